Context: an optimization exercise on an open-source flow, tuned for small area. The choices shown serve that exercise and are no tape-out recipe. At most, simulation tests tie the RTL to the original design; equivalence was not proved. Order is by start time. A run may have started before the one above it ended, and the first run may already hold edits. Some runs may be left out. An edit can pass the tests and still lose a function that they never use. For runs 1, 3 to 6, 11, 12 and 22, only the layout was checked, not whether the RTL still works. Power figures rest on the tool's default switching activity, not on a simulated workload.

File: design/flow/run.sh
#!/bin/bash
# synth_recipe.tcl (not shown) runs the flow's synth.tcl, then flattens the netlist and writes it again
# the make line also repeats each setting of config.mk as NAME=value (left out here)
make -C /OpenROAD-flow-scripts/flow DESIGN_CONFIG=/design/flow/config.mk WORK_HOME=/design/flow/orfs CLKGATE_MAP_FILE= SYNTH_SCRIPT=/design/flow/synth_recipe.tcl finish
File: design/flow/config.mk
export PLATFORM = sky130hd
export DESIGN_NAME = pms_codec
export DESIGN_NICKNAME = pms_codec
export VERILOG_FILES = /design/flow/design.v
export SDC_FILE = /design/flow/constraint.sdc
export NUM_CORES = 4
export LEC_CHECK = 0
export CAP_MARGIN = 20
export CORE_MARGIN = 2
export CORE_UTILIZATION = 40
export SLEW_MARGIN = 20
File: design/flow/constraint.sdc
create_clock -name core_clock -period 12.0 [get_ports {clk}]
set_input_delay 2.4000 -clock core_clock [delete_from_list [all_inputs] [get_ports {clk}]]
set_output_delay 2.4000 -clock core_clock [all_outputs]
set_load 0.01 [all_outputs]
File: design/flow/design.v
module pms_codec #(
    parameter STRICT_LEN = 0
) (
    input             clk,
    input             rst,         
    input             req_valid,
    input      [31:0] req,
    output reg        rsp_valid,
    output reg [15:0] rsp_data
);
    localparam [7:0] START1 = 8'h42;
    localparam [7:0] START2 = 8'h4D;
    localparam [7:0] OP_READ = 8'hE2;
    localparam [7:0] OP_CHANGEMODE = 8'hE1;
    localparam [7:0] OP_SLEEPSET = 8'hE4;
    wire [3:0] func = req[31:28];
    wire fire = req_valid && !rst;
    wire is_push   = fire && (func == 4'h1) && (req[27:8] == 20'd0);
    wire is_clr    = fire && (func == 4'h2) && (req[27:0] == 28'd0);
    wire is_decode = fire && (func == 4'h3) && (req[27:0] == 28'd0);
    wire is_encode = fire && (func == 4'h4) && (req[27:24] == 4'd0);
    wire is_regrd  = fire && (func == 4'h5) && (req[27:8] == 20'd0);
    reg [7:0]  rx_buf [0:31];
    reg [5:0]  rx_cnt;
    reg        rx_ovf;
    reg        d_done;
    reg        d_ok;
    reg [15:0] meas [0:11];
    reg [15:0] csum_in;
    integer i;
    always @(*) begin
        csum_in = 16'd0;
        for (i = 0; i < 30; i = i + 1)
            csum_in = csum_in + {8'd0, rx_buf[i]};
    end
    wire marker_ok = (rx_buf[0] == START1) && (rx_buf[1] == START2);
    wire declen_ok = (STRICT_LEN == 0) || ({rx_buf[2], rx_buf[3]} == 16'h001C);
    wire csum_ok   = (csum_in == {rx_buf[30], rx_buf[31]});
    wire len_ok    = !rx_ovf && (rx_cnt == 6'd32);
    wire frame_ok  = len_ok && marker_ok && declen_ok && csum_ok;
    always @(posedge clk) begin
        if (rst) begin
            rx_cnt <= 6'd0;
            rx_ovf <= 1'b0;
            d_done <= 1'b0;
            d_ok   <= 1'b0;
        end else if (is_push) begin
            if (rx_cnt < 6'd32)
                rx_cnt <= rx_cnt + 6'd1;
            else
                rx_ovf <= 1'b1;
        end else if (is_clr) begin
            rx_cnt <= 6'd0;
            rx_ovf <= 1'b0;
        end else if (is_decode) begin
            d_done <= 1'b1;
            d_ok   <= frame_ok;
            rx_cnt <= 6'd0;
            rx_ovf <= 1'b0;
        end
    end
    always @(posedge clk) begin
        if (is_push && rx_cnt < 6'd32)
            rx_buf[rx_cnt[4:0]] <= req[7:0];
    end
    integer k;
    always @(posedge clk) begin
        if (is_decode && frame_ok) begin
            for (k = 0; k < 12; k = k + 1)
                meas[k] <= {rx_buf[4 + 2 * k], rx_buf[5 + 2 * k]};
        end
    end
    reg       tx_valid;
    reg [7:0] tx_buf [0:6];
    wire [7:0]  enc_op   = req[23:16];
    wire [15:0] enc_data = req[15:0];
    wire        op_ok    = (enc_op == OP_READ) || (enc_op == OP_CHANGEMODE) ||
                           (enc_op == OP_SLEEPSET);
    wire [15:0] csum_out = {8'd0, START1} + {8'd0, START2} + {8'd0, enc_op} +
                           {8'd0, enc_data[15:8]} + {8'd0, enc_data[7:0]};
    always @(posedge clk) begin
        if (rst)
            tx_valid <= 1'b0;
        else if (is_encode)
            tx_valid <= op_ok;
    end
    always @(posedge clk) begin
        if (is_encode && op_ok) begin
            tx_buf[0] <= START1;
            tx_buf[1] <= START2;
            tx_buf[2] <= enc_op;
            tx_buf[3] <= enc_data[15:8];
            tx_buf[4] <= enc_data[7:0];
            tx_buf[5] <= csum_out[15:8];
            tx_buf[6] <= csum_out[7:0];
        end
    end
    wire [7:0] regnum = req[7:0];
    reg [15:0] reg_value;
    always @(*) begin
        reg_value = 16'd0;
        case (regnum)
            8'h00: reg_value = {14'd0, d_ok, d_done};
            8'h01: reg_value = {8'd0, rx_ovf, 1'b0, rx_cnt};
            8'h02: reg_value = {15'd0, tx_valid};
            8'h10, 8'h11, 8'h12, 8'h13, 8'h14, 8'h15,
            8'h16, 8'h17, 8'h18, 8'h19, 8'h1A, 8'h1B:
                reg_value = meas[regnum[3:0]];
            8'h20, 8'h21, 8'h22, 8'h23, 8'h24, 8'h25, 8'h26:
                reg_value = {8'd0, tx_buf[regnum[2:0]]};
            default: reg_value = 16'd0;
        endcase
    end
    always @(posedge clk) begin
        if (rst)
            rsp_valid <= 1'b0;
        else
            rsp_valid <= is_regrd;
    end
    always @(posedge clk) begin
        if (is_regrd)
            rsp_data <= reg_value;
    end
endmodule
==> results of run 1 <==
[cell families (layout without fill, tap and decap cells)]
| group | count (synthesis) | count (layout) | synth area share |
|---|---|---|---|
| xor+xnor | 30 | 30 | 0.0113 |
| compound gates | 182 | 182 | 0.0518 |
| mux | 17 | 17 | 0.00705 |
| buf+inv | 268 | 418 | 0.0417 |
| flops | 509 | 509 | 0.619 |
| fa+ha+maj | 286 | 286 | 0.215 |
| simple gates | 225 | 225 | 0.0533 |
[worst reg2reg max path, delay by kind of cell, from the launching register on]
family | cells | cell delay [ns]
AOI/OAI and AO/OA | 3 | 0.91
xor gates and xnor gates | 1 | 0.20
adders and majority gates | 9 | 4.41
buffers and inverters | 3 | 0.82
DFF | 1 | 0.42
and+or+nand+nor | 2 | 0.52
[layout make-up]
| type | count | area [sq um] |
|---|---|---|
| repair buffers | 84 | 751 |
| clock inverters | 42 | 502 |
| multi-input cells | 740 | 8420 |
| fillers | 5180 | 32400 |
| inverters | 234 | 878 |
| well taps | 782 | 978 |
| clock buffers | 58 | 1370 |
| flip-flops and latches | 509 | 15200 |
[power groups by stage]
stage               combinational (mW)  clock [mW]  sequential [mW]
floorplan                       0.0800           0             1.98
global placement                 0.151           0             1.98
detailed placement               0.154           0             1.98
CTS                              0.155        1.77             1.94
global route                     0.168        1.84             1.94
finish                           0.154        1.74             1.94
[metrics by stage]
step / utilization / instance area (sq um)
2_1_floorplan: - / 24500
3_3_place_gp: 0.433 / 26200
3_5_place_dp: 0.433 / 26200
4_1_cts: 0.464 / 28000
5_1_grt: 0.464 / 28100
6_report: 0.464 / 28100
[worst paths after layout]
path                 startpoint          end  slack, ns
setup / recovery   rx_buf[8][3]   meas[7][5]       4.10
hold / removal    rx_buf[25][0]  meas[10][0]       0.45
setup reg to reg   rx_buf[8][3]   meas[7][5]       4.10
hold reg to reg   rx_buf[25][0]  meas[10][0]       0.45
[registers in the layout, indices dropped and copies added, names as in the netlist]
register and cells:
d_done 1, d_ok 1, meas 192, rsp_data 16
rsp_valid 1, rx_buf 256, rx_cnt 6, rx_ovf 1
tx_buf 34, tx_valid 1
[placed cells by master, fill, tap and decap left out, types with 29 or more instances in the layout]
| cell type | count |
|---|---|
| sky130_fd_sc_hd__ha_1 | 59 |
| sky130_fd_sc_hd__clkbuf_16 | 54 |
| sky130_fd_sc_hd__buf_4 | 32 |
| sky130_fd_sc_hd__nor2_1 | 69 |
| sky130_fd_sc_hd__nand2_1 | 30 |
| sky130_fd_sc_hd__a21oi_1 | 29 |
| sky130_fd_sc_hd__inv_1 | 232 |
| sky130_fd_sc_hd__fa_1 | 225 |
| sky130_fd_sc_hd__clkdlybuf4s50_1 | 47 |
| sky130_fd_sc_hd__edfxtp_1 | 498 |
| sky130_fd_sc_hd__a22oi_1 | 40 |
[synthesized netlist by cell type, types with 13 or more instances]
master,count
sky130_fd_sc_hd__nand4_1,17
sky130_fd_sc_hd__nor3_1,20
sky130_fd_sc_hd__nand3_1,14
sky130_fd_sc_hd__o22ai_1,17
sky130_fd_sc_hd__clkbuf_1,22
sky130_fd_sc_hd__a22oi_1,40
sky130_fd_sc_hd__fa_1,226
sky130_fd_sc_hd__ha_1,60
sky130_fd_sc_hd__edfxtp_1,498
sky130_fd_sc_hd__mux2i_1,15
sky130_fd_sc_hd__a22o_1,13
sky130_fd_sc_hd__nor2_1,75
sky130_fd_sc_hd__a21oi_1,31
sky130_fd_sc_hd__inv_1,233
sky130_fd_sc_hd__o21ai_0,23
sky130_fd_sc_hd__nand2_1,30
sky130_fd_sc_hd__xnor2_1,21
sky130_fd_sc_hd__a222oi_1,13
[routing by layer]
layer | track usage | routed length (um) | vias to the layer above
met5 | 0 | 8 | -
met4 | 0.0735 | 2070 | 2
met3 | 0.0280 | 3600 | 110
met2 | 0.336 | 30700 | 471
met1 | 0.270 | 26100 | 6836
li1 | - | - | 5662
==> qor.txt, run 1 <==
WORST SETUP PATH
----------------------------------------------------------------------------------------
CP Data Arrival Time                                                             8.15 ns
Kind of cell adding the most delay to the critical path                      adder cells
Critical setup path kind                                                    flip-flop to flip-flop
Critical path cell sequence                                                 fa_1 > inv_1 > fa_1 > fa_1 > fa_1 > fa_1 > fa_1 > fa_1 > fa_1 > inv_1 > ha_1 > a211oi_1 > o21ai_0 > a21oi_1 > xor2_1 > nand3_1 > nor4b_4 > buf_12
Cell repeated most along the worst path                                     sky130_fd_sc_hd__fa_1
Number of buffers and inverters on the critical path                                   3
Crit end category                                                              flip-flop
Required time reported for the critical path endpoint                           12.25 ns
Cell type of the slowest stage on the worst timing path                     sky130_fd_sc_hd__buf_12
Critical path depth                                                                   18
Startpoint kind of the worst setup timing path                                 flip-flop
Reg2Reg Depth                                                                         18
Critical path's largest stage delay                                              0.71 ns
Peak fanout along the critical path                                                  192

FLOORPLAN
----------------------------------------------------------------------------------------
Core Area                                                                    60500 sq um
Io pins                                                                               52
Effective utilization at floorplan                                                 0.405
Die span in y                                                                     251 um
Count of standard-cell rows                                                           90
Width of the die                                                                  251 um
Die ar.                                                                      63200 sq um

CLOCKING
----------------------------------------------------------------------------------------
Total number of clock tree sinks                                                     509
Number of buffers created by CTS                                                      54
Clock latency at the later pin of the worst-skew pair                            0.64 ns
Hold buffers post-CTS                                                                  0
Cell at the root of the clock tree                                          sky130_fd_sc_hd__clkbuf_16
Cts repair resizes                                                                     0
Clock-pin slew on the worst setup and hold paths                                 0.07 ns
Post-CTS setup repair buffer count                                                     0
Clock tree from TritonCTS                                                          built
CTS H-tree lvls                                                                        2
Clock tree buffer depth                                                                3

TIMING
----------------------------------------------------------------------------------------
Normalized max-slew margin                                                         0.247
Clock period minus final worst setup slack                                       7.90 ns
Max Slew Vio Count                                                                     0
Min setup slack post-route                                                       4.10 ns
Total of endpoints with negative setup slack in the final report                       0
Pin slew with the least headroom to its limit                                    1.12 ns
Setup repair after global routing missed its margin                                   no
Number of hold-slack violations in the final timing report                             0
Final sum of negative setup slack                                                   0 ns
Maximum clock rate                                                             0.127 GHz
Crit share post-route                                                              0.658
Largest clock skew in the final design                                         0.0404 ns
Final-layout worst hold slack                                                   0.447 ns

ROUTE
----------------------------------------------------------------------------------------
Routed via count                                                                   13100
# DRC                                                                                  0
WL per Instance                                                                  25.5 um
Initial DRC count                                                                   1293
Aggregate routed wire length                                                    62400 um
Number of search-and-repair iterations in the first detailed-routing pass              6
Post-detailed-route via-to-cell ratio                                               5.34
Antenna violation net count after detailed routing                                     0

SYNTH
----------------------------------------------------------------------------------------
Dominant cells by area after synthesis                                      sky130_fd_sc_hd__edfxtp_1 61%, sky130_fd_sc_hd__fa_1 18%, sky130_fd_sc_hd__inv_1 3.6%
Post-Syn Area per Cell                                                        16.1 sq um
Sequential area share after synthesis                                              0.619
Yosys cell types                                                                      68
Number of warnings reported in the yosys synthesis log                                 3
Net count after synthesis                                                           1838
Fraction of registers with async set/reset                                             0
Synthesis-stage register bit count                                                   509
Main synth FF type                                                          sky130_fd_sc_hd__edfxtp_1
Number of synthesized flops with an enable pin                                       498
Number of instances in the synthesized netlist                                      1517
Netlist area before placement                                                24500 sq um
Biggest area consumer among synthesized cells                               sky130_fd_sc_hd__edfxtp_1
Area share of the leading cell type in the synthesized netlist                     0.610

GLOBAL ROUTING
----------------------------------------------------------------------------------------
Antenna violations before repair                                                       4
Global Route Usage Sum                                                             0.201
Maximum number of pins on one net before global-route repair                         193
Total overflow reported by the global router                                           0
Global-route wire length before repair                                          91700 um
Vias in the first global route                                                     14200

PLACEMENT
----------------------------------------------------------------------------------------
Detailed-placement wirelength estimate                                          46500 um
Quantity of I/O buffers inserted on ports                                             51
Weighted congestion at the end of routability-driven global placement              0.895
Placed insts                                                                        2349
Pre-CTS setup slack                                                              4.11 ns

POWER AND IR DROP
----------------------------------------------------------------------------------------
P_leak                                                                           10.1 nW
Post-route total power                                                           3.84 mW
Internal Pwr Total                                                               3.01 mW
Combinational group share of total power                                           0.040
Reported net switching power                                                    0.832 mW
Power per standard cell area                                                 137 nW/um^2
Sequential cell fraction of total power                                            0.506
Share of power burned in the clock network                                         0.454
Sw frac                                                                            0.217
IR Drop Worst-Case VDD                                                        0.000109 V

WORST HOLD PATH
----------------------------------------------------------------------------------------
Type of the tightest min-delay check                                        flip-flop to flip-flop
WHS Path Cells                                                                         0

CELLS AND AREA
----------------------------------------------------------------------------------------
Layout cell share with drive strength beyond 1                                    0.0978
Post-Layout Cell Count                                                              2449
Relative area change from synthesis to final layout                                14.6%
Nets                                                                                1944
Antenna Cells                                                                          0

JOB
----------------------------------------------------------------------------------------
Maxcap violations                                                                      0

RUN STATUS
----------------------------------------------------------------------------------------
Result of the run                                       no timing/DRC/antenna violations

==> run 2: changes to the inputs <==
==> design/flow/design.v (replaced) <==
module pms_codec #(
    parameter STRICT_LEN = 0
) (
    input             clk,
    input             rst,         
    input             req_valid,
    input      [31:0] req,
    output reg        rsp_valid,
    output reg [15:0] rsp_data
);
    localparam [7:0] START1 = 8'h42;
    localparam [7:0] START2 = 8'h4D;
    wire [3:0] func = req[31:28];
    wire fire = req_valid && !rst;
    wire mid_zero  = (req[27:8] == 20'd0);
    wire is_push   = fire && (func == 4'h1) && mid_zero;
    wire is_clr    = fire && (func == 4'h2) && mid_zero && (req[7:0] == 8'd0);
    wire is_decode = fire && (func == 4'h3) && mid_zero && (req[7:0] == 8'd0);
    wire is_encode = fire && (func == 4'h4) && (req[27:24] == 4'd0);
    wire is_regrd  = fire && (func == 4'h5) && mid_zero;
    wire [7:0] byte_in = req[7:0];
    reg [5:0]  rx_cnt;
    reg        rx_ovf;
    reg        d_done;
    reg        d_ok;
    reg        good;           
    reg [12:0] acc;            
    reg [7:0]  stage [0:23];   
    reg [15:0] meas  [0:11];
    wire cnt_full = rx_cnt[5];               
    wire push_in  = is_push && !cnt_full;
    wire at0      = (rx_cnt[4:0] == 5'd0);
    wire at1      = (rx_cnt[4:0] == 5'd1);
    wire at30     = (rx_cnt[4:0] == 5'd30);
    wire at31     = (rx_cnt[4:0] == 5'd31);
    reg [7:0] exp_b;
    always @(*) begin
        exp_b = acc[7:0];
        if (at0)       exp_b = START1;
        else if (at1)  exp_b = START2;
        else if (at30) exp_b = {3'd0, acc[12:8]};
    end
    wire checked  = at0 || at1 || at30 || at31;
    wire match    = (byte_in == exp_b);
    wire good_nxt = (at0 || good) && (!checked || match);
    wire frame_ok = cnt_full && !rx_ovf && good;
    always @(posedge clk) begin
        if (rst) begin
            rx_cnt <= 6'd0;
            rx_ovf <= 1'b0;
            d_done <= 1'b0;
            d_ok   <= 1'b0;
        end else if (is_push) begin
            if (!cnt_full)
                rx_cnt <= rx_cnt + 6'd1;
            else
                rx_ovf <= 1'b1;
        end else if (is_clr) begin
            rx_cnt <= 6'd0;
            rx_ovf <= 1'b0;
        end else if (is_decode) begin
            d_done <= 1'b1;
            d_ok   <= frame_ok;
            rx_cnt <= 6'd0;
            rx_ovf <= 1'b0;
        end
    end
    always @(posedge clk) begin
        if (push_in)
            good <= good_nxt;
    end
    always @(posedge clk) begin
        if (push_in && !at30 && !at31)
            acc <= (at0 ? 13'd0 : acc) + {5'd0, byte_in};
    end
    wire shift_in = push_in && (rx_cnt[4:0] >= 5'd4) && (rx_cnt[4:0] <= 5'd27);
    integer i;
    always @(posedge clk) begin
        if (shift_in) begin
            for (i = 0; i < 23; i = i + 1)
                stage[i] <= stage[i + 1];
            stage[23] <= byte_in;
        end
    end
    integer k;
    always @(posedge clk) begin
        if (is_decode && frame_ok) begin
            for (k = 0; k < 12; k = k + 1)
                meas[k] <= {stage[2 * k], stage[2 * k + 1]};
        end
    end
    reg        tx_valid;
    reg [1:0]  tx_op;       
    reg [15:0] tx_data;
    wire [7:0] enc_op = req[23:16];
    wire op_ok = (enc_op == 8'hE1) || (enc_op == 8'hE2) || (enc_op == 8'hE4);
    always @(posedge clk) begin
        if (rst)
            tx_valid <= 1'b0;
        else if (is_encode)
            tx_valid <= op_ok;
    end
    always @(posedge clk) begin
        if (is_encode) begin
            tx_op   <= enc_op[1:0];
            tx_data <= req[15:0];
        end
    end
    wire [7:0] tx_opb = {5'b11100, ~tx_op[1] & ~tx_op[0], tx_op};
    wire [9:0] tx_csum = 10'h08F + {2'd0, tx_opb} + {2'd0, tx_data[15:8]} + {2'd0, tx_data[7:0]};
    reg [5:0] rd_num;
    always @(posedge clk) begin
        rd_num <= req[5:0];
        if (rst)
            rsp_valid <= 1'b0;
        else
            rsp_valid <= is_regrd;
    end
    reg [7:0]  tx_byte;
    reg [15:0] meas_sel;
    reg [7:0]  stat;
    always @(*) begin
        case (rd_num[2:0])
            3'd0:    tx_byte = START1;
            3'd1:    tx_byte = START2;
            3'd2:    tx_byte = tx_opb;
            3'd3:    tx_byte = tx_data[15:8];
            3'd4:    tx_byte = tx_data[7:0];
            3'd5:    tx_byte = {6'd0, tx_csum[9:8]};
            default: tx_byte = tx_csum[7:0];
        endcase
        if (rd_num[3])
            meas_sel = meas[{2'b10, rd_num[1:0]}];
        else
            meas_sel = meas[{1'b0, rd_num[2:0]}];
        case (rd_num[1:0])
            2'd0:    stat = {6'd0, d_ok, d_done};
            2'd1:    stat = {rx_ovf, 1'b0, rx_cnt};
            default: stat = {7'd0, tx_valid};
        endcase
        if (rd_num[4])
            rsp_data = meas_sel;
        else if (rd_num[5])
            rsp_data = {8'd0, tx_byte};
        else
            rsp_data = {8'd0, stat};
    end
endmodule
==> run 2 against run 1 <==
  * Via count shrank 32%
  * First-iteration DRC count shrank 32%
  * Still clean on timing, DRC and antenna
  * Global-route usage shrank 4.4 points
  * Critical endpoint is now rsp_data[7]
==> qor.txt, run 2 <==
TIMING
----------------------------------------------------------------------------------------
Normalized max-slew margin                                                         0.186
Number of hold-slack violations in the final timing report                             0
Setup repair after global routing missed its margin                                   no
Min setup slack post-route                                                       5.16 ns
Final sum of negative setup slack                                                   0 ns
Largest clock skew in the final design                                         0.0177 ns
Pin slew with the least headroom to its limit                                    1.22 ns
Total of endpoints with negative setup slack in the final report                       0
Maximum clock rate                                                             0.146 GHz
Clock period minus final worst setup slack                                       6.84 ns
Crit share post-route                                                              0.570
Max Slew Vio Count                                                                     0

WORST HOLD PATH
----------------------------------------------------------------------------------------
Type of the tightest min-delay check                                        flip-flop to flip-flop
Launch point of the worst hold path                                          stage[0][3]
WHS Path Cells                                                                         0
Destination of the worst hold path                                           meas[0][11]

CLOCKING
----------------------------------------------------------------------------------------
Cts repair resizes                                                                     0
Clock latency at the later pin of the worst-skew pair                            0.55 ns
Clock tree buffer depth                                                                3
Cell at the root of the clock tree                                          sky130_fd_sc_hd__clkbuf_16
Clock-pin slew on the worst setup and hold paths                                 0.06 ns
Clock tree from TritonCTS                                                          built
Number of buffers created by CTS                                                      43
CTS H-tree lvls                                                                        2
Post-CTS setup repair buffer count                                                     0
Hold buffers post-CTS                                                                  0
Total number of clock tree sinks                                                     433

ROUTE
----------------------------------------------------------------------------------------
Post-detailed-route via-to-cell ratio                                               5.46
Aggregate routed wire length                                                    34600 um
WL per Instance                                                                  21.1 um
Routed via count                                                                    8947
# DRC                                                                                  0
Antenna violation net count after detailed routing                                     0
Number of search-and-repair iterations in the first detailed-routing pass              5
Initial DRC count                                                                    877

WORST SETUP PATH
----------------------------------------------------------------------------------------
Critical setup path kind                                                    flip-flop to output pin
Required time reported for the critical path endpoint                            9.60 ns
Reg-to-reg setup timing slack                                                    8.49 ns
Crit end category                                                             output pin
Critical path's largest stage delay                                              0.67 ns
Reg2Reg Depth                                                                         10
Crit Reg-Reg Startpoint                                                        rx_cnt[3]
Cell type of the slowest stage on the worst timing path                     sky130_fd_sc_hd__clkdlybuf4s50_1
Worst flop-to-flop path endpoint                                                  acc[9]
Critical path cell sequence                                                 inv_2 > ha_1 > inv_1 > fa_1 > ha_1 > inv_1 > fa_1 > nand2b_1 > a21oi_1 > o21a_1 > or3_1 > a21oi_1 > o31ai_1 > clkdlybuf4s50_1
CP Data Arrival Time                                                             4.44 ns
Peak fanout along the critical path                                                    4
Startpoint kind of the worst setup timing path                                 flip-flop

FLOORPLAN
----------------------------------------------------------------------------------------
Io pins                                                                               52
Die span in y                                                                     209 um
Die ar.                                                                      43700 sq um
Count of standard-cell rows                                                           75
Width of the die                                                                  209 um
Effective utilization at floorplan                                                 0.403
Core Area                                                                    41800 sq um

GLOBAL ROUTING
----------------------------------------------------------------------------------------
Maximum number of pins on one net before global-route repair                         194
Vias in the first global route                                                      8873
Global Route Usage Sum                                                             0.158
Antenna violations before repair                                                       0
Global-route wire length before repair                                          52600 um
Total overflow reported by the global router                                           0

SYNTH
----------------------------------------------------------------------------------------
Number of warnings reported in the yosys synthesis log                                 3
Dominant cells by area after synthesis                                      sky130_fd_sc_hd__edfxtp_1 74%, sky130_fd_sc_hd__mux4_2 3.5%, sky130_fd_sc_hd__ha_1 2.6%
Netlist area before placement                                                16800 sq um
Synthesis-stage register bit count                                                   433
Number of synthesized flops with an enable pin                                       416
Area share of the leading cell type in the synthesized netlist                     0.742
Sequential area share after synthesis                                              0.762
Ranking of synthesized cells by instance count                              416 x sky130_fd_sc_hd__edfxtp_1, 65 x sky130_fd_sc_hd__nor2_1, 46 x sky130_fd_sc_hd__nand2_1, 41 x sky130_fd_sc_hd__inv_1, 35 x sky130_fd_sc_hd__ha_1
Main synth FF type                                                          sky130_fd_sc_hd__edfxtp_1
Number of instances in the synthesized netlist                                       994
Fraction of registers with async set/reset                                             0
Net count after synthesis                                                           1069
Biggest area consumer among synthesized cells                               sky130_fd_sc_hd__edfxtp_1
Yosys cell types                                                                      71
Post-Syn Area per Cell                                                        16.9 sq um
Count leader, synth                                                         sky130_fd_sc_hd__edfxtp_1

JOB
----------------------------------------------------------------------------------------
Maxcap violations                                                                      0

PLACEMENT
----------------------------------------------------------------------------------------
Weighted congestion at the end of routability-driven global placement              0.851
Quantity of I/O buffers inserted on ports                                             51
Detailed-placement wirelength estimate                                          21000 um
Pre-CTS setup slack                                                              5.63 ns
Placed insts                                                                        1562

CELLS AND AREA
----------------------------------------------------------------------------------------
Post-Layout Cell Count                                                              1638
Total area of sequential cells                                               12800 sq um
Most used cells in the layout excluding fill and tap cells                  416 x sky130_fd_sc_hd__edfxtp_1, 65 x sky130_fd_sc_hd__nor2_1, 51 x sky130_fd_sc_hd__clkdlybuf4s50_1
Fillers                                                                             3512
Area of combinational cells with multiple inputs                              3720 sq um
Nets                                                                                1143
Most common library cell in the layout ignoring fill and taps               sky130_fd_sc_hd__edfxtp_1
Layout cell share with drive strength beyond 1                                     0.105
Antenna Cells                                                                          0
Relative area change from synthesis to final layout                                15.4%

RUN STATUS
----------------------------------------------------------------------------------------
Result of the run                                       no timing/DRC/antenna violations

POWER AND IR DROP
----------------------------------------------------------------------------------------
Power per standard cell area                                                 158 nW/um^2
IR Drop Worst-Case VDD                                                       0.0000886 V
P_leak                                                                           6.39 nW

==> run 2: kinds of logic after synthesis <==
family	synth area share
flops	0.762
simple gates	0.0586
compound gates	0.0682
buf+inv	0.0193
mux	0.0529
fa+ha+maj	0.0320
xor+xnor	0.00676
==> run 2: where the power goes <==
group	leakage, nW	switching (mW)	total [mW]	internal, mW
combinational	1.85	0.0588	0.104	0.0447
sequential	3.87	0.00613	1.64	1.63
clock	0.665	0.541	1.33	0.791
==> run 2: critical path: cells and delay by family, from the launching register on <==
| kind | cells | cell delay, ns |
|---|---|---|
| buffers and inverters | 4 | 0.84 |
| AND/OR/NAND/NOR | 2 | 0.30 |
| flip-flops | 1 | 0.34 |
| adder cells (fa/ha/maj) | 4 | 1.37 |
| AO/OA/AOI/OAI | 4 | 1.07 |
==> run 2: metrics by stage <==
| step | power, mW | hold WS (ns) | util | area (sq um) |
|---|---|---|---|---|
| finish | 3.07 | 0.418 | 0.465 | 19400 |
| global route | 3.17 | 0.428 | 0.465 | 19400 |
| CTS | 3.11 | 0.419 | 0.465 | 19400 |
| detailed placement | 1.78 | 0.405 | 0.432 | 18000 |
| global placement | 1.78 | 0.402 | 0.432 | 18000 |
| floorplan | 1.72 | 0.400 | - | 16900 |
==> run 2: layer usage <==
| metal | part of all wire | track usage | up-vias |
|---|---|---|---|
| met1 | 0.48 | 0.240 | 4557 |
| li1 | - | - | 4044 |
| met4 | 0.023 | 0.0468 | 0 |
| met2 | 0.44 | 0.234 | 291 |
| met3 | 0.057 | 0.0258 | 55 |
| met5 | 0 | 0 | - |
==> run 2: worst max-delay path by stage <==
stage	startpoint	end	slack (ns)
after floorplan	req[25]	meas[0][0]	2.19
after global placement	tx_data[10]	rsp_data[0]	5.70
after detailed placement	req[11]	stage[5][6]	5.63
after CTS	tx_data[10]	rsp_data[0]	5.16
after global routing	tx_data[2]	rsp_data[0]	4.90
final	tx_op[1]	rsp_data[7]	5.16
==> run 2: layout make-up <==
cell class	instances	share of cell area
sequential	433	0.661
clock inverter	20	0.0134
multi-input combinational	478	0.192
tap	539	0.0347
timing repair buffer	63	0.0316
inverter	49	0.00947
clock buffer	56	0.0579
==> run 3: changes to the inputs <==
--- a/design/flow/design.v
+++ b/design/flow/design.v
@@ -71,5 +71,17 @@
     end
+    wire [12:0] acc_a = at0 ? 13'd0 : acc;
+    wire [13:0] acc_c;
+    wire [12:0] acc_nxt;
+    assign acc_c[0] = 1'b0;
+    genvar ga;
+    generate
+        for (ga = 0; ga < 13; ga = ga + 1) begin : g_acc
+            wire b = (ga < 8) ? byte_in[ga] : 1'b0;
+            assign acc_nxt[ga]  = acc_a[ga] ^ b ^ acc_c[ga];
+            assign acc_c[ga + 1] = (acc_a[ga] & b) | (acc_c[ga] & (acc_a[ga] ^ b));
+        end
+    endgenerate
     always @(posedge clk) begin
         if (push_in && !at30 && !at31)
-            acc <= (at0 ? 13'd0 : acc) + {5'd0, byte_in};
+            acc <= acc_nxt;
     end
@@ -104,3 +116,3 @@
         if (is_encode) begin
-            tx_op   <= enc_op[1:0];
+            tx_op   <= {enc_op[2], enc_op[2] | enc_op[1]};
             tx_data <= req[15:0];
@@ -108,4 +120,25 @@
     end
-    wire [7:0] tx_opb = {5'b11100, ~tx_op[1] & ~tx_op[0], tx_op};
-    wire [9:0] tx_csum = 10'h08F + {2'd0, tx_opb} + {2'd0, tx_data[15:8]} + {2'd0, tx_data[7:0]};
+    wire [7:0] tx_opb = {5'b11100, tx_op[1], tx_op[0] & ~tx_op[1], ~tx_op[0]};
+    wire [8:0] cs_c;
+    wire [7:0] cs_s;
+    assign cs_c[0] = tx_op[0];
+    genvar gc;
+    generate
+        for (gc = 0; gc < 8; gc = gc + 1) begin : g_cs
+            assign cs_s[gc]     = tx_data[8 + gc] ^ tx_data[gc] ^ cs_c[gc];
+            assign cs_c[gc + 1] = (tx_data[8 + gc] & tx_data[gc]) |
+                                  (cs_c[gc] & (tx_data[8 + gc] ^ tx_data[gc]));
+        end
+    endgenerate
+    wire [9:0]  cs_a = {1'b0, cs_c[8], cs_s};
+    wire [9:0]  cs_k = {6'b010111, 2'b00, tx_op[1], 1'b0};
+    wire [10:0] cs_q;
+    wire [9:0]  tx_csum;
+    assign cs_q[0] = 1'b0;
+    generate
+        for (gc = 0; gc < 10; gc = gc + 1) begin : g_cs2
+            assign tx_csum[gc]  = cs_a[gc] ^ cs_k[gc] ^ cs_q[gc];
+            assign cs_q[gc + 1] = (cs_a[gc] & cs_k[gc]) | (cs_q[gc] & (cs_a[gc] ^ cs_k[gc]));
+        end
+    endgenerate
     reg [5:0] rd_num;
@@ -118,31 +151,67 @@
     end
-    reg [7:0]  tx_byte;
-    reg [15:0] meas_sel;
-    reg [7:0]  stat;
-    always @(*) begin
-        case (rd_num[2:0])
-            3'd0:    tx_byte = START1;
-            3'd1:    tx_byte = START2;
-            3'd2:    tx_byte = tx_opb;
-            3'd3:    tx_byte = tx_data[15:8];
-            3'd4:    tx_byte = tx_data[7:0];
-            3'd5:    tx_byte = {6'd0, tx_csum[9:8]};
-            default: tx_byte = tx_csum[7:0];
-        endcase
-        if (rd_num[3])
-            meas_sel = meas[{2'b10, rd_num[1:0]}];
-        else
-            meas_sel = meas[{1'b0, rd_num[2:0]}];
-        case (rd_num[1:0])
-            2'd0:    stat = {6'd0, d_ok, d_done};
-            2'd1:    stat = {rx_ovf, 1'b0, rx_cnt};
-            default: stat = {7'd0, tx_valid};
-        endcase
-        if (rd_num[4])
-            rsp_data = meas_sel;
-        else if (rd_num[5])
-            rsp_data = {8'd0, tx_byte};
-        else
-            rsp_data = {8'd0, stat};
-    end
+    wire [11:0] sm;                  
+    wire [6:0]  st;                  
+    wire [2:0]  ss;                  
+    genvar gs;
+    generate
+        for (gs = 0; gs < 12; gs = gs + 1) begin : g_sm
+            if (gs < 8)
+                assign sm[gs] = rd_num[4] && !rd_num[3] && (rd_num[2:0] == gs);
+            else
+                assign sm[gs] = rd_num[4] && rd_num[3] && (rd_num[1:0] == gs - 8);
+        end
+        for (gs = 0; gs < 6; gs = gs + 1) begin : g_st
+            assign st[gs] = !rd_num[4] && rd_num[5] && (rd_num[2:0] == gs);
+        end
+    endgenerate
+    assign st[6] = !rd_num[4] && rd_num[5] && (rd_num[2:1] == 2'b11);
+    assign ss[0] = !rd_num[4] && !rd_num[5] && (rd_num[1:0] == 2'd0);
+    assign ss[1] = !rd_num[4] && !rd_num[5] && (rd_num[1:0] == 2'd1);
+    assign ss[2] = !rd_num[4] && !rd_num[5] && rd_num[1];
+    genvar gb, gk;
+    generate
+        for (gb = 0; gb < 8; gb = gb + 1) begin : g_hi
+            wire [3:0] n;
+            for (gk = 0; gk < 4; gk = gk + 1) begin : g_k
+                pms_aoi222 u_aoi (
+                    .a1(sm[3 * gk]),     .a2(meas[3 * gk][8 + gb]),
+                    .b1(sm[3 * gk + 1]), .b2(meas[3 * gk + 1][8 + gb]),
+                    .c1(sm[3 * gk + 2]), .c2(meas[3 * gk + 2][8 + gb]),
+                    .y(n[gk]));
+            end
+            always @(*) rsp_data[8 + gb] = ~&n;
+        end
+    endgenerate
+    wire [7:0] tx_cs_hi = {6'd0, tx_csum[9:8]};
+    wire [7:0] stat0 = {6'd0, d_ok, d_done};
+    wire [7:0] stat1 = {rx_ovf, 1'b0, rx_cnt};
+    wire [7:0] const_lo = {st[2], st[0] | st[1] | st[2], st[2], 1'b0, st[1],
+                           st[1] | st[2] & tx_opb[2], st[0] | st[2] & tx_opb[1],
+                           st[1] | st[2] & tx_opb[0]};
+    generate
+        for (gb = 0; gb < 8; gb = gb + 1) begin : g_lo
+            wire [5:0] n;
+            for (gk = 0; gk < 4; gk = gk + 1) begin : g_k
+                pms_aoi222 u_aoi (
+                    .a1(sm[3 * gk]),     .a2(meas[3 * gk][gb]),
+                    .b1(sm[3 * gk + 1]), .b2(meas[3 * gk + 1][gb]),
+                    .c1(sm[3 * gk + 2]), .c2(meas[3 * gk + 2][gb]),
+                    .y(n[gk]));
+            end
+            pms_aoi222 u_tx (
+                .a1(st[3]), .a2(tx_data[8 + gb]),
+                .b1(st[4]), .b2(tx_data[gb]),
+                .c1(st[6]), .c2(tx_csum[gb]),
+                .y(n[4]));
+            assign n[5] = ~(st[5] & tx_cs_hi[gb] | ss[0] & stat0[gb] |
+                            ss[1] & stat1[gb] | ss[2] & (gb == 0 ? tx_valid : 1'b0));
+            always @(*) rsp_data[gb] = ~&n | const_lo[gb];
+        end
+    endgenerate
 endmodule
+module pms_aoi222 (
+    input  a1, a2, b1, b2, c1, c2,
+    output y
+);
+    assign y = ~(a1 & a2 | b1 & b2 | c1 & c2);
+endmodule
--- a/design/flow/config.mk
+++ b/design/flow/config.mk
@@ -10,2 +10,4 @@
 export CORE_UTILIZATION = 40
+export CTS_BUF_LIST = sky130_fd_sc_hd__clkbuf_4
 export SLEW_MARGIN = 20
+export SYNTH_HIERARCHICAL = 1
==> run 3 against run 2 <==
  * Design area is 6.8% lower
  * Clock skew grew 0.046 ns
  * Via count down 9.1%
  * Sequential cell count is the same
  * Highest routed layer unchanged
==> qor.txt, run 3 <==
CLOCKING
----------------------------------------------------------------------------------------
Cts repair resizes                                                                     0
Number of buffers created by CTS                                                     105
Clock tree from TritonCTS                                                          built
Clock-pin slew on the worst setup and hold paths                                 0.07 ns
CTS H-tree lvls                                                                        3
Clock latency at the later pin of the worst-skew pair                            0.80 ns
Cell at the root of the clock tree                                          sky130_fd_sc_hd__clkbuf_4
Post-CTS setup repair buffer count                                                     0
Hold buffers post-CTS                                                                  0
Clock tree buffer depth                                                                3
Total number of clock tree sinks                                                     433

PLACEMENT
----------------------------------------------------------------------------------------
Placed Instance Area                                                         16800 sq um
Weighted congestion at the end of routability-driven global placement              0.850
Detailed-placement wirelength estimate                                          19400 um
Quantity of I/O buffers inserted on ports                                             51
Pre-CTS setup slack                                                              4.71 ns

WORST SETUP PATH
----------------------------------------------------------------------------------------
Crit end category                                                             output pin
Peak fanout along the critical path                                                    2
Startpoint kind of the worst setup timing path                                 flip-flop
Crit Reg-Reg Startpoint                                                        rx_cnt[1]
CP Data Arrival Time                                                             5.71 ns
Start point of the critical path                                              tx_data[0]
Critical setup path kind                                                    flip-flop to output pin
Reg-to-reg setup timing slack                                                    6.61 ns
Required time reported for the critical path endpoint                            9.60 ns

CELLS AND AREA
----------------------------------------------------------------------------------------
Most used cells in the layout excluding fill and tap cells                  416 x sky130_fd_sc_hd__edfxtp_1, 146 x sky130_fd_sc_hd__clkbuf_4, 72 x sky130_fd_sc_hd__a222oi_1
Nets                                                                                1022
Final Cell Area                                                              18100 sq um
End-of-flow core utilization                                                       0.471
Relative area change from synthesis to final layout                                16.9%
Most common library cell in the layout ignoring fill and taps               sky130_fd_sc_hd__edfxtp_1
Layout cell share with drive strength beyond 1                                     0.182

TIMING
----------------------------------------------------------------------------------------
Min setup slack post-route                                                       3.89 ns
Final sum of negative setup slack                                                   0 ns
Maximum clock rate                                                             0.123 GHz
Total of endpoints with negative setup slack in the final report                       0
Setup repair after global routing missed its margin                                   no
Normalized max-slew margin                                                         0.247
Largest clock skew in the final design                                         0.0635 ns
Clock period minus final worst setup slack                                       8.11 ns
Max Slew Vio Count                                                                     0
Crit share post-route                                                              0.676
Number of hold-slack violations in the final timing report                             0
Pin slew with the least headroom to its limit                                    1.13 ns

SYNTH
----------------------------------------------------------------------------------------
Net count after synthesis                                                            854
Fraction of registers with async set/reset                                             0
Area share of the leading cell type in the synthesized netlist                     0.807
Netlist area before placement                                                15500 sq um
Sequential area share after synthesis                                              0.828
Dominant cells by area after synthesis                                      sky130_fd_sc_hd__edfxtp_1 81%, sky130_fd_sc_hd__a222oi_1 4.7%, sky130_fd_sc_hd__dfxtp_1 2.2%
Yosys cell types                                                                      54
Synthesis-stage register bit count                                                   433
Number of warnings reported in the yosys synthesis log                                11
Main synth FF type                                                          sky130_fd_sc_hd__edfxtp_1
Ranking of synthesized cells by instance count                              416 x sky130_fd_sc_hd__edfxtp_1, 72 x sky130_fd_sc_hd__a222oi_1, 31 x sky130_fd_sc_hd__nor2_1, 30 x sky130_fd_sc_hd__inv_1, 24 x sky130_fd_sc_hd__nand2_1
Biggest area consumer among synthesized cells                               sky130_fd_sc_hd__edfxtp_1
Number of synthesized flops with an enable pin                                       416
Count leader, synth                                                         sky130_fd_sc_hd__edfxtp_1
Number of instances in the synthesized netlist                                       786
Post-Syn Area per Cell                                                        19.7 sq um

ROUTE
----------------------------------------------------------------------------------------
Initial DRC count                                                                    903
Post-detailed-route via-to-cell ratio                                               5.20
WL per Instance                                                                  20.0 um
Antenna violation net count after detailed routing                                     0
Aggregate routed wire length                                                    31300 um
# DRC                                                                                  0
Routed via count                                                                    8134
Number of search-and-repair iterations in the first detailed-routing pass              6

FLOORPLAN
----------------------------------------------------------------------------------------
Width of the die                                                                  201 um
Effective utilization at floorplan                                                 0.403
Core Area                                                                    38500 sq um
Count of standard-cell rows                                                           72
Die span in y                                                                     201 um
Die ar.                                                                      40300 sq um
Io pins                                                                               52

POWER AND IR DROP
----------------------------------------------------------------------------------------
IR Drop Worst-Case VDD                                                       0.0000614 V
Post-route total power                                                           2.85 mW
Power per standard cell area                                                 157 nW/um^2
P_leak                                                                           5.86 nW

GLOBAL ROUTING
----------------------------------------------------------------------------------------
Antenna violations before repair                                                       2
Maximum number of pins on one net before global-route repair                          75
Global-route wire length before repair                                          47300 um
Total overflow reported by the global router                                           0
Vias in the first global route                                                      8305
Global Route Usage Sum                                                             0.156

RUN STATUS
----------------------------------------------------------------------------------------
Result of the run                                       no timing/DRC/antenna violations

JOB
----------------------------------------------------------------------------------------
Maxcap violations                                                                      0

WORST HOLD PATH
----------------------------------------------------------------------------------------
Type of the tightest min-delay check                                        flip-flop to flip-flop
Launch point of the worst hold path                                         stage[10][4]

run 3: changes by cell type after synthesis, sizes merged, moves of 10 or more:
cell	delta
nand2	-22
mux4	-26
a222oi	+71
a21oi	-20
nor2	-35
o21ai	-30
ha	-17
fa	+10
clkbuf	-18
mux2i	-25
nand4	+11
a221oi	-13
inv	-16
run 3: cell type report:
cell class / instances / area [sq um]
Inverter: 31 / 116
Timing Repair Buffer: 71 / 661
Sequential cell: 433 / 12800
Multi-Input combinational cell: 312 / 2520
Tap cell: 518 / 648
Antenna cell: 3 / 7.51
Clock inverter: 51 / 221
Fill cell: 3275 / 20400
Clock buffer: 146 / 1100
run 3: path summary, 6_finish.rpt:
path         depth (start not counted)          end
min                                  0  meas[5][12]
max                                 17  rsp_data[0]
min reg2reg                          0  meas[5][12]
max reg2reg                         19      acc[12]
run 3: metrics by stage:
| stage | cells | hold slack [ns] |
|---|---|---|
| finish | 1565 | 0.399 |
| global route | 1564 | 0.405 |
| CTS | 1562 | 0.405 |
| detailed placement | 1365 | 0.405 |
| global placement | 1365 | 0.402 |
| floorplan | 786 | 0.400 |
run 3: modules after synthesis, one instance, submodules excluded:
| module | times used | area [sq um] | cells inside | flip-flops and latches |
|---|---|---|---|---|
| pms_aoi222 | 72 | 10.0 | 1 | 0 |
| pms_codec | 1 | 14800 | 714 | 433 |
run 3: where the power goes:
group	internal [mW]	switching (mW)	leakage, nW
logic	0.0324	0.0372	1.21
clock network	0.572	0.575	0.776
registers	1.63	0.00245	3.88
run 3: layer usage:
metal  vias to the layer above  GRT usage  share of wire
met5                         -          0              0
met4                         0     0.0772          0.036
met3                        59     0.0448          0.064
met2                       281      0.239           0.47
met1                      4072      0.204           0.43
li1                       3722          -              -
run 3: logic make-up after synthesis:
kind of cell    count (synthesis)  share of synthesized area
compound gates                119                     0.0666
xor+xnor                        7                    0.00396
flops                         433                      0.829
simple gates                  151                     0.0546
mux                             2                    0.00129
fa+ha+maj                      33                     0.0339
buf+inv                        41                     0.0111
run 3: worst max-delay path, stage by stage (launching register included):
cell and delay (ns):
sky130_fd_sc_hd__edfxtp_1 0.41, sky130_fd_sc_hd__fa_1 0.43, sky130_fd_sc_hd__inv_1 0.08, sky130_fd_sc_hd__fa_1 0.19, sky130_fd_sc_hd__fa_1 0.19, sky130_fd_sc_hd__fa_1 0.17, sky130_fd_sc_hd__inv_1 0.05, sky130_fd_sc_hd__fa_1 0.38
sky130_fd_sc_hd__fa_1 0.39, sky130_fd_sc_hd__fa_1 0.40, sky130_fd_sc_hd__fa_1 0.50, sky130_fd_sc_hd__ha_1 0.14, sky130_fd_sc_hd__inv_1 0.04, sky130_fd_sc_hd__ha_1 0.27, sky130_fd_sc_hd__o32ai_1 0.07, sky130_fd_sc_hd__a211oi_1 0.52
sky130_fd_sc_hd__nand4_1 0.19, sky130_fd_sc_hd__clkdlybuf4s50_1 0.54
==> run 4: changes to the inputs <==
--- a/design/flow/config.mk
+++ b/design/flow/config.mk
@@ -10,3 +10,3 @@
 export CORE_UTILIZATION = 40
-export CTS_BUF_LIST = sky130_fd_sc_hd__clkbuf_4
+export CTS_BUF_LIST = sky130_fd_sc_hd__clkbuf_8
 export SLEW_MARGIN = 20
==> run 4 against run 3 <==
  * Combinational power fell by 0.6%
  * Critical endpoint unchanged
  * Synthesized cell count did not move
  * Fmax grew 2.4%
  * Clock power about the same
  * Area after synthesis unchanged
  * Sequential cell count unchanged
  * Global-route usage decreased by 0.19 points
  * Sequential share of layout area rose by 0.38 points
==> qor.txt, run 4 <==
FLOORPLAN
----------------------------------------------------------------------------------------
Die ar.                                                                      40300 sq um
Core Area                                                                    38500 sq um
Width of the die                                                                  201 um
Effective utilization at floorplan                                                 0.403
Count of standard-cell rows                                                           72
Io pins                                                                               52
Die span in y                                                                     201 um

CLOCKING
----------------------------------------------------------------------------------------
Clock tree from TritonCTS                                                          built
Clock tree buffer depth                                                                3
Post-CTS setup repair buffer count                                                     0
Total number of clock tree sinks                                                     433
Hold buffers post-CTS                                                                  0
Cts repair resizes                                                                     0
Cell at the root of the clock tree                                          sky130_fd_sc_hd__clkbuf_8
Clock-pin slew on the worst setup and hold paths                                 0.06 ns
CTS H-tree lvls                                                                        3
Number of buffers created by CTS                                                      70
Clock latency at the later pin of the worst-skew pair                            0.60 ns

TIMING
----------------------------------------------------------------------------------------
Normalized max-slew margin                                                         0.250
Pin slew with the least headroom to its limit                                    1.12 ns
Clock period minus final worst setup slack                                       7.92 ns
Crit share post-route                                                              0.660
Largest clock skew in the final design                                         0.0267 ns
Max Slew Vio Count                                                                     0
Final-layout worst hold slack                                                   0.417 ns
Total of endpoints with negative setup slack in the final report                       0
Number of hold-slack violations in the final timing report                             0
Final sum of negative setup slack                                                   0 ns
Maximum clock rate                                                             0.126 GHz
Setup repair after global routing missed its margin                                   no

GLOBAL ROUTING
----------------------------------------------------------------------------------------
Maximum number of pins on one net before global-route repair                          75
Global Route Usage Sum                                                             0.154
Total overflow reported by the global router                                           0
Antenna violations before repair                                                       0
Global-route wire length before repair                                          46800 um
Vias in the first global route                                                      7912

SYNTH
----------------------------------------------------------------------------------------
Sequential area share after synthesis                                              0.828
Number of warnings reported in the yosys synthesis log                                11
Number of instances in the synthesized netlist                                       786
Ranking of synthesized cells by instance count                              416 x sky130_fd_sc_hd__edfxtp_1, 72 x sky130_fd_sc_hd__a222oi_1, 31 x sky130_fd_sc_hd__nor2_1, 30 x sky130_fd_sc_hd__inv_1, 24 x sky130_fd_sc_hd__nand2_1
Area share of the leading cell type in the synthesized netlist                     0.807
Netlist area before placement                                                15500 sq um
Yosys cell types                                                                      54
Biggest area consumer among synthesized cells                               sky130_fd_sc_hd__edfxtp_1
Dominant cells by area after synthesis                                      sky130_fd_sc_hd__edfxtp_1 81%, sky130_fd_sc_hd__a222oi_1 4.7%, sky130_fd_sc_hd__dfxtp_1 2.2%
Net count after synthesis                                                            854
Post-Syn Area per Cell                                                        19.7 sq um
Main synth FF type                                                          sky130_fd_sc_hd__edfxtp_1
Synthesis-stage register bit count                                                   433
Fraction of registers with async set/reset                                             0
Count leader, synth                                                         sky130_fd_sc_hd__edfxtp_1
Number of synthesized flops with an enable pin                                       416

CELLS AND AREA
----------------------------------------------------------------------------------------
Final Cell Area                                                              18000 sq um
Most used cells in the layout excluding fill and tap cells                  416 x sky130_fd_sc_hd__edfxtp_1, 72 x sky130_fd_sc_hd__a222oi_1, 71 x sky130_fd_sc_hd__clkbuf_8
Relative area change from synthesis to final layout                                16.3%
Most common library cell in the layout ignoring fill and taps               sky130_fd_sc_hd__edfxtp_1
Antenna Cells                                                                          0
Layout cell share with drive strength beyond 1                                     0.124
Nets                                                                                 987

POWER AND IR DROP
----------------------------------------------------------------------------------------
IR Drop Worst-Case VDD                                                       0.0000663 V
P_leak                                                                           5.81 nW
Power per standard cell area                                                 157 nW/um^2
Post-route total power                                                           2.83 mW

ROUTE
----------------------------------------------------------------------------------------
Antenna violation net count after detailed routing                                     0
Routed via count                                                                    7884
WL per Instance                                                                  20.9 um
# DRC                                                                                  0
Initial DRC count                                                                    997
Number of search-and-repair iterations in the first detailed-routing pass              5
Aggregate routed wire length                                                    31100 um
Post-detailed-route via-to-cell ratio                                               5.31

WORST SETUP PATH
----------------------------------------------------------------------------------------
Crit end category                                                             output pin
Critical setup path kind                                                    flip-flop to output pin
Peak fanout along the critical path                                                    2
Startpoint kind of the worst setup timing path                                 flip-flop
CP Data Arrival Time                                                             5.52 ns
Required time reported for the critical path endpoint                            9.60 ns

PLACEMENT
----------------------------------------------------------------------------------------
Quantity of I/O buffers inserted on ports                                             51
Placed Instance Area                                                         16800 sq um
Detailed-placement wirelength estimate                                          19400 um
Weighted congestion at the end of routability-driven global placement              0.850

WORST HOLD PATH
----------------------------------------------------------------------------------------
Type of the tightest min-delay check                                        flip-flop to flip-flop

JOB
----------------------------------------------------------------------------------------
Maxcap violations                                                                      0

RUN STATUS
----------------------------------------------------------------------------------------
Result of the run                                       no timing/DRC/antenna violations

## run 4: cell counts after synthesis
Identical to the previous run, type by type.
## run 4: worst max-delay path, cell delays in order, from the launching register on
cell	delay (ns)
sky130_fd_sc_hd__edfxtp_1	0.41
sky130_fd_sc_hd__fa_1	0.43
sky130_fd_sc_hd__inv_1	0.08
sky130_fd_sc_hd__fa_1	0.19
sky130_fd_sc_hd__fa_1	0.19
sky130_fd_sc_hd__fa_1	0.17
sky130_fd_sc_hd__inv_1	0.05
sky130_fd_sc_hd__fa_1	0.38
sky130_fd_sc_hd__fa_1	0.39
sky130_fd_sc_hd__fa_1	0.40
sky130_fd_sc_hd__fa_1	0.50
sky130_fd_sc_hd__ha_1	0.14
sky130_fd_sc_hd__inv_1	0.04
sky130_fd_sc_hd__ha_1	0.27
sky130_fd_sc_hd__o32ai_1	0.06
sky130_fd_sc_hd__a211oi_1	0.51
sky130_fd_sc_hd__nand4_1	0.19
sky130_fd_sc_hd__clkdlybuf4s50_1	0.54
## run 4: cells by family (layout without fill, tap and decap cells)
group	after synthesis	count (layout)	share of synthesized area
xor+xnor	7	7	0.00396
mux	2	2	0.00129
buf+inv	41	223	0.0111
fa+ha+maj	33	33	0.0339
flops	433	433	0.829
simple gates	151	151	0.0546
compound gates	119	119	0.0666
## run 4: routing by layer
layer  up-vias  GRT usage  wire [um]  share of wire
met5         -          0          0              0
met4         0     0.0627       1010          0.033
met3        71     0.0336       1550          0.050
met2       243      0.243      14800           0.48
met1      4002      0.208      13700           0.44
li1       3568          -          -              -
## run 4: power by group
part | internal [mW] | total [mW] | switching, mW
registers | 1.63 | 1.64 | 0.00242
clock network | 0.574 | 1.13 | 0.554
logic | 0.0324 | 0.0692 | 0.0368
## run 4: per-module statistics from Yosys, one instance, submodules excluded
| module | times used | cell area [sq um] | flip-flops and latches | cells inside |
|---|---|---|---|---|
| pms_aoi222 | 72 | 10.0 | 0 | 1 |
| pms_codec | 1 | 14800 | 433 | 714 |
## run 4: layout make-up
cell class | instances | area [sq um]
fillers | 3248 | 20500
inverters | 31 | 116
multi-input cells | 312 | 2520
repair buffers | 71 | 661
clock inverters | 50 | 250
well taps | 518 | 648
clock buffers | 71 | 977
flip-flops and latches | 433 | 12800
## run 4: final timing paths
kind | start | depth (start not counted) | slack (ns) | endpoint
max | tx_data[0] | 17 | 4.08 | rsp_data[0]
min | stage[0][7] | 0 | 0.42 | meas[0][15]
max reg2reg | rx_cnt[0] | 19 | 6.61 | acc[12]
min reg2reg | stage[0][7] | 0 | 0.42 | meas[0][15]
## run 4: metrics by stage
| step | worst slack (ns) | util | std cells |
|---|---|---|---|
| global placement | 4.76 | 0.436 | 1365 |
| floorplan | 2.91 | - | 786 |
| finish | 4.08 | 0.468 | 1486 |
| CTS | 4.07 | 0.468 | 1486 |
| global route | 3.91 | 0.468 | 1486 |
| detailed placement | 4.71 | 0.436 | 1365 |
==> run 5: changes to the inputs <==
--- a/design/flow/config.mk
+++ b/design/flow/config.mk
@@ -10,3 +10,5 @@
 export CORE_UTILIZATION = 40
-export CTS_BUF_LIST = sky130_fd_sc_hd__clkbuf_8
+export CTS_BUF_LIST = sky130_fd_sc_hd__clkbuf_16
+export CTS_CLUSTER_DIAMETER = 60
+export CTS_CLUSTER_SIZE = 30
 export SLEW_MARGIN = 20
==> run 5 against run 4 <==
  * Die area unchanged
  * Critical endpoint unchanged
  * Clock power about the same
  * Still clean
  * Critical path type unchanged
  * Worst setup slack got worse by 0.014 ns
==> qor.txt, run 5 <==
SYNTH
----------------------------------------------------------------------------------------
Fraction of registers with async set/reset                                             0
Number of warnings reported in the yosys synthesis log                                11
Yosys cell types                                                                      54
Net count after synthesis                                                            854
Number of instances in the synthesized netlist                                       786
Sequential area share after synthesis                                              0.828
Ranking of synthesized cells by instance count                              416 x sky130_fd_sc_hd__edfxtp_1, 72 x sky130_fd_sc_hd__a222oi_1, 31 x sky130_fd_sc_hd__nor2_1, 30 x sky130_fd_sc_hd__inv_1, 24 x sky130_fd_sc_hd__nand2_1
Biggest area consumer among synthesized cells                               sky130_fd_sc_hd__edfxtp_1
Dominant cells by area after synthesis                                      sky130_fd_sc_hd__edfxtp_1 81%, sky130_fd_sc_hd__a222oi_1 4.7%, sky130_fd_sc_hd__dfxtp_1 2.2%
Count leader, synth                                                         sky130_fd_sc_hd__edfxtp_1
Synthesis-stage register bit count                                                   433
Post-Syn Area per Cell                                                        19.7 sq um
Netlist area before placement                                                15500 sq um
Area share of the leading cell type in the synthesized netlist                     0.807
Number of synthesized flops with an enable pin                                       416
Main synth FF type                                                          sky130_fd_sc_hd__edfxtp_1

ROUTE
----------------------------------------------------------------------------------------
Aggregate routed wire length                                                    30100 um
Antenna violation net count after detailed routing                                     0
Post-detailed-route via-to-cell ratio                                               5.38
# DRC                                                                                  0
WL per Instance                                                                  21.2 um
Routed via count                                                                    7639
Initial DRC count                                                                   1051
Number of search-and-repair iterations in the first detailed-routing pass              7

CLOCKING
----------------------------------------------------------------------------------------
Clock-pin slew on the worst setup and hold paths                                 0.08 ns
Cts repair resizes                                                                     0
Number of buffers created by CTS                                                      29
Hold buffers post-CTS                                                                  0
Clock tree buffer depth                                                                3
Post-CTS setup repair buffer count                                                     0
Total number of clock tree sinks                                                     433
Clock latency at the later pin of the worst-skew pair                            0.61 ns
Clock tree from TritonCTS                                                          built
CTS H-tree lvls                                                                        1
Cell at the root of the clock tree                                          sky130_fd_sc_hd__clkbuf_16

FLOORPLAN
----------------------------------------------------------------------------------------
Count of standard-cell rows                                                           72
Width of the die                                                                  201 um
Effective utilization at floorplan                                                 0.403
Io pins                                                                               52
Die ar.                                                                      40300 sq um
Core Area                                                                    38500 sq um
Die span in y                                                                     201 um

GLOBAL ROUTING
----------------------------------------------------------------------------------------
Global-route wire length before repair                                          45500 um
Vias in the first global route                                                      7556
Global Route Usage Sum                                                             0.148
Total overflow reported by the global router                                           0
Maximum number of pins on one net before global-route repair                          75
Antenna violations before repair                                                       0

WORST SETUP PATH
----------------------------------------------------------------------------------------
Required time reported for the critical path endpoint                            9.60 ns
Crit end category                                                             output pin
Number of buffers and inverters on the critical path                                   4
Peak fanout along the critical path                                                    2
Cell repeated most along the worst path                                     sky130_fd_sc_hd__fa_1
Kind of cell adding the most delay to the critical path                      adder cells
Critical path cell sequence                                                 fa_1 > inv_1 > fa_1 > fa_1 > fa_1 > inv_1 > fa_1 > fa_1 > fa_1 > fa_1 > ha_1 > inv_1 > ha_1 > o32ai_1 > a211oi_1 > nand4_1 > clkdlybuf4s50_1
Critical setup path kind                                                    flip-flop to output pin
Cell type of the slowest stage on the worst timing path                     sky130_fd_sc_hd__clkdlybuf4s50_1
CP Data Arrival Time                                                             5.53 ns
Critical path's largest stage delay                                              0.54 ns
Startpoint kind of the worst setup timing path                                 flip-flop

POWER AND IR DROP
----------------------------------------------------------------------------------------
P_leak                                                                           5.63 nW
Post-route total power                                                           2.84 mW
Power per standard cell area                                                 158 nW/um^2
IR Drop Worst-Case VDD                                                        0.000108 V

PLACEMENT
----------------------------------------------------------------------------------------
Detailed-placement wirelength estimate                                          19400 um
Weighted congestion at the end of routability-driven global placement              0.850
Quantity of I/O buffers inserted on ports                                             51
Placed Instance Area                                                         16800 sq um
Pre-CTS setup slack                                                              4.71 ns
Placed insts                                                                        1365

TIMING
----------------------------------------------------------------------------------------
Maximum clock rate                                                             0.126 GHz
Final sum of negative setup slack                                                   0 ns
Largest clock skew in the final design                                         0.0361 ns
Min setup slack post-route                                                       4.07 ns
Final-layout worst hold slack                                                   0.426 ns
Setup repair after global routing missed its margin                                   no
Pin slew with the least headroom to its limit                                    1.09 ns
Total of endpoints with negative setup slack in the final report                       0
Clock period minus final worst setup slack                                       7.93 ns
Number of hold-slack violations in the final timing report                             0
Max Slew Vio Count                                                                     0
Normalized max-slew margin                                                         0.268
Crit share post-route                                                              0.661

CELLS AND AREA
----------------------------------------------------------------------------------------
Antenna Cells                                                                          0
Final Cell Area                                                              17900 sq um
Post-Layout Cell Count                                                              1419
Layout cell share with drive strength beyond 1                                    0.0954
Most common library cell in the layout ignoring fill and taps               sky130_fd_sc_hd__edfxtp_1
Relative area change from synthesis to final layout                                15.7%
Nets                                                                                 946
Most used cells in the layout excluding fill and tap cells                  416 x sky130_fd_sc_hd__edfxtp_1, 72 x sky130_fd_sc_hd__a222oi_1, 51 x sky130_fd_sc_hd__clkdlybuf4s50_1
End-of-flow core utilization                                                       0.466

JOB
----------------------------------------------------------------------------------------
Maxcap violations                                                                      0

WORST HOLD PATH
----------------------------------------------------------------------------------------
Type of the tightest min-delay check                                        flip-flop to flip-flop

RUN STATUS
----------------------------------------------------------------------------------------
Result of the run                                       no timing/DRC/antenna violations

-- run 5: changes by cell type in the layout (fill, tap and decap cells not counted), moves of 3 or more --
| cell | before | now |
|---|---|---|
| sky130_fd_sc_hd__clkinv_16 | 0 | 3 |
| sky130_fd_sc_hd__clkbuf_16 | 0 | 29 |
| sky130_fd_sc_hd__inv_1 | 55 | 30 |
| sky130_fd_sc_hd__inv_6 | 0 | 5 |
| sky130_fd_sc_hd__clkinv_2 | 10 | 1 |
| sky130_fd_sc_hd__clkinv_8 | 0 | 3 |
| sky130_fd_sc_hd__inv_16 | 0 | 3 |
| sky130_fd_sc_hd__clkinv_1 | 9 | 1 |
| sky130_fd_sc_hd__clkbuf_8 | 71 | 0 |
| sky130_fd_sc_hd__bufinv_16 | 1 | 4 |
-- run 5: cell families (layout without fill, tap and decap cells) --
group,count (synthesis),in the layout,synth area share
xor+xnor,7,7,0.00396
flops,433,433,0.829
mux,2,2,0.00129
compound gates,119,119,0.0666
simple gates,151,151,0.0546
buf+inv,41,156,0.0111
fa+ha+maj,33,33,0.0339
-- run 5: Yosys stat by module, one instance, submodules excluded --
module | flip-flops and latches | cells inside | times used | cell area [sq um]
pms_codec | 433 | 714 | 1 | 14800
pms_aoi222 | 0 | 1 | 72 | 10.0
-- run 5: layer usage --
metal	GRT usage	routed length (um)	vias up	part of all wire
met5	0	0	-	0
li1	-	-	3468	-
met2	0.236	14300	200	0.48
met4	0.0487	1110	0	0.037
met3	0.0269	1770	59	0.059
met1	0.206	12900	3912	0.43
-- run 5: power breakdown --
group / internal (mW) / leakage, nW / switching [mW]
Clock: 0.572 / 0.545 / 0.566
Combinational: 0.0324 / 1.21 / 0.0369
Sequential: 1.63 / 3.88 / 0.00237
-- run 5: final timing paths --
path	from	to	slack, ns	cells after the start
worst max-delay path	tx_data[0]	rsp_data[0]	4.07	17
worst min-delay path	stage[0][5]	meas[0][13]	0.43	0
worst max register to register	rx_cnt[0]	acc[12]	6.59	19
worst min register to register	stage[0][5]	meas[0][13]	0.43	0
-- run 5: layout make-up --
| cell class | count | area, sq um |
|---|---|---|
| fill | 3222 | 20500 |
| sequential | 433 | 12800 |
| clock buffer | 29 | 726 |
| tap | 518 | 648 |
| timing repair buffer | 71 | 661 |
| multi-input combinational | 312 | 2520 |
| clock inverter | 25 | 417 |
| inverter | 31 | 116 |
==> run 6: changes to the inputs <==
--- a/design/flow/config.mk
+++ b/design/flow/config.mk
@@ -10,5 +10,5 @@
 export CORE_UTILIZATION = 40
-export CTS_BUF_LIST = sky130_fd_sc_hd__clkbuf_16
+export CTS_BUF_LIST = sky130_fd_sc_hd__clkbuf_8
 export CTS_CLUSTER_DIAMETER = 60
-export CTS_CLUSTER_SIZE = 30
+export CTS_CLUSTER_SIZE = 20
 export SLEW_MARGIN = 20
==> run 6 against run 5 <==
  * Sequential share of layout area up 2.3 points
  * First-iteration DRC count is 11% lower
  * Non-clock buffer count stayed put
  * Fmax fell by 1.1%
  * Hold slack got worse by 0.0051 ns
  * Utilization fell by 1.4 points
  * Count of clock-buffer cells in the layout did not move
  * Register-to-register slack about the same
  * Global-route usage about the same
  * Via count grew 0.21%
  * Largest cell class unchanged
==> qor.txt, run 6 <==
RUN STATUS
-----------------------------------------------------------------------------------------------------------------
Result of the run                                                                no timing/DRC/antenna violations

JOB
-----------------------------------------------------------------------------------------------------------------
Maxcap violations                                                                                               0

GLOBAL ROUTING
-----------------------------------------------------------------------------------------------------------------
Vias in the first global route                                                                               7585
Global Route Usage Sum                                                                                      0.147
Total overflow reported by the global router                                                                    0
Global-route wire length before repair                                                                   45200 um
Maximum number of pins on one net before global-route repair                                                   75
Antenna violations before repair                                                                                0

SYNTH
-----------------------------------------------------------------------------------------------------------------
Sequential area share after synthesis                                                                       0.828
Post-synthesis share of cell area spent on and, or, nand and nor gates                                     0.0546
Netlist area before placement                                                                         15500 sq um
Synthesis-stage register bit count                                                                            433
Yosys cell types                                                                                               54
Arithmetic-cell share of the synthesized area counting full adders, half adders and majority gates         0.0339
Post-Syn Area per Cell                                                                                 19.7 sq um
Share of the synthesized area in compound gates (AO/OA/AOI/OAI)                                            0.0666
Number of warnings reported in the yosys synthesis log                                                         11
Ranking of synthesized cells by instance count                                                       416 x sky130_fd_sc_hd__edfxtp_1, 72 x sky130_fd_sc_hd__a222oi_1, 31 x sky130_fd_sc_hd__nor2_1, 30 x sky130_fd_sc_hd__inv_1, 24 x sky130_fd_sc_hd__nand2_1
Biggest area consumer among synthesized cells                                                        sky130_fd_sc_hd__edfxtp_1
Dominant cells by area after synthesis                                                               sky130_fd_sc_hd__edfxtp_1 81%, sky130_fd_sc_hd__a222oi_1 4.7%, sky130_fd_sc_hd__dfxtp_1 2.2%
Main synth FF type                                                                                   sky130_fd_sc_hd__edfxtp_1
Net count after synthesis                                                                                     854
Fraction of synthesized area in multiplexers                                                              0.00129
Parity-gate share of the synthesized area counting xor and xnor cells                                     0.00396
Count leader, synth                                                                                  sky130_fd_sc_hd__edfxtp_1
Combinational family with the most area after synthesis                                              compound AO/OA/AOI/OAI gates
Number of synthesized flops with an enable pin                                                                416
Fraction of registers with async set/reset                                                                      0
Area share of the leading cell type in the synthesized netlist                                              0.807
Number of instances in the synthesized netlist                                                                786

WORST SETUP PATH
-----------------------------------------------------------------------------------------------------------------
Crit end category                                                                                      output pin
Reg-to-reg setup timing slack                                                                             6.58 ns
Crit Reg-Reg Startpoint                                                                                 rx_cnt[0]
Required time reported for the critical path endpoint                                                     9.60 ns
Peak fanout along the critical path                                                                             2
Startpoint kind of the worst setup timing path                                                          flip-flop
CP Data Arrival Time                                                                                      5.62 ns
Critical setup path kind                                                                             flip-flop to output pin
Start point of the critical path                                                                       tx_data[0]

CELLS AND AREA
-----------------------------------------------------------------------------------------------------------------
Most common library cell in the layout ignoring fill and taps                                        sky130_fd_sc_hd__edfxtp_1
Nets                                                                                                          946
Relative area change from synthesis to final layout                                                         12.2%
Antenna Cells                                                                                                   0
End-of-flow core utilization                                                                                0.452
Final Cell Area                                                                                       17400 sq um
Layout cell share with drive strength beyond 1                                                             0.0846
Most used cells in the layout excluding fill and tap cells                                           416 x sky130_fd_sc_hd__edfxtp_1, 72 x sky130_fd_sc_hd__a222oi_1, 51 x sky130_fd_sc_hd__clkdlybuf4s50_1

CLOCKING
-----------------------------------------------------------------------------------------------------------------
CTS H-tree lvls                                                                                                 1
Clock tree buffer depth                                                                                         3
Post-CTS setup repair buffer count                                                                              0
Clock-pin slew on the worst setup and hold paths                                                          0.11 ns
Total number of clock tree sinks                                                                              433
Cts repair resizes                                                                                              0
Clock tree from TritonCTS                                                                                   built
Cell at the root of the clock tree                                                                   sky130_fd_sc_hd__clkbuf_8
Number of buffers created by CTS                                                                               29
Clock latency at the later pin of the worst-skew pair                                                     0.65 ns
Hold buffers post-CTS                                                                                           0

FLOORPLAN
-----------------------------------------------------------------------------------------------------------------
Count of standard-cell rows                                                                                    72
Io pins                                                                                                        52
Die span in y                                                                                              201 um
Die ar.                                                                                               40300 sq um
Core Area                                                                                             38500 sq um
Width of the die                                                                                           201 um
Effective utilization at floorplan                                                                          0.403

ROUTE
-----------------------------------------------------------------------------------------------------------------
Aggregate routed wire length                                                                             30100 um
WL per Instance                                                                                           21.3 um
Post-detailed-route via-to-cell ratio                                                                        5.41
Routed via count                                                                                             7655
Antenna violation net count after detailed routing                                                              0
# DRC                                                                                                           0
Number of search-and-repair iterations in the first detailed-routing pass                                       7
Initial DRC count                                                                                             940

TIMING
-----------------------------------------------------------------------------------------------------------------
Crit share post-route                                                                                       0.668
Total of endpoints with negative setup slack in the final report                                                0
Final sum of negative setup slack                                                                            0 ns
Largest clock skew in the final design                                                                  0.0568 ns
Number of hold-slack violations in the final timing report                                                      0
Maximum clock rate                                                                                      0.125 GHz
Clock period minus final worst setup slack                                                                8.02 ns
Setup repair after global routing missed its margin                                                            no
Pin slew with the least headroom to its limit                                                             1.11 ns
Final-layout worst hold slack                                                                            0.420 ns
Normalized max-slew margin                                                                                  0.259
Max Slew Vio Count                                                                                              0

PLACEMENT
-----------------------------------------------------------------------------------------------------------------
Quantity of I/O buffers inserted on ports                                                                      51
Weighted congestion at the end of routability-driven global placement                                       0.850
Placed Instance Area                                                                                  16800 sq um
Detailed-placement wirelength estimate                                                                   19400 um

POWER AND IR DROP
-----------------------------------------------------------------------------------------------------------------
IR Drop Worst-Case VDD                                                                                0.0000792 V
Power per standard cell area                                                                          141 nW/um^2
P_leak                                                                                                    5.42 nW

WORST HOLD PATH
-----------------------------------------------------------------------------------------------------------------
Type of the tightest min-delay check                                                                 flip-flop to flip-flop
Launch point of the worst hold path                                                                  stage[13][0]

[run 6: final cells by class]
| type | count | area [sq um] |
|---|---|---|
| Sequential cell | 433 | 12800 |
| Clock buffer | 29 | 399 |
| Multi-Input combinational cell | 312 | 2520 |
| Fill cell | 3287 | 21100 |
| Timing Repair Buffer | 71 | 661 |
| Tap cell | 518 | 648 |
| Inverter | 31 | 116 |
| Clock inverter | 22 | 191 |
[run 6: worst paths after layout]
check                endpoint  cells past startpoint
setup reg to reg      acc[12]                     19
setup / recovery  rsp_data[0]                     17
hold reg to reg    meas[6][0]                      0
hold / removal     meas[6][0]                      0
[run 6: worst max-delay path: stages, from the launching register on]
cell and delay (ns):
sky130_fd_sc_hd__edfxtp_1 0.43, sky130_fd_sc_hd__fa_1 0.43, sky130_fd_sc_hd__inv_1 0.08, sky130_fd_sc_hd__fa_1 0.19
sky130_fd_sc_hd__fa_1 0.19, sky130_fd_sc_hd__fa_1 0.17, sky130_fd_sc_hd__inv_1 0.05, sky130_fd_sc_hd__fa_1 0.38
sky130_fd_sc_hd__fa_1 0.39, sky130_fd_sc_hd__fa_1 0.40, sky130_fd_sc_hd__fa_1 0.50, sky130_fd_sc_hd__ha_1 0.14
sky130_fd_sc_hd__inv_1 0.04, sky130_fd_sc_hd__ha_1 0.26, sky130_fd_sc_hd__o32ai_1 0.06, sky130_fd_sc_hd__a211oi_1 0.52
sky130_fd_sc_hd__nand4_1 0.20, sky130_fd_sc_hd__clkdlybuf4s50_1 0.54
[run 6: routing by layer]
metal	track usage	up-vias	wire length (um)	share of wire
met2	0.237	207	14400	0.48
met1	0.204	3941	13200	0.44
met5	0	-	0	0
met3	0.0252	55	1520	0.050
li1	-	3452	-	-
met4	0.0505	0	978	0.032
[run 6: report_power, final]
group	internal, mW	total, mW	switching [mW]
Clock	0.283	0.746	0.462
Sequential	1.63	1.63	0.00240
Combinational	0.0324	0.0692	0.0368
Total	1.95	2.45	0.502
[run 6: kinds of logic (layout without fill, tap and decap cells)]
logic type	after synthesis	after routing
buffers and inverters	41	153
adder cells (fa/ha/maj)	33	33
AO/OA/AOI/OAI	119	119
flip-flops	433	433
multiplexers	2	2
AND/OR/NAND/NOR	151	151
XOR/XNOR	7	7
[run 6: stage by stage]
| step | power (mW) | setup slack [ns] | cells |
|---|---|---|---|
| 2_1_floorplan | 1.69 | 2.91 | 786 |
| 3_3_place_gp | 1.74 | 4.76 | 1365 |
| 3_5_place_dp | 1.74 | 4.71 | 1365 |
| 4_1_cts | 2.47 | 3.98 | 1416 |
| 5_1_grt | 2.53 | 3.84 | 1416 |
| 6_report | 2.45 | 3.98 | 1416 |
[run 6: Yosys stat by module, one instance, submodules excluded]
module | copies in the design | flops+latches | cells
pms_codec | 1 | 433 | 714
pms_aoi222 | 72 | 0 | 1
==> run 7: changes to the inputs <==
--- a/design/flow/design.v
+++ b/design/flow/design.v
@@ -71,3 +71,3 @@
     end
-    wire [12:0] acc_a = at0 ? 13'd0 : acc;
+    wire [12:0] acc_a = acc & {13{!at0}};
     wire [13:0] acc_c;
@@ -78,5 +78,9 @@
         for (ga = 0; ga < 13; ga = ga + 1) begin : g_acc
-            wire b = (ga < 8) ? byte_in[ga] : 1'b0;
-            assign acc_nxt[ga]  = acc_a[ga] ^ b ^ acc_c[ga];
-            assign acc_c[ga + 1] = (acc_a[ga] & b) | (acc_c[ga] & (acc_a[ga] ^ b));
+            if (ga == 0)
+                pms_ha u_ha (.a(acc_a[ga]), .b(byte_in[ga]), .s(acc_nxt[ga]), .co(acc_c[ga + 1]));
+            else if (ga < 8)
+                pms_fa u_fa (.a(acc_a[ga]), .b(byte_in[ga]), .c(acc_c[ga]),
+                             .s(acc_nxt[ga]), .co(acc_c[ga + 1]));
+            else
+                pms_ha u_ha (.a(acc_a[ga]), .b(acc_c[ga]), .s(acc_nxt[ga]), .co(acc_c[ga + 1]));
         end
@@ -123,2 +127,3 @@
     wire [7:0] cs_s;
+    wire [9:0] tx_csum;
     assign cs_c[0] = tx_op[0];
@@ -127,18 +132,20 @@
         for (gc = 0; gc < 8; gc = gc + 1) begin : g_cs
-            assign cs_s[gc]     = tx_data[8 + gc] ^ tx_data[gc] ^ cs_c[gc];
-            assign cs_c[gc + 1] = (tx_data[8 + gc] & tx_data[gc]) |
-                                  (cs_c[gc] & (tx_data[8 + gc] ^ tx_data[gc]));
-        end
-    endgenerate
-    wire [9:0]  cs_a = {1'b0, cs_c[8], cs_s};
-    wire [9:0]  cs_k = {6'b010111, 2'b00, tx_op[1], 1'b0};
-    wire [10:0] cs_q;
-    wire [9:0]  tx_csum;
-    assign cs_q[0] = 1'b0;
-    generate
-        for (gc = 0; gc < 10; gc = gc + 1) begin : g_cs2
-            assign tx_csum[gc]  = cs_a[gc] ^ cs_k[gc] ^ cs_q[gc];
-            assign cs_q[gc + 1] = (cs_a[gc] & cs_k[gc]) | (cs_q[gc] & (cs_a[gc] ^ cs_k[gc]));
-        end
-    endgenerate
+            pms_fa u_fa (.a(tx_data[8 + gc]), .b(tx_data[gc]), .c(cs_c[gc]),
+                         .s(cs_s[gc]), .co(cs_c[gc + 1]));
+        end
+    endgenerate
+    wire cs_q2, cs_q3, cs_q4, cs_q8;
+    wire cs_q5 = cs_s[4] | cs_q4;
+    wire cs_q6 = cs_s[5] | cs_q5;
+    wire cs_q7 = cs_s[6] | cs_q6;
+    assign tx_csum[0] = cs_s[0];
+    pms_ha    u_cs1 (.a(cs_s[1]), .b(tx_op[1]), .s(tx_csum[1]), .co(cs_q2));
+    pms_ha    u_cs2 (.a(cs_s[2]), .b(cs_q2), .s(tx_csum[2]), .co(cs_q3));
+    pms_ha    u_cs3 (.a(cs_s[3]), .b(cs_q3), .s(tx_csum[3]), .co(cs_q4));
+    pms_xnor2 u_cs4 (.a(cs_s[4]), .b(cs_q4), .y(tx_csum[4]));
+    pms_xnor2 u_cs5 (.a(cs_s[5]), .b(cs_q5), .y(tx_csum[5]));
+    pms_xnor2 u_cs6 (.a(cs_s[6]), .b(cs_q6), .y(tx_csum[6]));
+    pms_ha    u_cs7 (.a(cs_s[7]), .b(cs_q7), .s(tx_csum[7]), .co(cs_q8));
+    pms_xnor2 u_cs8 (.a(cs_c[8]), .b(cs_q8), .y(tx_csum[8]));
+    assign tx_csum[9] = cs_c[8] | cs_q8;
     reg [5:0] rd_num;
@@ -217 +224,21 @@
 endmodule
+module pms_fa (
+    input  a, b, c,
+    output s, co
+);
+    assign s  = a ^ b ^ c;
+    assign co = a & b | c & (a ^ b);
+endmodule
+module pms_ha (
+    input  a, b,
+    output s, co
+);
+    assign s  = a ^ b;
+    assign co = a & b;
+endmodule
+module pms_xnor2 (
+    input  a, b,
+    output y
+);
+    assign y = ~(a ^ b);
+endmodule
==> design/flow/flow/run.sh (new file) <==
#!/bin/bash
# Standard layout, with two changes made through ORFS's own variables:
#  * the port buffers are sky130_fd_sc_hd__buf_1 (every port still gets one);
#  * clock tree synthesis runs without dummy loads.
# Each step's full output is in orfs/logs/; make's own output is in make.log.
set -euo pipefail
cts_args="-sink_clustering_enable -repair_clock_nets -dont_use_dummy_load"
cts_args="$cts_args -buf_list sky130_fd_sc_hd__clkbuf_4 -sink_clustering_size 12 -sink_clustering_max_diameter 50"
bash standard.sh \
    "BUFFER_PORTS_ARGS=-buffer_cell sky130_fd_sc_hd__buf_1" \
    "CTS_ARGS=$cts_args" \
    finish > make.log 2>&1
==> design/flow/standard.sh (new file) <==
#!/bin/bash
# synth_recipe.tcl (not shown) runs the flow's synth.tcl, then flattens the netlist and writes it again
# the make line also repeats each setting of config.mk as NAME=value (left out here)
make -C /OpenROAD-flow-scripts/flow DESIGN_CONFIG=/design/flow/config.mk WORK_HOME=/design/flow/orfs CLKGATE_MAP_FILE= SYNTH_SCRIPT=/design/flow/synth_recipe.tcl "${@:-finish}"
--- a/design/flow/config.mk
+++ b/design/flow/config.mk
@@ -10,5 +10,5 @@
 export CORE_UTILIZATION = 40
-export CTS_BUF_LIST = sky130_fd_sc_hd__clkbuf_8
-export CTS_CLUSTER_DIAMETER = 60
-export CTS_CLUSTER_SIZE = 20
+export CTS_BUF_LIST = sky130_fd_sc_hd__clkbuf_4
+export CTS_CLUSTER_DIAMETER = 50
+export CTS_CLUSTER_SIZE = 12
 export SLEW_MARGIN = 20
removed: design/flow/run.sh
==> run 7 against run 6 <==
  * Hold slack worse by 0.018 ns
  * First-iteration DRC count is 4.5% higher
  * Final cell count is 1.4% lower
  * Synthesized cell count decreased by 1.9%
  * Critical path depth is 4 lower
  * Clock power decreased by 21%
  * Sequential cell count did not move
  * Sequential share of layout area up 2.3 points
  * Combinational power fell by 22%
  * Count of clock-buffer cells in the layout grew 16
  * Design area is 3.1% lower
  * Worst setup slack improved by 0.034 ns
  * Largest power group unchanged
==> qor.txt, run 7 <==
WORST SETUP PATH
----------------------------------------------------------------------------------------
Required time reported for the critical path endpoint                            9.60 ns
Reg2Reg Depth                                                                         17
CP Data Arrival Time                                                             5.59 ns
Peak fanout along the critical path                                                    2
Critical path depth                                                                   13
Kind of cell adding the most delay to the critical path                      adder cells
Critical path's largest stage delay                                              0.45 ns
Crit end category                                                             output pin
Critical setup path kind                                                    flip-flop to output pin
Cell repeated most along the worst path                                     sky130_fd_sc_hd__fa_1
Cell type of the slowest stage on the worst timing path                     sky130_fd_sc_hd__edfxtp_1
Startpoint kind of the worst setup timing path                                 flip-flop
Number of buffers and inverters on the critical path                                   1
Critical path cell sequence                                                 fa_1 > fa_1 > fa_1 > fa_1 > fa_1 > fa_1 > fa_1 > fa_1 > ha_1 > o21ai_0 > nor4bb_1 > o21ai_0 > buf_1

SYNTH
----------------------------------------------------------------------------------------
Synthesis-stage register bit count                                                   433
Number of synthesized flops with an enable pin                                       416
Post-Syn Area per Cell                                                        20.1 sq um
Dominant cells by area after synthesis                                      sky130_fd_sc_hd__edfxtp_1 81%, sky130_fd_sc_hd__a222oi_1 4.7%, sky130_fd_sc_hd__dfxtp_1 2.2%
Biggest area consumer among synthesized cells                               sky130_fd_sc_hd__edfxtp_1
Number of instances in the synthesized netlist                                       771
Yosys cell types                                                                      57
Netlist area before placement                                                15500 sq um
Area share of the leading cell type in the synthesized netlist                     0.807
Fraction of registers with async set/reset                                             0
Main synth FF type                                                          sky130_fd_sc_hd__edfxtp_1
Number of warnings reported in the yosys synthesis log                                11
Count leader, synth                                                         sky130_fd_sc_hd__edfxtp_1
Ranking of synthesized cells by instance count                              416 x sky130_fd_sc_hd__edfxtp_1, 72 x sky130_fd_sc_hd__a222oi_1, 36 x sky130_fd_sc_hd__nor2_1, 23 x sky130_fd_sc_hd__nand2_1
Net count after synthesis                                                            836
Sequential area share after synthesis                                              0.829

POWER AND IR DROP
----------------------------------------------------------------------------------------
P_leak                                                                           5.11 nW
IR Drop Worst-Case VDD                                                       0.0000555 V
Power per standard cell area                                                 135 nW/um^2

ROUTE
----------------------------------------------------------------------------------------
# DRC                                                                                  0
Post-detailed-route via-to-cell ratio                                               5.55
Antenna violation net count after detailed routing                                     0
Number of search-and-repair iterations in the first detailed-routing pass              6
WL per Instance                                                                  21.8 um
Initial DRC count                                                                    982
Routed via count                                                                    7743
Aggregate routed wire length                                                    30400 um

TIMING
----------------------------------------------------------------------------------------
Final-layout worst hold slack                                                   0.402 ns
Number of hold-slack violations in the final timing report                             0
Largest clock skew in the final design                                         0.0719 ns
Clock period minus final worst setup slack                                       7.99 ns
Normalized max-slew margin                                                         0.219
Total of endpoints with negative setup slack in the final report                       0
Max Slew Vio Count                                                                     0
Final sum of negative setup slack                                                   0 ns
Maximum clock rate                                                             0.125 GHz
Pin slew with the least headroom to its limit                                    1.16 ns
Setup repair after global routing missed its margin                                   no
Crit share post-route                                                              0.666

GLOBAL ROUTING
----------------------------------------------------------------------------------------
Antenna violations before repair                                                       1
Vias in the first global route                                                      7585
Total overflow reported by the global router                                           0
Maximum number of pins on one net before global-route repair                         193
Global Route Usage Sum                                                             0.149
Global-route wire length before repair                                          45600 um

CELLS AND AREA
----------------------------------------------------------------------------------------
End-of-flow core utilization                                                       0.438
Layout cell share with drive strength beyond 1                                    0.0992
Nets                                                                                 944
Most used cells in the layout excluding fill and tap cells                  416 x sky130_fd_sc_hd__edfxtp_1, 72 x sky130_fd_sc_hd__a222oi_1, 51 x sky130_fd_sc_hd__buf_1
Fillers                                                                             3357
Post-Layout Cell Count                                                              1396
Most common library cell in the layout ignoring fill and taps               sky130_fd_sc_hd__edfxtp_1
Relative area change from synthesis to final layout                                8.76%

PLACEMENT
----------------------------------------------------------------------------------------
Detailed-placement wirelength estimate                                          18700 um
Weighted congestion at the end of routability-driven global placement              0.821
Placed insts                                                                        1348
Quantity of I/O buffers inserted on ports                                             51

CLOCKING
----------------------------------------------------------------------------------------
Total number of clock tree sinks                                                     433
Clock latency at the later pin of the worst-skew pair                            0.69 ns
Cts repair resizes                                                                     0
Post-CTS setup repair buffer count                                                     0
Clock-pin slew on the worst setup and hold paths                                 0.12 ns
Clock tree from TritonCTS                                                          built
CTS H-tree lvls                                                                        2
Number of buffers created by CTS                                                      45
Hold buffers post-CTS                                                                  0
Clock tree buffer depth                                                                3
Cell at the root of the clock tree                                          sky130_fd_sc_hd__clkbuf_4

FLOORPLAN
----------------------------------------------------------------------------------------
Effective utilization at floorplan                                                 0.402
Width of the die                                                                  201 um
Core Area                                                                    38500 sq um
Count of standard-cell rows                                                           72
Die ar.                                                                      40300 sq um
Die span in y                                                                     201 um
Io pins                                                                               52

RUN STATUS
----------------------------------------------------------------------------------------
Result of the run                                       no timing/DRC/antenna violations

JOB
----------------------------------------------------------------------------------------
Maxcap violations                                                                      0

WORST HOLD PATH
----------------------------------------------------------------------------------------
WHS Path Cells                                                                         0
Type of the tightest min-delay check                                        flip-flop to flip-flop

[run 7: cell types whose count changed after synthesis, moves of 5 or more]
| cell | previous run | this run |
|---|---|---|
| sky130_fd_sc_hd__nor4_1 | 8 | 1 |
| sky130_fd_sc_hd__nand3b_1 | 4 | 9 |
| sky130_fd_sc_hd__nor2_1 | 31 | 36 |
| sky130_fd_sc_hd__inv_1 | 30 | 7 |
| sky130_fd_sc_hd__o21ai_1 | 7 | 1 |
[run 7: cell type report]
class | instances | area (sq um) | area share
flip-flops and latches | 433 | 12800 | 0.762
multi-input cells | 322 | 2600 | 0.155
well taps | 518 | 648 | 0.0385
repair buffers | 70 | 387 | 0.0230
clock buffers | 45 | 338 | 0.0201
inverters | 7 | 26.3 | 0.00156
diodes | 1 | 2.50 | 0.000149
[run 7: final timing paths]
path               startpoint          end  slack (ns)
setup / recovery   tx_data[8]  rsp_data[1]        4.01
hold / removal    stage[0][0]   meas[0][8]        0.40
setup reg to reg    rx_cnt[0]      acc[12]        6.25
hold reg to reg   stage[0][0]   meas[0][8]        0.40
[run 7: per-stage QoR]
stage	instance area [sq um]	worst slack, ns	power, mW
after floorplan	15500	3.00	1.69
after global placement	16400	4.77	1.72
after detailed placement	16400	4.73	1.72
after CTS	16800	3.98	2.31
after global routing	16800	3.74	2.36
final	16800	4.01	2.27
[run 7: power by group]
part | switching (mW) | internal, mW | total (mW)
clock network | 0.414 | 0.173 | 0.587
registers | 0.00205 | 1.63 | 1.63
logic | 0.0364 | 0.0178 | 0.0542
[run 7: layer usage]
| metal | global-route usage | up-vias | part of all wire |
|---|---|---|---|
| li1 | - | 3470 | - |
| met1 | 0.213 | 3952 | 0.45 |
| met2 | 0.233 | 267 | 0.46 |
| met3 | 0.0302 | 54 | 0.067 |
| met4 | 0.0439 | 0 | 0.024 |
| met5 | 0 | - | 0 |
[run 7: modules after synthesis (local to each module, per instance)]
module	flip-flops and latches	cell area (sq um)
pms_aoi222	0	10.0
pms_codec	433	14300
pms_fa	0	20.0
pms_ha	0	12.5
pms_xnor2	0	8.76
[run 7: cell families (layout without fill, tap and decap cells)]
kind of cell    count (synthesis)  after routing  synth area share
other cells                     0              1                 0
mux                             5              5           0.00323
fa+ha+maj                      30             30            0.0315
simple gates                  161            161            0.0595
xor+xnor                        6              6           0.00339
flops                         433            433             0.829
buf+inv                        16            122           0.00558
compound gates                120            120            0.0679
==> run 8: changes to the inputs <==
--- a/design/flow/flow/run.sh
+++ b/design/flow/flow/run.sh
@@ -7,3 +7,3 @@
 cts_args="-sink_clustering_enable -repair_clock_nets -dont_use_dummy_load"
-cts_args="$cts_args -buf_list sky130_fd_sc_hd__clkbuf_4 -sink_clustering_size 12 -sink_clustering_max_diameter 50"
+cts_args="$cts_args -buf_list sky130_fd_sc_hd__clkbuf_8 -sink_clustering_size 20 -sink_clustering_max_diameter 60"
 bash standard.sh \
--- a/design/flow/config.mk
+++ b/design/flow/config.mk
@@ -10,5 +10,5 @@
 export CORE_UTILIZATION = 40
-export CTS_BUF_LIST = sky130_fd_sc_hd__clkbuf_4
-export CTS_CLUSTER_DIAMETER = 50
-export CTS_CLUSTER_SIZE = 12
+export CTS_BUF_LIST = sky130_fd_sc_hd__clkbuf_8
+export CTS_CLUSTER_DIAMETER = 60
+export CTS_CLUSTER_SIZE = 20
 export SLEW_MARGIN = 20
==> run 8 against run 7 <==
  * Still clean on timing, DRC and antenna
  * Area after synthesis did not move
  * Synthesized cell count did not move
  * Combinational power barely moved
  * Sequential power barely moved
  * Sequential cell count did not move
  * Die area did not move
==> qor.txt, run 8 <==
FLOORPLAN
----------------------------------------------------------------------------------------
Effective utilization at floorplan                                                 0.402
Io pins                                                                               52
Width of the die                                                                  201 um
Count of standard-cell rows                                                           72
Die ar.                                                                      40300 sq um
Core Area                                                                    38500 sq um
Die span in y                                                                     201 um

SYNTH
----------------------------------------------------------------------------------------
Number of warnings reported in the yosys synthesis log                                11
Fraction of registers with async set/reset                                             0
Main synth FF type                                                          sky130_fd_sc_hd__edfxtp_1
Dominant cells by area after synthesis                                      sky130_fd_sc_hd__edfxtp_1 81%, sky130_fd_sc_hd__a222oi_1 4.7%, sky130_fd_sc_hd__dfxtp_1 2.2%
Biggest area consumer among synthesized cells                               sky130_fd_sc_hd__edfxtp_1
Net count after synthesis                                                            836
Yosys cell types                                                                      57
Count leader, synth                                                         sky130_fd_sc_hd__edfxtp_1
Ranking of synthesized cells by instance count                              416 x sky130_fd_sc_hd__edfxtp_1, 72 x sky130_fd_sc_hd__a222oi_1, 36 x sky130_fd_sc_hd__nor2_1, 23 x sky130_fd_sc_hd__nand2_1
Number of instances in the synthesized netlist                                       771
Synthesis-stage register bit count                                                   433
Area share of the leading cell type in the synthesized netlist                     0.807
Post-Syn Area per Cell                                                        20.1 sq um
Netlist area before placement                                                15500 sq um
Sequential area share after synthesis                                              0.829
Number of synthesized flops with an enable pin                                       416

CLOCKING
----------------------------------------------------------------------------------------
Cts repair resizes                                                                     0
CTS H-tree lvls                                                                        1
Clock tree from TritonCTS                                                          built
Number of buffers created by CTS                                                      29
Hold buffers post-CTS                                                                  0
Clock latency at the later pin of the worst-skew pair                            0.59 ns
Clock-pin slew on the worst setup and hold paths                                 0.10 ns
Post-CTS setup repair buffer count                                                     0
Total number of clock tree sinks                                                     433
Cell at the root of the clock tree                                          sky130_fd_sc_hd__clkbuf_8
Clock tree buffer depth                                                                3

ROUTE
----------------------------------------------------------------------------------------
Initial DRC count                                                                   1048
# DRC                                                                                  0
Aggregate routed wire length                                                    30200 um
Antenna violation net count after detailed routing                                     0
WL per Instance                                                                  21.9 um
Routed via count                                                                    7603
Post-detailed-route via-to-cell ratio                                               5.51
Number of search-and-repair iterations in the first detailed-routing pass              6

TIMING
----------------------------------------------------------------------------------------
Clock period minus final worst setup slack                                       7.94 ns
Number of hold-slack violations in the final timing report                             0
Final-layout worst hold slack                                                   0.414 ns
Normalized max-slew margin                                                         0.252
Largest clock skew in the final design                                         0.0462 ns
Maximum clock rate                                                             0.126 GHz
Final sum of negative setup slack                                                   0 ns
Crit share post-route                                                              0.662
Total of endpoints with negative setup slack in the final report                       0
Min setup slack post-route                                                       4.06 ns
Pin slew with the least headroom to its limit                                    1.11 ns
Max Slew Vio Count                                                                     0
Setup repair after global routing missed its margin                                   no

WORST SETUP PATH
----------------------------------------------------------------------------------------
Kind of cell adding the most delay to the critical path                      adder cells
Startpoint kind of the worst setup timing path                                 flip-flop
Peak fanout along the critical path                                                    2
Number of buffers and inverters on the critical path                                   1
Critical path cell sequence                                                 fa_1 > fa_1 > fa_1 > fa_1 > fa_1 > fa_1 > fa_1 > fa_1 > ha_1 > o21ai_0 > nor4bb_1 > o21ai_0 > buf_1
Required time reported for the critical path endpoint                            9.60 ns
Critical setup path kind                                                    flip-flop to output pin
Crit end category                                                             output pin
Cell repeated most along the worst path                                     sky130_fd_sc_hd__fa_1
CP Data Arrival Time                                                             5.54 ns
Critical path's largest stage delay                                              0.45 ns
Cell type of the slowest stage on the worst timing path                     sky130_fd_sc_hd__fa_1

PLACEMENT
----------------------------------------------------------------------------------------
Placed insts                                                                        1348
Weighted congestion at the end of routability-driven global placement              0.821
Quantity of I/O buffers inserted on ports                                             51
Pre-CTS setup slack                                                              4.73 ns
Placed Instance Area                                                         16400 sq um
Detailed-placement wirelength estimate                                          18700 um

CELLS AND AREA
----------------------------------------------------------------------------------------
Relative area change from synthesis to final layout                                9.14%
Post-Layout Cell Count                                                              1379
Antenna Cells                                                                          0
Layout cell share with drive strength beyond 1                                    0.0825
Nets                                                                                 928
Most used cells in the layout excluding fill and tap cells                  416 x sky130_fd_sc_hd__edfxtp_1, 72 x sky130_fd_sc_hd__a222oi_1, 51 x sky130_fd_sc_hd__buf_1
Final Cell Area                                                              16900 sq um
End-of-flow core utilization                                                       0.439
Fillers                                                                             3313
Most common library cell in the layout ignoring fill and taps               sky130_fd_sc_hd__edfxtp_1

GLOBAL ROUTING
----------------------------------------------------------------------------------------
Vias in the first global route                                                      7442
Antenna violations before repair                                                       0
Global-route wire length before repair                                          45000 um
Global Route Usage Sum                                                             0.146
Total overflow reported by the global router                                           0
Maximum number of pins on one net before global-route repair                         193

JOB
----------------------------------------------------------------------------------------
Maxcap violations                                                                      0

POWER AND IR DROP
----------------------------------------------------------------------------------------
Post-route total power                                                           2.31 mW
Power per standard cell area                                                 137 nW/um^2
IR Drop Worst-Case VDD                                                       0.0000762 V
P_leak                                                                           5.11 nW

WORST HOLD PATH
----------------------------------------------------------------------------------------
Type of the tightest min-delay check                                        flip-flop to flip-flop

RUN STATUS
----------------------------------------------------------------------------------------
Result of the run                                       no timing/DRC/antenna violations

## run 8: cell counts after synthesis
Identical to the previous run, type by type.
## run 8: final cells by class
type / instances / area, sq um / share of cell area
clock buffers: 29 / 399 / 0.0236
flip-flops and latches: 433 / 12800 / 0.759
multi-input cells: 322 / 2600 / 0.154
well taps: 518 / 648 / 0.0384
inverters: 7 / 26.3 / 0.00156
repair buffers: 70 / 387 / 0.0229
## run 8: routing by layer
layer | wire length [um] | global-route usage | up-vias
met4 | 532 | 0.0315 | 0
met1 | 13500 | 0.211 | 3894
met3 | 2090 | 0.0255 | 35
met5 | 0 | 0 | -
li1 | - | - | 3411
met2 | 14100 | 0.235 | 263
## run 8: cell families after synthesis
logic type                 count (synthesis)  share of synthesized area
DFF                                      433                      0.829
and+or+nand+nor                          161                     0.0595
AOI/OAI and AO/OA                        120                     0.0679
muxes                                      5                    0.00323
xor gates and xnor gates                   6                    0.00339
adders and majority gates                 30                     0.0315
buffers and inverters                     16                    0.00558
## run 8: final timing paths
check	startpoint	to	slack, ns	depth (start not counted)
min	stage[15][0]	stage[14][0]	0.41	0
max	tx_data[8]	rsp_data[1]	4.06	13
max reg2reg	rx_cnt[0]	acc[12]	6.31	17
min reg2reg	stage[15][0]	stage[14][0]	0.41	0
## run 8: power by group
part | switching (mW) | internal [mW]
Sequential | 0.00204 | 1.63
Clock | 0.410 | 0.216
Combinational | 0.0361 | 0.0178
Total | 0.448 | 1.86
## run 8: Yosys stat by module, one instance, submodules excluded
module / cells / cell area (sq um) / flip-flops and latches / times used
pms_xnor2: 1 / 8.76 / 0 / 4
pms_ha: 1 / 12.5 / 0 / 10
pms_fa: 1 / 20.0 / 0 / 15
pms_codec: 670 / 14300 / 433 / 1
pms_aoi222: 1 / 10.0 / 0 / 72
==> run 9: changes to the inputs <==
--- a/design/flow/flow/run.sh
+++ b/design/flow/flow/run.sh
@@ -7,3 +7,3 @@
 cts_args="-sink_clustering_enable -repair_clock_nets -dont_use_dummy_load"
-cts_args="$cts_args -buf_list sky130_fd_sc_hd__clkbuf_8 -sink_clustering_size 20 -sink_clustering_max_diameter 60"
+cts_args="$cts_args -buf_list sky130_fd_sc_hd__clkbuf_8 -sink_clustering_size 25 -sink_clustering_max_diameter 50"
 bash standard.sh \
--- a/design/flow/config.mk
+++ b/design/flow/config.mk
@@ -9,6 +9,3 @@
 export CORE_MARGIN = 2
-export CORE_UTILIZATION = 40
-export CTS_BUF_LIST = sky130_fd_sc_hd__clkbuf_8
-export CTS_CLUSTER_DIAMETER = 60
-export CTS_CLUSTER_SIZE = 20
+export CORE_UTILIZATION = 70
 export SLEW_MARGIN = 20
==> run 9 against run 8 <==
  * Clock power rose by about 10%
  * Sequential cell count unchanged
  * Utilization rose by 33 points
  * Count of clock-buffer cells in the layout is 7 higher
  * Hold slack improved by 0.0065 ns
  * Die area fell by 42%
  * Register-to-register slack worse by 0.12 ns
  * Wire length fell by 1.2%
  * Final cell count down 17%
  * Largest cell class unchanged
==> qor.txt, run 9 <==
RUN STATUS
----------------------------------------------------------------------------------------
Result of the run                                       no timing/DRC/antenna violations

ROUTE
----------------------------------------------------------------------------------------
Number of search-and-repair iterations in the first detailed-routing pass              6
Antenna violation net count after detailed routing                                     0
Routed wire length on met2                                                      14400 um
Routed via count                                                                    7807
Amount of wire on met3 after detailed routing                                    2720 um
Post-detailed-route via-to-cell ratio                                               6.79
# DRC                                                                                  0
WL per Instance                                                                  26.0 um
Aggregate routed wire length                                                    29900 um
M1 wire length                                                                  11800 um
Initial DRC count                                                                   1025
Highest routed layer                                                                met4

CELLS AND AREA
----------------------------------------------------------------------------------------
Antenna Cells                                                                          0
Total area of sequential cells                                               12800 sq um
Most used cells in the layout excluding fill and tap cells                  416 x sky130_fd_sc_hd__edfxtp_1, 72 x sky130_fd_sc_hd__a222oi_1, 51 x sky130_fd_sc_hd__buf_1
Area of combinational cells with multiple inputs                              2610 sq um
Nets                                                                                 936
Fillers                                                                             1203
End-of-flow core utilization                                                       0.766
Most common library cell in the layout ignoring fill and taps               sky130_fd_sc_hd__edfxtp_1
Layout cell share with drive strength beyond 1                                    0.0909
Relative area change from synthesis to final layout                                7.64%

SYNTH
----------------------------------------------------------------------------------------
Fraction of registers with async set/reset                                             0
Sequential area share after synthesis                                              0.829
Netlist area before placement                                                15500 sq um
Number of warnings reported in the yosys synthesis log                                11
Number of synthesized flops with an enable pin                                       416
Count leader, synth                                                         sky130_fd_sc_hd__edfxtp_1
Main synth FF type                                                          sky130_fd_sc_hd__edfxtp_1
Post-Syn Area per Cell                                                        20.1 sq um
Biggest area consumer among synthesized cells                               sky130_fd_sc_hd__edfxtp_1
Dominant cells by area after synthesis                                      sky130_fd_sc_hd__edfxtp_1 81%, sky130_fd_sc_hd__a222oi_1 4.7%, sky130_fd_sc_hd__dfxtp_1 2.2%
Yosys cell types                                                                      57
Area share of the leading cell type in the synthesized netlist                     0.807
Net count after synthesis                                                            836
Synthesis-stage register bit count                                                   433
Number of instances in the synthesized netlist                                       771
Ranking of synthesized cells by instance count                              416 x sky130_fd_sc_hd__edfxtp_1, 72 x sky130_fd_sc_hd__a222oi_1, 36 x sky130_fd_sc_hd__nor2_1, 23 x sky130_fd_sc_hd__nand2_1

CLOCKING
----------------------------------------------------------------------------------------
Clock latency at the later pin of the worst-skew pair                            0.57 ns
Cell at the root of the clock tree                                          sky130_fd_sc_hd__clkbuf_8
Number of buffers created by CTS                                                      36
CTS H-tree lvls                                                                        2
Total number of clock tree sinks                                                     433
Clock tree buffer depth                                                                3
Clock-pin slew on the worst setup and hold paths                                 0.10 ns
Clock tree from TritonCTS                                                          built
Cts repair resizes                                                                     0
Hold buffers post-CTS                                                                  0
Post-CTS setup repair buffer count                                                     0

WORST SETUP PATH
----------------------------------------------------------------------------------------
Peak fanout along the critical path                                                    2
Required time reported for the critical path endpoint                            9.60 ns
Crit end category                                                             output pin
Kind of cell adding the most delay to the critical path                      adder cells
Reg2Reg Depth                                                                         17
Number of buffers and inverters on the critical path                                   1
Critical path's largest stage delay                                              0.45 ns
Critical path cell sequence                                                 fa_1 > fa_1 > fa_1 > fa_1 > fa_1 > fa_1 > fa_1 > fa_1 > ha_1 > o21ai_0 > nor4bb_1 > o21ai_0 > buf_1
Reg-to-reg setup timing slack                                                    6.19 ns
Crit Reg-Reg Startpoint                                                        rx_cnt[0]
Critical path depth                                                                   13
Startpoint kind of the worst setup timing path                                 flip-flop
Critical setup path kind                                                    flip-flop to output pin
Worst flop-to-flop path endpoint                                                 acc[12]
Cell repeated most along the worst path                                     sky130_fd_sc_hd__fa_1
CP Data Arrival Time                                                             5.42 ns
Cell type of the slowest stage on the worst timing path                     sky130_fd_sc_hd__fa_1

POWER AND IR DROP
----------------------------------------------------------------------------------------
Sw frac                                                                            0.193
Sequential cell fraction of total power                                            0.687
Internal Pwr Total                                                               1.92 mW
Share of power burned in the clock network                                         0.290
P_leak                                                                           5.16 nW
Power per standard cell area                                                 143 nW/um^2
Combinational group share of total power                                           0.023
IR Drop Worst-Case VDD                                                        0.000111 V
Reported net switching power                                                    0.458 mW

PLACEMENT
----------------------------------------------------------------------------------------
Weighted congestion at the end of routability-driven global placement              0.896
Quantity of I/O buffers inserted on ports                                             51
Detailed-placement wirelength estimate                                          19200 um

TIMING
----------------------------------------------------------------------------------------
Clock period minus final worst setup slack                                       7.82 ns
Max Slew Vio Count                                                                     0
Normalized max-slew margin                                                         0.302
Total of endpoints with negative setup slack in the final report                       0
Maximum clock rate                                                             0.128 GHz
Final sum of negative setup slack                                                   0 ns
Setup repair after global routing missed its margin                                   no
Crit share post-route                                                              0.652
Largest clock skew in the final design                                         0.0590 ns
Final-layout worst hold slack                                                   0.420 ns
Pin slew with the least headroom to its limit                                    1.05 ns
Number of hold-slack violations in the final timing report                             0

GLOBAL ROUTING
----------------------------------------------------------------------------------------
Total overflow reported by the global router                                           0
Maximum number of pins on one net before global-route repair                          98
Global Route Usage Sum                                                             0.260
Vias in the first global route                                                      7902
Global-route wire length before repair                                          45400 um
Antenna violations before repair                                                       0

FLOORPLAN
----------------------------------------------------------------------------------------
Die ar.                                                                      23300 sq um
Effective utilization at floorplan                                                 0.712
Width of the die                                                                  153 um
Die span in y                                                                     153 um
Core Area                                                                    21800 sq um
Count of standard-cell rows                                                           54
Io pins                                                                               52

WORST HOLD PATH
----------------------------------------------------------------------------------------
Launch point of the worst hold path                                          stage[1][7]
Type of the tightest min-delay check                                        flip-flop to flip-flop
WHS Path Cells                                                                         0
Destination of the worst hold path                                            meas[0][7]

JOB
----------------------------------------------------------------------------------------
Maxcap violations                                                                      0

-- run 9: cell counts after synthesis --
Identical to the previous run, type by type.
-- run 9: metrics by stage --
stage | cell area (sq um) | setup WS (ns) | power (mW) | cells
3_5_place_dp | 16200 | 4.75 | 1.72 | 1113
6_report | 16700 | 4.18 | 2.38 | 1149
4_1_cts | 16700 | 4.16 | 2.39 | 1149
2_1_floorplan | 15500 | 3.00 | 1.69 | 771
5_1_grt | 16700 | 3.97 | 2.44 | 1149
3_3_place_gp | 16200 | 4.89 | 1.72 | 1113
-- run 9: how the worst max path moves through the flow --
stage | end | slack [ns] | startpoint
global route | rsp_data[1] | 3.97 | tx_data[8]
floorplan | stage[0][0] | 3.00 | req[25]
global placement | rsp_data[1] | 4.89 | tx_data[8]
finish | rsp_data[1] | 4.18 | tx_data[8]
detailed placement | rsp_data[1] | 4.75 | tx_data[8]
CTS | rsp_data[1] | 4.16 | tx_data[8]
-- run 9: layer usage --
metal | vias to the layer above | GRT usage
met5 | - | 0
met4 | 0 | 0.0882
met3 | 54 | 0.0495
met2 | 391 | 0.413
li1 | 3428 | -
met1 | 3934 | 0.375
-- run 9: power groups by stage --
stage               clock network [mW]  registers, mW  logic [mW]
finish                           0.689           1.63      0.0543
global route                     0.747           1.63      0.0581
CTS                              0.703           1.63      0.0544
detailed placement                   0           1.67      0.0541
global placement                     0           1.67      0.0529
floorplan                            0           1.67      0.0258
-- run 9: logic make-up (layout without fill, tap and decap cells) --
logic type / after synthesis / count (layout) / synth area share
xor+xnor: 6 / 6 / 0.00339
simple gates: 161 / 161 / 0.0595
mux: 5 / 5 / 0.00323
compound gates: 120 / 120 / 0.0679
fa+ha+maj: 30 / 30 / 0.0315
buf+inv: 16 / 114 / 0.00558
flops: 433 / 433 / 0.829
-- run 9: modules after synthesis (local to each module, per instance) --
module      cell area (sq um)  cells  flops+latches
pms_aoi222               10.0      1              0
pms_codec               14300    670            433
pms_fa                   20.0      1              0
pms_ha                   12.5      1              0
pms_xnor2                8.76      1              0
-- run 9: area by class of cell --
type	instances	share of cell area
clock buffers	36	0.0297
flip-flops and latches	433	0.770
inverters	7	0.00158
multi-input cells	322	0.157
repair buffers	71	0.0209
well taps	280	0.0210
==> run 10: changes to the inputs <==
--- a/design/flow/flow/run.sh
+++ b/design/flow/flow/run.sh
@@ -7,3 +7,3 @@
 cts_args="-sink_clustering_enable -repair_clock_nets -dont_use_dummy_load"
-cts_args="$cts_args -buf_list sky130_fd_sc_hd__clkbuf_8 -sink_clustering_size 25 -sink_clustering_max_diameter 50"
+cts_args="$cts_args -buf_list sky130_fd_sc_hd__clkbuf_4 -sink_clustering_size 12 -sink_clustering_max_diameter 40"
 bash standard.sh \
--- a/design/flow/config.mk
+++ b/design/flow/config.mk
@@ -7,6 +7,7 @@
 export LEC_CHECK = 0
-export CAP_MARGIN = 20
+export CAP_MARGIN = 0
 export CORE_MARGIN = 2
 export CORE_UTILIZATION = 70
-export SLEW_MARGIN = 20
+export GPL_TIMING_DRIVEN = 0
+export SLEW_MARGIN = 0
 export SYNTH_HIERARCHICAL = 1
==> run 10 against run 9 <==
  * Register-to-register slack gained 0.12 ns
  * Hold slack worse by 0.021 ns
  * Clock skew up 0.027 ns
  * Critical endpoint unchanged
  * Synthesized cell count unchanged
  * Still clean
==> qor.txt, run 10 <==
ROUTE
----------------------------------------------------------------------------------------
# DRC                                                                                  0
WL per Instance                                                                  25.5 um
Aggregate routed wire length                                                    30000 um
Antenna violation net count after detailed routing                                     0
Routed via count                                                                    7938
Initial DRC count                                                                   1013
Post-detailed-route via-to-cell ratio                                               6.75
Number of search-and-repair iterations in the first detailed-routing pass              6

PLACEMENT
----------------------------------------------------------------------------------------
Weighted congestion at the end of routability-driven global placement              0.902
Detailed-placement wirelength estimate                                          20800 um
Placed insts                                                                        1129
Quantity of I/O buffers inserted on ports                                             51
Pre-CTS setup slack                                                              4.65 ns

GLOBAL ROUTING
----------------------------------------------------------------------------------------
Maximum number of pins on one net before global-route repair                          75
Global-route wire length before repair                                          45100 um
Global Route Usage Sum                                                             0.258
Total overflow reported by the global router                                           0
Vias in the first global route                                                      7993
Antenna violations before repair                                                       1

TIMING
----------------------------------------------------------------------------------------
Number of hold-slack violations in the final timing report                             0
Min setup slack post-route                                                       3.82 ns
Final-layout worst hold slack                                                   0.399 ns
Pin slew with the least headroom to its limit                                    1.04 ns
Final sum of negative setup slack                                                   0 ns
Maximum clock rate                                                             0.122 GHz
Total of endpoints with negative setup slack in the final report                       0
Setup repair after global routing missed its margin                                   no
Crit share post-route                                                              0.681
Max Slew Vio Count                                                                     0
Normalized max-slew margin                                                         0.301
Largest clock skew in the final design                                         0.0861 ns
Clock period minus final worst setup slack                                       8.18 ns

CLOCKING
----------------------------------------------------------------------------------------
Cell at the root of the clock tree                                          sky130_fd_sc_hd__clkbuf_4
Clock tree buffer depth                                                                3
Post-CTS setup repair buffer count                                                     0
Total number of clock tree sinks                                                     433
Cts repair resizes                                                                     0
Hold buffers post-CTS                                                                  0
Number of buffers created by CTS                                                      46
CTS H-tree lvls                                                                        2
Clock-pin slew on the worst setup and hold paths                                 0.12 ns
Clock latency at the later pin of the worst-skew pair                            0.69 ns
Clock tree from TritonCTS                                                          built

POWER AND IR DROP
----------------------------------------------------------------------------------------
Reported net switching power                                                    0.444 mW
Internal Pwr Total                                                               1.83 mW
Sw frac                                                                            0.195
Post-route total power                                                           2.27 mW
Power per standard cell area                                                 135 nW/um^2
Sequential cell fraction of total power                                            0.719
Share of power burned in the clock network                                         0.256
P_leak                                                                           5.24 nW
Combinational group share of total power                                           0.025
IR Drop Worst-Case VDD                                                        0.000110 V

RUN STATUS
----------------------------------------------------------------------------------------
Result of the run                                       no timing/DRC/antenna violations

FLOORPLAN
----------------------------------------------------------------------------------------
Core Area                                                                    21800 sq um
Die span in y                                                                     153 um
Io pins                                                                               52
Die ar.                                                                      23300 sq um
Count of standard-cell rows                                                           54
Effective utilization at floorplan                                                 0.712
Width of the die                                                                  153 um

WORST SETUP PATH
----------------------------------------------------------------------------------------
Cell type of the slowest stage on the worst timing path                     sky130_fd_sc_hd__fa_1
Critical path's largest stage delay                                              0.46 ns
Critical setup path kind                                                    flip-flop to output pin
Startpoint kind of the worst setup timing path                                 flip-flop
CP Data Arrival Time                                                             5.78 ns
Critical path cell sequence                                                 fa_1 > fa_1 > fa_1 > fa_1 > fa_1 > fa_1 > fa_1 > fa_1 > ha_1 > o21ai_0 > nor4bb_1 > o21ai_0 > buf_1
Crit end category                                                             output pin
Cell repeated most along the worst path                                     sky130_fd_sc_hd__fa_1
Peak fanout along the critical path                                                    2
Required time reported for the critical path endpoint                            9.60 ns

CELLS AND AREA
----------------------------------------------------------------------------------------
Most used cells in the layout excluding fill and tap cells                  416 x sky130_fd_sc_hd__edfxtp_1, 72 x sky130_fd_sc_hd__a222oi_1, 51 x sky130_fd_sc_hd__buf_1
Area of combinational cells with multiple inputs                              2630 sq um
Layout cell share with drive strength beyond 1                                     0.123
Relative area change from synthesis to final layout                                8.95%
Total area of sequential cells                                               12800 sq um
Post-Layout Cell Count                                                              1176
Fillers                                                                             1176
Nets                                                                                 962
Most common library cell in the layout ignoring fill and taps               sky130_fd_sc_hd__edfxtp_1

SYNTH
----------------------------------------------------------------------------------------
Synthesis-stage register bit count                                                   433
Dominant cells by area after synthesis                                      sky130_fd_sc_hd__edfxtp_1 81%, sky130_fd_sc_hd__a222oi_1 4.7%, sky130_fd_sc_hd__dfxtp_1 2.2%
Fraction of registers with async set/reset                                             0
Number of instances in the synthesized netlist                                       771
Netlist area before placement                                                15500 sq um
Count leader, synth                                                         sky130_fd_sc_hd__edfxtp_1
Number of synthesized flops with an enable pin                                       416
Yosys cell types                                                                      57
Main synth FF type                                                          sky130_fd_sc_hd__edfxtp_1
Biggest area consumer among synthesized cells                               sky130_fd_sc_hd__edfxtp_1
Net count after synthesis                                                            836
Ranking of synthesized cells by instance count                              416 x sky130_fd_sc_hd__edfxtp_1, 72 x sky130_fd_sc_hd__a222oi_1, 36 x sky130_fd_sc_hd__nor2_1, 23 x sky130_fd_sc_hd__nand2_1
Sequential area share after synthesis                                              0.829
Area share of the leading cell type in the synthesized netlist                     0.807
Post-Syn Area per Cell                                                        20.1 sq um
Number of warnings reported in the yosys synthesis log                                11

WORST HOLD PATH
----------------------------------------------------------------------------------------
Type of the tightest min-delay check                                        flip-flop to flip-flop

JOB
----------------------------------------------------------------------------------------
Maxcap violations                                                                      0

## run 10: cell count changes in the layout (fill, tap and decap cells not counted), moves of 2 or more
cell	change
sky130_fd_sc_hd__buf_16	+4
sky130_fd_sc_hd__nor3_2	+2
sky130_fd_sc_hd__buf_8	+16
sky130_fd_sc_hd__buf_4	-17
sky130_fd_sc_hd__nor2_2	+8
sky130_fd_sc_hd__buf_6	+7
sky130_fd_sc_hd__nor2_1	-8
sky130_fd_sc_hd__clkbuf_8	-36
sky130_fd_sc_hd__clkbuf_1	+3
sky130_fd_sc_hd__clkbuf_4	+46
## run 10: power groups by stage
stage | Clock [mW] | Sequential, mW | Combinational, mW
2_1_floorplan | 0 | 1.67 | 0.0258
5_1_grt | 0.650 | 1.63 | 0.0607
3_5_place_dp | 0 | 1.67 | 0.0567
6_report | 0.581 | 1.63 | 0.0576
4_1_cts | 0.594 | 1.63 | 0.0569
3_3_place_gp | 0 | 1.67 | 0.0523
## run 10: worst paths after layout
path | from | end | slack [ns] | cells after the start
max | tx_data[8] | rsp_data[1] | 3.82 | 13
min | stage[23][4] | stage[22][4] | 0.40 | 0
max reg2reg | rx_cnt[0] | acc[12] | 6.31 | 17
min reg2reg | stage[23][4] | stage[22][4] | 0.40 | 0
## run 10: area by class of cell
type / count / area share
sequential: 433 / 0.761
multi-input combinational: 322 / 0.156
timing repair buffer: 78 / 0.0368
tap: 280 / 0.0208
clock buffer: 46 / 0.0205
buffer: 9 / 0.00356
inverter: 7 / 0.00156
antenna: 1 / 0.000148
## run 10: routing by layer
metal / GRT usage / wire length (um) / vias to the layer above
met1: 0.366 / 11800 / 3900
met4: 0.120 / 1450 / 0
met5: 0 / 0 / -
li1: - / - / 3507
met2: 0.400 / 14000 / 437
met3: 0.0498 / 2740 / 94
## run 10: critical path: cells and delay by family (launching register included)
kind | cells | cell delay (ns)
fa+ha+maj | 9 | 3.62
compound gates | 2 | 0.55
flops | 1 | 0.44
simple gates | 1 | 0.34
buf+inv | 1 | 0.19
## run 10: logic make-up after synthesis
group,count (synthesis),share of synthesized area
buf+inv,16,0.00558
fa+ha+maj,30,0.0315
simple gates,161,0.0595
flops,433,0.829
mux,5,0.00323
compound gates,120,0.0679
xor+xnor,6,0.00339
## run 10: modules after synthesis, one instance, submodules excluded
module / cells / flops+latches
pms_fa: 1 / 0
pms_aoi222: 1 / 0
pms_xnor2: 1 / 0
pms_codec: 670 / 433
pms_ha: 1 / 0
## run 10: through the flow
step | cell area [sq um] | util
after floorplan | 15500 | -
after global placement | 16000 | 0.737
after detailed placement | 16500 | 0.759
after CTS | 16900 | 0.775
after global routing | 16900 | 0.775
final | 16900 | 0.775
==> run 11: changes to the inputs <==
--- a/design/flow/design.v
+++ b/design/flow/design.v
@@ -35,12 +35,8 @@
     wire at31     = (rx_cnt[4:0] == 5'd31);
-    reg [7:0] exp_b;
-    always @(*) begin
-        exp_b = acc[7:0];
-        if (at0)       exp_b = START1;
-        else if (at1)  exp_b = START2;
-        else if (at30) exp_b = {3'd0, acc[12:8]};
-    end
-    wire checked  = at0 || at1 || at30 || at31;
-    wire match    = (byte_in == exp_b);
-    wire good_nxt = (at0 || good) && (!checked || match);
+    wire m_st1  = (byte_in == START1);
+    wire m_st2  = (byte_in == START2);
+    wire m_cshi = (byte_in == {3'd0, acc[12:8]});
+    wire m_cslo = (byte_in == acc[7:0]);
+    wire match  = at0 ? m_st1 : at1 ? m_st2 : at30 ? m_cshi : at31 ? m_cslo : 1'b1;
+    wire good_nxt = (at0 || good) && match;
     wire frame_ok = cnt_full && !rx_ovf && good;
@@ -72,2 +68,3 @@
     wire [12:0] acc_a = acc & {13{!at0}};
+    wire [7:0]  acc_b = byte_in & {8{push_in && !at30 && !at31}};
     wire [13:0] acc_c;
@@ -79,5 +76,5 @@
             if (ga == 0)
-                pms_ha u_ha (.a(acc_a[ga]), .b(byte_in[ga]), .s(acc_nxt[ga]), .co(acc_c[ga + 1]));
+                pms_ha u_ha (.a(acc_a[ga]), .b(acc_b[ga]), .s(acc_nxt[ga]), .co(acc_c[ga + 1]));
             else if (ga < 8)
-                pms_fa u_fa (.a(acc_a[ga]), .b(byte_in[ga]), .c(acc_c[ga]),
+                pms_fa u_fa (.a(acc_a[ga]), .b(acc_b[ga]), .c(acc_c[ga]),
                              .s(acc_nxt[ga]), .co(acc_c[ga + 1]));
@@ -87,6 +84,4 @@
     endgenerate
-    always @(posedge clk) begin
-        if (push_in && !at30 && !at31)
-            acc <= acc_nxt;
-    end
+    always @(posedge clk)
+        acc <= acc_nxt;
     wire shift_in = push_in && (rx_cnt[4:0] >= 5'd4) && (rx_cnt[4:0] <= 5'd27);
--- a/design/flow/flow/run.sh
+++ b/design/flow/flow/run.sh
@@ -7,3 +7,3 @@
 cts_args="-sink_clustering_enable -repair_clock_nets -dont_use_dummy_load"
-cts_args="$cts_args -buf_list sky130_fd_sc_hd__clkbuf_4 -sink_clustering_size 12 -sink_clustering_max_diameter 40"
+cts_args="$cts_args -buf_list sky130_fd_sc_hd__clkbuf_8 -sink_clustering_size 20 -sink_clustering_max_diameter 60"
 bash standard.sh \
--- a/design/flow/config.mk
+++ b/design/flow/config.mk
@@ -9,4 +9,3 @@
 export CORE_MARGIN = 2
-export CORE_UTILIZATION = 70
-export GPL_TIMING_DRIVEN = 0
+export CORE_UTILIZATION = 40
 export SLEW_MARGIN = 0
==> run 11 against run 10 <==
  * Via count decreased by 6.3%
  * Critical path type unchanged
  * Clock skew decreased by 0.039 ns
  * Fmax increased by 3.6%
  * Design area decreased by 1.3%
  * Critical endpoint is now rsp_data[7]
  * Critical path depth decreased by 1
  * Combinational power decreased by 7.1%
  * Register-to-register slack improved by 0.19 ns
  * Utilization decreased by 33 points
  * Largest power group unchanged
  * Sequential power about the same
  * Sequential cell count unchanged
  * First-iteration DRC count decreased by 4.9%
==> qor.txt, run 11 <==
RUN STATUS
----------------------------------------------------------------------------------------
Result of the run                                       no timing/DRC/antenna violations

GLOBAL ROUTING
----------------------------------------------------------------------------------------
GR Util met2                                                                       0.236
GR Layer Usage met3                                                               0.0231
Global-route layer with the greatest usage                                          met2
Total overflow reported by the global router                                           0
Antenna violations before repair                                                       0
Maximum number of pins on one net before global-route repair                         193
Vias in the first global route                                                      7403
Global Route Usage Sum                                                             0.151
Global-route wire length before repair                                          44600 um
Met1 Use GR                                                                        0.221

CLOCKING
----------------------------------------------------------------------------------------
Clock latency at the later pin of the worst-skew pair                            0.62 ns
Cell at the root of the clock tree                                          sky130_fd_sc_hd__clkbuf_8
Cts repair resizes                                                                     0
Hold buffers post-CTS                                                                  0
Clock tree buffer depth                                                                3
Total number of clock tree sinks                                                     433
Post-CTS setup repair buffer count                                                     0
Number of buffers created by CTS                                                      31
CTS H-tree lvls                                                                        1
Clock tree from TritonCTS                                                          built
Clock-pin slew on the worst setup and hold paths                                 0.11 ns

CELLS AND AREA
----------------------------------------------------------------------------------------
Antenna Cells                                                                          0
Layout cell share with drive strength beyond 1                                    0.0731
Final Cell Area                                                              16600 sq um
Nets                                                                                 915
Total area of sequential cells                                               12700 sq um
End-of-flow core utilization                                                       0.443
Most used cells in the layout excluding fill and tap cells                  403 x sky130_fd_sc_hd__edfxtp_1, 72 x sky130_fd_sc_hd__a222oi_1, 51 x sky130_fd_sc_hd__buf_1
Post-Layout Cell Count                                                              1359
Fillers                                                                             3205
Most common library cell in the layout ignoring fill and taps               sky130_fd_sc_hd__edfxtp_1
Area of combinational cells with multiple inputs                              2510 sq um
Relative area change from synthesis to final layout                                9.19%

JOB
----------------------------------------------------------------------------------------
Maxcap violations                                                                      0

SYNTH
----------------------------------------------------------------------------------------
Area share of the leading cell type in the synthesized netlist                     0.794
Net count after synthesis                                                            822
Number of synthesized flops with an enable pin                                       403
Dominant cells by area after synthesis                                      sky130_fd_sc_hd__edfxtp_1 79%, sky130_fd_sc_hd__a222oi_1 4.7%, sky130_fd_sc_hd__dfxtp_1 3.9%
Post-Syn Area per Cell                                                        20.1 sq um
Fraction of registers with async set/reset                                             0
Yosys cell types                                                                      44
Ranking of synthesized cells by instance count                              403 x sky130_fd_sc_hd__edfxtp_1, 72 x sky130_fd_sc_hd__a222oi_1, 30 x sky130_fd_sc_hd__dfxtp_1, 26 x sky130_fd_sc_hd__nor2_1, 18 x sky130_fd_sc_hd__nand2_1
Netlist area before placement                                                15200 sq um
Synthesis-stage register bit count                                                   433
Main synth FF type                                                          sky130_fd_sc_hd__edfxtp_1
Sequential area share after synthesis                                              0.833
Number of warnings reported in the yosys synthesis log                                11
Number of instances in the synthesized netlist                                       757
Count leader, synth                                                         sky130_fd_sc_hd__edfxtp_1
Biggest area consumer among synthesized cells                               sky130_fd_sc_hd__edfxtp_1

WORST SETUP PATH
----------------------------------------------------------------------------------------
Critical path's largest stage delay                                              0.46 ns
Number of buffers and inverters on the critical path                                   1
Required time reported for the critical path endpoint                            9.60 ns
Critical setup path kind                                                    flip-flop to output pin
Crit end category                                                             output pin
Cell type of the slowest stage on the worst timing path                     sky130_fd_sc_hd__fa_1
Critical path cell sequence                                                 fa_1 > fa_1 > fa_1 > fa_1 > fa_1 > fa_1 > fa_1 > fa_1 > ha_1 > a222oi_1 > nand4_1 > buf_1
Kind of cell adding the most delay to the critical path                      adder cells
Startpoint kind of the worst setup timing path                                 flip-flop
CP Data Arrival Time                                                             5.49 ns
Peak fanout along the critical path                                                    2
Cell repeated most along the worst path                                     sky130_fd_sc_hd__fa_1

TIMING
----------------------------------------------------------------------------------------
Largest clock skew in the final design                                         0.0474 ns
Number of hold-slack violations in the final timing report                             0
Normalized max-slew margin                                                         0.191
Maximum clock rate                                                             0.127 GHz
Setup repair after global routing missed its margin                                   no
Crit share post-route                                                              0.657
Total of endpoints with negative setup slack in the final report                       0
Max Slew Vio Count                                                                     0
Final sum of negative setup slack                                                   0 ns
Clock period minus final worst setup slack                                       7.89 ns
Pin slew with the least headroom to its limit                                    1.21 ns

PLACEMENT
----------------------------------------------------------------------------------------
Quantity of I/O buffers inserted on ports                                             51
Placed insts                                                                        1328
Placed Instance Area                                                         16200 sq um
Detailed-placement wirelength estimate                                          18300 um
Weighted congestion at the end of routability-driven global placement              0.849

ROUTE
----------------------------------------------------------------------------------------
Routed via count                                                                    7439
Antenna violation net count after detailed routing                                     0
Number of search-and-repair iterations in the first detailed-routing pass              5
Post-detailed-route via-to-cell ratio                                               5.47
WL per Instance                                                                  21.8 um
# DRC                                                                                  0
Aggregate routed wire length                                                    29600 um
Initial DRC count                                                                    963

WORST HOLD PATH
----------------------------------------------------------------------------------------
Type of the tightest min-delay check                                        flip-flop to flip-flop

FLOORPLAN
----------------------------------------------------------------------------------------
Die span in y                                                                     199 um
Effective utilization at floorplan                                                 0.406
Core Area                                                                    37600 sq um
Count of standard-cell rows                                                           71
Width of the die                                                                  199 um
Die ar.                                                                      39700 sq um
Io pins                                                                               52

POWER AND IR DROP
----------------------------------------------------------------------------------------
Power per standard cell area                                                 140 nW/um^2
Post-route total power                                                           2.33 mW
P_leak                                                                           5.03 nW
IR Drop Worst-Case VDD                                                       0.0000789 V

run 11: cell count changes after synthesis, sizes merged, moves of 4 or more:
cell,before,now
nor2b,0,15
and2,16,10
nand2b,3,9
nand3b,9,3
dfxtp,17,30
nand2,23,18
o211ai,5,1
edfxtp,416,403
nor2,36,26
xnor2,6,17
nor4,1,8
a21oi,11,6
run 11: metrics by stage:
step	setup WS [ns]	hold slack, ns
finish	4.11	0.411
global route	3.86	0.413
CTS	4.03	0.413
detailed placement	4.27	0.405
global placement	4.39	0.403
floorplan	0.199	0.400
run 11: logic make-up (layout without fill, tap and decap cells):
logic type,after synthesis,after routing,share of synthesized area
buf+inv,17,108,0.00427
xor+xnor,18,18,0.0103
mux,3,3,0.00205
flops,433,433,0.833
simple gates,155,155,0.0585
fa+ha+maj,30,30,0.0320
compound gates,101,101,0.0594
run 11: area by class of cell:
| class | count | share of cell area |
|---|---|---|
| timing repair buffer | 68 | 0.0199 |
| clock buffer | 31 | 0.0256 |
| sequential | 433 | 0.763 |
| tap | 511 | 0.0384 |
| multi-input combinational | 307 | 0.151 |
| inverter | 9 | 0.00203 |
run 11: path summary, 6_finish.rpt:
| kind | startpoint | endpoint | slack (ns) | cells after the start |
|---|---|---|---|---|
| hold reg to reg | stage[0][6] | meas[0][14] | 0.41 | 0 |
| hold / removal | stage[0][6] | meas[0][14] | 0.41 | 0 |
| setup reg to reg | rx_cnt[2] | acc[12] | 6.50 | 16 |
| setup / recovery | tx_data[8] | rsp_data[7] | 4.11 | 12 |
run 11: worst reg2reg max path: stages, from the launching register on:
cell	delay [ns]
sky130_fd_sc_hd__dfxtp_1	0.43
sky130_fd_sc_hd__nor3_1	0.46
sky130_fd_sc_hd__and2_1	0.51
sky130_fd_sc_hd__nor2b_1	0.10
sky130_fd_sc_hd__ha_1	0.22
sky130_fd_sc_hd__fa_1	0.39
sky130_fd_sc_hd__fa_1	0.40
sky130_fd_sc_hd__fa_1	0.39
sky130_fd_sc_hd__fa_1	0.39
sky130_fd_sc_hd__fa_1	0.38
sky130_fd_sc_hd__fa_1	0.39
sky130_fd_sc_hd__fa_1	0.37
sky130_fd_sc_hd__ha_1	0.19
sky130_fd_sc_hd__ha_1	0.18
sky130_fd_sc_hd__ha_1	0.18
sky130_fd_sc_hd__ha_1	0.18
sky130_fd_sc_hd__ha_1	0.26
run 11: report_power, final:
group / switching [mW] / internal (mW) / total [mW] / leakage (nW)
Sequential: 0.00209 / 1.62 / 1.63 / 3.87
Clock: 0.419 / 0.230 / 0.649 / 0.223
Combinational: 0.0354 / 0.0182 / 0.0535 / 0.940
Total: 0.456 / 1.87 / 2.33 / 5.03
run 11: modules after synthesis (local to each module, per instance):
module / cell area [sq um] / flops+latches / cells / times used
pms_ha: 12.5 / 0 / 1 / 10
pms_codec: 14100 / 433 / 656 / 1
pms_aoi222: 10.0 / 0 / 1 / 72
pms_fa: 20.0 / 0 / 1 / 15
pms_xnor2: 8.76 / 0 / 1 / 4
run 11: per-layer routing:
layer	part of all wire	routed length [um]
met1	0.44	13200
met2	0.46	13600
met3	0.073	2150
met4	0.025	734
met5	0	0
==> run 12: changes to the inputs <==
--- a/design/flow/config.mk
+++ b/design/flow/config.mk
@@ -7,6 +7,6 @@
 export LEC_CHECK = 0
-export CAP_MARGIN = 0
+export CAP_MARGIN = 20
 export CORE_MARGIN = 2
 export CORE_UTILIZATION = 40
-export SLEW_MARGIN = 0
+export SLEW_MARGIN = 20
 export SYNTH_HIERARCHICAL = 1
==> run 12 against run 11 <==
  * Clock skew is the same
  * Count of clock-buffer cells in the layout is the same
  * Global-route usage is the same
  * Non-clock buffer count is the same
  * First-iteration DRC count is the same
  * Worst setup slack is the same
  * Area after synthesis is the same
  * Clock power is essentially flat
  * Combinational power is essentially flat
  * Critical path depth is the same
  * Sequential cell count is the same
  * Register-to-register slack is essentially flat
==> qor.txt, run 12 <==
TIMING
----------------------------------------------------------------------------------------
Setup repair after global routing missed its margin                                   no
Total of endpoints with negative setup slack in the final report                       0
Max Slew Vio Count                                                                     0
Largest clock skew in the final design                                         0.0474 ns
Normalized max-slew margin                                                         0.191
Maximum clock rate                                                             0.127 GHz
Final sum of negative setup slack                                                   0 ns
Final-layout worst hold slack                                                   0.411 ns
Number of hold-slack violations in the final timing report                             0
Pin slew with the least headroom to its limit                                    1.21 ns
Clock period minus final worst setup slack                                       7.89 ns
Crit share post-route                                                              0.657

CLOCKING
----------------------------------------------------------------------------------------
CTS H-tree lvls                                                                        1
Hold buffers post-CTS                                                                  0
Clock tree buffer depth                                                                3
Clock-pin slew on the worst setup and hold paths                                 0.11 ns
Number of buffers created by CTS                                                      31
Cts repair resizes                                                                     0
Clock latency at the later pin of the worst-skew pair                            0.62 ns
Clock tree from TritonCTS                                                          built
Post-CTS setup repair buffer count                                                     0
Total number of clock tree sinks                                                     433
Cell at the root of the clock tree                                          sky130_fd_sc_hd__clkbuf_8

RUN STATUS
----------------------------------------------------------------------------------------
Result of the run                                       no timing/DRC/antenna violations

ROUTE
----------------------------------------------------------------------------------------
Initial DRC count                                                                    963
Routed via count                                                                    7439
Post-detailed-route via-to-cell ratio                                               5.47
Aggregate routed wire length                                                    29600 um
Antenna violation net count after detailed routing                                     0
Number of search-and-repair iterations in the first detailed-routing pass              5
WL per Instance                                                                  21.8 um
# DRC                                                                                  0

PLACEMENT
----------------------------------------------------------------------------------------
Quantity of I/O buffers inserted on ports                                             51
Detailed-placement wirelength estimate                                          18300 um
Weighted congestion at the end of routability-driven global placement              0.849
Placed insts                                                                        1328

FLOORPLAN
----------------------------------------------------------------------------------------
Count of standard-cell rows                                                           71
Die span in y                                                                     199 um
Effective utilization at floorplan                                                 0.406
Core Area                                                                    37600 sq um
Width of the die                                                                  199 um
Die ar.                                                                      39700 sq um
Io pins                                                                               52

POWER AND IR DROP
----------------------------------------------------------------------------------------
Reported net switching power                                                    0.456 mW
Combinational group share of total power                                           0.023
Sw frac                                                                            0.196
Internal Pwr Total                                                               1.87 mW
P_leak                                                                           5.03 nW
Power per standard cell area                                                 140 nW/um^2
IR Drop Worst-Case VDD                                                       0.0000789 V
Sequential cell fraction of total power                                            0.698
Share of power burned in the clock network                                         0.279

CELLS AND AREA
----------------------------------------------------------------------------------------
Most common library cell in the layout ignoring fill and taps               sky130_fd_sc_hd__edfxtp_1
Antenna Cells                                                                          0
Relative area change from synthesis to final layout                                9.19%
Nets                                                                                 915
Fillers                                                                             3205
Total area of sequential cells                                               12700 sq um
Most used cells in the layout excluding fill and tap cells                  403 x sky130_fd_sc_hd__edfxtp_1, 72 x sky130_fd_sc_hd__a222oi_1, 51 x sky130_fd_sc_hd__buf_1
Post-Layout Cell Count                                                              1359
Area of combinational cells with multiple inputs                              2510 sq um
Layout cell share with drive strength beyond 1                                    0.0731

SYNTH
----------------------------------------------------------------------------------------
Ranking of synthesized cells by instance count                              403 x sky130_fd_sc_hd__edfxtp_1, 72 x sky130_fd_sc_hd__a222oi_1, 30 x sky130_fd_sc_hd__dfxtp_1, 26 x sky130_fd_sc_hd__nor2_1, 18 x sky130_fd_sc_hd__nand2_1
Number of synthesized flops with an enable pin                                       403
Count leader, synth                                                         sky130_fd_sc_hd__edfxtp_1
Yosys cell types                                                                      44
Synthesis-stage register bit count                                                   433
Biggest area consumer among synthesized cells                               sky130_fd_sc_hd__edfxtp_1
Number of warnings reported in the yosys synthesis log                                11
Sequential area share after synthesis                                              0.833
Net count after synthesis                                                            822
Dominant cells by area after synthesis                                      sky130_fd_sc_hd__edfxtp_1 79%, sky130_fd_sc_hd__a222oi_1 4.7%, sky130_fd_sc_hd__dfxtp_1 3.9%
Area share of the leading cell type in the synthesized netlist                     0.794
Fraction of registers with async set/reset                                             0
Post-Syn Area per Cell                                                        20.1 sq um
Number of instances in the synthesized netlist                                       757
Main synth FF type                                                          sky130_fd_sc_hd__edfxtp_1
Netlist area before placement                                                15200 sq um

GLOBAL ROUTING
----------------------------------------------------------------------------------------
Global Route Usage Sum                                                             0.151
Maximum number of pins on one net before global-route repair                         193
Vias in the first global route                                                      7403
Global-route wire length before repair                                          44600 um
Antenna violations before repair                                                       0
Total overflow reported by the global router                                           0

WORST HOLD PATH
----------------------------------------------------------------------------------------
Type of the tightest min-delay check                                        flip-flop to flip-flop

WORST SETUP PATH
----------------------------------------------------------------------------------------
Peak fanout along the critical path                                                    2
Critical setup path kind                                                    flip-flop to output pin
Crit end category                                                             output pin
Critical path cell sequence                                                 fa_1 > fa_1 > fa_1 > fa_1 > fa_1 > fa_1 > fa_1 > fa_1 > ha_1 > a222oi_1 > nand4_1 > buf_1
Cell type of the slowest stage on the worst timing path                     sky130_fd_sc_hd__fa_1
Startpoint kind of the worst setup timing path                                 flip-flop
Critical path's largest stage delay                                              0.46 ns
Required time reported for the critical path endpoint                            9.60 ns
Cell repeated most along the worst path                                     sky130_fd_sc_hd__fa_1
CP Data Arrival Time                                                             5.49 ns

JOB
----------------------------------------------------------------------------------------
Maxcap violations                                                                      0

[run 12: cell counts after synthesis]
No cell type changed its count.
[run 12: metrics by stage]
step | power, mW | utilization | setup slack (ns) | area [sq um]
2_1_floorplan | 1.69 | - | 0.199 | 15200
3_3_place_gp | 1.71 | 0.431 | 4.39 | 16200
3_5_place_dp | 1.71 | 0.431 | 4.27 | 16200
4_1_cts | 2.35 | 0.443 | 4.03 | 16600
5_1_grt | 2.41 | 0.443 | 3.86 | 16600
6_report | 2.33 | 0.443 | 4.11 | 16600
[run 12: critical path: cells and delay by family, from the launching register on]
family	cells	cell delay, ns
adders and majority gates	9	3.69
AOI/OAI and AO/OA	1	0.31
buffers and inverters	1	0.19
and+or+nand+nor	1	0.25
DFF	1	0.44
[run 12: final cells by class]
cell class              instances  share of cell area
clock buffers                  31              0.0256
inverters                       9             0.00203
multi-input cells             307               0.151
flip-flops and latches        433               0.763
well taps                     511              0.0384
repair buffers                 68              0.0199
[run 12: logic make-up after synthesis]
group	Yosys count	share of synthesized area
xor gates and xnor gates	18	0.0103
and+or+nand+nor	155	0.0585
DFF	433	0.833
muxes	3	0.00205
adders and majority gates	30	0.0320
buffers and inverters	17	0.00427
AOI/OAI and AO/OA	101	0.0594
[run 12: power by group through the flow]
| stage | Combinational (mW) | Sequential [mW] | Clock [mW] |
|---|---|---|---|
| after floorplan | 0.0261 | 1.66 | 0 |
| after global placement | 0.0540 | 1.66 | 0 |
| after detailed placement | 0.0542 | 1.66 | 0 |
| after CTS | 0.0544 | 1.63 | 0.673 |
| after global routing | 0.0582 | 1.63 | 0.726 |
| final | 0.0535 | 1.63 | 0.649 |
[run 12: routing by layer]
layer	GRT usage	wire (um)	vias up
met4	0.0439	734	0
met2	0.236	13600	264
li1	-	-	3313
met1	0.221	13200	3814
met5	0	0	-
met3	0.0231	2150	48
[run 12: final timing paths]
path                     from  slack, ns     endpoint  cells after the start
hold reg to reg   stage[0][6]       0.41  meas[0][14]                      0
setup reg to reg    rx_cnt[2]       6.50      acc[12]                     16
setup / recovery   tx_data[8]       4.11  rsp_data[7]                     12
hold / removal    stage[0][6]       0.41  meas[0][14]                      0
[run 12: Yosys stat by module, one instance, submodules excluded]
module	flip-flops and latches	times used	cells	cell area (sq um)
pms_aoi222	0	72	1	10.0
pms_codec	433	1	656	14100
pms_fa	0	15	1	20.0
pms_ha	0	10	1	12.5
pms_xnor2	0	4	1	8.76
==> run 13: changes to the inputs <==
--- a/design/flow/design.v
+++ b/design/flow/design.v
@@ -44,3 +44,2 @@
         if (rst) begin
-            rx_cnt <= 6'd0;
             rx_ovf <= 1'b0;
@@ -49,8 +48,5 @@
         end else if (is_push) begin
-            if (!cnt_full)
-                rx_cnt <= rx_cnt + 6'd1;
-            else
+            if (cnt_full)
                 rx_ovf <= 1'b1;
         end else if (is_clr) begin
-            rx_cnt <= 6'd0;
             rx_ovf <= 1'b0;
@@ -59,3 +55,2 @@
             d_ok   <= frame_ok;
-            rx_cnt <= 6'd0;
             rx_ovf <= 1'b0;
@@ -63,2 +58,14 @@
     end
+    wire       cnt_clr = rst || is_clr || is_decode;
+    wire [5:0] cnt_t;
+    wire [4:0] cnt_s;
+    assign cnt_t[0] = push_in;
+    genvar gn;
+    generate
+        for (gn = 0; gn < 5; gn = gn + 1) begin : g_cnt
+            pms_ha u_ha (.a(rx_cnt[gn]), .b(cnt_t[gn]), .s(cnt_s[gn]), .co(cnt_t[gn + 1]));
+        end
+    endgenerate
+    always @(posedge clk)
+        rx_cnt <= {6{!cnt_clr}} & {rx_cnt[5] | cnt_t[5], cnt_s};
     always @(posedge clk) begin
==> run 13 against run 12 <==
  * Still clean on timing, DRC and antenna
  * Non-clock buffer count is 1 higher
  * Wire length down 4.0%
  * Clock power decreased by 2%
  * Clock skew down 0.0018 ns
  * Combinational power about the same
  * Area after synthesis is 0.81% lower
  * Die area is 0.80% lower
  * Sequential power hardly changed
  * Sequential share of layout area is 0.60 points higher
  * Worst setup slack lost 0.031 ns
  * Register-to-register slack worse by 0.23 ns
  * Total power fell by 0.54%
  * Largest power group unchanged
==> qor.txt, run 13 <==
CELLS AND AREA
-----------------------------------------------------------------------------------------------------------------
Post-Layout Cell Count                                                                                       1330
Nets                                                                                                          886
Most used cells in the layout excluding fill and tap cells                                           403 x sky130_fd_sc_hd__edfxtp_1, 72 x sky130_fd_sc_hd__a222oi_1, 51 x sky130_fd_sc_hd__buf_1
Most common library cell in the layout ignoring fill and taps                                        sky130_fd_sc_hd__edfxtp_1
Layout cell share with drive strength beyond 1                                                             0.0806
Antenna Cells                                                                                                   0
Relative area change from synthesis to final layout                                                         9.23%
End-of-flow core utilization                                                                                0.441

CLOCKING
-----------------------------------------------------------------------------------------------------------------
Number of buffers created by CTS                                                                               30
Clock latency at the later pin of the worst-skew pair                                                     0.60 ns
Clock tree buffer depth                                                                                         3
Post-CTS setup repair buffer count                                                                              0
CTS H-tree lvls                                                                                                 1
Cell at the root of the clock tree                                                                   sky130_fd_sc_hd__clkbuf_8
Hold buffers post-CTS                                                                                           0
Total number of clock tree sinks                                                                              433
Cts repair resizes                                                                                              0
Clock tree from TritonCTS                                                                                   built
Clock-pin slew on the worst setup and hold paths                                                          0.11 ns

WORST SETUP PATH
-----------------------------------------------------------------------------------------------------------------
Kind of cell adding the most delay to the critical path                                               adder cells
Critical setup path kind                                                                             flip-flop to output pin
CP Data Arrival Time                                                                                      5.52 ns
Peak fanout along the critical path                                                                             2
Startpoint kind of the worst setup timing path                                                          flip-flop
Crit end category                                                                                      output pin
Critical path's largest stage delay                                                                       0.47 ns
Critical path cell sequence                                                                          fa_1 > fa_1 > fa_1 > fa_1 > fa_1 > fa_1 > fa_1 > fa_1 > ha_1 > a222oi_1 > nand4_1 > buf_1
Number of buffers and inverters on the critical path                                                            1
Cell type of the slowest stage on the worst timing path                                              sky130_fd_sc_hd__fa_1
Required time reported for the critical path endpoint                                                     9.60 ns
Cell repeated most along the worst path                                                              sky130_fd_sc_hd__fa_1

POWER AND IR DROP
-----------------------------------------------------------------------------------------------------------------
P_leak                                                                                                    5.05 nW
Power per standard cell area                                                                          140 nW/um^2
Internal Pwr Total                                                                                        1.87 mW
Combinational group share of total power                                                                    0.023
Sw frac                                                                                                     0.195
IR Drop Worst-Case VDD                                                                                0.0000872 V
Sequential cell fraction of total power                                                                     0.702
Post-route total power                                                                                    2.32 mW
Share of power burned in the clock network                                                                  0.275
Reported net switching power                                                                             0.451 mW

ROUTE
-----------------------------------------------------------------------------------------------------------------
Routed via count                                                                                             7160
# DRC                                                                                                           0
Antenna violation net count after detailed routing                                                              0
Post-detailed-route via-to-cell ratio                                                                        5.38
Aggregate routed wire length                                                                             28500 um
WL per Instance                                                                                           21.4 um
Initial DRC count                                                                                            1032
Number of search-and-repair iterations in the first detailed-routing pass                                       7

TIMING
-----------------------------------------------------------------------------------------------------------------
Setup repair after global routing missed its margin                                                            no
Maximum clock rate                                                                                      0.126 GHz
Pin slew with the least headroom to its limit                                                             1.04 ns
Largest clock skew in the final design                                                                  0.0455 ns
Clock period minus final worst setup slack                                                                7.92 ns
Final-layout worst hold slack                                                                            0.409 ns
Total of endpoints with negative setup slack in the final report                                                0
Final sum of negative setup slack                                                                            0 ns
Normalized max-slew margin                                                                                  0.307
Number of hold-slack violations in the final timing report                                                      0
Max Slew Vio Count                                                                                              0
Crit share post-route                                                                                       0.660

SYNTH
-----------------------------------------------------------------------------------------------------------------
Synthesis-stage register bit count                                                                            433
Post-Syn Area per Cell                                                                                 20.8 sq um
Main synth FF type                                                                                   sky130_fd_sc_hd__edfxtp_1
Net count after synthesis                                                                                     790
Arithmetic-cell share of the synthesized area counting full adders, half adders and majority gates         0.0323
Area share of the leading cell type in the synthesized netlist                                              0.801
Netlist area before placement                                                                         15100 sq um
Biggest area consumer among synthesized cells                                                        sky130_fd_sc_hd__edfxtp_1
Ranking of synthesized cells by instance count                                                       403 x sky130_fd_sc_hd__edfxtp_1, 72 x sky130_fd_sc_hd__a222oi_1, 30 x sky130_fd_sc_hd__dfxtp_1, 21 x sky130_fd_sc_hd__nor2_1
Count leader, synth                                                                                  sky130_fd_sc_hd__edfxtp_1
Parity-gate share of the synthesized area counting xor and xnor cells                                      0.0104
Combinational family with the most area after synthesis                                              compound AO/OA/AOI/OAI gates
Post-synthesis share of cell area spent on and, or, nand and nor gates                                     0.0547
Dominant cells by area after synthesis                                                               sky130_fd_sc_hd__edfxtp_1 80%, sky130_fd_sc_hd__a222oi_1 4.8%, sky130_fd_sc_hd__dfxtp_1 4.0%
Number of synthesized flops with an enable pin                                                                403
Number of warnings reported in the yosys synthesis log                                                         11
Share of the synthesized area in compound gates (AO/OA/AOI/OAI)                                            0.0589
Fraction of registers with async set/reset                                                                      0
Yosys cell types                                                                                               49
Fraction of synthesized area in multiplexers                                                              0.00141
Number of instances in the synthesized netlist                                                                725
Sequential area share after synthesis                                                                       0.840

FLOORPLAN
-----------------------------------------------------------------------------------------------------------------
Core Area                                                                                             37400 sq um
Io pins                                                                                                        52
Die ar.                                                                                               39400 sq um
Effective utilization at floorplan                                                                          0.404
Count of standard-cell rows                                                                                    71
Die span in y                                                                                              198 um
Width of the die                                                                                           198 um

GLOBAL ROUTING
-----------------------------------------------------------------------------------------------------------------
Vias in the first global route                                                                               7081
Total overflow reported by the global router                                                                    0
Global-route wire length before repair                                                                   42600 um
Maximum number of pins on one net before global-route repair                                                   87
Global Route Usage Sum                                                                                      0.144
Antenna violations before repair                                                                                0

WORST HOLD PATH
-----------------------------------------------------------------------------------------------------------------
Type of the tightest min-delay check                                                                 flip-flop to flip-flop

JOB
-----------------------------------------------------------------------------------------------------------------
Maxcap violations                                                                                               0

RUN STATUS
-----------------------------------------------------------------------------------------------------------------
Result of the run                                                                no timing/DRC/antenna violations

PLACEMENT
-----------------------------------------------------------------------------------------------------------------
Placed insts                                                                                                 1300
Weighted congestion at the end of routability-driven global placement                                       0.779
Detailed-placement wirelength estimate                                                                   17900 um
Quantity of I/O buffers inserted on ports                                                                      51

run 13: cell count changes after synthesis, moves of 3 or more:
cell,delta
sky130_fd_sc_hd__inv_1,-6
sky130_fd_sc_hd__and2_1,+3
sky130_fd_sc_hd__o32ai_1,-3
sky130_fd_sc_hd__nand2_1,-8
sky130_fd_sc_hd__nor3_1,-4
sky130_fd_sc_hd__xor2_1,+8
sky130_fd_sc_hd__nor2_1,-5
sky130_fd_sc_hd__xnor2_1,-8
sky130_fd_sc_hd__o21ai_0,-5
sky130_fd_sc_hd__nand2b_1,-6
sky130_fd_sc_hd__and3_1,+3
run 13: power groups by stage:
stage	Combinational, mW	Clock, mW	Sequential [mW]
2_1_floorplan	0.0257	0	1.66
3_3_place_gp	0.0540	0	1.66
3_5_place_dp	0.0543	0	1.66
4_1_cts	0.0545	0.663	1.63
5_1_grt	0.0578	0.715	1.63
6_report	0.0536	0.636	1.63
run 13: per-module statistics from Yosys (local to each module, per instance):
module      flops+latches  cells
pms_codec             433    619
pms_fa                  0      1
pms_ha                  0      1
pms_aoi222              0      1
pms_xnor2               0      1
run 13: kinds of logic (layout without fill, tap and decap cells):
kind of cell | after synthesis | in the layout
AOI/OAI and AO/OA | 96 | 96
adders and majority gates | 30 | 30
muxes | 2 | 2
xor gates and xnor gates | 18 | 18
DFF | 433 | 433
and+or+nand+nor | 138 | 138
buffers and inverters | 8 | 102
run 13: worst reg2reg max path: stages, from the launching register on:
cell	delay, ns
sky130_fd_sc_hd__dfxtp_1	0.36
sky130_fd_sc_hd__or3_1	0.41
sky130_fd_sc_hd__nand2b_4	0.15
sky130_fd_sc_hd__nor2_1	0.64
sky130_fd_sc_hd__nor2b_1	0.13
sky130_fd_sc_hd__ha_1	0.25
sky130_fd_sc_hd__fa_1	0.38
sky130_fd_sc_hd__fa_1	0.38
sky130_fd_sc_hd__fa_1	0.38
sky130_fd_sc_hd__fa_1	0.39
sky130_fd_sc_hd__fa_1	0.39
sky130_fd_sc_hd__fa_1	0.39
sky130_fd_sc_hd__fa_1	0.37
sky130_fd_sc_hd__ha_1	0.19
sky130_fd_sc_hd__ha_1	0.18
sky130_fd_sc_hd__ha_1	0.18
sky130_fd_sc_hd__ha_1	0.18
sky130_fd_sc_hd__ha_1	0.26
run 13: area by class of cell:
class | instances | area [sq um]
Tap cell | 511 | 639
Fill cell | 3175 | 20900
Timing Repair Buffer | 69 | 330
Multi-Input combinational cell | 284 | 2410
Clock buffer | 30 | 413
Sequential cell | 433 | 12700
Inverter | 3 | 11.3
run 13: path summary, 6_finish.rpt:
kind	start	endpoint	slack, ns	cells past startpoint
setup / recovery	tx_data[8]	rsp_data[7]	4.08	12
hold / removal	stage[17][0]	stage[16][0]	0.41	0
setup reg to reg	rx_cnt[3]	acc[12]	6.27	17
hold reg to reg	stage[17][0]	stage[16][0]	0.41	0
run 13: routing by layer:
layer	share of wire	up-vias	global-route usage	wire length, um
met4	0.018	0	0.0334	505
met1	0.46	3671	0.211	13200
met3	0.054	35	0.0200	1520
met5	0	-	0	0
li1	-	3227	-	-
met2	0.47	227	0.229	13200
run 13: stage by stage:
step           worst slack (ns)  area [sq um]
6_report                   4.08         16500
5_1_grt                    3.89         16500
4_1_cts                    4.06         16500
3_5_place_dp               4.66         16100
3_3_place_gp               4.72         16100
2_1_floorplan             0.534         15100
==> run 14: changes to the inputs <==
--- a/design/flow/flow/run.sh
+++ b/design/flow/flow/run.sh
@@ -7,3 +7,3 @@
 cts_args="-sink_clustering_enable -repair_clock_nets -dont_use_dummy_load"
-cts_args="$cts_args -buf_list sky130_fd_sc_hd__clkbuf_8 -sink_clustering_size 20 -sink_clustering_max_diameter 60"
+cts_args="$cts_args -buf_list sky130_fd_sc_hd__clkbuf_4 -sink_clustering_size 10 -sink_clustering_max_diameter 45"
 bash standard.sh \
==> run 14 against run 13 <==
  * Count of clock-buffer cells in the layout rose by 21
  * Clock power fell by 3%
  * Critical path depth did not move
  * Combinational power barely moved
  * Utilization fell by 0.074 points
  * Total power fell by 0.73%
  * Wire length rose by 1.1%
  * Global-route usage rose by 0.33 points
  * Largest power group unchanged
  * First-iteration DRC count fell by 3.9%
  * Die area did not move
==> qor.txt, run 14 <==
RUN STATUS
----------------------------------------------------------------------------------------
Result of the run                                       no timing/DRC/antenna violations

TIMING
----------------------------------------------------------------------------------------
Total of endpoints with negative setup slack in the final report                       0
Setup repair after global routing missed its margin                                   no
Final sum of negative setup slack                                                   0 ns
Max Slew Vio Count                                                                     0
Clock period minus final worst setup slack                                       8.00 ns
Crit share post-route                                                              0.666
Largest clock skew in the final design                                         0.0929 ns
Normalized max-slew margin                                                         0.317
Maximum clock rate                                                             0.125 GHz
Pin slew with the least headroom to its limit                                    1.02 ns
Number of hold-slack violations in the final timing report                             0

SYNTH
----------------------------------------------------------------------------------------
Fraction of registers with async set/reset                                             0
Net count after synthesis                                                            790
Dominant cells by area after synthesis                                      sky130_fd_sc_hd__edfxtp_1 80%, sky130_fd_sc_hd__a222oi_1 4.8%, sky130_fd_sc_hd__dfxtp_1 4.0%
Netlist area before placement                                                15100 sq um
Post-Syn Area per Cell                                                        20.8 sq um
Synthesis-stage register bit count                                                   433
Number of instances in the synthesized netlist                                       725
Biggest area consumer among synthesized cells                               sky130_fd_sc_hd__edfxtp_1
Ranking of synthesized cells by instance count                              403 x sky130_fd_sc_hd__edfxtp_1, 72 x sky130_fd_sc_hd__a222oi_1, 30 x sky130_fd_sc_hd__dfxtp_1, 21 x sky130_fd_sc_hd__nor2_1
Main synth FF type                                                          sky130_fd_sc_hd__edfxtp_1
Count leader, synth                                                         sky130_fd_sc_hd__edfxtp_1
Yosys cell types                                                                      49
Sequential area share after synthesis                                              0.840
Number of warnings reported in the yosys synthesis log                                11
Area share of the leading cell type in the synthesized netlist                     0.801
Number of synthesized flops with an enable pin                                       403

CLOCKING
----------------------------------------------------------------------------------------
Number of buffers created by CTS                                                      51
Cts repair resizes                                                                     0
Clock latency at the later pin of the worst-skew pair                            0.70 ns
Total number of clock tree sinks                                                     433
Clock-pin slew on the worst setup and hold paths                                 0.10 ns
Post-CTS setup repair buffer count                                                     0
Clock tree buffer depth                                                                3
Cell at the root of the clock tree                                          sky130_fd_sc_hd__clkbuf_4
Hold buffers post-CTS                                                                  0
CTS H-tree lvls                                                                        2
Clock tree from TritonCTS                                                          built

POWER AND IR DROP
----------------------------------------------------------------------------------------
P_leak                                                                           5.07 nW
Power per standard cell area                                                 140 nW/um^2
Post-route total power                                                           2.30 mW
IR Drop Worst-Case VDD                                                       0.0000531 V

FLOORPLAN
----------------------------------------------------------------------------------------
Die span in y                                                                     198 um
Die ar.                                                                      39400 sq um
Io pins                                                                               52
Core Area                                                                    37400 sq um
Effective utilization at floorplan                                                 0.404
Width of the die                                                                  198 um
Count of standard-cell rows                                                           71

GLOBAL ROUTING
----------------------------------------------------------------------------------------
Maximum number of pins on one net before global-route repair                          87
Total overflow reported by the global router                                           0
Vias in the first global route                                                      7258
Antenna violations before repair                                                       1
Global Route Usage Sum                                                             0.147
Global-route wire length before repair                                          43300 um

WORST HOLD PATH
----------------------------------------------------------------------------------------
Type of the tightest min-delay check                                        flip-flop to flip-flop

WORST SETUP PATH
----------------------------------------------------------------------------------------
Startpoint kind of the worst setup timing path                                 flip-flop
CP Data Arrival Time                                                             5.60 ns
Peak fanout along the critical path                                                    2
Critical path's largest stage delay                                              0.47 ns
Number of buffers and inverters on the critical path                                   1
Required time reported for the critical path endpoint                            9.60 ns
Critical path cell sequence                                                 fa_1 > fa_1 > fa_1 > fa_1 > fa_1 > fa_1 > fa_1 > fa_1 > ha_1 > a222oi_1 > nand4_1 > buf_1
Critical setup path kind                                                    flip-flop to output pin
Crit end category                                                             output pin
Cell type of the slowest stage on the worst timing path                     sky130_fd_sc_hd__fa_1
Kind of cell adding the most delay to the critical path                      adder cells
Cell repeated most along the worst path                                     sky130_fd_sc_hd__fa_1

ROUTE
----------------------------------------------------------------------------------------
Antenna violation net count after detailed routing                                     0
WL per Instance                                                                  21.3 um
Amount of wire on met3 after detailed routing                                    1620 um
Routed wire length on met2                                                      13400 um
Initial DRC count                                                                    992
Post-detailed-route via-to-cell ratio                                               5.36
Number of search-and-repair iterations in the first detailed-routing pass              6
Aggregate routed wire length                                                    28800 um
M1 wire length                                                                  13200 um
# DRC                                                                                  0
Routed via count                                                                    7246
Highest routed layer                                                                met4

JOB
----------------------------------------------------------------------------------------
Maxcap violations                                                                      0

CELLS AND AREA
----------------------------------------------------------------------------------------
Relative area change from synthesis to final layout                                9.05%
Layout cell share with drive strength beyond 1                                     0.104
Most used cells in the layout excluding fill and tap cells                  403 x sky130_fd_sc_hd__edfxtp_1, 72 x sky130_fd_sc_hd__a222oi_1, 51 x sky130_fd_sc_hd__clkbuf_4, 51 x sky130_fd_sc_hd__buf_1, 30 x sky130_fd_sc_hd__dfxtp_1
Most common library cell in the layout ignoring fill and taps               sky130_fd_sc_hd__edfxtp_1
Nets                                                                                 907

PLACEMENT
----------------------------------------------------------------------------------------
Weighted congestion at the end of routability-driven global placement              0.779
Quantity of I/O buffers inserted on ports                                             51
Detailed-placement wirelength estimate                                          17900 um

## run 14: cell count changes in the layout (fill, tap and decap cells not counted)
cell                       change
sky130_fd_sc_hd__diode_2       +1
sky130_fd_sc_hd__clkbuf_8     -30
sky130_fd_sc_hd__clkbuf_4     +51
## run 14: worst paths after layout
| kind | cells past startpoint | slack, ns | startpoint | endpoint |
|---|---|---|---|---|
| setup / recovery | 12 | 4.00 | tx_data[8] | rsp_data[7] |
| hold reg to reg | 0 | 0.37 | stage[22][4] | stage[21][4] |
| hold / removal | 0 | 0.37 | stage[22][4] | stage[21][4] |
| setup reg to reg | 17 | 6.25 | rx_cnt[3] | acc[12] |
## run 14: area by class of cell
cell class	count	area, sq um
fill	3211	20900
sequential	433	12700
multi-input combinational	284	2410
tap	511	639
clock buffer	51	383
timing repair buffer	69	330
inverter	3	11.3
antenna	1	2.50
## run 14: layer usage
layer / vias up / global-route usage
met2: 249 / 0.230
met1: 3670 / 0.212
met3: 40 / 0.0264
li1: 3287 / -
met4: 0 / 0.0415
met5: - / 0
## run 14: worst reg2reg max path: stages, from the launching register on
cell and delay [ns]:
sky130_fd_sc_hd__dfxtp_1 0.36, sky130_fd_sc_hd__or3_1 0.41, sky130_fd_sc_hd__nand2b_4 0.16, sky130_fd_sc_hd__nor2_1 0.67
sky130_fd_sc_hd__nor2b_1 0.13, sky130_fd_sc_hd__ha_1 0.25, sky130_fd_sc_hd__fa_1 0.38, sky130_fd_sc_hd__fa_1 0.39
sky130_fd_sc_hd__fa_1 0.39, sky130_fd_sc_hd__fa_1 0.39, sky130_fd_sc_hd__fa_1 0.40, sky130_fd_sc_hd__fa_1 0.39
sky130_fd_sc_hd__fa_1 0.37, sky130_fd_sc_hd__ha_1 0.19, sky130_fd_sc_hd__ha_1 0.18, sky130_fd_sc_hd__ha_1 0.18
sky130_fd_sc_hd__ha_1 0.18, sky130_fd_sc_hd__ha_1 0.26
## run 14: stage by stage
| stage | hold slack [ns] | utilization | cells | worst slack, ns | cell area, sq um |
|---|---|---|---|---|---|
| after floorplan | 0.400 | - | 725 | 0.534 | 15100 |
| after detailed placement | 0.408 | 0.430 | 1300 | 4.66 | 16100 |
| final | 0.373 | 0.441 | 1352 | 4.00 | 16500 |
| after global placement | 0.403 | 0.430 | 1300 | 4.72 | 16100 |
| after global routing | 0.399 | 0.441 | 1352 | 3.81 | 16500 |
| after CTS | 0.373 | 0.441 | 1351 | 3.97 | 16500 |
## run 14: cell families after synthesis
| kind of cell | Yosys count | share of synthesized area |
|---|---|---|
| AOI/OAI and AO/OA | 96 | 0.0589 |
| xor gates and xnor gates | 18 | 0.0104 |
| adders and majority gates | 30 | 0.0323 |
| buffers and inverters | 8 | 0.00199 |
| DFF | 433 | 0.840 |
| muxes | 2 | 0.00141 |
| and+or+nand+nor | 138 | 0.0547 |
## run 14: modules after synthesis, one instance, submodules excluded
module      area (sq um)  copies in the design  cells inside  flip-flops and latches
pms_codec          13900                     1           619                     433
pms_fa              20.0                    15             1                       0
pms_ha              12.5                    15             1                       0
pms_aoi222          10.0                    72             1                       0
pms_xnor2           8.76                     4             1                       0
## run 14: report_power, final
group          total (mW)  leakage (nW)  internal, mW  switching (mW)
sequential           1.63          3.87          1.62         0.00244
combinational      0.0535         0.967        0.0177          0.0357
clock               0.619         0.235         0.195           0.424
==> run 15: changes to the inputs <==
--- a/design/flow/config.mk
+++ b/design/flow/config.mk
@@ -10,2 +10,3 @@
 export CORE_UTILIZATION = 40
+export PLACE_DENSITY = 0.85
 export SLEW_MARGIN = 20
==> run 15 against run 14 <==
  * Clock skew decreased by 0.056 ns
  * Final cell count decreased by 0.22%
  * Worst setup slack got worse by 0.021 ns
  * Via count increased by 3.1%
  * Area after synthesis unchanged
==> qor.txt, run 15 <==
ROUTE
----------------------------------------------------------------------------------------
WL per Instance                                                                  20.6 um
Routed via count                                                                    7473
Post-detailed-route via-to-cell ratio                                               5.54
Number of search-and-repair iterations in the first detailed-routing pass              6
Antenna violation net count after detailed routing                                     0
Aggregate routed wire length                                                    27800 um
Initial DRC count                                                                    987
# DRC                                                                                  0

GLOBAL ROUTING
----------------------------------------------------------------------------------------
Global Route Usage Sum                                                             0.142
Global-route wire length before repair                                          42400 um
Total overflow reported by the global router                                           0
Maximum number of pins on one net before global-route repair                          88
Vias in the first global route                                                      7599
Antenna violations before repair                                                       1

CELLS AND AREA
----------------------------------------------------------------------------------------
Fillers                                                                             3123
Most common library cell in the layout ignoring fill and taps               sky130_fd_sc_hd__edfxtp_1
Most used cells in the layout excluding fill and tap cells                  403 x sky130_fd_sc_hd__edfxtp_1, 72 x sky130_fd_sc_hd__a222oi_1, 51 x sky130_fd_sc_hd__buf_1
Post-Layout Cell Count                                                              1349
Relative area change from synthesis to final layout                                8.96%
Nets                                                                                 904
Layout cell share with drive strength beyond 1                                     0.102
End-of-flow core utilization                                                       0.440

FLOORPLAN
----------------------------------------------------------------------------------------
Count of standard-cell rows                                                           71
Die ar.                                                                      39400 sq um
Width of the die                                                                  198 um
Die span in y                                                                     198 um
Io pins                                                                               52
Effective utilization at floorplan                                                 0.404
Core Area                                                                    37400 sq um

TIMING
----------------------------------------------------------------------------------------
Max Slew Vio Count                                                                     0
Clock period minus final worst setup slack                                       8.02 ns
Final sum of negative setup slack                                                   0 ns
Pin slew with the least headroom to its limit                                   0.967 ns
Min setup slack post-route                                                       3.98 ns
Largest clock skew in the final design                                         0.0369 ns
Maximum clock rate                                                             0.125 GHz
Normalized max-slew margin                                                         0.353
Crit share post-route                                                              0.668
Number of hold-slack violations in the final timing report                             0
Setup repair after global routing missed its margin                                   no
Total of endpoints with negative setup slack in the final report                       0

CLOCKING
----------------------------------------------------------------------------------------
Cts repair resizes                                                                     0
Clock latency at the later pin of the worst-skew pair                            0.69 ns
Clock tree from TritonCTS                                                          built
Number of buffers created by CTS                                                      50
Post-CTS setup repair buffer count                                                     0
Hold buffers post-CTS                                                                  0
CTS H-tree lvls                                                                        2
Total number of clock tree sinks                                                     433
Clock tree buffer depth                                                                3
Cell at the root of the clock tree                                          sky130_fd_sc_hd__clkbuf_4
Clock-pin slew on the worst setup and hold paths                                 0.10 ns

POWER AND IR DROP
----------------------------------------------------------------------------------------
Sw frac                                                                            0.201
P_leak                                                                           5.06 nW
Internal Pwr Total                                                               1.83 mW
Reported net switching power                                                    0.460 mW
Share of power burned in the clock network                                         0.267
Combinational group share of total power                                           0.023
Sequential cell fraction of total power                                            0.709
IR Drop Worst-Case VDD                                                       0.0000784 V
Power per standard cell area                                                 139 nW/um^2
Post-route total power                                                           2.29 mW

SYNTH
----------------------------------------------------------------------------------------
Number of warnings reported in the yosys synthesis log                                11
Fraction of registers with async set/reset                                             0
Count leader, synth                                                         sky130_fd_sc_hd__edfxtp_1
Sequential area share after synthesis                                              0.840
Dominant cells by area after synthesis                                      sky130_fd_sc_hd__edfxtp_1 80%, sky130_fd_sc_hd__a222oi_1 4.8%, sky130_fd_sc_hd__dfxtp_1 4.0%
Synthesis-stage register bit count                                                   433
Post-Syn Area per Cell                                                        20.8 sq um
Ranking of synthesized cells by instance count                              403 x sky130_fd_sc_hd__edfxtp_1, 72 x sky130_fd_sc_hd__a222oi_1, 30 x sky130_fd_sc_hd__dfxtp_1, 21 x sky130_fd_sc_hd__nor2_1
Net count after synthesis                                                            790
Number of instances in the synthesized netlist                                       725
Main synth FF type                                                          sky130_fd_sc_hd__edfxtp_1
Area share of the leading cell type in the synthesized netlist                     0.801
Netlist area before placement                                                15100 sq um
Yosys cell types                                                                      49
Number of synthesized flops with an enable pin                                       403
Biggest area consumer among synthesized cells                               sky130_fd_sc_hd__edfxtp_1

PLACEMENT
----------------------------------------------------------------------------------------
Pre-CTS setup slack                                                              4.59 ns
Placed insts                                                                        1298
Quantity of I/O buffers inserted on ports                                             51
Detailed-placement wirelength estimate                                          17800 um
Weighted congestion at the end of routability-driven global placement              0.841

WORST SETUP PATH
----------------------------------------------------------------------------------------
Reg-to-reg setup timing slack                                                    6.24 ns
Required time reported for the critical path endpoint                            9.60 ns
Startpoint kind of the worst setup timing path                                 flip-flop
Crit end category                                                             output pin
Critical setup path kind                                                    flip-flop to output pin
Reg2Reg Depth                                                                         17
Worst flop-to-flop path endpoint                                                 acc[12]
Peak fanout along the critical path                                                    3
CP Data Arrival Time                                                             5.62 ns
Crit Reg-Reg Startpoint                                                        rx_cnt[3]

WORST HOLD PATH
----------------------------------------------------------------------------------------
Launch point of the worst hold path                                          stage[0][4]
Destination of the worst hold path                                           meas[0][12]
WHS Path Cells                                                                         0
Type of the tightest min-delay check                                        flip-flop to flip-flop

RUN STATUS
----------------------------------------------------------------------------------------
Result of the run                                       no timing/DRC/antenna violations

JOB
----------------------------------------------------------------------------------------
Maxcap violations                                                                      0

run 15: cell counts after synthesis:
No cell type changed its count.
run 15: cell type report:
class | count | area [sq um] | share of cell area
tap | 511 | 639 | 0.0388
multi-input combinational | 284 | 2420 | 0.147
timing repair buffer | 67 | 315 | 0.0191
sequential | 433 | 12700 | 0.771
clock buffer | 50 | 375 | 0.0228
inverter | 3 | 11.3 | 0.000684
antenna | 1 | 2.50 | 0.000152
run 15: how the worst max path moves through the flow:
stage	startpoint	end	slack (ns)	depth (start not counted)
2_1_floorplan	req[25]	meas[0][0]	0.53	5
3_3_place_gp	rst	acc[12]	4.73	18
3_5_place_dp	rst	acc[12]	4.59	18
4_1_cts	tx_op[0]	rsp_data[7]	3.97	12
5_1_grt	tx_data[8]	rsp_data[7]	3.80	12
6_report	tx_op[0]	rsp_data[7]	3.98	12
run 15: logic make-up after synthesis:
family | count (synthesis) | synth area share
compound gates | 96 | 0.0589
xor+xnor | 18 | 0.0104
fa+ha+maj | 30 | 0.0323
buf+inv | 8 | 0.00199
flops | 433 | 0.840
mux | 2 | 0.00141
simple gates | 138 | 0.0547
run 15: per-stage QoR:
stage	area, sq um	hold WS, ns
after floorplan	15100	0.400
after global placement	16100	0.404
after detailed placement	16100	0.405
after CTS	16500	0.427
after global routing	16500	0.433
final	16500	0.420
run 15: critical path: stages, from the launching register on:
cell and delay, ns:
sky130_fd_sc_hd__edfxtp_1 0.48, sky130_fd_sc_hd__fa_1 0.41, sky130_fd_sc_hd__fa_1 0.40, sky130_fd_sc_hd__fa_1 0.40, sky130_fd_sc_hd__fa_1 0.41, sky130_fd_sc_hd__fa_1 0.40, sky130_fd_sc_hd__fa_1 0.39, sky130_fd_sc_hd__fa_1 0.40
sky130_fd_sc_hd__fa_1 0.45, sky130_fd_sc_hd__ha_1 0.30, sky130_fd_sc_hd__a222oi_1 0.37, sky130_fd_sc_hd__nand4_1 0.31, sky130_fd_sc_hd__buf_1 0.21
run 15: layer usage:
layer	up-vias	GRT usage	wire (um)
met5	-	0	0
met3	52	0.0239	2240
met2	384	0.226	13300
met4	0	0.0518	703
met1	3743	0.198	11600
li1	3294	-	-
run 15: power by group through the flow:
| stage | logic [mW] | clock network, mW | registers, mW |
|---|---|---|---|
| CTS | 0.0540 | 0.631 | 1.63 |
| detailed placement | 0.0539 | 0 | 1.66 |
| global route | 0.0576 | 0.688 | 1.63 |
| floorplan | 0.0257 | 0 | 1.66 |
| global placement | 0.0524 | 0 | 1.66 |
| finish | 0.0535 | 0.613 | 1.63 |
run 15: Yosys stat by module, one instance, submodules excluded:
module / times used / cell area (sq um) / cells inside / flip-flops and latches
pms_fa: 15 / 20.0 / 1 / 0
pms_ha: 15 / 12.5 / 1 / 0
pms_codec: 1 / 13900 / 619 / 433
pms_aoi222: 72 / 10.0 / 1 / 0
pms_xnor2: 4 / 8.76 / 1 / 0
==> run 16: changes to the inputs <==
--- a/design/flow/flow/run.sh
+++ b/design/flow/flow/run.sh
@@ -7,3 +7,3 @@
 cts_args="-sink_clustering_enable -repair_clock_nets -dont_use_dummy_load"
-cts_args="$cts_args -buf_list sky130_fd_sc_hd__clkbuf_4 -sink_clustering_size 10 -sink_clustering_max_diameter 45"
+cts_args="$cts_args -buf_list sky130_fd_sc_hd__clkbuf_8 -sink_clustering_size 24 -sink_clustering_max_diameter 45"
 bash standard.sh \
--- a/design/flow/config.mk
+++ b/design/flow/config.mk
@@ -10,3 +10,2 @@
 export CORE_UTILIZATION = 40
-export PLACE_DENSITY = 0.85
 export SLEW_MARGIN = 20
==> run 16 against run 15 <==
  * Still clean
  * Total power grew 5.2%
  * Clock power grew about 20%
  * Register-to-register slack lost 0.03 ns
  * Hold slack lost 0.028 ns
  * Design area grew 1.1%
  * Sequential cell count is the same
  * Area after synthesis is the same
  * Fmax grew 1.8%
  * First-iteration DRC count grew 1.9%
  * Wire length grew 3.1%
  * Largest power group unchanged
==> qor.txt, run 16 <==
ROUTE
----------------------------------------------------------------------------------------
Routed via count                                                                    7197
Number of search-and-repair iterations in the first detailed-routing pass              5
Highest routed layer                                                                met4
Antenna violation net count after detailed routing                                     0
M1 wire length                                                                  13000 um
Post-detailed-route via-to-cell ratio                                               5.37
Initial DRC count                                                                   1006
Routed wire length on met2                                                      13300 um
WL per Instance                                                                  21.4 um
# DRC                                                                                  0
Amount of wire on met3 after detailed routing                                    1750 um
Aggregate routed wire length                                                    28700 um

GLOBAL ROUTING
----------------------------------------------------------------------------------------
Total overflow reported by the global router                                           0
Maximum number of pins on one net before global-route repair                          87
Global-route wire length before repair                                          43000 um
Global Route Usage Sum                                                             0.146
Antenna violations before repair                                                       0
Vias in the first global route                                                      7177

WORST SETUP PATH
----------------------------------------------------------------------------------------
Cell type of the slowest stage on the worst timing path                     sky130_fd_sc_hd__fa_1
Crit end category                                                             output pin
Reg2Reg Depth                                                                         17
Kind of cell adding the most delay to the critical path                      adder cells
Peak fanout along the critical path                                                    2
Startpoint kind of the worst setup timing path                                 flip-flop
Worst flop-to-flop path endpoint                                                 acc[12]
Crit Reg-Reg Startpoint                                                        rx_cnt[3]
Critical setup path kind                                                    flip-flop to output pin
Number of buffers and inverters on the critical path                                   1
Cell repeated most along the worst path                                     sky130_fd_sc_hd__fa_1
Critical path's largest stage delay                                              0.47 ns
CP Data Arrival Time                                                             5.47 ns
Reg-to-reg setup timing slack                                                    6.21 ns
Required time reported for the critical path endpoint                            9.60 ns
Critical path cell sequence                                                 fa_1 > fa_1 > fa_1 > fa_1 > fa_1 > fa_1 > fa_1 > fa_1 > ha_1 > a222oi_1 > nand4_1 > buf_1

JOB
----------------------------------------------------------------------------------------
Maxcap violations                                                                      0

TIMING
----------------------------------------------------------------------------------------
Setup repair after global routing missed its margin                                   no
Normalized max-slew margin                                                         0.305
Min setup slack post-route                                                       4.13 ns
Number of hold-slack violations in the final timing report                             0
Final sum of negative setup slack                                                   0 ns
Pin slew with the least headroom to its limit                                    1.04 ns
Maximum clock rate                                                             0.127 GHz
Crit share post-route                                                              0.656
Max Slew Vio Count                                                                     0
Total of endpoints with negative setup slack in the final report                       0
Largest clock skew in the final design                                         0.0600 ns
Clock period minus final worst setup slack                                       7.87 ns
Final-layout worst hold slack                                                   0.392 ns

SYNTH
----------------------------------------------------------------------------------------
Main synth FF type                                                          sky130_fd_sc_hd__edfxtp_1
Yosys cell types                                                                      49
Biggest area consumer among synthesized cells                               sky130_fd_sc_hd__edfxtp_1
Sequential area share after synthesis                                              0.840
Post-Syn Area per Cell                                                        20.8 sq um
Netlist area before placement                                                15100 sq um
Ranking of synthesized cells by instance count                              403 x sky130_fd_sc_hd__edfxtp_1, 72 x sky130_fd_sc_hd__a222oi_1, 30 x sky130_fd_sc_hd__dfxtp_1, 21 x sky130_fd_sc_hd__nor2_1
Fraction of registers with async set/reset                                             0
Number of warnings reported in the yosys synthesis log                                11
Net count after synthesis                                                            790
Area share of the leading cell type in the synthesized netlist                     0.801
Count leader, synth                                                         sky130_fd_sc_hd__edfxtp_1
Number of instances in the synthesized netlist                                       725
Dominant cells by area after synthesis                                      sky130_fd_sc_hd__edfxtp_1 80%, sky130_fd_sc_hd__a222oi_1 4.8%, sky130_fd_sc_hd__dfxtp_1 4.0%
Number of synthesized flops with an enable pin                                       403
Synthesis-stage register bit count                                                   433

FLOORPLAN
----------------------------------------------------------------------------------------
Count of standard-cell rows                                                           71
Die ar.                                                                      39400 sq um
Io pins                                                                               52
Width of the die                                                                  198 um
Die span in y                                                                     198 um
Effective utilization at floorplan                                                 0.404
Core Area                                                                    37400 sq um

PLACEMENT
----------------------------------------------------------------------------------------
Pre-CTS setup slack                                                              4.66 ns
Detailed-placement wirelength estimate                                          17900 um
Placed Instance Area                                                         16100 sq um
Placed insts                                                                        1300
Quantity of I/O buffers inserted on ports                                             51
Weighted congestion at the end of routability-driven global placement              0.779

WORST HOLD PATH
----------------------------------------------------------------------------------------
Launch point of the worst hold path                                         stage[13][3]
Destination of the worst hold path                                          stage[12][3]
WHS Path Cells                                                                         0
Type of the tightest min-delay check                                        flip-flop to flip-flop

CLOCKING
----------------------------------------------------------------------------------------
Clock tree from TritonCTS                                                          built
Number of buffers created by CTS                                                      40
Hold buffers post-CTS                                                                  0
Post-CTS setup repair buffer count                                                     0
Clock-pin slew on the worst setup and hold paths                                 0.08 ns
Clock tree buffer depth                                                                3
Clock latency at the later pin of the worst-skew pair                            0.58 ns
CTS H-tree lvls                                                                        2
Cts repair resizes                                                                     0
Cell at the root of the clock tree                                          sky130_fd_sc_hd__clkbuf_8
Total number of clock tree sinks                                                     433

POWER AND IR DROP
----------------------------------------------------------------------------------------
Sequential cell fraction of total power                                            0.674
Combinational group share of total power                                           0.022
Reported net switching power                                                    0.473 mW
Internal Pwr Total                                                               1.94 mW
Power per standard cell area                                                 145 nW/um^2
P_leak                                                                           5.12 nW
IR Drop Worst-Case VDD                                                       0.0000701 V
Sw frac                                                                            0.196
Post-route total power                                                           2.41 mW
Share of power burned in the clock network                                         0.304

CELLS AND AREA
----------------------------------------------------------------------------------------
Most used cells in the layout excluding fill and tap cells                  403 x sky130_fd_sc_hd__edfxtp_1, 72 x sky130_fd_sc_hd__a222oi_1, 51 x sky130_fd_sc_hd__buf_1
Fillers                                                                             3177
End-of-flow core utilization                                                       0.445
Most common library cell in the layout ignoring fill and taps               sky130_fd_sc_hd__edfxtp_1
Antenna Cells                                                                          0
Nets                                                                                 896
Final Cell Area                                                              16600 sq um
Relative area change from synthesis to final layout                                10.1%
Layout cell share with drive strength beyond 1                                    0.0917
Post-Layout Cell Count                                                              1340

RUN STATUS
----------------------------------------------------------------------------------------
Result of the run                                       no timing/DRC/antenna violations

## run 16: layout make-up
| class | instances | area [sq um] | share of cell area |
|---|---|---|---|
| flip-flops and latches | 433 | 12700 | 0.763 |
| clock buffers | 40 | 551 | 0.0331 |
| well taps | 511 | 639 | 0.0384 |
| inverters | 3 | 11.3 | 0.000676 |
| multi-input cells | 284 | 2410 | 0.145 |
| repair buffers | 69 | 330 | 0.0198 |
## run 16: worst register-to-register path, stage by stage (launching register included)
cell and delay [ns]:
sky130_fd_sc_hd__dfxtp_1 0.35, sky130_fd_sc_hd__or3_1 0.41, sky130_fd_sc_hd__nand2b_4 0.15, sky130_fd_sc_hd__nor2_1 0.66, sky130_fd_sc_hd__nor2b_1 0.13, sky130_fd_sc_hd__ha_1 0.25, sky130_fd_sc_hd__fa_1 0.38, sky130_fd_sc_hd__fa_1 0.39
sky130_fd_sc_hd__fa_1 0.39, sky130_fd_sc_hd__fa_1 0.39, sky130_fd_sc_hd__fa_1 0.40, sky130_fd_sc_hd__fa_1 0.39, sky130_fd_sc_hd__fa_1 0.37, sky130_fd_sc_hd__ha_1 0.19, sky130_fd_sc_hd__ha_1 0.18, sky130_fd_sc_hd__ha_1 0.18
sky130_fd_sc_hd__ha_1 0.18, sky130_fd_sc_hd__ha_1 0.26
## run 16: Yosys stat by module, one instance, submodules excluded
| module | copies in the design | cells |
|---|---|---|
| pms_fa | 15 | 1 |
| pms_xnor2 | 4 | 1 |
| pms_ha | 15 | 1 |
| pms_aoi222 | 72 | 1 |
| pms_codec | 1 | 619 |
## run 16: power by group through the flow
stage	combinational [mW]	clock [mW]	sequential, mW
global placement	0.0540	0	1.66
floorplan	0.0257	0	1.66
detailed placement	0.0543	0	1.66
finish	0.0536	0.733	1.63
CTS	0.0545	0.760	1.63
global route	0.0578	0.817	1.63
## run 16: worst max-delay path by stage
stage               start           to  slack (ns)  cells past startpoint
3_3_place_gp      req[14]      acc[12]        4.72                     19
4_1_cts        tx_data[8]  rsp_data[7]        4.12                     12
5_1_grt        tx_data[8]  rsp_data[7]        3.96                     12
3_5_place_dp          rst      acc[12]        4.66                     18
2_1_floorplan     req[25]   meas[0][0]        0.53                      5
6_report       tx_data[8]  rsp_data[7]        4.13                     12
## run 16: routing by layer
layer	track usage	up-vias
met4	0.0390	0
met2	0.230	248
met1	0.211	3666
met5	0	-
li1	-	3242
met3	0.0261	41
## run 16: kinds of logic after synthesis
family	synth area share
compound gates	0.0589
fa+ha+maj	0.0323
flops	0.840
buf+inv	0.00199
mux	0.00141
xor+xnor	0.0104
simple gates	0.0547
==> run 17: changes to the inputs <==
--- a/design/flow/flow/run.sh
+++ b/design/flow/flow/run.sh
@@ -7,3 +7,3 @@
 cts_args="-sink_clustering_enable -repair_clock_nets -dont_use_dummy_load"
-cts_args="$cts_args -buf_list sky130_fd_sc_hd__clkbuf_8 -sink_clustering_size 24 -sink_clustering_max_diameter 45"
+cts_args="$cts_args -buf_list sky130_fd_sc_hd__clkbuf_2 -sink_clustering_size 6 -sink_clustering_max_diameter 30"
 bash standard.sh \
==> run 17 against run 16 <==
  * Wire length grew 1.5%
  * Clock skew grew 0.034 ns
  * Still clean
  * Via count grew 3.1%
  * Die area is the same
  * Clock power shrank about 10%
  * Register-to-register slack gained 0.08 ns
  * Synthesized cell count is the same
  * Area after synthesis is the same
  * Non-clock buffer count is the same
  * Critical endpoint unchanged
  * Critical path type unchanged
  * Sequential share of layout area grew 0.47 points
  * Combinational power is essentially flat
==> qor.txt, run 17 <==
SYNTH
----------------------------------------------------------------------------------------
Synthesis-stage register bit count                                                   433
Number of instances in the synthesized netlist                                       725
Area share of the leading cell type in the synthesized netlist                     0.801
Number of warnings reported in the yosys synthesis log                                11
Net count after synthesis                                                            790
Main synth FF type                                                          sky130_fd_sc_hd__edfxtp_1
Ranking of synthesized cells by instance count                              403 x sky130_fd_sc_hd__edfxtp_1, 72 x sky130_fd_sc_hd__a222oi_1, 30 x sky130_fd_sc_hd__dfxtp_1, 21 x sky130_fd_sc_hd__nor2_1
Post-Syn Area per Cell                                                        20.8 sq um
Fraction of registers with async set/reset                                             0
Yosys cell types                                                                      49
Sequential area share after synthesis                                              0.840
Biggest area consumer among synthesized cells                               sky130_fd_sc_hd__edfxtp_1
Netlist area before placement                                                15100 sq um
Count leader, synth                                                         sky130_fd_sc_hd__edfxtp_1
Dominant cells by area after synthesis                                      sky130_fd_sc_hd__edfxtp_1 80%, sky130_fd_sc_hd__a222oi_1 4.8%, sky130_fd_sc_hd__dfxtp_1 4.0%
Number of synthesized flops with an enable pin                                       403

CLOCKING
----------------------------------------------------------------------------------------
Cts repair resizes                                                                     0
Post-CTS setup repair buffer count                                                     0
Clock tree buffer depth                                                                3
Clock tree from TritonCTS                                                          built
Cell at the root of the clock tree                                          sky130_fd_sc_hd__clkbuf_2
Total number of clock tree sinks                                                     433
Clock-pin slew on the worst setup and hold paths                                 0.11 ns
CTS H-tree lvls                                                                        3
Hold buffers post-CTS                                                                  0
Number of buffers created by CTS                                                      89
Clock latency at the later pin of the worst-skew pair                            0.87 ns

GLOBAL ROUTING
----------------------------------------------------------------------------------------
Maximum number of pins on one net before global-route repair                          87
Global Route Usage Sum                                                             0.151
Total overflow reported by the global router                                           0
Global-route wire length before repair                                          44000 um
Vias in the first global route                                                      7542
Antenna violations before repair                                                       1

WORST SETUP PATH
----------------------------------------------------------------------------------------
Startpoint kind of the worst setup timing path                                 flip-flop
Kind of cell adding the most delay to the critical path                      adder cells
Crit end category                                                             output pin
Number of buffers and inverters on the critical path                                   1
Required time reported for the critical path endpoint                            9.60 ns
Peak fanout along the critical path                                                    2
Cell repeated most along the worst path                                     sky130_fd_sc_hd__fa_1
CP Data Arrival Time                                                             5.80 ns
Critical path's largest stage delay                                              0.47 ns
Critical path cell sequence                                                 fa_1 > fa_1 > fa_1 > fa_1 > fa_1 > fa_1 > fa_1 > fa_1 > ha_1 > a222oi_1 > nand4_1 > buf_1
Critical setup path kind                                                    flip-flop to output pin
Cell type of the slowest stage on the worst timing path                     sky130_fd_sc_hd__fa_1

FLOORPLAN
----------------------------------------------------------------------------------------
Effective utilization at floorplan                                                 0.404
Count of standard-cell rows                                                           71
Width of the die                                                                  198 um
Die ar.                                                                      39400 sq um
Io pins                                                                               52
Die span in y                                                                     198 um
Core Area                                                                    37400 sq um

TIMING
----------------------------------------------------------------------------------------
Setup repair after global routing missed its margin                                   no
Crit share post-route                                                              0.683
Final-layout worst hold slack                                                   0.379 ns
Number of hold-slack violations in the final timing report                             0
Min setup slack post-route                                                       3.80 ns
Final sum of negative setup slack                                                   0 ns
Max Slew Vio Count                                                                     0
Clock period minus final worst setup slack                                       8.20 ns
Largest clock skew in the final design                                         0.0939 ns
Normalized max-slew margin                                                         0.301
Pin slew with the least headroom to its limit                                    1.05 ns
Total of endpoints with negative setup slack in the final report                       0
Maximum clock rate                                                             0.122 GHz

ROUTE
----------------------------------------------------------------------------------------
Antenna violation net count after detailed routing                                     0
Initial DRC count                                                                    935
Aggregate routed wire length                                                    29100 um
M1 wire length                                                                  13000 um
Routed wire length on met2                                                      13600 um
Post-detailed-route via-to-cell ratio                                               5.34
Highest routed layer                                                                met4
WL per Instance                                                                  20.9 um
# DRC                                                                                  0
Routed via count                                                                    7422
Number of search-and-repair iterations in the first detailed-routing pass              7
Amount of wire on met3 after detailed routing                                    2110 um

PLACEMENT
----------------------------------------------------------------------------------------
Pre-CTS setup slack                                                              4.66 ns
Quantity of I/O buffers inserted on ports                                             51
Weighted congestion at the end of routability-driven global placement              0.779
Detailed-placement wirelength estimate                                          17900 um

POWER AND IR DROP
----------------------------------------------------------------------------------------
IR Drop Worst-Case VDD                                                       0.0000485 V
Power per standard cell area                                                 141 nW/um^2
P_leak                                                                           5.21 nW
Post-route total power                                                           2.34 mW

RUN STATUS
----------------------------------------------------------------------------------------
Result of the run                                       no timing/DRC/antenna violations

WORST HOLD PATH
----------------------------------------------------------------------------------------
Type of the tightest min-delay check                                        flip-flop to flip-flop

CELLS AND AREA
----------------------------------------------------------------------------------------
Nets                                                                                 945
End-of-flow core utilization                                                       0.442
Layout cell share with drive strength beyond 1                                     0.142
Most used cells in the layout excluding fill and tap cells                  403 x sky130_fd_sc_hd__edfxtp_1, 89 x sky130_fd_sc_hd__clkbuf_2, 72 x sky130_fd_sc_hd__a222oi_1
Most common library cell in the layout ignoring fill and taps               sky130_fd_sc_hd__edfxtp_1
Relative area change from synthesis to final layout                                9.46%

JOB
----------------------------------------------------------------------------------------
Maxcap violations                                                                      0

run 17: cell counts after synthesis:
No cell type changed its count.
run 17: kinds of logic (layout without fill, tap and decap cells):
| family | Yosys count | in the layout | synth area share |
|---|---|---|---|
| DFF | 433 | 433 | 0.840 |
| adders and majority gates | 30 | 30 | 0.0323 |
| xor gates and xnor gates | 18 | 18 | 0.0104 |
| AOI/OAI and AO/OA | 96 | 96 | 0.0589 |
| muxes | 2 | 2 | 0.00141 |
| other | 0 | 1 | 0 |
| and+or+nand+nor | 138 | 138 | 0.0547 |
| buffers and inverters | 8 | 161 | 0.00199 |
run 17: final timing paths:
check / from / endpoint / slack (ns) / depth (start not counted)
max: tx_data[8] / rsp_data[7] / 3.80 / 12
min: stage[6][6] / meas[3][14] / 0.38 / 0
max reg2reg: rx_cnt[3] / acc[12] / 6.29 / 17
min reg2reg: stage[6][6] / meas[3][14] / 0.38 / 0
run 17: final cells by class:
type	count	area, sq um
Inverter	3	11.3
Antenna cell	1	2.50
Clock buffer	89	445
Timing Repair Buffer	69	330
Tap cell	511	639
Multi-Input combinational cell	284	2410
Fill cell	3216	20900
Sequential cell	433	12700
run 17: power by group:
group / switching [mW] / leakage (nW) / internal (mW) / total [mW]
clock network: 0.467 / 0.370 / 0.192 / 0.659
registers: 0.00242 / 3.87 / 1.62 / 1.63
logic: 0.0358 / 0.967 / 0.0177 / 0.0535
run 17: layer usage:
layer  vias to the layer above  global-route usage
met1                      3705               0.211
met3                        33              0.0373
met2                       306               0.231
met5                         -                   0
li1                       3378                   -
met4                         0              0.0524
run 17: per-stage QoR:
step                      cells  instance area (sq um)
after floorplan             725                  15100
after CTS                  1389                  16500
after detailed placement   1300                  16100
after global placement     1300                  16100
final                      1390                  16500
after global routing       1390                  16500
run 17: modules after synthesis, one instance, submodules excluded:
module,area (sq um),cells inside,copies in the design,flops+latches
pms_aoi222,10.0,1,72,0
pms_codec,13900,619,1,433
pms_fa,20.0,1,15,0
pms_ha,12.5,1,15,0
pms_xnor2,8.76,1,4,0
==> run 18: changes to the inputs <==
--- a/design/flow/flow/run.sh
+++ b/design/flow/flow/run.sh
@@ -7,3 +7,3 @@
 cts_args="-sink_clustering_enable -repair_clock_nets -dont_use_dummy_load"
-cts_args="$cts_args -buf_list sky130_fd_sc_hd__clkbuf_2 -sink_clustering_size 6 -sink_clustering_max_diameter 30"
+cts_args="$cts_args -buf_list sky130_fd_sc_hd__clkbuf_4 -sink_clustering_size 10 -sink_clustering_max_diameter 45"
 bash standard.sh \
@@ -11,2 +11,3 @@
     "CTS_ARGS=$cts_args" \
+    "RECOVER_POWER=100" \
     finish > make.log 2>&1
==> run 18 against run 17 <==
  * Now fails the layout checks on capacitance limit, slew limit
  * Via count is 2.1% lower
  * Sequential cell count stayed put
  * Worst setup slack worse by 0.69 ns
  * Clock power is 5.6% lower
  * Design area is 0.79% lower
  * Utilization is 0.35 points lower
  * Count of clock-buffer cells in the layout is 38 lower
  * Non-clock buffer count stayed put
  * Sequential power hardly changed
==> qor.txt, run 18 <==
CLOCKING
----------------------------------------------------------------------------------------
Total number of clock tree sinks                                                     433
Number of buffers created by CTS                                                      51
Hold buffers post-CTS                                                                  0
Clock-pin slew on the worst setup and hold paths                                 0.10 ns
Clock tree from TritonCTS                                                          built
Clock latency at the later pin of the worst-skew pair                            0.70 ns
CTS H-tree lvls                                                                        2
Post-CTS setup repair buffer count                                                     0
Clock tree buffer depth                                                                3
Cts repair resizes                                                                     0
Cell at the root of the clock tree                                          sky130_fd_sc_hd__clkbuf_4

WORST SETUP PATH
----------------------------------------------------------------------------------------
Reg2Reg Depth                                                                          3
End point of the critical path                                               stage[6][2]
CP Data Arrival Time                                                             9.02 ns
Critical path's largest stage delay                                              3.36 ns
Reg-to-reg setup timing slack                                                    5.35 ns
Crit Reg-Reg Startpoint                                                        rx_cnt[5]
Critical path cell sequence                                                 buf_1 > nor4_1 > nand3_1 > or2_2 > nor3_1 > and3_1 > clkbuf_1
Required time reported for the critical path endpoint                           12.13 ns
Start point of the critical path                                                 req[11]
Startpoint kind of the worst setup timing path                              primary input
Critical setup path kind                                                    primary input to flip-flop
Worst flop-to-flop path endpoint                                             stage[6][2]
Kind of cell adding the most delay to the critical path                     buffers and inverters
Cell type of the slowest stage on the worst timing path                     sky130_fd_sc_hd__clkbuf_1
Crit end category                                                              flip-flop
Critical path depth                                                                    7
Peak fanout along the critical path                                                   86
Number of buffers and inverters on the critical path                                   2

GLOBAL ROUTING
----------------------------------------------------------------------------------------
Vias in the first global route                                                      7258
Antenna violations before repair                                                       1
Global Route Usage Sum                                                             0.147
GR Util met2                                                                       0.230
GR Layer Usage met3                                                               0.0264
Global-route wire length before repair                                          43300 um
Total overflow reported by the global router                                           0
Global-route layer with the greatest usage                                          met2
Met1 Use GR                                                                        0.212
Maximum number of pins on one net before global-route repair                          87

ROUTE
----------------------------------------------------------------------------------------
Initial DRC count                                                                    963
Antenna violation net count after detailed routing                                     0
Aggregate routed wire length                                                    28900 um
# DRC                                                                                  0
WL per Instance                                                                  21.3 um
Number of search-and-repair iterations in the first detailed-routing pass              7
Post-detailed-route via-to-cell ratio                                               5.38
Routed via count                                                                    7269

SYNTH
----------------------------------------------------------------------------------------
Sequential area share after synthesis                                              0.840
Ranking of synthesized cells by instance count                              403 x sky130_fd_sc_hd__edfxtp_1, 72 x sky130_fd_sc_hd__a222oi_1, 30 x sky130_fd_sc_hd__dfxtp_1, 21 x sky130_fd_sc_hd__nor2_1
Count leader, synth                                                         sky130_fd_sc_hd__edfxtp_1
Fraction of registers with async set/reset                                             0
Dominant cells by area after synthesis                                      sky130_fd_sc_hd__edfxtp_1 80%, sky130_fd_sc_hd__a222oi_1 4.8%, sky130_fd_sc_hd__dfxtp_1 4.0%
Netlist area before placement                                                15100 sq um
Number of synthesized flops with an enable pin                                       403
Net count after synthesis                                                            790
Synthesis-stage register bit count                                                   433
Number of warnings reported in the yosys synthesis log                                11
Area share of the leading cell type in the synthesized netlist                     0.801
Post-Syn Area per Cell                                                        20.8 sq um
Main synth FF type                                                          sky130_fd_sc_hd__edfxtp_1
Biggest area consumer among synthesized cells                               sky130_fd_sc_hd__edfxtp_1
Yosys cell types                                                                      49
Number of instances in the synthesized netlist                                       725

PLACEMENT
----------------------------------------------------------------------------------------
Detailed-placement wirelength estimate                                          17900 um
Weighted congestion at the end of routability-driven global placement              0.779
Quantity of I/O buffers inserted on ports                                             51
Placed insts                                                                        1300

FLOORPLAN
----------------------------------------------------------------------------------------
Die ar.                                                                      39400 sq um
Width of the die                                                                  198 um
Io pins                                                                               52
Die span in y                                                                     198 um
Count of standard-cell rows                                                           71
Core Area                                                                    37400 sq um
Effective utilization at floorplan                                                 0.404

CELLS AND AREA
----------------------------------------------------------------------------------------
Relative area change from synthesis to final layout                                8.59%
Area of combinational cells with multiple inputs                              2380 sq um
End-of-flow core utilization                                                       0.439
Most used cells in the layout excluding fill and tap cells                  403 x sky130_fd_sc_hd__edfxtp_1, 72 x sky130_fd_sc_hd__a222oi_1, 51 x sky130_fd_sc_hd__clkbuf_4
Layout cell share with drive strength beyond 1                                    0.0893
Post-Layout Cell Count                                                              1352
Total area of sequential cells                                               12700 sq um
Most common library cell in the layout ignoring fill and taps               sky130_fd_sc_hd__edfxtp_1
Nets                                                                                 907
Fillers                                                                             3229

POWER AND IR DROP
----------------------------------------------------------------------------------------
Power per standard cell area                                                 140 nW/um^2
IR Drop Worst-Case VDD                                                       0.0000532 V
P_leak                                                                           5.04 nW

TIMING
----------------------------------------------------------------------------------------
Largest clock skew in the final design                                         0.0855 ns
Max Slew Vio Count                                                                   393
Total of endpoints with negative setup slack in the final report                       0
Normalized max-slew margin                                                         -2.12
Maximum clock rate                                                             0.112 GHz
Pin slew with the least headroom to its limit                                    4.67 ns
Clock period minus final worst setup slack                                       8.89 ns
Crit share post-route                                                              0.741
Final sum of negative setup slack                                                   0 ns
Number of hold-slack violations in the final timing report                             0
Setup repair after global routing missed its margin                                   no

RUN STATUS
----------------------------------------------------------------------------------------
Result of the run                                                           failed layout checks
Violated checks                                                             capacitance limit, slew limit

WORST HOLD PATH
----------------------------------------------------------------------------------------
Type of the tightest min-delay check                                        flip-flop to flip-flop

JOB
----------------------------------------------------------------------------------------
Maxcap violations                                                                      6

-- run 18: cell counts after synthesis --
Identical to the previous run, type by type.
-- run 18: cells by family (layout without fill, tap and decap cells) --
| logic type | count (synthesis) | count (layout) | synth area share |
|---|---|---|---|
| AOI/OAI and AO/OA | 96 | 96 | 0.0589 |
| DFF | 433 | 433 | 0.840 |
| adders and majority gates | 30 | 30 | 0.0323 |
| and+or+nand+nor | 138 | 138 | 0.0547 |
| other | 0 | 1 | 0 |
| buffers and inverters | 8 | 123 | 0.00199 |
| muxes | 2 | 2 | 0.00141 |
| xor gates and xnor gates | 18 | 18 | 0.0104 |
-- run 18: layer usage --
layer  wire length (um)  part of all wire
met1              13300              0.46
met2              13300              0.46
met3               1720             0.060
met4                553             0.019
met5                  0                 0
-- run 18: worst register-to-register path, stage by stage (launching register included) --
cell	delay [ns]
sky130_fd_sc_hd__dfxtp_1	0.39
sky130_fd_sc_hd__nor3_1	0.49
sky130_fd_sc_hd__and3_1	1.81
sky130_fd_sc_hd__clkbuf_1	3.38
-- run 18: worst min-delay path by stage --
| stage | from | end | slack, ns | cells past startpoint |
|---|---|---|---|---|
| 2_1_floorplan | stage[0][2] | meas[0][10] | 0.40 | 0 |
| 3_3_place_gp | stage[0][4] | meas[0][12] | 0.40 | 0 |
| 3_5_place_dp | stage[0][2] | meas[0][10] | 0.41 | 0 |
| 4_1_cts | stage[22][4] | stage[21][4] | 0.37 | 0 |
| 5_1_grt | stage[22][4] | stage[21][4] | 0.40 | 0 |
| 6_report | stage[22][4] | stage[21][4] | 0.37 | 0 |
-- run 18: Yosys stat by module (local to each module, per instance) --
module      area, sq um  flops+latches  copies in the design
pms_codec         13900            433                     1
pms_fa             20.0              0                    15
pms_ha             12.5              0                    15
pms_aoi222         10.0              0                    72
pms_xnor2          8.76              0                     4
-- run 18: power breakdown --
| group | switching [mW] | leakage, nW | internal (mW) |
|---|---|---|---|
| Clock | 0.427 | 0.235 | 0.196 |
| Combinational | 0.0358 | 0.939 | 0.0176 |
| Sequential | 0.00245 | 3.87 | 1.62 |
| Total | 0.465 | 5.04 | 1.84 |
-- run 18: final cells by class --
cell class,count,area share
Antenna cell,1,0.000152
Tap cell,511,0.0390
Sequential cell,433,0.774
Inverter,3,0.000686
Clock buffer,51,0.0233
Timing Repair Buffer,69,0.0183
Multi-Input combinational cell,284,0.145
-- run 18: stage by stage --
step | hold WS [ns] | total power [mW] | setup slack, ns | cell area, sq um
2_1_floorplan | 0.400 | 1.69 | 0.534 | 15100
5_1_grt | 0.399 | 2.39 | 2.34 | 16400
3_3_place_gp | 0.403 | 1.72 | 4.72 | 16100
3_5_place_dp | 0.408 | 1.72 | 4.66 | 16100
6_report | 0.374 | 2.30 | 3.11 | 16400
4_1_cts | 0.373 | 2.33 | 3.97 | 16500
==> run 19: changes to the inputs <==
--- a/design/flow/design.v
+++ b/design/flow/design.v
@@ -93,3 +93,3 @@
         acc <= acc_nxt;
-    wire shift_in = push_in && (rx_cnt[4:0] >= 5'd4) && (rx_cnt[4:0] <= 5'd27);
+    wire shift_in = push_in && (rx_cnt[4:2] != 3'b111);
     integer i;
@@ -152,5 +152,5 @@
     assign tx_csum[9] = cs_c[8] | cs_q8;
-    reg [5:0] rd_num;
-    always @(posedge clk) begin
-        rd_num <= req[5:0];
+    reg [4:0] rd_num;
+    always @(posedge clk) begin
+        rd_num <= {req[4], req[4] ? req[3] : req[5], req[2:0]};
         if (rst)
@@ -172,9 +172,9 @@
         for (gs = 0; gs < 6; gs = gs + 1) begin : g_st
-            assign st[gs] = !rd_num[4] && rd_num[5] && (rd_num[2:0] == gs);
-        end
-    endgenerate
-    assign st[6] = !rd_num[4] && rd_num[5] && (rd_num[2:1] == 2'b11);
-    assign ss[0] = !rd_num[4] && !rd_num[5] && (rd_num[1:0] == 2'd0);
-    assign ss[1] = !rd_num[4] && !rd_num[5] && (rd_num[1:0] == 2'd1);
-    assign ss[2] = !rd_num[4] && !rd_num[5] && rd_num[1];
+            assign st[gs] = !rd_num[4] && rd_num[3] && (rd_num[2:0] == gs);
+        end
+    endgenerate
+    assign st[6] = !rd_num[4] && rd_num[3] && (rd_num[2:1] == 2'b11);
+    assign ss[0] = !rd_num[4] && !rd_num[3] && (rd_num[1:0] == 2'd0);
+    assign ss[1] = !rd_num[4] && !rd_num[3] && (rd_num[1:0] == 2'd1);
+    assign ss[2] = !rd_num[4] && !rd_num[3] && rd_num[1];
     genvar gb, gk;
--- a/design/flow/flow/run.sh
+++ b/design/flow/flow/run.sh
@@ -7,3 +7,3 @@
 cts_args="-sink_clustering_enable -repair_clock_nets -dont_use_dummy_load"
-cts_args="$cts_args -buf_list sky130_fd_sc_hd__clkbuf_4 -sink_clustering_size 10 -sink_clustering_max_diameter 45"
+cts_args="$cts_args -buf_list sky130_fd_sc_hd__clkbuf_4 -sink_clustering_size 12 -sink_clustering_max_diameter 40"
 bash standard.sh \
@@ -11,3 +11,2 @@
     "CTS_ARGS=$cts_args" \
-    "RECOVER_POWER=100" \
     finish > make.log 2>&1
==> run 19 against run 18 <==
  * Now clean on timing, DRC and antenna
  * Utilization up 0.063 points
  * Worst setup slack gained 0.92 ns
  * Synthesized cell count fell by 0.14%
  * Largest power group unchanged
==> qor.txt, run 19 <==
WORST HOLD PATH
----------------------------------------------------------------------------------------
Type of the tightest min-delay check                                        flip-flop to flip-flop

TIMING
----------------------------------------------------------------------------------------
Final-layout worst hold slack                                                   0.363 ns
Maximum clock rate                                                             0.125 GHz
Max Slew Vio Count                                                                     0
Pin slew with the least headroom to its limit                                    1.02 ns
Final sum of negative setup slack                                                   0 ns
Total of endpoints with negative setup slack in the final report                       0
Setup repair after global routing missed its margin                                   no
Normalized max-slew margin                                                         0.322
Crit share post-route                                                              0.664
Number of hold-slack violations in the final timing report                             0
Clock period minus final worst setup slack                                       7.97 ns
Largest clock skew in the final design                                         0.0713 ns

WORST SETUP PATH
----------------------------------------------------------------------------------------
Critical path cell sequence                                                 fa_1 > fa_1 > fa_1 > fa_1 > fa_1 > fa_1 > fa_1 > fa_1 > ha_1 > a222oi_1 > nand4_1 > buf_1
Cell type of the slowest stage on the worst timing path                     sky130_fd_sc_hd__edfxtp_1
Critical setup path kind                                                    flip-flop to output pin
Kind of cell adding the most delay to the critical path                      adder cells
Number of buffers and inverters on the critical path                                   1
Peak fanout along the critical path                                                    3
Required time reported for the critical path endpoint                            9.60 ns
Cell repeated most along the worst path                                     sky130_fd_sc_hd__fa_1
Critical path's largest stage delay                                              0.48 ns
CP Data Arrival Time                                                             5.57 ns
Startpoint kind of the worst setup timing path                                 flip-flop
Crit end category                                                             output pin

CELLS AND AREA
----------------------------------------------------------------------------------------
Layout cell share with drive strength beyond 1                                     0.100
Most used cells in the layout excluding fill and tap cells                  403 x sky130_fd_sc_hd__edfxtp_1, 72 x sky130_fd_sc_hd__a222oi_1, 51 x sky130_fd_sc_hd__buf_1
Post-Layout Cell Count                                                              1351
Most common library cell in the layout ignoring fill and taps               sky130_fd_sc_hd__edfxtp_1
End-of-flow core utilization                                                       0.440
Relative area change from synthesis to final layout                                9.13%
Nets                                                                                 906

JOB
----------------------------------------------------------------------------------------
Maxcap violations                                                                      0

ROUTE
----------------------------------------------------------------------------------------
Aggregate routed wire length                                                    28600 um
Routed wire length on met2                                                      13300 um
Number of search-and-repair iterations in the first detailed-routing pass              8
Post-detailed-route via-to-cell ratio                                               5.39
Routed via count                                                                    7279
M1 wire length                                                                  12900 um
WL per Instance                                                                  21.2 um
Highest routed layer                                                                met4
Amount of wire on met3 after detailed routing                                    1890 um
# DRC                                                                                  0
Antenna violation net count after detailed routing                                     0
Initial DRC count                                                                   1043

SYNTH
----------------------------------------------------------------------------------------
Post-Syn Area per Cell                                                        20.8 sq um
Biggest area consumer among synthesized cells                               sky130_fd_sc_hd__edfxtp_1
Dominant cells by area after synthesis                                      sky130_fd_sc_hd__edfxtp_1 80%, sky130_fd_sc_hd__a222oi_1 4.8%, sky130_fd_sc_hd__dfxtp_1 3.9%
Fraction of registers with async set/reset                                             0
Net count after synthesis                                                            789
Area share of the leading cell type in the synthesized netlist                     0.803
Sequential area share after synthesis                                              0.842
Yosys cell types                                                                      45
Ranking of synthesized cells by instance count                              403 x sky130_fd_sc_hd__edfxtp_1, 72 x sky130_fd_sc_hd__a222oi_1, 29 x sky130_fd_sc_hd__dfxtp_1, 21 x sky130_fd_sc_hd__nor2_1, 17 x sky130_fd_sc_hd__nand4_1
Number of warnings reported in the yosys synthesis log                                11
Count leader, synth                                                         sky130_fd_sc_hd__edfxtp_1
Number of synthesized flops with an enable pin                                       403
Netlist area before placement                                                15100 sq um
Synthesis-stage register bit count                                                   432
Main synth FF type                                                          sky130_fd_sc_hd__edfxtp_1
Number of instances in the synthesized netlist                                       724

CLOCKING
----------------------------------------------------------------------------------------
Cts repair resizes                                                                     0
Number of buffers created by CTS                                                      50
Clock latency at the later pin of the worst-skew pair                            0.74 ns
Clock-pin slew on the worst setup and hold paths                                 0.11 ns
Cell at the root of the clock tree                                          sky130_fd_sc_hd__clkbuf_4
Hold buffers post-CTS                                                                  0
CTS H-tree lvls                                                                        2
Post-CTS setup repair buffer count                                                     0
Clock tree buffer depth                                                                3
Total number of clock tree sinks                                                     432
Clock tree from TritonCTS                                                          built

GLOBAL ROUTING
----------------------------------------------------------------------------------------
Maximum number of pins on one net before global-route repair                          80
Global-route wire length before repair                                          43400 um
Global Route Usage Sum                                                             0.148
Total overflow reported by the global router                                           0
Antenna violations before repair                                                       1
Vias in the first global route                                                      7226

PLACEMENT
----------------------------------------------------------------------------------------
Detailed-placement wirelength estimate                                          17400 um
Weighted congestion at the end of routability-driven global placement              0.799
Quantity of I/O buffers inserted on ports                                             51
Placed insts                                                                        1300

FLOORPLAN
----------------------------------------------------------------------------------------
Die ar.                                                                      39200 sq um
Width of the die                                                                  198 um
Die span in y                                                                     198 um
Effective utilization at floorplan                                                 0.403
Count of standard-cell rows                                                           71
Core Area                                                                    37400 sq um
Io pins                                                                               52

POWER AND IR DROP
----------------------------------------------------------------------------------------
Power per standard cell area                                                 140 nW/um^2
Post-route total power                                                           2.30 mW
P_leak                                                                           5.07 nW
IR Drop Worst-Case VDD                                                       0.0000690 V

RUN STATUS
----------------------------------------------------------------------------------------
Result of the run                                       no timing/DRC/antenna violations

## run 19: cell types whose count changed after synthesis, moves of 2 or more
cell,before,now
sky130_fd_sc_hd__inv_1,3,5
sky130_fd_sc_hd__and2b_1,2,0
sky130_fd_sc_hd__nand3_1,8,6
sky130_fd_sc_hd__nor3b_1,4,1
sky130_fd_sc_hd__a21oi_1,6,8
sky130_fd_sc_hd__xnor2_1,9,5
sky130_fd_sc_hd__nand4_1,15,17
sky130_fd_sc_hd__nor3_1,9,12
sky130_fd_sc_hd__o21ai_0,5,7
sky130_fd_sc_hd__xor2_1,9,13
sky130_fd_sc_hd__nor2b_1,14,16
## run 19: per-stage QoR
| step | area, sq um | setup WS (ns) |
|---|---|---|
| 2_1_floorplan | 15100 | 0.172 |
| 3_3_place_gp | 16100 | 4.76 |
| 3_5_place_dp | 16100 | 4.64 |
| 4_1_cts | 16400 | 3.95 |
| 5_1_grt | 16400 | 3.79 |
| 6_report | 16400 | 4.03 |
## run 19: layout make-up
| cell class | count | area (sq um) |
|---|---|---|
| Clock buffer | 50 | 375 |
| Tap cell | 511 | 639 |
| Antenna cell | 1 | 2.50 |
| Multi-Input combinational cell | 282 | 2380 |
| Timing Repair Buffer | 70 | 334 |
| Fill cell | 3284 | 21000 |
| Inverter | 5 | 23.8 |
| Sequential cell | 432 | 12700 |
## run 19: power by group
part / total, mW / switching [mW] / internal [mW]
Clock: 0.620 / 0.428 / 0.192
Sequential: 1.62 / 0.00257 / 1.62
Combinational: 0.0581 / 0.0387 / 0.0194
Total: 2.30 / 0.469 / 1.83
## run 19: path summary, 6_finish.rpt
kind                     from     endpoint  slack, ns  depth (start not counted)
setup reg to reg    rx_cnt[3]      acc[12]       6.14                         16
setup / recovery     tx_op[0]  rsp_data[7]       4.03                         12
hold reg to reg   stage[0][6]  meas[0][14]       0.36                          0
hold / removal    stage[0][6]  meas[0][14]       0.36                          0
## run 19: cells by family after synthesis
family / after synthesis / synth area share
DFF: 432 / 0.842
muxes: 2 / 0.00141
buffers and inverters: 10 / 0.00249
and+or+nand+nor: 136 / 0.0535
xor gates and xnor gates: 18 / 0.0105
AOI/OAI and AO/OA: 96 / 0.0578
adders and majority gates: 30 / 0.0324
## run 19: routing by layer
layer / global-route usage / up-vias
li1: - / 3284
met1: 0.212 / 3694
met2: 0.230 / 258
met4: 0.0443 / 0
met3: 0.0319 / 43
met5: 0 / -
## run 19: Yosys stat by module (local to each module, per instance)
module      flip-flops and latches  copies in the design  cell area, sq um  cells
pms_aoi222                       0                    72              10.0      1
pms_fa                           0                    15              20.0      1
pms_xnor2                        0                     4              8.76      1
pms_ha                           0                    15              12.5      1
pms_codec                      432                     1             13800    618
==> run 20: changes to the inputs <==
--- a/design/flow/flow/run.sh
+++ b/design/flow/flow/run.sh
@@ -7,3 +7,3 @@
 cts_args="-sink_clustering_enable -repair_clock_nets -dont_use_dummy_load"
-cts_args="$cts_args -buf_list sky130_fd_sc_hd__clkbuf_4 -sink_clustering_size 12 -sink_clustering_max_diameter 40"
+cts_args="$cts_args -buf_list sky130_fd_sc_hd__clkbuf_4 -sink_clustering_size 11 -sink_clustering_max_diameter 45"
 bash standard.sh \
==> run 20 against run 19 <==
  * Sequential cell count unchanged
  * Largest cell class unchanged
  * Hold slack improved by 0.0051 ns
  * Sequential power about the same
  * Fmax decreased by 0.37%
  * Sequential share of layout area about the same
  * Still clean
  * Largest power group unchanged
==> qor.txt, run 20 <==
GLOBAL ROUTING
-----------------------------------------------------------------------------------------------------------------
Antenna violations before repair                                                                                1
Vias in the first global route                                                                               7266
Global-route wire length before repair                                                                   43800 um
Global Route Usage Sum                                                                                      0.149
Total overflow reported by the global router                                                                    0
Maximum number of pins on one net before global-route repair                                                   80

CLOCKING
-----------------------------------------------------------------------------------------------------------------
Clock tree from TritonCTS                                                                                   built
Clock-pin slew on the worst setup and hold paths                                                          0.11 ns
Cell at the root of the clock tree                                                                   sky130_fd_sc_hd__clkbuf_4
Clock latency at the later pin of the worst-skew pair                                                     0.67 ns
Clock tree buffer depth                                                                                         3
Total number of clock tree sinks                                                                              432
Post-CTS setup repair buffer count                                                                              0
Hold buffers post-CTS                                                                                           0
Number of buffers created by CTS                                                                               49
CTS H-tree lvls                                                                                                 2
Cts repair resizes                                                                                              0

SYNTH
-----------------------------------------------------------------------------------------------------------------
Fraction of registers with async set/reset                                                                      0
Sequential area share after synthesis                                                                       0.842
Net count after synthesis                                                                                     789
Post-Syn Area per Cell                                                                                 20.8 sq um
Biggest area consumer among synthesized cells                                                        sky130_fd_sc_hd__edfxtp_1
Main synth FF type                                                                                   sky130_fd_sc_hd__edfxtp_1
Arithmetic-cell share of the synthesized area counting full adders, half adders and majority gates         0.0324
Netlist area before placement                                                                         15100 sq um
Number of instances in the synthesized netlist                                                                724
Yosys cell types                                                                                               45
Post-synthesis share of cell area spent on and, or, nand and nor gates                                     0.0535
Count leader, synth                                                                                  sky130_fd_sc_hd__edfxtp_1
Dominant cells by area after synthesis                                                               sky130_fd_sc_hd__edfxtp_1 80%, sky130_fd_sc_hd__a222oi_1 4.8%, sky130_fd_sc_hd__dfxtp_1 3.9%
Synthesis-stage register bit count                                                                            432
Parity-gate share of the synthesized area counting xor and xnor cells                                      0.0105
Ranking of synthesized cells by instance count                                                       403 x sky130_fd_sc_hd__edfxtp_1, 72 x sky130_fd_sc_hd__a222oi_1, 29 x sky130_fd_sc_hd__dfxtp_1, 21 x sky130_fd_sc_hd__nor2_1, 17 x sky130_fd_sc_hd__nand4_1
Area share of the leading cell type in the synthesized netlist                                              0.803
Fraction of synthesized area in multiplexers                                                              0.00141
Number of synthesized flops with an enable pin                                                                403
Number of warnings reported in the yosys synthesis log                                                         11
Share of the synthesized area in compound gates (AO/OA/AOI/OAI)                                            0.0578
Combinational family with the most area after synthesis                                              compound AO/OA/AOI/OAI gates

TIMING
-----------------------------------------------------------------------------------------------------------------
Max Slew Vio Count                                                                                              0
Setup repair after global routing missed its margin                                                            no
Total of endpoints with negative setup slack in the final report                                                0
Pin slew with the least headroom to its limit                                                             1.02 ns
Largest clock skew in the final design                                                                  0.0525 ns
Final sum of negative setup slack                                                                            0 ns
Number of hold-slack violations in the final timing report                                                      0
Maximum clock rate                                                                                      0.125 GHz
Crit share post-route                                                                                       0.666
Clock period minus final worst setup slack                                                                8.00 ns
Normalized max-slew margin                                                                                  0.317

WORST SETUP PATH
-----------------------------------------------------------------------------------------------------------------
Kind of cell adding the most delay to the critical path                                               adder cells
Peak fanout along the critical path                                                                             3
Required time reported for the critical path endpoint                                                     9.60 ns
Crit Reg-Reg Startpoint                                                                                 rx_cnt[3]
Critical path's largest stage delay                                                                       0.49 ns
Cell type of the slowest stage on the worst timing path                                              sky130_fd_sc_hd__edfxtp_1
Start point of the critical path                                                                         tx_op[0]
CP Data Arrival Time                                                                                      5.60 ns
Critical setup path kind                                                                             flip-flop to output pin
Critical path cell sequence                                                                          fa_1 > fa_1 > fa_1 > fa_1 > fa_1 > fa_1 > fa_1 > fa_1 > ha_1 > a222oi_1 > nand4_1 > buf_1
Startpoint kind of the worst setup timing path                                                          flip-flop
Cell repeated most along the worst path                                                              sky130_fd_sc_hd__fa_1
Crit end category                                                                                      output pin
Number of buffers and inverters on the critical path                                                            1
Critical path depth                                                                                            12
Reg2Reg Depth                                                                                                  16

PLACEMENT
-----------------------------------------------------------------------------------------------------------------
Weighted congestion at the end of routability-driven global placement                                       0.799
Quantity of I/O buffers inserted on ports                                                                      51
Placed insts                                                                                                 1300
Detailed-placement wirelength estimate                                                                   17400 um

POWER AND IR DROP
-----------------------------------------------------------------------------------------------------------------
Power per standard cell area                                                                          140 nW/um^2
P_leak                                                                                                    5.07 nW
IR Drop Worst-Case VDD                                                                                0.0000630 V

ROUTE
-----------------------------------------------------------------------------------------------------------------
WL per Instance                                                                                           21.0 um
# DRC                                                                                                           0
Antenna violation net count after detailed routing                                                              0
Number of search-and-repair iterations in the first detailed-routing pass                                       7
Post-detailed-route via-to-cell ratio                                                                        5.39
Routed via count                                                                                             7283
Aggregate routed wire length                                                                             28300 um
Initial DRC count                                                                                             937

FLOORPLAN
-----------------------------------------------------------------------------------------------------------------
Count of standard-cell rows                                                                                    71
Width of the die                                                                                           198 um
Die ar.                                                                                               39200 sq um
Io pins                                                                                                        52
Core Area                                                                                             37400 sq um
Die span in y                                                                                              198 um
Effective utilization at floorplan                                                                          0.403

CELLS AND AREA
-----------------------------------------------------------------------------------------------------------------
Post-Layout Cell Count                                                                                       1350
Most used cells in the layout excluding fill and tap cells                                           403 x sky130_fd_sc_hd__edfxtp_1, 72 x sky130_fd_sc_hd__a222oi_1, 51 x sky130_fd_sc_hd__buf_1
Relative area change from synthesis to final layout                                                         9.08%
Nets                                                                                                          905
Layout cell share with drive strength beyond 1                                                             0.0990
Most common library cell in the layout ignoring fill and taps                                        sky130_fd_sc_hd__edfxtp_1

WORST HOLD PATH
-----------------------------------------------------------------------------------------------------------------
Launch point of the worst hold path                                                                   stage[0][6]
Type of the tightest min-delay check                                                                 flip-flop to flip-flop
WHS Path Cells                                                                                                  0

JOB
-----------------------------------------------------------------------------------------------------------------
Maxcap violations                                                                                               0

RUN STATUS
-----------------------------------------------------------------------------------------------------------------
Result of the run                                                                no timing/DRC/antenna violations

==> run 20: cell types whose count changed in the layout (fill, tap and decap cells not counted) <==
cell	delta
sky130_fd_sc_hd__clkbuf_4	-1
==> run 20: worst register-to-register path, delay by kind of cell (launching register included) <==
kind          cells  cell delay (ns)
fa+ha+maj        13             3.92
simple gates      3             1.39
flops             1             0.39
==> run 20: cell families (layout without fill, tap and decap cells) <==
family,after synthesis,in the layout
other cells,0,1
xor+xnor,18,18
flops,432,432
mux,2,2
fa+ha+maj,30,30
simple gates,136,136
buf+inv,10,124
compound gates,96,96
==> run 20: per-stage QoR <==
stage | setup slack [ns] | instance area [sq um] | util | hold WS [ns] | power (mW)
floorplan | 0.172 | 15100 | - | 0.400 | 1.68
global placement | 4.76 | 16100 | 0.429 | 0.405 | 1.72
detailed placement | 4.64 | 16100 | 0.429 | 0.408 | 1.72
CTS | 3.96 | 16400 | 0.439 | 0.368 | 2.32
global route | 3.78 | 16400 | 0.439 | 0.378 | 2.39
finish | 4.00 | 16400 | 0.439 | 0.368 | 2.29
==> run 20: final timing paths <==
path	slack (ns)	to
setup reg to reg	6.17	acc[12]
hold reg to reg	0.37	meas[0][14]
setup / recovery	4.00	rsp_data[7]
hold / removal	0.37	meas[0][14]
==> run 20: per-layer routing <==
metal	GRT usage	vias up	share of wire
li1	-	3297	-
met1	0.212	3678	0.44
met2	0.233	271	0.47
met3	0.0315	37	0.068
met4	0.0407	0	0.016
met5	0	-	0
==> run 20: final cells by class <==
cell class                 count  area (sq um)
clock buffer                  49           368
tap                          511           639
inverter                       5          23.8
antenna                        1          2.50
multi-input combinational    282          2380
sequential                   432         12700
timing repair buffer          70           334
fill                        3269         21000
==> run 20: where the power goes <==
part	switching [mW]	internal (mW)	total (mW)
clock	0.422	0.188	0.611
sequential	0.00256	1.62	1.62
combinational	0.0388	0.0194	0.0582
==> run 20: per-module statistics from Yosys (local to each module, per instance) <==
module | flops+latches | copies in the design | cells
pms_codec | 432 | 1 | 618
pms_fa | 0 | 15 | 1
pms_ha | 0 | 15 | 1
pms_aoi222 | 0 | 72 | 1
pms_xnor2 | 0 | 4 | 1
==> run 21: changes to the inputs <==
--- a/design/flow/flow/run.sh
+++ b/design/flow/flow/run.sh
@@ -7,3 +7,3 @@
 cts_args="-sink_clustering_enable -repair_clock_nets -dont_use_dummy_load"
-cts_args="$cts_args -buf_list sky130_fd_sc_hd__clkbuf_4 -sink_clustering_size 11 -sink_clustering_max_diameter 45"
+cts_args="$cts_args -buf_list sky130_fd_sc_hd__clkbuf_4 -sink_clustering_size 10 -sink_clustering_max_diameter 45"
 bash standard.sh \
==> run 21 against run 20 <==
  * Critical path type unchanged
  * Clock power is 3% higher
  * Total power is 0.72% higher
  * Largest cell class unchanged
  * Global-route usage is 0.056 points higher
  * Still clean
  * Sequential share of layout area is 0.11 points lower
  * Die area stayed put
  * Highest routed layer unchanged
  * Wire length is 0.85% higher
  * First-iteration DRC count is 3.8% higher
  * Synthesized cell count stayed put
  * Design area is 0.14% higher
  * Count of clock-buffer cells in the layout is 3 higher
  * Fmax is 0.51% higher
  * Sequential cell count stayed put
==> qor.txt, run 21 <==
ROUTE
----------------------------------------------------------------------------------------
Post-detailed-route via-to-cell ratio                                               5.38
Number of search-and-repair iterations in the first detailed-routing pass              7
Aggregate routed wire length                                                    28600 um
Routed wire length on met2                                                      13500 um
M1 wire length                                                                  12900 um
Routed via count                                                                    7280
Initial DRC count                                                                    973
Highest routed layer                                                                met4
WL per Instance                                                                  21.1 um
# DRC                                                                                  0
Amount of wire on met3 after detailed routing                                    1650 um
Antenna violation net count after detailed routing                                     0

CLOCKING
----------------------------------------------------------------------------------------
Clock tree from TritonCTS                                                          built
Number of buffers created by CTS                                                      52
CTS H-tree lvls                                                                        2
Clock-pin slew on the worst setup and hold paths                                 0.10 ns
Cts repair resizes                                                                     0
Total number of clock tree sinks                                                     432
Clock tree buffer depth                                                                3
Hold buffers post-CTS                                                                  0
Cell at the root of the clock tree                                          sky130_fd_sc_hd__clkbuf_4
Post-CTS setup repair buffer count                                                     0
Clock latency at the later pin of the worst-skew pair                            0.71 ns

GLOBAL ROUTING
----------------------------------------------------------------------------------------
Vias in the first global route                                                      7351
Total overflow reported by the global router                                           0
Global Route Usage Sum                                                             0.149
Antenna violations before repair                                                       1
Maximum number of pins on one net before global-route repair                          80
Global-route wire length before repair                                          43900 um

WORST HOLD PATH
----------------------------------------------------------------------------------------
Launch point of the worst hold path                                         stage[21][5]
Destination of the worst hold path                                          stage[20][5]
Type of the tightest min-delay check                                        flip-flop to flip-flop
WHS Path Cells                                                                         0

TIMING
----------------------------------------------------------------------------------------
Maximum clock rate                                                             0.126 GHz
Final-layout worst hold slack                                                   0.393 ns
Normalized max-slew margin                                                         0.320
Crit share post-route                                                              0.663
Largest clock skew in the final design                                         0.0701 ns
Pin slew with the least headroom to its limit                                    1.02 ns
Number of hold-slack violations in the final timing report                             0
Clock period minus final worst setup slack                                       7.96 ns
Setup repair after global routing missed its margin                                   no
Min setup slack post-route                                                       4.04 ns
Total of endpoints with negative setup slack in the final report                       0
Max Slew Vio Count                                                                     0
Final sum of negative setup slack                                                   0 ns

SYNTH
----------------------------------------------------------------------------------------
Net count after synthesis                                                            789
Number of synthesized flops with an enable pin                                       403
Fraction of registers with async set/reset                                             0
Netlist area before placement                                                15100 sq um
Dominant cells by area after synthesis                                      sky130_fd_sc_hd__edfxtp_1 80%, sky130_fd_sc_hd__a222oi_1 4.8%, sky130_fd_sc_hd__dfxtp_1 3.9%
Sequential area share after synthesis                                              0.842
Area share of the leading cell type in the synthesized netlist                     0.803
Post-Syn Area per Cell                                                        20.8 sq um
Number of instances in the synthesized netlist                                       724
Yosys cell types                                                                      45
Synthesis-stage register bit count                                                   432
Ranking of synthesized cells by instance count                              403 x sky130_fd_sc_hd__edfxtp_1, 72 x sky130_fd_sc_hd__a222oi_1, 29 x sky130_fd_sc_hd__dfxtp_1, 21 x sky130_fd_sc_hd__nor2_1, 17 x sky130_fd_sc_hd__nand4_1
Count leader, synth                                                         sky130_fd_sc_hd__edfxtp_1
Main synth FF type                                                          sky130_fd_sc_hd__edfxtp_1
Biggest area consumer among synthesized cells                               sky130_fd_sc_hd__edfxtp_1
Number of warnings reported in the yosys synthesis log                                11

WORST SETUP PATH
----------------------------------------------------------------------------------------
Reg-to-reg setup timing slack                                                    6.17 ns
CP Data Arrival Time                                                             5.56 ns
Crit Reg-Reg Startpoint                                                        rx_cnt[3]
Required time reported for the critical path endpoint                            9.60 ns
Startpoint kind of the worst setup timing path                                 flip-flop
Crit end category                                                             output pin
Reg2Reg Depth                                                                         16
Worst flop-to-flop path endpoint                                                 acc[12]
Peak fanout along the critical path                                                    3
Critical setup path kind                                                    flip-flop to output pin

FLOORPLAN
----------------------------------------------------------------------------------------
Width of the die                                                                  198 um
Io pins                                                                               52
Die span in y                                                                     198 um
Core Area                                                                    37400 sq um
Die ar.                                                                      39200 sq um
Effective utilization at floorplan                                                 0.403
Count of standard-cell rows                                                           71

CELLS AND AREA
----------------------------------------------------------------------------------------
Nets                                                                                 908
Layout cell share with drive strength beyond 1                                     0.102
End-of-flow core utilization                                                       0.440
Most common library cell in the layout ignoring fill and taps               sky130_fd_sc_hd__edfxtp_1
Relative area change from synthesis to final layout                                9.23%
Most used cells in the layout excluding fill and tap cells                  403 x sky130_fd_sc_hd__edfxtp_1, 72 x sky130_fd_sc_hd__a222oi_1, 52 x sky130_fd_sc_hd__clkbuf_4

POWER AND IR DROP
----------------------------------------------------------------------------------------
P_leak                                                                           5.08 nW
Power per standard cell area                                                 140 nW/um^2
IR Drop Worst-Case VDD                                                       0.0000601 V
Post-route total power                                                           2.31 mW

PLACEMENT
----------------------------------------------------------------------------------------
Quantity of I/O buffers inserted on ports                                             51
Detailed-placement wirelength estimate                                          17400 um
Pre-CTS setup slack                                                              4.64 ns
Weighted congestion at the end of routability-driven global placement              0.799

JOB
----------------------------------------------------------------------------------------
Maxcap violations                                                                      0

RUN STATUS
----------------------------------------------------------------------------------------
Result of the run                                       no timing/DRC/antenna violations

## run 21: per-module statistics from Yosys (local to each module, per instance)
module / flops+latches / copies in the design / cells / area (sq um)
pms_aoi222: 0 / 72 / 1 / 10.0
pms_codec: 432 / 1 / 618 / 13800
pms_fa: 0 / 15 / 1 / 20.0
pms_ha: 0 / 15 / 1 / 12.5
pms_xnor2: 0 / 4 / 1 / 8.76
## run 21: layout make-up
class	count	area [sq um]
fill	3284	20900
timing repair buffer	70	334
sequential	432	12700
clock buffer	52	390
tap	511	639
multi-input combinational	282	2380
inverter	5	23.8
antenna	1	2.50
## run 21: critical path: stages (launching register included)
cell and delay [ns]:
sky130_fd_sc_hd__edfxtp_1 0.49, sky130_fd_sc_hd__fa_1 0.42, sky130_fd_sc_hd__fa_1 0.40, sky130_fd_sc_hd__fa_1 0.41, sky130_fd_sc_hd__fa_1 0.40, sky130_fd_sc_hd__fa_1 0.40, sky130_fd_sc_hd__fa_1 0.42, sky130_fd_sc_hd__fa_1 0.40
sky130_fd_sc_hd__fa_1 0.45, sky130_fd_sc_hd__ha_1 0.30, sky130_fd_sc_hd__a222oi_1 0.34, sky130_fd_sc_hd__nand4_1 0.27, sky130_fd_sc_hd__buf_1 0.20
## run 21: stage by stage
stage          area (sq um)  instances
2_1_floorplan         15100        724
3_3_place_gp          16100       1300
3_5_place_dp          16100       1300
4_1_cts               16500       1352
5_1_grt               16500       1353
6_report              16500       1353
## run 21: per-layer routing
metal,global-route usage,vias to the layer above
met5,0,-
met2,0.236,224
li1,-,3290
met3,0.0300,45
met4,0.0429,0
met1,0.212,3721
## run 21: power breakdown
group / internal [mW] / switching [mW]
Combinational: 0.0194 / 0.0386
Sequential: 1.62 / 0.00259
Clock: 0.199 / 0.428
Total: 1.84 / 0.470
## run 21: worst max path at each step
stage	from	end	slack, ns
2_1_floorplan	req[25]	stage[0][0]	0.17
3_3_place_gp	req[18]	acc[12]	4.76
3_5_place_dp	req[18]	acc[12]	4.64
4_1_cts	tx_op[0]	rsp_data[7]	3.96
5_1_grt	tx_op[0]	rsp_data[7]	3.77
6_report	tx_op[0]	rsp_data[7]	4.04
## run 21: cells by family after synthesis
logic type / synth area share
simple gates: 0.0535
buf+inv: 0.00249
compound gates: 0.0578
flops: 0.842
fa+ha+maj: 0.0324
xor+xnor: 0.0105
mux: 0.00141
==> run 22: changes to the inputs <==
--- a/design/flow/design.v
+++ b/design/flow/design.v
@@ -163,18 +163,28 @@
     wire [2:0]  ss;                  
+    wire [3:0] p2;
+    assign p2[0] = !rd_num[1] && !rd_num[0];
+    assign p2[1] = !rd_num[1] &&  rd_num[0];
+    assign p2[2] =  rd_num[1] && !rd_num[0];
+    assign p2[3] =  rd_num[1] &&  rd_num[0];
+    wire [1:0] g_m = {rd_num[4] && !rd_num[3] && rd_num[2], rd_num[4] && !rd_num[3] && !rd_num[2]};
+    wire       g_h = rd_num[4] && rd_num[3];
+    wire [1:0] g_t = {!rd_num[4] && rd_num[3] && rd_num[2], !rd_num[4] && rd_num[3] && !rd_num[2]};
+    wire       g_s = !rd_num[4] && !rd_num[3];
     genvar gs;
     generate
-        for (gs = 0; gs < 12; gs = gs + 1) begin : g_sm
-            if (gs < 8)
-                assign sm[gs] = rd_num[4] && !rd_num[3] && (rd_num[2:0] == gs);
-            else
-                assign sm[gs] = rd_num[4] && rd_num[3] && (rd_num[1:0] == gs - 8);
+        for (gs = 0; gs < 8; gs = gs + 1) begin : g_sm
+            pms_and2 u_sel (.a(g_m[gs / 4]), .b(p2[gs % 4]), .y(sm[gs]));
+        end
+        for (gs = 0; gs < 4; gs = gs + 1) begin : g_sh
+            pms_and2 u_sel (.a(g_h), .b(p2[gs]), .y(sm[8 + gs]));
         end
         for (gs = 0; gs < 6; gs = gs + 1) begin : g_st
-            assign st[gs] = !rd_num[4] && rd_num[3] && (rd_num[2:0] == gs);
-        end
-    endgenerate
-    assign st[6] = !rd_num[4] && rd_num[3] && (rd_num[2:1] == 2'b11);
-    assign ss[0] = !rd_num[4] && !rd_num[3] && (rd_num[1:0] == 2'd0);
-    assign ss[1] = !rd_num[4] && !rd_num[3] && (rd_num[1:0] == 2'd1);
-    assign ss[2] = !rd_num[4] && !rd_num[3] && rd_num[1];
+            pms_and2 u_sel (.a(g_t[gs / 4]), .b(p2[gs % 4]), .y(st[gs]));
+        end
+        for (gs = 0; gs < 2; gs = gs + 1) begin : g_ss
+            pms_and2 u_sel (.a(g_s), .b(p2[gs]), .y(ss[gs]));
+        end
+    endgenerate
+    pms_and2 u_st6 (.a(g_t[1]), .b(rd_num[1]), .y(st[6]));
+    pms_and2 u_ss2 (.a(g_s), .b(rd_num[1]), .y(ss[2]));
     genvar gb, gk;
@@ -246 +256,7 @@
 endmodule
+module pms_and2 (
+    input  a, b,
+    output y
+);
+    assign y = a & b;
+endmodule
==> run 22 against run 21 <==
  * Still clean on timing, DRC and antenna
  * Register-to-register slack better by 0.24 ns
  * Fmax rose by 1.4%
  * Total power down 0.14%
  * Synthesized cell count is 0.83% lower
  * Non-clock buffer count down 2
  * Sequential power about the same
  * Clock skew is 0.025 ns higher
  * Clock power about the same
  * Die area rose by 0.52%
  * Final cell count is 0.37% lower
  * First-iteration DRC count shrank 12%
  * Sequential cell count stayed put
  * Highest routed layer unchanged
==> qor.txt, run 22 <==
RUN STATUS
-----------------------------------------------------------------------------------------------------------------
Result of the run                                                                no timing/DRC/antenna violations

ROUTE
-----------------------------------------------------------------------------------------------------------------
Routed via count                                                                                             7261
Number of search-and-repair iterations in the first detailed-routing pass                                       7
Initial DRC count                                                                                             860
Post-detailed-route via-to-cell ratio                                                                        5.39
Aggregate routed wire length                                                                             28400 um
WL per Instance                                                                                           21.1 um
# DRC                                                                                                           0
Antenna violation net count after detailed routing                                                              0

SYNTH
-----------------------------------------------------------------------------------------------------------------
Number of instances in the synthesized netlist                                                                718
Main synth FF type                                                                                   sky130_fd_sc_hd__edfxtp_1
Fraction of synthesized area in multiplexers                                                              0.00207
Ranking of synthesized cells by instance count                                                       403 x sky130_fd_sc_hd__edfxtp_1, 72 x sky130_fd_sc_hd__a222oi_1, 30 x sky130_fd_sc_hd__and2_1, 29 x sky130_fd_sc_hd__dfxtp_1
Sequential area share after synthesis                                                                       0.837
Dominant cells by area after synthesis                                                               sky130_fd_sc_hd__edfxtp_1 80%, sky130_fd_sc_hd__a222oi_1 4.8%, sky130_fd_sc_hd__dfxtp_1 3.8%
Netlist area before placement                                                                         15100 sq um
Number of synthesized flops with an enable pin                                                                403
Net count after synthesis                                                                                     783
Yosys cell types                                                                                               54
Arithmetic-cell share of the synthesized area counting full adders, half adders and majority gates         0.0322
Area share of the leading cell type in the synthesized netlist                                              0.799
Combinational family with the most area after synthesis                                              simple AND/OR/NAND/NOR gates
Post-synthesis share of cell area spent on and, or, nand and nor gates                                     0.0605
Share of the synthesized area in compound gates (AO/OA/AOI/OAI)                                            0.0554
Count leader, synth                                                                                  sky130_fd_sc_hd__edfxtp_1
Fraction of registers with async set/reset                                                                      0
Parity-gate share of the synthesized area counting xor and xnor cells                                      0.0104
Post-Syn Area per Cell                                                                                 21.1 sq um
Number of warnings reported in the yosys synthesis log                                                         11
Synthesis-stage register bit count                                                                            432
Biggest area consumer among synthesized cells                                                        sky130_fd_sc_hd__edfxtp_1

POWER AND IR DROP
-----------------------------------------------------------------------------------------------------------------
Post-route total power                                                                                    2.31 mW
Power per standard cell area                                                                          139 nW/um^2
P_leak                                                                                                    5.18 nW
IR Drop Worst-Case VDD                                                                                0.0000618 V

PLACEMENT
-----------------------------------------------------------------------------------------------------------------
Pre-CTS setup slack                                                                                       4.61 ns
Placed Instance Area                                                                                  16100 sq um
Quantity of I/O buffers inserted on ports                                                                      51
Weighted congestion at the end of routability-driven global placement                                       0.746
Detailed-placement wirelength estimate                                                                   16800 um

FLOORPLAN
-----------------------------------------------------------------------------------------------------------------
Die span in y                                                                                              199 um
Core Area                                                                                             37500 sq um
Count of standard-cell rows                                                                                    71
Io pins                                                                                                        52
Width of the die                                                                                           199 um
Effective utilization at floorplan                                                                          0.404
Die ar.                                                                                               39400 sq um

WORST HOLD PATH
-----------------------------------------------------------------------------------------------------------------
Type of the tightest min-delay check                                                                 flip-flop to flip-flop

WORST SETUP PATH
-----------------------------------------------------------------------------------------------------------------
Reg2Reg Depth                                                                                                  16
Peak fanout along the critical path                                                                             2
Reg-to-reg setup timing slack                                                                             6.41 ns
CP Data Arrival Time                                                                                      5.45 ns
Cell type of the slowest stage on the worst timing path                                              sky130_fd_sc_hd__fa_1
Start point of the critical path                                                                       tx_data[8]
Critical path depth                                                                                            13
Crit end category                                                                                      output pin
End point of the critical path                                                                        rsp_data[1]
Cell repeated most along the worst path                                                              sky130_fd_sc_hd__fa_1
Worst flop-to-flop path endpoint                                                                          acc[12]
Kind of cell adding the most delay to the critical path                                               adder cells
Critical path's largest stage delay                                                                       0.46 ns
Startpoint kind of the worst setup timing path                                                          flip-flop
Required time reported for the critical path endpoint                                                     9.60 ns
Crit Reg-Reg Startpoint                                                                                 rx_cnt[2]
Critical setup path kind                                                                             flip-flop to output pin
Critical path cell sequence                                                                          fa_1 > fa_1 > fa_1 > fa_1 > fa_1 > fa_1 > fa_1 > fa_1 > ha_1 > o21ai_0 > nor4bb_1 > o211ai_1 > buf_1
Number of buffers and inverters on the critical path                                                            1

CLOCKING
-----------------------------------------------------------------------------------------------------------------
Clock tree from TritonCTS                                                                                   built
Cts repair resizes                                                                                              0
Post-CTS setup repair buffer count                                                                              0
Clock tree buffer depth                                                                                         3
Clock-pin slew on the worst setup and hold paths                                                          0.11 ns
Total number of clock tree sinks                                                                              432
Cell at the root of the clock tree                                                                   sky130_fd_sc_hd__clkbuf_4
Clock latency at the later pin of the worst-skew pair                                                     0.73 ns
Number of buffers created by CTS                                                                               52
CTS H-tree lvls                                                                                                 2
Hold buffers post-CTS                                                                                           0

CELLS AND AREA
-----------------------------------------------------------------------------------------------------------------
Nets                                                                                                          903
Relative area change from synthesis to final layout                                                         9.31%
Final Cell Area                                                                                       16600 sq um
Most used cells in the layout excluding fill and tap cells                                           403 x sky130_fd_sc_hd__edfxtp_1, 72 x sky130_fd_sc_hd__a222oi_1, 52 x sky130_fd_sc_hd__clkbuf_4
Layout cell share with drive strength beyond 1                                                              0.103
Most common library cell in the layout ignoring fill and taps                                        sky130_fd_sc_hd__edfxtp_1

TIMING
-----------------------------------------------------------------------------------------------------------------
Number of hold-slack violations in the final timing report                                                      0
Total of endpoints with negative setup slack in the final report                                                0
Normalized max-slew margin                                                                                  0.259
Max Slew Vio Count                                                                                              0
Final sum of negative setup slack                                                                            0 ns
Min setup slack post-route                                                                                4.15 ns
Clock period minus final worst setup slack                                                                7.85 ns
Maximum clock rate                                                                                      0.127 GHz
Largest clock skew in the final design                                                                  0.0948 ns
Setup repair after global routing missed its margin                                                            no
Pin slew with the least headroom to its limit                                                             1.11 ns
Crit share post-route                                                                                       0.654

GLOBAL ROUTING
-----------------------------------------------------------------------------------------------------------------
Maximum number of pins on one net before global-route repair                                                  193
Antenna violations before repair                                                                                1
Vias in the first global route                                                                               7417
Global Route Usage Sum                                                                                      0.147
Global-route wire length before repair                                                                   43300 um
Total overflow reported by the global router                                                                    0

JOB
-----------------------------------------------------------------------------------------------------------------
Maxcap violations                                                                                               0

[run 22: changes by cell type in the layout (fill, tap and decap cells not counted), sizes merged, moves of 5 or more]
cell and change:
and2 +17, xor2 -10, xnor2 +10, nand4b +5
nor2 -12, nor3 -7
[run 22: logic make-up (layout without fill, tap and decap cells)]
logic type      count (synthesis)  after routing
other cells                     0              1
xor+xnor                       18             18
fa+ha+maj                      30             30
mux                             3              3
compound gates                 90             90
simple gates                  138            138
buf+inv                         7            125
flops                         432            432
[run 22: worst reg2reg max path: cells and delay by family (launching register included)]
| family | cells | cell delay [ns] |
|---|---|---|
| adders and majority gates | 13 | 3.95 |
| and+or+nand+nor | 3 | 1.16 |
| DFF | 1 | 0.39 |
[run 22: layout make-up]
class | instances | area (sq um)
tap | 511 | 639
multi-input combinational | 279 | 2450
timing repair buffer | 68 | 364
inverter | 5 | 20.0
clock buffer | 52 | 390
fill | 3299 | 20900
sequential | 432 | 12700
antenna | 1 | 2.50
[run 22: metal layers]
layer | vias up | global-route usage | wire length, um
met1 | 3670 | 0.210 | 12800
met3 | 55 | 0.0329 | 2110
met2 | 270 | 0.222 | 12800
met4 | 0 | 0.0556 | 805
li1 | 3266 | - | -
met5 | - | 0 | 0
[run 22: how the worst min path moves through the flow]
stage                             end  slack (ns)  cells past startpoint        start
final                     meas[0][14]        0.37                      0  stage[0][6]
after global routing      meas[0][14]        0.38                      0  stage[0][6]
after CTS                 meas[0][14]        0.38                      0  stage[0][6]
after detailed placement  meas[0][14]        0.41                      0  stage[0][6]
after global placement    meas[0][14]        0.41                      0  stage[0][6]
after floorplan           meas[0][10]        0.40                      0  stage[0][2]
[run 22: per-module statistics from Yosys, one instance, submodules excluded]
| module | cells inside | flip-flops and latches | copies in the design | cell area, sq um |
|---|---|---|---|---|
| pms_codec | 590 | 432 | 1 | 13800 |
| pms_fa | 1 | 0 | 15 | 20.0 |
| pms_ha | 1 | 0 | 15 | 12.5 |
| pms_aoi222 | 1 | 0 | 72 | 10.0 |
| pms_xnor2 | 1 | 0 | 4 | 8.76 |
| pms_and2 | 1 | 0 | 22 | 6.26 |
[run 22: through the flow]
stage               std cells  hold WS, ns   util
floorplan                 718        0.400      -
global placement         1294        0.406  0.430
detailed placement       1294        0.405  0.430
CTS                      1346        0.377  0.441
global route             1348        0.382  0.442
finish                   1348        0.373  0.442
[run 22: power by group]
| part | internal [mW] | switching (mW) | leakage [nW] |
|---|---|---|---|
| clock | 0.199 | 0.427 | 0.239 |
| combinational | 0.0202 | 0.0379 | 1.08 |
| sequential | 1.62 | 0.00112 | 3.86 |
==> run 23: changes to the inputs <==
--- a/design/flow/design.v
+++ b/design/flow/design.v
@@ -163,28 +163,18 @@
     wire [2:0]  ss;                  
-    wire [3:0] p2;
-    assign p2[0] = !rd_num[1] && !rd_num[0];
-    assign p2[1] = !rd_num[1] &&  rd_num[0];
-    assign p2[2] =  rd_num[1] && !rd_num[0];
-    assign p2[3] =  rd_num[1] &&  rd_num[0];
-    wire [1:0] g_m = {rd_num[4] && !rd_num[3] && rd_num[2], rd_num[4] && !rd_num[3] && !rd_num[2]};
-    wire       g_h = rd_num[4] && rd_num[3];
-    wire [1:0] g_t = {!rd_num[4] && rd_num[3] && rd_num[2], !rd_num[4] && rd_num[3] && !rd_num[2]};
-    wire       g_s = !rd_num[4] && !rd_num[3];
     genvar gs;
     generate
-        for (gs = 0; gs < 8; gs = gs + 1) begin : g_sm
-            pms_and2 u_sel (.a(g_m[gs / 4]), .b(p2[gs % 4]), .y(sm[gs]));
-        end
-        for (gs = 0; gs < 4; gs = gs + 1) begin : g_sh
-            pms_and2 u_sel (.a(g_h), .b(p2[gs]), .y(sm[8 + gs]));
+        for (gs = 0; gs < 12; gs = gs + 1) begin : g_sm
+            if (gs < 8)
+                assign sm[gs] = rd_num[4] && !rd_num[3] && (rd_num[2:0] == gs);
+            else
+                assign sm[gs] = rd_num[4] && rd_num[3] && (rd_num[1:0] == gs - 8);
         end
         for (gs = 0; gs < 6; gs = gs + 1) begin : g_st
-            pms_and2 u_sel (.a(g_t[gs / 4]), .b(p2[gs % 4]), .y(st[gs]));
-        end
-        for (gs = 0; gs < 2; gs = gs + 1) begin : g_ss
-            pms_and2 u_sel (.a(g_s), .b(p2[gs]), .y(ss[gs]));
-        end
-    endgenerate
-    pms_and2 u_st6 (.a(g_t[1]), .b(rd_num[1]), .y(st[6]));
-    pms_and2 u_ss2 (.a(g_s), .b(rd_num[1]), .y(ss[2]));
+            assign st[gs] = !rd_num[4] && rd_num[3] && (rd_num[2:0] == gs);
+        end
+    endgenerate
+    assign st[6] = !rd_num[4] && rd_num[3] && (rd_num[2:1] == 2'b11);
+    assign ss[0] = !rd_num[4] && !rd_num[3] && (rd_num[1:0] == 2'd0);
+    assign ss[1] = !rd_num[4] && !rd_num[3] && (rd_num[1:0] == 2'd1);
+    assign ss[2] = !rd_num[4] && !rd_num[3] && rd_num[1];
     genvar gb, gk;
@@ -256,7 +246 @@
 endmodule
-module pms_and2 (
-    input  a, b,
-    output y
-);
-    assign y = a & b;
-endmodule
--- a/design/flow/config.mk
+++ b/design/flow/config.mk
@@ -10,2 +10,3 @@
 export CORE_UTILIZATION = 40
+export GPL_TIMING_DRIVEN = 0
 export SLEW_MARGIN = 20
==> run 23 against run 22 <==
  * Non-clock buffer count increased by 19
  * Count of clock-buffer cells in the layout unchanged
  * Via count rose by 0.18%
  * Clock power grew 0.6%
  * Wire length rose by 1.1%
  * Design area grew 1.2%
  * Utilization increased by 0.64 points
  * Register-to-register slack better by 0.18 ns
  * Synthesized cell count rose by 0.84%
  * Hold slack gained 0.031 ns
  * Worst setup slack lost 0.22 ns
  * Critical path type unchanged
  * Largest power group unchanged
==> qor.txt, run 23 <==
CLOCKING
-----------------------------------------------------------------------------------------------------------------
Cts repair resizes                                                                                              0
Clock latency at the later pin of the worst-skew pair                                                     0.70 ns
Total number of clock tree sinks                                                                              432
Post-CTS setup repair buffer count                                                                              0
Clock tree from TritonCTS                                                                                   built
Hold buffers post-CTS                                                                                           0
Clock-pin slew on the worst setup and hold paths                                                          0.10 ns
Cell at the root of the clock tree                                                                   sky130_fd_sc_hd__clkbuf_4
Number of buffers created by CTS                                                                               52
CTS H-tree lvls                                                                                                 2
Clock tree buffer depth                                                                                         3

SYNTH
-----------------------------------------------------------------------------------------------------------------
Biggest area consumer among synthesized cells                                                        sky130_fd_sc_hd__edfxtp_1
Arithmetic-cell share of the synthesized area counting full adders, half adders and majority gates         0.0324
Yosys cell types                                                                                               45
Synthesis-stage register bit count                                                                            432
Fraction of synthesized area in multiplexers                                                              0.00141
Number of warnings reported in the yosys synthesis log                                                         11
Share of the synthesized area in compound gates (AO/OA/AOI/OAI)                                            0.0578
Post-synthesis share of cell area spent on and, or, nand and nor gates                                     0.0535
Main synth FF type                                                                                   sky130_fd_sc_hd__edfxtp_1
Number of instances in the synthesized netlist                                                                724
Post-Syn Area per Cell                                                                                 20.8 sq um
Netlist area before placement                                                                         15100 sq um
Sequential area share after synthesis                                                                       0.842
Number of synthesized flops with an enable pin                                                                403
Area share of the leading cell type in the synthesized netlist                                              0.803
Ranking of synthesized cells by instance count                                                       403 x sky130_fd_sc_hd__edfxtp_1, 72 x sky130_fd_sc_hd__a222oi_1, 29 x sky130_fd_sc_hd__dfxtp_1, 21 x sky130_fd_sc_hd__nor2_1, 17 x sky130_fd_sc_hd__nand4_1
Net count after synthesis                                                                                     789
Dominant cells by area after synthesis                                                               sky130_fd_sc_hd__edfxtp_1 80%, sky130_fd_sc_hd__a222oi_1 4.8%, sky130_fd_sc_hd__dfxtp_1 3.9%
Fraction of registers with async set/reset                                                                      0
Combinational family with the most area after synthesis                                              compound AO/OA/AOI/OAI gates
Count leader, synth                                                                                  sky130_fd_sc_hd__edfxtp_1
Parity-gate share of the synthesized area counting xor and xnor cells                                      0.0105

ROUTE
-----------------------------------------------------------------------------------------------------------------
Post-detailed-route via-to-cell ratio                                                                        5.31
# DRC                                                                                                           0
Initial DRC count                                                                                             919
Number of search-and-repair iterations in the first detailed-routing pass                                       5
Aggregate routed wire length                                                                             28800 um
Antenna violation net count after detailed routing                                                              0
WL per Instance                                                                                           21.0 um
Routed via count                                                                                             7274

FLOORPLAN
-----------------------------------------------------------------------------------------------------------------
Die span in y                                                                                              198 um
Die ar.                                                                                               39200 sq um
Width of the die                                                                                           198 um
Io pins                                                                                                        52
Core Area                                                                                             37400 sq um
Effective utilization at floorplan                                                                          0.403
Count of standard-cell rows                                                                                    71

WORST SETUP PATH
-----------------------------------------------------------------------------------------------------------------
Crit end category                                                                                      output pin
Worst flop-to-flop path endpoint                                                                          acc[12]
Reg-to-reg setup timing slack                                                                             6.59 ns
Crit Reg-Reg Startpoint                                                                                 rx_cnt[2]
Startpoint kind of the worst setup timing path                                                          flip-flop
Peak fanout along the critical path                                                                             3
Reg2Reg Depth                                                                                                  16
CP Data Arrival Time                                                                                      5.66 ns
Critical setup path kind                                                                             flip-flop to output pin
Required time reported for the critical path endpoint                                                     9.60 ns

GLOBAL ROUTING
-----------------------------------------------------------------------------------------------------------------
Global-route wire length before repair                                                                   44000 um
Global Route Usage Sum                                                                                      0.150
Antenna violations before repair                                                                                1
Vias in the first global route                                                                               7418
Total overflow reported by the global router                                                                    0
Maximum number of pins on one net before global-route repair                                                  110

PLACEMENT
-----------------------------------------------------------------------------------------------------------------
Pre-CTS setup slack                                                                                       4.45 ns
Quantity of I/O buffers inserted on ports                                                                      51
Weighted congestion at the end of routability-driven global placement                                       0.817
Detailed-placement wirelength estimate                                                                   18900 um

TIMING
-----------------------------------------------------------------------------------------------------------------
Number of hold-slack violations in the final timing report                                                      0
Largest clock skew in the final design                                                                  0.0578 ns
Clock period minus final worst setup slack                                                                8.06 ns
Total of endpoints with negative setup slack in the final report                                                0
Maximum clock rate                                                                                      0.124 GHz
Crit share post-route                                                                                       0.672
Setup repair after global routing missed its margin                                                            no
Normalized max-slew margin                                                                                  0.326
Min setup slack post-route                                                                                3.94 ns
Pin slew with the least headroom to its limit                                                             1.00 ns
Max Slew Vio Count                                                                                              0

CELLS AND AREA
-----------------------------------------------------------------------------------------------------------------
End-of-flow core utilization                                                                                0.448
Relative area change from synthesis to final layout                                                         11.2%
Nets                                                                                                          925
Layout cell share with drive strength beyond 1                                                              0.125
Most common library cell in the layout ignoring fill and taps                                        sky130_fd_sc_hd__edfxtp_1
Most used cells in the layout excluding fill and tap cells                                           403 x sky130_fd_sc_hd__edfxtp_1, 72 x sky130_fd_sc_hd__a222oi_1, 52 x sky130_fd_sc_hd__clkbuf_4

WORST HOLD PATH
-----------------------------------------------------------------------------------------------------------------
Launch point of the worst hold path                                                                  stage[21][4]
Type of the tightest min-delay check                                                                 flip-flop to flip-flop
Destination of the worst hold path                                                                    meas[10][4]
WHS Path Cells                                                                                                  0

RUN STATUS
-----------------------------------------------------------------------------------------------------------------
Result of the run                                                                no timing/DRC/antenna violations

POWER AND IR DROP
-----------------------------------------------------------------------------------------------------------------
IR Drop Worst-Case VDD                                                                                0.0000629 V
P_leak                                                                                                    5.19 nW
Power per standard cell area                                                                          138 nW/um^2

JOB
-----------------------------------------------------------------------------------------------------------------
Maxcap violations                                                                                               0

==> run 23: changes by cell type after synthesis, sizes merged, moves of 3 or more <==
cell and change:
nand3b +3, clkbuf +4, a21oi +4, nand4b -5, nor4 +4, nor3 +7
xnor2 -10, and2 -17, nor2 +12, xor2 +10
==> run 23: cells by family after synthesis <==
logic type | Yosys count
buffers and inverters | 10
muxes | 2
AOI/OAI and AO/OA | 96
DFF | 432
and+or+nand+nor | 136
adders and majority gates | 30
xor gates and xnor gates | 18
==> run 23: worst max-delay path, cell delays in order (launching register included) <==
cell and delay (ns):
sky130_fd_sc_hd__edfxtp_1 0.50, sky130_fd_sc_hd__fa_1 0.44, sky130_fd_sc_hd__fa_1 0.40, sky130_fd_sc_hd__fa_1 0.41, sky130_fd_sc_hd__fa_1 0.41, sky130_fd_sc_hd__fa_1 0.39, sky130_fd_sc_hd__fa_1 0.42, sky130_fd_sc_hd__fa_1 0.41
sky130_fd_sc_hd__fa_1 0.45, sky130_fd_sc_hd__ha_1 0.30, sky130_fd_sc_hd__a222oi_1 0.39, sky130_fd_sc_hd__nand4_1 0.26, sky130_fd_sc_hd__buf_1 0.20
==> run 23: power breakdown <==
part           switching, mW  total [mW]  internal [mW]
clock                  0.431       0.630          0.199
combinational         0.0414      0.0623         0.0209
sequential           0.00110        1.62           1.62
==> run 23: how the worst max path moves through the flow <==
stage | startpoint | endpoint | slack, ns | cells after the start
after detailed placement | rst | acc[12] | 4.45 | 18
after global routing | tx_op[0] | rsp_data[7] | 3.77 | 12
after global placement | req[11] | stage[10][1] | -3.86 | 6
final | tx_op[0] | rsp_data[7] | 3.94 | 12
after CTS | tx_op[0] | rsp_data[7] | 3.86 | 12
after floorplan | req[25] | stage[0][0] | 0.17 | 5
==> run 23: metal layers <==
metal	vias up	global-route usage	wire length [um]
li1	3323	-	-
met1	3654	0.208	12800
met2	247	0.231	13200
met3	50	0.0361	2030
met4	0	0.0546	733
met5	-	0	0
==> run 23: layout make-up <==
cell class | count | area (sq um)
antenna | 1 | 2.50
sequential | 432 | 12700
inverter | 5 | 26.3
tap | 511 | 639
timing repair buffer | 82 | 579
fill | 3197 | 20600
buffer | 5 | 18.8
multi-input combinational | 282 | 2410
clock buffer | 52 | 390
==> run 23: metrics by stage <==
stage	std cells	power (mW)	hold WS (ns)	area [sq um]	setup TNS (ns)
after detailed placement	1317	1.72	0.406	16400	0
after global routing	1370	2.40	0.388	16800	0
final	1370	2.31	0.404	16800	0
after global placement	1286	1.72	0.403	15900	-738.10
after CTS	1369	2.34	0.399	16700	0
after floorplan	724	1.68	0.400	15100	0
==> run 23: Yosys stat by module (local to each module, per instance) <==
module / cells / area [sq um] / times used
pms_fa: 1 / 20.0 / 15
pms_aoi222: 1 / 10.0 / 72
pms_ha: 1 / 12.5 / 15
pms_codec: 618 / 13800 / 1
pms_xnor2: 1 / 8.76 / 4
==> run 24: changes to the inputs <==
--- a/design/flow/flow/run.sh
+++ b/design/flow/flow/run.sh
@@ -7,3 +7,3 @@
 cts_args="-sink_clustering_enable -repair_clock_nets -dont_use_dummy_load"
-cts_args="$cts_args -buf_list sky130_fd_sc_hd__clkbuf_4 -sink_clustering_size 10 -sink_clustering_max_diameter 45"
+cts_args="$cts_args -buf_list sky130_fd_sc_hd__clkbuf_4 -sink_clustering_size 12 -sink_clustering_max_diameter 40"
 bash standard.sh \
--- a/design/flow/config.mk
+++ b/design/flow/config.mk
@@ -9,4 +9,3 @@
 export CORE_MARGIN = 2
-export CORE_UTILIZATION = 40
-export GPL_TIMING_DRIVEN = 0
+export CORE_UTILIZATION = 60
 export SLEW_MARGIN = 20
==> run 24 against run 23 <==
  * Non-clock buffer count fell by 21
  * Utilization increased by 21 points
  * Register-to-register slack worse by 0.46 ns
  * Hold slack got worse by 0.038 ns
  * Via count grew 1.1%
  * Count of clock-buffer cells in the layout fell by 4
  * Total power fell by 1.4%
  * Design area shrank 3.5%
  * First-iteration DRC count shrank 0.98%
  * Clock power is 4.8% lower
  * Area after synthesis stayed put
  * Sequential power about the same
  * Largest power group unchanged
==> qor.txt, run 24 <==
GLOBAL ROUTING
----------------------------------------------------------------------------------------
Global Route Usage Sum                                                             0.217
Vias in the first global route                                                      7299
Global-route wire length before repair                                          42500 um
Antenna violations before repair                                                       2
Total overflow reported by the global router                                           0
Maximum number of pins on one net before global-route repair                         193

CELLS AND AREA
----------------------------------------------------------------------------------------
Post-Layout Cell Count                                                              1159
Nets                                                                                 900
Layout cell share with drive strength beyond 1                                    0.0936
Most used cells in the layout excluding fill and tap cells                  403 x sky130_fd_sc_hd__edfxtp_1, 72 x sky130_fd_sc_hd__a222oi_1, 51 x sky130_fd_sc_hd__buf_1
Relative area change from synthesis to final layout                                7.38%
Fillers                                                                             1663
Most common library cell in the layout ignoring fill and taps               sky130_fd_sc_hd__edfxtp_1

PLACEMENT
----------------------------------------------------------------------------------------
Detailed-placement wirelength estimate                                          17100 um
Pre-CTS setup slack                                                              4.63 ns
Weighted congestion at the end of routability-driven global placement              0.844
Quantity of I/O buffers inserted on ports                                             51
Placed insts                                                                        1109

ROUTE
----------------------------------------------------------------------------------------
# DRC                                                                                  0
Aggregate routed wire length                                                    28000 um
WL per Instance                                                                  24.2 um
Initial DRC count                                                                    910
Post-detailed-route via-to-cell ratio                                               6.35
Antenna violation net count after detailed routing                                     0
Number of search-and-repair iterations in the first detailed-routing pass              8
Routed via count                                                                    7357

CLOCKING
----------------------------------------------------------------------------------------
Clock tree from TritonCTS                                                          built
Clock-pin slew on the worst setup and hold paths                                 0.12 ns
Cts repair resizes                                                                     0
Clock latency at the later pin of the worst-skew pair                            0.70 ns
Total number of clock tree sinks                                                     432
Post-CTS setup repair buffer count                                                     0
Hold buffers post-CTS                                                                  0
Cell at the root of the clock tree                                          sky130_fd_sc_hd__clkbuf_4
CTS H-tree lvls                                                                        2
Clock tree buffer depth                                                                3
Number of buffers created by CTS                                                      48

FLOORPLAN
----------------------------------------------------------------------------------------
Die span in y                                                                     162 um
Width of the die                                                                  162 um
Effective utilization at floorplan                                                 0.616
Die ar.                                                                      26400 sq um
Count of standard-cell rows                                                           57
Io pins                                                                               52
Core Area                                                                    24500 sq um

WORST SETUP PATH
----------------------------------------------------------------------------------------
Critical path depth                                                                   12
Critical path cell sequence                                                 fa_1 > fa_1 > fa_1 > fa_1 > fa_1 > fa_1 > fa_1 > fa_1 > ha_1 > a222oi_1 > nand4_1 > buf_1
Number of buffers and inverters on the critical path                                   1
Kind of cell adding the most delay to the critical path                      adder cells
Crit end category                                                             output pin
End point of the critical path                                               rsp_data[7]
Required time reported for the critical path endpoint                            9.60 ns
Reg-to-reg setup timing slack                                                    6.13 ns
Start point of the critical path                                                tx_op[0]
Startpoint kind of the worst setup timing path                                 flip-flop
Critical setup path kind                                                    flip-flop to output pin
Cell repeated most along the worst path                                     sky130_fd_sc_hd__fa_1
Reg2Reg Depth                                                                         16
Critical path's largest stage delay                                              0.48 ns
Cell type of the slowest stage on the worst timing path                     sky130_fd_sc_hd__edfxtp_1
CP Data Arrival Time                                                             5.45 ns
Peak fanout along the critical path                                                    3
Worst flop-to-flop path endpoint                                                 acc[12]
Crit Reg-Reg Startpoint                                                        rx_cnt[2]

JOB
----------------------------------------------------------------------------------------
Maxcap violations                                                                      0

SYNTH
----------------------------------------------------------------------------------------
Number of synthesized flops with an enable pin                                       403
Netlist area before placement                                                15100 sq um
Biggest area consumer among synthesized cells                               sky130_fd_sc_hd__edfxtp_1
Count leader, synth                                                         sky130_fd_sc_hd__edfxtp_1
Sequential area share after synthesis                                              0.842
Ranking of synthesized cells by instance count                              403 x sky130_fd_sc_hd__edfxtp_1, 72 x sky130_fd_sc_hd__a222oi_1, 29 x sky130_fd_sc_hd__dfxtp_1, 21 x sky130_fd_sc_hd__nor2_1, 17 x sky130_fd_sc_hd__nand4_1
Synthesis-stage register bit count                                                   432
Yosys cell types                                                                      45
Area share of the leading cell type in the synthesized netlist                     0.803
Fraction of registers with async set/reset                                             0
Post-Syn Area per Cell                                                        20.8 sq um
Number of warnings reported in the yosys synthesis log                                11
Dominant cells by area after synthesis                                      sky130_fd_sc_hd__edfxtp_1 80%, sky130_fd_sc_hd__a222oi_1 4.8%, sky130_fd_sc_hd__dfxtp_1 3.9%
Net count after synthesis                                                            789
Number of instances in the synthesized netlist                                       724
Main synth FF type                                                          sky130_fd_sc_hd__edfxtp_1

TIMING
----------------------------------------------------------------------------------------
Min setup slack post-route                                                       4.15 ns
Maximum clock rate                                                             0.127 GHz
Clock period minus final worst setup slack                                       7.85 ns
Setup repair after global routing missed its margin                                   no
Total of endpoints with negative setup slack in the final report                       0
Normalized max-slew margin                                                         0.129
Max Slew Vio Count                                                                     0
Pin slew with the least headroom to its limit                                    1.31 ns
Crit share post-route                                                              0.654
Number of hold-slack violations in the final timing report                             0
Final sum of negative setup slack                                                   0 ns
Largest clock skew in the final design                                         0.0899 ns

POWER AND IR DROP
----------------------------------------------------------------------------------------
P_leak                                                                           5.05 nW
IR Drop Worst-Case VDD                                                       0.0000855 V
Power per standard cell area                                                 141 nW/um^2

WORST HOLD PATH
----------------------------------------------------------------------------------------
Type of the tightest min-delay check                                        flip-flop to flip-flop

RUN STATUS
----------------------------------------------------------------------------------------
Result of the run                                       no timing/DRC/antenna violations

run 24: stage by stage:
stage | cell area, sq um | hold WS (ns) | utilization | power [mW]
after floorplan | 15100 | 0.400 | - | 1.68
after global placement | 15800 | 0.407 | 0.646 | 1.71
after detailed placement | 15800 | 0.408 | 0.646 | 1.72
after CTS | 16200 | 0.372 | 0.661 | 2.31
after global routing | 16200 | 0.389 | 0.661 | 2.36
final | 16200 | 0.366 | 0.661 | 2.28
run 24: area by class of cell:
class / instances / area [sq um] / area share
antenna: 2 / 5.00 / 0.000309
clock buffer: 48 / 360 / 0.0223
sequential: 432 / 12700 / 0.784
multi-input combinational: 282 / 2380 / 0.147
tap: 324 / 405 / 0.0251
timing repair buffer: 66 / 317 / 0.0196
inverter: 5 / 23.8 / 0.00147
run 24: kinds of logic (layout without fill, tap and decap cells):
kind of cell    count (synthesis)  count (layout)  share of synthesized area
xor+xnor                       18              18                     0.0105
simple gates                  136             136                     0.0535
compound gates                 96              96                     0.0578
flops                         432             432                      0.842
fa+ha+maj                      30              30                     0.0324
buf+inv                        10             119                    0.00249
other cells                     0               2                          0
mux                             2               2                    0.00141
run 24: how the worst min path moves through the flow:
stage                       startpoint           end  slack (ns)  depth (start not counted)
after global placement     stage[0][2]   meas[0][10]        0.41                          0
final                     stage[23][7]  stage[22][7]        0.37                          0
after detailed placement   stage[0][2]   meas[0][10]        0.41                          0
after floorplan            stage[0][2]   meas[0][10]        0.40                          0
after global routing      stage[23][7]  stage[22][7]        0.39                          0
after CTS                 stage[23][0]  stage[22][0]        0.37                          0
run 24: where the power goes:
part,internal (mW),total [mW],switching [mW]
Combinational,0.0193,0.0573,0.0379
Clock,0.184,0.600,0.416
Sequential,1.62,1.62,0.00267
run 24: Yosys stat by module, one instance, submodules excluded:
module	flip-flops and latches	cells
pms_aoi222	0	1
pms_fa	0	1
pms_ha	0	1
pms_xnor2	0	1
pms_codec	432	618
run 24: metal layers:
layer	routed length [um]	part of all wire	track usage	vias to the layer above
li1	-	-	-	3271
met1	12100	0.43	0.319	3743
met2	13400	0.48	0.338	294
met3	1910	0.068	0.0418	49
met4	638	0.023	0.0688	0
met5	0	0	0	-
==> run 25: changes to the inputs <==
--- a/design/flow/flow/run.sh
+++ b/design/flow/flow/run.sh
@@ -7,3 +7,3 @@
 cts_args="-sink_clustering_enable -repair_clock_nets -dont_use_dummy_load"
-cts_args="$cts_args -buf_list sky130_fd_sc_hd__clkbuf_4 -sink_clustering_size 12 -sink_clustering_max_diameter 40"
+cts_args="$cts_args -buf_list sky130_fd_sc_hd__clkbuf_8 -sink_clustering_size 20 -sink_clustering_max_diameter 45"
 bash standard.sh \
==> run 25 against run 24 <==
  * Still clean
  * Global-route usage shrank 0.20 points
  * Clock power grew 17%
  * Largest power group unchanged
  * Final cell count shrank 1.0%
  * Synthesized cell count is the same
  * Critical path depth is the same
  * Count of clock-buffer cells in the layout shrank 10
  * Sequential power is essentially flat
  * Largest cell class unchanged
  * Design area grew 0.97%
  * Hold slack gained 0.036 ns
  * Worst setup slack gained 0.11 ns
  * Area after synthesis is the same
==> qor.txt, run 25 <==
RUN STATUS
----------------------------------------------------------------------------------------
Result of the run                                       no timing/DRC/antenna violations

FLOORPLAN
----------------------------------------------------------------------------------------
Io pins                                                                               52
Width of the die                                                                  162 um
Count of standard-cell rows                                                           57
Core Area                                                                    24500 sq um
Die span in y                                                                     162 um
Die ar.                                                                      26400 sq um
Effective utilization at floorplan                                                 0.616

WORST SETUP PATH
----------------------------------------------------------------------------------------
Number of buffers and inverters on the critical path                                   1
Reg-to-reg setup timing slack                                                    6.17 ns
Critical path's largest stage delay                                              0.47 ns
Critical setup path kind                                                    flip-flop to output pin
Start point of the critical path                                                tx_op[0]
Reg2Reg Depth                                                                         16
Critical path cell sequence                                                 fa_1 > fa_1 > fa_1 > fa_1 > fa_1 > fa_1 > fa_1 > fa_1 > ha_1 > a222oi_1 > nand4_1 > buf_1
Startpoint kind of the worst setup timing path                                 flip-flop
Worst flop-to-flop path endpoint                                                 acc[12]
CP Data Arrival Time                                                             5.34 ns
Crit Reg-Reg Startpoint                                                        rx_cnt[2]
Crit end category                                                             output pin
Peak fanout along the critical path                                                    3
Kind of cell adding the most delay to the critical path                      adder cells
Critical path depth                                                                   12
Cell repeated most along the worst path                                     sky130_fd_sc_hd__fa_1
Cell type of the slowest stage on the worst timing path                     sky130_fd_sc_hd__edfxtp_1
End point of the critical path                                               rsp_data[7]
Required time reported for the critical path endpoint                            9.60 ns

GLOBAL ROUTING
----------------------------------------------------------------------------------------
Total overflow reported by the global router                                           0
Global Route Usage Sum                                                             0.215
Vias in the first global route                                                      7197
Global-route wire length before repair                                          42100 um
Maximum number of pins on one net before global-route repair                         193
Antenna violations before repair                                                       1

PLACEMENT
----------------------------------------------------------------------------------------
Placed insts                                                                        1109
Weighted congestion at the end of routability-driven global placement              0.844
Detailed-placement wirelength estimate                                          17100 um
Quantity of I/O buffers inserted on ports                                             51

ROUTE
----------------------------------------------------------------------------------------
Initial DRC count                                                                    945
WL per Instance                                                                  24.3 um
# DRC                                                                                  0
Aggregate routed wire length                                                    27900 um
Post-detailed-route via-to-cell ratio                                               6.35
Routed via count                                                                    7283
Number of search-and-repair iterations in the first detailed-routing pass              8
Antenna violation net count after detailed routing                                     0

CLOCKING
----------------------------------------------------------------------------------------
Clock latency at the later pin of the worst-skew pair                            0.57 ns
CTS H-tree lvls                                                                        2
Number of buffers created by CTS                                                      38
Clock tree from TritonCTS                                                          built
Clock tree buffer depth                                                                3
Cell at the root of the clock tree                                          sky130_fd_sc_hd__clkbuf_8
Cts repair resizes                                                                     0
Hold buffers post-CTS                                                                  0
Clock-pin slew on the worst setup and hold paths                                 0.11 ns
Post-CTS setup repair buffer count                                                     0
Total number of clock tree sinks                                                     432

TIMING
----------------------------------------------------------------------------------------
Final sum of negative setup slack                                                   0 ns
Clock period minus final worst setup slack                                       7.74 ns
Setup repair after global routing missed its margin                                   no
Total of endpoints with negative setup slack in the final report                       0
Number of hold-slack violations in the final timing report                             0
Normalized max-slew margin                                                         0.280
Pin slew with the least headroom to its limit                                    1.08 ns
Max Slew Vio Count                                                                     0
Final-layout worst hold slack                                                   0.402 ns
Crit share post-route                                                              0.645
Maximum clock rate                                                             0.129 GHz
Largest clock skew in the final design                                         0.0719 ns

CELLS AND AREA
----------------------------------------------------------------------------------------
Nets                                                                                 890
Most common library cell in the layout ignoring fill and taps               sky130_fd_sc_hd__edfxtp_1
Post-Layout Cell Count                                                              1147
Area of combinational cells with multiple inputs                              2380 sq um
Fillers                                                                             1634
Total area of sequential cells                                               12700 sq um
Most used cells in the layout excluding fill and tap cells                  403 x sky130_fd_sc_hd__edfxtp_1, 72 x sky130_fd_sc_hd__a222oi_1, 51 x sky130_fd_sc_hd__buf_1
Relative area change from synthesis to final layout                                8.42%
Layout cell share with drive strength beyond 1                                    0.0826
Antenna Cells                                                                          0

SYNTH
----------------------------------------------------------------------------------------
Main synth FF type                                                          sky130_fd_sc_hd__edfxtp_1
Net count after synthesis                                                            789
Number of synthesized flops with an enable pin                                       403
Ranking of synthesized cells by instance count                              403 x sky130_fd_sc_hd__edfxtp_1, 72 x sky130_fd_sc_hd__a222oi_1, 29 x sky130_fd_sc_hd__dfxtp_1, 21 x sky130_fd_sc_hd__nor2_1, 17 x sky130_fd_sc_hd__nand4_1
Netlist area before placement                                                15100 sq um
Post-Syn Area per Cell                                                        20.8 sq um
Dominant cells by area after synthesis                                      sky130_fd_sc_hd__edfxtp_1 80%, sky130_fd_sc_hd__a222oi_1 4.8%, sky130_fd_sc_hd__dfxtp_1 3.9%
Synthesis-stage register bit count                                                   432
Area share of the leading cell type in the synthesized netlist                     0.803
Fraction of registers with async set/reset                                             0
Biggest area consumer among synthesized cells                               sky130_fd_sc_hd__edfxtp_1
Sequential area share after synthesis                                              0.842
Yosys cell types                                                                      45
Number of instances in the synthesized netlist                                       724
Number of warnings reported in the yosys synthesis log                                11
Count leader, synth                                                         sky130_fd_sc_hd__edfxtp_1

POWER AND IR DROP
----------------------------------------------------------------------------------------
IR Drop Worst-Case VDD                                                        0.000117 V
Sequential cell fraction of total power                                            0.681
Internal Pwr Total                                                               1.92 mW
Power per standard cell area                                                 146 nW/um^2
Share of power burned in the clock network                                         0.295
Sw frac                                                                            0.193
Combinational group share of total power                                           0.024
P_leak                                                                           5.10 nW
Reported net switching power                                                    0.460 mW

JOB
----------------------------------------------------------------------------------------
Maxcap violations                                                                      0

WORST HOLD PATH
----------------------------------------------------------------------------------------
Type of the tightest min-delay check                                        flip-flop to flip-flop
WHS Path Cells                                                                         0

[run 25: cell counts after synthesis]
No cell type changed its count.
[run 25: through the flow]
step / total power [mW] / cell area, sq um / utilization / setup slack (ns)
finish: 2.38 / 16300 / 0.668 / 4.26
global route: 2.46 / 16300 / 0.668 / 4.12
CTS: 2.41 / 16300 / 0.668 / 4.23
detailed placement: 1.72 / 15800 / 0.646 / 4.63
global placement: 1.71 / 15800 / 0.646 / 4.69
floorplan: 1.68 / 15100 / - / 0.172
[run 25: how the worst min path moves through the flow]
stage / end / start / slack [ns]
6_report: meas[0][11] / stage[0][3] / 0.40
5_1_grt: meas[0][11] / stage[0][3] / 0.42
4_1_cts: meas[11][0] / stage[23][0] / 0.40
3_5_place_dp: meas[0][10] / stage[0][2] / 0.41
3_3_place_gp: meas[0][10] / stage[0][2] / 0.41
2_1_floorplan: meas[0][10] / stage[0][2] / 0.40
[run 25: kinds of logic after synthesis]
| family | after synthesis | share of synthesized area |
|---|---|---|
| flops | 432 | 0.842 |
| simple gates | 136 | 0.0535 |
| compound gates | 96 | 0.0578 |
| fa+ha+maj | 30 | 0.0324 |
| xor+xnor | 18 | 0.0105 |
| buf+inv | 10 | 0.00249 |
| mux | 2 | 0.00141 |
[run 25: cell type report]
type,count,share of cell area
flip-flops and latches,432,0.777
multi-input cells,282,0.146
clock buffers,38,0.0320
well taps,324,0.0248
repair buffers,66,0.0194
inverters,5,0.00146
[run 25: worst reg2reg max path, cell delays in order (launching register included)]
cell and delay [ns]:
sky130_fd_sc_hd__dfxtp_1 0.37, sky130_fd_sc_hd__or4_1 0.57, sky130_fd_sc_hd__nor2_1 0.71, sky130_fd_sc_hd__nor2b_1 0.13, sky130_fd_sc_hd__ha_1 0.25, sky130_fd_sc_hd__fa_1 0.38
sky130_fd_sc_hd__fa_1 0.39, sky130_fd_sc_hd__fa_1 0.39, sky130_fd_sc_hd__fa_1 0.39, sky130_fd_sc_hd__fa_1 0.39, sky130_fd_sc_hd__fa_1 0.38, sky130_fd_sc_hd__fa_1 0.37
sky130_fd_sc_hd__ha_1 0.19, sky130_fd_sc_hd__ha_1 0.17, sky130_fd_sc_hd__ha_1 0.17, sky130_fd_sc_hd__ha_1 0.17, sky130_fd_sc_hd__ha_1 0.26
[run 25: per-layer routing]
metal	up-vias	global-route usage	part of all wire
li1	3223	-	-
met1	3733	0.317	0.44
met2	276	0.339	0.47
met3	51	0.0367	0.067
met4	0	0.0632	0.021
met5	-	0	0
[run 25: per-module statistics from Yosys, one instance, submodules excluded]
module | flip-flops and latches | times used
pms_codec | 432 | 1
pms_fa | 0 | 15
pms_ha | 0 | 15
pms_aoi222 | 0 | 72
pms_xnor2 | 0 | 4
[run 25: power by group through the flow]
stage / logic, mW / clock network (mW) / registers (mW)
2_1_floorplan: 0.0285 / 0 / 1.66
3_3_place_gp: 0.0566 / 0 / 1.66
3_5_place_dp: 0.0574 / 0 / 1.66
4_1_cts: 0.0576 / 0.732 / 1.62
5_1_grt: 0.0614 / 0.779 / 1.62
6_report: 0.0573 / 0.704 / 1.62
==> run 26: changes to the inputs <==
==> design/flow/run.sh (new file) <==
#!/bin/bash
# synth_recipe.tcl (not shown) runs the flow's synth.tcl, then flattens the netlist and writes it again
# the make line also repeats each setting of config.mk as NAME=value (left out here)
make -C /OpenROAD-flow-scripts/flow DESIGN_CONFIG=/design/flow/config.mk WORK_HOME=/design/flow/orfs CLKGATE_MAP_FILE= SYNTH_SCRIPT=/design/flow/synth_recipe.tcl finish
--- a/design/flow/config.mk
+++ b/design/flow/config.mk
@@ -9,3 +9,6 @@
 export CORE_MARGIN = 2
-export CORE_UTILIZATION = 60
+export CORE_UTILIZATION = 40
+export CTS_BUF_LIST = sky130_fd_sc_hd__clkbuf_8
+export CTS_CLUSTER_DIAMETER = 60
+export CTS_CLUSTER_SIZE = 20
 export SLEW_MARGIN = 20
removed: design/flow/flow/run.sh
removed: design/flow/standard.sh
==> run 26 against run 25 <==
  * Sequential share of layout area down 2.9 points
  * Final cell count up 18%
  * Clock power about the same
  * Design area up 3.9%
  * Hold slack better by 0.026 ns
  * Die area up 49%
  * Sequential power about the same
  * Combinational power up 28%
  * Utilization down 21 points
  * Total power up 0.81%
  * Synthesized cell count unchanged
  * Count of clock-buffer cells in the layout down 7
  * Critical path type unchanged
  * Critical endpoint unchanged
  * Largest power group unchanged
  * Highest routed layer unchanged
==> qor.txt, run 26 <==
RUN STATUS
----------------------------------------------------------------------------------------
Result of the run                                       no timing/DRC/antenna violations

CLOCKING
----------------------------------------------------------------------------------------
Clock-pin slew on the worst setup and hold paths                                 0.11 ns
Number of buffers created by CTS                                                      28
Cell at the root of the clock tree                                          sky130_fd_sc_hd__clkbuf_8
Total number of clock tree sinks                                                     432
Clock tree buffer depth                                                                3
CTS H-tree lvls                                                                        1
Hold buffers post-CTS                                                                  0
Clock tree from TritonCTS                                                          built
Cts repair resizes                                                                     0
Clock latency at the later pin of the worst-skew pair                            0.60 ns
Post-CTS setup repair buffer count                                                     0

ROUTE
----------------------------------------------------------------------------------------
Post-detailed-route via-to-cell ratio                                               5.30
# DRC                                                                                  0
Aggregate routed wire length                                                    28400 um
Routed via count                                                                    7159
Initial DRC count                                                                   1006
WL per Instance                                                                  21.0 um
Number of search-and-repair iterations in the first detailed-routing pass              7
Antenna violation net count after detailed routing                                     0

TIMING
----------------------------------------------------------------------------------------
Total of endpoints with negative setup slack in the final report                       0
Number of hold-slack violations in the final timing report                             0
Min setup slack post-route                                                       3.73 ns
Final-layout worst hold slack                                                   0.428 ns
Final sum of negative setup slack                                                   0 ns
Crit share post-route                                                              0.689
Largest clock skew in the final design                                         0.0239 ns
Setup repair after global routing missed its margin                                   no
Max Slew Vio Count                                                                     0
Maximum clock rate                                                             0.121 GHz
Clock period minus final worst setup slack                                       8.27 ns
Normalized max-slew margin                                                         0.286
Pin slew with the least headroom to its limit                                    1.07 ns

SYNTH
----------------------------------------------------------------------------------------
Fraction of registers with async set/reset                                             0
Main synth FF type                                                          sky130_fd_sc_hd__edfxtp_1
Net count after synthesis                                                            789
Ranking of synthesized cells by instance count                              403 x sky130_fd_sc_hd__edfxtp_1, 72 x sky130_fd_sc_hd__a222oi_1, 29 x sky130_fd_sc_hd__dfxtp_1, 21 x sky130_fd_sc_hd__nor2_1, 17 x sky130_fd_sc_hd__nand4_1
Number of instances in the synthesized netlist                                       724
Biggest area consumer among synthesized cells                               sky130_fd_sc_hd__edfxtp_1
Number of warnings reported in the yosys synthesis log                                11
Sequential area share after synthesis                                              0.842
Netlist area before placement                                                15100 sq um
Count leader, synth                                                         sky130_fd_sc_hd__edfxtp_1
Area share of the leading cell type in the synthesized netlist                     0.803
Synthesis-stage register bit count                                                   432
Dominant cells by area after synthesis                                      sky130_fd_sc_hd__edfxtp_1 80%, sky130_fd_sc_hd__a222oi_1 4.8%, sky130_fd_sc_hd__dfxtp_1 3.9%
Number of synthesized flops with an enable pin                                       403
Yosys cell types                                                                      45
Post-Syn Area per Cell                                                        20.8 sq um

PLACEMENT
----------------------------------------------------------------------------------------
Quantity of I/O buffers inserted on ports                                             51
Weighted congestion at the end of routability-driven global placement              0.798
Placed Instance Area                                                         16400 sq um
Placed insts                                                                        1298
Pre-CTS setup slack                                                              4.27 ns
Detailed-placement wirelength estimate                                          17400 um

FLOORPLAN
----------------------------------------------------------------------------------------
Core Area                                                                    37400 sq um
Io pins                                                                               52
Width of the die                                                                  198 um
Die ar.                                                                      39200 sq um
Die span in y                                                                     198 um
Effective utilization at floorplan                                                 0.403
Count of standard-cell rows                                                           71

CELLS AND AREA
----------------------------------------------------------------------------------------
Relative area change from synthesis to final layout                                12.6%
Final Cell Area                                                              17000 sq um
Fillers                                                                             3149
End-of-flow core utilization                                                       0.454
Total area of sequential cells                                               12700 sq um
Most used cells in the layout excluding fill and tap cells                  403 x sky130_fd_sc_hd__edfxtp_1, 72 x sky130_fd_sc_hd__a222oi_1, 51 x sky130_fd_sc_hd__clkdlybuf4s50_1
Most common library cell in the layout ignoring fill and taps               sky130_fd_sc_hd__edfxtp_1
Layout cell share with drive strength beyond 1                                    0.0870
Nets                                                                                 883
Post-Layout Cell Count                                                              1351
Area of combinational cells with multiple inputs                              2380 sq um

WORST SETUP PATH
----------------------------------------------------------------------------------------
Reg-to-reg setup timing slack                                                    6.16 ns
Critical setup path kind                                                    flip-flop to output pin
Peak fanout along the critical path                                                    3
Crit end category                                                             output pin
Worst flop-to-flop path endpoint                                                 acc[12]
Reg2Reg Depth                                                                         16
Startpoint kind of the worst setup timing path                                 flip-flop
Required time reported for the critical path endpoint                            9.60 ns
Crit Reg-Reg Startpoint                                                        rx_cnt[2]
CP Data Arrival Time                                                             5.87 ns

GLOBAL ROUTING
----------------------------------------------------------------------------------------
Global-route wire length before repair                                          42300 um
Maximum number of pins on one net before global-route repair                         193
Vias in the first global route                                                      7151
Total overflow reported by the global router                                           0
Global Route Usage Sum                                                             0.143
Antenna violations before repair                                                       1

POWER AND IR DROP
----------------------------------------------------------------------------------------
Post-route total power                                                           2.40 mW
Power per standard cell area                                                 142 nW/um^2
P_leak                                                                           5.30 nW
IR Drop Worst-Case VDD                                                       0.0000829 V

WORST HOLD PATH
----------------------------------------------------------------------------------------
Destination of the worst hold path                                           meas[0][10]
Type of the tightest min-delay check                                        flip-flop to flip-flop
WHS Path Cells                                                                         0
Launch point of the worst hold path                                          stage[0][2]

JOB
----------------------------------------------------------------------------------------
Maxcap violations                                                                      0

run 26: cell counts after synthesis:
Identical to the previous run, type by type.
run 26: final cells by class:
| class | count | share of cell area |
|---|---|---|
| multi-input cells | 282 | 0.140 |
| well taps | 511 | 0.0377 |
| clock buffers | 31 | 0.0252 |
| diodes | 1 | 0.000148 |
| clock inverters | 20 | 0.00760 |
| repair buffers | 69 | 0.0400 |
| flip-flops and latches | 432 | 0.748 |
| inverters | 5 | 0.00140 |
run 26: cell families (layout without fill, tap and decap cells):
| group | after synthesis | in the layout | share of synthesized area |
|---|---|---|---|
| adders and majority gates | 30 | 30 | 0.0324 |
| muxes | 2 | 2 | 0.00141 |
| and+or+nand+nor | 136 | 136 | 0.0535 |
| xor gates and xnor gates | 18 | 18 | 0.0105 |
| other | 0 | 1 | 0 |
| AOI/OAI and AO/OA | 96 | 96 | 0.0578 |
| buffers and inverters | 10 | 125 | 0.00249 |
| DFF | 432 | 432 | 0.842 |
run 26: worst max-delay path: stages, from the launching register on:
cell and delay (ns):
sky130_fd_sc_hd__edfxtp_1 0.50, sky130_fd_sc_hd__fa_1 0.45, sky130_fd_sc_hd__fa_1 0.40, sky130_fd_sc_hd__fa_1 0.41, sky130_fd_sc_hd__fa_1 0.40, sky130_fd_sc_hd__fa_1 0.42, sky130_fd_sc_hd__fa_1 0.42, sky130_fd_sc_hd__fa_1 0.40
sky130_fd_sc_hd__fa_1 0.44, sky130_fd_sc_hd__ha_1 0.30, sky130_fd_sc_hd__a222oi_1 0.33, sky130_fd_sc_hd__nand4_1 0.26, sky130_fd_sc_hd__clkdlybuf4s50_1 0.56
run 26: where the power goes:
part	internal, mW	switching [mW]	leakage, nW
logic	0.0346	0.0388	1.12
clock network	0.251	0.456	0.319
registers	1.62	0.00254	3.86
run 26: layer usage:
metal | share of wire | global-route usage | vias to the layer above
li1 | - | - | 3239
met1 | 0.44 | 0.204 | 3641
met2 | 0.47 | 0.226 | 239
met3 | 0.066 | 0.0283 | 40
met4 | 0.020 | 0.0382 | 0
met5 | 0 | 0 | -
run 26: Yosys stat by module, one instance, submodules excluded:
module | cell area [sq um] | cells
pms_aoi222 | 10.0 | 1
pms_xnor2 | 8.76 | 1
pms_fa | 20.0 | 1
pms_codec | 13800 | 618
pms_ha | 12.5 | 1
run 26: how the worst max path moves through the flow:
stage / from / slack, ns / endpoint
3_5_place_dp: req[18] / 4.27 / acc[12]
2_1_floorplan: req[25] / 0.17 / stage[0][0]
5_1_grt: tx_op[0] / 3.55 / rsp_data[7]
4_1_cts: tx_op[0] / 3.67 / rsp_data[7]
3_3_place_gp: req[18] / 4.39 / acc[12]
6_report: tx_op[0] / 3.73 / rsp_data[7]
==> run 27: changes to the inputs <==
==> design/flow/flow/run.sh (new file) <==
#!/bin/bash
# Standard layout, with two changes made through ORFS's own variables:
#  * the port buffers are sky130_fd_sc_hd__buf_1 (every port still gets one);
#  * clock tree synthesis runs without dummy loads.
# Each step's full output is in orfs/logs/; make's own output is in make.log.
set -euo pipefail
cts_args="-sink_clustering_enable -repair_clock_nets -dont_use_dummy_load"
cts_args="$cts_args -buf_list sky130_fd_sc_hd__clkbuf_4 -sink_clustering_size 10 -sink_clustering_max_diameter 45"
bash standard.sh \
    "BUFFER_PORTS_ARGS=-buffer_cell sky130_fd_sc_hd__buf_1" \
    "CTS_ARGS=$cts_args" \
    finish > make.log 2>&1
==> design/flow/standard.sh (new file) <==
#!/bin/bash
# synth_recipe.tcl (not shown) runs the flow's synth.tcl, then flattens the netlist and writes it again
# the make line also repeats each setting of config.mk as NAME=value (left out here)
make -C /OpenROAD-flow-scripts/flow DESIGN_CONFIG=/design/flow/config.mk WORK_HOME=/design/flow/orfs CLKGATE_MAP_FILE= SYNTH_SCRIPT=/design/flow/synth_recipe.tcl "${@:-finish}"
--- a/design/flow/config.mk
+++ b/design/flow/config.mk
@@ -9,6 +9,3 @@
 export CORE_MARGIN = 2
-export CORE_UTILIZATION = 40
-export CTS_BUF_LIST = sky130_fd_sc_hd__clkbuf_8
-export CTS_CLUSTER_DIAMETER = 60
-export CTS_CLUSTER_SIZE = 20
+export CORE_UTILIZATION = 60
 export SLEW_MARGIN = 20
removed: design/flow/run.sh
==> run 27 against run 26 <==
  * Still clean
  * Sequential power barely moved
  * Sequential cell count is the same
  * First-iteration DRC count fell by 11%
  * Area after synthesis unchanged
  * Clock power down 13%
  * Combinational power is 22% lower
  * Fmax is 5.0% higher
  * Utilization rose by 21 points
  * Final cell count down 14%
  * Count of clock-buffer cells in the layout up 20
  * Critical path type unchanged
==> qor.txt, run 27 <==
WORST SETUP PATH
----------------------------------------------------------------------------------------
Crit end category                                                             output pin
CP Data Arrival Time                                                             5.48 ns
Peak fanout along the critical path                                                    3
Required time reported for the critical path endpoint                            9.60 ns
Critical path cell sequence                                                 fa_1 > fa_1 > fa_1 > fa_1 > fa_1 > fa_1 > fa_1 > fa_1 > ha_1 > a222oi_1 > nand4_1 > buf_1
Kind of cell adding the most delay to the critical path                      adder cells
Critical path's largest stage delay                                              0.48 ns
Number of buffers and inverters on the critical path                                   1
Critical setup path kind                                                    flip-flop to output pin
Crit Reg-Reg Startpoint                                                        rx_cnt[2]
Startpoint kind of the worst setup timing path                                 flip-flop
Start point of the critical path                                                tx_op[0]
Cell repeated most along the worst path                                     sky130_fd_sc_hd__fa_1
Cell type of the slowest stage on the worst timing path                     sky130_fd_sc_hd__edfxtp_1

TIMING
----------------------------------------------------------------------------------------
Setup repair after global routing missed its margin                                   no
Normalized max-slew margin                                                         0.274
Clock period minus final worst setup slack                                       7.88 ns
Total of endpoints with negative setup slack in the final report                       0
Maximum clock rate                                                             0.127 GHz
Max Slew Vio Count                                                                     0
Largest clock skew in the final design                                         0.0539 ns
Crit share post-route                                                              0.656
Final sum of negative setup slack                                                   0 ns
Number of hold-slack violations in the final timing report                             0
Pin slew with the least headroom to its limit                                    1.09 ns
Final-layout worst hold slack                                                   0.416 ns

GLOBAL ROUTING
----------------------------------------------------------------------------------------
Global Route Usage Sum                                                             0.217
Antenna violations before repair                                                       2
Vias in the first global route                                                      7309
Maximum number of pins on one net before global-route repair                         193
Total overflow reported by the global router                                           0
Global-route wire length before repair                                          42600 um

SYNTH
----------------------------------------------------------------------------------------
Ranking of synthesized cells by instance count                              403 x sky130_fd_sc_hd__edfxtp_1, 72 x sky130_fd_sc_hd__a222oi_1, 29 x sky130_fd_sc_hd__dfxtp_1, 21 x sky130_fd_sc_hd__nor2_1, 17 x sky130_fd_sc_hd__nand4_1
Post-Syn Area per Cell                                                        20.8 sq um
Net count after synthesis                                                            789
Number of synthesized flops with an enable pin                                       403
Count leader, synth                                                         sky130_fd_sc_hd__edfxtp_1
Synthesis-stage register bit count                                                   432
Sequential area share after synthesis                                              0.842
Number of warnings reported in the yosys synthesis log                                11
Dominant cells by area after synthesis                                      sky130_fd_sc_hd__edfxtp_1 80%, sky130_fd_sc_hd__a222oi_1 4.8%, sky130_fd_sc_hd__dfxtp_1 3.9%
Yosys cell types                                                                      45
Area share of the leading cell type in the synthesized netlist                     0.803
Number of instances in the synthesized netlist                                       724
Main synth FF type                                                          sky130_fd_sc_hd__edfxtp_1
Netlist area before placement                                                15100 sq um
Biggest area consumer among synthesized cells                               sky130_fd_sc_hd__edfxtp_1
Fraction of registers with async set/reset                                             0

RUN STATUS
----------------------------------------------------------------------------------------
Result of the run                                       no timing/DRC/antenna violations

CLOCKING
----------------------------------------------------------------------------------------
Clock latency at the later pin of the worst-skew pair                            0.69 ns
Post-CTS setup repair buffer count                                                     0
Clock tree buffer depth                                                                3
Clock tree from TritonCTS                                                          built
Number of buffers created by CTS                                                      51
Clock-pin slew on the worst setup and hold paths                                 0.10 ns
Hold buffers post-CTS                                                                  0
Cell at the root of the clock tree                                          sky130_fd_sc_hd__clkbuf_4
CTS H-tree lvls                                                                        2
Total number of clock tree sinks                                                     432
Cts repair resizes                                                                     0

FLOORPLAN
----------------------------------------------------------------------------------------
Die span in y                                                                     162 um
Effective utilization at floorplan                                                 0.616
Die ar.                                                                      26400 sq um
Width of the die                                                                  162 um
Core Area                                                                    24500 sq um
Count of standard-cell rows                                                           57
Io pins                                                                               52

ROUTE
----------------------------------------------------------------------------------------
Antenna violation net count after detailed routing                                     0
Post-detailed-route via-to-cell ratio                                               6.32
Number of search-and-repair iterations in the first detailed-routing pass              6
Initial DRC count                                                                    896
Routed via count                                                                    7336
# DRC                                                                                  0
Aggregate routed wire length                                                    28100 um
WL per Instance                                                                  24.2 um

POWER AND IR DROP
----------------------------------------------------------------------------------------
Power per standard cell area                                                 142 nW/um^2
P_leak                                                                           5.06 nW
Share of power burned in the clock network                                         0.268
Internal Pwr Total                                                               1.84 mW
Reported net switching power                                                    0.460 mW
IR Drop Worst-Case VDD                                                       0.0000752 V
Sequential cell fraction of total power                                            0.707
Sw frac                                                                            0.201
Combinational group share of total power                                           0.025

PLACEMENT
----------------------------------------------------------------------------------------
Placed Instance Area                                                         15800 sq um
Weighted congestion at the end of routability-driven global placement              0.844
Detailed-placement wirelength estimate                                          17100 um
Quantity of I/O buffers inserted on ports                                             51

CELLS AND AREA
----------------------------------------------------------------------------------------
Area of combinational cells with multiple inputs                              2380 sq um
Relative area change from synthesis to final layout                                7.51%
Layout cell share with drive strength beyond 1                                    0.0969
Final Cell Area                                                              16200 sq um
Most used cells in the layout excluding fill and tap cells                  403 x sky130_fd_sc_hd__edfxtp_1, 72 x sky130_fd_sc_hd__a222oi_1, 51 x sky130_fd_sc_hd__clkbuf_4, 51 x sky130_fd_sc_hd__buf_1, 29 x sky130_fd_sc_hd__dfxtp_1
Total area of sequential cells                                               12700 sq um
Most common library cell in the layout ignoring fill and taps               sky130_fd_sc_hd__edfxtp_1
Nets                                                                                 903
Fillers                                                                             1664
End-of-flow core utilization                                                       0.662

WORST HOLD PATH
----------------------------------------------------------------------------------------
Launch point of the worst hold path                                         stage[20][0]
Type of the tightest min-delay check                                        flip-flop to flip-flop

JOB
----------------------------------------------------------------------------------------
Maxcap violations                                                                      0

run 27: worst paths after layout:
check / end / slack [ns] / depth (start not counted)
hold reg to reg: meas[10][8] / 0.42 / 0
setup reg to reg: acc[12] / 6.15 / 16
setup / recovery: rsp_data[7] / 4.12 / 12
hold / removal: meas[10][8] / 0.42 / 0
run 27: per-stage QoR:
step	cells	worst slack [ns]	power, mW
6_report	1161	4.12	2.30
5_1_grt	1161	3.96	2.38
4_1_cts	1160	4.08	2.32
3_5_place_dp	1109	4.63	1.72
3_3_place_gp	1109	4.69	1.71
2_1_floorplan	724	0.172	1.68
run 27: power groups by stage:
stage	combinational [mW]	sequential [mW]	clock, mW
finish	0.0570	1.62	0.616
global route	0.0614	1.62	0.697
CTS	0.0576	1.62	0.641
detailed placement	0.0574	1.66	0
global placement	0.0566	1.66	0
floorplan	0.0285	1.66	0
run 27: kinds of logic (layout without fill, tap and decap cells):
kind of cell,after synthesis,after routing,share of synthesized area
AOI/OAI and AO/OA,96,96,0.0578
xor gates and xnor gates,18,18,0.0105
adders and majority gates,30,30,0.0324
buffers and inverters,10,122,0.00249
DFF,432,432,0.842
muxes,2,2,0.00141
other,0,1,0
and+or+nand+nor,136,136,0.0535
run 27: cell type report:
type,count,share of cell area
Multi-Input combinational cell,282,0.147
Timing Repair Buffer,66,0.0195
Inverter,5,0.00147
Sequential cell,432,0.783
Antenna cell,1,0.000155
Clock buffer,51,0.0236
Tap cell,324,0.0250
run 27: per-module statistics from Yosys, one instance, submodules excluded:
| module | cell area, sq um | flip-flops and latches | times used |
|---|---|---|---|
| pms_xnor2 | 8.76 | 0 | 4 |
| pms_aoi222 | 10.0 | 0 | 72 |
| pms_ha | 12.5 | 0 | 15 |
| pms_codec | 13800 | 432 | 1 |
| pms_fa | 20.0 | 0 | 15 |
run 27: metal layers:
| layer | GRT usage | wire, um | up-vias |
|---|---|---|---|
| met3 | 0.0456 | 1980 | 55 |
| met4 | 0.0640 | 581 | 0 |
| met5 | 0 | 0 | - |
| met1 | 0.317 | 12100 | 3708 |
| met2 | 0.338 | 13400 | 289 |
| li1 | - | - | 3284 |
==> run 28: changes to the inputs <==
--- a/design/flow/flow/run.sh
+++ b/design/flow/flow/run.sh
@@ -3,3 +3,4 @@
 #  * the port buffers are sky130_fd_sc_hd__buf_1 (every port still gets one);
-#  * clock tree synthesis runs without dummy loads.
+#  * clock tree synthesis runs without dummy loads, with clkbuf_4 buffers
+#    driving sink clusters of at most 10 flip-flops within 45 um.
 # Each step's full output is in orfs/logs/; make's own output is in make.log.
==> run 28 against run 27 <==
  * Sequential cell count is the same
  * Largest power group unchanged
  * Clock skew unchanged
  * Critical path type unchanged
  * Critical path depth stayed put
  * Synthesized cell count stayed put
  * First-iteration DRC count stayed put
  * Fmax did not move
  * Final cell count did not move
  * Still clean
  * Count of clock-buffer cells in the layout stayed put
==> qor.txt, run 28 <==
RUN STATUS
-----------------------------------------------------------------------------------------------------------------
Result of the run                                                                no timing/DRC/antenna violations

GLOBAL ROUTING
-----------------------------------------------------------------------------------------------------------------
Antenna violations before repair                                                                                2
Vias in the first global route                                                                               7309
Maximum number of pins on one net before global-route repair                                                  193
Global-route wire length before repair                                                                   42600 um
Global Route Usage Sum                                                                                      0.217
Total overflow reported by the global router                                                                    0

WORST SETUP PATH
-----------------------------------------------------------------------------------------------------------------
Start point of the critical path                                                                         tx_op[0]
Critical setup path kind                                                                             flip-flop to output pin
Crit end category                                                                                      output pin
Startpoint kind of the worst setup timing path                                                          flip-flop
Peak fanout along the critical path                                                                             3
CP Data Arrival Time                                                                                      5.48 ns
Crit Reg-Reg Startpoint                                                                                 rx_cnt[2]
Required time reported for the critical path endpoint                                                     9.60 ns

SYNTH
-----------------------------------------------------------------------------------------------------------------
Number of synthesized flops with an enable pin                                                                403
Synthesis-stage register bit count                                                                            432
Sequential area share after synthesis                                                                       0.842
Ranking of synthesized cells by instance count                                                       403 x sky130_fd_sc_hd__edfxtp_1, 72 x sky130_fd_sc_hd__a222oi_1, 29 x sky130_fd_sc_hd__dfxtp_1, 21 x sky130_fd_sc_hd__nor2_1, 17 x sky130_fd_sc_hd__nand4_1
Arithmetic-cell share of the synthesized area counting full adders, half adders and majority gates         0.0324
Number of instances in the synthesized netlist                                                                724
Count leader, synth                                                                                  sky130_fd_sc_hd__edfxtp_1
Fraction of synthesized area in multiplexers                                                              0.00141
Dominant cells by area after synthesis                                                               sky130_fd_sc_hd__edfxtp_1 80%, sky130_fd_sc_hd__a222oi_1 4.8%, sky130_fd_sc_hd__dfxtp_1 3.9%
Biggest area consumer among synthesized cells                                                        sky130_fd_sc_hd__edfxtp_1
Yosys cell types                                                                                               45
Area share of the leading cell type in the synthesized netlist                                              0.803
Main synth FF type                                                                                   sky130_fd_sc_hd__edfxtp_1
Net count after synthesis                                                                                     789
Parity-gate share of the synthesized area counting xor and xnor cells                                      0.0105
Netlist area before placement                                                                         15100 sq um
Post-synthesis share of cell area spent on and, or, nand and nor gates                                     0.0535
Fraction of registers with async set/reset                                                                      0
Combinational family with the most area after synthesis                                              compound AO/OA/AOI/OAI gates
Share of the synthesized area in compound gates (AO/OA/AOI/OAI)                                            0.0578
Number of warnings reported in the yosys synthesis log                                                         11
Post-Syn Area per Cell                                                                                 20.8 sq um

TIMING
-----------------------------------------------------------------------------------------------------------------
Maximum clock rate                                                                                      0.127 GHz
Normalized max-slew margin                                                                                  0.274
Total of endpoints with negative setup slack in the final report                                                0
Max Slew Vio Count                                                                                              0
Pin slew with the least headroom to its limit                                                             1.09 ns
Clock period minus final worst setup slack                                                                7.88 ns
Setup repair after global routing missed its margin                                                            no
Largest clock skew in the final design                                                                  0.0539 ns
Number of hold-slack violations in the final timing report                                                      0
Final sum of negative setup slack                                                                            0 ns
Crit share post-route                                                                                       0.656

FLOORPLAN
-----------------------------------------------------------------------------------------------------------------
Die ar.                                                                                               26400 sq um
Effective utilization at floorplan                                                                          0.616
Count of standard-cell rows                                                                                    57
Width of the die                                                                                           162 um
Die span in y                                                                                              162 um
Io pins                                                                                                        52
Core Area                                                                                             24500 sq um

CLOCKING
-----------------------------------------------------------------------------------------------------------------
Cts repair resizes                                                                                              0
Cell at the root of the clock tree                                                                   sky130_fd_sc_hd__clkbuf_4
Number of buffers created by CTS                                                                               51
Clock tree from TritonCTS                                                                                   built
Hold buffers post-CTS                                                                                           0
Clock tree buffer depth                                                                                         3
Total number of clock tree sinks                                                                              432
Clock-pin slew on the worst setup and hold paths                                                          0.10 ns
Clock latency at the later pin of the worst-skew pair                                                     0.69 ns
Post-CTS setup repair buffer count                                                                              0
CTS H-tree lvls                                                                                                 2

POWER AND IR DROP
-----------------------------------------------------------------------------------------------------------------
Power per standard cell area                                                                          142 nW/um^2
P_leak                                                                                                    5.06 nW
IR Drop Worst-Case VDD                                                                                0.0000752 V

CELLS AND AREA
-----------------------------------------------------------------------------------------------------------------
End-of-flow core utilization                                                                                0.662
Post-Layout Cell Count                                                                                       1161
Relative area change from synthesis to final layout                                                         7.51%
Most used cells in the layout excluding fill and tap cells                                           403 x sky130_fd_sc_hd__edfxtp_1, 72 x sky130_fd_sc_hd__a222oi_1, 51 x sky130_fd_sc_hd__clkbuf_4, 51 x sky130_fd_sc_hd__buf_1, 29 x sky130_fd_sc_hd__dfxtp_1
Most common library cell in the layout ignoring fill and taps                                        sky130_fd_sc_hd__edfxtp_1
Layout cell share with drive strength beyond 1                                                             0.0969
Nets                                                                                                          903

PLACEMENT
-----------------------------------------------------------------------------------------------------------------
Weighted congestion at the end of routability-driven global placement                                       0.844
Placed insts                                                                                                 1109
Detailed-placement wirelength estimate                                                                   17100 um
Quantity of I/O buffers inserted on ports                                                                      51

ROUTE
-----------------------------------------------------------------------------------------------------------------
# DRC                                                                                                           0
Routed via count                                                                                             7336
WL per Instance                                                                                           24.2 um
Antenna violation net count after detailed routing                                                              0
Number of search-and-repair iterations in the first detailed-routing pass                                       6
Aggregate routed wire length                                                                             28100 um
Post-detailed-route via-to-cell ratio                                                                        6.32
Initial DRC count                                                                                             896

WORST HOLD PATH
-----------------------------------------------------------------------------------------------------------------
Type of the tightest min-delay check                                                                 flip-flop to flip-flop
Launch point of the worst hold path                                                                  stage[20][0]

JOB
-----------------------------------------------------------------------------------------------------------------
Maxcap violations                                                                                               0

run 28: cell counts after synthesis:
No cell type changed its count.
run 28: routing by layer:
layer | vias to the layer above | routed length, um | global-route usage
li1 | 3284 | - | -
met1 | 3708 | 12100 | 0.317
met2 | 289 | 13400 | 0.338
met3 | 55 | 1980 | 0.0456
met4 | 0 | 581 | 0.0640
met5 | - | 0 | 0
run 28: layout make-up:
| cell class | instances | area [sq um] |
|---|---|---|
| antenna | 1 | 2.50 |
| clock buffer | 51 | 383 |
| fill | 1664 | 8270 |
| inverter | 5 | 23.8 |
| multi-input combinational | 282 | 2380 |
| sequential | 432 | 12700 |
| tap | 324 | 405 |
| timing repair buffer | 66 | 317 |
run 28: logic make-up (layout without fill, tap and decap cells):
family	after synthesis	after routing
compound gates	96	96
xor+xnor	18	18
fa+ha+maj	30	30
buf+inv	10	122
flops	432	432
mux	2	2
other cells	0	1
simple gates	136	136
run 28: report_power, final:
group,internal (mW),switching [mW]
registers,1.62,0.00256
clock network,0.195,0.420
logic,0.0193,0.0377
total,1.84,0.460
run 28: worst max-delay path, cell delays in order, from the launching register on:
cell and delay [ns]:
sky130_fd_sc_hd__edfxtp_1 0.48, sky130_fd_sc_hd__fa_1 0.42, sky130_fd_sc_hd__fa_1 0.39, sky130_fd_sc_hd__fa_1 0.40, sky130_fd_sc_hd__fa_1 0.41, sky130_fd_sc_hd__fa_1 0.40
sky130_fd_sc_hd__fa_1 0.39, sky130_fd_sc_hd__fa_1 0.39, sky130_fd_sc_hd__fa_1 0.45, sky130_fd_sc_hd__ha_1 0.30, sky130_fd_sc_hd__a222oi_1 0.34, sky130_fd_sc_hd__nand4_1 0.24
sky130_fd_sc_hd__buf_1 0.19
run 28: stage by stage:
step / hold slack (ns) / setup slack [ns] / instance area (sq um) / total power, mW
after floorplan: 0.400 / 0.172 / 15100 / 1.68
after global placement: 0.407 / 4.69 / 15800 / 1.71
after detailed placement: 0.408 / 4.63 / 15800 / 1.72
after CTS: 0.393 / 4.08 / 16200 / 2.32
after global routing: 0.409 / 3.96 / 16200 / 2.38
final: 0.416 / 4.12 / 16200 / 2.30
run 28: Yosys stat by module, one instance, submodules excluded:
module      cells inside  flops+latches
pms_aoi222             1              0
pms_codec            618            432
pms_fa                 1              0
pms_ha                 1              0
pms_xnor2              1              0
run 28: final timing paths:
check	to	depth (start not counted)	slack [ns]
worst min register to register	meas[10][8]	0	0.42
worst max register to register	acc[12]	16	6.15
worst max-delay path	rsp_data[7]	12	4.12
worst min-delay path	meas[10][8]	0	0.42
==> run 29: changes to the inputs <==
--- a/design/flow/config.mk
+++ b/design/flow/config.mk
@@ -9,3 +9,3 @@
 export CORE_MARGIN = 2
-export CORE_UTILIZATION = 60
+export CORE_UTILIZATION = 50
 export SLEW_MARGIN = 20
==> run 29 against run 28 <==
  * Design area rose by 0.68%
  * Area after synthesis did not move
  * Die area rose by 19%
  * Sequential cell count did not move
  * Worst setup slack improved by 0.066 ns
  * Non-clock buffer count rose by 1
  * Via count fell by 0.57%
  * First-iteration DRC count rose by 11%
  * Synthesized cell count did not move
  * Largest cell class unchanged
  * Largest power group unchanged
==> qor.txt, run 29 <==
SYNTH
-----------------------------------------------------------------------------------------------------------------
Synthesis-stage register bit count                                                                            432
Netlist area before placement                                                                         15100 sq um
Sequential area share after synthesis                                                                       0.842
Post-Syn Area per Cell                                                                                 20.8 sq um
Fraction of synthesized area in multiplexers                                                              0.00141
Number of instances in the synthesized netlist                                                                724
Yosys cell types                                                                                               45
Post-synthesis share of cell area spent on and, or, nand and nor gates                                     0.0535
Net count after synthesis                                                                                     789
Number of synthesized flops with an enable pin                                                                403
Ranking of synthesized cells by instance count                                                       403 x sky130_fd_sc_hd__edfxtp_1, 72 x sky130_fd_sc_hd__a222oi_1, 29 x sky130_fd_sc_hd__dfxtp_1, 21 x sky130_fd_sc_hd__nor2_1, 17 x sky130_fd_sc_hd__nand4_1
Main synth FF type                                                                                   sky130_fd_sc_hd__edfxtp_1
Fraction of registers with async set/reset                                                                      0
Combinational family with the most area after synthesis                                              compound AO/OA/AOI/OAI gates
Arithmetic-cell share of the synthesized area counting full adders, half adders and majority gates         0.0324
Area share of the leading cell type in the synthesized netlist                                              0.803
Count leader, synth                                                                                  sky130_fd_sc_hd__edfxtp_1
Parity-gate share of the synthesized area counting xor and xnor cells                                      0.0105
Dominant cells by area after synthesis                                                               sky130_fd_sc_hd__edfxtp_1 80%, sky130_fd_sc_hd__a222oi_1 4.8%, sky130_fd_sc_hd__dfxtp_1 3.9%
Share of the synthesized area in compound gates (AO/OA/AOI/OAI)                                            0.0578
Number of warnings reported in the yosys synthesis log                                                         11
Biggest area consumer among synthesized cells                                                        sky130_fd_sc_hd__edfxtp_1

TIMING
-----------------------------------------------------------------------------------------------------------------
Setup repair after global routing missed its margin                                                            no
Max Slew Vio Count                                                                                              0
Maximum clock rate                                                                                      0.128 GHz
Min setup slack post-route                                                                                4.19 ns
Pin slew with the least headroom to its limit                                                             1.03 ns
Final sum of negative setup slack                                                                            0 ns
Clock period minus final worst setup slack                                                                7.81 ns
Total of endpoints with negative setup slack in the final report                                                0
Crit share post-route                                                                                       0.651
Normalized max-slew margin                                                                                  0.311
Number of hold-slack violations in the final timing report                                                      0
Largest clock skew in the final design                                                                  0.0813 ns

WORST SETUP PATH
-----------------------------------------------------------------------------------------------------------------
CP Data Arrival Time                                                                                      5.41 ns
Reg2Reg Depth                                                                                                  16
Critical path's largest stage delay                                                                       0.48 ns
Critical path cell sequence                                                                          fa_1 > fa_1 > fa_1 > fa_1 > fa_1 > fa_1 > fa_1 > fa_1 > ha_1 > a222oi_1 > nand4_1 > buf_1
Worst flop-to-flop path endpoint                                                                          acc[12]
Crit end category                                                                                      output pin
Required time reported for the critical path endpoint                                                     9.60 ns
Cell type of the slowest stage on the worst timing path                                              sky130_fd_sc_hd__edfxtp_1
Startpoint kind of the worst setup timing path                                                          flip-flop
Reg-to-reg setup timing slack                                                                             6.15 ns
Cell repeated most along the worst path                                                              sky130_fd_sc_hd__fa_1
Crit Reg-Reg Startpoint                                                                                 rx_cnt[1]
Peak fanout along the critical path                                                                             3
Critical setup path kind                                                                             flip-flop to output pin

WORST HOLD PATH
-----------------------------------------------------------------------------------------------------------------
Type of the tightest min-delay check                                                                 flip-flop to flip-flop
WHS Path Cells                                                                                                  0
Destination of the worst hold path                                                                   meas[10][12]
Launch point of the worst hold path                                                                  stage[20][4]

FLOORPLAN
-----------------------------------------------------------------------------------------------------------------
Die ar.                                                                                               31500 sq um
Count of standard-cell rows                                                                                    63
Die span in y                                                                                              178 um
Width of the die                                                                                           178 um
Effective utilization at floorplan                                                                          0.508
Io pins                                                                                                        52
Core Area                                                                                             29600 sq um

ROUTE
-----------------------------------------------------------------------------------------------------------------
Antenna violation net count after detailed routing                                                              0
# DRC                                                                                                           0
WL per Instance                                                                                           22.9 um
Aggregate routed wire length                                                                             28100 um
Post-detailed-route via-to-cell ratio                                                                        5.94
Initial DRC count                                                                                             997
Number of search-and-repair iterations in the first detailed-routing pass                                       6
Routed via count                                                                                             7294

CLOCKING
-----------------------------------------------------------------------------------------------------------------
CTS H-tree lvls                                                                                                 2
Clock latency at the later pin of the worst-skew pair                                                     0.70 ns
Total number of clock tree sinks                                                                              432
Clock tree buffer depth                                                                                         3
Post-CTS setup repair buffer count                                                                              0
Cell at the root of the clock tree                                                                   sky130_fd_sc_hd__clkbuf_4
Number of buffers created by CTS                                                                               51
Clock tree from TritonCTS                                                                                   built
Clock-pin slew on the worst setup and hold paths                                                          0.10 ns
Hold buffers post-CTS                                                                                           0
Cts repair resizes                                                                                              0

CELLS AND AREA
-----------------------------------------------------------------------------------------------------------------
Most common library cell in the layout ignoring fill and taps                                        sky130_fd_sc_hd__edfxtp_1
Relative area change from synthesis to final layout                                                         8.24%
Final Cell Area                                                                                       16300 sq um
Most used cells in the layout excluding fill and tap cells                                           403 x sky130_fd_sc_hd__edfxtp_1, 72 x sky130_fd_sc_hd__a222oi_1, 51 x sky130_fd_sc_hd__clkbuf_4, 51 x sky130_fd_sc_hd__buf_1, 29 x sky130_fd_sc_hd__dfxtp_1
Nets                                                                                                          904
Layout cell share with drive strength beyond 1                                                             0.0980

RUN STATUS
-----------------------------------------------------------------------------------------------------------------
Result of the run                                                                no timing/DRC/antenna violations

PLACEMENT
-----------------------------------------------------------------------------------------------------------------
Pre-CTS setup slack                                                                                       4.60 ns
Placed Instance Area                                                                                  15900 sq um
Weighted congestion at the end of routability-driven global placement                                       0.830
Quantity of I/O buffers inserted on ports                                                                      51
Detailed-placement wirelength estimate                                                                   17400 um

GLOBAL ROUTING
-----------------------------------------------------------------------------------------------------------------
Global Route Usage Sum                                                                                      0.181
Global-route wire length before repair                                                                   42700 um
Total overflow reported by the global router                                                                    0
Antenna violations before repair                                                                                3
Maximum number of pins on one net before global-route repair                                                  193
Vias in the first global route                                                                               7550

POWER AND IR DROP
-----------------------------------------------------------------------------------------------------------------
Power per standard cell area                                                                          141 nW/um^2
IR Drop Worst-Case VDD                                                                                0.0000663 V
P_leak                                                                                                    5.07 nW

JOB
-----------------------------------------------------------------------------------------------------------------
Maxcap violations                                                                                               0

## run 29: cell counts after synthesis
No cell type changed its count.
## run 29: power breakdown
part / internal, mW / total [mW] / switching [mW]
Combinational: 0.0193 / 0.0583 / 0.0389
Clock: 0.195 / 0.615 / 0.419
Sequential: 1.62 / 1.62 / 0.00268
Total: 1.84 / 2.30 / 0.461
## run 29: per-layer routing
metal / part of all wire / wire, um / global-route usage
met3: 0.076 / 2140 / 0.0441
met5: 0.00046 / 13 / 0
met4: 0.016 / 448 / 0.0495
met2: 0.46 / 13000 / 0.282
met1: 0.44 / 12400 / 0.259
## run 29: metrics by stage
step | hold WS (ns) | cells | power [mW] | utilization
final | 0.419 | 1228 | 2.30 | 0.550
after global routing | 0.421 | 1228 | 2.39 | 0.550
after CTS | 0.431 | 1226 | 2.33 | 0.549
after detailed placement | 0.405 | 1175 | 1.72 | 0.536
after global placement | 0.404 | 1175 | 1.72 | 0.536
after floorplan | 0.400 | 724 | 1.68 | -
## run 29: worst max-delay path by stage
stage	start	end	slack, ns	cells after the start
4_1_cts	tx_data[8]	rsp_data[7]	4.15	12
3_3_place_gp	req[8]	acc[12]	4.70	19
6_report	tx_op[0]	rsp_data[7]	4.19	12
5_1_grt	tx_data[8]	rsp_data[0]	3.94	13
3_5_place_dp	req[8]	acc[12]	4.60	19
2_1_floorplan	req[25]	stage[0][0]	0.17	5
## run 29: final cells by class
cell class | count | area (sq um)
Inverter | 5 | 23.8
Tap cell | 390 | 488
Sequential cell | 432 | 12700
Antenna cell | 1 | 2.50
Multi-Input combinational cell | 282 | 2380
Clock buffer | 51 | 383
Timing Repair Buffer | 67 | 344
Fill cell | 2330 | 13300
## run 29: modules after synthesis (local to each module, per instance)
module / cells inside / copies in the design
pms_aoi222: 1 / 72
pms_codec: 618 / 1
pms_fa: 1 / 15
pms_ha: 1 / 15
pms_xnor2: 1 / 4
## run 29: critical path: cells and delay by family (launching register included)
family          cells  cell delay, ns
compound gates      1            0.31
fa+ha+maj           9            3.53
buf+inv             1            0.18
flops               1            0.48
simple gates        1            0.21
## run 29: kinds of logic after synthesis
family / Yosys count
AOI/OAI and AO/OA: 96
xor gates and xnor gates: 18
adders and majority gates: 30
buffers and inverters: 10
DFF: 432
muxes: 2
and+or+nand+nor: 136
==> run 30: changes to the inputs <==
--- a/design/flow/config.mk
+++ b/design/flow/config.mk
@@ -9,3 +9,3 @@
 export CORE_MARGIN = 2
-export CORE_UTILIZATION = 50
+export CORE_UTILIZATION = 75
 export SLEW_MARGIN = 20
==> run 30 against run 29 <==
  * Synthesized cell count unchanged
  * Final cell count shrank 11%
  * First-iteration DRC count up 8.6%
  * Count of clock-buffer cells in the layout shrank 2
  * Total power down 0.98%
  * Wire length decreased by 4.2%
  * Area after synthesis unchanged
==> qor.txt, run 30 <==
RUN STATUS
-----------------------------------------------------------------------------------------------------------------
Result of the run                                                                no timing/DRC/antenna violations

GLOBAL ROUTING
-----------------------------------------------------------------------------------------------------------------
Total overflow reported by the global router                                                                    0
Global-route wire length before repair                                                                   41200 um
Maximum number of pins on one net before global-route repair                                                  103
Vias in the first global route                                                                               7407
Antenna violations before repair                                                                                1
Global Route Usage Sum                                                                                      0.258

CELLS AND AREA
-----------------------------------------------------------------------------------------------------------------
End-of-flow core utilization                                                                                0.822
Fillers                                                                                                       945
Layout cell share with drive strength beyond 1                                                             0.0962
Most common library cell in the layout ignoring fill and taps                                        sky130_fd_sc_hd__edfxtp_1
Relative area change from synthesis to final layout                                                         6.90%
Nets                                                                                                          899
Most used cells in the layout excluding fill and tap cells                                           403 x sky130_fd_sc_hd__edfxtp_1, 72 x sky130_fd_sc_hd__a222oi_1, 51 x sky130_fd_sc_hd__buf_1

SYNTH
-----------------------------------------------------------------------------------------------------------------
Post-synthesis share of cell area spent on and, or, nand and nor gates                                     0.0535
Post-Syn Area per Cell                                                                                 20.8 sq um
Number of instances in the synthesized netlist                                                                724
Number of synthesized flops with an enable pin                                                                403
Dominant cells by area after synthesis                                                               sky130_fd_sc_hd__edfxtp_1 80%, sky130_fd_sc_hd__a222oi_1 4.8%, sky130_fd_sc_hd__dfxtp_1 3.9%
Share of the synthesized area in compound gates (AO/OA/AOI/OAI)                                            0.0578
Sequential area share after synthesis                                                                       0.842
Arithmetic-cell share of the synthesized area counting full adders, half adders and majority gates         0.0324
Area share of the leading cell type in the synthesized netlist                                              0.803
Netlist area before placement                                                                         15100 sq um
Main synth FF type                                                                                   sky130_fd_sc_hd__edfxtp_1
Biggest area consumer among synthesized cells                                                        sky130_fd_sc_hd__edfxtp_1
Synthesis-stage register bit count                                                                            432
Yosys cell types                                                                                               45
Net count after synthesis                                                                                     789
Ranking of synthesized cells by instance count                                                       403 x sky130_fd_sc_hd__edfxtp_1, 72 x sky130_fd_sc_hd__a222oi_1, 29 x sky130_fd_sc_hd__dfxtp_1, 21 x sky130_fd_sc_hd__nor2_1, 17 x sky130_fd_sc_hd__nand4_1
Combinational family with the most area after synthesis                                              compound AO/OA/AOI/OAI gates
Fraction of registers with async set/reset                                                                      0
Number of warnings reported in the yosys synthesis log                                                         11
Count leader, synth                                                                                  sky130_fd_sc_hd__edfxtp_1
Parity-gate share of the synthesized area counting xor and xnor cells                                      0.0105
Fraction of synthesized area in multiplexers                                                              0.00141

JOB
-----------------------------------------------------------------------------------------------------------------
Maxcap violations                                                                                               0

FLOORPLAN
-----------------------------------------------------------------------------------------------------------------
Die span in y                                                                                              146 um
Width of the die                                                                                           146 um
Io pins                                                                                                        52
Effective utilization at floorplan                                                                          0.769
Die ar.                                                                                               21200 sq um
Core Area                                                                                             19600 sq um
Count of standard-cell rows                                                                                    51

TIMING
-----------------------------------------------------------------------------------------------------------------
Clock period minus final worst setup slack                                                                7.97 ns
Normalized max-slew margin                                                                                  0.345
Total of endpoints with negative setup slack in the final report                                                0
Crit share post-route                                                                                       0.664
Largest clock skew in the final design                                                                  0.0380 ns
Maximum clock rate                                                                                      0.125 GHz
Pin slew with the least headroom to its limit                                                            0.982 ns
Number of hold-slack violations in the final timing report                                                      0
Setup repair after global routing missed its margin                                                            no
Final sum of negative setup slack                                                                            0 ns
Min setup slack post-route                                                                                4.03 ns
Max Slew Vio Count                                                                                              0

CLOCKING
-----------------------------------------------------------------------------------------------------------------
Hold buffers post-CTS                                                                                           0
Number of buffers created by CTS                                                                               49
Cts repair resizes                                                                                              0
Total number of clock tree sinks                                                                              432
Clock-pin slew on the worst setup and hold paths                                                          0.10 ns
Clock tree from TritonCTS                                                                                   built
Post-CTS setup repair buffer count                                                                              0
Clock latency at the later pin of the worst-skew pair                                                     0.68 ns
Cell at the root of the clock tree                                                                   sky130_fd_sc_hd__clkbuf_4
CTS H-tree lvls                                                                                                 2
Clock tree buffer depth                                                                                         3

WORST SETUP PATH
-----------------------------------------------------------------------------------------------------------------
Cell type of the slowest stage on the worst timing path                                              sky130_fd_sc_hd__fa_1
Crit end category                                                                                      output pin
Critical setup path kind                                                                             flip-flop to output pin
CP Data Arrival Time                                                                                      5.57 ns
Number of buffers and inverters on the critical path                                                            1
Peak fanout along the critical path                                                                             2
Startpoint kind of the worst setup timing path                                                          flip-flop
Cell repeated most along the worst path                                                              sky130_fd_sc_hd__fa_1
Required time reported for the critical path endpoint                                                     9.60 ns
Critical path cell sequence                                                                          fa_1 > fa_1 > fa_1 > fa_1 > fa_1 > fa_1 > fa_1 > fa_1 > ha_1 > a222oi_1 > nand4_1 > buf_1
Kind of cell adding the most delay to the critical path                                               adder cells
Critical path's largest stage delay                                                                       0.46 ns

ROUTE
-----------------------------------------------------------------------------------------------------------------
Routed via count                                                                                             7351
Aggregate routed wire length                                                                             26900 um
Post-detailed-route via-to-cell ratio                                                                        6.69
Antenna violation net count after detailed routing                                                              0
Number of search-and-repair iterations in the first detailed-routing pass                                       6
Initial DRC count                                                                                            1083
# DRC                                                                                                           0
WL per Instance                                                                                           24.5 um

POWER AND IR DROP
-----------------------------------------------------------------------------------------------------------------
Power per standard cell area                                                                          141 nW/um^2
IR Drop Worst-Case VDD                                                                                0.0000986 V
Post-route total power                                                                                    2.27 mW
P_leak                                                                                                    5.04 nW

PLACEMENT
-----------------------------------------------------------------------------------------------------------------
Quantity of I/O buffers inserted on ports                                                                      51
Detailed-placement wirelength estimate                                                                   16800 um
Pre-CTS setup slack                                                                                       4.52 ns
Weighted congestion at the end of routability-driven global placement                                       0.879

WORST HOLD PATH
-----------------------------------------------------------------------------------------------------------------
Type of the tightest min-delay check                                                                 flip-flop to flip-flop

[run 30: cell counts after synthesis]
No cell type changed its count.
[run 30: final timing paths]
| kind | cells past startpoint | slack (ns) | start | endpoint |
|---|---|---|---|---|
| worst min register to register | 0 | 0.43 | stage[21][4] | stage[20][4] |
| worst max register to register | 16 | 6.02 | rx_cnt[2] | acc[12] |
| worst min-delay path | 0 | 0.43 | stage[21][4] | stage[20][4] |
| worst max-delay path | 12 | 4.03 | tx_data[8] | rsp_data[7] |
[run 30: metrics by stage]
step | hold slack, ns | instances | area, sq um
after detailed placement | 0.408 | 1048 | 15700
after floorplan | 0.400 | 724 | 15100
final | 0.427 | 1098 | 16100
after CTS | 0.426 | 1097 | 16100
after global placement | 0.407 | 1048 | 15700
after global routing | 0.442 | 1098 | 16100
[run 30: kinds of logic after synthesis]
group,count (synthesis)
flops,432
compound gates,96
simple gates,136
fa+ha+maj,30
mux,2
buf+inv,10
xor+xnor,18
[run 30: power breakdown]
part           leakage [nW]  internal, mW  switching (mW)
Sequential             3.86          1.62         0.00265
Clock                 0.225         0.188           0.406
Combinational         0.957        0.0191          0.0372
Total                  5.04          1.83           0.446
[run 30: per-layer routing]
layer	global-route usage	part of all wire
met3	0.0511	0.082
met4	0.107	0.037
met2	0.409	0.49
met5	0	0
met1	0.364	0.39
[run 30: area by class of cell]
class                   count  area (sq um)  share of cell area
diodes                      1          2.50            0.000155
clock buffers              49           368              0.0228
inverters                   5          23.8             0.00148
multi-input cells         282          2390               0.149
flip-flops and latches    432         12700               0.788
well taps                 265           332              0.0206
repair buffers             64           300              0.0186
[run 30: Yosys stat by module, one instance, submodules excluded]
module	flops+latches	cell area, sq um	cells
pms_fa	0	20.0	1
pms_aoi222	0	10.0	1
pms_ha	0	12.5	1
pms_codec	432	13800	618
pms_xnor2	0	8.76	1
==> run 31: changes to the inputs <==
--- a/design/flow/config.mk
+++ b/design/flow/config.mk
@@ -9,3 +9,3 @@
 export CORE_MARGIN = 2
-export CORE_UTILIZATION = 75
+export CORE_UTILIZATION = 85
 export SLEW_MARGIN = 20
==> run 31 against run 30 <==
  * The run now fails in detailed placement
  * Synthesized cell count unchanged
  * Area after synthesis unchanged
==> qor.txt, run 31 <==
FLOORPLAN
------------------------------------------------------------------------------------
Effective utilization at floorplan                                             0.871
Io pins                                                                           52
Die span in y                                                                 137 um
Count of standard-cell rows                                                       48
Width of the die                                                              137 um

SYNTH
------------------------------------------------------------------------------------
Main synth FF type                                                      sky130_fd_sc_hd__edfxtp_1
Biggest area consumer among synthesized cells                           sky130_fd_sc_hd__edfxtp_1
Count leader, synth                                                     sky130_fd_sc_hd__edfxtp_1
Yosys cell types                                                                  45
Number of synthesized flops with an enable pin                                   403
Number of instances in the synthesized netlist                                   724
Area share of the leading cell type in the synthesized netlist                 0.803
Net count after synthesis                                                        789
Sequential area share after synthesis                                          0.842
Dominant cells by area after synthesis                                  sky130_fd_sc_hd__edfxtp_1 80%, sky130_fd_sc_hd__a222oi_1 4.8%, sky130_fd_sc_hd__dfxtp_1 3.9%
Netlist area before placement                                            15100 sq um
Fraction of registers with async set/reset                                         0
Post-Syn Area per Cell                                                    20.8 sq um
Synthesis-stage register bit count                                               432
Number of warnings reported in the yosys synthesis log                            11
Ranking of synthesized cells by instance count                          403 x sky130_fd_sc_hd__edfxtp_1, 72 x sky130_fd_sc_hd__a222oi_1, 29 x sky130_fd_sc_hd__dfxtp_1, 21 x sky130_fd_sc_hd__nor2_1, 17 x sky130_fd_sc_hd__nand4_1

PLACEMENT
------------------------------------------------------------------------------------
Detailed-placement wirelength estimate                                      31600 um
Weighted congestion at the end of routability-driven global placement          0.889
Quantity of I/O buffers inserted on ports                                         51

RUN STATUS
------------------------------------------------------------------------------------
Failing step                                                            detailed placement
Result of the run                                                       aborted with a tool error
Tool error                                                              [ERROR DPL-0033] detailed placement checks failed during check placement.

## run 31: cell counts after synthesis
No cell type changed its count.
## run 31: worst max-delay path by stage
| stage | slack [ns] | cells after the start | to | start |
|---|---|---|---|---|
| 2_1_floorplan | 0.17 | 5 | stage[0][0] | req[25] |
| 3_3_place_gp | 4.76 | 19 | acc[12] | req[12] |
## run 31: power by group through the flow
| stage | registers (mW) | logic (mW) | clock network [mW] |
|---|---|---|---|
| after floorplan | 1.66 | 0.0285 | 0 |
| after global placement | 1.66 | 0.0540 | 0 |
## run 31: cell families after synthesis
| kind of cell | share of synthesized area |
|---|---|
| AOI/OAI and AO/OA | 0.0578 |
| and+or+nand+nor | 0.0535 |
| DFF | 0.842 |
| muxes | 0.00141 |
| buffers and inverters | 0.00249 |
| adders and majority gates | 0.0324 |
| xor gates and xnor gates | 0.0105 |
## run 31: metrics by stage
step	power [mW]	worst slack [ns]	hold slack (ns)
after floorplan	1.68	0.172	0.400
after global placement	1.71	4.76	0.405
## run 31: per-module statistics from Yosys, one instance, submodules excluded
| module | copies in the design | flip-flops and latches |
|---|---|---|
| pms_fa | 15 | 0 |
| pms_aoi222 | 72 | 0 |
| pms_xnor2 | 4 | 0 |
| pms_ha | 15 | 0 |
| pms_codec | 1 | 432 |
==> run 32: changes to the inputs <==
--- a/design/flow/config.mk
+++ b/design/flow/config.mk
@@ -9,3 +9,3 @@
 export CORE_MARGIN = 2
-export CORE_UTILIZATION = 85
+export CORE_UTILIZATION = 90
 export SLEW_MARGIN = 20
==> run 32 against run 31 <==
  * Area after synthesis stayed put
  * The flow again stops in detailed placement
  * Synthesized cell count stayed put
==> qor.txt, run 32 <==
RUN STATUS
-----------------------------------------------------------------------------------------------------------------
Result of the run                                                                                    aborted with a tool error
Tool error                                                                                           [ERROR DPL-0033] detailed placement checks failed during check placement.
Failing step                                                                                         detailed placement

SYNTH
-----------------------------------------------------------------------------------------------------------------
Sequential area share after synthesis                                                                       0.842
Main synth FF type                                                                                   sky130_fd_sc_hd__edfxtp_1
Arithmetic-cell share of the synthesized area counting full adders, half adders and majority gates         0.0324
Dominant cells by area after synthesis                                                               sky130_fd_sc_hd__edfxtp_1 80%, sky130_fd_sc_hd__a222oi_1 4.8%, sky130_fd_sc_hd__dfxtp_1 3.9%
Area share of the leading cell type in the synthesized netlist                                              0.803
Biggest area consumer among synthesized cells                                                        sky130_fd_sc_hd__edfxtp_1
Number of synthesized flops with an enable pin                                                                403
Ranking of synthesized cells by instance count                                                       403 x sky130_fd_sc_hd__edfxtp_1, 72 x sky130_fd_sc_hd__a222oi_1, 29 x sky130_fd_sc_hd__dfxtp_1, 21 x sky130_fd_sc_hd__nor2_1, 17 x sky130_fd_sc_hd__nand4_1
Fraction of registers with async set/reset                                                                      0
Share of the synthesized area in compound gates (AO/OA/AOI/OAI)                                            0.0578
Combinational family with the most area after synthesis                                              compound AO/OA/AOI/OAI gates
Post-Syn Area per Cell                                                                                 20.8 sq um
Yosys cell types                                                                                               45
Net count after synthesis                                                                                     789
Netlist area before placement                                                                         15100 sq um
Synthesis-stage register bit count                                                                            432
Number of instances in the synthesized netlist                                                                724
Post-synthesis share of cell area spent on and, or, nand and nor gates                                     0.0535
Count leader, synth                                                                                  sky130_fd_sc_hd__edfxtp_1
Fraction of synthesized area in multiplexers                                                              0.00141
Number of warnings reported in the yosys synthesis log                                                         11
Parity-gate share of the synthesized area counting xor and xnor cells                                      0.0105

FLOORPLAN
-----------------------------------------------------------------------------------------------------------------
Count of standard-cell rows                                                                                    47
Die span in y                                                                                              133 um
Io pins                                                                                                        52
Width of the die                                                                                           133 um
Effective utilization at floorplan                                                                          0.915

PLACEMENT
-----------------------------------------------------------------------------------------------------------------
Detailed-placement wirelength estimate                                                                   34400 um
Quantity of I/O buffers inserted on ports                                                                      51
Weighted congestion at the end of routability-driven global placement                                       0.910

==> run 32: per-module statistics from Yosys, one instance, submodules excluded <==
module | times used | flops+latches
pms_xnor2 | 4 | 0
pms_aoi222 | 72 | 0
pms_ha | 15 | 0
pms_codec | 1 | 432
pms_fa | 15 | 0
==> run 32: power by group through the flow <==
stage | clock [mW] | combinational [mW] | sequential, mW
after global placement | 0 | 0.0539 | 1.66
after floorplan | 0 | 0.0285 | 1.66
==> run 32: kinds of logic after synthesis <==
family          after synthesis
compound gates               96
mux                           2
flops                       432
xor+xnor                     18
fa+ha+maj                    30
simple gates                136
buf+inv                      10
==> run 32: worst max path at each step <==
| stage | startpoint | endpoint | slack [ns] |
|---|---|---|---|
| floorplan | req[25] | stage[0][0] | 0.17 |
| global placement | req[18] | acc[12] | 4.78 |
==> run 32: through the flow <==
step / instance area (sq um) / instances / worst slack, ns / hold slack, ns
global placement: 15700 / 1008 / 4.78 / 0.407
floorplan: 15100 / 724 / 0.172 / 0.400
==> run 33: changes to the inputs <==
--- a/design/flow/config.mk
+++ b/design/flow/config.mk
@@ -9,3 +9,3 @@
 export CORE_MARGIN = 2
-export CORE_UTILIZATION = 90
+export CORE_UTILIZATION = 80
 export SLEW_MARGIN = 20
==> run 33 against run 32 <==
  * Area after synthesis unchanged
  * Synthesized cell count is the same
  * The run now finishes clean
==> qor.txt, run 33 <==
RUN STATUS
----------------------------------------------------------------------------------------
Result of the run                                       no timing/DRC/antenna violations

WORST SETUP PATH
----------------------------------------------------------------------------------------
Critical setup path kind                                                    flip-flop to output pin
Reg2Reg Depth                                                                         16
Peak fanout along the critical path                                                    2
Number of buffers and inverters on the critical path                                   1
Start point of the critical path                                              tx_data[8]
Required time reported for the critical path endpoint                            9.60 ns
Kind of cell adding the most delay to the critical path                      adder cells
Critical path cell sequence                                                 fa_1 > fa_1 > fa_1 > fa_1 > fa_1 > fa_1 > fa_1 > fa_1 > ha_1 > a222oi_1 > nand4_1 > buf_1
Cell repeated most along the worst path                                     sky130_fd_sc_hd__fa_1
End point of the critical path                                               rsp_data[7]
CP Data Arrival Time                                                             5.55 ns
Crit Reg-Reg Startpoint                                                        rx_cnt[2]
Crit end category                                                             output pin
Critical path's largest stage delay                                              0.48 ns
Reg-to-reg setup timing slack                                                    6.14 ns
Critical path depth                                                                   12
Startpoint kind of the worst setup timing path                                 flip-flop
Worst flop-to-flop path endpoint                                                 acc[12]
Cell type of the slowest stage on the worst timing path                     sky130_fd_sc_hd__fa_1

PLACEMENT
----------------------------------------------------------------------------------------
Detailed-placement wirelength estimate                                          16800 um
Placed Instance Area                                                         15700 sq um
Weighted congestion at the end of routability-driven global placement              0.885
Quantity of I/O buffers inserted on ports                                             51

TIMING
----------------------------------------------------------------------------------------
Final sum of negative setup slack                                                   0 ns
Crit share post-route                                                              0.662
Largest clock skew in the final design                                         0.0581 ns
Maximum clock rate                                                             0.126 GHz
Normalized max-slew margin                                                         0.307
Clock period minus final worst setup slack                                       7.95 ns
Pin slew with the least headroom to its limit                                    1.04 ns
Number of hold-slack violations in the final timing report                             0
Setup repair after global routing missed its margin                                   no
Max Slew Vio Count                                                                     0
Total of endpoints with negative setup slack in the final report                       0
Final-layout worst hold slack                                                   0.409 ns

CLOCKING
----------------------------------------------------------------------------------------
Clock tree buffer depth                                                                3
Clock tree from TritonCTS                                                          built
Number of buffers created by CTS                                                      49
Post-CTS setup repair buffer count                                                     0
Clock latency at the later pin of the worst-skew pair                            0.68 ns
Cell at the root of the clock tree                                          sky130_fd_sc_hd__clkbuf_4
Total number of clock tree sinks                                                     432
Cts repair resizes                                                                     0
Clock-pin slew on the worst setup and hold paths                                 0.10 ns
Hold buffers post-CTS                                                                  0
CTS H-tree lvls                                                                        2

GLOBAL ROUTING
----------------------------------------------------------------------------------------
Global Route Usage Sum                                                             0.279
Vias in the first global route                                                      7397
Antenna violations before repair                                                       1
Met1 Use GR                                                                        0.409
Total overflow reported by the global router                                           0
Global-route layer with the greatest usage                                          met2
GR Util met2                                                                       0.439
GR Layer Usage met3                                                               0.0577
Global-route wire length before repair                                          40800 um
Maximum number of pins on one net before global-route repair                         110

SYNTH
----------------------------------------------------------------------------------------
Netlist area before placement                                                15100 sq um
Number of synthesized flops with an enable pin                                       403
Dominant cells by area after synthesis                                      sky130_fd_sc_hd__edfxtp_1 80%, sky130_fd_sc_hd__a222oi_1 4.8%, sky130_fd_sc_hd__dfxtp_1 3.9%
Yosys cell types                                                                      45
Main synth FF type                                                          sky130_fd_sc_hd__edfxtp_1
Count leader, synth                                                         sky130_fd_sc_hd__edfxtp_1
Biggest area consumer among synthesized cells                               sky130_fd_sc_hd__edfxtp_1
Number of warnings reported in the yosys synthesis log                                11
Area share of the leading cell type in the synthesized netlist                     0.803
Number of instances in the synthesized netlist                                       724
Sequential area share after synthesis                                              0.842
Fraction of registers with async set/reset                                             0
Ranking of synthesized cells by instance count                              403 x sky130_fd_sc_hd__edfxtp_1, 72 x sky130_fd_sc_hd__a222oi_1, 29 x sky130_fd_sc_hd__dfxtp_1, 21 x sky130_fd_sc_hd__nor2_1, 17 x sky130_fd_sc_hd__nand4_1
Post-Syn Area per Cell                                                        20.8 sq um
Synthesis-stage register bit count                                                   432
Net count after synthesis                                                            789

ROUTE
----------------------------------------------------------------------------------------
Number of search-and-repair iterations in the first detailed-routing pass              8
Initial DRC count                                                                   1139
Routed via count                                                                    7480
WL per Instance                                                                  25.6 um
Antenna violation net count after detailed routing                                     0
# DRC                                                                                  0
Post-detailed-route via-to-cell ratio                                               7.02
Aggregate routed wire length                                                    27300 um

CELLS AND AREA
----------------------------------------------------------------------------------------
Layout cell share with drive strength beyond 1                                    0.0963
Most common library cell in the layout ignoring fill and taps               sky130_fd_sc_hd__edfxtp_1
Most used cells in the layout excluding fill and tap cells                  403 x sky130_fd_sc_hd__edfxtp_1, 72 x sky130_fd_sc_hd__a222oi_1, 51 x sky130_fd_sc_hd__buf_1
Total area of sequential cells                                               12700 sq um
Nets                                                                                 898
Area of combinational cells with multiple inputs                              2390 sq um
Fillers                                                                              771
Final Cell Area                                                              16000 sq um
Relative area change from synthesis to final layout                                6.55%

FLOORPLAN
----------------------------------------------------------------------------------------
Count of standard-cell rows                                                           50
Io pins                                                                               52
Die span in y                                                                     141 um
Width of the die                                                                  141 um
Die ar.                                                                      19900 sq um
Core Area                                                                    18600 sq um
Effective utilization at floorplan                                                 0.811

POWER AND IR DROP
----------------------------------------------------------------------------------------
Sequential cell fraction of total power                                            0.715
Reported net switching power                                                    0.443 mW
IR Drop Worst-Case VDD                                                       0.0000981 V
Power per standard cell area                                                 142 nW/um^2
P_leak                                                                           5.03 nW
Internal Pwr Total                                                               1.83 mW
Sw frac                                                                            0.195
Combinational group share of total power                                           0.025
Share of power burned in the clock network                                         0.260

WORST HOLD PATH
----------------------------------------------------------------------------------------
Type of the tightest min-delay check                                        flip-flop to flip-flop

JOB
----------------------------------------------------------------------------------------
Maxcap violations                                                                      0

==> run 33: metal layers <==
metal,vias up,part of all wire
met5,-,0
met4,0,0.022
met3,52,0.091
met2,430,0.48
met1,3733,0.40
li1,3265,-
==> run 33: layout make-up <==
| cell class | count | share of cell area |
|---|---|---|
| multi-input combinational | 282 | 0.149 |
| timing repair buffer | 63 | 0.0180 |
| clock buffer | 49 | 0.0229 |
| antenna | 1 | 0.000156 |
| sequential | 432 | 0.790 |
| tap | 234 | 0.0182 |
| inverter | 5 | 0.00148 |
==> run 33: how the worst min path moves through the flow <==
stage	start	to	cells after the start
floorplan	stage[0][2]	meas[0][10]	0
detailed placement	stage[0][6]	meas[0][14]	0
global route	stage[0][2]	meas[0][10]	0
finish	stage[0][2]	meas[0][10]	0
global placement	stage[0][2]	meas[0][10]	0
CTS	stage[0][2]	meas[0][10]	0
==> run 33: logic make-up (layout without fill, tap and decap cells) <==
group,Yosys count,count (layout),synth area share
adder cells (fa/ha/maj),30,30,0.0324
buffers and inverters,10,117,0.00249
AO/OA/AOI/OAI,96,96,0.0578
AND/OR/NAND/NOR,136,136,0.0535
XOR/XNOR,18,18,0.0105
other,0,1,0
multiplexers,2,2,0.00141
flip-flops,432,432,0.842
==> run 33: through the flow <==
step	util	std cells	total power, mW	setup WS (ns)
2_1_floorplan	-	724	1.68	0.172
3_3_place_gp	0.843	1016	1.71	4.78
5_1_grt	0.864	1066	2.34	3.94
6_report	0.864	1066	2.27	4.05
4_1_cts	0.863	1065	2.28	4.10
3_5_place_dp	0.843	1016	1.71	4.60
==> run 33: power by group through the flow <==
stage / Combinational [mW] / Clock (mW) / Sequential (mW)
floorplan: 0.0285 / 0 / 1.66
global placement: 0.0545 / 0 / 1.66
detailed placement: 0.0557 / 0 / 1.66
CTS: 0.0560 / 0.603 / 1.62
global route: 0.0603 / 0.653 / 1.62
finish: 0.0564 / 0.591 / 1.62
==> run 33: modules after synthesis, one instance, submodules excluded <==
module	cells inside	flops+latches
pms_fa	1	0
pms_codec	618	432
pms_ha	1	0
pms_aoi222	1	0
pms_xnor2	1	0

## afterwards: timing with drivers on the ports
The results above use ideal ports. As a check the final layouts listed here were re-extracted and re-timed, cells and wires unchanged.
Step 1: set_driving_cell puts a clkbuf_16 on clk and a buf_2 on each other input, an assumption about the parent block.
Step 2 times the ports against the registers' clock, not the clock port: input delays grow and output delays shrink by t, the midpoint of the rising clock arrivals with the driver on.
Slacks: no drivers / after step 1 / after step 2; pairs: no drivers / after step 1.
run | t, ns | setup slack, ns | worst hold slack (ns) | worst slew at a driven data input, ns
run 1 | 0.678 | 4.099 / 4.099 / 4.099 | 0.447 / 0.447 / 0.447 | 0.04
run 2 | 0.586 | 5.162 / 5.112 / 5.679 | 0.418 / 0.418 / 0.418 | 0.07
run 3 | 0.810 | 3.886 / 3.840 / 4.650 | 0.399 / 0.399 / 0.399 | 0.05
run 4 | 0.633 | 4.080 / 4.032 / 4.665 | 0.417 / 0.417 / 0.417 | 0.05
run 5 | 0.639 | 4.065 / 4.015 / 4.654 | 0.426 / 0.426 / 0.426 | 0.05
run 6 | 0.672 | 3.980 / 3.932 / 4.604 | 0.420 / 0.420 / 0.420 | 0.05
run 7 | 0.685 | 4.014 / 3.972 / 4.658 | 0.402 / 0.402 / 0.402 | 0.04
run 8 | 0.617 | 4.057 / 4.010 / 4.628 | 0.414 / 0.414 / 0.414 | 0.04
run 9 | 0.583 | 4.179 / 4.132 / 4.715 | 0.420 / 0.420 / 0.420 | 0.07
run 10 | 0.692 | 3.824 / 3.782 / 4.474 | 0.399 / 0.399 / 0.399 | 0.07
run 11 | 0.636 | 4.110 / 4.066 / 4.293 | 0.411 / 0.411 / 0.411 | 0.04
run 12 | 0.636 | 4.110 / 4.066 / 4.293 | 0.411 / 0.411 / 0.411 | 0.04
run 13 | 0.625 | 4.079 / 4.034 / 4.652 | 0.409 / 0.409 / 0.409 | 0.03
run 14 | 0.699 | 4.003 / 3.960 / 4.608 | 0.373 / 0.373 / 0.373 | 0.03
run 15 | 0.716 | 3.982 / 3.940 / 4.577 | 0.420 / 0.420 / 0.420 | 0.03
run 16 | 0.588 | 4.126 / 4.083 / 4.618 | 0.392 / 0.392 / 0.392 | 0.03
run 17 | 0.865 | 3.799 / 3.757 / 4.622 | 0.379 / 0.379 / 0.379 | 0.03
run 18 | 0.700 | 3.108 / 3.131 / 2.431 | 0.374 / 0.374 / 0.374 | 0.04
run 19 | 0.743 | 4.032 / 3.985 / 4.642 | 0.363 / 0.363 / 0.363 | 0.04
run 20 | 0.697 | 4.002 / 3.957 / 4.654 | 0.368 / 0.368 / 0.368 | 0.04
run 21 | 0.718 | 4.043 / 3.998 / 4.639 | 0.393 / 0.393 / 0.393 | 0.04
run 22 | 0.730 | 4.152 / 4.105 / 4.607 | 0.373 / 0.373 / 0.373 | 0.03
run 23 | 0.732 | 3.936 / 3.891 / 4.527 | 0.404 / 0.404 / 0.404 | 0.05
run 24 | 0.703 | 4.150 / 4.106 / 4.621 | 0.366 / 0.366 / 0.366 | 0.07
run 25 | 0.582 | 4.261 / 4.215 / 4.611 | 0.402 / 0.402 / 0.402 | 0.07
run 26 | 0.629 | 3.728 / 3.685 / 4.300 | 0.428 / 0.428 / 0.428 | 0.04
run 27 | 0.700 | 4.124 / 4.083 / 4.630 | 0.416 / 0.416 / 0.416 | 0.07
run 28 | 0.700 | 4.124 / 4.083 / 4.630 | 0.416 / 0.416 / 0.416 | 0.07
run 29 | 0.704 | 4.190 / 4.145 / 4.548 | 0.419 / 0.419 / 0.419 | 0.07
run 30 | 0.694 | 4.029 / 3.990 / 4.491 | 0.427 / 0.427 / 0.427 | 0.03
run 33 | 0.689 | 4.052 / 4.012 / 4.584 | 0.409 / 0.409 / 0.409 | 0.04
The setup slack of run 18, which loses most, moves by +0.023 ns with the drivers and by -0.677 ns with both steps.
